Context: an optimization exercise on an open-source flow, tuned for small area, a short achievable clock period and few clock cycles per item. The choices shown serve that exercise and are no tape-out recipe. At most, simulation tests tie the RTL to the original design; equivalence was not proved. Runs are listed by start time; runs that overlapped did not see each other's results, and the first one shown may already differ from the original design. Not every run is shown, and edits may drop behaviour that the tests do not exercise. No functional check of the RTL was part of runs 2 to 4, 8, 18 and 21. Power and IR drop assume default switching activity.

[flow/design.v]
module wrs_fmd (
    input  wire               clk,
    input  wire               rst,         
    input  wire               cfg_valid,
    input  wire        [15:0] cfg_gain,    
    input  wire               in_valid,
    output wire               in_ready,
    input  wire signed [15:0] in_i,
    input  wire signed [15:0] in_q,
    output wire               out_valid,
    input  wire               out_ready,
    output wire signed [15:0] out_y        
);
    localparam integer NITER = 16;
    localparam integer XW    = 36;          
    localparam integer ZW    = 20;          
    localparam signed [ZW-1:0] HALF_TURN = 20'sd131072;
    localparam [2:0] S_IDLE = 3'd0,
                     S_INIT = 3'd1,
                     S_ITER = 3'd2,
                     S_MUL  = 3'd3,
                     S_OUT  = 3'd4;
    reg [2:0] state;
    reg [3:0] iter;
    reg        [15:0] gain;
    reg signed [15:0] prev_i, prev_q;
    reg signed [32:0] re, im;
    reg signed [XW-1:0] x, y;
    reg signed [ZW-1:0] z;
    reg signed [15:0] y_out;
    function [ZW-1:0] atan_lut;
        input [3:0] i;
        case (i)
            4'd0:  atan_lut = 20'd32768;
            4'd1:  atan_lut = 20'd19344;
            4'd2:  atan_lut = 20'd10221;
            4'd3:  atan_lut = 20'd5188;
            4'd4:  atan_lut = 20'd2604;
            4'd5:  atan_lut = 20'd1303;
            4'd6:  atan_lut = 20'd652;
            4'd7:  atan_lut = 20'd326;
            4'd8:  atan_lut = 20'd163;
            4'd9:  atan_lut = 20'd81;
            4'd10: atan_lut = 20'd41;
            4'd11: atan_lut = 20'd20;
            4'd12: atan_lut = 20'd10;
            4'd13: atan_lut = 20'd5;
            4'd14: atan_lut = 20'd3;
            default: atan_lut = 20'd1;
        endcase
    endfunction
    wire signed [31:0] p_ii = in_i * prev_i;
    wire signed [31:0] p_qq = in_q * prev_q;
    wire signed [31:0] p_qi = in_q * prev_i;
    wire signed [31:0] p_iq = in_i * prev_q;
    wire signed [32:0] re_n = p_ii + p_qq;
    wire signed [32:0] im_n = p_qi - p_iq;
    wire signed [XW-1:0] x_sh = x >>> iter;
    wire signed [XW-1:0] y_sh = y >>> iter;
    wire signed [ZW-1:0] a_i  = atan_lut(iter);
    wire signed [ZW+16:0] prod  = z * $signed({1'b0, gain});
    wire signed [ZW+16:0] prod_r = (prod + 37'sd16384) >>> 15;
    wire signed [15:0]    y_sat = (prod_r > 37'sd32767)  ? 16'sh7fff :
                                  (prod_r < -37'sd32768) ? 16'sh8000 :
                                  prod_r[15:0];
    assign in_ready  = (state == S_IDLE);
    assign out_valid = (state == S_OUT);
    assign out_y     = y_out;
    always @(posedge clk) begin
        if (rst) begin
            state  <= S_IDLE;
            iter   <= 4'd0;
            gain   <= 16'h0100;
            prev_i <= 16'sd0;
            prev_q <= 16'sd0;
            re     <= 33'sd0;
            im     <= 33'sd0;
            x      <= {XW{1'b0}};
            y      <= {XW{1'b0}};
            z      <= {ZW{1'b0}};
            y_out  <= 16'sd0;
        end else begin
            case (state)
                S_IDLE: begin
                    if (cfg_valid) begin
                        gain   <= cfg_gain;
                        prev_i <= 16'sd0;
                        prev_q <= 16'sd0;
                    end else if (in_valid) begin
                        re     <= re_n;
                        im     <= im_n;
                        prev_i <= in_i;
                        prev_q <= in_q;
                        state  <= S_INIT;
                    end
                end
                S_INIT: begin
                    if (re < 0) begin
                        x <= -re;
                        y <= -im;
                        z <= (im < 0) ? -HALF_TURN : HALF_TURN;
                    end else begin
                        x <= re;
                        y <= im;
                        z <= {ZW{1'b0}};
                    end
                    iter  <= 4'd0;
                    state <= S_ITER;
                end
                S_ITER: begin
                    if (y >= 0) begin
                        x <= x + y_sh;
                        y <= y - x_sh;
                        z <= z + a_i;
                    end else begin
                        x <= x - y_sh;
                        y <= y + x_sh;
                        z <= z - a_i;
                    end
                    iter <= iter + 4'd1;
                    if (iter == NITER - 1)
                        state <= S_MUL;
                end
                S_MUL: begin
                    y_out <= (re == 0 && im == 0) ? 16'sd0 : y_sat;
                    state <= S_OUT;
                end
                S_OUT: begin
                    if (out_ready)
                        state <= S_IDLE;
                end
                default: state <= S_IDLE;
            endcase
        end
    end
endmodule
[flow/run.sh]
#!/bin/bash
# synth_recipe.tcl (not shown) runs the flow's synth.tcl, then flattens the netlist and writes it again
# the make line also repeats each setting of config.mk as NAME=value (left out here)
make -C /OpenROAD-flow-scripts/flow DESIGN_CONFIG=/design/flow/config.mk WORK_HOME=/design/flow/orfs CLKGATE_MAP_FILE= SYNTH_SCRIPT=/design/flow/synth_recipe.tcl finish
[flow/config.mk]
export PLATFORM = sky130hd
export DESIGN_NAME = wrs_fmd
export DESIGN_NICKNAME = wrs_fmd
export VERILOG_FILES = /design/flow/design.v
export SDC_FILE = /design/flow/constraint.sdc
export NUM_CORES = 4
export LEC_CHECK = 0
export CAP_MARGIN = 20
export CORE_MARGIN = 2
export CORE_UTILIZATION = 40
export PLACE_DENSITY = 0.6
export SLEW_MARGIN = 20
[flow/constraint.sdc]
create_clock -name core_clock -period 11.0 [get_ports {clk}]
set_input_delay 2.2000 -clock core_clock [delete_from_list [all_inputs] [get_ports {clk}]]
set_output_delay 2.2000 -clock core_clock [all_outputs]
set_load 0.01 [all_outputs]
==> impl_table.tex, run 1 <==
\begin{tabular}{lr}
\hline
Metric & Value \\
\hline
\multicolumn{2}{l}{\textbf{Outcome}} \\
\quad Outcome & no timing/DRC/antenna violations \\
\multicolumn{2}{l}{\textbf{STA}} \\
\quad Worst slew margin relative to its limit & 0.188 \\
\quad Final critical-path required period & 10.29 ns \\
\quad Period Utilization, post-route & 0.935 \\
\quad Setup repair after global routing missed its margin & false \\
\quad Setup TNS after final layout & 0 ns \\
\quad WHS & 0.480 ns \\
\quad Final setup violating endpoints & 0 \\
\quad Fmax & 0.0972 GHz \\
\quad Slew at the pin with the worst max-slew slack & 1.22 ns \\
\quad Max Slew Vio Count & 0 \\
\quad Final hold violation count & 0 \\
\quad Clock tree skew after final layout & 0.0255 ns \\
\multicolumn{2}{l}{\textbf{Clocking}} \\
\quad Number of clock buffers inserted by TritonCTS & 36 \\
\quad Number of clock sinks & 245 \\
\quad Max Buffers Root-to-Sink & 3 \\
\quad Clock root cell & clkbuf\_16 \\
\quad H-tree lvl count & 2 \\
\quad TritonCTS clock tree & done \\
\quad Resized Gates After CTS & 0 \\
\quad Count of hold buffers inserted by post-cts repair & 0 \\
\quad Clock slew at the register clock pins of the worst setup and hold paths & 0.06 ns \\
\quad Post-CTS setup-driven buffer insertion count & 0 \\
\quad Clock insertion delay at the later pin of the skew report & 0.60 ns \\
\multicolumn{2}{l}{\textbf{Pwr}} \\
\quad Worst VDD drop & 0.524 mV \\
\quad Pwr per Cell Area & 197 nW/um2 \\
\quad Leakage power & 0.0373 uW \\
\multicolumn{2}{l}{\textbf{Yosys}} \\
\quad Post-Syn Area per Cell & 8.87 um2 \\
\quad Sequential share of the synthesized area & 0.0674 \\
\quad Number of enable flip-flop cells after synthesis & 0 \\
\quad Number of distinct library cells after synthesis & 96 \\
\quad Commonest register cell after synthesis & dfxtp\_1 \\
\quad Post-synthesis async set-or-reset flop share & 0 \\
\quad Synthesized Nets & 10300 \\
\quad Yosys reg bits & 245 \\
\quad Ys Warns & 1 \\
\quad Number of cells produced by synthesis & 8202 \\
\quad Mapped Area & 72700 um2 \\
\multicolumn{2}{l}{\textbf{Detailed routing}} \\
\quad First-pass detailed-route iteration total & 6 \\
\quad Count of routing violations after the opening detailed-route iteration & 3115 \\
\quad Residual DRC & 0 \\
\quad Wirelength, routed & 213 mm \\
\quad Vias after detailed routing & 56000 \\
\quad Final ANT Viol Nets & 0 \\
\quad Via count normalized by instance count & 5.34 \\
\quad Routed length per instance & 20.3 um \\
\multicolumn{2}{l}{\textbf{Global route}} \\
\quad GRT overflow & 0 \\
\quad Global-route wire length before repair & 340 mm \\
\quad Vias in the first global route & 61200 \\
\quad Pin count of the biggest net entering global routing & 73 \\
\quad GRT Util Overall & 0.234 \\
\quad Number of antenna violations at the first check in global routing & 1 \\
\multicolumn{2}{l}{\textbf{Die}} \\
\quad Count of pins on the block boundary & 71 \\
\quad Starting Density & 0.402 \\
\quad Chip Width & 430 um \\
\quad Area enclosed by the die boundary & 185000 um2 \\
\quad Die extent in y & 430 um \\
\quad Total core area & 181000 um2 \\
\quad Total number of placement rows & 156 \\
\multicolumn{2}{l}{\textbf{Setup path}} \\
\quad Required time worst endpoint & 11.51 ns \\
\quad Data arrival time of the critical path & 10.80 ns \\
\quad Crit path launch type & input port \\
\quad Reg2Reg Setup Slack & 1.96 ns \\
\quad Critical Path Sink Type & flop \\
\quad Setup Crit Path Kind & in2reg \\
\quad Critical Path Fanout Max & 7 \\
\multicolumn{2}{l}{\textbf{Layout}} \\
\quad P\&R area growth vs syn & 6.88\% \\
\quad Register Area & 4920 um2 \\
\quad Number of filler instances in the final layout & 17700 \\
\quad Share of cells above drive strength 1 & 0.0527 \\
\quad Net count, final & 10200 \\
\quad Multi-input gate area in the final layout & 60000 um2 \\
\multicolumn{2}{l}{\textbf{Hold path}} \\
\quad Class of the most critical hold timing path & reg2reg \\
\multicolumn{2}{l}{\textbf{Placement}} \\
\quad Dpl hpwl & 170 mm \\
\quad GP Congestion & 0.925 \\
\quad Number of port buffers & 70 \\
\multicolumn{2}{l}{\textbf{Job}} \\
\quad Number of maximum-capacitance constraint violations & 0 \\
\hline
\end{tabular}
[power breakdown]
group	switching, uW	leakage (uW)	internal [uW]
clock network	515	0.000598	706
logic	7610	0.0347	5270
registers	194	0.00200	991
total	8320	0.0373	6970
[stage by stage]
step / cell area [um2] / setup slack (ns) / power (uW) / std cells / utilization
after floorplan: 72700 / 1.41 / 8480 / 8202 / -
after global placement: 76500 / 0.131 / 13700 / 10400 / 0.423
after detailed placement: 76500 / 0.157 / 13900 / 10400 / 0.423
after CTS: 77700 / 0.779 / 15200 / 10500 / 0.430
after global routing: 77700 / 0.344 / 16500 / 10500 / 0.430
final: 77700 / 0.712 / 15300 / 10500 / 0.430
[layout make-up]
class / instances / area share
Clock inverter: 16 / 0.00177
Sequential cell: 245 / 0.0632
Clock buffer: 50 / 0.0137
Multi-Input combinational cell: 5888 / 0.772
Tap cell: 2370 / 0.0381
Timing Repair Buffer: 259 / 0.0313
Antenna cell: 3 / 0.0000966
Inverter: 1662 / 0.0802
[Yosys cell counts, types with 85 or more instances]
master / number / area [um2]
o21ai_0: 181 / 906
inv_1: 1660 / 6230
ha_1: 518 / 6480
clkbuf_1: 351 / 1320
a21oi_1: 295 / 1480
nand2_1: 1107 / 4160
xnor2_1: 191 / 1670
fa_1: 1496 / 29900
nor2_1: 269 / 1010
and2_1: 605 / 3780
dfxtp_1: 245 / 4900
a21o_1: 85 / 638
xor2_1: 123 / 1080
[sequential cells by signal, indices dropped and copies added (netlist names)]
| name | count |
|---|---|
| x | 36 |
| y | 36 |
| im | 33 |
| re | 33 |
| z | 20 |
| a_i | 16 |
| gain | 16 |
| prev_i | 16 |
| prev_q | 16 |
| y_out | 16 |
| iter | 4 |
| state | 3 |
[worst max-delay path, stage by stage]
cell,delay [ns]
clkdlybuf4s50_1,0.80
buf_4,0.22
nand2_1,0.10
fa_1,0.54
inv_1,0.06
fa_1,0.54
inv_1,0.06
fa_1,0.47
inv_1,0.05
fa_1,0.56
inv_1,0.07
fa_1,0.48
fa_1,0.51
fa_1,0.40
fa_1,0.51
inv_1,0.04
ha_1,0.34
a21o_1,0.18
a21oi_1,0.13
nor2_1,0.06
a311o_1,0.27
a21oi_1,0.38
o21ai_0,0.35
a221oi_1,0.50
a21oi_1,0.16
or4b_2,0.65
a31oi_1,0.15
[layer usage]
layer  vias to the layer above  part of all wire  GRT usage
li1                      25100                 -          -
met5                         -                 0          0
met4                         0             0.042     0.0885
met1                     28700              0.40      0.282
met2                      1684              0.51      0.427
met3                       474             0.052     0.0260
[cells in the final DEF, fill, tap and decap left out, types with 12 or more instances in the layout]
| cell type | Yosys | routed |
|---|---|---|
| a2111oi_0 | 14 | 14 |
| a211oi_1 | 66 | 66 |
| a21o_1 | 85 | 85 |
| a21oi_1 | 295 | 295 |
| a22oi_1 | 57 | 57 |
| a31oi_1 | 27 | 27 |
| and2_1 | 605 | 604 |
| and3_1 | 27 | 27 |
| buf_12 | 0 | 25 |
| buf_4 | 7 | 164 |
| clkbuf_16 | 0 | 37 |
| clkdlybuf4s50_1 | 0 | 69 |
| dfxtp_1 | 245 | 239 |
| fa_1 | 1496 | 1496 |
| ha_1 | 518 | 518 |
| inv_1 | 1660 | 1660 |
| mux2_2 | 38 | 38 |
| mux2i_1 | 67 | 66 |
| mux4_2 | 72 | 72 |
| nand2_1 | 1107 | 1106 |
| nand2b_1 | 78 | 78 |
| nand3_1 | 61 | 61 |
| nand4_1 | 17 | 17 |
| nor2_1 | 269 | 267 |
| nor2b_1 | 18 | 17 |
| nor3_1 | 80 | 80 |
| nor4_1 | 13 | 12 |
| o211ai_1 | 45 | 45 |
| o21a_1 | 27 | 27 |
| o21ai_0 | 181 | 181 |
| o21bai_1 | 15 | 15 |
| o22ai_1 | 12 | 12 |
| o31ai_1 | 36 | 36 |
| o41ai_1 | 13 | 13 |
| or2_2 | 15 | 15 |
| or3_1 | 37 | 37 |
| or4_1 | 14 | 14 |
| xnor2_1 | 191 | 191 |
| xor2_1 | 123 | 123 |
[worst paths after layout]
check,from,to,depth (start not counted)
worst max register to register,prev_i[3]$_SDFFE_PP0P_,im[29]$_SDFFE_PP0P_,28
worst min register to register,re[19]$_SDFFE_PP0P_,re[19]$_SDFFE_PP0P_,2
worst min-delay path,re[19]$_SDFFE_PP0P_,re[19]$_SDFFE_PP0P_,2
worst max-delay path,in_i[15],re[31]$_SDFFE_PP0P_,27
[cells by family after synthesis]
kind of cell,share of synthesized area
simple gates,0.159
buf+inv,0.109
fa+ha+maj,0.501
compound gates,0.0870
xor+xnor,0.0381
flops,0.0674
mux,0.0395
Testbench counts, summed over its fixed seeds: cycles 81,920, items 4,096.
==> run 2: changes to the inputs <==
==> flow/design.v (replaced) <==
module wrs_fmd (
    input  wire               clk,
    input  wire               rst,         
    input  wire               cfg_valid,
    input  wire        [15:0] cfg_gain,    
    input  wire               in_valid,
    output wire               in_ready,
    input  wire signed [15:0] in_i,
    input  wire signed [15:0] in_q,
    output wire               out_valid,
    input  wire               out_ready,
    output wire signed [15:0] out_y        
);
    reg        [15:0] gain;
    reg signed [15:0] a_i, a_q;      
    reg signed [15:0] b_i, b_q;      
    reg               ov, sv;        
    reg        [15:0] oy, sy;        
    wire en      = ~sv;
    wire in_fire = in_valid & en;
    assign in_ready  = en;
    assign out_valid = ov;
    assign out_y     = oy;
    always @(posedge clk) begin
        if (rst) begin
            gain <= 16'h0100;
            a_i  <= 16'sd0;
            a_q  <= 16'sd0;
        end else if (cfg_valid) begin
            gain <= cfg_gain;
            a_i  <= 16'sd0;
            a_q  <= 16'sd0;
        end else if (in_fire) begin
            a_i  <= in_i;
            a_q  <= in_q;
        end
    end
    always @(posedge clk) begin
        if (in_fire) begin
            b_i <= a_i;
            b_q <= a_q;
        end
    end
    reg signed [32:0] re_q1;
    reg signed [32:0] im_q1;
    reg [0:0] sr_q2;
    reg [0:0] si_q2;
    reg [0:0] zf_q2;
    reg [31:0] x_q2;
    reg signed [31:0] y_q2;
    reg [0:0] sr_q3;
    reg [0:0] si_q3;
    reg [0:0] zf_q3;
    reg [31:0] x_q3;
    reg signed [31:0] y_q3;
    reg [0:0] d0_q3;
    reg [0:0] d1_q3;
    reg [0:0] sr_q4;
    reg [0:0] si_q4;
    reg [0:0] zf_q4;
    reg [31:0] x_q4;
    reg signed [29:0] y_q4;
    reg [0:0] d0_q4;
    reg [0:0] d1_q4;
    reg [0:0] d2_q4;
    reg [0:0] d3_q4;
    reg [0:0] sr_q5;
    reg [0:0] si_q5;
    reg [0:0] zf_q5;
    reg [31:0] x_q5;
    reg signed [27:0] y_q5;
    reg [0:0] d0_q5;
    reg [0:0] d1_q5;
    reg [0:0] d2_q5;
    reg [0:0] d3_q5;
    reg [0:0] d4_q5;
    reg [0:0] d5_q5;
    reg [0:0] sr_q6;
    reg [0:0] si_q6;
    reg [0:0] zf_q6;
    reg [31:0] x_q6;
    reg signed [25:0] y_q6;
    reg [0:0] d0_q6;
    reg [0:0] d1_q6;
    reg [0:0] d2_q6;
    reg [0:0] d3_q6;
    reg [0:0] d4_q6;
    reg [0:0] d5_q6;
    reg [0:0] d6_q6;
    reg [0:0] d7_q6;
    reg [0:0] sr_q7;
    reg [0:0] si_q7;
    reg [0:0] zf_q7;
    reg [31:0] x_q7;
    reg signed [23:0] y_q7;
    reg [0:0] d0_q7;
    reg [0:0] d1_q7;
    reg [0:0] d2_q7;
    reg [0:0] d3_q7;
    reg [0:0] d4_q7;
    reg [0:0] d5_q7;
    reg [0:0] d6_q7;
    reg [0:0] d7_q7;
    reg [0:0] d8_q7;
    reg [0:0] d9_q7;
    reg [0:0] sr_q8;
    reg [0:0] si_q8;
    reg [0:0] zf_q8;
    reg [31:0] x_q8;
    reg signed [21:0] y_q8;
    reg [0:0] d0_q8;
    reg [0:0] d1_q8;
    reg [0:0] d2_q8;
    reg [0:0] d3_q8;
    reg [0:0] d4_q8;
    reg [0:0] d5_q8;
    reg [0:0] d6_q8;
    reg [0:0] d7_q8;
    reg [0:0] d8_q8;
    reg [0:0] d9_q8;
    reg [0:0] d10_q8;
    reg [0:0] d11_q8;
    reg [0:0] sr_q9;
    reg [0:0] si_q9;
    reg [0:0] zf_q9;
    reg [31:0] x_q9;
    reg signed [19:0] y_q9;
    reg [0:0] d0_q9;
    reg [0:0] d1_q9;
    reg [0:0] d2_q9;
    reg [0:0] d3_q9;
    reg [0:0] d4_q9;
    reg [0:0] d5_q9;
    reg [0:0] d6_q9;
    reg [0:0] d7_q9;
    reg [0:0] d8_q9;
    reg [0:0] d9_q9;
    reg [0:0] d10_q9;
    reg [0:0] d11_q9;
    reg [0:0] d12_q9;
    reg [0:0] d13_q9;
    reg signed [19:0] theta_q10;
    reg signed [36:0] p_q11;
    reg [11:0] vld;    
    wire signed [32:0] re_c = a_i * b_i + a_q * b_q;
    wire signed [32:0] im_c = a_q * b_i - a_i * b_q;
    wire sr = re_q1[32];
    wire si = im_q1[32];
    wire zf_c = (re_q1 == 33'sd0) && (im_q1 == 33'sd0);
    wire [31:0] x_0 = (sr ? -re_q1 : re_q1);
    wire signed [31:0] y_0 = (sr ? -im_q1 : im_q1);
    wire s_0 = y_q2[31];
    wire [30:0] t_0 = y_q2[30:0] ^ {31{s_0}};
    wire [31:0] x_1 = x_q2 + {1'd0, t_0} + {31'd0, s_0};
    wire [31:0] xs_0 = x_q2[31:0];
    wire signed [31:0] y_1 = y_q2[31:0] + (xs_0 ^ {32{~s_0}}) + {31'd0, ~s_0};
    wire s_1 = y_1[31];
    wire [29:0] t_1 = y_1[30:1] ^ {30{s_1}};
    wire [31:0] x_2 = x_1 + {2'd0, t_1} + {31'd0, s_1};
    wire [31:0] xs_1 = {1'd0, x_1[31:1]};
    wire signed [31:0] y_2 = y_1[31:0] + (xs_1 ^ {32{~s_1}}) + {31'd0, ~s_1};
    wire s_2 = y_q3[31];
    wire [28:0] t_2 = y_q3[30:2] ^ {29{s_2}};
    wire [31:0] x_3 = x_q3 + {3'd0, t_2} + {31'd0, s_2};
    wire [30:0] xs_2 = {1'd0, x_q3[31:2]};
    wire signed [30:0] y_3 = y_q3[30:0] + (xs_2 ^ {31{~s_2}}) + {30'd0, ~s_2};
    wire s_3 = y_3[30];
    wire [26:0] t_3 = y_3[29:3] ^ {27{s_3}};
    wire [31:0] x_4 = x_3 + {5'd0, t_3} + {31'd0, s_3};
    wire [29:0] xs_3 = {1'd0, x_3[31:3]};
    wire signed [29:0] y_4 = y_3[29:0] + (xs_3 ^ {30{~s_3}}) + {29'd0, ~s_3};
    wire s_4 = y_q4[29];
    wire [24:0] t_4 = y_q4[28:4] ^ {25{s_4}};
    wire [31:0] x_5 = x_q4 + {7'd0, t_4} + {31'd0, s_4};
    wire [28:0] xs_4 = {1'd0, x_q4[31:4]};
    wire signed [28:0] y_5 = y_q4[28:0] + (xs_4 ^ {29{~s_4}}) + {28'd0, ~s_4};
    wire s_5 = y_5[28];
    wire [22:0] t_5 = y_5[27:5] ^ {23{s_5}};
    wire [31:0] x_6 = x_5 + {9'd0, t_5} + {31'd0, s_5};
    wire [27:0] xs_5 = {1'd0, x_5[31:5]};
    wire signed [27:0] y_6 = y_5[27:0] + (xs_5 ^ {28{~s_5}}) + {27'd0, ~s_5};
    wire s_6 = y_q5[27];
    wire [20:0] t_6 = y_q5[26:6] ^ {21{s_6}};
    wire [31:0] x_7 = x_q5 + {11'd0, t_6} + {31'd0, s_6};
    wire [26:0] xs_6 = {1'd0, x_q5[31:6]};
    wire signed [26:0] y_7 = y_q5[26:0] + (xs_6 ^ {27{~s_6}}) + {26'd0, ~s_6};
    wire s_7 = y_7[26];
    wire [18:0] t_7 = y_7[25:7] ^ {19{s_7}};
    wire [31:0] x_8 = x_7 + {13'd0, t_7} + {31'd0, s_7};
    wire [25:0] xs_7 = {1'd0, x_7[31:7]};
    wire signed [25:0] y_8 = y_7[25:0] + (xs_7 ^ {26{~s_7}}) + {25'd0, ~s_7};
    wire s_8 = y_q6[25];
    wire [16:0] t_8 = y_q6[24:8] ^ {17{s_8}};
    wire [31:0] x_9 = x_q6 + {15'd0, t_8} + {31'd0, s_8};
    wire [24:0] xs_8 = {1'd0, x_q6[31:8]};
    wire signed [24:0] y_9 = y_q6[24:0] + (xs_8 ^ {25{~s_8}}) + {24'd0, ~s_8};
    wire s_9 = y_9[24];
    wire [14:0] t_9 = y_9[23:9] ^ {15{s_9}};
    wire [31:0] x_10 = x_9 + {17'd0, t_9} + {31'd0, s_9};
    wire [23:0] xs_9 = {1'd0, x_9[31:9]};
    wire signed [23:0] y_10 = y_9[23:0] + (xs_9 ^ {24{~s_9}}) + {23'd0, ~s_9};
    wire s_10 = y_q7[23];
    wire [12:0] t_10 = y_q7[22:10] ^ {13{s_10}};
    wire [31:0] x_11 = x_q7 + {19'd0, t_10} + {31'd0, s_10};
    wire [22:0] xs_10 = {1'd0, x_q7[31:10]};
    wire signed [22:0] y_11 = y_q7[22:0] + (xs_10 ^ {23{~s_10}}) + {22'd0, ~s_10};
    wire s_11 = y_11[22];
    wire [10:0] t_11 = y_11[21:11] ^ {11{s_11}};
    wire [31:0] x_12 = x_11 + {21'd0, t_11} + {31'd0, s_11};
    wire [21:0] xs_11 = {1'd0, x_11[31:11]};
    wire signed [21:0] y_12 = y_11[21:0] + (xs_11 ^ {22{~s_11}}) + {21'd0, ~s_11};
    wire s_12 = y_q8[21];
    wire [8:0] t_12 = y_q8[20:12] ^ {9{s_12}};
    wire [31:0] x_13 = x_q8 + {23'd0, t_12} + {31'd0, s_12};
    wire [20:0] xs_12 = {1'd0, x_q8[31:12]};
    wire signed [20:0] y_13 = y_q8[20:0] + (xs_12 ^ {21{~s_12}}) + {20'd0, ~s_12};
    wire s_13 = y_13[20];
    wire [6:0] t_13 = y_13[19:13] ^ {7{s_13}};
    wire [31:0] x_14 = x_13 + {25'd0, t_13} + {31'd0, s_13};
    wire [19:0] xs_13 = {1'd0, x_13[31:13]};
    wire signed [19:0] y_14 = y_13[19:0] + (xs_13 ^ {20{~s_13}}) + {19'd0, ~s_13};
    wire s_14 = y_q9[19];
    wire [18:0] xs_14 = {1'd0, x_q9[31:14]};
    wire signed [18:0] y_15 = y_q9[18:0] + (xs_14 ^ {19{~s_14}}) + {18'd0, ~s_14};
    wire s_15 = y_15[18];
    wire signed [19:0] z0 = sr_q9 ? (si_q9 ? -20'sd131072 : 20'sd131072) : 20'sd0;
    wire signed [19:0] asum = (d0_q9 ? 20'sd32768 : 20'sd0) + (d1_q9 ? 20'sd19344 : 20'sd0) + (d2_q9 ? 20'sd10221 : 20'sd0) + (d3_q9 ? 20'sd5188 : 20'sd0) + (d4_q9 ? 20'sd2604 : 20'sd0) + (d5_q9 ? 20'sd1303 : 20'sd0) + (d6_q9 ? 20'sd652 : 20'sd0) + (d7_q9 ? 20'sd326 : 20'sd0) + (d8_q9 ? 20'sd163 : 20'sd0) + (d9_q9 ? 20'sd81 : 20'sd0) + (d10_q9 ? 20'sd41 : 20'sd0) + (d11_q9 ? 20'sd20 : 20'sd0) + (d12_q9 ? 20'sd10 : 20'sd0) + (d13_q9 ? 20'sd5 : 20'sd0) + (s_14 ? 20'sd3 : 20'sd0) + (s_15 ? 20'sd1 : 20'sd0);
    wire signed [19:0] th_raw = z0 + 20'sd72730 - (asum <<< 1);
    wire signed [19:0] theta_c = zf_q9 ? 20'sd0 : th_raw;
    wire signed [36:0] p_c = theta_q10 * $signed({1'b0, gain});
    wire signed [21:0] pr = (p_q11[36:15] + {21'd0, p_q11[14]});
    wire [15:0] res = (pr > 22'sd32767) ? 16'h7fff : (pr < -22'sd32768) ? 16'h8000 : pr[15:0];
    always @(posedge clk) begin
        if (en) begin
            re_q1 <= re_c;
            im_q1 <= im_c;
            sr_q2 <= sr;
            si_q2 <= si;
            zf_q2 <= zf_c;
            x_q2 <= x_0;
            y_q2 <= y_0;
            sr_q3 <= sr_q2;
            si_q3 <= si_q2;
            zf_q3 <= zf_q2;
            x_q3 <= x_2;
            y_q3 <= y_2;
            d0_q3 <= s_0;
            d1_q3 <= s_1;
            sr_q4 <= sr_q3;
            si_q4 <= si_q3;
            zf_q4 <= zf_q3;
            x_q4 <= x_4;
            y_q4 <= y_4;
            d0_q4 <= d0_q3;
            d1_q4 <= d1_q3;
            d2_q4 <= s_2;
            d3_q4 <= s_3;
            sr_q5 <= sr_q4;
            si_q5 <= si_q4;
            zf_q5 <= zf_q4;
            x_q5 <= x_6;
            y_q5 <= y_6;
            d0_q5 <= d0_q4;
            d1_q5 <= d1_q4;
            d2_q5 <= d2_q4;
            d3_q5 <= d3_q4;
            d4_q5 <= s_4;
            d5_q5 <= s_5;
            sr_q6 <= sr_q5;
            si_q6 <= si_q5;
            zf_q6 <= zf_q5;
            x_q6 <= x_8;
            y_q6 <= y_8;
            d0_q6 <= d0_q5;
            d1_q6 <= d1_q5;
            d2_q6 <= d2_q5;
            d3_q6 <= d3_q5;
            d4_q6 <= d4_q5;
            d5_q6 <= d5_q5;
            d6_q6 <= s_6;
            d7_q6 <= s_7;
            sr_q7 <= sr_q6;
            si_q7 <= si_q6;
            zf_q7 <= zf_q6;
            x_q7 <= x_10;
            y_q7 <= y_10;
            d0_q7 <= d0_q6;
            d1_q7 <= d1_q6;
            d2_q7 <= d2_q6;
            d3_q7 <= d3_q6;
            d4_q7 <= d4_q6;
            d5_q7 <= d5_q6;
            d6_q7 <= d6_q6;
            d7_q7 <= d7_q6;
            d8_q7 <= s_8;
            d9_q7 <= s_9;
            sr_q8 <= sr_q7;
            si_q8 <= si_q7;
            zf_q8 <= zf_q7;
            x_q8 <= x_12;
            y_q8 <= y_12;
            d0_q8 <= d0_q7;
            d1_q8 <= d1_q7;
            d2_q8 <= d2_q7;
            d3_q8 <= d3_q7;
            d4_q8 <= d4_q7;
            d5_q8 <= d5_q7;
            d6_q8 <= d6_q7;
            d7_q8 <= d7_q7;
            d8_q8 <= d8_q7;
            d9_q8 <= d9_q7;
            d10_q8 <= s_10;
            d11_q8 <= s_11;
            sr_q9 <= sr_q8;
            si_q9 <= si_q8;
            zf_q9 <= zf_q8;
            x_q9 <= x_14;
            y_q9 <= y_14;
            d0_q9 <= d0_q8;
            d1_q9 <= d1_q8;
            d2_q9 <= d2_q8;
            d3_q9 <= d3_q8;
            d4_q9 <= d4_q8;
            d5_q9 <= d5_q8;
            d6_q9 <= d6_q8;
            d7_q9 <= d7_q8;
            d8_q9 <= d8_q8;
            d9_q9 <= d9_q8;
            d10_q9 <= d10_q8;
            d11_q9 <= d11_q8;
            d12_q9 <= s_12;
            d13_q9 <= s_13;
            theta_q10 <= theta_c;
            p_q11 <= p_c;
        end
    end
    always @(posedge clk) begin
        if (rst)
            vld <= 12'd0;
        else if (en)
            vld <= {vld[10:0], in_fire};
    end
    wire last_v = vld[11];
    wire take = ~ov | out_ready;
    always @(posedge clk) begin
        if (rst) begin
            ov <= 1'b0;
            sv <= 1'b0;
        end else if (take) begin
            if (sv) begin
                oy <= sy;
                ov <= 1'b1;
                sv <= 1'b0;
            end else if (last_v) begin
                oy <= res;
                ov <= 1'b1;
            end else begin
                ov <= 1'b0;
            end
        end else if (en && last_v) begin
            sy <= res;
            sv <= 1'b1;
        end
    end
endmodule
==> impl_table.tex, run 2 <==
\begin{tabular}{lr}
\hline
Metric & Value \\
\hline
\multicolumn{2}{l}{\textbf{Yosys}} \\
\quad Most common library cells after synthesis & inv\_1, fa\_1, nand2\_1, ha\_1, xnor2\_1 (was inv\_1, fa\_1, nand2\_1, and2\_1, ha\_1) \\
\quad Most area-hungry cell type in the Yosys netlist & fa\_1 (unchanged) \\
\quad Mapped Area & 118000 um2 (was 72700 um2) \\
\quad Post-Syn Area per Cell & 9.50 um2 (was 8.87 um2) \\
\quad Commonest register cell after synthesis & edfxtp\_1 (was dfxtp\_1) \\
\quad Post-synthesis async set-or-reset flop share & 0 (unchanged) \\
\quad Ys Warns & 1 (unchanged) \\
\quad Area contributors post-synth & fa\_1, edfxtp\_1, ha\_1 (was fa\_1, ha\_1, inv\_1) \\
\quad Number of enable flip-flop cells after synthesis & 708 (was 0) \\
\quad Yosys reg bits & 770 (was 245) \\
\quad Portion of synthesized cell area occupied by the leading cell type & 0.261 (was 0.412) \\
\quad Number of distinct library cells after synthesis & 96 (unchanged) \\
\quad Sequential share of the synthesized area & 0.191 (was 0.0674) \\
\quad Number of cells produced by synthesis & 12400 (was 8202) \\
\quad Synthesized Nets & 15100 (was 10300) \\
\quad Most common cell in the netlist & inv\_1 (unchanged) \\
\multicolumn{2}{l}{\textbf{Hold path}} \\
\quad Class of the most critical hold timing path & reg2reg (unchanged) \\
\multicolumn{2}{l}{\textbf{STA}} \\
\quad Final critical-path required period & 9.10 ns (was 10.29 ns) \\
\quad Final setup violating endpoints & 0 (unchanged) \\
\quad Max Slew Vio Count & 0 (unchanged) \\
\quad Final hold violation count & 0 (unchanged) \\
\quad Fmax & 0.110 GHz (was 0.0972 GHz) \\
\quad Clock tree skew after final layout & 0.0768 ns (was 0.0255 ns) \\
\quad Period Utilization, post-route & 0.828 (was 0.935) \\
\quad Slew at the pin with the worst max-slew slack & 1.12 ns (was 1.22 ns) \\
\quad Setup repair after global routing missed its margin & false (unchanged) \\
\quad Worst slew margin relative to its limit & 0.237 (was 0.188) \\
\quad Setup TNS after final layout & 0 ns (unchanged) \\
\multicolumn{2}{l}{\textbf{Job}} \\
\quad Number of maximum-capacitance constraint violations & 0 (unchanged) \\
\multicolumn{2}{l}{\textbf{Clocking}} \\
\quad Post-CTS setup-driven buffer insertion count & 0 (unchanged) \\
\quad Max Buffers Root-to-Sink & 4 (was 3) \\
\quad Count of hold buffers inserted by post-cts repair & 0 (unchanged) \\
\quad Number of clock buffers inserted by TritonCTS & 101 (was 36) \\
\quad TritonCTS clock tree & done (unchanged) \\
\quad Clock root cell & clkbuf\_16 (unchanged) \\
\quad Number of clock sinks & 770 (was 245) \\
\quad Resized Gates After CTS & 0 (unchanged) \\
\quad H-tree lvl count & 3 (was 2) \\
\quad Clock insertion delay at the later pin of the skew report & 0.84 ns (was 0.60 ns) \\
\quad Clock slew at the register clock pins of the worst setup and hold paths & 0.06 ns (about the same) \\
\multicolumn{2}{l}{\textbf{Layout}} \\
\quad Most used cells in the layout excluding fill and tap cells & inv\_1, fa\_1, nand2\_1 (unchanged) \\
\quad P\&R area growth vs syn & 7.24\% (was 6.88\%) \\
\quad Most frequent standard cell in the layout excluding fill and tap cells & inv\_1 (unchanged) \\
\quad Number of filler instances in the final layout & 28700 (was 17700) \\
\quad Share of cells above drive strength 1 & 0.0325 (was 0.0527) \\
\quad Largest registers & im\_q1 (33), re\_q1 (33) (was x (36), y (36)) \\
\quad Net count, final & 14900 (was 10200) \\
\multicolumn{2}{l}{\textbf{Setup path}} \\
\quad Worst path slowest cell & dfxtp\_1 (was clkdlybuf4s50\_1) \\
\quad Data arrival time of the critical path & 9.64 ns (was 10.80 ns) \\
\quad Setup Crit Path Kind & reg2reg (was in2reg) \\
\quad Critical Path Fanout Max & 18 (was 7) \\
\quad Most frequent cell on the critical path & fa\_1 (unchanged) \\
\quad Worst stage delay on the critical path & 0.88 ns (was 0.80 ns) \\
\quad Required time worst endpoint & 11.54 ns (was 11.51 ns) \\
\quad Critical Path Sink Type & flop (unchanged) \\
\quad Crit path launch type & flop (was input port) \\
\multicolumn{2}{l}{\textbf{Placement}} \\
\quad GP Congestion & 0.887 (was 0.925) \\
\quad Number of port buffers & 70 (unchanged) \\
\quad Dpl hpwl & 246 mm (was 170 mm) \\
\multicolumn{2}{l}{\textbf{Die}} \\
\quad Total core area & 294000 um2 (was 181000 um2) \\
\quad Count of pins on the block boundary & 71 (unchanged) \\
\quad Starting Density & 0.401 (was 0.402) \\
\quad Total number of placement rows & 199 (was 156) \\
\quad Area enclosed by the die boundary & 299000 um2 (was 185000 um2) \\
\quad Chip Width & 547 um (was 430 um) \\
\quad Die extent in y & 547 um (was 430 um) \\
\multicolumn{2}{l}{\textbf{Global route}} \\
\quad Global-route wire length before repair & 481 mm (was 340 mm) \\
\quad Pin count of the biggest net entering global routing & 157 (was 73) \\
\quad GRT overflow & 0 (unchanged) \\
\quad Vias in the first global route & 85100 (was 61200) \\
\quad Number of antenna violations at the first check in global routing & 12 (was 1) \\
\quad GRT Util Overall & 0.202 (was 0.234) \\
\multicolumn{2}{l}{\textbf{Detailed routing}} \\
\quad Via count normalized by instance count & 5.16 (was 5.34) \\
\quad Count of routing violations after the opening detailed-route iteration & 5065 (was 3115) \\
\quad Residual DRC & 0 (unchanged) \\
\quad First-pass detailed-route iteration total & 5 (was 6) \\
\quad Routed length per instance & 18.6 um (was 20.3 um) \\
\quad Vias after detailed routing & 84100 (was 56000) \\
\quad Wirelength, routed & 303 mm (was 213 mm) \\
\quad Final ANT Viol Nets & 0 (unchanged) \\
\multicolumn{2}{l}{\textbf{Outcome}} \\
\quad Outcome & no timing/DRC/antenna violations (unchanged) \\
\hline
\end{tabular}
run 2: changes by cell type after synthesis, moves of 95 or more:
cell,previous run,this run
edfxtp_1,0,708
o21ai_0,181,363
a21o_1,85,278
xnor2_1,191,1054
nor2b_1,18,113
a21oi_1,295,611
nor2_1,269,473
dfxtp_1,245,62
inv_1,1660,1877
nand3_1,61,168
xor2_1,123,474
ha_1,518,1073
run 2: cells by family (layout without fill, tap and decap cells):
family / after synthesis / count (layout) / synth area share
muxes: 62 / 62 / 0.00551
AOI/OAI and AO/OA: 1976 / 1976 / 0.109
adders and majority gates: 2607 / 2607 / 0.375
other: 0 / 9 / 0
DFF: 770 / 770 / 0.191
xor gates and xnor gates: 1530 / 1530 / 0.114
buffers and inverters: 2288 / 2250 / 0.0731
and+or+nand+nor: 3171 / 3171 / 0.133
run 2: area by class of cell:
type	count	area, um2	share of cell area
flip-flops and latches	770	22500	0.178
diodes	9	22.5	0.000178
clock inverters	66	842	0.00666
well taps	3919	4900	0.0388
repair buffers	186	1600	0.0126
multi-input cells	9346	86800	0.687
inverters	1881	7070	0.0559
clock buffers	117	2650	0.0210
run 2: worst max-delay path: cells and delay by family (launching register included):
| family | cells | cell delay (ns) |
|---|---|---|
| xor gates and xnor gates | 1 | 0.08 |
| DFF | 1 | 0.88 |
| AOI/OAI and AO/OA | 8 | 2.70 |
| and+or+nand+nor | 3 | 0.48 |
| adders and majority gates | 9 | 4.05 |
| buffers and inverters | 5 | 0.66 |
run 2: path summary, 6_finish.rpt:
kind	end	cells after the start	startpoint	slack, ns
worst max-delay path	re_q1[31]$_DFFE_PN_	26	a_q[7]$_SDFFE_PP0P_	1.90
worst min-delay path	si_q9$_DFFE_PN_	0	si_q8$_DFFE_PN_	0.40
worst max register to register	re_q1[31]$_DFFE_PN_	26	a_q[7]$_SDFFE_PP0P_	1.90
worst min register to register	si_q9$_DFFE_PN_	0	si_q8$_DFFE_PN_	0.40
run 2: layer usage:
layer | wire [um] | up-vias | global-route usage | part of all wire
li1 | - | 40400 | - | -
met1 | 136000 | 41700 | 0.276 | 0.45
met2 | 143000 | 1644 | 0.338 | 0.47
met3 | 13500 | 369 | 0.0201 | 0.044
met4 | 10200 | 4 | 0.0618 | 0.034
met5 | 27 | - | 0 | 0.000089
run 2: metrics by stage:
step                      hold WS, ns  setup WS, ns  std cells  utilization  area, um2
after floorplan                 0.400         0.180      12400            -     118000
after global placement          0.401          2.11      16100        0.418     123000
after detailed placement        0.405          1.95      16100        0.418     123000
after CTS                       0.395          1.96      16300        0.430     126000
after global routing            0.417          1.56      16300        0.430     126000
final                           0.403          1.90      16300        0.430     126000
Power of run 2 is not shown: default switching activity piles up to over one toggle a cycle in this logic, so the estimate is an artifact.
## Run 3: large edit since run 2, in outline
flow/design.v: 365 -> 2937 lines; modules unchanged: 0
  wrs_fmd: edited, 365 -> 2937 lines, shown in part
==> module wrs_fmd, changes in run 3, first 77 of 3094 lines <==
@@ -41,306 +41,2878 @@
             b_q <= a_q;
         end
     end
-    reg signed [32:0] re_q1;
-    reg signed [32:0] im_q1;
-    reg [0:0] sr_q2;
-    reg [0:0] si_q2;
-    reg [0:0] zf_q2;
-    reg [31:0] x_q2;
-    reg signed [31:0] y_q2;
+    reg [32:0] ra_q1;
+    reg [32:0] rb_q1;
+    reg [32:0] ia_q1;
+    reg [32:0] ib_q1;
+    reg signed [32:0] re_q2;
+    reg signed [32:0] im_q2;
     reg [0:0] sr_q3;
     reg [0:0] si_q3;
-    reg [0:0] zf_q3;
+    reg [0:0] d0_q3;
     reg [31:0] x_q3;
     reg signed [31:0] y_q3;
-    reg [0:0] d0_q3;
-    reg [0:0] d1_q3;
     reg [0:0] sr_q4;
     reg [0:0] si_q4;
-    reg [0:0] zf_q4;
-    reg [31:0] x_q4;
-    reg signed [29:0] y_q4;
     reg [0:0] d0_q4;
+    reg [31:0] x_q4;
+    reg signed [31:0] y_q4;
     reg [0:0] d1_q4;
-    reg [0:0] d2_q4;
-    reg [0:0] d3_q4;
     reg [0:0] sr_q5;
     reg [0:0] si_q5;
-    reg [0:0] zf_q5;
-    reg [31:0] x_q5;
-    reg signed [27:0] y_q5;
     reg [0:0] d0_q5;
+    reg [31:0] x_q5;
+    reg signed [30:0] y_q5;
     reg [0:0] d1_q5;
     reg [0:0] d2_q5;
-    reg [0:0] d3_q5;
-    reg [0:0] d4_q5;
-    reg [0:0] d5_q5;
     reg [0:0] sr_q6;
     reg [0:0] si_q6;
-    reg [0:0] zf_q6;
-    reg [31:0] x_q6;
-    reg signed [25:0] y_q6;
     reg [0:0] d0_q6;
+    reg [31:0] x_q6;
+    reg signed [29:0] y_q6;
     reg [0:0] d1_q6;
     reg [0:0] d2_q6;
     reg [0:0] d3_q6;
-    reg [0:0] d4_q6;
-    reg [0:0] d5_q6;
-    reg [0:0] d6_q6;
-    reg [0:0] d7_q6;
     reg [0:0] sr_q7;
     reg [0:0] si_q7;
-    reg [0:0] zf_q7;
-    reg [31:0] x_q7;
-    reg signed [23:0] y_q7;
     reg [0:0] d0_q7;
+    reg [31:0] x_q7;
+    reg signed [28:0] y_q7;
     reg [0:0] d1_q7;
     reg [0:0] d2_q7;
     reg [0:0] d3_q7;
     reg [0:0] d4_q7;
-    reg [0:0] d5_q7;
--- a/flow/config.mk
+++ b/flow/config.mk
@@ -9,4 +9,5 @@
 export CORE_MARGIN = 2
 export CORE_UTILIZATION = 40
 export PLACE_DENSITY = 0.6
+export SETUP_SLACK_MARGIN = 5
 export SLEW_MARGIN = 20
==> impl_table.tex, run 3 <==
\begin{tabular}{lr}
\hline
Metric & Value \\
\hline
\multicolumn{2}{l}{\textbf{Yosys}} \\
\quad Most area-hungry cell type in the Yosys netlist & edfxtp\_1 (was fa\_1) \\
\quad Mapped Area & 128000 um2 (was 118000 um2) \\
\quad Post-Syn Area per Cell & 9.22 um2 (was 9.50 um2) \\
\quad Portion of synthesized cell area occupied by the leading cell type & 0.310 (was 0.261) \\
\quad Synthesized Nets & 15400 (was 15100) \\
\quad Yosys reg bits & 1387 (was 770) \\
\quad Number of distinct library cells after synthesis & 103 (was 96) \\
\quad Most common cell in the netlist & edfxtp\_1 (was inv\_1) \\
\quad Post-synthesis async set-or-reset flop share & 0 (unchanged) \\
\quad Number of enable flip-flop cells after synthesis & 1317 (was 708) \\
\quad Most common library cells after synthesis & edfxtp\_1, a21oi\_1, nand2\_1, nor2\_1, xnor2\_1 (was inv\_1, fa\_1, nand2\_1, ha\_1, xnor2\_1) \\
\quad Sequential share of the synthesized area & 0.321 (was 0.191) \\
\quad Area contributors post-synth & edfxtp\_1, fa\_1, ha\_1 (was fa\_1, edfxtp\_1, ha\_1) \\
\quad Ys Warns & 1 (unchanged) \\
\quad Number of cells produced by synthesis & 13800 (was 12400) \\
\quad Commonest register cell after synthesis & edfxtp\_1 (unchanged) \\
\multicolumn{2}{l}{\textbf{Die}} \\
\quad Count of pins on the block boundary & 71 (unchanged) \\
\quad Area enclosed by the die boundary & 323000 um2 (was 299000 um2) \\
\quad Chip Width & 569 um (was 547 um) \\
\quad Starting Density & 0.402 (was 0.401) \\
\quad Total core area & 318000 um2 (was 294000 um2) \\
\quad Total number of placement rows & 207 (was 199) \\
\quad Die extent in y & 569 um (was 547 um) \\
\multicolumn{2}{l}{\textbf{STA}} \\
\quad Max Slew Vio Count & 0 (unchanged) \\
\quad Final critical-path required period & 5.91 ns (was 9.10 ns) \\
\quad Fmax & 0.169 GHz (was 0.110 GHz) \\
\quad Final hold violation count & 0 (unchanged) \\
\quad Setup TNS after final layout & 0 ns (unchanged) \\
\quad Clock tree skew after final layout & 0.0749 ns (was 0.0768 ns) \\
\quad Final setup violating endpoints & 0 (unchanged) \\
\quad Slew at the pin with the worst max-slew slack & 1.17 ns (was 1.12 ns) \\
\quad Period Utilization, post-route & 0.537 (was 0.828) \\
\quad WHS & 0.390 ns (was 0.403 ns) \\
\quad Worst slew margin relative to its limit & 0.222 (was 0.237) \\
\quad Setup repair after global routing missed its margin & true (was false) \\
\multicolumn{2}{l}{\textbf{Placement}} \\
\quad Total instance count after detailed placement & 17400 (was 16100) \\
\quad Dpl hpwl & 268 mm (was 246 mm) \\
\quad Placed instance area & 132000 um2 (was 123000 um2) \\
\quad GP Congestion & 0.947 (was 0.887) \\
\quad Number of port buffers & 70 (unchanged) \\
\multicolumn{2}{l}{\textbf{Layout}} \\
\quad Largest registers & pa\_q19 (35), pb\_q19 (35) (was im\_q1 (33), re\_q1 (33)) \\
\quad Most frequent standard cell in the layout excluding fill and tap cells & edfxtp\_1 (was inv\_1) \\
\quad Post-route insts no fill & 17700 (was 16300) \\
\quad Most used cells in the layout excluding fill and tap cells & edfxtp\_1, a21oi\_1, nand2\_1 (was inv\_1, fa\_1, nand2\_1) \\
\quad Share of cells above drive strength 1 & 0.0507 (was 0.0325) \\
\quad P\&R area growth vs syn & 7.99\% (was 7.24\%) \\
\quad Net count, final & 14900 (about the same) \\
\quad Cell area after layout & 138000 um2 (was 126000 um2) \\
\quad Number of filler instances in the final layout & 30600 (was 28700) \\
\multicolumn{2}{l}{\textbf{Global route}} \\
\quad Vias in the first global route & 93500 (was 85100) \\
\quad Number of antenna violations at the first check in global routing & 6 (was 12) \\
\quad Pin count of the biggest net entering global routing & 173 (was 157) \\
\quad Global-route wire length before repair & 562 mm (was 481 mm) \\
\quad GRT Util Overall & 0.222 (was 0.202) \\
\quad GRT overflow & 0 (unchanged) \\
\multicolumn{2}{l}{\textbf{Detailed routing}} \\
\quad First-pass detailed-route iteration total & 9 (was 5) \\
\quad Wirelength, routed & 368 mm (was 303 mm) \\
\quad Residual DRC & 0 (unchanged) \\
\quad Vias after detailed routing & 99700 (was 84100) \\
\quad Via count normalized by instance count & 5.64 (was 5.16) \\
\quad Count of routing violations after the opening detailed-route iteration & 9686 (was 5065) \\
\quad Routed length per instance & 20.8 um (was 18.6 um) \\
\quad Final ANT Viol Nets & 0 (unchanged) \\
\multicolumn{2}{l}{\textbf{Setup path}} \\
\quad Critical Path Sink Type & flop (unchanged) \\
\quad Required time worst endpoint & 11.52 ns (was 11.54 ns) \\
\quad Crit path launch type & flop (unchanged) \\
\quad Data arrival time of the critical path & 6.43 ns (was 9.64 ns) \\
\quad Worst path cell trace & buf\_12 > inv\_1 > nor2\_2 > buf\_4 > a21oi\_1 > o221ai\_1 > fa\_1 > fa\_1 > inv\_1 > fa\_1 > inv\_1 > fa\_1 > inv\_1 > fa\_1 > inv\_1 > fa\_1 \\
\quad Most frequent cell on the critical path & fa\_1 (unchanged) \\
\quad Critical Path Fanout Max & 155 (was 18) \\
\quad Register-to-Register Path Depth & 16 (was 26) \\
\quad Worst path slowest cell & fa\_1 (was dfxtp\_1) \\
\quad Setup Crit Path Kind & reg2reg (unchanged) \\
\quad Worst stage delay on the critical path & 0.56 ns (was 0.88 ns) \\
\multicolumn{2}{l}{\textbf{Clocking}} \\
\quad Number of clock sinks & 1387 (was 770) \\
\quad H-tree lvl count & 4 (was 3) \\
\quad Clock insertion delay at the later pin of the skew report & 0.85 ns (was 0.84 ns) \\
\quad Clock root cell & clkbuf\_16 (unchanged) \\
\quad Max Buffers Root-to-Sink & 4 (unchanged) \\
\quad Number of clock buffers inserted by TritonCTS & 169 (was 101) \\
\quad TritonCTS clock tree & done (unchanged) \\
\quad Clock slew at the register clock pins of the worst setup and hold paths & 0.06 ns (about the same) \\
\quad Count of hold buffers inserted by post-cts repair & 0 (unchanged) \\
\multicolumn{2}{l}{\textbf{Hold path}} \\
\quad Class of the most critical hold timing path & reg2reg (unchanged) \\
\quad Hold depth & 0 (unchanged) \\
\multicolumn{2}{l}{\textbf{Outcome}} \\
\quad Outcome & no timing/DRC/antenna violations (unchanged) \\
\multicolumn{2}{l}{\textbf{Job}} \\
\quad Number of maximum-capacitance constraint violations & 0 (unchanged) \\
\hline
\end{tabular}
-- run 3: cells by family (layout without fill, tap and decap cells) --
logic type / Yosys count / after routing / synth area share
adders and majority gates: 1676 / 1676 / 0.196
xor gates and xnor gates: 1617 / 1617 / 0.111
DFF: 1387 / 1387 / 0.321
buffers and inverters: 1868 / 1529 / 0.0552
and+or+nand+nor: 3354 / 3354 / 0.118
other: 0 / 3 / 0
AOI/OAI and AO/OA: 3793 / 3793 / 0.187
muxes: 138 / 138 / 0.0112
-- run 3: path summary, 6_finish.rpt --
path	start	endpoint	slack [ns]
max	b_q[3]$_DFFE_PP_	ib_q1[16]$_DFFE_PN_	5.09
min	sr_q11$_DFFE_PN_	sr_q12$_DFFE_PN_	0.39
max reg2reg	b_q[3]$_DFFE_PP_	ib_q1[16]$_DFFE_PN_	5.09
min reg2reg	sr_q11$_DFFE_PN_	sr_q12$_DFFE_PN_	0.39
-- run 3: per-stage QoR --
| stage | setup slack [ns] | util |
|---|---|---|
| after floorplan | -9.07 | - |
| after global placement | 4.42 | 0.415 |
| after detailed placement | 4.50 | 0.415 |
| after CTS | 5.01 | 0.433 |
| after global routing | 5.00 | 0.434 |
| final | 5.09 | 0.434 |
-- run 3: repair_timing --
item | in CTS | in global routing
resized for setup | 9 | 31
pin swaps | 0 | 3
hold endpoints to repair | 0 | 0
setup buffers | 0 | 2
setup endpoints to repair | 17 | 46
-- run 3: layer usage --
layer / global-route usage / vias to the layer above / part of all wire
met5: 0 / - / 0.000065
met4: 0.0938 / 4 / 0.047
met3: 0.0315 / 784 / 0.073
met2: 0.367 / 3488 / 0.46
met1: 0.288 / 47300 / 0.42
li1: - / 48200 / -
-- run 3: area by class of cell --
class / count / area (um2) / area share
Antenna cell: 3 / 7.51 / 0.0000545
Clock inverter: 108 / 1340 / 0.00973
Inverter: 928 / 3490 / 0.0253
Tap cell: 4180 / 5230 / 0.0380
Timing Repair Buffer: 299 / 2560 / 0.0186
Sequential cell: 1387 / 41000 / 0.298
Clock buffer: 194 / 4400 / 0.0319
Multi-Input combinational cell: 10600 / 79700 / 0.579
-- run 3: worst max-delay path: cells and delay by family (launching register included) --
family,cells,cell delay [ns]
fa+ha+maj,6,3.03
compound gates,2,0.52
flops,1,0.37
buf+inv,7,1.39
simple gates,1,0.17
Power of run 3 is left out for the same reason.
==> run 4: changes to the inputs <==
--- a/flow/config.mk
+++ b/flow/config.mk
@@ -9,5 +9,4 @@
 export CORE_MARGIN = 2
 export CORE_UTILIZATION = 40
 export PLACE_DENSITY = 0.6
-export SETUP_SLACK_MARGIN = 5
 export SLEW_MARGIN = 20
==> impl_table.tex, run 4 <==
\begin{tabular}{lr}
\hline
Metric & Value \\
\hline
\multicolumn{2}{l}{\textbf{Layout}} \\
\quad Share of cells above drive strength 1 & 0.0494 (was 0.0507) \\
\quad Most used cells in the layout excluding fill and tap cells & edfxtp\_1, a21oi\_1, nand2\_1 (unchanged) \\
\quad Largest registers & pa\_q19 (35), pb\_q19 (35) (unchanged) \\
\quad Most frequent standard cell in the layout excluding fill and tap cells & edfxtp\_1 (unchanged) \\
\quad Cell area after layout & 138000 um2 (about the same) \\
\quad P\&R area growth vs syn & 7.88\% (was 7.99\%) \\
\quad Net count, final & 14900 (about the same) \\
\multicolumn{2}{l}{\textbf{Die}} \\
\quad Starting Density & 0.402 (unchanged) \\
\quad Total core area & 318000 um2 (unchanged) \\
\quad Total number of placement rows & 207 (unchanged) \\
\quad Area enclosed by the die boundary & 323000 um2 (unchanged) \\
\quad Chip Width & 569 um (unchanged) \\
\quad Die extent in y & 569 um (unchanged) \\
\quad Count of pins on the block boundary & 71 (unchanged) \\
\multicolumn{2}{l}{\textbf{Global route}} \\
\quad GRT Util Overall & 0.222 (about the same) \\
\quad Vias in the first global route & 93500 (about the same) \\
\quad Global-route wire length before repair & 562 mm (about the same) \\
\quad GRT overflow & 0 (unchanged) \\
\quad Number of antenna violations at the first check in global routing & 5 (was 6) \\
\quad Pin count of the biggest net entering global routing & 173 (unchanged) \\
\multicolumn{2}{l}{\textbf{Clocking}} \\
\quad Max Buffers Root-to-Sink & 4 (unchanged) \\
\quad Resized Gates After CTS & 0 (was 9) \\
\quad Number of clock sinks & 1387 (unchanged) \\
\quad H-tree lvl count & 4 (unchanged) \\
\quad Clock insertion delay at the later pin of the skew report & 0.85 ns (about the same) \\
\quad Post-CTS setup-driven buffer insertion count & 0 (unchanged) \\
\quad Count of hold buffers inserted by post-cts repair & 0 (unchanged) \\
\quad Clock slew at the register clock pins of the worst setup and hold paths & 0.06 ns (about the same) \\
\quad Clock root cell & clkbuf\_16 (unchanged) \\
\quad Number of clock buffers inserted by TritonCTS & 169 (unchanged) \\
\quad TritonCTS clock tree & done (unchanged) \\
\multicolumn{2}{l}{\textbf{STA}} \\
\quad Setup TNS after final layout & 0 ns (unchanged) \\
\quad Final critical-path required period & 6.54 ns (was 5.91 ns) \\
\quad Slew at the pin with the worst max-slew slack & 1.19 ns (was 1.17 ns) \\
\quad Setup repair after global routing missed its margin & false (was true) \\
\quad Worst slew margin relative to its limit & 0.208 (was 0.222) \\
\quad Max Slew Vio Count & 0 (unchanged) \\
\quad Period Utilization, post-route & 0.595 (was 0.537) \\
\quad Final setup violating endpoints & 0 (unchanged) \\
\quad Clock tree skew after final layout & 0.0766 ns (was 0.0749 ns) \\
\quad Fmax & 0.153 GHz (was 0.169 GHz) \\
\quad Final hold violation count & 0 (unchanged) \\
\quad WHS & 0.391 ns (was 0.390 ns) \\
\multicolumn{2}{l}{\textbf{Placement}} \\
\quad GP Congestion & 0.947 (unchanged) \\
\quad Placed instance area & 132000 um2 (unchanged) \\
\quad Dpl hpwl & 268 mm (unchanged) \\
\quad Number of port buffers & 70 (unchanged) \\
\multicolumn{2}{l}{\textbf{Setup path}} \\
\quad Reg2Reg Setup Slack & 4.46 ns (was 5.09 ns) \\
\quad Number of buffers and inverters on the critical path & 4 (was 7) \\
\quad Worst stage delay on the critical path & 0.71 ns (was 0.56 ns) \\
\quad Required time worst endpoint & 11.58 ns (was 11.52 ns) \\
\quad Critical Path Sink Type & flop (unchanged) \\
\quad Kind of cell adding the most delay to the critical path & compound AO/OA/AOI/OAI gates (was adder cells) \\
\quad Setup Crit Path Kind & reg2reg (unchanged) \\
\quad Critical Path Fanout Max & 64 (was 155) \\
\quad Worst path cell trace & buf\_4 > inv\_1 > o21ai\_0 > mux2i\_4 > buf\_4 > mux2\_2 > fa\_1 > ha\_1 > inv\_1 > fa\_1 > nor2b\_1 > o21ai\_0 > a21boi\_0 > o21ai\_0 > a21boi\_0 > o21bai\_1 > a21boi\_0 > o41a\_1 > a41o\_1 > o21ai\_0 > nor2b\_1 > o21ai\_0 > xor2\_1 (was buf\_12 > inv\_1 > nor2\_2 > buf\_4 > a21oi\_1 > o221ai\_1 > fa\_1 > fa\_1 > inv\_1 > fa\_1 > inv\_1 > fa\_1 > inv\_1 > fa\_1 > inv\_1 > fa\_1) \\
\quad Worst Setup SP & im\_q2[32]\$\_DFFE\_PN\_ (was b\_q[3]\$\_DFFE\_PP\_) \\
\quad Most frequent cell on the critical path & o21ai\_0 (was fa\_1) \\
\quad Data arrival time of the critical path & 7.12 ns (was 6.43 ns) \\
\quad Crit path launch type & flop (unchanged) \\
\quad Launch instance of the worst register-to-register path & im\_q2[32]\$\_DFFE\_PN\_ (was b\_q[3]\$\_DFFE\_PP\_) \\
\quad Capturing point of the worst reg2reg path & y\_q3[25]\$\_DFFE\_PN\_ (was ib\_q1[16]\$\_DFFE\_PN\_) \\
\quad Register-to-Register Path Depth & 23 (was 16) \\
\quad Worst path slowest cell & buf\_4 (was fa\_1) \\
\multicolumn{2}{l}{\textbf{Yosys}} \\
\quad Number of distinct library cells after synthesis & 103 (unchanged) \\
\quad Most common library cells after synthesis & edfxtp\_1, a21oi\_1, nand2\_1, nor2\_1, xnor2\_1 (unchanged) \\
\quad Area contributors post-synth & edfxtp\_1, fa\_1, ha\_1 (unchanged) \\
\quad Commonest register cell after synthesis & edfxtp\_1 (unchanged) \\
\quad Synthesized Nets & 15400 (unchanged) \\
\quad Sequential share of the synthesized area & 0.321 (unchanged) \\
\quad Most common cell in the netlist & edfxtp\_1 (unchanged) \\
\quad Yosys reg bits & 1387 (unchanged) \\
\quad Portion of synthesized cell area occupied by the leading cell type & 0.310 (unchanged) \\
\quad Mapped Area & 128000 um2 (unchanged) \\
\quad Most area-hungry cell type in the Yosys netlist & edfxtp\_1 (unchanged) \\
\quad Post-synthesis async set-or-reset flop share & 0 (unchanged) \\
\quad Number of enable flip-flop cells after synthesis & 1317 (unchanged) \\
\quad Number of cells produced by synthesis & 13800 (unchanged) \\
\quad Post-Syn Area per Cell & 9.22 um2 (unchanged) \\
\quad Ys Warns & 1 (unchanged) \\
\multicolumn{2}{l}{\textbf{Detailed routing}} \\
\quad First-pass detailed-route iteration total & 9 (unchanged) \\
\quad Via count normalized by instance count & 5.65 (was 5.64) \\
\quad Final ANT Viol Nets & 0 (unchanged) \\
\quad Vias after detailed routing & 99800 (was 99700) \\
\quad Routed length per instance & 20.8 um (about the same) \\
\quad Count of routing violations after the opening detailed-route iteration & 9558 (was 9686) \\
\quad Residual DRC & 0 (unchanged) \\
\quad Wirelength, routed & 368 mm (about the same) \\
\multicolumn{2}{l}{\textbf{Hold path}} \\
\quad Hold depth & 0 (unchanged) \\
\quad Hold EP & sr\_q12\$\_DFFE\_PN\_ (unchanged) \\
\quad Hold path startpoint & sr\_q11\$\_DFFE\_PN\_ (unchanged) \\
\quad Class of the most critical hold timing path & reg2reg (unchanged) \\
\multicolumn{2}{l}{\textbf{Outcome}} \\
\quad Outcome & no timing/DRC/antenna violations (unchanged) \\
\multicolumn{2}{l}{\textbf{Job}} \\
\quad Number of maximum-capacitance constraint violations & 0 (unchanged) \\
\hline
\end{tabular}
run 4: cell counts after synthesis:
No cell type changed its count.
run 4: cell type report:
class                      instances  area (um2)
antenna                            2        5.00
clock buffer                     194        4400
clock inverter                   108        1340
fill                           30600      180000
inverter                         928        3490
multi-input combinational      10600       79600
sequential                      1387       41000
tap                             4180        5230
timing repair buffer             297        2500
run 4: cell families (layout without fill, tap and decap cells):
kind of cell | count (synthesis) | count (layout) | synth area share
muxes | 138 | 138 | 0.0112
xor gates and xnor gates | 1617 | 1617 | 0.111
buffers and inverters | 1868 | 1527 | 0.0552
and+or+nand+nor | 3354 | 3354 | 0.118
other | 0 | 2 | 0
AOI/OAI and AO/OA | 3793 | 3793 | 0.187
adders and majority gates | 1676 | 1676 | 0.196
DFF | 1387 | 1387 | 0.321
run 4: stage by stage:
stage	setup WS (ns)	cells	utilization
detailed placement	4.50	17400	0.415
global route	3.90	17700	0.433
finish	4.46	17700	0.433
global placement	4.42	17400	0.415
CTS	4.48	17700	0.433
floorplan	-9.07	13800	-
run 4: worst register-to-register path, stage by stage, from the launching register on:
cell      delay [ns]
edfxtp_1        0.35
buf_4           0.31
inv_1           0.25
o21ai_0         0.18
mux2i_4         0.15
buf_4           0.71
mux2_2          0.48
fa_1            0.48
ha_1            0.17
inv_1           0.07
fa_1            0.45
nor2b_1         0.12
o21ai_0         0.10
a21boi_0        0.25
o21ai_0         0.15
a21boi_0        0.37
o21bai_1        0.10
a21boi_0        0.43
o41a_1          0.26
a41o_1          0.32
o21ai_0         0.10
nor2b_1         0.17
o21ai_0         0.20
xor2_1          0.09
run 4: metal layers:
metal	track usage	vias up	part of all wire	wire (um)
li1	-	48100	-	-
met1	0.287	47300	0.42	153000
met2	0.367	3568	0.46	170000
met3	0.0332	823	0.075	27500
met4	0.0935	6	0.047	17300
met5	0	-	0.000090	33
run 4: worst max-delay path by stage:
stage / endpoint / depth (start not counted)
2_1_floorplan: b_i[0]$_DFFE_PP_ / 5
3_3_place_gp: y_q3[25]$_DFFE_PN_ / 23
3_5_place_dp: y_q3[25]$_DFFE_PN_ / 23
4_1_cts: y_q3[25]$_DFFE_PN_ / 23
5_1_grt: y_q3[25]$_DFFE_PN_ / 23
6_report: y_q3[25]$_DFFE_PN_ / 23
Power of run 4 is left out for the same reason.
==> run 5: too many edits to list; what changed since run 4 <==
flow/design.v: 2937 -> 5313 lines; modules unchanged: 0
  wrs_fmd: edited, 2937 -> 5313 lines, shown in part
==> module wrs_fmd, changes in run 5, first 25 of 7724 lines <==
@@ -12,64 +12,88 @@
     output wire signed [15:0] out_y        
 );
     reg        [15:0] gain;
-    reg signed [15:0] a_i, a_q;      
-    reg signed [15:0] b_i, b_q;      
-    reg               ov, sv;        
-    reg        [15:0] oy, sy;        
+    reg        [8:0] g_one, g_two, g_neg;      
+    reg        [15:0] a_i, a_q;                
+    reg        [7:0] bi_one, bi_two, bi_neg;   
+    reg        [7:0] bq_one, bq_two, bq_neg;   
+    reg               ov, sv, rdy;             
+    reg        [15:0] oy, sy;                  
     wire en      = ~sv;
-    wire in_fire = in_valid & en;
-    assign in_ready  = en;
+    wire in_fire = in_valid & rdy;
+    assign in_ready  = rdy;
     assign out_valid = ov;
     assign out_y     = oy;
+    wire [7:0] bi_one_n = {(a_i[14] ^ a_i[13]), (a_i[12] ^ a_i[11]), (a_i[10] ^ a_i[9]), (a_i[8] ^ a_i[7]), (a_i[6] ^ a_i[5]), (a_i[4] ^ a_i[3]), (a_i[2] ^ a_i[1]), (a_i[0] ^ 1'b0)};
+    wire [7:0] bi_two_n = {((a_i[15] & ~a_i[14] & ~a_i[13]) | (~a_i[15] & a_i[14] & a_i[13])), ((a_i[13] & ~a_i[12] & ~a_i[11]) | (~a_i[13] & a_i[12] & a_i[11])), ((a_i[11] & ~a_i[10] & ~a_i[9]) | (~a_i[11] & a_i[10] & a_i[9])), ((a_i[9] & ~a_i[8] & ~a_i[7]) | (~a_i[9] & a_i[8] & a_i[7])), ((a_i[7] & ~a_i[6] & ~a_i[5]) | (~a_i[7] & a_i[6] & a_i[5])), ((a_i[5] & ~a_i[4] & ~a_i[3]) | (~a_i[5] & a_i[4] & a_i[3])), ((a_i[3] & ~a_i[2] & ~a_i[1]) | (~a_i[3] & a_i[2] & a_i[1])), ((a_i[1] & ~a_i[0] & ~1'b0) | (~a_i[1] & a_i[0] & 1'b0))};
+    wire [7:0] bi_neg_n = {(a_i[15]), (a_i[13]), (a_i[11]), (a_i[9]), (a_i[7]), (a_i[5]), (a_i[3]), (a_i[1])};
+    wire [7:0] bq_one_n = {(a_q[14] ^ a_q[13]), (a_q[12] ^ a_q[11]), (a_q[10] ^ a_q[9]), (a_q[8] ^ a_q[7]), (a_q[6] ^ a_q[5]), (a_q[4] ^ a_q[3]), (a_q[2] ^ a_q[1]), (a_q[0] ^ 1'b0)};
--- a/flow/config.mk
+++ b/flow/config.mk
@@ -9,4 +9,5 @@
 export CORE_MARGIN = 2
 export CORE_UTILIZATION = 40
 export PLACE_DENSITY = 0.6
+export SETUP_SLACK_MARGIN = 5
 export SLEW_MARGIN = 20
==> impl_table.tex, run 5 <==
\begin{tabular}{lr}
\hline
Metric & Value \\
\hline
\multicolumn{2}{l}{\textbf{Placement}} \\
\quad Placed instance area & 119000 um2 (was 132000 um2) \\
\quad GP Congestion & 0.891 (was 0.947) \\
\quad Dpl hpwl & 195 mm (was 268 mm) \\
\quad Number of port buffers & 70 (unchanged) \\
\multicolumn{2}{l}{\textbf{Detailed routing}} \\
\quad Via count normalized by instance count & 5.17 (was 5.65) \\
\quad First-pass detailed-route iteration total & 6 (was 9) \\
\quad Vias after detailed routing & 73200 (was 99800) \\
\quad Final ANT Viol Nets & 0 (unchanged) \\
\quad Residual DRC & 0 (unchanged) \\
\quad Wirelength, routed & 269 mm (was 368 mm) \\
\quad Routed length per instance & 19.0 um (was 20.8 um) \\
\quad Count of routing violations after the opening detailed-route iteration & 3630 (was 9558) \\
\multicolumn{2}{l}{\textbf{Yosys}} \\
\quad Post-synthesis async set-or-reset flop share & 0 (unchanged) \\
\quad Post-Syn Area per Cell & 11.0 um2 (was 9.22 um2) \\
\quad Number of enable flip-flop cells after synthesis & 1280 (was 1317) \\
\quad Yosys reg bits & 1365 (was 1387) \\
\quad Mapped Area & 115000 um2 (was 128000 um2) \\
\quad Most area-hungry cell type in the Yosys netlist & edfxtp\_1 (unchanged) \\
\quad Number of distinct library cells after synthesis & 77 (was 103) \\
\quad Ys Warns & 1 (unchanged) \\
\quad Sequential share of the synthesized area & 0.350 (was 0.321) \\
\quad Most common library cells after synthesis & inv\_1, edfxtp\_1, xnor2\_1, ha\_1, fa\_1 (was edfxtp\_1, a21oi\_1, nand2\_1, nor2\_1, xnor2\_1) \\
\quad Portion of synthesized cell area occupied by the leading cell type & 0.335 (was 0.310) \\
\quad Synthesized Nets & 12400 (was 15400) \\
\quad Most common cell in the netlist & inv\_1 (was edfxtp\_1) \\
\quad Commonest register cell after synthesis & edfxtp\_1 (unchanged) \\
\quad Number of cells produced by synthesis & 10400 (was 13800) \\
\quad Area contributors post-synth & edfxtp\_1, fa\_1, ha\_1 (unchanged) \\
\multicolumn{2}{l}{\textbf{STA}} \\
\quad Fmax & 0.180 GHz (was 0.153 GHz) \\
\quad Setup TNS after final layout & 0 ns (unchanged) \\
\quad Max Slew Vio Count & 0 (unchanged) \\
\quad Clock tree skew after final layout & 0.0734 ns (was 0.0766 ns) \\
\quad Setup repair after global routing missed its margin & false (unchanged) \\
\quad Final hold violation count & 0 (unchanged) \\
\quad Slew at the pin with the worst max-slew slack & 1.08 ns (was 1.19 ns) \\
\quad Final critical-path required period & 5.56 ns (was 6.54 ns) \\
\quad Final setup violating endpoints & 0 (unchanged) \\
\quad Worst slew margin relative to its limit & 0.282 (was 0.208) \\
\quad Period Utilization, post-route & 0.505 (was 0.595) \\
\multicolumn{2}{l}{\textbf{Clocking}} \\
\quad Number of clock buffers inserted by TritonCTS & 171 (was 169) \\
\quad H-tree lvl count & 4 (unchanged) \\
\quad Clock root cell & clkbuf\_16 (unchanged) \\
\quad Number of clock sinks & 1365 (was 1387) \\
\quad TritonCTS clock tree & done (unchanged) \\
\quad Max Buffers Root-to-Sink & 4 (unchanged) \\
\quad Clock insertion delay at the later pin of the skew report & 0.89 ns (was 0.85 ns) \\
\quad Clock slew at the register clock pins of the worst setup and hold paths & 0.06 ns (about the same) \\
\multicolumn{2}{l}{\textbf{Setup path}} \\
\quad Setup Crit Path Kind & reg2reg (unchanged) \\
\quad Required time worst endpoint & 11.58 ns (about the same) \\
\quad Data arrival time of the critical path & 6.13 ns (was 7.12 ns) \\
\quad Most frequent cell on the critical path & a21o\_1 (was o21ai\_0) \\
\quad Critical Path Sink Type & flop (unchanged) \\
\quad Worst path slowest cell & a2111oi\_4 (was buf\_4) \\
\quad Crit path launch type & flop (unchanged) \\
\quad Worst path cell trace & inv\_1 > fa\_1 > inv\_1 > fa\_1 > a21o\_1 > a21o\_1 > a2111oi\_4 > o2111ai\_1 > a2111oi\_1 > nor3\_1 > a21o\_1 > a21o\_1 > nand2\_1 > a21oi\_1 > fa\_1 > xor2\_1 > xnor2\_2 > inv\_1 > nor3\_1 > a31oi\_1 > a21o\_1 > nand2\_1 > o21ai\_0 > mux2\_2 (was buf\_4 > inv\_1 > o21ai\_0 > mux2i\_4 > buf\_4 > mux2\_2 > fa\_1 > ha\_1 > inv\_1 > fa\_1 > nor2b\_1 > o21ai\_0 > a21boi\_0 > o21ai\_0 > a21boi\_0 > o21bai\_1 > a21boi\_0 > o41a\_1 > a41o\_1 > o21ai\_0 > nor2b\_1 > o21ai\_0 > xor2\_1) \\
\quad Critical Path Fanout Max & 9 (was 64) \\
\quad Worst stage delay on the critical path & 0.43 ns (was 0.71 ns) \\
\multicolumn{2}{l}{\textbf{Job}} \\
\quad Number of maximum-capacitance constraint violations & 0 (unchanged) \\
\multicolumn{2}{l}{\textbf{Hold path}} \\
\quad Class of the most critical hold timing path & reg2reg (unchanged) \\
\multicolumn{2}{l}{\textbf{Layout}} \\
\quad P\&R area growth vs syn & 8.67\% (was 7.88\%) \\
\quad Cell area after layout & 125000 um2 (was 138000 um2) \\
\quad Most frequent standard cell in the layout excluding fill and tap cells & inv\_1 (was edfxtp\_1) \\
\quad Number of filler instances in the final layout & 26300 (was 30600) \\
\quad Most used cells in the layout excluding fill and tap cells & inv\_1, edfxtp\_1, xnor2\_1 (was edfxtp\_1, a21oi\_1, nand2\_1) \\
\quad Net count, final & 12300 (was 14900) \\
\quad Share of cells above drive strength 1 & 0.0478 (was 0.0494) \\
\multicolumn{2}{l}{\textbf{Die}} \\
\quad Die extent in y & 540 um (was 569 um) \\
\quad Chip Width & 540 um (was 569 um) \\
\quad Count of pins on the block boundary & 71 (unchanged) \\
\quad Total core area & 285000 um2 (was 318000 um2) \\
\quad Total number of placement rows & 196 (was 207) \\
\quad Area enclosed by the die boundary & 291000 um2 (was 323000 um2) \\
\quad Starting Density & 0.402 (about the same) \\
\multicolumn{2}{l}{\textbf{Global route}} \\
\quad Vias in the first global route & 79700 (was 93500) \\
\quad Number of antenna violations at the first check in global routing & 2 (was 5) \\
\quad Pin count of the biggest net entering global routing & 179 (was 173) \\
\quad GRT overflow & 0 (unchanged) \\
\quad Global-route wire length before repair & 427 mm (was 562 mm) \\
\quad GRT Util Overall & 0.184 (was 0.222) \\
\multicolumn{2}{l}{\textbf{Outcome}} \\
\quad Outcome & no timing/DRC/antenna violations (unchanged) \\
\hline
\end{tabular}
-- run 5: worst paths after layout --
check,endpoint,slack [ns],cells after the start,from
worst max-delay path,oy[13]$_DFFE_PP_,5.44,24,pa_q18[0]$_DFFE_PN_
worst max register to register,oy[13]$_DFFE_PP_,5.44,24,pa_q18[0]$_DFFE_PN_
worst min register to register,si_q10$_DFFE_PN_,0.40,0,si_q9$_DFFE_PN_
worst min-delay path,si_q10$_DFFE_PN_,0.40,0,si_q9$_DFFE_PN_
-- run 5: stage by stage --
step	hold WS, ns	cells	util	worst slack (ns)
finish	0.404	14200	0.437	5.44
global route	0.412	14200	0.437	4.98
CTS	0.405	14200	0.437	5.06
detailed placement	0.405	13900	0.418	4.86
global placement	0.401	13900	0.418	4.79
floorplan	0.400	10400	-	5.07
-- run 5: kinds of logic (layout without fill, tap and decap cells) --
kind of cell    count (synthesis)  after routing  share of synthesized area
simple gates                 1061           1061                     0.0445
buf+inv                      2385           2385                     0.0785
other cells                     0              1                          0
xor+xnor                     1865           1865                      0.143
mux                           143            143                     0.0130
flops                        1365           1365                      0.350
compound gates               1635           1635                     0.0961
fa+ha+maj                    1948           1948                      0.275
-- run 5: layout make-up --
class	instances	area, um2	share of cell area
Multi-Input combinational cell	6652	65700	0.527
Sequential cell	1365	40100	0.322
Inverter	1867	7020	0.0563
Tap cell	3762	4710	0.0377
Clock buffer	218	4610	0.0370
Timing Repair Buffer	214	1830	0.0146
Clock inverter	86	728	0.00584
Antenna cell	1	2.50	0.0000201
-- run 5: critical path: cells and delay by family (launching register included) --
kind	cells	cell delay, ns
and+or+nand+nor	4	0.61
muxes	1	0.28
xor gates and xnor gates	2	0.40
DFF	1	0.36
buffers and inverters	3	0.20
adders and majority gates	3	0.94
AOI/OAI and AO/OA	11	2.52
-- run 5: layer usage --
layer,up-vias,part of all wire,GRT usage
met5,-,0,0
met3,888,0.043,0.0257
met4,0,0.058,0.100
li1,34200,-,-
met1,36200,0.35,0.187
met2,1950,0.55,0.357
-- run 5: what timing repair did --
item	CTS	global route
pin swaps	0	1
hold buffers	0	0
setup endpoints to repair	1	29
endpoints found under the hold margin	0	0
resized for setup	2	6
setup buffers	0	1
Testbench counts for the RTL of run 5, summed over its fixed seeds: cycles 4,256, items 4,096.
Power of run 5 is left out for the same reason.
## Run 6: large edit since run 5, in outline
flow/design.v: 5313 -> 5094 lines; modules unchanged: 0
  wrs_fmd: edited, 5313 -> 5094 lines, shown in part
==> module wrs_fmd, changes in run 6, first 81 of 6121 lines <==
@@ -71,22 +71,26 @@
     reg [0:0] sr_q2;
     reg [0:0] si_q2;
     reg [0:0] d0_q2;
+    reg [0:0] d0n_q2;
     reg [0:0] sr_q3;
     reg [0:0] si_q3;
     reg [0:0] d0_q3;
     reg [31:0] x_q3;
     reg [31:0] y_q3;
+    reg [0:0] sn_q3;
     reg [0:0] sr_q4;
     reg [0:0] si_q4;
     reg [0:0] d0_q4;
     reg [31:0] x_q4;
     reg [31:0] y_q4;
+    reg [0:0] sn_q4;
     reg [0:0] d1_q4;
     reg [0:0] sr_q5;
     reg [0:0] si_q5;
     reg [0:0] d0_q5;
     reg [31:0] x_q5;
     reg [30:0] y_q5;
+    reg [0:0] sn_q5;
     reg [0:0] d1_q5;
     reg [0:0] d2_q5;
     reg [0:0] sr_q6;
@@ -94,6 +98,7 @@
     reg [0:0] d0_q6;
     reg [31:0] x_q6;
     reg [29:0] y_q6;
+    reg [0:0] sn_q6;
     reg [0:0] d1_q6;
     reg [0:0] d2_q6;
     reg [0:0] d3_q6;
@@ -102,6 +107,7 @@
     reg [0:0] d0_q7;
     reg [31:0] x_q7;
     reg [28:0] y_q7;
+    reg [0:0] sn_q7;
     reg [0:0] d1_q7;
     reg [0:0] d2_q7;
     reg [0:0] d3_q7;
@@ -111,6 +117,7 @@
     reg [0:0] d0_q8;
     reg [31:0] x_q8;
     reg [27:0] y_q8;
+    reg [0:0] sn_q8;
     reg [0:0] d1_q8;
     reg [0:0] d2_q8;
     reg [0:0] d3_q8;
@@ -121,6 +128,7 @@
     reg [0:0] d0_q9;
     reg [31:0] x_q9;
     reg [26:0] y_q9;
+    reg [0:0] sn_q9;
     reg [0:0] d1_q9;
     reg [0:0] d2_q9;
     reg [0:0] d3_q9;
@@ -132,6 +140,7 @@
     reg [0:0] d0_q10;
     reg [31:0] x_q10;
     reg [25:0] y_q10;
+    reg [0:0] sn_q10;
     reg [0:0] d1_q10;
     reg [0:0] d2_q10;
     reg [0:0] d3_q10;
@@ -144,6 +153,7 @@
     reg [0:0] d0_q11;
     reg [31:0] x_q11;
     reg [24:0] y_q11;
+    reg [0:0] sn_q11;
     reg [0:0] d1_q11;
     reg [0:0] d2_q11;
     reg [0:0] d3_q11;
@@ -157,6 +167,7 @@
     reg [0:0] d0_q12;
     reg [31:0] x_q12;
     reg [23:0] y_q12;
+    reg [0:0] sn_q12;
     reg [0:0] d1_q12;
removed: flow/run.sh
==> flow/flow/run.sh (new file) <==
#!/bin/bash
# The standard layout (standard synthesis unchanged), with setup repair
# aiming further below the clock period.  make's output goes to
# standard.log; each ORFS step keeps its own log under orfs/logs/.
bash standard.sh SETUP_SLACK_MARGIN=7.0 finish > standard.log 2>&1
==> flow/standard.sh (new file) <==
#!/bin/bash
# synth_recipe.tcl (not shown) runs the flow's synth.tcl, then flattens the netlist and writes it again
# the make line also repeats each setting of config.mk as NAME=value (left out here)
make -C /OpenROAD-flow-scripts/flow DESIGN_CONFIG=/design/flow/config.mk WORK_HOME=/design/flow/orfs CLKGATE_MAP_FILE= SYNTH_SCRIPT=/design/flow/synth_recipe.tcl "${@:-finish}"
--- a/flow/config.mk
+++ b/flow/config.mk
@@ -9,5 +9,4 @@
 export CORE_MARGIN = 2
 export CORE_UTILIZATION = 40
 export PLACE_DENSITY = 0.6
-export SETUP_SLACK_MARGIN = 5
 export SLEW_MARGIN = 20
==> impl_table.tex, run 6 <==
\begin{tabular}{lr}
\hline
Metric & Value \\
\hline
\multicolumn{2}{l}{\textbf{Outcome}} \\
\quad Outcome & no timing/DRC/antenna violations (unchanged) \\
\multicolumn{2}{l}{\textbf{Layout}} \\
\quad Share of cells above drive strength 1 & 0.152 (was 0.0478) \\
\quad Most frequent standard cell in the layout excluding fill and tap cells & inv\_1 (unchanged) \\
\quad P\&R area growth vs syn & 16.4\% (was 8.67\%) \\
\quad Largest registers & pa\_q18 (36), pb\_q18 (36) \\
\quad Most used cells in the layout excluding fill and tap cells & inv\_1, edfxtp\_1, xnor2\_1 (unchanged) \\
\quad Net count, final & 12700 (was 12300) \\
\multicolumn{2}{l}{\textbf{Global route}} \\
\quad GRT overflow & 0 (unchanged) \\
\quad GRT Util Overall & 0.212 (was 0.184) \\
\quad Vias in the first global route & 82800 (was 79700) \\
\quad Number of antenna violations at the first check in global routing & 3 (was 2) \\
\quad Global-route wire length before repair & 487 mm (was 427 mm) \\
\quad Pin count of the biggest net entering global routing & 205 (was 179) \\
\multicolumn{2}{l}{\textbf{Detailed routing}} \\
\quad First-pass detailed-route iteration total & 5 (was 6) \\
\quad Wirelength, routed & 320 mm (was 269 mm) \\
\quad Residual DRC & 0 (unchanged) \\
\quad Via count normalized by instance count & 5.31 (was 5.17) \\
\quad Final ANT Viol Nets & 0 (unchanged) \\
\quad Count of routing violations after the opening detailed-route iteration & 5845 (was 3630) \\
\quad Vias after detailed routing & 78500 (was 73200) \\
\quad Routed length per instance & 21.7 um (was 19.0 um) \\
\multicolumn{2}{l}{\textbf{Die}} \\
\quad Total number of placement rows & 198 (was 196) \\
\quad Starting Density & 0.402 (about the same) \\
\quad Count of pins on the block boundary & 71 (unchanged) \\
\quad Die extent in y & 544 um (was 540 um) \\
\quad Area enclosed by the die boundary & 296000 um2 (was 291000 um2) \\
\quad Chip Width & 544 um (was 540 um) \\
\quad Total core area & 291000 um2 (was 285000 um2) \\
\multicolumn{2}{l}{\textbf{Placement}} \\
\quad Number of port buffers & 70 (unchanged) \\
\quad GP Congestion & 0.880 (was 0.891) \\
\quad Pre-CTS setup slack & 5.85 ns (was 4.86 ns) \\
\quad Dpl hpwl & 215 mm (was 195 mm) \\
\multicolumn{2}{l}{\textbf{Yosys}} \\
\quad Synthesized Nets & 12400 (about the same) \\
\quad Number of cells produced by synthesis & 10500 (was 10400) \\
\quad Post-Syn Area per Cell & 11.1 um2 (was 11.0 um2) \\
\quad Ys Warns & 1 (unchanged) \\
\quad Number of distinct library cells after synthesis & 84 (was 77) \\
\quad Yosys reg bits & 1424 (was 1365) \\
\quad Post-synthesis async set-or-reset flop share & 0 (unchanged) \\
\quad Sequential share of the synthesized area & 0.359 (was 0.350) \\
\quad Most common cell in the netlist & inv\_1 (unchanged) \\
\quad Most area-hungry cell type in the Yosys netlist & edfxtp\_1 (unchanged) \\
\quad Area contributors post-synth & edfxtp\_1, fa\_1, ha\_1 (unchanged) \\
\quad Mapped Area & 117000 um2 (was 115000 um2) \\
\quad Commonest register cell after synthesis & edfxtp\_1 (unchanged) \\
\quad Portion of synthesized cell area occupied by the leading cell type & 0.344 (was 0.335) \\
\quad Most common library cells after synthesis & inv\_1, xnor2\_1, edfxtp\_1, ha\_1, fa\_1 (was inv\_1, edfxtp\_1, xnor2\_1, ha\_1, fa\_1) \\
\quad Number of enable flip-flop cells after synthesis & 1338 (was 1280) \\
\multicolumn{2}{l}{\textbf{Clocking}} \\
\quad Clock root cell & clkbuf\_16 (unchanged) \\
\quad TritonCTS clock tree & done (unchanged) \\
\quad Number of clock buffers inserted by TritonCTS & 176 (was 171) \\
\quad Clock slew at the register clock pins of the worst setup and hold paths & 0.06 ns (about the same) \\
\quad Count of hold buffers inserted by post-cts repair & 0 (unchanged) \\
\quad Clock insertion delay at the later pin of the skew report & 0.87 ns (was 0.89 ns) \\
\quad H-tree lvl count & 4 (unchanged) \\
\quad Number of clock sinks & 1424 (was 1365) \\
\quad Max Buffers Root-to-Sink & 4 (unchanged) \\
\multicolumn{2}{l}{\textbf{Hold path}} \\
\quad Class of the most critical hold timing path & reg2reg (unchanged) \\
\multicolumn{2}{l}{\textbf{Setup path}} \\
\quad Critical Path Fanout Max & 6 (was 9) \\
\quad Setup Crit Path Kind & reg2reg (unchanged) \\
\quad Data arrival time of the critical path & 5.11 ns (was 6.13 ns) \\
\quad Crit path launch type & flop (unchanged) \\
\quad Required time worst endpoint & 11.58 ns (about the same) \\
\quad Critical Path Sink Type & flop (unchanged) \\
\multicolumn{2}{l}{\textbf{STA}} \\
\quad Period Utilization, post-route & 0.411 (was 0.505) \\
\quad Worst slew margin relative to its limit & 0.259 (was 0.282) \\
\quad Worst path setup slack after routing & 6.48 ns (was 5.44 ns) \\
\quad Final critical-path required period & 4.52 ns (was 5.56 ns) \\
\quad Fmax & 0.221 GHz (was 0.180 GHz) \\
\quad Setup repair after global routing missed its margin & true (was false) \\
\quad Setup TNS after final layout & 0 ns (unchanged) \\
\quad Clock tree skew after final layout & 0.0771 ns (was 0.0734 ns) \\
\quad Max Slew Vio Count & 0 (unchanged) \\
\quad Slew at the pin with the worst max-slew slack & 1.11 ns (was 1.08 ns) \\
\quad WHS & 0.362 ns (was 0.404 ns) \\
\quad Final hold violation count & 0 (unchanged) \\
\quad Final setup violating endpoints & 0 (unchanged) \\
\multicolumn{2}{l}{\textbf{Job}} \\
\quad Number of maximum-capacitance constraint violations & 0 (unchanged) \\
\hline
\end{tabular}
-- run 6: cell types whose count changed after synthesis, sizes merged, moves of 32 or more --
cell	before	now
xnor2	1127	1417
xor2	738	502
inv	1867	1695
edfxtp	1280	1338
nor2	265	312
fa	954	914
a21o	136	172
clkbuf	393	425
-- run 6: path summary, 6_finish.rpt --
path / slack (ns) / depth (start not counted) / to / from
worst min-delay path: 0.36 / 0 / sr_q10$_DFFE_PN_ / sr_q9$_DFFE_PN_
worst min register to register: 0.36 / 0 / sr_q10$_DFFE_PN_ / sr_q9$_DFFE_PN_
worst max-delay path: 6.48 / 14 / rb_q1[19]$_DFFE_PN_ / bi_one[3]$_DFFE_PP_
worst max register to register: 6.48 / 14 / rb_q1[19]$_DFFE_PN_ / bi_one[3]$_DFFE_PP_
-- run 6: final cells by class --
| cell class | instances | area [um2] |
|---|---|---|
| Fill cell | 26200 | 155000 |
| Multi-Input combinational cell | 6832 | 69700 |
| Sequential cell | 1424 | 42000 |
| Timing Repair Buffer | 619 | 7180 |
| Inverter | 1695 | 6400 |
| Tap cell | 3900 | 4880 |
| Clock buffer | 214 | 4730 |
| Clock inverter | 98 | 985 |
| Antenna cell | 1 | 2.50 |
-- run 6: routing by layer --
| layer | GRT usage | part of all wire | vias to the layer above |
|---|---|---|---|
| met5 | 0 | 0.000041 | - |
| met4 | 0.0979 | 0.054 | 2 |
| met3 | 0.0313 | 0.060 | 844 |
| met2 | 0.368 | 0.49 | 2565 |
| met1 | 0.260 | 0.40 | 39500 |
| li1 | - | - | 35600 |
-- run 6: kinds of logic (layout without fill, tap and decap cells) --
kind of cell / Yosys count / in the layout / share of synthesized area
buf+inv: 2220 / 2626 / 0.0719
xor+xnor: 1919 / 1919 / 0.146
fa+ha+maj: 1916 / 1916 / 0.264
compound gates: 1713 / 1714 / 0.0995
flops: 1424 / 1424 / 0.359
simple gates: 1141 / 1141 / 0.0468
mux: 142 / 142 / 0.0129
other cells: 0 / 1 / 0
-- run 6: metrics by stage --
| step | util | instances | instance area (um2) |
|---|---|---|---|
| 4_1_cts | 0.456 | 14600 | 132000 |
| 6_report | 0.467 | 14800 | 136000 |
| 2_1_floorplan | - | 10500 | 117000 |
| 3_3_place_gp | 0.418 | 14100 | 121000 |
| 5_1_grt | 0.467 | 14800 | 136000 |
| 3_5_place_dp | 0.418 | 14100 | 121000 |
-- run 6: critical path: stages (launching register included) --
cell and delay, ns:
edfxtp_1 0.47, buf_6 0.18, clkbuf_16 0.17, a22oi_1 0.22, xnor2_1 0.12, fa_1 0.56
inv_1 0.06, fa_2 0.54, inv_2 0.04, fa_2 0.53, inv_2 0.04, fa_2 0.34
fa_2 0.57, inv_2 0.04, fa_2 0.40
-- run 6: repair_timing --
item                                   4_1_cts  5_1_grt
endpoints found under the hold margin        0        0
setup buffers                              212      148
setup endpoints to repair                  617      447
pin swaps                                  284      413
cloned                                      33       13
resized for setup                          685      521
Testbench counts for the RTL of run 6, summed over its fixed seeds: cycles 4,264, items 4,096.
Power of run 6 is left out for the same reason.
==> run 7: changes to the inputs <==
==> flow/flow/run.sh (replaced) <==
#!/bin/bash
# The standard layout (standard synthesis unchanged), with setup repair
# aiming further below the clock period.  make's output goes to
# standard.log; each ORFS step keeps its own log under orfs/logs/.
bash standard.sh SETUP_SLACK_MARGIN=6.5 finish > standard.log 2>&1
==> impl_table.tex, run 7 <==
\begin{tabular}{lr}
\hline
Metric & Value \\
\hline
\multicolumn{2}{l}{\textbf{Outcome}} \\
\quad Outcome & no timing/DRC/antenna violations (unchanged) \\
\multicolumn{2}{l}{\textbf{STA}} \\
\quad Final hold violation count & 0 (unchanged) \\
\quad Fmax & 0.218 GHz (was 0.221 GHz) \\
\quad Worst slew margin relative to its limit & 0.255 (was 0.259) \\
\quad Final critical-path required period & 4.58 ns (was 4.52 ns) \\
\quad Final setup violating endpoints & 0 (unchanged) \\
\quad Slew at the pin with the worst max-slew slack & 1.11 ns (about the same) \\
\quad Setup repair after global routing missed its margin & true (unchanged) \\
\quad Clock tree skew after final layout & 0.0762 ns (was 0.0771 ns) \\
\quad Max Slew Vio Count & 0 (unchanged) \\
\quad Period Utilization, post-route & 0.416 (was 0.411) \\
\quad Setup TNS after final layout & 0 ns (unchanged) \\
\multicolumn{2}{l}{\textbf{Setup path}} \\
\quad Setup Crit Path Kind & reg2reg (unchanged) \\
\quad Worst path slowest cell & fa\_2 (unchanged) \\
\quad Register-to-Register Path Depth & 13 (was 14) \\
\quad Launch instance of the worst register-to-register path & bi\_two[4]\$\_DFFE\_PP\_ (was bi\_one[3]\$\_DFFE\_PP\_) \\
\quad Required time worst endpoint & 11.55 ns (was 11.58 ns) \\
\quad Capturing point of the worst reg2reg path & ib\_q1[18]\$\_DFFE\_PN\_ (was rb\_q1[19]\$\_DFFE\_PN\_) \\
\quad Critical Path Sink Type & flop (unchanged) \\
\quad Crit path launch type & flop (unchanged) \\
\quad Worst stage delay on the critical path & 0.56 ns (was 0.57 ns) \\
\quad Number of buffers and inverters on the critical path & 5 (was 6) \\
\quad Cell count along the critical path & 13 (was 14) \\
\quad Critical Path Fanout Max & 7 (was 6) \\
\quad Data arrival time of the critical path & 5.13 ns (was 5.11 ns) \\
\quad Worst path cell trace & buf\_12 > buf\_4 > a22oi\_2 > xor2\_1 > fa\_2 > fa\_1 > inv\_2 > fa\_2 > inv\_1 > fa\_2 > fa\_2 > inv\_1 > fa\_2 (was buf\_6 > clkbuf\_16 > a22oi\_1 > xnor2\_1 > fa\_1 > inv\_1 > fa\_2 > inv\_2 > fa\_2 > inv\_2 > fa\_2 > fa\_2 > inv\_2 > fa\_2) \\
\quad Most frequent cell on the critical path & fa\_2 (unchanged) \\
\quad Reg2Reg Setup Slack & 6.42 ns (was 6.48 ns) \\
\quad Kind of cell adding the most delay to the critical path & adder cells (unchanged) \\
\multicolumn{2}{l}{\textbf{Die}} \\
\quad Total core area & 291000 um2 (unchanged) \\
\quad Area enclosed by the die boundary & 296000 um2 (unchanged) \\
\quad Count of pins on the block boundary & 71 (unchanged) \\
\quad Die extent in y & 544 um (unchanged) \\
\quad Starting Density & 0.402 (unchanged) \\
\quad Total number of placement rows & 198 (unchanged) \\
\quad Chip Width & 544 um (unchanged) \\
\multicolumn{2}{l}{\textbf{Detailed routing}} \\
\quad Final ANT Viol Nets & 0 (unchanged) \\
\quad Via count normalized by instance count & 5.26 (was 5.31) \\
\quad Wirelength, routed & 306 mm (was 320 mm) \\
\quad Vias after detailed routing & 76200 (was 78500) \\
\quad Routed length per instance & 21.1 um (was 21.7 um) \\
\quad First-pass detailed-route iteration total & 8 (was 5) \\
\quad Count of routing violations after the opening detailed-route iteration & 5608 (was 5845) \\
\quad Residual DRC & 0 (unchanged) \\
\multicolumn{2}{l}{\textbf{Layout}} \\
\quad Share of cells above drive strength 1 & 0.0825 (was 0.152) \\
\quad Largest registers & pa\_q18 (36), pb\_q18 (36) (unchanged) \\
\quad Most frequent standard cell in the layout excluding fill and tap cells & inv\_1 (unchanged) \\
\quad Most used cells in the layout excluding fill and tap cells & inv\_1, xnor2\_1, edfxtp\_1 (was inv\_1, edfxtp\_1, xnor2\_1) \\
\quad P\&R area growth vs syn & 11.5\% (was 16.4\%) \\
\quad Net count, final & 12400 (was 12700) \\
\multicolumn{2}{l}{\textbf{Clocking}} \\
\quad Max Buffers Root-to-Sink & 4 (unchanged) \\
\quad Clock insertion delay at the later pin of the skew report & 0.87 ns (about the same) \\
\quad Number of clock buffers inserted by TritonCTS & 176 (unchanged) \\
\quad TritonCTS clock tree & done (unchanged) \\
\quad Clock root cell & clkbuf\_16 (unchanged) \\
\quad H-tree lvl count & 4 (unchanged) \\
\quad Clock slew at the register clock pins of the worst setup and hold paths & 0.06 ns (about the same) \\
\quad Number of clock sinks & 1424 (unchanged) \\
\multicolumn{2}{l}{\textbf{Yosys}} \\
\quad Yosys reg bits & 1424 (unchanged) \\
\quad Ys Warns & 1 (unchanged) \\
\quad Sequential share of the synthesized area & 0.359 (unchanged) \\
\quad Number of enable flip-flop cells after synthesis & 1338 (unchanged) \\
\quad Number of cells produced by synthesis & 10500 (unchanged) \\
\quad Synthesized Nets & 12400 (unchanged) \\
\quad Post-Syn Area per Cell & 11.1 um2 (unchanged) \\
\quad Post-synthesis async set-or-reset flop share & 0 (unchanged) \\
\quad Most common library cells after synthesis & inv\_1, xnor2\_1, edfxtp\_1, ha\_1, fa\_1 (unchanged) \\
\quad Number of distinct library cells after synthesis & 84 (unchanged) \\
\quad Area contributors post-synth & edfxtp\_1, fa\_1, ha\_1 (unchanged) \\
\quad Portion of synthesized cell area occupied by the leading cell type & 0.344 (unchanged) \\
\quad Mapped Area & 117000 um2 (unchanged) \\
\quad Most common cell in the netlist & inv\_1 (unchanged) \\
\quad Most area-hungry cell type in the Yosys netlist & edfxtp\_1 (unchanged) \\
\quad Commonest register cell after synthesis & edfxtp\_1 (unchanged) \\
\multicolumn{2}{l}{\textbf{Global route}} \\
\quad Number of antenna violations at the first check in global routing & 4 (was 3) \\
\quad GRT overflow & 0 (unchanged) \\
\quad Global-route wire length before repair & 471 mm (was 487 mm) \\
\quad GRT Util Overall & 0.204 (was 0.212) \\
\quad Vias in the first global route & 81100 (was 82800) \\
\quad Pin count of the biggest net entering global routing & 205 (unchanged) \\
\multicolumn{2}{l}{\textbf{Placement}} \\
\quad Dpl hpwl & 215 mm (unchanged) \\
\quad GP Congestion & 0.880 (unchanged) \\
\quad Number of port buffers & 70 (unchanged) \\
\multicolumn{2}{l}{\textbf{Hold path}} \\
\quad Hold depth & 0 (unchanged) \\
\quad Hold EP & sr\_q10\$\_DFFE\_PN\_ (unchanged) \\
\quad Class of the most critical hold timing path & reg2reg (unchanged) \\
\quad Hold path startpoint & sr\_q9\$\_DFFE\_PN\_ (unchanged) \\
\multicolumn{2}{l}{\textbf{Job}} \\
\quad Number of maximum-capacitance constraint violations & 0 (unchanged) \\
\hline
\end{tabular}
==> run 7: worst register-to-register path: cells and delay by family (launching register included) <==
family	cells	cell delay (ns)
AOI/OAI and AO/OA	1	0.17
adders and majority gates	6	2.82
xor gates and xnor gates	1	0.24
DFF	1	0.54
buffers and inverters	5	0.52
==> run 7: through the flow <==
stage                util  setup WS (ns)  instances  cell area (um2)  hold WS (ns)
floorplan               -          -8.95      10500           117000         0.400
global placement    0.418           5.89      14100           121000         0.401
detailed placement  0.418           5.85      14100           121000         0.405
CTS                 0.441           6.48      14400           128000         0.363
global route        0.448           6.22      14500           130000         0.387
finish              0.448           6.42      14500           130000         0.358
==> run 7: cell type report <==
type	instances	area (um2)
inverters	1695	6390
fillers	26800	160000
diodes	3	7.51
well taps	3900	4880
flip-flops and latches	1424	41900
clock inverters	98	985
clock buffers	214	4730
multi-input cells	6831	67400
repair buffers	340	3880
==> run 7: cell families after synthesis <==
| kind of cell | count (synthesis) | share of synthesized area |
|---|---|---|
| adder cells (fa/ha/maj) | 1916 | 0.264 |
| AO/OA/AOI/OAI | 1713 | 0.0995 |
| multiplexers | 142 | 0.0129 |
| XOR/XNOR | 1919 | 0.146 |
| AND/OR/NAND/NOR | 1141 | 0.0468 |
| buffers and inverters | 2220 | 0.0719 |
| flip-flops | 1424 | 0.359 |
==> run 7: per-layer routing <==
layer  part of all wire  global-route usage
met5            0.00024                   0
met4              0.045              0.0854
met3              0.054              0.0258
met2               0.50               0.358
met1               0.41               0.252
==> run 7: worst max path at each step <==
stage	slack (ns)	to	startpoint
after floorplan	-8.95	aim_q2[0]$_DFFE_PN_	sv$_SDFFE_PP0P_
after global placement	5.89	y_q3[30]$_DFFE_PN_	d0_q2$_DFFE_PN_
after detailed placement	5.85	x_q4[31]$_DFFE_PN_	sn_q3$_DFFE_PN_
after CTS	6.48	y_q3[30]$_DFFE_PN_	d0_q2$_DFFE_PN_
after global routing	6.22	tha_q16[14]$_DFFE_PN_	d4_q15$_DFFE_PN_
final	6.42	ib_q1[18]$_DFFE_PN_	bi_two[4]$_DFFE_PP_
==> run 7: timing repair <==
item / 4_1_cts / 5_1_grt
pin swaps: 23 / 120
endpoints found under the setup margin: 143 / 300
hold buffers: 0 / 0
resized for setup: 155 / 308
cloned: 3 / 15
setup buffers: 47 / 61
endpoints found under the hold margin: 0 / 0
Power of run 7 is left out for the same reason.
==> run 8: too many edits to list; what changed since run 7 <==
flow/design.v: 5094 -> 5094 lines; modules unchanged: 0
  wrs_fmd: edited, 5094 -> 5094 lines, shown in part
==> module wrs_fmd, changes in run 8, first 39 of 1494 lines <==
@@ -786,391 +786,391 @@
     wire hs545 = pp11 ^ pp26;
     wire hc546 = pp11 & pp26;
     wire fs547 = pp13 ^ pp28 ^ pp43;
-    wire fc548 = (pp13 & pp28) | (pp13 & pp43) | (pp28 & pp43);
+    wire fc548 = (pp13 ^ pp28) ? pp43 : pp13;
     wire hs549 = pp58 ^ pp73;
     wire hc550 = pp58 & pp73;
     wire fs551 = pp14 ^ pp29 ^ pp44;
-    wire fc552 = (pp14 & pp29) | (pp14 & pp44) | (pp29 & pp44);
+    wire fc552 = (pp14 ^ pp29) ? pp44 : pp14;
     wire hs553 = pp59 ^ pp74;
     wire hc554 = pp59 & pp74;
     wire fs555 = pp15 ^ pp30 ^ pp45;
-    wire fc556 = (pp15 & pp30) | (pp15 & pp45) | (pp30 & pp45);
+    wire fc556 = (pp15 ^ pp30) ? pp45 : pp15;
     wire fs557 = pp60 ^ pp75 ^ pp90;
-    wire fc558 = (pp60 & pp75) | (pp60 & pp90) | (pp75 & pp90);
+    wire fc558 = (pp60 ^ pp75) ? pp90 : pp60;
     wire fs559 = pp105 ^ pp120 ^ bi_neg[7];
-    wire fc560 = (pp105 & pp120) | (pp105 & bi_neg[7]) | (pp120 & bi_neg[7]);
+    wire fc560 = (pp105 ^ pp120) ? bi_neg[7] : pp105;
     wire hs561 = pp151 ^ pp166;
     wire hc562 = pp151 & pp166;
     wire fs563 = pp16 ^ pp31 ^ pp46;
-    wire fc564 = (pp16 & pp31) | (pp16 & pp46) | (pp31 & pp46);
+    wire fc564 = (pp16 ^ pp31) ? pp46 : pp16;
     wire fs565 = pp61 ^ pp76 ^ pp91;
-    wire fc566 = (pp61 & pp76) | (pp61 & pp91) | (pp76 & pp91);
+    wire fc566 = (pp61 ^ pp76) ? pp91 : pp61;
     wire fs567 = pp106 ^ pp121 ^ pp152;
-    wire fc568 = (pp106 & pp121) | (pp106 & pp152) | (pp121 & pp152);
+    wire fc568 = (pp106 ^ pp121) ? pp152 : pp106;
     wire hs569 = pp167 ^ pp182;
     wire hc570 = pp167 & pp182;
     wire fs571 = pp17 ^ pp32 ^ pp47;
-    wire fc572 = (pp17 & pp32) | (pp17 & pp47) | (pp32 & pp47);
+    wire fc572 = (pp17 ^ pp32) ? pp47 : pp17;
     wire fs573 = pp62 ^ pp77 ^ pp92;
==> flow/flow/run.sh (replaced) <==
#!/bin/bash
# The standard layout (standard synthesis unchanged), with setup repair
# aiming further below the clock period.  make's output goes to
# standard.log; each ORFS step keeps its own log under orfs/logs/.
bash standard.sh SETUP_SLACK_MARGIN=7.0 finish > standard.log 2>&1
==> impl_table.tex, run 8 <==
\begin{tabular}{lr}
\hline
Metric & Value \\
\hline
\multicolumn{2}{l}{\textbf{STA}} \\
\quad Worst slew margin relative to its limit & 0.336 (was 0.255) \\
\quad Fmax & 0.218 GHz (about the same) \\
\quad Worst path setup slack after routing & 6.42 ns (about the same) \\
\quad Final hold violation count & 0 (unchanged) \\
\quad Max Slew Vio Count & 0 (unchanged) \\
\quad Setup repair after global routing missed its margin & true (unchanged) \\
\quad Final critical-path required period & 4.58 ns (about the same) \\
\quad Final setup violating endpoints & 0 (unchanged) \\
\quad Clock tree skew after final layout & 0.0737 ns (was 0.0762 ns) \\
\quad Setup TNS after final layout & 0 ns (unchanged) \\
\quad Period Utilization, post-route & 0.416 (about the same) \\
\quad Slew at the pin with the worst max-slew slack & 0.995 ns (was 1.11 ns) \\
\multicolumn{2}{l}{\textbf{Yosys}} \\
\quad Number of enable flip-flop cells after synthesis & 1338 (unchanged) \\
\quad Ys Warns & 1 (unchanged) \\
\quad Number of distinct library cells after synthesis & 90 (was 84) \\
\quad Sequential share of the synthesized area & 0.353 (was 0.359) \\
\quad Area contributors post-synth & edfxtp\_1, xnor2\_1, ha\_1 (was edfxtp\_1, fa\_1, ha\_1) \\
\quad Most common library cells after synthesis & xnor2\_1, edfxtp\_1, inv\_1, ha\_1, a22oi\_1 (was inv\_1, xnor2\_1, edfxtp\_1, ha\_1, fa\_1) \\
\quad Number of cells produced by synthesis & 11100 (was 10500) \\
\quad Commonest register cell after synthesis & edfxtp\_1 (unchanged) \\
\quad Yosys reg bits & 1424 (unchanged) \\
\quad Post-synthesis async set-or-reset flop share & 0 (unchanged) \\
\quad Most common cell in the netlist & xnor2\_1 (was inv\_1) \\
\quad Mapped Area & 119000 um2 (was 117000 um2) \\
\quad Portion of synthesized cell area occupied by the leading cell type & 0.338 (was 0.344) \\
\quad Synthesized Nets & 12600 (was 12400) \\
\quad Most area-hungry cell type in the Yosys netlist & edfxtp\_1 (unchanged) \\
\quad Post-Syn Area per Cell & 10.7 um2 (was 11.1 um2) \\
\multicolumn{2}{l}{\textbf{Die}} \\
\quad Die extent in y & 549 um (was 544 um) \\
\quad Total core area & 296000 um2 (was 291000 um2) \\
\quad Count of pins on the block boundary & 71 (unchanged) \\
\quad Starting Density & 0.401 (was 0.402) \\
\quad Total number of placement rows & 200 (was 198) \\
\quad Chip Width & 549 um (was 544 um) \\
\quad Area enclosed by the die boundary & 301000 um2 (was 296000 um2) \\
\multicolumn{2}{l}{\textbf{Layout}} \\
\quad Multi-input gate area in the final layout & 73300 um2 (was 67400 um2) \\
\quad Share of cells above drive strength 1 & 0.133 (was 0.0825) \\
\quad Most frequent standard cell in the layout excluding fill and tap cells & xnor2\_1 (was inv\_1) \\
\quad Register Area & 41900 um2 (about the same) \\
\quad Share of the core filled with cells in the final layout & 0.461 (was 0.448) \\
\quad Largest registers & pa\_q18 (36), pb\_q18 (36) (unchanged) \\
\quad Most used cells in the layout excluding fill and tap cells & xnor2\_1, edfxtp\_1, inv\_1 (was inv\_1, xnor2\_1, edfxtp\_1) \\
\quad P\&R area growth vs syn & 14.9\% (was 11.5\%) \\
\quad Net count, final & 12900 (was 12400) \\
\quad Number of filler instances in the final layout & 27000 (was 26800) \\
\multicolumn{2}{l}{\textbf{Outcome}} \\
\quad Outcome & no timing/DRC/antenna violations (unchanged) \\
\multicolumn{2}{l}{\textbf{Clocking}} \\
\quad TritonCTS clock tree & done (unchanged) \\
\quad Number of clock buffers inserted by TritonCTS & 172 (was 176) \\
\quad Clock insertion delay at the later pin of the skew report & 0.86 ns (was 0.87 ns) \\
\quad Clock slew at the register clock pins of the worst setup and hold paths & 0.06 ns (about the same) \\
\quad Max Buffers Root-to-Sink & 4 (unchanged) \\
\quad H-tree lvl count & 4 (unchanged) \\
\quad Clock root cell & clkbuf\_16 (unchanged) \\
\quad Number of clock sinks & 1424 (unchanged) \\
\multicolumn{2}{l}{\textbf{Detailed routing}} \\
\quad Wirelength, routed & 310 mm (was 306 mm) \\
\quad Routed length on met1 & 124 mm (about the same) \\
\quad Count of routing violations after the opening detailed-route iteration & 5419 (was 5608) \\
\quad Residual DRC & 0 (unchanged) \\
\quad First-pass detailed-route iteration total & 6 (was 8) \\
\quad Met2 routed wirelength & 154 mm (was 152 mm) \\
\quad Via count normalized by instance count & 5.28 (was 5.26) \\
\quad Routed wire length on met3 & 17.5 mm (was 16.6 mm) \\
\quad Vias after detailed routing & 81500 (was 76200) \\
\quad Final ANT Viol Nets & 0 (unchanged) \\
\quad Routed length per instance & 20.1 um (was 21.1 um) \\
\quad Top layer in use & met4 (was met5) \\
\multicolumn{2}{l}{\textbf{Global route}} \\
\quad Pin count of the biggest net entering global routing & 183 (was 205) \\
\quad Vias in the first global route & 85100 (was 81100) \\
\quad GRT overflow & 0 (unchanged) \\
\quad GRT Util Overall & 0.200 (was 0.204) \\
\quad Global-route wire length before repair & 475 mm (was 471 mm) \\
\quad Number of antenna violations at the first check in global routing & 4 (unchanged) \\
\multicolumn{2}{l}{\textbf{Hold path}} \\
\quad Class of the most critical hold timing path & reg2reg (unchanged) \\
\quad Hold depth & 0 (unchanged) \\
\multicolumn{2}{l}{\textbf{Placement}} \\
\quad Number of port buffers & 70 (unchanged) \\
\quad GP Congestion & 0.873 (was 0.880) \\
\quad Pre-CTS setup slack & 4.96 ns (was 5.85 ns) \\
\quad Dpl hpwl & 211 mm (was 215 mm) \\
\multicolumn{2}{l}{\textbf{Setup path}} \\
\quad Setup Crit Path Kind & reg2reg (unchanged) \\
\quad Data arrival time of the critical path & 5.12 ns (was 5.13 ns) \\
\quad Crit path launch type & flop (unchanged) \\
\quad Critical Path Fanout Max & 4 (was 7) \\
\quad Reg2Reg Setup Slack & 6.42 ns (about the same) \\
\quad Critical Path Sink Type & flop (unchanged) \\
\quad Required time worst endpoint & 11.54 ns (was 11.55 ns) \\
\quad Register-to-Register Path Depth & 18 (was 13) \\
\multicolumn{2}{l}{\textbf{Job}} \\
\quad Number of maximum-capacitance constraint violations & 0 (unchanged) \\
\hline
\end{tabular}
## run 8: cell count changes after synthesis, moves of 42 or more
| cell | change |
|---|---|
| buf_2 | +124 |
| buf_4 | +42 |
| clkbuf_1 | -208 |
| fa_1 | -434 |
| inv_1 | -467 |
| maj3_1 | +234 |
| maj3_2 | +42 |
| nand2_1 | +105 |
| nor2_1 | +152 |
| o21ai_0 | +43 |
| xnor2_1 | +753 |
| xor2_1 | +51 |
## run 8: final timing paths
kind	start	end
setup reg to reg	d0_q2$_DFFE_PN_	y_q3[30]$_DFFE_PN_
hold / removal	d0_q10$_DFFE_PN_	d0_q11$_DFFE_PN_
hold reg to reg	d0_q10$_DFFE_PN_	d0_q11$_DFFE_PN_
setup / recovery	d0_q2$_DFFE_PN_	y_q3[30]$_DFFE_PN_
## run 8: layer usage
| layer | GRT usage | up-vias |
|---|---|---|
| li1 | - | 38300 |
| met3 | 0.0277 | 882 |
| met4 | 0.0918 | 0 |
| met5 | 0 | - |
| met2 | 0.351 | 2359 |
| met1 | 0.241 | 39900 |
## run 8: metrics by stage
| stage | area [um2] | cells | hold slack (ns) |
|---|---|---|---|
| floorplan | 119000 | 11100 | 0.400 |
| global placement | 123000 | 14700 | 0.400 |
| detailed placement | 123000 | 14700 | 0.405 |
| CTS | 133000 | 15300 | 0.403 |
| global route | 137000 | 15400 | 0.410 |
| finish | 137000 | 15400 | 0.402 |
## run 8: cell families (layout without fill, tap and decap cells)
group,count (synthesis),after routing,share of synthesized area
mux,139,139,0.0123
compound gates,1838,1842,0.105
buf+inv,1747,2151,0.0590
flops,1424,1424,0.353
fa+ha+maj,1755,1755,0.210
other cells,0,2,0
simple gates,1448,1448,0.0569
xor+xnor,2733,2733,0.204
## run 8: what timing repair did
action                                  in CTS  in global routing
gates cloned                                21                  8
setup buffers                              224                151
resized for setup                          489                458
hold buffers                                 0                  0
hold endpoints to repair                     0                  0
endpoints found under the setup margin     439                323
pin swaps                                  260                323
## run 8: critical path, stage by stage, from the launching register on
cell and delay [ns]:
edfxtp_1 0.42, buf_12 0.17, mux2_4 0.31, ha_4 0.16, fa_2 0.48, fa_2 0.41, a21o_1 0.18, a21oi_2 0.18
o21ai_2 0.10, a41oi_2 0.25, o21ai_2 0.12, a31oi_4 0.27, o21ai_4 0.09, o41ai_4 0.29, o31ai_2 0.13, o41a_1 0.35
a21o_1 0.18, a21oi_2 0.14, xnor2_1 0.08
## run 8: cell type report
cell class / instances / share of cell area
sequential: 1424 / 0.307
clock buffer: 215 / 0.0338
clock inverter: 92 / 0.00706
inverter: 1228 / 0.0339
timing repair buffer: 616 / 0.0454
tap: 3939 / 0.0361
multi-input combinational: 7917 / 0.537
antenna: 2 / 0.0000366
Power of run 8 is left out for the same reason.
==> run 9: changes to the inputs <==
==> flow/design.v: back to that of run 6 <==
==> flow/flow/run.sh (replaced) <==
#!/bin/bash
# The standard layout (standard synthesis unchanged), with setup repair
# aiming further below the clock period.  make's output goes to
# standard.log; each ORFS step keeps its own log under orfs/logs/.
bash standard.sh SETUP_SLACK_MARGIN=6.5 finish > standard.log 2>&1
--- a/flow/config.mk
+++ b/flow/config.mk
@@ -5,6 +5,7 @@
 export SDC_FILE = /design/flow/constraint.sdc
 export NUM_CORES = 4
 export LEC_CHECK = 0
+export ABC_AREA = 1
 export CAP_MARGIN = 20
 export CORE_MARGIN = 2
 export CORE_UTILIZATION = 40
==> impl_table.tex, run 9 <==
\begin{tabular}{lr}
\hline
Metric & Value \\
\hline
\multicolumn{2}{l}{\textbf{Outcome}} \\
\quad Outcome & no timing/DRC/antenna violations (unchanged) \\
\multicolumn{2}{l}{\textbf{Placement}} \\
\quad GP Congestion & 0.911 (was 0.873) \\
\quad Number of port buffers & 70 (unchanged) \\
\quad Placed instance area & 123000 um2 (about the same) \\
\quad Dpl hpwl & 229 mm (was 211 mm) \\
\multicolumn{2}{l}{\textbf{Detailed routing}} \\
\quad Via count normalized by instance count & 5.18 (was 5.28) \\
\quad Vias after detailed routing & 81300 (was 81500) \\
\quad Routed length per instance & 20.6 um (was 20.1 um) \\
\quad Wirelength, routed & 323 mm (was 310 mm) \\
\quad Residual DRC & 0 (unchanged) \\
\quad Count of routing violations after the opening detailed-route iteration & 6600 (was 5419) \\
\quad Final ANT Viol Nets & 0 (unchanged) \\
\quad First-pass detailed-route iteration total & 6 (unchanged) \\
\multicolumn{2}{l}{\textbf{Clocking}} \\
\quad Max Buffers Root-to-Sink & 4 (unchanged) \\
\quad Clock slew at the register clock pins of the worst setup and hold paths & 0.06 ns (about the same) \\
\quad Clock root cell & clkbuf\_16 (unchanged) \\
\quad TritonCTS clock tree & done (unchanged) \\
\quad Clock insertion delay at the later pin of the skew report & 0.87 ns (was 0.86 ns) \\
\quad Number of clock sinks & 1424 (unchanged) \\
\quad Count of hold buffers inserted by post-cts repair & 0 (unchanged) \\
\quad H-tree lvl count & 4 (unchanged) \\
\quad Number of clock buffers inserted by TritonCTS & 175 (was 172) \\
\multicolumn{2}{l}{\textbf{Die}} \\
\quad Total number of placement rows & 199 (was 200) \\
\quad Count of pins on the block boundary & 71 (unchanged) \\
\quad Starting Density & 0.401 (about the same) \\
\quad Die extent in y & 546 um (was 549 um) \\
\quad Chip Width & 546 um (was 549 um) \\
\quad Total core area & 293000 um2 (was 296000 um2) \\
\quad Area enclosed by the die boundary & 299000 um2 (was 301000 um2) \\
\multicolumn{2}{l}{\textbf{Layout}} \\
\quad Net count, final & 13600 (was 12900) \\
\quad Share of cells above drive strength 1 & 0.0712 (was 0.133) \\
\quad Cell area after layout & 132000 um2 (was 137000 um2) \\
\quad Most used cells in the layout excluding fill and tap cells & inv\_1, edfxtp\_1, xor2\_1 (was xnor2\_1, edfxtp\_1, inv\_1) \\
\quad Most frequent standard cell in the layout excluding fill and tap cells & inv\_1 (was xnor2\_1) \\
\quad P\&R area growth vs syn & 12.0\% (was 14.9\%) \\
\quad Number of filler instances in the final layout & 27800 (was 27000) \\
\quad Largest registers & pa\_q18 (36), pb\_q18 (36) (unchanged) \\
\multicolumn{2}{l}{\textbf{Global route}} \\
\quad Pin count of the biggest net entering global routing & 174 (was 183) \\
\quad Vias in the first global route & 81100 (was 85100) \\
\quad GRT overflow & 0 (unchanged) \\
\quad Global-route wire length before repair & 485 mm (was 475 mm) \\
\quad GRT Util Overall & 0.210 (was 0.200) \\
\quad Number of antenna violations at the first check in global routing & 12 (was 4) \\
\multicolumn{2}{l}{\textbf{Yosys}} \\
\quad Area contributors post-synth & edfxtp\_1, fa\_1, ha\_1 (was edfxtp\_1, xnor2\_1, ha\_1) \\
\quad Most area-hungry cell type in the Yosys netlist & edfxtp\_1 (unchanged) \\
\quad Commonest register cell after synthesis & edfxtp\_1 (unchanged) \\
\quad Ys Warns & 1 (unchanged) \\
\quad Number of cells produced by synthesis & 11600 (was 11100) \\
\quad Yosys reg bits & 1424 (unchanged) \\
\quad Number of enable flip-flop cells after synthesis & 1338 (unchanged) \\
\quad Portion of synthesized cell area occupied by the leading cell type & 0.341 (was 0.338) \\
\quad Synthesized Nets & 13500 (was 12600) \\
\quad Mapped Area & 118000 um2 (was 119000 um2) \\
\quad Post-synthesis async set-or-reset flop share & 0 (unchanged) \\
\quad Most common library cells after synthesis & inv\_1, edfxtp\_1, xor2\_1, nand2\_1, ha\_1 (was xnor2\_1, edfxtp\_1, inv\_1, ha\_1, a22oi\_1) \\
\quad Sequential share of the synthesized area & 0.356 (was 0.353) \\
\quad Most common cell in the netlist & inv\_1 (was xnor2\_1) \\
\quad Post-Syn Area per Cell & 10.2 um2 (was 10.7 um2) \\
\quad Number of distinct library cells after synthesis & 61 (was 90) \\
\multicolumn{2}{l}{\textbf{STA}} \\
\quad Clock tree skew after final layout & 0.0959 ns (was 0.0737 ns) \\
\quad Fmax & 0.218 GHz (about the same) \\
\quad Max Slew Vio Count & 0 (unchanged) \\
\quad Setup TNS after final layout & 0 ns (unchanged) \\
\quad Setup repair after global routing missed its margin & true (unchanged) \\
\quad Final hold violation count & 0 (unchanged) \\
\quad Period Utilization, post-route & 0.417 (was 0.416) \\
\quad Final critical-path required period & 4.59 ns (was 4.58 ns) \\
\quad Slew at the pin with the worst max-slew slack & 1.18 ns (was 0.995 ns) \\
\quad Worst slew margin relative to its limit & 0.213 (was 0.336) \\
\quad Final setup violating endpoints & 0 (unchanged) \\
\multicolumn{2}{l}{\textbf{Setup path}} \\
\quad Critical Path Sink Type & flop (unchanged) \\
\quad Critical Path Fanout Max & 5 (was 4) \\
\quad Launch instance of the worst register-to-register path & bq\_one[3]\$\_DFFE\_PP\_ (was d0\_q2\$\_DFFE\_PN\_) \\
\quad Crit path launch type & flop (unchanged) \\
\quad Worst Setup SP & bq\_one[3]\$\_DFFE\_PP\_ (was d0\_q2\$\_DFFE\_PN\_) \\
\quad Setup Crit Path Kind & reg2reg (unchanged) \\
\quad Data arrival time of the critical path & 5.11 ns (was 5.12 ns) \\
\quad Required time worst endpoint & 11.52 ns (was 11.54 ns) \\
\quad Reg2Reg Setup Slack & 6.41 ns (was 6.42 ns) \\
\multicolumn{2}{l}{\textbf{Hold path}} \\
\quad Class of the most critical hold timing path & reg2reg (unchanged) \\
\quad Hold path startpoint & d6\_q9\$\_DFFE\_PN\_ (was d0\_q10\$\_DFFE\_PN\_) \\
\multicolumn{2}{l}{\textbf{Job}} \\
\quad Number of maximum-capacitance constraint violations & 0 (unchanged) \\
\hline
\end{tabular}
==> run 9: worst max-delay path: stages, from the launching register on <==
cell	delay, ns
edfxtp_1	0.62
o21ai_0	0.86
xor2_1	0.21
fa_1	0.54
fa_1	0.54
inv_1	0.06
fa_1	0.40
fa_1	0.52
inv_1	0.06
fa_1	0.45
==> run 9: through the flow <==
step	hold WS [ns]	utilization	cells	setup slack, ns
finish	0.391	0.449	15700	6.41
floorplan	0.400	-	11600	6.29
CTS	0.388	0.444	15600	6.48
detailed placement	0.405	0.418	15300	5.47
global route	0.420	0.449	15700	6.39
global placement	0.400	0.418	15300	5.51
==> run 9: per-layer routing <==
layer	GRT usage	part of all wire	up-vias	wire, um
li1	-	-	37900	-
met5	0	0.00056	-	181
met1	0.272	0.41	39300	132000
met4	0.0838	0.051	8	16300
met3	0.0388	0.078	957	25200
met2	0.345	0.46	3099	149000
==> run 9: kinds of logic (layout without fill, tap and decap cells) <==
logic type | Yosys count | in the layout | share of synthesized area
multiplexers | 17 | 17 | 0.00149
buffers and inverters | 2755 | 2990 | 0.0885
other | 0 | 7 | 0
AO/OA/AOI/OAI | 1745 | 1745 | 0.0890
adder cells (fa/ha/maj) | 1916 | 1916 | 0.262
AND/OR/NAND/NOR | 1844 | 1844 | 0.0649
flip-flops | 1424 | 1424 | 0.356
XOR/XNOR | 1854 | 1854 | 0.138
==> run 9: path summary, 6_finish.rpt <==
path | endpoint | cells after the start
worst max-delay path | ib_q1[24]$_DFFE_PN_ | 9
worst min-delay path | d6_q10$_DFFE_PN_ | 0
worst max register to register | ib_q1[24]$_DFFE_PN_ | 9
worst min register to register | d6_q10$_DFFE_PN_ | 0
==> run 9: layout make-up <==
type,count,area [um2],area share
Inverter,2329,9020,0.0684
Antenna cell,7,17.5,0.000133
Timing Repair inverter,3,21.3,0.000161
Clock inverter,102,1010,0.00765
Sequential cell,1424,41900,0.318
Clock buffer,204,4580,0.0348
Tap cell,3919,4900,0.0372
Multi-Input combinational cell,7376,65900,0.500
Timing Repair Buffer,352,4370,0.0332
==> run 9: what timing repair did <==
| action | 4_1_cts | 5_1_grt |
|---|---|---|
| pin swaps | 18 | 80 |
| resized for setup | 264 | 187 |
| cloned | 22 | 17 |
| setup buffers | 59 | 53 |
| setup endpoints to repair | 72 | 57 |
Testbench counts for the RTL of run 9, summed over its fixed seeds: cycles 4,264, items 4,096.
Power of run 9 is left out for the same reason.
==> run 10: changes to the inputs <==
--- a/flow/config.mk
+++ b/flow/config.mk
@@ -5,9 +5,10 @@
 export SDC_FILE = /design/flow/constraint.sdc
 export NUM_CORES = 4
 export LEC_CHECK = 0
-export ABC_AREA = 1
 export CAP_MARGIN = 20
 export CORE_MARGIN = 2
 export CORE_UTILIZATION = 40
+export CTS_CLUSTER_DIAMETER = 100
+export CTS_CLUSTER_SIZE = 22
 export PLACE_DENSITY = 0.6
 export SLEW_MARGIN = 20
==> impl_table.tex, run 10 <==
\begin{tabular}{lr}
\hline
Metric & Value \\
\hline
\multicolumn{2}{l}{\textbf{Layout}} \\
\quad Number of filler instances in the final layout & 27000 (was 27800) \\
\quad P\&R area growth vs syn & 8.92\% (was 12.0\%) \\
\quad Multi-input gate area in the final layout & 67400 um2 (was 65900 um2) \\
\quad Register Area & 41900 um2 (about the same) \\
\quad Share of cells above drive strength 1 & 0.0686 (was 0.0712) \\
\quad Most used cells in the layout excluding fill and tap cells & inv\_1, xnor2\_1, edfxtp\_1 (was inv\_1, edfxtp\_1, xor2\_1) \\
\quad Largest registers & pa\_q18 (36), pb\_q18 (36) (unchanged) \\
\quad Net count, final & 12300 (was 13600) \\
\quad Most frequent standard cell in the layout excluding fill and tap cells & inv\_1 (unchanged) \\
\multicolumn{2}{l}{\textbf{Yosys}} \\
\quad Ys Warns & 1 (unchanged) \\
\quad Simple logic cell fraction of the synthesized area & 0.0468 (was 0.0649) \\
\quad Area contributors post-synth & edfxtp\_1, fa\_1, ha\_1 (unchanged) \\
\quad Synthesized Nets & 12400 (was 13500) \\
\quad Portion of synthesized cell area occupied by the leading cell type & 0.344 (was 0.341) \\
\quad Number of enable flip-flop cells after synthesis & 1338 (unchanged) \\
\quad Yosys reg bits & 1424 (unchanged) \\
\quad Post-synthesis async set-or-reset flop share & 0 (unchanged) \\
\quad Mux share of post-synthesis cell area & 0.0129 (was 0.00149) \\
\quad Most area-hungry cell type in the Yosys netlist & edfxtp\_1 (unchanged) \\
\quad Xor and xnor area share after synthesis & 0.146 (was 0.138) \\
\quad Number of cells produced by synthesis & 10500 (was 11600) \\
\quad Sequential share of the synthesized area & 0.359 (was 0.356) \\
\quad Post-Syn Area per Cell & 11.1 um2 (was 10.2 um2) \\
\quad Commonest register cell after synthesis & edfxtp\_1 (unchanged) \\
\quad Number of distinct library cells after synthesis & 84 (was 61) \\
\quad Compound-cell area share of the yosys netlist & 0.0995 (was 0.0890) \\
\quad Area share of fa/ha/maj cells after synthesis & 0.264 (was 0.262) \\
\quad Most common library cells after synthesis & inv\_1, xnor2\_1, edfxtp\_1, ha\_1, fa\_1 (was inv\_1, edfxtp\_1, xor2\_1, nand2\_1, ha\_1) \\
\quad Dominant combinational cell family by area after synthesis & adder cells (unchanged) \\
\quad Mapped Area & 117000 um2 (was 118000 um2) \\
\quad Most common cell in the netlist & inv\_1 (unchanged) \\
\multicolumn{2}{l}{\textbf{Clocking}} \\
\quad Max Buffers Root-to-Sink & 4 (unchanged) \\
\quad H-tree lvl count & 3 (was 4) \\
\quad Clock insertion delay at the later pin of the skew report & 0.87 ns (about the same) \\
\quad Clock slew at the register clock pins of the worst setup and hold paths & 0.09 ns (was 0.06 ns) \\
\quad TritonCTS clock tree & done (unchanged) \\
\quad Number of clock sinks & 1424 (unchanged) \\
\quad Clock root cell & clkbuf\_16 (unchanged) \\
\quad Number of clock buffers inserted by TritonCTS & 93 (was 175) \\
\multicolumn{2}{l}{\textbf{Setup path}} \\
\quad Critical Path Fanout Max & 3 (was 5) \\
\quad Capturing point of the worst reg2reg path & tha\_q16[19]\$\_DFFE\_PN\_ (was ib\_q1[24]\$\_DFFE\_PN\_) \\
\quad Launch instance of the worst register-to-register path & d5\_q15\$\_DFFE\_PN\_ (was bq\_one[3]\$\_DFFE\_PP\_) \\
\quad Critical Path Sink Type & flop (unchanged) \\
\quad Required time worst endpoint & 11.62 ns (was 11.52 ns) \\
\quad Data arrival time of the critical path & 5.16 ns (was 5.11 ns) \\
\quad Setup Crit Path Kind & reg2reg (unchanged) \\
\quad Crit path launch type & flop (unchanged) \\
\quad Reg2Reg Setup Slack & 6.46 ns (was 6.41 ns) \\
\quad Register-to-Register Path Depth & 22 (was 9) \\
\multicolumn{2}{l}{\textbf{Detailed routing}} \\
\quad Count of routing violations after the opening detailed-route iteration & 5494 (was 6600) \\
\quad Wirelength, routed & 304 mm (was 323 mm) \\
\quad Routed length per instance & 21.2 um (was 20.6 um) \\
\quad First-pass detailed-route iteration total & 7 (was 6) \\
\quad Residual DRC & 0 (unchanged) \\
\quad Vias after detailed routing & 75600 (was 81300) \\
\quad Via count normalized by instance count & 5.28 (was 5.18) \\
\quad Final ANT Viol Nets & 0 (unchanged) \\
\multicolumn{2}{l}{\textbf{Global route}} \\
\quad Number of antenna violations at the first check in global routing & 3 (was 12) \\
\quad Global-route wire length before repair & 466 mm (was 485 mm) \\
\quad Pin count of the biggest net entering global routing & 205 (was 174) \\
\quad Vias in the first global route & 80200 (was 81100) \\
\quad GRT overflow & 0 (unchanged) \\
\quad GRT Util Overall & 0.202 (was 0.210) \\
\multicolumn{2}{l}{\textbf{STA}} \\
\quad Slew at the pin with the worst max-slew slack & 1.12 ns (was 1.18 ns) \\
\quad Clock tree skew after final layout & 0.0760 ns (was 0.0959 ns) \\
\quad Max Slew Vio Count & 0 (unchanged) \\
\quad Period Utilization, post-route & 0.413 (was 0.417) \\
\quad Final setup violating endpoints & 0 (unchanged) \\
\quad Setup repair after global routing missed its margin & true (unchanged) \\
\quad Worst slew margin relative to its limit & 0.248 (was 0.213) \\
\quad Final hold violation count & 0 (unchanged) \\
\quad Final critical-path required period & 4.54 ns (was 4.59 ns) \\
\quad Setup TNS after final layout & 0 ns (unchanged) \\
\quad Fmax & 0.220 GHz (was 0.218 GHz) \\
\multicolumn{2}{l}{\textbf{Die}} \\
\quad Die extent in y & 544 um (was 546 um) \\
\quad Total number of placement rows & 198 (was 199) \\
\quad Starting Density & 0.402 (was 0.401) \\
\quad Chip Width & 544 um (was 546 um) \\
\quad Total core area & 291000 um2 (was 293000 um2) \\
\quad Count of pins on the block boundary & 71 (unchanged) \\
\quad Area enclosed by the die boundary & 296000 um2 (was 299000 um2) \\
\multicolumn{2}{l}{\textbf{Hold path}} \\
\quad Hold EP & sr\_q7\$\_DFFE\_PN\_ (was d6\_q10\$\_DFFE\_PN\_) \\
\quad Class of the most critical hold timing path & reg2reg (unchanged) \\
\quad Hold path startpoint & sr\_q6\$\_DFFE\_PN\_ (was d6\_q9\$\_DFFE\_PN\_) \\
\quad Hold depth & 0 (unchanged) \\
\multicolumn{2}{l}{\textbf{Outcome}} \\
\quad Outcome & no timing/DRC/antenna violations (unchanged) \\
\multicolumn{2}{l}{\textbf{Job}} \\
\quad Number of maximum-capacitance constraint violations & 0 (unchanged) \\
\multicolumn{2}{l}{\textbf{Placement}} \\
\quad Number of port buffers & 70 (unchanged) \\
\quad Dpl hpwl & 215 mm (was 229 mm) \\
\quad GP Congestion & 0.880 (was 0.911) \\
\hline
\end{tabular}
-- run 10: changes by cell type in the layout (fill, tap and decap cells not counted), moves of 109 or more --
cell / delta
xor2_1: -716
nand2_1: -763
o21ai_0: -109
xnor2_1: +758
a22oi_1: +582
o22ai_1: -590
nand3_1: -146
inv_1: -527
-- run 10: worst max-delay path by stage --
stage | to | start | slack, ns | depth (start not counted)
detailed placement | x_q4[31]$_DFFE_PN_ | sn_q3$_DFFE_PN_ | 5.85 | 16
global placement | y_q3[30]$_DFFE_PN_ | d0_q2$_DFFE_PN_ | 5.89 | 17
global route | tha_q16[14]$_DFFE_PN_ | d5_q15$_DFFE_PN_ | 6.27 | 23
finish | tha_q16[19]$_DFFE_PN_ | d5_q15$_DFFE_PN_ | 6.46 | 22
CTS | tha_q16[14]$_DFFE_PN_ | d5_q15$_DFFE_PN_ | 6.48 | 23
floorplan | aim_q2[0]$_DFFE_PN_ | sv$_SDFFE_PP0P_ | -8.95 | 3
-- run 10: layout make-up --
cell class,instances,area share
sequential,1424,0.330
timing repair buffer,325,0.0284
antenna,2,0.0000394
clock inverter,39,0.00370
tap,3900,0.0384
inverter,1695,0.0502
multi-input combinational,6832,0.530
clock buffer,109,0.0192
-- run 10: logic make-up after synthesis --
kind of cell | after synthesis
compound gates | 1713
xor+xnor | 1919
fa+ha+maj | 1916
buf+inv | 2220
flops | 1424
mux | 142
simple gates | 1141
-- run 10: timing repair --
action / 4_1_cts / 5_1_grt
gates cloned: 3 / 12
hold buffers: 0 / 0
gates resized for setup: 145 / 284
pin swaps: 25 / 120
setup buffers: 45 / 52
endpoints found under the setup margin: 135 / 294
hold endpoints to repair: 0 / 0
-- run 10: per-stage QoR --
step	cell area [um2]	hold WS, ns	util	cells	worst slack (ns)
detailed placement	121000	0.405	0.418	14100	5.85
finish	127000	0.396	0.437	14300	6.46
global placement	121000	0.401	0.418	14100	5.89
CTS	125000	0.382	0.431	14300	6.48
floorplan	117000	0.400	-	10500	-8.95
global route	127000	0.415	0.437	14300	6.27
-- run 10: routing by layer --
metal / global-route usage / part of all wire / vias to the layer above
li1: - / - / 34700
met1: 0.252 / 0.41 / 38200
met2: 0.356 / 0.49 / 2095
met3: 0.0247 / 0.054 / 590
met4: 0.0754 / 0.044 / 2
met5: 0 / 0.000036 / -
-- run 10: worst max-delay path, cell delays in order, from the launching register on --
cell	delay, ns
edfxtp_1	0.42
buf_4	0.15
inv_2	0.04
ha_2	0.18
inv_1	0.07
mux2i_1	0.07
ha_1	0.31
inv_2	0.05
fa_1	0.53
inv_1	0.05
fa_1	0.50
ha_4	0.30
buf_6	0.10
o21ai_4	0.06
a21boi_2	0.18
o21ai_2	0.09
a21boi_2	0.18
o21ai_2	0.08
a21o_1	0.22
and3_4	0.16
o41ai_4	0.22
a21o_1	0.22
a211oi_2	0.08
Power of run 10 is left out for the same reason.
==> run 11: changes to the inputs <==
==> flow/flow/run.sh (replaced) <==
#!/bin/bash
# The standard layout (standard synthesis unchanged), with setup repair
# aiming further below the clock period.  make's output goes to
# standard.log; each ORFS step keeps its own log under orfs/logs/.
bash standard.sh SETUP_SLACK_MARGIN=6.75 finish > standard.log 2>&1
==> impl_table.tex, run 11 <==
\begin{tabular}{lr}
\hline
Metric & Value \\
\hline
\multicolumn{2}{l}{\textbf{Layout}} \\
\quad Share of cells above drive strength 1 & 0.106 (was 0.0686) \\
\quad Register Area & 41900 um2 (about the same) \\
\quad Number of filler instances in the final layout & 26700 (was 27000) \\
\quad Cell area after layout & 130000 um2 (was 127000 um2) \\
\quad Post-route insts no fill & 14500 (was 14300) \\
\quad Largest registers & pa\_q18 (36), pb\_q18 (36) (unchanged) \\
\quad Multi-input gate area in the final layout & 68600 um2 (was 67400 um2) \\
\quad Net count, final & 12500 (was 12300) \\
\quad Most used cells in the layout excluding fill and tap cells & inv\_1, xnor2\_1, edfxtp\_1 (unchanged) \\
\quad Most frequent standard cell in the layout excluding fill and tap cells & inv\_1 (unchanged) \\
\quad P\&R area growth vs syn & 11.7\% (was 8.92\%) \\
\multicolumn{2}{l}{\textbf{Hold path}} \\
\quad Class of the most critical hold timing path & reg2reg (unchanged) \\
\multicolumn{2}{l}{\textbf{Detailed routing}} \\
\quad Routed length per instance & 21.7 um (was 21.2 um) \\
\quad First-pass detailed-route iteration total & 6 (was 7) \\
\quad Via count normalized by instance count & 5.30 (was 5.28) \\
\quad Wirelength, routed & 313 mm (was 304 mm) \\
\quad Vias after detailed routing & 76700 (was 75600) \\
\quad Count of routing violations after the opening detailed-route iteration & 5626 (was 5494) \\
\quad Residual DRC & 0 (unchanged) \\
\quad Final ANT Viol Nets & 0 (unchanged) \\
\multicolumn{2}{l}{\textbf{STA}} \\
\quad Final hold violation count & 0 (unchanged) \\
\quad Slew at the pin with the worst max-slew slack & 1.14 ns (was 1.12 ns) \\
\quad Final setup violating endpoints & 0 (unchanged) \\
\quad Period Utilization, post-route & 0.418 (was 0.413) \\
\quad Setup repair after global routing missed its margin & true (unchanged) \\
\quad Final critical-path required period & 4.60 ns (was 4.54 ns) \\
\quad Setup TNS after final layout & 0 ns (unchanged) \\
\quad WHS & 0.401 ns (was 0.396 ns) \\
\quad Clock tree skew after final layout & 0.0683 ns (was 0.0760 ns) \\
\quad Worst slew margin relative to its limit & 0.242 (was 0.248) \\
\quad Fmax & 0.217 GHz (was 0.220 GHz) \\
\quad Max Slew Vio Count & 0 (unchanged) \\
\multicolumn{2}{l}{\textbf{Yosys}} \\
\quad Ys Warns & 1 (unchanged) \\
\quad Synthesized Nets & 12400 (unchanged) \\
\quad Number of enable flip-flop cells after synthesis & 1338 (unchanged) \\
\quad Most common cell in the netlist & inv\_1 (unchanged) \\
\quad Number of distinct library cells after synthesis & 84 (unchanged) \\
\quad Commonest register cell after synthesis & edfxtp\_1 (unchanged) \\
\quad Number of cells produced by synthesis & 10500 (unchanged) \\
\quad Most common library cells after synthesis & inv\_1, xnor2\_1, edfxtp\_1, ha\_1, fa\_1 (unchanged) \\
\quad Post-synthesis async set-or-reset flop share & 0 (unchanged) \\
\quad Most area-hungry cell type in the Yosys netlist & edfxtp\_1 (unchanged) \\
\quad Yosys reg bits & 1424 (unchanged) \\
\quad Post-Syn Area per Cell & 11.1 um2 (unchanged) \\
\quad Portion of synthesized cell area occupied by the leading cell type & 0.344 (unchanged) \\
\quad Area contributors post-synth & edfxtp\_1, fa\_1, ha\_1 (unchanged) \\
\quad Sequential share of the synthesized area & 0.359 (unchanged) \\
\quad Mapped Area & 117000 um2 (unchanged) \\
\multicolumn{2}{l}{\textbf{Placement}} \\
\quad Number of port buffers & 70 (unchanged) \\
\quad Dpl hpwl & 215 mm (unchanged) \\
\quad Total instance count after detailed placement & 14100 (unchanged) \\
\quad Placed instance area & 121000 um2 (unchanged) \\
\quad GP Congestion & 0.880 (unchanged) \\
\multicolumn{2}{l}{\textbf{Setup path}} \\
\quad Capturing point of the worst reg2reg path & tha\_q16[17]\$\_DFFE\_PN\_ (was tha\_q16[19]\$\_DFFE\_PN\_) \\
\quad Launch instance of the worst register-to-register path & d4\_q15\$\_DFFE\_PN\_ (was d5\_q15\$\_DFFE\_PN\_) \\
\quad Reg2Reg Setup Slack & 6.40 ns (was 6.46 ns) \\
\quad Worst path cell trace & inv\_2 > ha\_4 > buf\_4 > buf\_4 > mux2\_4 > fa\_1 > inv\_1 > fa\_1 > inv\_2 > ha\_4 > inv\_2 > ha\_4 > o21ai\_2 > a21boi\_2 > o21ai\_2 > a21o\_1 > and3\_4 > o41ai\_4 > a21o\_1 > xor2\_1 (was buf\_4 > inv\_2 > ha\_2 > inv\_1 > mux2i\_1 > ha\_1 > inv\_2 > fa\_1 > inv\_1 > fa\_1 > ha\_4 > buf\_6 > o21ai\_4 > a21boi\_2 > o21ai\_2 > a21boi\_2 > o21ai\_2 > a21o\_1 > and3\_4 > o41ai\_4 > a21o\_1 > a211oi\_2) \\
\quad End point of the critical path & tha\_q16[17]\$\_DFFE\_PN\_ (was tha\_q16[19]\$\_DFFE\_PN\_) \\
\quad Setup Crit Path Kind & reg2reg (unchanged) \\
\quad Critical Path Sink Type & flop (unchanged) \\
\quad Worst path slowest cell & fa\_1 (unchanged) \\
\quad Data arrival time of the critical path & 5.22 ns (was 5.16 ns) \\
\quad Worst Setup SP & d4\_q15\$\_DFFE\_PN\_ (was d5\_q15\$\_DFFE\_PN\_) \\
\quad Register-to-Register Path Depth & 20 (was 22) \\
\quad Critical Path Fanout Max & 3 (unchanged) \\
\quad Crit path launch type & flop (unchanged) \\
\quad Worst stage delay on the critical path & 0.54 ns (was 0.53 ns) \\
\quad Required time worst endpoint & 11.62 ns (about the same) \\
\multicolumn{2}{l}{\textbf{Clocking}} \\
\quad TritonCTS clock tree & done (unchanged) \\
\quad Clock insertion delay at the later pin of the skew report & 0.88 ns (was 0.87 ns) \\
\quad Clock root cell & clkbuf\_16 (unchanged) \\
\quad Number of clock sinks & 1424 (unchanged) \\
\quad Clock slew at the register clock pins of the worst setup and hold paths & 0.09 ns (about the same) \\
\quad Number of clock buffers inserted by TritonCTS & 93 (unchanged) \\
\quad Max Buffers Root-to-Sink & 4 (unchanged) \\
\quad H-tree lvl count & 3 (unchanged) \\
\multicolumn{2}{l}{\textbf{Global route}} \\
\quad Vias in the first global route & 81200 (was 80200) \\
\quad Global-route wire length before repair & 481 mm (was 466 mm) \\
\quad GRT Util Overall & 0.210 (was 0.202) \\
\quad Pin count of the biggest net entering global routing & 205 (unchanged) \\
\quad Number of antenna violations at the first check in global routing & 3 (unchanged) \\
\quad GRT overflow & 0 (unchanged) \\
\multicolumn{2}{l}{\textbf{Die}} \\
\quad Starting Density & 0.402 (unchanged) \\
\quad Chip Width & 544 um (unchanged) \\
\quad Die extent in y & 544 um (unchanged) \\
\quad Count of pins on the block boundary & 71 (unchanged) \\
\quad Area enclosed by the die boundary & 296000 um2 (unchanged) \\
\quad Total core area & 291000 um2 (unchanged) \\
\quad Total number of placement rows & 198 (unchanged) \\
\multicolumn{2}{l}{\textbf{Job}} \\
\quad Number of maximum-capacitance constraint violations & 0 (unchanged) \\
\multicolumn{2}{l}{\textbf{Outcome}} \\
\quad Outcome & no timing/DRC/antenna violations (unchanged) \\
\hline
\end{tabular}
[run 11: repair_timing]
action	4_1_cts	5_1_grt
cloned	30	8
setup buffers	128	86
pin swaps	216	228
setup endpoints to repair	311	412
gates resized for setup	493	309
hold buffers	0	0
[run 11: stage by stage]
stage                     utilization  setup WS [ns]
after global placement          0.418           5.89
after detailed placement        0.418           5.85
after global routing            0.448           6.22
final                           0.448           6.40
after floorplan                     -          -8.95
after CTS                       0.441           6.52
[run 11: worst max-delay path, delay by kind of cell, from the launching register on]
| family | cells | cell delay (ns) |
|---|---|---|
| fa+ha+maj | 5 | 1.75 |
| mux | 1 | 0.26 |
| xor+xnor | 1 | 0.09 |
| buf+inv | 6 | 0.51 |
| compound gates | 6 | 1.12 |
| simple gates | 1 | 0.16 |
| flops | 1 | 0.43 |
[run 11: area by class of cell]
type / instances / share of cell area
Multi-Input combinational cell: 6832 / 0.526
Sequential cell: 1424 / 0.322
Inverter: 1695 / 0.0491
Timing Repair Buffer: 465 / 0.0433
Tap cell: 3900 / 0.0374
Clock buffer: 109 / 0.0187
Clock inverter: 39 / 0.00361
Antenna cell: 2 / 0.0000384
[run 11: worst min path at each step]
stage | endpoint | slack, ns | cells after the start | startpoint
final | sr_q10$_DFFE_PN_ | 0.40 | 0 | sr_q9$_DFFE_PN_
after global routing | sr_q10$_DFFE_PN_ | 0.41 | 0 | sr_q9$_DFFE_PN_
after CTS | sr_q7$_DFFE_PN_ | 0.38 | 0 | sr_q6$_DFFE_PN_
after detailed placement | d11_q15$_DFFE_PN_ | 0.40 | 0 | d11_q14$_DFFE_PN_
after global placement | d1_q8$_DFFE_PN_ | 0.40 | 0 | d1_q7$_DFFE_PN_
after floorplan | d0_q10$_DFFE_PN_ | 0.40 | 0 | d0_q9$_DFFE_PN_
[run 11: metal layers]
layer,vias up,global-route usage,share of wire
li1,35000,-,-
met1,38700,0.261,0.40
met2,2286,0.364,0.49
met3,710,0.0274,0.055
met4,2,0.0934,0.051
met5,-,0,0.000041
[run 11: kinds of logic after synthesis]
logic type,share of synthesized area
AOI/OAI and AO/OA,0.0995
xor gates and xnor gates,0.146
adders and majority gates,0.264
buffers and inverters,0.0719
DFF,0.359
muxes,0.0129
and+or+nand+nor,0.0468
Power of run 11 is left out for the same reason.
==> run 12: too many edits to list; what changed since run 11 <==
flow/design.v: 5094 -> 5108 lines; modules unchanged: 0
  wrs_fmd: edited, 5094 -> 5108 lines, shown in part
==> module wrs_fmd, changes in run 12, first 53 of 3249 lines <==
@@ -210,24 +210,11 @@
     reg [0:0] d9_q14;
     reg [0:0] d10_q14;
     reg [0:0] d11_q14;
-    reg [0:0] sr_q15;
-    reg [0:0] si_q15;
-    reg [0:0] d0_q15;
     reg [31:0] x_q15;
     reg [20:0] y_q15;
     reg [0:0] sn_q15;
-    reg [0:0] d1_q15;
-    reg [0:0] d2_q15;
-    reg [0:0] d3_q15;
-    reg [0:0] d4_q15;
-    reg [0:0] d5_q15;
-    reg [0:0] d6_q15;
-    reg [0:0] d7_q15;
-    reg [0:0] d8_q15;
-    reg [0:0] d9_q15;
-    reg [0:0] d10_q15;
-    reg [0:0] d11_q15;
-    reg [0:0] d12_q15;
+    reg [19:0] thca_q15;
+    reg [19:0] thcb_q15;
     reg [31:0] x_q16;
     reg [19:0] y_q16;
     reg [0:0] sn_q16;
@@ -786,391 +773,391 @@
     wire hs545 = pp11 ^ pp26;
     wire hc546 = pp11 & pp26;
     wire fs547 = pp13 ^ pp28 ^ pp43;
-    wire fc548 = (pp13 & pp28) | (pp13 & pp43) | (pp28 & pp43);
+    wire fc548 = (pp13 ^ pp28) ? pp43 : pp13;
     wire hs549 = pp58 ^ pp73;
     wire hc550 = pp58 & pp73;
     wire fs551 = pp14 ^ pp29 ^ pp44;
-    wire fc552 = (pp14 & pp29) | (pp14 & pp44) | (pp29 & pp44);
+    wire fc552 = (pp14 ^ pp29) ? pp44 : pp14;
     wire hs553 = pp59 ^ pp74;
     wire hc554 = pp59 & pp74;
     wire fs555 = pp15 ^ pp30 ^ pp45;
-    wire fc556 = (pp15 & pp30) | (pp15 & pp45) | (pp30 & pp45);
+    wire fc556 = (pp15 ^ pp30) ? pp45 : pp15;
     wire fs557 = pp60 ^ pp75 ^ pp90;
-    wire fc558 = (pp60 & pp75) | (pp60 & pp90) | (pp75 & pp90);
+    wire fc558 = (pp60 ^ pp75) ? pp90 : pp60;
     wire fs559 = pp105 ^ pp120 ^ bi_neg[7];
-    wire fc560 = (pp105 & pp120) | (pp105 & bi_neg[7]) | (pp120 & bi_neg[7]);
+    wire fc560 = (pp105 ^ pp120) ? bi_neg[7] : pp105;
     wire hs561 = pp151 ^ pp166;
     wire hc562 = pp151 & pp166;
     wire fs563 = pp16 ^ pp31 ^ pp46;
-    wire fc564 = (pp16 & pp31) | (pp16 & pp46) | (pp31 & pp46);
==> impl_table.tex, run 12 <==
\begin{tabular}{lr}
\hline
Metric & Value \\
\hline
\multicolumn{2}{l}{\textbf{Setup path}} \\
\quad Launch instance of the worst register-to-register path & d0n\_q2\$\_DFFE\_PN\_ (was d4\_q15\$\_DFFE\_PN\_) \\
\quad Capturing point of the worst reg2reg path & y\_q3[30]\$\_DFFE\_PN\_ (was tha\_q16[17]\$\_DFFE\_PN\_) \\
\quad Number of buffers and inverters on the critical path & 3 (was 6) \\
\quad Most frequent cell on the critical path & a21oi\_2 \\
\quad Required time worst endpoint & 11.57 ns (was 11.62 ns) \\
\quad Worst path slowest cell & fa\_1 (unchanged) \\
\quad Kind of cell adding the most delay to the critical path & compound AO/OA/AOI/OAI gates (was adder cells) \\
\quad Worst stage delay on the critical path & 0.50 ns (was 0.54 ns) \\
\quad Worst path cell trace & buf\_12 > mux2i\_2 > ha\_2 > inv\_2 > fa\_1 > inv\_2 > fa\_2 > a21o\_1 > a21oi\_2 > o21bai\_1 > a21oi\_2 > o21bai\_4 > a2111oi\_4 > or3\_4 > o221ai\_2 > o2111ai\_2 > o21ai\_2 > a221o\_1 > a21oi\_2 > xnor2\_2 (was inv\_2 > ha\_4 > buf\_4 > buf\_4 > mux2\_4 > fa\_1 > inv\_1 > fa\_1 > inv\_2 > ha\_4 > inv\_2 > ha\_4 > o21ai\_2 > a21boi\_2 > o21ai\_2 > a21o\_1 > and3\_4 > o41ai\_4 > a21o\_1 > xor2\_1) \\
\quad Setup Crit Path Kind & reg2reg (unchanged) \\
\quad Reg2Reg Setup Slack & 6.60 ns (was 6.40 ns) \\
\quad Crit path launch type & flop (unchanged) \\
\quad Critical Path Sink Type & flop (unchanged) \\
\quad Register-to-Register Path Depth & 20 (unchanged) \\
\quad Data arrival time of the critical path & 4.96 ns (was 5.22 ns) \\
\quad Critical Path Fanout Max & 4 (was 3) \\
\multicolumn{2}{l}{\textbf{Die}} \\
\quad Starting Density & 0.402 (about the same) \\
\quad Chip Width & 550 um (was 544 um) \\
\quad Total number of placement rows & 200 (was 198) \\
\quad Die extent in y & 550 um (was 544 um) \\
\quad Total core area & 297000 um2 (was 291000 um2) \\
\quad Count of pins on the block boundary & 71 (unchanged) \\
\quad Area enclosed by the die boundary & 302000 um2 (was 296000 um2) \\
\multicolumn{2}{l}{\textbf{Yosys}} \\
\quad Mapped Area & 119000 um2 (was 117000 um2) \\
\quad Area contributors post-synth & edfxtp\_1, xnor2\_1, ha\_1 (was edfxtp\_1, fa\_1, ha\_1) \\
\quad Post-synthesis async set-or-reset flop share & 0 (unchanged) \\
\quad Most area-hungry cell type in the Yosys netlist & edfxtp\_1 (unchanged) \\
\quad Most common cell in the netlist & xnor2\_1 (was inv\_1) \\
\quad Post-Syn Area per Cell & 10.9 um2 (was 11.1 um2) \\
\quad Most common library cells after synthesis & xnor2\_1, edfxtp\_1, inv\_1, ha\_1, a22oi\_1 (was inv\_1, xnor2\_1, edfxtp\_1, ha\_1, fa\_1) \\
\quad Yosys reg bits & 1443 (was 1424) \\
\quad Number of distinct library cells after synthesis & 103 (was 84) \\
\quad Ys Warns & 1 (unchanged) \\
\quad Commonest register cell after synthesis & edfxtp\_1 (unchanged) \\
\quad Synthesized Nets & 12500 (was 12400) \\
\quad Portion of synthesized cell area occupied by the leading cell type & 0.342 (was 0.344) \\
\quad Sequential share of the synthesized area & 0.356 (was 0.359) \\
\quad Number of enable flip-flop cells after synthesis & 1357 (was 1338) \\
\quad Number of cells produced by synthesis & 11000 (was 10500) \\
\multicolumn{2}{l}{\textbf{Detailed routing}} \\
\quad Wirelength, routed & 298 mm (was 313 mm) \\
\quad Via count normalized by instance count & 5.30 (about the same) \\
\quad Count of routing violations after the opening detailed-route iteration & 5487 (was 5626) \\
\quad Final ANT Viol Nets & 0 (unchanged) \\
\quad Vias after detailed routing & 79300 (was 76700) \\
\quad Routed length per instance & 19.9 um (was 21.7 um) \\
\quad First-pass detailed-route iteration total & 8 (was 6) \\
\quad Residual DRC & 0 (unchanged) \\
\multicolumn{2}{l}{\textbf{Hold path}} \\
\quad Class of the most critical hold timing path & reg2reg (unchanged) \\
\quad Hold path startpoint & si\_q10\$\_DFFE\_PN\_ (was sr\_q9\$\_DFFE\_PN\_) \\
\quad Hold EP & si\_q11\$\_DFFE\_PN\_ (was sr\_q10\$\_DFFE\_PN\_) \\
\quad Hold depth & 0 (unchanged) \\
\multicolumn{2}{l}{\textbf{STA}} \\
\quad Fmax & 0.227 GHz (was 0.217 GHz) \\
\quad Period Utilization, post-route & 0.400 (was 0.418) \\
\quad Final critical-path required period & 4.40 ns (was 4.60 ns) \\
\quad Worst slew margin relative to its limit & 0.290 (was 0.242) \\
\quad Setup TNS after final layout & 0 ns (unchanged) \\
\quad Final setup violating endpoints & 0 (unchanged) \\
\quad WHS & 0.374 ns (was 0.401 ns) \\
\quad Final hold violation count & 0 (unchanged) \\
\quad Clock tree skew after final layout & 0.0806 ns (was 0.0683 ns) \\
\quad Setup repair after global routing missed its margin & true (unchanged) \\
\quad Max Slew Vio Count & 0 (unchanged) \\
\quad Slew at the pin with the worst max-slew slack & 1.06 ns (was 1.14 ns) \\
\multicolumn{2}{l}{\textbf{Global route}} \\
\quad Pin count of the biggest net entering global routing & 186 (was 205) \\
\quad Global-route wire length before repair & 460 mm (was 481 mm) \\
\quad GRT overflow & 0 (unchanged) \\
\quad Vias in the first global route & 81100 (was 81200) \\
\quad Number of antenna violations at the first check in global routing & 5 (was 3) \\
\quad GRT Util Overall & 0.192 (was 0.210) \\
\multicolumn{2}{l}{\textbf{Clocking}} \\
\quad Clock insertion delay at the later pin of the skew report & 0.88 ns (about the same) \\
\quad Number of clock sinks & 1443 (was 1424) \\
\quad TritonCTS clock tree & done (unchanged) \\
\quad Clock root cell & clkbuf\_16 (unchanged) \\
\quad Max Buffers Root-to-Sink & 4 (unchanged) \\
\quad H-tree lvl count & 3 (unchanged) \\
\quad Clock slew at the register clock pins of the worst setup and hold paths & 0.09 ns (about the same) \\
\quad Number of clock buffers inserted by TritonCTS & 92 (was 93) \\
\multicolumn{2}{l}{\textbf{Job}} \\
\quad Number of maximum-capacitance constraint violations & 0 (unchanged) \\
\multicolumn{2}{l}{\textbf{Layout}} \\
\quad Share of cells above drive strength 1 & 0.0865 (was 0.106) \\
\quad Cell area after layout & 131000 um2 (was 130000 um2) \\
\quad Most frequent standard cell in the layout excluding fill and tap cells & xnor2\_1 (was inv\_1) \\
\quad Largest registers & pa\_q18 (36), pb\_q18 (36) (unchanged) \\
\quad Share of the core filled with cells in the final layout & 0.440 (was 0.448) \\
\quad Most used cells in the layout excluding fill and tap cells & xnor2\_1, edfxtp\_1, inv\_1 (was inv\_1, xnor2\_1, edfxtp\_1) \\
\quad P\&R area growth vs syn & 9.53\% (was 11.7\%) \\
\quad Net count, final & 12500 (about the same) \\
\multicolumn{2}{l}{\textbf{Outcome}} \\
\quad Outcome & no timing/DRC/antenna violations (unchanged) \\
\multicolumn{2}{l}{\textbf{Placement}} \\
\quad Number of port buffers & 70 (unchanged) \\
\quad Placed instance area & 123000 um2 (was 121000 um2) \\
\quad Dpl hpwl & 209 mm (was 215 mm) \\
\quad GP Congestion & 0.868 (was 0.880) \\
\hline
\end{tabular}
## run 12: cell types whose count changed after synthesis, moves of 43 or more
cell,before,now
maj3_2,0,43
nor2_1,311,419
buf_2,5,130
inv_1,1689,1106
nand2_1,318,406
clkbuf_1,425,224
maj3_1,0,241
xor2_1,502,574
xnor2_1,1392,2096
fa_1,914,481
## run 12: kinds of logic (layout without fill, tap and decap cells)
kind of cell,Yosys count,after routing,synth area share
muxes,135,135,0.0119
other,0,1,0
buffers and inverters,1633,1700,0.0559
AOI/OAI and AO/OA,1815,1816,0.103
adders and majority gates,1777,1777,0.211
and+or+nand+nor,1430,1430,0.0571
DFF,1443,1443,0.356
xor gates and xnor gates,2718,2718,0.204
## run 12: worst register-to-register path, stage by stage (launching register included)
cell,delay (ns)
edfxtp_1,0.43
buf_12,0.16
mux2i_2,0.20
ha_2,0.20
inv_2,0.04
fa_1,0.50
inv_2,0.06
fa_2,0.39
a21o_1,0.17
a21oi_2,0.16
o21bai_1,0.09
a21oi_2,0.21
o21bai_4,0.12
a2111oi_4,0.32
or3_4,0.21
o221ai_2,0.10
o2111ai_2,0.13
o21ai_2,0.10
a221o_1,0.31
a21oi_2,0.18
xnor2_2,0.08
## run 12: how the worst max path moves through the flow
| stage | cells after the start | end | startpoint | slack (ns) |
|---|---|---|---|---|
| after global routing | 20 | y_q3[30]$_DFFE_PN_ | d0n_q2$_DFFE_PN_ | 6.40 |
| final | 20 | y_q3[30]$_DFFE_PN_ | d0n_q2$_DFFE_PN_ | 6.60 |
| after detailed placement | 19 | y_q3[30]$_DFFE_PN_ | d0_q2$_DFFE_PN_ | 5.44 |
| after CTS | 20 | y_q3[30]$_DFFE_PN_ | d0_q2$_DFFE_PN_ | 6.62 |
| after global placement | 19 | y_q3[30]$_DFFE_PN_ | d0_q2$_DFFE_PN_ | 5.45 |
| after floorplan | 3 | aim_q2[0]$_DFFE_PN_ | sv$_SDFFE_PP0P_ | -9.24 |
## run 12: stage by stage
step | setup slack [ns] | std cells
3_3_place_gp | 5.45 | 14600
3_5_place_dp | 5.44 | 14600
6_report | 6.60 | 15000
5_1_grt | 6.40 | 15000
2_1_floorplan | -9.24 | 11000
4_1_cts | 6.62 | 14800
## run 12: cell type report
class                      instances  area, um2
clock inverter                    35        449
antenna                            1       2.50
inverter                        1112       4180
sequential                      1443      42500
clock buffer                     116       2470
tap                             3939       4930
fill                           27500     166000
multi-input combinational       7876      71800
timing repair buffer             437       4240
## run 12: repair_timing
item | CTS | global route
endpoints found under the setup margin | 327 | 229
pin swaps | 90 | 151
hold endpoints to repair | 0 | 0
setup buffers | 85 | 126
hold buffers | 0 | 0
cloned | 8 | 8
resized for setup | 230 | 224
## run 12: routing by layer
metal	global-route usage	vias up	wire length [um]
met2	0.325	2160	142000
met4	0.0645	2	10200
met1	0.255	39100	130000
met5	0	-	13
li1	-	37400	-
met3	0.0224	638	15700
Testbench counts for the RTL of run 12, summed over its fixed seeds: cycles 4,264, items 4,096.
Power of run 12 is left out for the same reason.
==> run 13: changes to the inputs <==
--- a/flow/config.mk
+++ b/flow/config.mk
@@ -7,8 +7,8 @@
 export LEC_CHECK = 0
 export CAP_MARGIN = 20
 export CORE_MARGIN = 2
-export CORE_UTILIZATION = 40
+export CORE_UTILIZATION = 65
 export CTS_CLUSTER_DIAMETER = 100
 export CTS_CLUSTER_SIZE = 22
-export PLACE_DENSITY = 0.6
+export PLACE_DENSITY = 0.8
 export SLEW_MARGIN = 20
==> impl_table.tex, run 13 <==
\begin{tabular}{lr}
\hline
Metric & Value \\
\hline
\multicolumn{2}{l}{\textbf{Outcome}} \\
\quad Outcome & no timing/DRC/antenna violations (unchanged) \\
\multicolumn{2}{l}{\textbf{Setup path}} \\
\quad Worst stage delay on the critical path & 0.42 ns (was 0.50 ns) \\
\quad Setup Crit Path Kind & reg2reg (unchanged) \\
\quad Worst path slowest cell & fa\_2 (was fa\_1) \\
\quad Launch instance of the worst register-to-register path & y\_q5[30]\$\_DFFE\_PN\_ (was d0n\_q2\$\_DFFE\_PN\_) \\
\quad Capturing point of the worst reg2reg path & y\_q6[22]\$\_DFFE\_PN\_ (was y\_q3[30]\$\_DFFE\_PN\_) \\
\quad Critical Path Fanout Max & 4 (unchanged) \\
\quad Required time worst endpoint & 11.64 ns (was 11.57 ns) \\
\quad Most frequent cell on the critical path & buf\_6 (was a21oi\_2) \\
\quad Crit path launch type & flop (unchanged) \\
\quad Register-to-Register Path Depth & 24 (was 20) \\
\quad Data arrival time of the critical path & 4.99 ns (was 4.96 ns) \\
\quad Critical Path Sink Type & flop (unchanged) \\
\quad Worst path cell trace & buf\_6 > xnor2\_4 > ha\_4 > nor2b\_4 > o21ai\_2 > a21boi\_2 > o41ai\_2 > buf\_4 > a31oi\_4 > a221o\_1 > a211oi\_2 > o21ai\_1 > a31oi\_2 > buf\_4 > buf\_6 > buf\_6 > buf\_6 > buf\_6 > buf\_6 > buf\_6 > buf\_6 > buf\_6 > fa\_2 > inv\_2 (was buf\_12 > mux2i\_2 > ha\_2 > inv\_2 > fa\_1 > inv\_2 > fa\_2 > a21o\_1 > a21oi\_2 > o21bai\_1 > a21oi\_2 > o21bai\_4 > a2111oi\_4 > or3\_4 > o221ai\_2 > o2111ai\_2 > o21ai\_2 > a221o\_1 > a21oi\_2 > xnor2\_2) \\
\quad Reg2Reg Setup Slack & 6.64 ns (was 6.60 ns) \\
\multicolumn{2}{l}{\textbf{Yosys}} \\
\quad Most area-hungry cell type in the Yosys netlist & edfxtp\_1 (unchanged) \\
\quad Number of distinct library cells after synthesis & 103 (unchanged) \\
\quad Commonest register cell after synthesis & edfxtp\_1 (unchanged) \\
\quad Ys Warns & 1 (unchanged) \\
\quad Area contributors post-synth & edfxtp\_1, xnor2\_1, ha\_1 (unchanged) \\
\quad Most common library cells after synthesis & xnor2\_1, edfxtp\_1, inv\_1, ha\_1, a22oi\_1 (unchanged) \\
\quad Post-synthesis async set-or-reset flop share & 0 (unchanged) \\
\quad Sequential share of the synthesized area & 0.356 (unchanged) \\
\quad Post-Syn Area per Cell & 10.9 um2 (unchanged) \\
\quad Synthesized Nets & 12500 (unchanged) \\
\quad Number of cells produced by synthesis & 11000 (unchanged) \\
\quad Number of enable flip-flop cells after synthesis & 1357 (unchanged) \\
\quad Yosys reg bits & 1443 (unchanged) \\
\quad Portion of synthesized cell area occupied by the leading cell type & 0.342 (unchanged) \\
\quad Mapped Area & 119000 um2 (unchanged) \\
\quad Most common cell in the netlist & xnor2\_1 (unchanged) \\
\multicolumn{2}{l}{\textbf{Die}} \\
\quad Die extent in y & 432 um (was 550 um) \\
\quad Total number of placement rows & 157 (was 200) \\
\quad Total core area & 183000 um2 (was 297000 um2) \\
\quad Chip Width & 432 um (was 550 um) \\
\quad Starting Density & 0.652 (was 0.402) \\
\quad Count of pins on the block boundary & 71 (unchanged) \\
\quad Area enclosed by the die boundary & 187000 um2 (was 302000 um2) \\
\multicolumn{2}{l}{\textbf{STA}} \\
\quad Setup TNS after final layout & 0 ns (unchanged) \\
\quad Slew at the pin with the worst max-slew slack & 1.12 ns (was 1.06 ns) \\
\quad Final setup violating endpoints & 0 (unchanged) \\
\quad Max Slew Vio Count & 0 (unchanged) \\
\quad Final hold violation count & 0 (unchanged) \\
\quad Final critical-path required period & 4.36 ns (was 4.40 ns) \\
\quad Clock tree skew after final layout & 0.0386 ns (was 0.0806 ns) \\
\quad Worst slew margin relative to its limit & 0.253 (was 0.290) \\
\quad WHS & 0.405 ns (was 0.374 ns) \\
\quad Setup repair after global routing missed its margin & true (unchanged) \\
\quad Fmax & 0.230 GHz (was 0.227 GHz) \\
\quad Period Utilization, post-route & 0.396 (was 0.400) \\
\multicolumn{2}{l}{\textbf{Detailed routing}} \\
\quad Vias after detailed routing & 82300 (was 79300) \\
\quad Routed length per instance & 22.9 um (was 19.9 um) \\
\quad Residual DRC & 0 (unchanged) \\
\quad First-pass detailed-route iteration total & 6 (was 8) \\
\quad Wirelength, routed & 307 mm (was 298 mm) \\
\quad Count of routing violations after the opening detailed-route iteration & 7381 (was 5487) \\
\quad Via count normalized by instance count & 6.14 (was 5.30) \\
\quad Final ANT Viol Nets & 0 (unchanged) \\
\multicolumn{2}{l}{\textbf{Global route}} \\
\quad Number of antenna violations at the first check in global routing & 3 (was 5) \\
\quad GRT Util Overall & 0.322 (was 0.192) \\
\quad Vias in the first global route & 83900 (was 81100) \\
\quad Global-route wire length before repair & 467 mm (was 460 mm) \\
\quad Pin count of the biggest net entering global routing & 192 (was 186) \\
\quad GRT overflow & 0 (unchanged) \\
\multicolumn{2}{l}{\textbf{Layout}} \\
\quad Share of the core filled with cells in the final layout & 0.702 (was 0.440) \\
\quad Largest registers & pa\_q18 (36), pb\_q18 (36) (unchanged) \\
\quad Share of cells above drive strength 1 & 0.0866 (was 0.0865) \\
\quad Most used cells in the layout excluding fill and tap cells & xnor2\_1, edfxtp\_1, inv\_1 (unchanged) \\
\quad Post-route insts no fill & 13400 (was 15000) \\
\quad P\&R area growth vs syn & 7.61\% (was 9.53\%) \\
\quad Net count, final & 12500 (about the same) \\
\quad Most frequent standard cell in the layout excluding fill and tap cells & xnor2\_1 (unchanged) \\
\multicolumn{2}{l}{\textbf{Clocking}} \\
\quad Clock insertion delay at the later pin of the skew report & 0.76 ns (was 0.88 ns) \\
\quad Number of clock buffers inserted by TritonCTS & 82 (was 92) \\
\quad TritonCTS clock tree & done (unchanged) \\
\quad Clock slew at the register clock pins of the worst setup and hold paths & 0.09 ns (about the same) \\
\quad Count of hold buffers inserted by post-cts repair & 0 (unchanged) \\
\quad Clock root cell & clkbuf\_16 (unchanged) \\
\quad Max Buffers Root-to-Sink & 3 (was 4) \\
\quad Number of clock sinks & 1443 (unchanged) \\
\quad H-tree lvl count & 3 (unchanged) \\
\multicolumn{2}{l}{\textbf{Hold path}} \\
\quad Hold path startpoint & d3\_q7\$\_DFFE\_PN\_ (was si\_q10\$\_DFFE\_PN\_) \\
\quad Hold EP & d3\_q8\$\_DFFE\_PN\_ (was si\_q11\$\_DFFE\_PN\_) \\
\quad Class of the most critical hold timing path & reg2reg (unchanged) \\
\quad Hold depth & 0 (unchanged) \\
\multicolumn{2}{l}{\textbf{Placement}} \\
\quad Total instance count after detailed placement & 13000 (was 14600) \\
\quad Dpl hpwl & 215 mm (was 209 mm) \\
\quad Number of port buffers & 70 (unchanged) \\
\quad GP Congestion & 0.954 (was 0.868) \\
\multicolumn{2}{l}{\textbf{Job}} \\
\quad Number of maximum-capacitance constraint violations & 0 (unchanged) \\
\hline
\end{tabular}
run 13: cell counts after synthesis:
Identical to the previous run, type by type.
run 13: kinds of logic after synthesis:
family,count (synthesis),synth area share
XOR/XNOR,2718,0.204
AO/OA/AOI/OAI,1815,0.103
adder cells (fa/ha/maj),1777,0.211
buffers and inverters,1633,0.0559
flip-flops,1443,0.356
AND/OR/NAND/NOR,1430,0.0571
multiplexers,135,0.0119
run 13: worst max-delay path, delay by kind of cell (launching register included):
kind	cells	cell delay, ns
buffers and inverters	12	1.20
XOR/XNOR	1	0.19
AO/OA/AOI/OAI	8	1.66
AND/OR/NAND/NOR	1	0.12
adder cells (fa/ha/maj)	2	0.64
flip-flops	1	0.41
run 13: how the worst max path moves through the flow:
stage,from,slack [ns],endpoint,cells after the start
finish,y_q5[30]$_DFFE_PN_,6.64,y_q6[22]$_DFFE_PN_,24
global placement,d0_q2$_DFFE_PN_,5.75,y_q3[30]$_DFFE_PN_,19
CTS,sn_q5$_DFFE_PN_,6.62,x_q6[31]$_DFFE_PN_,18
detailed placement,d0_q2$_DFFE_PN_,5.59,y_q3[30]$_DFFE_PN_,19
global route,y_q7[28]$_DFFE_PN_,6.38,sn_q8$_DFFE_PN_,20
floorplan,sv$_SDFFE_PP0P_,-9.24,aim_q2[0]$_DFFE_PN_,3
run 13: through the flow:
step / area, um2 / setup WS, ns
6_report: 128000 / 6.64
5_1_grt: 128000 / 6.38
4_1_cts: 126000 / 6.62
3_5_place_dp: 122000 / 5.59
3_3_place_gp: 121000 / 5.75
2_1_floorplan: 119000 / -9.24
run 13: metal layers:
| layer | vias to the layer above | track usage | part of all wire |
|---|---|---|---|
| met4 | 4 | 0.179 | 0.062 |
| li1 | 37400 | - | - |
| met2 | 3389 | 0.533 | 0.47 |
| met1 | 40400 | 0.402 | 0.39 |
| met3 | 1106 | 0.0529 | 0.080 |
| met5 | - | 0 | 0.000068 |
run 13: layout make-up:
cell class / count / area (um2)
Tap cell: 2385 / 2980
Antenna cell: 1 / 2.50
Inverter: 1112 / 4180
Clock buffer: 111 / 2220
Timing Repair Buffer: 444 / 4130
Multi-Input combinational cell: 7876 / 72000
Fill cell: 13100 / 54400
Sequential cell: 1443 / 42500
Clock inverter: 22 / 285
run 13: timing repair:
item,in CTS,in global routing
cloned,9,3
pin swaps,87,161
setup buffers,111,108
gates resized for setup,207,251
setup endpoints to repair,332,223
Power of run 13 is left out for the same reason.
==> run 14: changes to the inputs <==
==> flow/flow/run.sh (replaced) <==
#!/bin/bash
# The standard layout (standard synthesis unchanged), with setup repair
# aiming further below the clock period.  make's output goes to
# standard.log; each ORFS step keeps its own log under orfs/logs/.
bash standard.sh SETUP_SLACK_MARGIN=7.0 finish > standard.log 2>&1
--- a/flow/config.mk
+++ b/flow/config.mk
@@ -7,8 +7,8 @@
 export LEC_CHECK = 0
 export CAP_MARGIN = 20
 export CORE_MARGIN = 2
-export CORE_UTILIZATION = 65
+export CORE_UTILIZATION = 55
 export CTS_CLUSTER_DIAMETER = 100
 export CTS_CLUSTER_SIZE = 22
-export PLACE_DENSITY = 0.8
+export PLACE_DENSITY = 0.7
 export SLEW_MARGIN = 20
==> impl_table.tex, run 14 <==
\begin{tabular}{lr}
\hline
Metric & Value \\
\hline
\multicolumn{2}{l}{\textbf{Yosys}} \\
\quad Number of enable flip-flop cells after synthesis & 1357 (unchanged) \\
\quad Commonest register cell after synthesis & edfxtp\_1 (unchanged) \\
\quad Synthesized Nets & 12500 (unchanged) \\
\quad Mapped Area & 119000 um2 (unchanged) \\
\quad Yosys reg bits & 1443 (unchanged) \\
\quad Number of cells produced by synthesis & 11000 (unchanged) \\
\quad Most common library cells after synthesis & xnor2\_1, edfxtp\_1, inv\_1, ha\_1, a22oi\_1 (unchanged) \\
\quad Portion of synthesized cell area occupied by the leading cell type & 0.342 (unchanged) \\
\quad Sequential share of the synthesized area & 0.356 (unchanged) \\
\quad Most common cell in the netlist & xnor2\_1 (unchanged) \\
\quad Most area-hungry cell type in the Yosys netlist & edfxtp\_1 (unchanged) \\
\quad Post-Syn Area per Cell & 10.9 um2 (unchanged) \\
\quad Ys Warns & 1 (unchanged) \\
\quad Area contributors post-synth & edfxtp\_1, xnor2\_1, ha\_1 (unchanged) \\
\quad Number of distinct library cells after synthesis & 103 (unchanged) \\
\quad Post-synthesis async set-or-reset flop share & 0 (unchanged) \\
\multicolumn{2}{l}{\textbf{Job}} \\
\quad Number of maximum-capacitance constraint violations & 0 (unchanged) \\
\multicolumn{2}{l}{\textbf{Setup path}} \\
\quad Number of buffers and inverters on the critical path & 3 (was 12) \\
\quad Data arrival time of the critical path & 4.82 ns (was 4.99 ns) \\
\quad Required time worst endpoint & 11.49 ns (was 11.64 ns) \\
\quad Worst path cell trace & buf\_12 > mux2i\_4 > ha\_4 > inv\_2 > fa\_1 > inv\_2 > fa\_2 > a21o\_1 > a21oi\_2 > o21bai\_1 > a21oi\_2 > o21bai\_2 > a2111oi\_2 > or3\_4 > o221ai\_2 > o2111ai\_2 > o21ai\_2 > a221o\_1 > a21oi\_2 > xnor2\_1 (was buf\_6 > xnor2\_4 > ha\_4 > nor2b\_4 > o21ai\_2 > a21boi\_2 > o41ai\_2 > buf\_4 > a31oi\_4 > a221o\_1 > a211oi\_2 > o21ai\_1 > a31oi\_2 > buf\_4 > buf\_6 > buf\_6 > buf\_6 > buf\_6 > buf\_6 > buf\_6 > buf\_6 > buf\_6 > fa\_2 > inv\_2) \\
\quad Setup Crit Path Kind & reg2reg (unchanged) \\
\quad Critical Path Fanout Max & 4 (unchanged) \\
\quad Critical Path Sink Type & flop (unchanged) \\
\quad Most frequent cell on the critical path & a21oi\_2 (was buf\_6) \\
\quad Worst path slowest cell & fa\_1 (was fa\_2) \\
\quad Kind of cell adding the most delay to the critical path & compound AO/OA/AOI/OAI gates (unchanged) \\
\quad Worst stage delay on the critical path & 0.48 ns (was 0.42 ns) \\
\quad Crit path launch type & flop (unchanged) \\
\multicolumn{2}{l}{\textbf{STA}} \\
\quad Final setup violating endpoints & 0 (unchanged) \\
\quad Worst slew margin relative to its limit & 0.290 (was 0.253) \\
\quad Period Utilization, post-route & 0.394 (was 0.396) \\
\quad Max Slew Vio Count & 0 (unchanged) \\
\quad Clock tree skew after final layout & 0.0552 ns (was 0.0386 ns) \\
\quad Final critical-path required period & 4.34 ns (was 4.36 ns) \\
\quad Setup TNS after final layout & 0 ns (unchanged) \\
\quad Setup repair after global routing missed its margin & true (unchanged) \\
\quad Slew at the pin with the worst max-slew slack & 1.06 ns (was 1.12 ns) \\
\quad Final hold violation count & 0 (unchanged) \\
\quad Fmax & 0.231 GHz (was 0.230 GHz) \\
\multicolumn{2}{l}{\textbf{Layout}} \\
\quad Share of cells above drive strength 1 & 0.115 (was 0.0866) \\
\quad Number of filler instances in the final layout & 17200 (was 13100) \\
\quad Most used cells in the layout excluding fill and tap cells & xnor2\_1, edfxtp\_1, inv\_1 (unchanged) \\
\quad Largest registers & pa\_q18 (36), pb\_q18 (36) (unchanged) \\
\quad Most frequent standard cell in the layout excluding fill and tap cells & xnor2\_1 (unchanged) \\
\quad P\&R area growth vs syn & 10.5\% (was 7.61\%) \\
\quad Net count, final & 12700 (was 12500) \\
\quad Cell area after layout & 132000 um2 (was 128000 um2) \\
\multicolumn{2}{l}{\textbf{Clocking}} \\
\quad Clock insertion delay at the later pin of the skew report & 0.79 ns (was 0.76 ns) \\
\quad Clock root cell & clkbuf\_16 (unchanged) \\
\quad Number of clock buffers inserted by TritonCTS & 86 (was 82) \\
\quad Number of clock sinks & 1443 (unchanged) \\
\quad H-tree lvl count & 3 (unchanged) \\
\quad Clock slew at the register clock pins of the worst setup and hold paths & 0.09 ns (about the same) \\
\quad TritonCTS clock tree & done (unchanged) \\
\quad Max Buffers Root-to-Sink & 3 (unchanged) \\
\multicolumn{2}{l}{\textbf{Global route}} \\
\quad Number of antenna violations at the first check in global routing & 4 (was 3) \\
\quad Vias in the first global route & 84100 (was 83900) \\
\quad Global-route wire length before repair & 480 mm (was 467 mm) \\
\quad Pin count of the biggest net entering global routing & 178 (was 192) \\
\quad GRT overflow & 0 (unchanged) \\
\quad GRT Util Overall & 0.279 (was 0.322) \\
\multicolumn{2}{l}{\textbf{Detailed routing}} \\
\quad Via count normalized by instance count & 5.86 (was 6.14) \\
\quad Count of routing violations after the opening detailed-route iteration & 6309 (was 7381) \\
\quad First-pass detailed-route iteration total & 6 (unchanged) \\
\quad Vias after detailed routing & 82100 (was 82300) \\
\quad Residual DRC & 0 (unchanged) \\
\quad Routed length per instance & 22.6 um (was 22.9 um) \\
\quad Wirelength, routed & 316 mm (was 307 mm) \\
\quad Final ANT Viol Nets & 0 (unchanged) \\
\multicolumn{2}{l}{\textbf{Hold path}} \\
\quad Class of the most critical hold timing path & reg2reg (unchanged) \\
\multicolumn{2}{l}{\textbf{Die}} \\
\quad Die extent in y & 469 um (was 432 um) \\
\quad Total number of placement rows & 170 (was 157) \\
\quad Total core area & 215000 um2 (was 183000 um2) \\
\quad Starting Density & 0.554 (was 0.652) \\
\quad Count of pins on the block boundary & 71 (unchanged) \\
\quad Area enclosed by the die boundary & 220000 um2 (was 187000 um2) \\
\quad Chip Width & 469 um (was 432 um) \\
\multicolumn{2}{l}{\textbf{Outcome}} \\
\quad Outcome & no timing/DRC/antenna violations (unchanged) \\
\multicolumn{2}{l}{\textbf{Placement}} \\
\quad Dpl hpwl & 217 mm (was 215 mm) \\
\quad Number of port buffers & 70 (unchanged) \\
\quad GP Congestion & 0.903 (was 0.954) \\
\quad Placed instance area & 122000 um2 (about the same) \\
\hline
\end{tabular}
==> run 14: metal layers <==
layer  share of wire  GRT usage  vias up  wire [um]
met5               0          0        -          0
met4           0.059      0.147        0      18700
met1            0.39      0.345    40400     124000
li1                -          -    37700          -
met3           0.066     0.0370      976      20800
met2            0.48      0.476     2970     153000
==> run 14: metrics by stage <==
| step | hold slack (ns) | std cells | setup slack, ns | utilization |
|---|---|---|---|---|
| floorplan | 0.400 | 11000 | -9.24 | - |
| detailed placement | 0.405 | 13500 | 5.71 | 0.568 |
| global route | 0.408 | 14000 | 6.49 | 0.612 |
| CTS | 0.400 | 13800 | 6.65 | 0.596 |
| finish | 0.402 | 14000 | 6.66 | 0.612 |
| global placement | 0.401 | 13500 | 5.65 | 0.568 |
==> run 14: area by class of cell <==
class / instances / area (um2) / area share
diodes: 6 / 15.0 / 0.000114
clock buffers: 103 / 2260 / 0.0172
clock inverters: 31 / 393 / 0.00298
inverters: 1112 / 4190 / 0.0318
multi-input cells: 7876 / 72900 / 0.554
flip-flops and latches: 1443 / 42500 / 0.323
well taps: 2838 / 3550 / 0.0270
repair buffers: 600 / 5860 / 0.0445
==> run 14: cells by family after synthesis <==
family	Yosys count	synth area share
and+or+nand+nor	1430	0.0571
xor gates and xnor gates	2718	0.204
muxes	135	0.0119
adders and majority gates	1777	0.211
buffers and inverters	1633	0.0559
AOI/OAI and AO/OA	1815	0.103
DFF	1443	0.356
==> run 14: worst paths after layout <==
| path | start | to | slack [ns] | depth (start not counted) |
|---|---|---|---|---|
| min | d0_q13$_DFFE_PN_ | d0_q14$_DFFE_PN_ | 0.40 | 0 |
| max reg2reg | d0n_q2$_DFFE_PN_ | y_q3[30]$_DFFE_PN_ | 6.66 | 20 |
| max | d0n_q2$_DFFE_PN_ | y_q3[30]$_DFFE_PN_ | 6.66 | 20 |
| min reg2reg | d0_q13$_DFFE_PN_ | d0_q14$_DFFE_PN_ | 0.40 | 0 |
==> run 14: timing repair <==
action                                  4_1_cts  5_1_grt
endpoints found under the setup margin      450      336
hold buffers                                  0        0
cloned                                       14        9
endpoints found under the hold margin         0        0
setup buffers                               158      206
pin swaps                                   166      305
resized for setup                           386      392
Power of run 14 is left out for the same reason.
==> run 15: changes to the inputs <==
==> flow/flow/run.sh (replaced) <==
#!/bin/bash
# The standard layout (standard synthesis unchanged), with setup repair
# aiming further below the clock period.  make's output goes to
# standard.log; each ORFS step keeps its own log under orfs/logs/.
bash standard.sh SETUP_SLACK_MARGIN=6.75 finish > standard.log 2>&1
--- a/flow/config.mk
+++ b/flow/config.mk
@@ -7,8 +7,8 @@
 export LEC_CHECK = 0
 export CAP_MARGIN = 20
 export CORE_MARGIN = 2
-export CORE_UTILIZATION = 55
+export CORE_UTILIZATION = 60
 export CTS_CLUSTER_DIAMETER = 100
 export CTS_CLUSTER_SIZE = 22
-export PLACE_DENSITY = 0.7
+export PLACE_DENSITY = 0.72
 export SLEW_MARGIN = 20
==> impl_table.tex, run 15 <==
\begin{tabular}{lr}
\hline
Metric & Value \\
\hline
\multicolumn{2}{l}{\textbf{Global route}} \\
\quad Met1 Use GR & 0.361 (was 0.345) \\
\quad Global-route wire length before repair & 463 mm (was 480 mm) \\
\quad Met3 Track Usage GR & 0.0388 (was 0.0370) \\
\quad GRT overflow & 0 (unchanged) \\
\quad Layer with the highest usage after global routing & met2 (unchanged) \\
\quad Number of antenna violations at the first check in global routing & 6 (was 4) \\
\quad GRT Util Overall & 0.291 (was 0.279) \\
\quad Vias in the first global route & 83600 (was 84100) \\
\quad Pin count of the biggest net entering global routing & 163 (was 178) \\
\quad Fraction of met2 tracks used by global routing & 0.501 (was 0.476) \\
\multicolumn{2}{l}{\textbf{Layout}} \\
\quad Share of the core filled with cells in the final layout & 0.651 (was 0.612) \\
\quad Largest registers & pa\_q18 (36), pb\_q18 (36) (unchanged) \\
\quad Share of cells above drive strength 1 & 0.0831 (was 0.115) \\
\quad Most frequent standard cell in the layout excluding fill and tap cells & xnor2\_1 (unchanged) \\
\quad Most used cells in the layout excluding fill and tap cells & xnor2\_1, edfxtp\_1, inv\_1 (unchanged) \\
\quad P\&R area growth vs syn & 7.84\% (was 10.5\%) \\
\quad Net count, final & 12500 (was 12700) \\
\multicolumn{2}{l}{\textbf{Hold path}} \\
\quad Class of the most critical hold timing path & reg2reg (unchanged) \\
\quad Hold depth & 0 (unchanged) \\
\multicolumn{2}{l}{\textbf{Yosys}} \\
\quad Number of cells produced by synthesis & 11000 (unchanged) \\
\quad Post-Syn Area per Cell & 10.9 um2 (unchanged) \\
\quad Number of distinct library cells after synthesis & 103 (unchanged) \\
\quad Number of enable flip-flop cells after synthesis & 1357 (unchanged) \\
\quad Sequential share of the synthesized area & 0.356 (unchanged) \\
\quad Most area-hungry cell type in the Yosys netlist & edfxtp\_1 (unchanged) \\
\quad Most common cell in the netlist & xnor2\_1 (unchanged) \\
\quad Commonest register cell after synthesis & edfxtp\_1 (unchanged) \\
\quad Ys Warns & 1 (unchanged) \\
\quad Post-synthesis async set-or-reset flop share & 0 (unchanged) \\
\quad Area contributors post-synth & edfxtp\_1, xnor2\_1, ha\_1 (unchanged) \\
\quad Most common library cells after synthesis & xnor2\_1, edfxtp\_1, inv\_1, ha\_1, a22oi\_1 (unchanged) \\
\quad Yosys reg bits & 1443 (unchanged) \\
\quad Portion of synthesized cell area occupied by the leading cell type & 0.342 (unchanged) \\
\quad Synthesized Nets & 12500 (unchanged) \\
\quad Mapped Area & 119000 um2 (unchanged) \\
\multicolumn{2}{l}{\textbf{STA}} \\
\quad Final critical-path required period & 4.37 ns (was 4.34 ns) \\
\quad Setup TNS after final layout & 0 ns (unchanged) \\
\quad Worst slew margin relative to its limit & 0.269 (was 0.290) \\
\quad Clock tree skew after final layout & 0.0400 ns (was 0.0552 ns) \\
\quad Final hold violation count & 0 (unchanged) \\
\quad Final setup violating endpoints & 0 (unchanged) \\
\quad Slew at the pin with the worst max-slew slack & 1.10 ns (was 1.06 ns) \\
\quad Max Slew Vio Count & 0 (unchanged) \\
\quad Period Utilization, post-route & 0.397 (was 0.394) \\
\quad Fmax & 0.229 GHz (was 0.231 GHz) \\
\quad Setup repair after global routing missed its margin & true (unchanged) \\
\multicolumn{2}{l}{\textbf{Placement}} \\
\quad GP Congestion & 0.893 (was 0.903) \\
\quad Number of port buffers & 70 (unchanged) \\
\quad Dpl hpwl & 209 mm (was 217 mm) \\
\multicolumn{2}{l}{\textbf{Die}} \\
\quad Count of pins on the block boundary & 71 (unchanged) \\
\quad Area enclosed by the die boundary & 202000 um2 (was 220000 um2) \\
\quad Total number of placement rows & 163 (was 170) \\
\quad Starting Density & 0.604 (was 0.554) \\
\quad Chip Width & 450 um (was 469 um) \\
\quad Total core area & 197000 um2 (was 215000 um2) \\
\quad Die extent in y & 450 um (was 469 um) \\
\multicolumn{2}{l}{\textbf{Clocking}} \\
\quad TritonCTS clock tree & done (unchanged) \\
\quad Number of clock sinks & 1443 (unchanged) \\
\quad Max Buffers Root-to-Sink & 3 (unchanged) \\
\quad Clock root cell & clkbuf\_16 (unchanged) \\
\quad Number of clock buffers inserted by TritonCTS & 86 (unchanged) \\
\quad Clock slew at the register clock pins of the worst setup and hold paths & 0.09 ns (about the same) \\
\quad Clock insertion delay at the later pin of the skew report & 0.76 ns (was 0.79 ns) \\
\quad Count of hold buffers inserted by post-cts repair & 0 (unchanged) \\
\quad H-tree lvl count & 3 (unchanged) \\
\multicolumn{2}{l}{\textbf{Detailed routing}} \\
\quad Routed length per instance & 21.9 um (was 22.6 um) \\
\quad Count of routing violations after the opening detailed-route iteration & 6560 (was 6309) \\
\quad Wirelength, routed & 299 mm (was 316 mm) \\
\quad Final ANT Viol Nets & 0 (unchanged) \\
\quad First-pass detailed-route iteration total & 6 (unchanged) \\
\quad Via count normalized by instance count & 5.96 (was 5.86) \\
\quad Vias after detailed routing & 81300 (was 82100) \\
\quad Residual DRC & 0 (unchanged) \\
\multicolumn{2}{l}{\textbf{Setup path}} \\
\quad Worst Setup SP & d0\_q2\$\_DFFE\_PN\_ (was d0n\_q2\$\_DFFE\_PN\_) \\
\quad Launch instance of the worst register-to-register path & d0\_q2\$\_DFFE\_PN\_ (was d0n\_q2\$\_DFFE\_PN\_) \\
\quad End point of the critical path & y\_q3[30]\$\_DFFE\_PN\_ (unchanged) \\
\quad Required time worst endpoint & 11.51 ns (was 11.49 ns) \\
\quad Data arrival time of the critical path & 4.88 ns (was 4.82 ns) \\
\quad Reg2Reg Setup Slack & 6.63 ns (was 6.66 ns) \\
\quad Setup Crit Path Kind & reg2reg (unchanged) \\
\quad Capturing point of the worst reg2reg path & y\_q3[30]\$\_DFFE\_PN\_ (unchanged) \\
\quad Register-to-Register Path Depth & 19 (was 20) \\
\quad Critical Path Fanout Max & 3 (was 4) \\
\quad Critical Path Sink Type & flop (unchanged) \\
\quad Crit path launch type & flop (unchanged) \\
\multicolumn{2}{l}{\textbf{Job}} \\
\quad Number of maximum-capacitance constraint violations & 0 (unchanged) \\
\multicolumn{2}{l}{\textbf{Outcome}} \\
\quad Outcome & no timing/DRC/antenna violations (unchanged) \\
\hline
\end{tabular}
## run 15: per-stage QoR
step | hold WS [ns] | cell area (um2) | cells | setup slack [ns]
5_1_grt | 0.399 | 129000 | 13600 | 6.42
3_5_place_dp | 0.405 | 122000 | 13300 | 5.60
2_1_floorplan | 0.400 | 119000 | 11000 | -9.24
4_1_cts | 0.401 | 126000 | 13500 | 6.54
6_report | 0.404 | 129000 | 13600 | 6.63
3_3_place_gp | 0.400 | 122000 | 13300 | 5.47
## run 15: cell type report
type	instances	area (um2)
well taps	2640	3300
repair buffers	427	4150
clock inverters	33	369
multi-input cells	7876	71700
flip-flops and latches	1443	42500
clock buffers	108	2290
diodes	6	15.0
inverters	1112	4180
fillers	15200	68900
## run 15: worst max-delay path: stages (launching register included)
cell and delay [ns]:
edfxtp_1 0.44, buf_12 0.17, mux2_4 0.30, ha_4 0.28, ha_4 0.19, ha_2 0.19
fa_2 0.34, a21o_1 0.18, a21oi_2 0.16, o21bai_1 0.10, a21oi_2 0.23, o21bai_4 0.12
a2111oi_4 0.30, or3_4 0.21, o221ai_4 0.11, o2111ai_2 0.13, o21ai_2 0.10, a221o_1 0.33
a21oi_2 0.15, xnor2_1 0.07
## run 15: cell families after synthesis
family          synth area share
buf+inv                   0.0559
fa+ha+maj                  0.211
simple gates              0.0571
mux                       0.0119
compound gates             0.103
xor+xnor                   0.204
flops                      0.356
## run 15: routing by layer
metal	vias up	part of all wire	routed length, um
met4	2	0.054	16200
met5	-	0.000043	13
met1	39800	0.39	116000
li1	37400	-	-
met2	3080	0.49	146000
met3	1051	0.068	20500
## run 15: worst min-delay path by stage
stage                                 from          endpoint  slack (ns)
after floorplan            d0_q9$_DFFE_PN_  d0_q10$_DFFE_PN_        0.40
after global placement     d2_q5$_DFFE_PN_   d2_q6$_DFFE_PN_        0.40
after detailed placement  d2_q13$_DFFE_PN_  d2_q14$_DFFE_PN_        0.40
final                      d0_q5$_DFFE_PN_   d0_q6$_DFFE_PN_        0.40
after CTS                  d0_q5$_DFFE_PN_   d0_q6$_DFFE_PN_        0.40
after global routing       d2_q5$_DFFE_PN_   d2_q6$_DFFE_PN_        0.40
## run 15: timing repair
item | in CTS | in global routing
setup endpoints to repair | 311 | 274
gates cloned | 8 | 5
hold endpoints to repair | 0 | 0
pin swaps | 85 | 124
setup buffers | 99 | 104
gates resized for setup | 212 | 248
Power of run 15 is left out for the same reason.
==> run 16: changes to the inputs <==
==> flow/flow/run.sh (replaced) <==
#!/bin/bash
# The standard layout (standard synthesis unchanged), with setup repair
# aiming further below the clock period.  make's output goes to
# standard.log; each ORFS step keeps its own log under orfs/logs/.
bash standard.sh SETUP_SLACK_MARGIN=6.5 finish > standard.log 2>&1
--- a/flow/config.mk
+++ b/flow/config.mk
@@ -7,8 +7,8 @@
 export LEC_CHECK = 0
 export CAP_MARGIN = 20
 export CORE_MARGIN = 2
-export CORE_UTILIZATION = 60
+export CORE_UTILIZATION = 55
 export CTS_CLUSTER_DIAMETER = 100
 export CTS_CLUSTER_SIZE = 22
-export PLACE_DENSITY = 0.72
+export PLACE_DENSITY = 0.7
 export SLEW_MARGIN = 20
==> impl_table.tex, run 16 <==
\begin{tabular}{lr}
\hline
Metric & Value \\
\hline
\multicolumn{2}{l}{\textbf{Detailed routing}} \\
\quad Vias after detailed routing & 80500 (was 81300) \\
\quad Count of routing violations after the opening detailed-route iteration & 6373 (was 6560) \\
\quad Final ANT Viol Nets & 0 (unchanged) \\
\quad Via count normalized by instance count & 5.87 (was 5.96) \\
\quad Residual DRC & 0 (unchanged) \\
\quad Routed length per instance & 22.3 um (was 21.9 um) \\
\quad Wirelength, routed & 306 mm (was 299 mm) \\
\quad First-pass detailed-route iteration total & 7 (was 6) \\
\multicolumn{2}{l}{\textbf{STA}} \\
\quad Final hold violation count & 0 (unchanged) \\
\quad Final setup violating endpoints & 0 (unchanged) \\
\quad WHS & 0.403 ns (was 0.404 ns) \\
\quad Setup TNS after final layout & 0 ns (unchanged) \\
\quad Worst slew margin relative to its limit & 0.225 (was 0.269) \\
\quad Fmax & 0.228 GHz (was 0.229 GHz) \\
\quad Clock tree skew after final layout & 0.0511 ns (was 0.0400 ns) \\
\quad Final critical-path required period & 4.39 ns (was 4.37 ns) \\
\quad Setup repair after global routing missed its margin & true (unchanged) \\
\quad Max Slew Vio Count & 0 (unchanged) \\
\quad Slew at the pin with the worst max-slew slack & 1.16 ns (was 1.10 ns) \\
\quad Period Utilization, post-route & 0.400 (was 0.397) \\
\multicolumn{2}{l}{\textbf{Yosys}} \\
\quad Synthesized Nets & 12500 (unchanged) \\
\quad Number of distinct library cells after synthesis & 103 (unchanged) \\
\quad Most area-hungry cell type in the Yosys netlist & edfxtp\_1 (unchanged) \\
\quad Simple logic cell fraction of the synthesized area & 0.0571 (unchanged) \\
\quad Post-Syn Area per Cell & 10.9 um2 (unchanged) \\
\quad Dominant combinational cell family by area after synthesis & adder cells (unchanged) \\
\quad Most common library cells after synthesis & xnor2\_1, edfxtp\_1, inv\_1, ha\_1, a22oi\_1 (unchanged) \\
\quad Mux share of post-synthesis cell area & 0.0119 (unchanged) \\
\quad Most common cell in the netlist & xnor2\_1 (unchanged) \\
\quad Commonest register cell after synthesis & edfxtp\_1 (unchanged) \\
\quad Sequential share of the synthesized area & 0.356 (unchanged) \\
\quad Number of cells produced by synthesis & 11000 (unchanged) \\
\quad Portion of synthesized cell area occupied by the leading cell type & 0.342 (unchanged) \\
\quad Xor and xnor area share after synthesis & 0.204 (unchanged) \\
\quad Area share of fa/ha/maj cells after synthesis & 0.211 (unchanged) \\
\quad Yosys reg bits & 1443 (unchanged) \\
\quad Post-synthesis async set-or-reset flop share & 0 (unchanged) \\
\quad Ys Warns & 1 (unchanged) \\
\quad Compound-cell area share of the yosys netlist & 0.103 (unchanged) \\
\quad Area contributors post-synth & edfxtp\_1, xnor2\_1, ha\_1 (unchanged) \\
\quad Mapped Area & 119000 um2 (unchanged) \\
\quad Number of enable flip-flop cells after synthesis & 1357 (unchanged) \\
\multicolumn{2}{l}{\textbf{Die}} \\
\quad Die extent in y & 469 um (was 450 um) \\
\quad Chip Width & 469 um (was 450 um) \\
\quad Starting Density & 0.554 (was 0.604) \\
\quad Total core area & 215000 um2 (was 197000 um2) \\
\quad Count of pins on the block boundary & 71 (unchanged) \\
\quad Area enclosed by the die boundary & 220000 um2 (was 202000 um2) \\
\quad Total number of placement rows & 170 (was 163) \\
\multicolumn{2}{l}{\textbf{Outcome}} \\
\quad Outcome & no timing/DRC/antenna violations (unchanged) \\
\multicolumn{2}{l}{\textbf{Global route}} \\
\quad Global-route wire length before repair & 471 mm (was 463 mm) \\
\quad GRT overflow & 0 (unchanged) \\
\quad Vias in the first global route & 82700 (was 83600) \\
\quad Number of antenna violations at the first check in global routing & 4 (was 6) \\
\quad Pin count of the biggest net entering global routing & 178 (was 163) \\
\quad GRT Util Overall & 0.273 (was 0.291) \\
\multicolumn{2}{l}{\textbf{Clocking}} \\
\quad Number of clock sinks & 1443 (unchanged) \\
\quad Count of hold buffers inserted by post-cts repair & 0 (unchanged) \\
\quad Number of clock buffers inserted by TritonCTS & 86 (unchanged) \\
\quad Clock insertion delay at the later pin of the skew report & 0.79 ns (was 0.76 ns) \\
\quad TritonCTS clock tree & done (unchanged) \\
\quad H-tree lvl count & 3 (unchanged) \\
\quad Max Buffers Root-to-Sink & 3 (unchanged) \\
\quad Clock slew at the register clock pins of the worst setup and hold paths & 0.09 ns (about the same) \\
\quad Clock root cell & clkbuf\_16 (unchanged) \\
\multicolumn{2}{l}{\textbf{Setup path}} \\
\quad Data arrival time of the critical path & 4.88 ns (about the same) \\
\quad Crit path launch type & flop (unchanged) \\
\quad Required time worst endpoint & 11.49 ns (was 11.51 ns) \\
\quad Critical Path Fanout Max & 5 (was 3) \\
\quad Critical Path Sink Type & flop (unchanged) \\
\quad Setup Crit Path Kind & reg2reg (unchanged) \\
\multicolumn{2}{l}{\textbf{Placement}} \\
\quad Dpl hpwl & 217 mm (was 209 mm) \\
\quad GP Congestion & 0.903 (was 0.893) \\
\quad Number of port buffers & 70 (unchanged) \\
\quad Total instance count after detailed placement & 13500 (was 13300) \\
\multicolumn{2}{l}{\textbf{Layout}} \\
\quad Net count, final & 12400 (was 12500) \\
\quad P\&R area growth vs syn & 6.38\% (was 7.84\%) \\
\quad Share of cells above drive strength 1 & 0.0643 (was 0.0831) \\
\quad Largest registers & pa\_q18 (36), pb\_q18 (36) (unchanged) \\
\quad Post-route insts no fill & 13700 (was 13600) \\
\quad Most frequent standard cell in the layout excluding fill and tap cells & xnor2\_1 (unchanged) \\
\quad Most used cells in the layout excluding fill and tap cells & xnor2\_1, edfxtp\_1, inv\_1 (unchanged) \\
\multicolumn{2}{l}{\textbf{Job}} \\
\quad Number of maximum-capacitance constraint violations & 0 (unchanged) \\
\multicolumn{2}{l}{\textbf{Hold path}} \\
\quad Class of the most critical hold timing path & reg2reg (unchanged) \\
\hline
\end{tabular}
-- run 16: cell counts after synthesis --
Identical to the previous run, type by type.
-- run 16: logic make-up (layout without fill, tap and decap cells) --
| kind of cell | Yosys count | in the layout |
|---|---|---|
| flops | 1443 | 1443 |
| compound gates | 1815 | 1815 |
| mux | 135 | 135 |
| fa+ha+maj | 1777 | 1777 |
| buf+inv | 1633 | 1559 |
| other cells | 0 | 6 |
| simple gates | 1430 | 1430 |
| xor+xnor | 2718 | 2718 |
-- run 16: critical path, stage by stage, from the launching register on --
cell and delay, ns:
edfxtp_1 0.44, buf_12 0.16, mux2i_4 0.18, ha_4 0.15
inv_1 0.05, fa_1 0.49, inv_2 0.05, fa_2 0.39
a21o_1 0.21, a21oi_2 0.14, o21bai_1 0.11, a21oi_2 0.20
o21bai_2 0.13, a2111oi_2 0.37, or3_4 0.20, o221ai_2 0.09
o2111ai_2 0.12, o21ai_2 0.10, a221o_1 0.34, a21oi_2 0.15
xnor2_1 0.08
-- run 16: what timing repair did --
item                                   CTS  global route
setup endpoints to repair              195           167
resized for setup                       99           151
cloned                                   5             1
setup buffers                           27            66
pin swaps                               18            63
endpoints found under the hold margin    0             0
-- run 16: stage by stage --
step                cell area [um2]  setup slack, ns   util
floorplan                    119000            -9.24      -
global placement             122000             5.65  0.568
detailed placement           122000             5.71  0.568
CTS                          126000             6.38  0.584
global route                 127000             6.40  0.590
finish                       127000             6.61  0.590
-- run 16: worst paths after layout --
check / from / to / slack (ns) / cells past startpoint
max: d0n_q2$_DFFE_PN_ / y_q3[30]$_DFFE_PN_ / 6.61 / 20
min: d0_q13$_DFFE_PN_ / d0_q14$_DFFE_PN_ / 0.40 / 0
max reg2reg: d0n_q2$_DFFE_PN_ / y_q3[30]$_DFFE_PN_ / 6.61 / 20
min reg2reg: d0_q13$_DFFE_PN_ / d0_q14$_DFFE_PN_ / 0.40 / 0
-- run 16: per-layer routing --
layer	global-route usage	vias up	wire, um
li1	-	37200	-
met1	0.340	39600	122000
met2	0.465	2802	148000
met3	0.0376	959	19700
met4	0.136	0	16800
met5	0	-	0
-- run 16: layout make-up --
cell class	count	area, um2
Clock inverter	31	393
Antenna cell	6	15.0
Multi-Input combinational cell	7875	71000
Clock buffer	103	2260
Timing Repair Buffer	313	2890
Fill cell	17800	88300
Inverter	1112	4180
Tap cell	2838	3550
Sequential cell	1443	42500
Power of run 16 is left out for the same reason.
==> run 17: changes to the inputs <==
==> flow/flow/run.sh (replaced) <==
#!/bin/bash
# The standard layout (standard synthesis unchanged), with setup repair
# aiming further below the clock period.  make's output goes to
# standard.log; each ORFS step keeps its own log under orfs/logs/.
bash standard.sh SETUP_SLACK_MARGIN=6.75 finish > standard.log 2>&1
==> impl_table.tex, run 17 <==
\begin{tabular}{lr}
\hline
Metric & Value \\
\hline
\multicolumn{2}{l}{\textbf{Outcome}} \\
\quad Outcome & no timing/DRC/antenna violations (unchanged) \\
\multicolumn{2}{l}{\textbf{Setup path}} \\
\quad Crit path launch type & flop (unchanged) \\
\quad Reg2Reg Setup Slack & 6.67 ns (was 6.61 ns) \\
\quad Register-to-Register Path Depth & 20 (unchanged) \\
\quad Data arrival time of the critical path & 4.82 ns (was 4.88 ns) \\
\quad Critical Path Sink Type & flop (unchanged) \\
\quad Setup Crit Path Kind & reg2reg (unchanged) \\
\quad Launch instance of the worst register-to-register path & d0n\_q2\$\_DFFE\_PN\_ (unchanged) \\
\quad Capturing point of the worst reg2reg path & y\_q3[30]\$\_DFFE\_PN\_ (unchanged) \\
\quad Critical Path Fanout Max & 4 (was 5) \\
\quad Required time worst endpoint & 11.49 ns (about the same) \\
\multicolumn{2}{l}{\textbf{Clocking}} \\
\quad Count of hold buffers inserted by post-cts repair & 0 (unchanged) \\
\quad TritonCTS clock tree & done (unchanged) \\
\quad Clock slew at the register clock pins of the worst setup and hold paths & 0.09 ns (about the same) \\
\quad Clock root cell & clkbuf\_16 (unchanged) \\
\quad Clock insertion delay at the later pin of the skew report & 0.79 ns (about the same) \\
\quad Number of clock sinks & 1443 (unchanged) \\
\quad Max Buffers Root-to-Sink & 3 (unchanged) \\
\quad H-tree lvl count & 3 (unchanged) \\
\quad Number of clock buffers inserted by TritonCTS & 86 (unchanged) \\
\multicolumn{2}{l}{\textbf{Placement}} \\
\quad GP Congestion & 0.903 (unchanged) \\
\quad Number of port buffers & 70 (unchanged) \\
\quad Dpl hpwl & 217 mm (unchanged) \\
\quad Placed instance area & 122000 um2 (unchanged) \\
\quad Total instance count after detailed placement & 13500 (unchanged) \\
\multicolumn{2}{l}{\textbf{Global route}} \\
\quad GRT Util Overall & 0.275 (was 0.273) \\
\quad Number of antenna violations at the first check in global routing & 4 (unchanged) \\
\quad GRT overflow & 0 (unchanged) \\
\quad Global-route wire length before repair & 475 mm (was 471 mm) \\
\quad Pin count of the biggest net entering global routing & 178 (unchanged) \\
\quad Vias in the first global route & 83400 (was 82700) \\
\multicolumn{2}{l}{\textbf{Layout}} \\
\quad Most frequent standard cell in the layout excluding fill and tap cells & xnor2\_1 (unchanged) \\
\quad Net count, final & 12500 (was 12400) \\
\quad Largest registers & pa\_q18 (36), pb\_q18 (36) (unchanged) \\
\quad Share of cells above drive strength 1 & 0.0827 (was 0.0643) \\
\quad P\&R area growth vs syn & 7.90\% (was 6.38\%) \\
\quad Most used cells in the layout excluding fill and tap cells & xnor2\_1, edfxtp\_1, inv\_1 (unchanged) \\
\quad Post-route insts no fill & 13800 (was 13700) \\
\quad Cell area after layout & 129000 um2 (was 127000 um2) \\
\multicolumn{2}{l}{\textbf{Yosys}} \\
\quad Yosys reg bits & 1443 (unchanged) \\
\quad Portion of synthesized cell area occupied by the leading cell type & 0.342 (unchanged) \\
\quad Post-Syn Area per Cell & 10.9 um2 (unchanged) \\
\quad Number of enable flip-flop cells after synthesis & 1357 (unchanged) \\
\quad Mapped Area & 119000 um2 (unchanged) \\
\quad Number of cells produced by synthesis & 11000 (unchanged) \\
\quad Area contributors post-synth & edfxtp\_1, xnor2\_1, ha\_1 (unchanged) \\
\quad Sequential share of the synthesized area & 0.356 (unchanged) \\
\quad Number of distinct library cells after synthesis & 103 (unchanged) \\
\quad Most area-hungry cell type in the Yosys netlist & edfxtp\_1 (unchanged) \\
\quad Most common library cells after synthesis & xnor2\_1, edfxtp\_1, inv\_1, ha\_1, a22oi\_1 (unchanged) \\
\quad Synthesized Nets & 12500 (unchanged) \\
\quad Post-synthesis async set-or-reset flop share & 0 (unchanged) \\
\quad Most common cell in the netlist & xnor2\_1 (unchanged) \\
\quad Commonest register cell after synthesis & edfxtp\_1 (unchanged) \\
\quad Ys Warns & 1 (unchanged) \\
\multicolumn{2}{l}{\textbf{STA}} \\
\quad Setup repair after global routing missed its margin & true (unchanged) \\
\quad Clock tree skew after final layout & 0.0521 ns (was 0.0511 ns) \\
\quad Final setup violating endpoints & 0 (unchanged) \\
\quad Setup TNS after final layout & 0 ns (unchanged) \\
\quad Slew at the pin with the worst max-slew slack & 1.14 ns (was 1.16 ns) \\
\quad Worst slew margin relative to its limit & 0.241 (was 0.225) \\
\quad Fmax & 0.231 GHz (was 0.228 GHz) \\
\quad Final critical-path required period & 4.33 ns (was 4.39 ns) \\
\quad WHS & 0.400 ns (was 0.403 ns) \\
\quad Period Utilization, post-route & 0.394 (was 0.400) \\
\quad Final hold violation count & 0 (unchanged) \\
\quad Max Slew Vio Count & 0 (unchanged) \\
\multicolumn{2}{l}{\textbf{Die}} \\
\quad Starting Density & 0.554 (unchanged) \\
\quad Count of pins on the block boundary & 71 (unchanged) \\
\quad Chip Width & 469 um (unchanged) \\
\quad Die extent in y & 469 um (unchanged) \\
\quad Area enclosed by the die boundary & 220000 um2 (unchanged) \\
\quad Total core area & 215000 um2 (unchanged) \\
\quad Total number of placement rows & 170 (unchanged) \\
\multicolumn{2}{l}{\textbf{Job}} \\
\quad Number of maximum-capacitance constraint violations & 0 (unchanged) \\
\multicolumn{2}{l}{\textbf{Detailed routing}} \\
\quad Final ANT Viol Nets & 0 (unchanged) \\
\quad Routed length per instance & 22.4 um (was 22.3 um) \\
\quad Count of routing violations after the opening detailed-route iteration & 6206 (was 6373) \\
\quad Vias after detailed routing & 81000 (was 80500) \\
\quad Residual DRC & 0 (unchanged) \\
\quad Via count normalized by instance count & 5.86 (was 5.87) \\
\quad Wirelength, routed & 310 mm (was 306 mm) \\
\quad First-pass detailed-route iteration total & 7 (unchanged) \\
\multicolumn{2}{l}{\textbf{Hold path}} \\
\quad Class of the most critical hold timing path & reg2reg (unchanged) \\
\quad Hold path startpoint & d0\_q13\$\_DFFE\_PN\_ (unchanged) \\
\quad Hold EP & d0\_q14\$\_DFFE\_PN\_ (unchanged) \\
\quad Hold depth & 0 (unchanged) \\
\hline
\end{tabular}
run 17: what timing repair did:
item / in CTS / in global routing
endpoints found under the setup margin: 320 / 262
gates resized for setup: 216 / 222
cloned: 8 / 5
setup buffers: 79 / 108
pin swaps: 77 / 124
run 17: routing by layer:
metal / track usage / vias up / wire length [um]
li1: - / 37400 / -
met1: 0.342 / 39800 / 123000
met2: 0.470 / 2799 / 150000
met3: 0.0376 / 1016 / 19000
met4: 0.138 / 0 / 17600
met5: 0 / - / 0
run 17: cell type report:
cell class	count	area (um2)
clock buffers	103	2260
inverters	1112	4180
diodes	6	15.0
flip-flops and latches	1443	42500
repair buffers	413	4000
multi-input cells	7876	71700
fillers	17600	86500
well taps	2838	3550
clock inverters	31	393
run 17: worst max path at each step:
stage | start | endpoint | slack [ns] | depth (start not counted)
2_1_floorplan | sv$_SDFFE_PP0P_ | aim_q2[0]$_DFFE_PN_ | -9.24 | 3
6_report | d0n_q2$_DFFE_PN_ | y_q3[30]$_DFFE_PN_ | 6.67 | 20
3_5_place_dp | rb_q1[0]$_DFFE_PN_ | d0_q2$_DFFE_PN_ | 5.71 | 16
5_1_grt | d0n_q2$_DFFE_PN_ | y_q3[30]$_DFFE_PN_ | 6.48 | 20
4_1_cts | d0_q2$_DFFE_PN_ | y_q3[30]$_DFFE_PN_ | 6.63 | 19
3_3_place_gp | d0_q2$_DFFE_PN_ | y_q3[30]$_DFFE_PN_ | 5.65 | 19
run 17: worst max-delay path: stages, from the launching register on:
cell and delay [ns]:
edfxtp_1 0.44, buf_12 0.16, mux2i_4 0.18, ha_4 0.16
inv_2 0.04, fa_1 0.49, inv_2 0.05, fa_2 0.38
a21o_1 0.20, a21oi_2 0.15, o21bai_1 0.11, a21oi_2 0.18
o21bai_2 0.10, a2111oi_2 0.36, or3_4 0.20, o221ai_2 0.09
o2111ai_2 0.10, o21ai_2 0.12, a221o_1 0.34, a21oi_2 0.15
xnor2_1 0.08
run 17: cell families (layout without fill, tap and decap cells):
group	Yosys count	count (layout)	share of synthesized area
AND/OR/NAND/NOR	1430	1430	0.0571
multiplexers	135	135	0.0119
buffers and inverters	1633	1659	0.0559
other	0	6	0
flip-flops	1443	1443	0.356
AO/OA/AOI/OAI	1815	1816	0.103
XOR/XNOR	2718	2718	0.204
adder cells (fa/ha/maj)	1777	1777	0.211
run 17: through the flow:
step	worst slack, ns	utilization
2_1_floorplan	-9.24	-
3_3_place_gp	5.65	0.568
3_5_place_dp	5.71	0.568
4_1_cts	6.63	0.588
5_1_grt	6.48	0.598
6_report	6.67	0.598
Power of run 17 is left out for the same reason.
==> run 18: changes to the inputs <==
--- a/flow/design.v
+++ b/flow/design.v
@@ -71,26 +71,22 @@
     reg [0:0] sr_q2;
     reg [0:0] si_q2;
     reg [0:0] d0_q2;
-    reg [0:0] d0n_q2;
     reg [0:0] sr_q3;
     reg [0:0] si_q3;
     reg [0:0] d0_q3;
     reg [31:0] x_q3;
     reg [31:0] y_q3;
-    reg [0:0] sn_q3;
     reg [0:0] sr_q4;
     reg [0:0] si_q4;
     reg [0:0] d0_q4;
     reg [31:0] x_q4;
     reg [31:0] y_q4;
-    reg [0:0] sn_q4;
     reg [0:0] d1_q4;
     reg [0:0] sr_q5;
     reg [0:0] si_q5;
     reg [0:0] d0_q5;
     reg [31:0] x_q5;
     reg [30:0] y_q5;
-    reg [0:0] sn_q5;
     reg [0:0] d1_q5;
     reg [0:0] d2_q5;
     reg [0:0] sr_q6;
@@ -98,7 +94,6 @@
     reg [0:0] d0_q6;
     reg [31:0] x_q6;
     reg [29:0] y_q6;
-    reg [0:0] sn_q6;
     reg [0:0] d1_q6;
     reg [0:0] d2_q6;
     reg [0:0] d3_q6;
@@ -107,7 +102,6 @@
     reg [0:0] d0_q7;
     reg [31:0] x_q7;
     reg [28:0] y_q7;
-    reg [0:0] sn_q7;
     reg [0:0] d1_q7;
     reg [0:0] d2_q7;
     reg [0:0] d3_q7;
@@ -117,7 +111,6 @@
     reg [0:0] d0_q8;
     reg [31:0] x_q8;
     reg [27:0] y_q8;
-    reg [0:0] sn_q8;
     reg [0:0] d1_q8;
     reg [0:0] d2_q8;
     reg [0:0] d3_q8;
@@ -128,7 +121,6 @@
     reg [0:0] d0_q9;
     reg [31:0] x_q9;
     reg [26:0] y_q9;
-    reg [0:0] sn_q9;
     reg [0:0] d1_q9;
     reg [0:0] d2_q9;
     reg [0:0] d3_q9;
@@ -140,7 +132,6 @@
     reg [0:0] d0_q10;
     reg [31:0] x_q10;
     reg [25:0] y_q10;
-    reg [0:0] sn_q10;
     reg [0:0] d1_q10;
     reg [0:0] d2_q10;
     reg [0:0] d3_q10;
@@ -153,7 +144,6 @@
     reg [0:0] d0_q11;
     reg [31:0] x_q11;
     reg [24:0] y_q11;
-    reg [0:0] sn_q11;
     reg [0:0] d1_q11;
     reg [0:0] d2_q11;
     reg [0:0] d3_q11;
@@ -167,7 +157,6 @@
     reg [0:0] d0_q12;
     reg [31:0] x_q12;
     reg [23:0] y_q12;
-    reg [0:0] sn_q12;
     reg [0:0] d1_q12;
     reg [0:0] d2_q12;
     reg [0:0] d3_q12;
@@ -182,7 +171,6 @@
     reg [0:0] d0_q13;
     reg [31:0] x_q13;
     reg [22:0] y_q13;
-    reg [0:0] sn_q13;
     reg [0:0] d1_q13;
     reg [0:0] d2_q13;
     reg [0:0] d3_q13;
@@ -198,7 +186,6 @@
     reg [0:0] d0_q14;
     reg [31:0] x_q14;
     reg [21:0] y_q14;
-    reg [0:0] sn_q14;
     reg [0:0] d1_q14;
     reg [0:0] d2_q14;
     reg [0:0] d3_q14;
@@ -212,12 +199,10 @@
     reg [0:0] d11_q14;
     reg [31:0] x_q15;
     reg [20:0] y_q15;
-    reg [0:0] sn_q15;
     reg [19:0] thca_q15;
     reg [19:0] thcb_q15;
     reg [31:0] x_q16;
     reg [19:0] y_q16;
-    reg [0:0] sn_q16;
     reg [19:0] tha_q16;
     reg [0:0] zf_q16;
     reg [19:0] thp_q17;
@@ -2053,9 +2038,9 @@
     wire [32:0] ka1807 = {x1h_0, 1'b1} + {x1h_1, 1'b0};
     wire [31:0] x_1 = ka1807[32:1];
     wire [31:0] yp = d0_q2 ? aim_q2 : are_q2;
-    wire [31:0] yn = d0n_q2 ? ~aim_q2 : ~are_q2;
+    wire [31:0] yn = d0_q2 ? ~are_q2 : ~aim_q2;
     wire yc1 = d0_q2 ? si_q2 : sr_q2;
-    wire yc2 = d0n_q2 ? ~si_q2 : ~sr_q2;
+    wire yc2 = d0_q2 ? ~sr_q2 : ~si_q2;
     wire hs1808 = yp[0] ^ yn[0];
     wire hc1809 = yp[0] & yn[0];
     wire hs1810 = hs1808 ^ yc1;
@@ -2127,11 +2112,10 @@
     wire [32:0] ka1874 = {y1h_0, 1'b1} + {y1h_1, 1'b0};
     wire [31:0] y_1 = ka1874[32:1];
     wire s_1 = y_q3[31];
-    wire sx_1 = ~sn_q3;
-    wire [31:0] t_1 = {2'd0, y_q3[30:1] ^ {30{sx_1}}};
+    wire [31:0] t_1 = {2'd0, y_q3[30:1] ^ {30{s_1}}};
     wire [31:0] a1875_p = x_q3 ^ t_1;
     wire [31:0] a1875_g = x_q3 & t_1;
-    wire a1875c1876 = a1875_g[0] | (a1875_p[0] & sx_1);
+    wire a1875c1876 = a1875_g[0] | (a1875_p[0] & s_1);
     wire a1875G1877 = a1875_g[1] | (a1875_p[1] & a1875c1876);
     wire a1875G1878 = a1875_g[3] | (a1875_p[3] & a1875_g[2]);
     wire a1875P1879 = a1875_p[3] & a1875_p[2];
@@ -2215,7 +2199,7 @@
     wire a1875G1957 = a1875_g[26] | (a1875_p[26] & a1875G1943);
     wire a1875G1958 = a1875_g[28] | (a1875_p[28] & a1875G1937);
     wire a1875G1959 = a1875_g[30] | (a1875_p[30] & a1875G1944);
-    wire [31:0] x_2 = a1875_p ^ {a1875G1959, a1875G1944, a1875G1958, a1875G1937, a1875G1957, a1875G1943, a1875G1956, a1875G1934, a1875G1955, a1875G1942, a1875G1954, a1875G1936, a1875G1953, a1875G1941, a1875G1952, a1875G1930, a1875G1951, a1875G1940, a1875G1950, a1875G1935, a1875G1949, a1875G1939, a1875G1948, a1875G1923, a1875G1947, a1875G1938, a1875G1946, a1875G1908, a1875G1945, a1875G1877, a1875c1876, sx_1};
+    wire [31:0] x_2 = a1875_p ^ {a1875G1959, a1875G1944, a1875G1958, a1875G1937, a1875G1957, a1875G1943, a1875G1956, a1875G1934, a1875G1955, a1875G1942, a1875G1954, a1875G1936, a1875G1953, a1875G1941, a1875G1952, a1875G1930, a1875G1951, a1875G1940, a1875G1950, a1875G1935, a1875G1949, a1875G1939, a1875G1948, a1875G1923, a1875G1947, a1875G1938, a1875G1946, a1875G1908, a1875G1945, a1875G1877, a1875c1876, s_1};
     wire [31:0] xs_1 = {1'd0, x_q3[31:1]} ^ {32{~s_1}};
     wire [31:0] a1960_p = y_q3[31:0] ^ xs_1;
     wire [31:0] a1960_g = y_q3[31:0] & xs_1;
@@ -2305,11 +2289,10 @@
     wire a1960G2044 = a1960_g[30] | (a1960_p[30] & a1960G2029);
     wire [31:0] y_2 = a1960_p ^ {a1960G2044, a1960G2029, a1960G2043, a1960G2022, a1960G2042, a1960G2028, a1960G2041, a1960G2019, a1960G2040, a1960G2027, a1960G2039, a1960G2021, a1960G2038, a1960G2026, a1960G2037, a1960G2015, a1960G2036, a1960G2025, a1960G2035, a1960G2020, a1960G2034, a1960G2024, a1960G2033, a1960G2008, a1960G2032, a1960G2023, a1960G2031, a1960G1993, a1960G2030, a1960G1962, a1960c1961, ~s_1};
     wire s_2 = y_q4[31];
-    wire sx_2 = ~sn_q4;
-    wire [31:0] t_2 = {3'd0, y_q4[30:2] ^ {29{sx_2}}};
+    wire [31:0] t_2 = {3'd0, y_q4[30:2] ^ {29{s_2}}};
     wire [31:0] a2045_p = x_q4 ^ t_2;
     wire [31:0] a2045_g = x_q4 & t_2;
-    wire a2045c2046 = a2045_g[0] | (a2045_p[0] & sx_2);
+    wire a2045c2046 = a2045_g[0] | (a2045_p[0] & s_2);
     wire a2045G2047 = a2045_g[1] | (a2045_p[1] & a2045c2046);
     wire a2045G2048 = a2045_g[3] | (a2045_p[3] & a2045_g[2]);
     wire a2045P2049 = a2045_p[3] & a2045_p[2];
@@ -2393,7 +2376,7 @@
     wire a2045G2127 = a2045_g[26] | (a2045_p[26] & a2045G2113);
     wire a2045G2128 = a2045_g[28] | (a2045_p[28] & a2045G2107);
     wire a2045G2129 = a2045_g[30] | (a2045_p[30] & a2045G2114);
-    wire [31:0] x_3 = a2045_p ^ {a2045G2129, a2045G2114, a2045G2128, a2045G2107, a2045G2127, a2045G2113, a2045G2126, a2045G2104, a2045G2125, a2045G2112, a2045G2124, a2045G2106, a2045G2123, a2045G2111, a2045G2122, a2045G2100, a2045G2121, a2045G2110, a2045G2120, a2045G2105, a2045G2119, a2045G2109, a2045G2118, a2045G2093, a2045G2117, a2045G2108, a2045G2116, a2045G2078, a2045G2115, a2045G2047, a2045c2046, sx_2};
+    wire [31:0] x_3 = a2045_p ^ {a2045G2129, a2045G2114, a2045G2128, a2045G2107, a2045G2127, a2045G2113, a2045G2126, a2045G2104, a2045G2125, a2045G2112, a2045G2124, a2045G2106, a2045G2123, a2045G2111, a2045G2122, a2045G2100, a2045G2121, a2045G2110, a2045G2120, a2045G2105, a2045G2119, a2045G2109, a2045G2118, a2045G2093, a2045G2117, a2045G2108, a2045G2116, a2045G2078, a2045G2115, a2045G2047, a2045c2046, s_2};
     wire [30:0] xs_2 = {1'd0, x_q4[31:2]} ^ {31{~s_2}};
     wire [30:0] a2130_p = y_q4[30:0] ^ xs_2;
     wire [30:0] a2130_g = y_q4[30:0] & xs_2;
@@ -2474,11 +2457,10 @@
     wire a2130G2205 = a2130_g[30] | (a2130_p[30] & a2130G2190);
     wire [30:0] y_3 = a2130_p ^ {a2130G2190, a2130G2204, a2130G2183, a2130G2203, a2130G2189, a2130G2202, a2130G2180, a2130G2201, a2130G2188, a2130G2200, a2130G2182, a2130G2199, a2130G2187, a2130G2198, a2130G2179, a2130G2197, a2130G2186, a2130G2196, a2130G2181, a2130G2195, a2130G2185, a2130G2194, a2130G2174, a2130G2193, a2130G2184, a2130G2192, a2130G2161, a2130G2191, a2130G2132, a2130c2131, ~s_2};
     wire s_3 = y_q5[30];
-    wire sx_3 = ~sn_q5;
-    wire [31:0] t_3 = {5'd0, y_q5[29:3] ^ {27{sx_3}}};
+    wire [31:0] t_3 = {5'd0, y_q5[29:3] ^ {27{s_3}}};
     wire [31:0] a2206_p = x_q5 ^ t_3;
     wire [31:0] a2206_g = x_q5 & t_3;
-    wire a2206c2207 = a2206_g[0] | (a2206_p[0] & sx_3);
+    wire a2206c2207 = a2206_g[0] | (a2206_p[0] & s_3);
     wire a2206G2208 = a2206_g[1] | (a2206_p[1] & a2206c2207);
     wire a2206G2209 = a2206_g[3] | (a2206_p[3] & a2206_g[2]);
     wire a2206P2210 = a2206_p[3] & a2206_p[2];
@@ -2562,7 +2544,7 @@
     wire a2206G2288 = a2206_g[26] | (a2206_p[26] & a2206G2274);
     wire a2206G2289 = a2206_g[28] | (a2206_p[28] & a2206G2268);
     wire a2206G2290 = a2206_g[30] | (a2206_p[30] & a2206G2275);
-    wire [31:0] x_4 = a2206_p ^ {a2206G2290, a2206G2275, a2206G2289, a2206G2268, a2206G2288, a2206G2274, a2206G2287, a2206G2265, a2206G2286, a2206G2273, a2206G2285, a2206G2267, a2206G2284, a2206G2272, a2206G2283, a2206G2261, a2206G2282, a2206G2271, a2206G2281, a2206G2266, a2206G2280, a2206G2270, a2206G2279, a2206G2254, a2206G2278, a2206G2269, a2206G2277, a2206G2239, a2206G2276, a2206G2208, a2206c2207, sx_3};
+    wire [31:0] x_4 = a2206_p ^ {a2206G2290, a2206G2275, a2206G2289, a2206G2268, a2206G2288, a2206G2274, a2206G2287, a2206G2265, a2206G2286, a2206G2273, a2206G2285, a2206G2267, a2206G2284, a2206G2272, a2206G2283, a2206G2261, a2206G2282, a2206G2271, a2206G2281, a2206G2266, a2206G2280, a2206G2270, a2206G2279, a2206G2254, a2206G2278, a2206G2269, a2206G2277, a2206G2239, a2206G2276, a2206G2208, a2206c2207, s_3};
     wire [29:0] xs_3 = {1'd0, x_q5[31:3]} ^ {30{~s_3}};
     wire [29:0] a2291_p = y_q5[29:0] ^ xs_3;
     wire [29:0] a2291_g = y_q5[29:0] & xs_3;
@@ -2642,11 +2624,10 @@
     wire a2291G2365 = a2291_g[28] | (a2291_p[28] & a2291G2344);
     wire [29:0] y_4 = a2291_p ^ {a2291G2365, a2291G2344, a2291G2364, a2291G2350, a2291G2363, a2291G2341, a2291G2362, a2291G2349, a2291G2361, a2291G2343, a2291G2360, a2291G2348, a2291G2359, a2291G2340, a2291G2358, a2291G2347, a2291G2357, a2291G2342, a2291G2356, a2291G2346, a2291G2355, a2291G2335, a2291G2354, a2291G2345, a2291G2353, a2291G2322, a2291G2352, a2291G2293, a2291c2292, ~s_3};
     wire s_4 = y_q6[29];
-    wire sx_4 = ~sn_q6;
-    wire [31:0] t_4 = {7'd0, y_q6[28:4] ^ {25{sx_4}}};
+    wire [31:0] t_4 = {7'd0, y_q6[28:4] ^ {25{s_4}}};
     wire [31:0] a2366_p = x_q6 ^ t_4;
     wire [31:0] a2366_g = x_q6 & t_4;
-    wire a2366c2367 = a2366_g[0] | (a2366_p[0] & sx_4);
+    wire a2366c2367 = a2366_g[0] | (a2366_p[0] & s_4);
     wire a2366G2368 = a2366_g[1] | (a2366_p[1] & a2366c2367);
     wire a2366G2369 = a2366_g[3] | (a2366_p[3] & a2366_g[2]);
     wire a2366P2370 = a2366_p[3] & a2366_p[2];
@@ -2730,7 +2711,7 @@
     wire a2366G2448 = a2366_g[26] | (a2366_p[26] & a2366G2434);
     wire a2366G2449 = a2366_g[28] | (a2366_p[28] & a2366G2428);
     wire a2366G2450 = a2366_g[30] | (a2366_p[30] & a2366G2435);
-    wire [31:0] x_5 = a2366_p ^ {a2366G2450, a2366G2435, a2366G2449, a2366G2428, a2366G2448, a2366G2434, a2366G2447, a2366G2425, a2366G2446, a2366G2433, a2366G2445, a2366G2427, a2366G2444, a2366G2432, a2366G2443, a2366G2421, a2366G2442, a2366G2431, a2366G2441, a2366G2426, a2366G2440, a2366G2430, a2366G2439, a2366G2414, a2366G2438, a2366G2429, a2366G2437, a2366G2399, a2366G2436, a2366G2368, a2366c2367, sx_4};
+    wire [31:0] x_5 = a2366_p ^ {a2366G2450, a2366G2435, a2366G2449, a2366G2428, a2366G2448, a2366G2434, a2366G2447, a2366G2425, a2366G2446, a2366G2433, a2366G2445, a2366G2427, a2366G2444, a2366G2432, a2366G2443, a2366G2421, a2366G2442, a2366G2431, a2366G2441, a2366G2426, a2366G2440, a2366G2430, a2366G2439, a2366G2414, a2366G2438, a2366G2429, a2366G2437, a2366G2399, a2366G2436, a2366G2368, a2366c2367, s_4};
     wire [28:0] xs_4 = {1'd0, x_q6[31:4]} ^ {29{~s_4}};
     wire [28:0] a2451_p = y_q6[28:0] ^ xs_4;
     wire [28:0] a2451_g = y_q6[28:0] & xs_4;
@@ -2807,11 +2788,10 @@
     wire a2451G2522 = a2451_g[28] | (a2451_p[28] & a2451G2502);
     wire [28:0] y_5 = a2451_p ^ {a2451G2502, a2451G2521, a2451G2508, a2451G2520, a2451G2499, a2451G2519, a2451G2507, a2451G2518, a2451G2501, a2451G2517, a2451G2506, a2451G2516, a2451G2498, a2451G2515, a2451G2505, a2451G2514, a2451G2500, a2451G2513, a2451G2504, a2451G2512, a2451G2493, a2451G2511, a2451G2503, a2451G2510, a2451G2480, a2451G2509, a2451G2453, a2451c2452, ~s_4};
     wire s_5 = y_q7[28];
-    wire sx_5 = ~sn_q7;
-    wire [31:0] t_5 = {9'd0, y_q7[27:5] ^ {23{sx_5}}};
+    wire [31:0] t_5 = {9'd0, y_q7[27:5] ^ {23{s_5}}};
     wire [31:0] a2523_p = x_q7 ^ t_5;
     wire [31:0] a2523_g = x_q7 & t_5;
-    wire a2523c2524 = a2523_g[0] | (a2523_p[0] & sx_5);
+    wire a2523c2524 = a2523_g[0] | (a2523_p[0] & s_5);
     wire a2523G2525 = a2523_g[1] | (a2523_p[1] & a2523c2524);
     wire a2523G2526 = a2523_g[3] | (a2523_p[3] & a2523_g[2]);
     wire a2523P2527 = a2523_p[3] & a2523_p[2];
@@ -2895,7 +2875,7 @@
     wire a2523G2605 = a2523_g[26] | (a2523_p[26] & a2523G2591);
     wire a2523G2606 = a2523_g[28] | (a2523_p[28] & a2523G2585);
     wire a2523G2607 = a2523_g[30] | (a2523_p[30] & a2523G2592);
-    wire [31:0] x_6 = a2523_p ^ {a2523G2607, a2523G2592, a2523G2606, a2523G2585, a2523G2605, a2523G2591, a2523G2604, a2523G2582, a2523G2603, a2523G2590, a2523G2602, a2523G2584, a2523G2601, a2523G2589, a2523G2600, a2523G2578, a2523G2599, a2523G2588, a2523G2598, a2523G2583, a2523G2597, a2523G2587, a2523G2596, a2523G2571, a2523G2595, a2523G2586, a2523G2594, a2523G2556, a2523G2593, a2523G2525, a2523c2524, sx_5};
+    wire [31:0] x_6 = a2523_p ^ {a2523G2607, a2523G2592, a2523G2606, a2523G2585, a2523G2605, a2523G2591, a2523G2604, a2523G2582, a2523G2603, a2523G2590, a2523G2602, a2523G2584, a2523G2601, a2523G2589, a2523G2600, a2523G2578, a2523G2599, a2523G2588, a2523G2598, a2523G2583, a2523G2597, a2523G2587, a2523G2596, a2523G2571, a2523G2595, a2523G2586, a2523G2594, a2523G2556, a2523G2593, a2523G2525, a2523c2524, s_5};
     wire [27:0] xs_5 = {1'd0, x_q7[31:5]} ^ {28{~s_5}};
     wire [27:0] a2608_p = y_q7[27:0] ^ xs_5;
     wire [27:0] a2608_g = y_q7[27:0] & xs_5;
@@ -2971,11 +2951,10 @@
     wire a2608G2678 = a2608_g[26] | (a2608_p[26] & a2608G2665);
     wire [27:0] y_6 = a2608_p ^ {a2608G2678, a2608G2665, a2608G2677, a2608G2656, a2608G2676, a2608G2664, a2608G2675, a2608G2658, a2608G2674, a2608G2663, a2608G2673, a2608G2655, a2608G2672, a2608G2662, a2608G2671, a2608G2657, a2608G2670, a2608G2661, a2608G2669, a2608G2650, a2608G2668, a2608G2660, a2608G2667, a2608G2637, a2608G2666, a2608G2610, a2608c2609, ~s_5};
     wire s_6 = y_q8[27];
-    wire sx_6 = ~sn_q8;
-    wire [31:0] t_6 = {11'd0, y_q8[26:6] ^ {21{sx_6}}};
+    wire [31:0] t_6 = {11'd0, y_q8[26:6] ^ {21{s_6}}};
     wire [31:0] a2679_p = x_q8 ^ t_6;
     wire [31:0] a2679_g = x_q8 & t_6;
-    wire a2679c2680 = a2679_g[0] | (a2679_p[0] & sx_6);
+    wire a2679c2680 = a2679_g[0] | (a2679_p[0] & s_6);
     wire a2679G2681 = a2679_g[1] | (a2679_p[1] & a2679c2680);
     wire a2679G2682 = a2679_g[3] | (a2679_p[3] & a2679_g[2]);
     wire a2679P2683 = a2679_p[3] & a2679_p[2];
@@ -3059,7 +3038,7 @@
     wire a2679G2761 = a2679_g[26] | (a2679_p[26] & a2679G2747);
     wire a2679G2762 = a2679_g[28] | (a2679_p[28] & a2679G2741);
     wire a2679G2763 = a2679_g[30] | (a2679_p[30] & a2679G2748);
-    wire [31:0] x_7 = a2679_p ^ {a2679G2763, a2679G2748, a2679G2762, a2679G2741, a2679G2761, a2679G2747, a2679G2760, a2679G2738, a2679G2759, a2679G2746, a2679G2758, a2679G2740, a2679G2757, a2679G2745, a2679G2756, a2679G2734, a2679G2755, a2679G2744, a2679G2754, a2679G2739, a2679G2753, a2679G2743, a2679G2752, a2679G2727, a2679G2751, a2679G2742, a2679G2750, a2679G2712, a2679G2749, a2679G2681, a2679c2680, sx_6};
+    wire [31:0] x_7 = a2679_p ^ {a2679G2763, a2679G2748, a2679G2762, a2679G2741, a2679G2761, a2679G2747, a2679G2760, a2679G2738, a2679G2759, a2679G2746, a2679G2758, a2679G2740, a2679G2757, a2679G2745, a2679G2756, a2679G2734, a2679G2755, a2679G2744, a2679G2754, a2679G2739, a2679G2753, a2679G2743, a2679G2752, a2679G2727, a2679G2751, a2679G2742, a2679G2750, a2679G2712, a2679G2749, a2679G2681, a2679c2680, s_6};
     wire [26:0] xs_6 = {1'd0, x_q8[31:6]} ^ {27{~s_6}};
     wire [26:0] a2764_p = y_q8[26:0] ^ xs_6;
     wire [26:0] a2764_g = y_q8[26:0] & xs_6;
@@ -3130,11 +3109,10 @@
     wire a2764G2829 = a2764_g[26] | (a2764_p[26] & a2764G2816);
     wire [26:0] y_7 = a2764_p ^ {a2764G2816, a2764G2828, a2764G2808, a2764G2827, a2764G2815, a2764G2826, a2764G2810, a2764G2825, a2764G2814, a2764G2824, a2764G2807, a2764G2823, a2764G2813, a2764G2822, a2764G2809, a2764G2821, a2764G2812, a2764G2820, a2764G2802, a2764G2819, a2764G2811, a2764G2818, a2764G2791, a2764G2817, a2764G2766, a2764c2765, ~s_6};
     wire s_7 = y_q9[26];
-    wire sx_7 = ~sn_q9;
-    wire [31:0] t_7 = {13'd0, y_q9[25:7] ^ {19{sx_7}}};
+    wire [31:0] t_7 = {13'd0, y_q9[25:7] ^ {19{s_7}}};
     wire [31:0] a2830_p = x_q9 ^ t_7;
     wire [31:0] a2830_g = x_q9 & t_7;
-    wire a2830c2831 = a2830_g[0] | (a2830_p[0] & sx_7);
+    wire a2830c2831 = a2830_g[0] | (a2830_p[0] & s_7);
     wire a2830G2832 = a2830_g[1] | (a2830_p[1] & a2830c2831);
     wire a2830G2833 = a2830_g[3] | (a2830_p[3] & a2830_g[2]);
     wire a2830P2834 = a2830_p[3] & a2830_p[2];
@@ -3218,7 +3196,7 @@
     wire a2830G2912 = a2830_g[26] | (a2830_p[26] & a2830G2898);
     wire a2830G2913 = a2830_g[28] | (a2830_p[28] & a2830G2892);
     wire a2830G2914 = a2830_g[30] | (a2830_p[30] & a2830G2899);
-    wire [31:0] x_8 = a2830_p ^ {a2830G2914, a2830G2899, a2830G2913, a2830G2892, a2830G2912, a2830G2898, a2830G2911, a2830G2889, a2830G2910, a2830G2897, a2830G2909, a2830G2891, a2830G2908, a2830G2896, a2830G2907, a2830G2885, a2830G2906, a2830G2895, a2830G2905, a2830G2890, a2830G2904, a2830G2894, a2830G2903, a2830G2878, a2830G2902, a2830G2893, a2830G2901, a2830G2863, a2830G2900, a2830G2832, a2830c2831, sx_7};
+    wire [31:0] x_8 = a2830_p ^ {a2830G2914, a2830G2899, a2830G2913, a2830G2892, a2830G2912, a2830G2898, a2830G2911, a2830G2889, a2830G2910, a2830G2897, a2830G2909, a2830G2891, a2830G2908, a2830G2896, a2830G2907, a2830G2885, a2830G2906, a2830G2895, a2830G2905, a2830G2890, a2830G2904, a2830G2894, a2830G2903, a2830G2878, a2830G2902, a2830G2893, a2830G2901, a2830G2863, a2830G2900, a2830G2832, a2830c2831, s_7};
     wire [25:0] xs_7 = {1'd0, x_q9[31:7]} ^ {26{~s_7}};
     wire [25:0] a2915_p = y_q9[25:0] ^ xs_7;
     wire [25:0] a2915_g = y_q9[25:0] & xs_7;
@@ -3288,11 +3266,10 @@
     wire a2915G2979 = a2915_g[24] | (a2915_p[24] & a2915G2959);
     wire [25:0] y_8 = a2915_p ^ {a2915G2979, a2915G2959, a2915G2978, a2915G2966, a2915G2977, a2915G2961, a2915G2976, a2915G2965, a2915G2975, a2915G2958, a2915G2974, a2915G2964, a2915G2973, a2915G2960, a2915G2972, a2915G2963, a2915G2971, a2915G2953, a2915G2970, a2915G2962, a2915G2969, a2915G2942, a2915G2968, a2915G2917, a2915c2916, ~s_7};
     wire s_8 = y_q10[25];
-    wire sx_8 = ~sn_q10;
-    wire [31:0] t_8 = {15'd0, y_q10[24:8] ^ {17{sx_8}}};
+    wire [31:0] t_8 = {15'd0, y_q10[24:8] ^ {17{s_8}}};
     wire [31:0] a2980_p = x_q10 ^ t_8;
     wire [31:0] a2980_g = x_q10 & t_8;
-    wire a2980c2981 = a2980_g[0] | (a2980_p[0] & sx_8);
+    wire a2980c2981 = a2980_g[0] | (a2980_p[0] & s_8);
     wire a2980G2982 = a2980_g[1] | (a2980_p[1] & a2980c2981);
     wire a2980G2983 = a2980_g[3] | (a2980_p[3] & a2980_g[2]);
     wire a2980P2984 = a2980_p[3] & a2980_p[2];
@@ -3376,7 +3353,7 @@
     wire a2980G3062 = a2980_g[26] | (a2980_p[26] & a2980G3048);
     wire a2980G3063 = a2980_g[28] | (a2980_p[28] & a2980G3042);
     wire a2980G3064 = a2980_g[30] | (a2980_p[30] & a2980G3049);
-    wire [31:0] x_9 = a2980_p ^ {a2980G3064, a2980G3049, a2980G3063, a2980G3042, a2980G3062, a2980G3048, a2980G3061, a2980G3039, a2980G3060, a2980G3047, a2980G3059, a2980G3041, a2980G3058, a2980G3046, a2980G3057, a2980G3035, a2980G3056, a2980G3045, a2980G3055, a2980G3040, a2980G3054, a2980G3044, a2980G3053, a2980G3028, a2980G3052, a2980G3043, a2980G3051, a2980G3013, a2980G3050, a2980G2982, a2980c2981, sx_8};
+    wire [31:0] x_9 = a2980_p ^ {a2980G3064, a2980G3049, a2980G3063, a2980G3042, a2980G3062, a2980G3048, a2980G3061, a2980G3039, a2980G3060, a2980G3047, a2980G3059, a2980G3041, a2980G3058, a2980G3046, a2980G3057, a2980G3035, a2980G3056, a2980G3045, a2980G3055, a2980G3040, a2980G3054, a2980G3044, a2980G3053, a2980G3028, a2980G3052, a2980G3043, a2980G3051, a2980G3013, a2980G3050, a2980G2982, a2980c2981, s_8};
     wire [24:0] xs_8 = {1'd0, x_q10[31:8]} ^ {25{~s_8}};
     wire [24:0] a3065_p = y_q10[24:0] ^ xs_8;
     wire [24:0] a3065_g = y_q10[24:0] & xs_8;
@@ -3443,11 +3420,10 @@
     wire a3065G3126 = a3065_g[24] | (a3065_p[24] & a3065G3107);
     wire [24:0] y_9 = a3065_p ^ {a3065G3107, a3065G3125, a3065G3114, a3065G3124, a3065G3109, a3065G3123, a3065G3113, a3065G3122, a3065G3106, a3065G3121, a3065G3112, a3065G3120, a3065G3108, a3065G3119, a3065G3111, a3065G3118, a3065G3101, a3065G3117, a3065G3110, a3065G3116, a3065G3090, a3065G3115, a3065G3067, a3065c3066, ~s_8};
     wire s_9 = y_q11[24];
-    wire sx_9 = ~sn_q11;
-    wire [31:0] t_9 = {17'd0, y_q11[23:9] ^ {15{sx_9}}};
+    wire [31:0] t_9 = {17'd0, y_q11[23:9] ^ {15{s_9}}};
     wire [31:0] a3127_p = x_q11 ^ t_9;
     wire [31:0] a3127_g = x_q11 & t_9;
-    wire a3127c3128 = a3127_g[0] | (a3127_p[0] & sx_9);
+    wire a3127c3128 = a3127_g[0] | (a3127_p[0] & s_9);
     wire a3127G3129 = a3127_g[1] | (a3127_p[1] & a3127c3128);
     wire a3127G3130 = a3127_g[3] | (a3127_p[3] & a3127_g[2]);
     wire a3127P3131 = a3127_p[3] & a3127_p[2];
@@ -3531,7 +3507,7 @@
     wire a3127G3209 = a3127_g[26] | (a3127_p[26] & a3127G3195);
     wire a3127G3210 = a3127_g[28] | (a3127_p[28] & a3127G3189);
     wire a3127G3211 = a3127_g[30] | (a3127_p[30] & a3127G3196);
-    wire [31:0] x_10 = a3127_p ^ {a3127G3211, a3127G3196, a3127G3210, a3127G3189, a3127G3209, a3127G3195, a3127G3208, a3127G3186, a3127G3207, a3127G3194, a3127G3206, a3127G3188, a3127G3205, a3127G3193, a3127G3204, a3127G3182, a3127G3203, a3127G3192, a3127G3202, a3127G3187, a3127G3201, a3127G3191, a3127G3200, a3127G3175, a3127G3199, a3127G3190, a3127G3198, a3127G3160, a3127G3197, a3127G3129, a3127c3128, sx_9};
+    wire [31:0] x_10 = a3127_p ^ {a3127G3211, a3127G3196, a3127G3210, a3127G3189, a3127G3209, a3127G3195, a3127G3208, a3127G3186, a3127G3207, a3127G3194, a3127G3206, a3127G3188, a3127G3205, a3127G3193, a3127G3204, a3127G3182, a3127G3203, a3127G3192, a3127G3202, a3127G3187, a3127G3201, a3127G3191, a3127G3200, a3127G3175, a3127G3199, a3127G3190, a3127G3198, a3127G3160, a3127G3197, a3127G3129, a3127c3128, s_9};
     wire [23:0] xs_9 = {1'd0, x_q11[31:9]} ^ {24{~s_9}};
     wire [23:0] a3212_p = y_q11[23:0] ^ xs_9;
     wire [23:0] a3212_g = y_q11[23:0] & xs_9;
@@ -3597,11 +3573,10 @@
     wire a3212G3272 = a3212_g[22] | (a3212_p[22] & a3212G3261);
     wire [23:0] y_10 = a3212_p ^ {a3212G3272, a3212G3261, a3212G3271, a3212G3256, a3212G3270, a3212G3260, a3212G3269, a3212G3253, a3212G3268, a3212G3259, a3212G3267, a3212G3255, a3212G3266, a3212G3258, a3212G3265, a3212G3248, a3212G3264, a3212G3257, a3212G3263, a3212G3237, a3212G3262, a3212G3214, a3212c3213, ~s_9};
     wire s_10 = y_q12[23];
-    wire sx_10 = ~sn_q12;
-    wire [31:0] t_10 = {19'd0, y_q12[22:10] ^ {13{sx_10}}};
+    wire [31:0] t_10 = {19'd0, y_q12[22:10] ^ {13{s_10}}};
     wire [31:0] a3273_p = x_q12 ^ t_10;
     wire [31:0] a3273_g = x_q12 & t_10;
-    wire a3273c3274 = a3273_g[0] | (a3273_p[0] & sx_10);
+    wire a3273c3274 = a3273_g[0] | (a3273_p[0] & s_10);
     wire a3273G3275 = a3273_g[1] | (a3273_p[1] & a3273c3274);
     wire a3273G3276 = a3273_g[3] | (a3273_p[3] & a3273_g[2]);
     wire a3273P3277 = a3273_p[3] & a3273_p[2];
@@ -3685,7 +3660,7 @@
     wire a3273G3355 = a3273_g[26] | (a3273_p[26] & a3273G3341);
     wire a3273G3356 = a3273_g[28] | (a3273_p[28] & a3273G3335);
     wire a3273G3357 = a3273_g[30] | (a3273_p[30] & a3273G3342);
-    wire [31:0] x_11 = a3273_p ^ {a3273G3357, a3273G3342, a3273G3356, a3273G3335, a3273G3355, a3273G3341, a3273G3354, a3273G3332, a3273G3353, a3273G3340, a3273G3352, a3273G3334, a3273G3351, a3273G3339, a3273G3350, a3273G3328, a3273G3349, a3273G3338, a3273G3348, a3273G3333, a3273G3347, a3273G3337, a3273G3346, a3273G3321, a3273G3345, a3273G3336, a3273G3344, a3273G3306, a3273G3343, a3273G3275, a3273c3274, sx_10};
+    wire [31:0] x_11 = a3273_p ^ {a3273G3357, a3273G3342, a3273G3356, a3273G3335, a3273G3355, a3273G3341, a3273G3354, a3273G3332, a3273G3353, a3273G3340, a3273G3352, a3273G3334, a3273G3351, a3273G3339, a3273G3350, a3273G3328, a3273G3349, a3273G3338, a3273G3348, a3273G3333, a3273G3347, a3273G3337, a3273G3346, a3273G3321, a3273G3345, a3273G3336, a3273G3344, a3273G3306, a3273G3343, a3273G3275, a3273c3274, s_10};
     wire [22:0] xs_10 = {1'd0, x_q12[31:10]} ^ {23{~s_10}};
     wire [22:0] a3358_p = y_q12[22:0] ^ xs_10;
     wire [22:0] a3358_g = y_q12[22:0] & xs_10;
@@ -3744,11 +3719,10 @@
     wire a3358G3411 = a3358_g[22] | (a3358_p[22] & a3358G3400);
     wire [22:0] y_11 = a3358_p ^ {a3358G3400, a3358G3410, a3358G3395, a3358G3409, a3358G3399, a3358G3408, a3358G3393, a3358G3407, a3358G3398, a3358G3406, a3358G3394, a3358G3405, a3358G3397, a3358G3404, a3358G3390, a3358G3403, a3358G3396, a3358G3402, a3358G3381, a3358G3401, a3358G3360, a3358c3359, ~s_10};
     wire s_11 = y_q13[22];
-    wire sx_11 = ~sn_q13;
-    wire [31:0] t_11 = {21'd0, y_q13[21:11] ^ {11{sx_11}}};
+    wire [31:0] t_11 = {21'd0, y_q13[21:11] ^ {11{s_11}}};
     wire [31:0] a3412_p = x_q13 ^ t_11;
     wire [31:0] a3412_g = x_q13 & t_11;
-    wire a3412c3413 = a3412_g[0] | (a3412_p[0] & sx_11);
+    wire a3412c3413 = a3412_g[0] | (a3412_p[0] & s_11);
     wire a3412G3414 = a3412_g[1] | (a3412_p[1] & a3412c3413);
     wire a3412G3415 = a3412_g[3] | (a3412_p[3] & a3412_g[2]);
     wire a3412P3416 = a3412_p[3] & a3412_p[2];
@@ -3832,7 +3806,7 @@
     wire a3412G3494 = a3412_g[26] | (a3412_p[26] & a3412G3480);
     wire a3412G3495 = a3412_g[28] | (a3412_p[28] & a3412G3474);
     wire a3412G3496 = a3412_g[30] | (a3412_p[30] & a3412G3481);
-    wire [31:0] x_12 = a3412_p ^ {a3412G3496, a3412G3481, a3412G3495, a3412G3474, a3412G3494, a3412G3480, a3412G3493, a3412G3471, a3412G3492, a3412G3479, a3412G3491, a3412G3473, a3412G3490, a3412G3478, a3412G3489, a3412G3467, a3412G3488, a3412G3477, a3412G3487, a3412G3472, a3412G3486, a3412G3476, a3412G3485, a3412G3460, a3412G3484, a3412G3475, a3412G3483, a3412G3445, a3412G3482, a3412G3414, a3412c3413, sx_11};
+    wire [31:0] x_12 = a3412_p ^ {a3412G3496, a3412G3481, a3412G3495, a3412G3474, a3412G3494, a3412G3480, a3412G3493, a3412G3471, a3412G3492, a3412G3479, a3412G3491, a3412G3473, a3412G3490, a3412G3478, a3412G3489, a3412G3467, a3412G3488, a3412G3477, a3412G3487, a3412G3472, a3412G3486, a3412G3476, a3412G3485, a3412G3460, a3412G3484, a3412G3475, a3412G3483, a3412G3445, a3412G3482, a3412G3414, a3412c3413, s_11};
     wire [21:0] xs_11 = {1'd0, x_q13[31:11]} ^ {22{~s_11}};
     wire [21:0] a3497_p = y_q13[21:0] ^ xs_11;
     wire [21:0] a3497_g = y_q13[21:0] & xs_11;
@@ -3890,11 +3864,10 @@
     wire a3497G3549 = a3497_g[20] | (a3497_p[20] & a3497G3534);
     wire [21:0] y_12 = a3497_p ^ {a3497G3549, a3497G3534, a3497G3548, a3497G3538, a3497G3547, a3497G3532, a3497G3546, a3497G3537, a3497G3545, a3497G3533, a3497G3544, a3497G3536, a3497G3543, a3497G3529, a3497G3542, a3497G3535, a3497G3541, a3497G3520, a3497G3540, a3497G3499, a3497c3498, ~s_11};
     wire s_12 = y_q14[21];
-    wire sx_12 = ~sn_q14;
-    wire [31:0] t_12 = {23'd0, y_q14[20:12] ^ {9{sx_12}}};
+    wire [31:0] t_12 = {23'd0, y_q14[20:12] ^ {9{s_12}}};
     wire [31:0] a3550_p = x_q14 ^ t_12;
     wire [31:0] a3550_g = x_q14 & t_12;
-    wire a3550c3551 = a3550_g[0] | (a3550_p[0] & sx_12);
+    wire a3550c3551 = a3550_g[0] | (a3550_p[0] & s_12);
     wire a3550G3552 = a3550_g[1] | (a3550_p[1] & a3550c3551);
     wire a3550G3553 = a3550_g[3] | (a3550_p[3] & a3550_g[2]);
     wire a3550P3554 = a3550_p[3] & a3550_p[2];
@@ -3978,7 +3951,7 @@
     wire a3550G3632 = a3550_g[26] | (a3550_p[26] & a3550G3618);
     wire a3550G3633 = a3550_g[28] | (a3550_p[28] & a3550G3612);
     wire a3550G3634 = a3550_g[30] | (a3550_p[30] & a3550G3619);
-    wire [31:0] x_13 = a3550_p ^ {a3550G3634, a3550G3619, a3550G3633, a3550G3612, a3550G3632, a3550G3618, a3550G3631, a3550G3609, a3550G3630, a3550G3617, a3550G3629, a3550G3611, a3550G3628, a3550G3616, a3550G3627, a3550G3605, a3550G3626, a3550G3615, a3550G3625, a3550G3610, a3550G3624, a3550G3614, a3550G3623, a3550G3598, a3550G3622, a3550G3613, a3550G3621, a3550G3583, a3550G3620, a3550G3552, a3550c3551, sx_12};
+    wire [31:0] x_13 = a3550_p ^ {a3550G3634, a3550G3619, a3550G3633, a3550G3612, a3550G3632, a3550G3618, a3550G3631, a3550G3609, a3550G3630, a3550G3617, a3550G3629, a3550G3611, a3550G3628, a3550G3616, a3550G3627, a3550G3605, a3550G3626, a3550G3615, a3550G3625, a3550G3610, a3550G3624, a3550G3614, a3550G3623, a3550G3598, a3550G3622, a3550G3613, a3550G3621, a3550G3583, a3550G3620, a3550G3552, a3550c3551, s_12};
     wire [20:0] xs_12 = {1'd0, x_q14[31:12]} ^ {21{~s_12}};
     wire [20:0] a3635_p = y_q14[20:0] ^ xs_12;
     wire [20:0] a3635_g = y_q14[20:0] & xs_12;
@@ -4110,11 +4083,10 @@
     wire [19:0] thc_0 = {tr3685[19], tr3685[18], hc3759, hc3757, hc3755, fc3753, hc3751, fc3749, fc3747, fc3745, fc3743, fc3741, fc3739, fc3737, fc3735, fc3733, fc3731, hc3729, hs3728, 1'b0};
     wire [19:0] thc_1 = {1'b0, 1'b0, tr3685[17], hs3758, hs3756, hs3754, fs3752, hs3750, fs3748, fs3746, fs3744, fs3742, fs3740, fs3738, fs3736, fs3734, fs3732, fs3730, 1'b1, 1'b0};
     wire s_13 = y_q15[20];
-    wire sx_13 = ~sn_q15;
-    wire [31:0] t_13 = {25'd0, y_q15[19:13] ^ {7{sx_13}}};
+    wire [31:0] t_13 = {25'd0, y_q15[19:13] ^ {7{s_13}}};
     wire [31:0] a3760_p = x_q15 ^ t_13;
     wire [31:0] a3760_g = x_q15 & t_13;
-    wire a3760c3761 = a3760_g[0] | (a3760_p[0] & sx_13);
+    wire a3760c3761 = a3760_g[0] | (a3760_p[0] & s_13);
     wire a3760G3762 = a3760_g[1] | (a3760_p[1] & a3760c3761);
     wire a3760G3763 = a3760_g[3] | (a3760_p[3] & a3760_g[2]);
     wire a3760P3764 = a3760_p[3] & a3760_p[2];
@@ -4198,7 +4170,7 @@
     wire a3760G3842 = a3760_g[26] | (a3760_p[26] & a3760G3828);
     wire a3760G3843 = a3760_g[28] | (a3760_p[28] & a3760G3822);
     wire a3760G3844 = a3760_g[30] | (a3760_p[30] & a3760G3829);
-    wire [31:0] x_14 = a3760_p ^ {a3760G3844, a3760G3829, a3760G3843, a3760G3822, a3760G3842, a3760G3828, a3760G3841, a3760G3819, a3760G3840, a3760G3827, a3760G3839, a3760G3821, a3760G3838, a3760G3826, a3760G3837, a3760G3815, a3760G3836, a3760G3825, a3760G3835, a3760G3820, a3760G3834, a3760G3824, a3760G3833, a3760G3808, a3760G3832, a3760G3823, a3760G3831, a3760G3793, a3760G3830, a3760G3762, a3760c3761, sx_13};
+    wire [31:0] x_14 = a3760_p ^ {a3760G3844, a3760G3829, a3760G3843, a3760G3822, a3760G3842, a3760G3828, a3760G3841, a3760G3819, a3760G3840, a3760G3827, a3760G3839, a3760G3821, a3760G3838, a3760G3826, a3760G3837, a3760G3815, a3760G3836, a3760G3825, a3760G3835, a3760G3820, a3760G3834, a3760G3824, a3760G3833, a3760G3808, a3760G3832, a3760G3823, a3760G3831, a3760G3793, a3760G3830, a3760G3762, a3760c3761, s_13};
     wire [19:0] xs_13 = {1'd0, x_q15[31:13]} ^ {20{~s_13}};
     wire [19:0] a3845_p = y_q15[19:0] ^ xs_13;
     wire [19:0] a3845_g = y_q15[19:0] & xs_13;
@@ -4295,7 +4267,6 @@
     wire [20:0] ka3932 = {th_0, 1'b1} + {th_1, 1'b0};
     wire [19:0] tha_c = ka3932[20:1];
     wire s_14 = y_q16[19];
-    wire sx_14 = ~sn_q16;
     wire [18:0] xs_14 = {1'd0, x_q16[31:14]} ^ {19{~s_14}};
     wire [18:0] a3933_p = y_q16[18:0] ^ xs_14;
     wire [18:0] a3933_g = y_q16[18:0] & xs_14;
@@ -4918,26 +4889,22 @@
             sr_q2 <= sr;
             si_q2 <= si;
             d0_q2 <= d0;
-            d0n_q2 <= ~d0;
             sr_q3 <= sr_q2;
             si_q3 <= si_q2;
             d0_q3 <= d0_q2;
             x_q3 <= x_1;
             y_q3 <= y_1;
-            sn_q3 <= ~y_1[31];
             sr_q4 <= sr_q3;
             si_q4 <= si_q3;
             d0_q4 <= d0_q3;
             x_q4 <= x_2;
             y_q4 <= y_2;
-            sn_q4 <= ~y_2[31];
             d1_q4 <= ~s_1;
             sr_q5 <= sr_q4;
             si_q5 <= si_q4;
             d0_q5 <= d0_q4;
             x_q5 <= x_3;
             y_q5 <= y_3;
-            sn_q5 <= ~y_3[30];
             d1_q5 <= d1_q4;
             d2_q5 <= ~s_2;
             sr_q6 <= sr_q5;
@@ -4945,7 +4912,6 @@
             d0_q6 <= d0_q5;
             x_q6 <= x_4;
             y_q6 <= y_4;
-            sn_q6 <= ~y_4[29];
             d1_q6 <= d1_q5;
             d2_q6 <= d2_q5;
             d3_q6 <= ~s_3;
@@ -4954,7 +4920,6 @@
             d0_q7 <= d0_q6;
             x_q7 <= x_5;
             y_q7 <= y_5;
-            sn_q7 <= ~y_5[28];
             d1_q7 <= d1_q6;
             d2_q7 <= d2_q6;
             d3_q7 <= d3_q6;
@@ -4964,7 +4929,6 @@
             d0_q8 <= d0_q7;
             x_q8 <= x_6;
             y_q8 <= y_6;
-            sn_q8 <= ~y_6[27];
             d1_q8 <= d1_q7;
             d2_q8 <= d2_q7;
             d3_q8 <= d3_q7;
@@ -4975,7 +4939,6 @@
             d0_q9 <= d0_q8;
             x_q9 <= x_7;
             y_q9 <= y_7;
-            sn_q9 <= ~y_7[26];
             d1_q9 <= d1_q8;
             d2_q9 <= d2_q8;
             d3_q9 <= d3_q8;
@@ -4987,7 +4950,6 @@
             d0_q10 <= d0_q9;
             x_q10 <= x_8;
             y_q10 <= y_8;
-            sn_q10 <= ~y_8[25];
             d1_q10 <= d1_q9;
             d2_q10 <= d2_q9;
             d3_q10 <= d3_q9;
@@ -5000,7 +4962,6 @@
             d0_q11 <= d0_q10;
             x_q11 <= x_9;
             y_q11 <= y_9;
-            sn_q11 <= ~y_9[24];
             d1_q11 <= d1_q10;
             d2_q11 <= d2_q10;
             d3_q11 <= d3_q10;
@@ -5014,7 +4975,6 @@
             d0_q12 <= d0_q11;
             x_q12 <= x_10;
             y_q12 <= y_10;
-            sn_q12 <= ~y_10[23];
             d1_q12 <= d1_q11;
             d2_q12 <= d2_q11;
             d3_q12 <= d3_q11;
@@ -5029,7 +4989,6 @@
             d0_q13 <= d0_q12;
             x_q13 <= x_11;
             y_q13 <= y_11;
-            sn_q13 <= ~y_11[22];
             d1_q13 <= d1_q12;
             d2_q13 <= d2_q12;
             d3_q13 <= d3_q12;
@@ -5045,7 +5004,6 @@
             d0_q14 <= d0_q13;
             x_q14 <= x_12;
             y_q14 <= y_12;
-            sn_q14 <= ~y_12[21];
             d1_q14 <= d1_q13;
             d2_q14 <= d2_q13;
             d3_q14 <= d3_q13;
@@ -5059,12 +5017,10 @@
             d11_q14 <= ~s_11;
             x_q15 <= x_13;
             y_q15 <= y_13;
-            sn_q15 <= ~y_13[20];
             thca_q15 <= thc_0;
             thcb_q15 <= thc_1;
             x_q16 <= x_14;
             y_q16 <= y_14;
-            sn_q16 <= ~y_14[19];
             tha_q16 <= tha_c;
             zf_q16 <= zf;
             thp_q17 <= thp_c;
==> impl_table.tex, run 18 <==
\begin{tabular}{lr}
\hline
Metric & Value \\
\hline
\multicolumn{2}{l}{\textbf{Outcome}} \\
\quad Outcome & no timing/DRC/antenna violations (unchanged) \\
\multicolumn{2}{l}{\textbf{Layout}} \\
\quad P\&R area growth vs syn & 8.81\% (was 7.90\%) \\
\quad Largest registers & pa\_q18 (36), pb\_q18 (36) (unchanged) \\
\quad Cell area after layout & 129000 um2 (about the same) \\
\quad Share of cells above drive strength 1 & 0.0863 (was 0.0827) \\
\quad Number of filler instances in the final layout & 17200 (was 17600) \\
\quad Most frequent standard cell in the layout excluding fill and tap cells & xnor2\_1 (unchanged) \\
\quad Most used cells in the layout excluding fill and tap cells & xnor2\_1, edfxtp\_1, inv\_1 (unchanged) \\
\quad Net count, final & 12500 (about the same) \\
\multicolumn{2}{l}{\textbf{Setup path}} \\
\quad Crit path launch type & flop (unchanged) \\
\quad Critical Path Fanout Max & 3 (was 4) \\
\quad Register-to-Register Path Depth & 18 (was 20) \\
\quad Setup Crit Path Kind & reg2reg (unchanged) \\
\quad Critical Path Sink Type & flop (unchanged) \\
\quad Required time worst endpoint & 11.50 ns (was 11.49 ns) \\
\quad Data arrival time of the critical path & 5.06 ns (was 4.82 ns) \\
\quad Reg2Reg Setup Slack & 6.44 ns (was 6.67 ns) \\
\multicolumn{2}{l}{\textbf{Placement}} \\
\quad GP Congestion & 0.897 (was 0.903) \\
\quad Number of port buffers & 70 (unchanged) \\
\quad Placed instance area & 122000 um2 (about the same) \\
\quad Dpl hpwl & 206 mm (was 217 mm) \\
\multicolumn{2}{l}{\textbf{Detailed routing}} \\
\quad Via count normalized by instance count & 5.86 (about the same) \\
\quad Count of routing violations after the opening detailed-route iteration & 6537 (was 6206) \\
\quad First-pass detailed-route iteration total & 7 (unchanged) \\
\quad Wirelength, routed & 304 mm (was 310 mm) \\
\quad Vias after detailed routing & 81200 (was 81000) \\
\quad Final ANT Viol Nets & 0 (unchanged) \\
\quad Residual DRC & 0 (unchanged) \\
\quad Routed length per instance & 21.9 um (was 22.4 um) \\
\multicolumn{2}{l}{\textbf{Global route}} \\
\quad GRT Util Overall & 0.270 (was 0.275) \\
\quad Global-route wire length before repair & 464 mm (was 475 mm) \\
\quad Pin count of the biggest net entering global routing & 186 (was 178) \\
\quad Vias in the first global route & 83400 (about the same) \\
\quad Number of antenna violations at the first check in global routing & 9 (was 4) \\
\quad GRT overflow & 0 (unchanged) \\
\multicolumn{2}{l}{\textbf{STA}} \\
\quad Setup repair after global routing missed its margin & true (unchanged) \\
\quad Period Utilization, post-route & 0.414 (was 0.394) \\
\quad Slew at the pin with the worst max-slew slack & 1.15 ns (was 1.14 ns) \\
\quad Final setup violating endpoints & 0 (unchanged) \\
\quad Final hold violation count & 0 (unchanged) \\
\quad Clock tree skew after final layout & 0.0615 ns (was 0.0521 ns) \\
\quad Fmax & 0.220 GHz (was 0.231 GHz) \\
\quad Setup TNS after final layout & 0 ns (unchanged) \\
\quad Max Slew Vio Count & 0 (unchanged) \\
\quad Worst slew margin relative to its limit & 0.233 (was 0.241) \\
\quad Final critical-path required period & 4.56 ns (was 4.33 ns) \\
\multicolumn{2}{l}{\textbf{Yosys}} \\
\quad Commonest register cell after synthesis & edfxtp\_1 (unchanged) \\
\quad Area contributors post-synth & edfxtp\_1, xnor2\_1, ha\_1 (unchanged) \\
\quad Sequential share of the synthesized area & 0.355 (was 0.356) \\
\quad Number of enable flip-flop cells after synthesis & 1343 (was 1357) \\
\quad Post-Syn Area per Cell & 10.8 um2 (was 10.9 um2) \\
\quad Most area-hungry cell type in the Yosys netlist & edfxtp\_1 (unchanged) \\
\quad Yosys reg bits & 1429 (was 1443) \\
\quad Post-synthesis async set-or-reset flop share & 0 (unchanged) \\
\quad Synthesized Nets & 12500 (about the same) \\
\quad Mapped Area & 119000 um2 (about the same) \\
\quad Number of distinct library cells after synthesis & 94 (was 103) \\
\quad Portion of synthesized cell area occupied by the leading cell type & 0.340 (was 0.342) \\
\quad Ys Warns & 1 (unchanged) \\
\quad Most common library cells after synthesis & xnor2\_1, edfxtp\_1, inv\_1, ha\_1, xor2\_1 (was xnor2\_1, edfxtp\_1, inv\_1, ha\_1, a22oi\_1) \\
\quad Number of cells produced by synthesis & 11000 (about the same) \\
\quad Most common cell in the netlist & xnor2\_1 (unchanged) \\
\multicolumn{2}{l}{\textbf{Die}} \\
\quad Chip Width & 468 um (was 469 um) \\
\quad Die extent in y & 468 um (was 469 um) \\
\quad Count of pins on the block boundary & 71 (unchanged) \\
\quad Starting Density & 0.553 (was 0.554) \\
\quad Total core area & 214000 um2 (was 215000 um2) \\
\quad Area enclosed by the die boundary & 219000 um2 (was 220000 um2) \\
\quad Total number of placement rows & 170 (unchanged) \\
\multicolumn{2}{l}{\textbf{Hold path}} \\
\quad Class of the most critical hold timing path & reg2reg (unchanged) \\
\quad Hold depth & 0 (unchanged) \\
\multicolumn{2}{l}{\textbf{Clocking}} \\
\quad Clock slew at the register clock pins of the worst setup and hold paths & 0.09 ns (about the same) \\
\quad Clock insertion delay at the later pin of the skew report & 0.77 ns (was 0.79 ns) \\
\quad Number of clock buffers inserted by TritonCTS & 83 (was 86) \\
\quad Max Buffers Root-to-Sink & 3 (unchanged) \\
\quad Number of clock sinks & 1429 (was 1443) \\
\quad H-tree lvl count & 3 (unchanged) \\
\quad TritonCTS clock tree & done (unchanged) \\
\quad Count of hold buffers inserted by post-cts repair & 0 (unchanged) \\
\quad Clock root cell & clkbuf\_16 (unchanged) \\
\multicolumn{2}{l}{\textbf{Job}} \\
\quad Number of maximum-capacitance constraint violations & 0 (unchanged) \\
\hline
\end{tabular}
[run 18: cells by family after synthesis]
family,count (synthesis),synth area share
AO/OA/AOI/OAI,1826,0.105
XOR/XNOR,2700,0.203
adder cells (fa/ha/maj),1771,0.212
buffers and inverters,1632,0.0555
flip-flops,1429,0.355
multiplexers,149,0.0131
AND/OR/NAND/NOR,1445,0.0573
[run 18: stage by stage]
step | worst slack, ns | utilization | hold WS [ns] | cells
detailed placement | 5.14 | 0.567 | 0.405 | 13500
floorplan | -9.03 | - | 0.400 | 11000
global placement | 5.10 | 0.567 | 0.400 | 13500
CTS | 6.40 | 0.589 | 0.404 | 13700
finish | 6.44 | 0.602 | 0.404 | 13800
global route | 6.29 | 0.602 | 0.417 | 13800
[run 18: worst max-delay path, cell delays in order (launching register included)]
cell and delay [ns]:
edfxtp_1 0.38, ha_2 0.20, fa_2 0.35, a21o_1 0.17, a21o_1 0.17, a21o_1 0.18
o31a_1 0.30, a41oi_2 0.32, a21oi_2 0.14, a211o_1 0.34, a211oi_4 0.41, buf_4 0.18
buf_6 0.10, o21ai_2 0.06, a21o_1 0.18, a21o_1 0.19, fa_2 0.34, xor2_1 0.16
xnor2_1 0.13
[run 18: layout make-up]
class / instances / area [um2] / share of cell area
flip-flops and latches: 1429 / 42100 / 0.326
repair buffers: 438 / 4740 / 0.0367
diodes: 4 / 10.0 / 0.0000776
clock inverters: 27 / 352 / 0.00272
clock buffers: 105 / 2230 / 0.0173
inverters: 1115 / 4190 / 0.0325
well taps: 2838 / 3550 / 0.0275
multi-input cells: 7891 / 71900 / 0.557
[run 18: what timing repair did]
| action | CTS | global route |
|---|---|---|
| setup buffers | 75 | 127 |
| endpoints found under the setup margin | 344 | 286 |
| cloned | 17 | 12 |
| gates resized for setup | 243 | 293 |
| pin swaps | 105 | 180 |
[run 18: worst paths after layout]
kind / from / to
worst max-delay path: rb_q1[0]$_DFFE_PN_ / are_q2[27]$_DFFE_PN_
worst min-delay path: si_q4$_DFFE_PN_ / si_q5$_DFFE_PN_
worst max register to register: rb_q1[0]$_DFFE_PN_ / are_q2[27]$_DFFE_PN_
worst min register to register: si_q4$_DFFE_PN_ / si_q5$_DFFE_PN_
[run 18: routing by layer]
| metal | part of all wire | vias to the layer above | GRT usage |
|---|---|---|---|
| li1 | - | 37400 | - |
| met1 | 0.39 | 39800 | 0.332 |
| met2 | 0.48 | 2982 | 0.462 |
| met3 | 0.073 | 981 | 0.0474 |
| met4 | 0.055 | 8 | 0.126 |
| met5 | 0.00015 | - | 0 |
Power of run 18 is left out for the same reason.
==> run 19: changes to the inputs <==
==> flow/design.v: back to that of run 12 <==
--- a/flow/config.mk
+++ b/flow/config.mk
@@ -10,5 +10,6 @@
 export CORE_UTILIZATION = 55
 export CTS_CLUSTER_DIAMETER = 100
 export CTS_CLUSTER_SIZE = 22
+export GPL_TIMING_DRIVEN = 1
 export PLACE_DENSITY = 0.7
 export SLEW_MARGIN = 20
==> impl_table.tex, run 19 <==
\begin{tabular}{lr}
\hline
Metric & Value \\
\hline
\multicolumn{2}{l}{\textbf{Outcome}} \\
\quad Outcome & no timing/DRC/antenna violations (unchanged) \\
\multicolumn{2}{l}{\textbf{Layout}} \\
\quad P\&R area growth vs syn & 7.90\% (was 8.81\%) \\
\quad Most used cells in the layout excluding fill and tap cells & xnor2\_1, edfxtp\_1, inv\_1 (unchanged) \\
\quad Net count, final & 12500 (about the same) \\
\quad Cell area after layout & 129000 um2 (about the same) \\
\quad Multi-input gate area in the final layout & 71700 um2 (was 71900 um2) \\
\quad Share of cells above drive strength 1 & 0.0827 (was 0.0863) \\
\quad Most frequent standard cell in the layout excluding fill and tap cells & xnor2\_1 (unchanged) \\
\quad Number of filler instances in the final layout & 17600 (was 17200) \\
\quad Largest registers & pa\_q18 (36), pb\_q18 (36) (unchanged) \\
\quad Register Area & 42500 um2 (was 42100 um2) \\
\multicolumn{2}{l}{\textbf{STA}} \\
\quad Slew at the pin with the worst max-slew slack & 1.14 ns (was 1.15 ns) \\
\quad Final hold violation count & 0 (unchanged) \\
\quad Setup repair after global routing missed its margin & true (unchanged) \\
\quad Final setup violating endpoints & 0 (unchanged) \\
\quad Max Slew Vio Count & 0 (unchanged) \\
\quad Fmax & 0.231 GHz (was 0.220 GHz) \\
\quad Clock tree skew after final layout & 0.0521 ns (was 0.0615 ns) \\
\quad Worst slew margin relative to its limit & 0.241 (was 0.233) \\
\quad Period Utilization, post-route & 0.394 (was 0.414) \\
\quad Setup TNS after final layout & 0 ns (unchanged) \\
\quad Final critical-path required period & 4.33 ns (was 4.56 ns) \\
\multicolumn{2}{l}{\textbf{Yosys}} \\
\quad Post-synthesis async set-or-reset flop share & 0 (unchanged) \\
\quad Yosys reg bits & 1443 (was 1429) \\
\quad Number of distinct library cells after synthesis & 103 (was 94) \\
\quad Commonest register cell after synthesis & edfxtp\_1 (unchanged) \\
\quad Most area-hungry cell type in the Yosys netlist & edfxtp\_1 (unchanged) \\
\quad Area contributors post-synth & edfxtp\_1, xnor2\_1, ha\_1 (unchanged) \\
\quad Portion of synthesized cell area occupied by the leading cell type & 0.342 (was 0.340) \\
\quad Most common library cells after synthesis & xnor2\_1, edfxtp\_1, inv\_1, ha\_1, a22oi\_1 (was xnor2\_1, edfxtp\_1, inv\_1, ha\_1, xor2\_1) \\
\quad Number of enable flip-flop cells after synthesis & 1357 (was 1343) \\
\quad Mapped Area & 119000 um2 (about the same) \\
\quad Synthesized Nets & 12500 (about the same) \\
\quad Post-Syn Area per Cell & 10.9 um2 (was 10.8 um2) \\
\quad Most common cell in the netlist & xnor2\_1 (unchanged) \\
\quad Ys Warns & 1 (unchanged) \\
\quad Number of cells produced by synthesis & 11000 (about the same) \\
\quad Sequential share of the synthesized area & 0.356 (was 0.355) \\
\multicolumn{2}{l}{\textbf{Setup path}} \\
\quad Number of buffers and inverters on the critical path & 3 (was 2) \\
\quad Worst path slowest cell & fa\_1 (was a211oi\_4) \\
\quad Worst stage delay on the critical path & 0.49 ns (was 0.41 ns) \\
\quad Worst path cell trace & buf\_12 > mux2i\_4 > ha\_4 > inv\_2 > fa\_1 > inv\_2 > fa\_2 > a21o\_1 > a21oi\_2 > o21bai\_1 > a21oi\_2 > o21bai\_2 > a2111oi\_2 > or3\_4 > o221ai\_2 > o2111ai\_2 > o21ai\_2 > a221o\_1 > a21oi\_2 > xnor2\_1 (was ha\_2 > fa\_2 > a21o\_1 > a21o\_1 > a21o\_1 > o31a\_1 > a41oi\_2 > a21oi\_2 > a211o\_1 > a211oi\_4 > buf\_4 > buf\_6 > o21ai\_2 > a21o\_1 > a21o\_1 > fa\_2 > xor2\_1 > xnor2\_1) \\
\quad Data arrival time of the critical path & 4.82 ns (was 5.06 ns) \\
\quad Kind of cell adding the most delay to the critical path & compound AO/OA/AOI/OAI gates (unchanged) \\
\quad Critical Path Sink Type & flop (unchanged) \\
\quad Crit path launch type & flop (unchanged) \\
\quad Required time worst endpoint & 11.49 ns (was 11.50 ns) \\
\quad Setup Crit Path Kind & reg2reg (unchanged) \\
\quad Critical Path Fanout Max & 4 (was 3) \\
\quad Most frequent cell on the critical path & a21oi\_2 (was a21o\_1) \\
\multicolumn{2}{l}{\textbf{Clocking}} \\
\quad Clock insertion delay at the later pin of the skew report & 0.79 ns (was 0.77 ns) \\
\quad Number of clock buffers inserted by TritonCTS & 86 (was 83) \\
\quad Count of hold buffers inserted by post-cts repair & 0 (unchanged) \\
\quad Clock root cell & clkbuf\_16 (unchanged) \\
\quad Clock slew at the register clock pins of the worst setup and hold paths & 0.09 ns (about the same) \\
\quad Max Buffers Root-to-Sink & 3 (unchanged) \\
\quad H-tree lvl count & 3 (unchanged) \\
\quad TritonCTS clock tree & done (unchanged) \\
\quad Number of clock sinks & 1443 (was 1429) \\
\multicolumn{2}{l}{\textbf{Die}} \\
\quad Total core area & 215000 um2 (was 214000 um2) \\
\quad Area enclosed by the die boundary & 220000 um2 (was 219000 um2) \\
\quad Starting Density & 0.554 (was 0.553) \\
\quad Total number of placement rows & 170 (unchanged) \\
\quad Die extent in y & 469 um (was 468 um) \\
\quad Count of pins on the block boundary & 71 (unchanged) \\
\quad Chip Width & 469 um (was 468 um) \\
\multicolumn{2}{l}{\textbf{Global route}} \\
\quad GRT overflow & 0 (unchanged) \\
\quad Vias in the first global route & 83400 (about the same) \\
\quad Pin count of the biggest net entering global routing & 178 (was 186) \\
\quad Global-route wire length before repair & 475 mm (was 464 mm) \\
\quad GRT Util Overall & 0.275 (was 0.270) \\
\quad Number of antenna violations at the first check in global routing & 4 (was 9) \\
\multicolumn{2}{l}{\textbf{Placement}} \\
\quad Placed instance area & 122000 um2 (about the same) \\
\quad GP Congestion & 0.903 (was 0.897) \\
\quad Number of port buffers & 70 (unchanged) \\
\quad Dpl hpwl & 217 mm (was 206 mm) \\
\multicolumn{2}{l}{\textbf{Hold path}} \\
\quad Class of the most critical hold timing path & reg2reg (unchanged) \\
\multicolumn{2}{l}{\textbf{Detailed routing}} \\
\quad Final ANT Viol Nets & 0 (unchanged) \\
\quad First-pass detailed-route iteration total & 7 (unchanged) \\
\quad Wirelength, routed & 310 mm (was 304 mm) \\
\quad Residual DRC & 0 (unchanged) \\
\quad Vias after detailed routing & 81000 (was 81200) \\
\quad Count of routing violations after the opening detailed-route iteration & 6206 (was 6537) \\
\quad Routed length per instance & 22.4 um (was 21.9 um) \\
\quad Via count normalized by instance count & 5.86 (about the same) \\
\multicolumn{2}{l}{\textbf{Job}} \\
\quad Number of maximum-capacitance constraint violations & 0 (unchanged) \\
\hline
\end{tabular}
[run 19: cell count changes in the layout (fill, tap and decap cells not counted), sizes merged, moves of 18 or more]
cell | before | now
a21oi | 377 | 398
and3 | 40 | 67
nand2 | 432 | 406
nor3 | 88 | 70
o21a | 117 | 88
o21bai | 42 | 62
xnor2 | 1904 | 2120
xor2 | 778 | 576
[run 19: worst paths after layout]
kind | startpoint | to | slack, ns | cells after the start
worst max-delay path | d0n_q2$_DFFE_PN_ | y_q3[30]$_DFFE_PN_ | 6.67 | 20
worst min-delay path | d0_q13$_DFFE_PN_ | d0_q14$_DFFE_PN_ | 0.40 | 0
worst max register to register | d0n_q2$_DFFE_PN_ | y_q3[30]$_DFFE_PN_ | 6.67 | 20
worst min register to register | d0_q13$_DFFE_PN_ | d0_q14$_DFFE_PN_ | 0.40 | 0
[run 19: routing by layer]
metal	vias up	track usage	routed length, um
met5	-	0	0
met4	0	0.138	17600
met3	1016	0.0376	19000
met2	2799	0.470	150000
met1	39800	0.342	123000
li1	37400	-	-
[run 19: timing repair]
item | in CTS | in global routing
pin swaps | 77 | 124
gates cloned | 8 | 5
setup buffers | 79 | 108
endpoints found under the setup margin | 320 | 262
gates resized for setup | 216 | 222
[run 19: cells by family after synthesis]
group                    count (synthesis)  synth area share
buffers and inverters                 1633            0.0559
AND/OR/NAND/NOR                       1430            0.0571
multiplexers                           135            0.0119
XOR/XNOR                              2718             0.204
flip-flops                            1443             0.356
adder cells (fa/ha/maj)               1777             0.211
AO/OA/AOI/OAI                         1815             0.103
[run 19: per-stage QoR]
stage / setup slack (ns) / util / hold WS [ns] / instances
after floorplan: -9.24 / - / 0.400 / 11000
after global placement: 5.65 / 0.568 / 0.401 / 13500
after detailed placement: 5.71 / 0.568 / 0.405 / 13500
after CTS: 6.63 / 0.588 / 0.400 / 13700
after global routing: 6.48 / 0.598 / 0.408 / 13800
final: 6.67 / 0.598 / 0.400 / 13800
[run 19: area by class of cell]
cell class	instances	share of cell area
tap	2838	0.0276
clock inverter	31	0.00306
timing repair buffer	413	0.0311
sequential	1443	0.330
inverter	1112	0.0325
multi-input combinational	7876	0.558
antenna	6	0.000117
clock buffer	103	0.0176
Testbench counts for the RTL of run 19, summed over its fixed seeds: cycles 4,264, items 4,096.
Power of run 19 is left out for the same reason.
==> run 20: changes to the inputs <==
--- a/flow/config.mk
+++ b/flow/config.mk
@@ -8,8 +8,7 @@
 export CAP_MARGIN = 20
 export CORE_MARGIN = 2
 export CORE_UTILIZATION = 55
-export CTS_CLUSTER_DIAMETER = 100
-export CTS_CLUSTER_SIZE = 22
-export GPL_TIMING_DRIVEN = 1
+export CTS_CLUSTER_DIAMETER = 110
+export CTS_CLUSTER_SIZE = 26
 export PLACE_DENSITY = 0.7
 export SLEW_MARGIN = 20
==> impl_table.tex, run 20 <==
\begin{tabular}{lr}
\hline
Metric & Value \\
\hline
\multicolumn{2}{l}{\textbf{Yosys}} \\
\quad Commonest register cell after synthesis & edfxtp\_1 (unchanged) \\
\quad Area share of fa/ha/maj cells after synthesis & 0.211 (unchanged) \\
\quad Number of distinct library cells after synthesis & 103 (unchanged) \\
\quad Most area-hungry cell type in the Yosys netlist & edfxtp\_1 (unchanged) \\
\quad Area contributors post-synth & edfxtp\_1, xnor2\_1, ha\_1 (unchanged) \\
\quad Most common library cells after synthesis & xnor2\_1, edfxtp\_1, inv\_1, ha\_1, a22oi\_1 (unchanged) \\
\quad Post-synthesis async set-or-reset flop share & 0 (unchanged) \\
\quad Sequential share of the synthesized area & 0.356 (unchanged) \\
\quad Xor and xnor area share after synthesis & 0.204 (unchanged) \\
\quad Simple logic cell fraction of the synthesized area & 0.0571 (unchanged) \\
\quad Mux share of post-synthesis cell area & 0.0119 (unchanged) \\
\quad Compound-cell area share of the yosys netlist & 0.103 (unchanged) \\
\quad Dominant combinational cell family by area after synthesis & adder cells (unchanged) \\
\quad Synthesized Nets & 12500 (unchanged) \\
\quad Portion of synthesized cell area occupied by the leading cell type & 0.342 (unchanged) \\
\quad Yosys reg bits & 1443 (unchanged) \\
\quad Ys Warns & 1 (unchanged) \\
\quad Number of cells produced by synthesis & 11000 (unchanged) \\
\quad Most common cell in the netlist & xnor2\_1 (unchanged) \\
\quad Post-Syn Area per Cell & 10.9 um2 (unchanged) \\
\quad Number of enable flip-flop cells after synthesis & 1357 (unchanged) \\
\quad Mapped Area & 119000 um2 (unchanged) \\
\multicolumn{2}{l}{\textbf{Setup path}} \\
\quad Worst path slowest cell & edfxtp\_1 (was fa\_1) \\
\quad Critical Path Sink Type & flop (unchanged) \\
\quad Critical Path Fanout Max & 3 (was 4) \\
\quad Worst path cell trace & buf\_4 > nor2\_2 > a21oi\_2 > fa\_2 > nor2b\_2 > o21ai\_2 > a21boi\_2 > o41ai\_2 > buf\_4 > a31oi\_4 > a221o\_1 > a211oi\_2 > o21ai\_1 > a31oi\_2 > nor2b\_1 > o21ai\_1 > a211o\_1 > o21a\_1 > fa\_2 > xnor2\_2 > xnor2\_2 > inv\_1 (was buf\_12 > mux2i\_4 > ha\_4 > inv\_2 > fa\_1 > inv\_2 > fa\_2 > a21o\_1 > a21oi\_2 > o21bai\_1 > a21oi\_2 > o21bai\_2 > a2111oi\_2 > or3\_4 > o221ai\_2 > o2111ai\_2 > o21ai\_2 > a221o\_1 > a21oi\_2 > xnor2\_1) \\
\quad Setup Crit Path Kind & reg2reg (unchanged) \\
\quad Data arrival time of the critical path & 4.79 ns (was 4.82 ns) \\
\quad Worst stage delay on the critical path & 0.43 ns (was 0.49 ns) \\
\quad Required time worst endpoint & 11.51 ns (was 11.49 ns) \\
\quad Crit path launch type & flop (unchanged) \\
\multicolumn{2}{l}{\textbf{Die}} \\
\quad Area enclosed by the die boundary & 220000 um2 (unchanged) \\
\quad Total number of placement rows & 170 (unchanged) \\
\quad Starting Density & 0.554 (unchanged) \\
\quad Count of pins on the block boundary & 71 (unchanged) \\
\quad Die extent in y & 469 um (unchanged) \\
\quad Total core area & 215000 um2 (unchanged) \\
\quad Chip Width & 469 um (unchanged) \\
\multicolumn{2}{l}{\textbf{Placement}} \\
\quad Number of port buffers & 70 (unchanged) \\
\quad GP Congestion & 0.903 (unchanged) \\
\quad Dpl hpwl & 217 mm (unchanged) \\
\quad Pre-CTS setup slack & 5.71 ns (unchanged) \\
\quad Placed instance area & 122000 um2 (unchanged) \\
\multicolumn{2}{l}{\textbf{Detailed routing}} \\
\quad Via count normalized by instance count & 5.87 (was 5.86) \\
\quad Vias after detailed routing & 81100 (was 81000) \\
\quad Residual DRC & 0 (unchanged) \\
\quad Routed length per instance & 22.4 um (about the same) \\
\quad Final ANT Viol Nets & 0 (unchanged) \\
\quad Count of routing violations after the opening detailed-route iteration & 6145 (was 6206) \\
\quad First-pass detailed-route iteration total & 6 (was 7) \\
\quad Wirelength, routed & 310 mm (about the same) \\
\multicolumn{2}{l}{\textbf{Hold path}} \\
\quad Class of the most critical hold timing path & reg2reg (unchanged) \\
\multicolumn{2}{l}{\textbf{STA}} \\
\quad Setup repair after global routing missed its margin & true (unchanged) \\
\quad Clock tree skew after final layout & 0.0509 ns (was 0.0521 ns) \\
\quad Worst slew margin relative to its limit & 0.250 (was 0.241) \\
\quad Setup TNS after final layout & 0 ns (unchanged) \\
\quad Worst path setup slack after routing & 6.73 ns (was 6.67 ns) \\
\quad Period Utilization, post-route & 0.388 (was 0.394) \\
\quad Max Slew Vio Count & 0 (unchanged) \\
\quad Final setup violating endpoints & 0 (unchanged) \\
\quad Fmax & 0.234 GHz (was 0.231 GHz) \\
\quad Final hold violation count & 0 (unchanged) \\
\quad Final critical-path required period & 4.27 ns (was 4.33 ns) \\
\quad Slew at the pin with the worst max-slew slack & 1.12 ns (was 1.14 ns) \\
\multicolumn{2}{l}{\textbf{Clocking}} \\
\quad TritonCTS clock tree & done (unchanged) \\
\quad Max Buffers Root-to-Sink & 3 (unchanged) \\
\quad Clock slew at the register clock pins of the worst setup and hold paths & 0.10 ns (was 0.09 ns) \\
\quad Number of clock buffers inserted by TritonCTS & 73 (was 86) \\
\quad Clock root cell & clkbuf\_16 (unchanged) \\
\quad H-tree lvl count & 3 (unchanged) \\
\quad Clock insertion delay at the later pin of the skew report & 0.76 ns (was 0.79 ns) \\
\quad Count of hold buffers inserted by post-cts repair & 0 (unchanged) \\
\quad Number of clock sinks & 1443 (unchanged) \\
\multicolumn{2}{l}{\textbf{Layout}} \\
\quad Cell area after layout & 128000 um2 (was 129000 um2) \\
\quad P\&R area growth vs syn & 7.78\% (was 7.90\%) \\
\quad Share of cells above drive strength 1 & 0.0835 (was 0.0827) \\
\quad Largest registers & pa\_q18 (36), pb\_q18 (36) (unchanged) \\
\quad Number of filler instances in the final layout & 17500 (was 17600) \\
\quad Most frequent standard cell in the layout excluding fill and tap cells & xnor2\_1 (unchanged) \\
\quad Net count, final & 12500 (about the same) \\
\quad Most used cells in the layout excluding fill and tap cells & xnor2\_1, edfxtp\_1, inv\_1 (unchanged) \\
\multicolumn{2}{l}{\textbf{Outcome}} \\
\quad Outcome & no timing/DRC/antenna violations (unchanged) \\
\multicolumn{2}{l}{\textbf{Global route}} \\
\quad Global-route wire length before repair & 473 mm (was 475 mm) \\
\quad Pin count of the biggest net entering global routing & 178 (unchanged) \\
\quad GRT overflow & 0 (unchanged) \\
\quad GRT Util Overall & 0.275 (about the same) \\
\quad Number of antenna violations at the first check in global routing & 4 (unchanged) \\
\quad Vias in the first global route & 83200 (was 83400) \\
\multicolumn{2}{l}{\textbf{Job}} \\
\quad Number of maximum-capacitance constraint violations & 0 (unchanged) \\
\hline
\end{tabular}
==> run 20: worst max-delay path: cells and delay by family (launching register included) <==
family,cells,cell delay (ns)
buf+inv,3,0.36
flops,1,0.43
compound gates,12,1.78
fa+ha+maj,2,0.76
xor+xnor,2,0.32
simple gates,3,0.35
==> run 20: layer usage <==
metal  vias up  global-route usage  part of all wire
li1      37300                   -                 -
met1     39900               0.342              0.40
met2      2869               0.468              0.49
met3       990              0.0357             0.062
met4         2               0.140             0.056
met5         -                   0          0.000055
==> run 20: repair_timing <==
item | CTS | global route
endpoints found under the setup margin | 319 | 255
setup buffers | 78 | 121
gates cloned | 8 | 5
resized for setup | 231 | 221
pin swaps | 84 | 130
==> run 20: cells by family after synthesis <==
| group | Yosys count |
|---|---|
| buf+inv | 1633 |
| mux | 135 |
| xor+xnor | 2718 |
| fa+ha+maj | 1777 |
| compound gates | 1815 |
| simple gates | 1430 |
| flops | 1443 |
==> run 20: through the flow <==
stage / std cells / util / hold slack [ns]
floorplan: 11000 / - / 0.400
global placement: 13500 / 0.568 / 0.401
detailed placement: 13500 / 0.568 / 0.405
CTS: 13700 / 0.587 / 0.409
global route: 13800 / 0.597 / 0.433
finish: 13800 / 0.597 / 0.421
==> run 20: final timing paths <==
| kind | startpoint | end | slack [ns] | depth (start not counted) |
|---|---|---|---|---|
| worst max-delay path | y_q5[30]$_DFFE_PN_ | sn_q6$_DFFE_PN_ | 6.73 | 22 |
| worst min-delay path | d1_q10$_DFFE_PN_ | d1_q11$_DFFE_PN_ | 0.42 | 0 |
| worst max register to register | y_q5[30]$_DFFE_PN_ | sn_q6$_DFFE_PN_ | 6.73 | 22 |
| worst min register to register | d1_q10$_DFFE_PN_ | d1_q11$_DFFE_PN_ | 0.42 | 0 |
==> run 20: layout make-up <==
cell class | instances | area [um2] | share of cell area
clock buffers | 92 | 1960 | 0.0153
multi-input cells | 7876 | 71800 | 0.559
repair buffers | 425 | 4080 | 0.0318
flip-flops and latches | 1443 | 42500 | 0.331
inverters | 1112 | 4180 | 0.0326
well taps | 2838 | 3550 | 0.0276
clock inverters | 21 | 357 | 0.00278
diodes | 5 | 12.5 | 0.0000974
Power of run 20 is left out for the same reason.
==> run 21: changes to the inputs <==
--- a/flow/design.v
+++ b/flow/design.v
@@ -224,8 +224,7 @@
     reg [0:0] d15_q17;
     reg [36:0] pa_q18;
     reg [36:0] pb_q18;
-    reg [15:0] res_q19;
-    reg [19:0] vld;    
+    reg [18:0] vld;    
     wire pp1 = ((bi_one[0] & a_i[0])) ^ bi_neg[0];
     wire pp2 = ((bi_one[0] & a_i[1]) | (bi_two[0] & a_i[0])) ^ bi_neg[0];
     wire pp3 = ((bi_one[0] & a_i[2]) | (bi_two[0] & a_i[1])) ^ bi_neg[0];
@@ -4906,7 +4905,7 @@
     wire [36:0] p_c = ka4532[37:1];
     wire ovf = ~(&p_c[36:30] | ~|p_c[36:30]);
     wire [15:0] res_c = ovf ? (p_c[36] ? 16'h8000 : 16'h7fff) : p_c[30:15];
-    wire [15:0] res = res_q19;
+    wire [15:0] res = res_c;
     always @(posedge clk) begin
         if (en) begin
             ra_q1 <= rep_0;
@@ -5071,16 +5070,15 @@
             d15_q17 <= d15_c;
             pa_q18 <= gp_0;
             pb_q18 <= gp_1;
-            res_q19 <= res_c;
         end
     end
     always @(posedge clk) begin
         if (rst)
-            vld <= 20'd0;
+            vld <= 19'd0;
         else if (en)
-            vld <= {vld[18:0], in_fire};
+            vld <= {vld[17:0], in_fire};
     end
-    wire last_v = vld[19];
+    wire last_v = vld[18];
     wire take = ~ov | out_ready;
     always @(posedge clk) begin
         if (rst) begin
==> impl_table.tex, run 21 <==
\begin{tabular}{lr}
\hline
Metric & Value \\
\hline
\multicolumn{2}{l}{\textbf{Die}} \\
\quad Starting Density & 0.553 (was 0.554) \\
\quad Total number of placement rows & 170 (unchanged) \\
\quad Die extent in y & 468 um (was 469 um) \\
\quad Area enclosed by the die boundary & 219000 um2 (was 220000 um2) \\
\quad Chip Width & 468 um (was 469 um) \\
\quad Count of pins on the block boundary & 71 (unchanged) \\
\quad Total core area & 215000 um2 (about the same) \\
\multicolumn{2}{l}{\textbf{Placement}} \\
\quad GP Congestion & 0.900 (was 0.903) \\
\quad Dpl hpwl & 203 mm (was 217 mm) \\
\quad Number of port buffers & 70 (unchanged) \\
\quad Pre-CTS setup slack & 5.73 ns (was 5.71 ns) \\
\quad Placed instance area & 122000 um2 (about the same) \\
\multicolumn{2}{l}{\textbf{STA}} \\
\quad Final setup violating endpoints & 0 (unchanged) \\
\quad Period Utilization, post-route & 0.411 (was 0.388) \\
\quad Setup TNS after final layout & 0 ns (unchanged) \\
\quad Fmax & 0.221 GHz (was 0.234 GHz) \\
\quad Setup repair after global routing missed its margin & true (unchanged) \\
\quad Worst slew margin relative to its limit & 0.288 (was 0.250) \\
\quad Final critical-path required period & 4.52 ns (was 4.27 ns) \\
\quad Clock tree skew after final layout & 0.0383 ns (was 0.0509 ns) \\
\quad Final hold violation count & 0 (unchanged) \\
\quad Worst path setup slack after routing & 6.48 ns (was 6.73 ns) \\
\quad Slew at the pin with the worst max-slew slack & 1.07 ns (was 1.12 ns) \\
\quad Max Slew Vio Count & 0 (unchanged) \\
\multicolumn{2}{l}{\textbf{Setup path}} \\
\quad Launch instance of the worst register-to-register path & d0\_q2\$\_DFFE\_PN\_ (was y\_q5[30]\$\_DFFE\_PN\_) \\
\quad Required time worst endpoint & 11.50 ns (was 11.51 ns) \\
\quad Kind of cell adding the most delay to the critical path & compound AO/OA/AOI/OAI gates (unchanged) \\
\quad Critical Path Sink Type & flop (unchanged) \\
\quad Crit path launch type & flop (unchanged) \\
\quad Worst Setup SP & d0\_q2\$\_DFFE\_PN\_ (was y\_q5[30]\$\_DFFE\_PN\_) \\
\quad Most frequent cell on the critical path & a21o\_1 \\
\quad Data arrival time of the critical path & 5.02 ns (was 4.79 ns) \\
\quad Worst path cell trace & buf\_12 > buf\_4 > buf\_4 > mux2\_2 > ha\_1 > ha\_1 > a21o\_1 > a21o\_1 > a21o\_1 > a21o\_1 > a2111oi\_4 > nor3b\_2 > o31ai\_2 > a21oi\_2 > a41oi\_2 > a21oi\_2 > a21o\_1 > a21oi\_2 > xnor2\_1 (was buf\_4 > nor2\_2 > a21oi\_2 > fa\_2 > nor2b\_2 > o21ai\_2 > a21boi\_2 > o41ai\_2 > buf\_4 > a31oi\_4 > a221o\_1 > a211oi\_2 > o21ai\_1 > a31oi\_2 > nor2b\_1 > o21ai\_1 > a211o\_1 > o21a\_1 > fa\_2 > xnor2\_2 > xnor2\_2 > inv\_1) \\
\quad Critical Path Fanout Max & 6 (was 3) \\
\quad Setup Crit Path Kind & reg2reg (unchanged) \\
\quad Number of buffers and inverters on the critical path & 3 (unchanged) \\
\quad Worst path slowest cell & edfxtp\_1 (unchanged) \\
\quad Worst stage delay on the critical path & 0.41 ns (was 0.43 ns) \\
\multicolumn{2}{l}{\textbf{Layout}} \\
\quad P\&R area growth vs syn & 7.71\% (was 7.78\%) \\
\quad Cell area after layout & 128000 um2 (about the same) \\
\quad Share of cells above drive strength 1 & 0.0789 (was 0.0835) \\
\quad Net count, final & 12500 (about the same) \\
\quad Most frequent standard cell in the layout excluding fill and tap cells & xnor2\_1 (unchanged) \\
\quad Most used cells in the layout excluding fill and tap cells & xnor2\_1, edfxtp\_1, inv\_1 (unchanged) \\
\quad Largest registers & pa\_q18 (36), pb\_q18 (36) (unchanged) \\
\quad Number of filler instances in the final layout & 17300 (was 17500) \\
\quad Share of the core filled with cells in the final layout & 0.595 (was 0.597) \\
\multicolumn{2}{l}{\textbf{Hold path}} \\
\quad Hold path startpoint & d8\_q13\$\_DFFE\_PN\_ (was d1\_q10\$\_DFFE\_PN\_) \\
\quad Class of the most critical hold timing path & reg2reg (unchanged) \\
\multicolumn{2}{l}{\textbf{Clocking}} \\
\quad Clock slew at the register clock pins of the worst setup and hold paths & 0.11 ns (was 0.10 ns) \\
\quad H-tree lvl count & 3 (unchanged) \\
\quad Number of clock sinks & 1426 (was 1443) \\
\quad TritonCTS clock tree & done (unchanged) \\
\quad Max Buffers Root-to-Sink & 3 (unchanged) \\
\quad Number of clock buffers inserted by TritonCTS & 70 (was 73) \\
\quad Clock insertion delay at the later pin of the skew report & 0.75 ns (was 0.76 ns) \\
\quad Clock root cell & clkbuf\_16 (unchanged) \\
\multicolumn{2}{l}{\textbf{Outcome}} \\
\quad Outcome & no timing/DRC/antenna violations (unchanged) \\
\multicolumn{2}{l}{\textbf{Yosys}} \\
\quad Most common cell in the netlist & xnor2\_1 (unchanged) \\
\quad Synthesized Nets & 12600 (was 12500) \\
\quad Area contributors post-synth & edfxtp\_1, xnor2\_1, ha\_1 (unchanged) \\
\quad Most area-hungry cell type in the Yosys netlist & edfxtp\_1 (unchanged) \\
\quad Mapped Area & 119000 um2 (about the same) \\
\quad Yosys reg bits & 1426 (was 1443) \\
\quad Post-synthesis async set-or-reset flop share & 0 (unchanged) \\
\quad Commonest register cell after synthesis & edfxtp\_1 (unchanged) \\
\quad Sequential share of the synthesized area & 0.354 (was 0.356) \\
\quad Post-Syn Area per Cell & 10.8 um2 (was 10.9 um2) \\
\quad Portion of synthesized cell area occupied by the leading cell type & 0.339 (was 0.342) \\
\quad Number of distinct library cells after synthesis & 105 (was 103) \\
\quad Number of enable flip-flop cells after synthesis & 1341 (was 1357) \\
\quad Number of cells produced by synthesis & 11000 (about the same) \\
\quad Ys Warns & 1 (unchanged) \\
\quad Most common library cells after synthesis & xnor2\_1, edfxtp\_1, inv\_1, ha\_1, a22oi\_1 (unchanged) \\
\multicolumn{2}{l}{\textbf{Detailed routing}} \\
\quad Residual DRC & 0 (unchanged) \\
\quad Routed length per instance & 21.5 um (was 22.4 um) \\
\quad Vias after detailed routing & 81200 (was 81100) \\
\quad Via count normalized by instance count & 5.86 (was 5.87) \\
\quad Wirelength, routed & 298 mm (was 310 mm) \\
\quad First-pass detailed-route iteration total & 6 (unchanged) \\
\quad Count of routing violations after the opening detailed-route iteration & 6902 (was 6145) \\
\quad Final ANT Viol Nets & 0 (unchanged) \\
\multicolumn{2}{l}{\textbf{Global route}} \\
\quad Pin count of the biggest net entering global routing & 186 (was 178) \\
\quad Vias in the first global route & 82800 (was 83200) \\
\quad GRT overflow & 0 (unchanged) \\
\quad Number of antenna violations at the first check in global routing & 2 (was 4) \\
\quad GRT Util Overall & 0.265 (was 0.275) \\
\quad Global-route wire length before repair & 459 mm (was 473 mm) \\
\multicolumn{2}{l}{\textbf{Job}} \\
\quad Number of maximum-capacitance constraint violations & 0 (unchanged) \\
\hline
\end{tabular}
## run 21: final cells by class
cell class / count / area, um2 / share of cell area
diodes: 1 / 2.50 / 0.0000196
multi-input cells: 7949 / 71800 / 0.562
repair buffers: 434 / 4160 / 0.0325
clock buffers: 83 / 1840 / 0.0144
clock inverters: 20 / 285 / 0.00223
inverters: 1111 / 4180 / 0.0327
flip-flops and latches: 1426 / 42000 / 0.328
well taps: 2838 / 3550 / 0.0278
## run 21: metrics by stage
stage          std cells  hold slack, ns
2_1_floorplan      11000           0.400
3_3_place_gp       13500           0.401
3_5_place_dp       13500           0.405
4_1_cts            13700           0.416
5_1_grt            13900           0.428
6_report           13900           0.418
## run 21: routing by layer
| metal | track usage | vias to the layer above | wire [um] |
|---|---|---|---|
| li1 | - | 37500 | - |
| met1 | 0.340 | 40000 | 120000 |
| met2 | 0.446 | 2907 | 141000 |
| met3 | 0.0433 | 798 | 23300 |
| met4 | 0.109 | 0 | 13600 |
| met5 | 0 | - | 0 |
## run 21: path summary, 6_finish.rpt
| kind | endpoint | slack, ns | cells past startpoint |
|---|---|---|---|
| max | y_q3[30]$_DFFE_PN_ | 6.48 | 19 |
| min | d8_q14$_DFFE_PN_ | 0.42 | 0 |
| max reg2reg | y_q3[30]$_DFFE_PN_ | 6.48 | 19 |
| min reg2reg | d8_q14$_DFFE_PN_ | 0.42 | 0 |
## run 21: logic make-up (layout without fill, tap and decap cells)
logic type               count (synthesis)  after routing  share of synthesized area
AO/OA/AOI/OAI                         1856           1856                      0.106
XOR/XNOR                              2716           2716                      0.204
adder cells (fa/ha/maj)               1764           1764                      0.211
buffers and inverters                 1635           1648                     0.0554
flip-flops                            1426           1426                      0.354
multiplexers                           121            121                     0.0106
other                                    0              1                          0
AND/OR/NAND/NOR                       1492           1492                     0.0592
## run 21: worst reg2reg max path, delay by kind of cell (launching register included)
kind / cells / cell delay, ns
adders and majority gates: 2 / 0.62
muxes: 1 / 0.34
xor gates and xnor gates: 1 / 0.07
buffers and inverters: 3 / 0.52
and+or+nand+nor: 1 / 0.13
AOI/OAI and AO/OA: 11 / 2.22
DFF: 1 / 0.41
## run 21: repair_timing
action	CTS	global route
pin swaps	63	160
hold buffers	0	0
setup endpoints to repair	316	288
gates cloned	4	12
setup buffers	68	134
resized for setup	202	236
Power of run 21 is left out for the same reason.

[separate check: timing with driven ports]
No port has a modelled driver above. Below, the same layouts with a new extraction and two added sets of constraints.
Step 1 assumes that a clkbuf_16 drives the clock port and a buf_2 every other input.
Step 2 adds t to the input delays and takes it off the output delays; t is the mean of the earliest and latest rising clock arrival at the registers after step 1. Input paths then give back, and output paths get back, about the clock's delay inside the block.
Three values: ideal, step 1, step 2; two values: the first two.
| run | shift t [ns] | setup WS [ns] | hold slack, ns | worst data-port slew with drivers (ns) | pins driven straight from the clock port |
|---|---|---|---|---|---|
| run 1 | 0.663 | 0.712 / 0.763 / 0.100 | 0.480 / 0.480 / 0.480 | 0.13 | 1 |
| run 2 | 0.919 | 1.896 / 1.896 / 1.896 | 0.403 / 0.403 / 0.403 | 0.18 | 1 |
| run 3 | 0.934 | 5.088 / 5.088 / 5.088 | 0.390 / 0.390 / 0.390 | 0.06 | 1 |
| run 4 | 0.936 | 4.459 / 4.459 / 4.459 | 0.391 / 0.391 / 0.391 | 0.07 | 1 |
| run 5 | 0.937 | 5.442 / 5.442 / 5.442 | 0.404 / 0.404 / 0.404 | 0.12 | 1 |
| run 6 | 0.938 | 6.477 / 6.477 / 6.301 | 0.362 / 0.362 / 0.362 | 0.05 | 1 |
| run 7 | 0.939 | 6.422 / 6.422 / 6.355 | 0.358 / 0.358 / 0.358 | 0.05 | 1 |
| run 8 | 0.922 | 6.421 / 6.421 / 6.421 | 0.402 / 0.402 / 0.402 | 0.05 | 1 |
| run 9 | 0.927 | 6.411 / 6.411 / 6.102 | 0.391 / 0.391 / 0.391 | 0.08 | 1 |
| run 10 | 0.946 | 6.455 / 6.455 / 6.320 | 0.396 / 0.396 / 0.396 | 0.05 | 1 |
| run 11 | 0.950 | 6.399 / 6.399 / 6.306 | 0.401 / 0.401 / 0.401 | 0.05 | 1 |
| run 12 | 0.926 | 6.604 / 6.604 / 6.366 | 0.374 / 0.374 / 0.374 | 0.06 | 1 |
| run 13 | 0.833 | 6.645 / 6.645 / 6.547 | 0.405 / 0.405 / 0.405 | 0.05 | 1 |
| run 14 | 0.855 | 6.665 / 6.665 / 6.388 | 0.402 / 0.402 / 0.402 | 0.06 | 1 |
| run 15 | 0.838 | 6.634 / 6.634 / 6.329 | 0.404 / 0.404 / 0.404 | 0.11 | 1 |
| run 16 | 0.851 | 6.605 / 6.605 / 6.391 | 0.403 / 0.403 / 0.403 | 0.06 | 1 |
| run 17 | 0.853 | 6.667 / 6.667 / 6.393 | 0.400 / 0.400 / 0.400 | 0.06 | 1 |
| run 18 | 0.831 | 6.445 / 6.445 / 6.445 | 0.404 / 0.404 / 0.404 | 0.18 | 1 |
| run 19 | 0.853 | 6.667 / 6.667 / 6.393 | 0.400 / 0.400 / 0.400 | 0.06 | 1 |
| run 20 | 0.840 | 6.727 / 6.727 / 6.348 | 0.421 / 0.421 / 0.421 | 0.06 | 1 |
| run 21 | 0.820 | 6.476 / 6.476 / 6.429 | 0.418 / 0.418 / 0.418 | 0.11 | 1 |
After both steps every run listed still meets setup and hold. The setup slack of run 1, which loses most, moves by +0.051 ns with the drivers and by -0.612 ns with both steps.
